Context: an optimization exercise on an open-source flow, tuned for small area and few clock cycles. The choices shown serve that exercise and are no tape-out recipe.
Where RTL was checked, it was by simulation tests only, not by an equivalence proof against the original.
Order is by start time. A run may have started before the one above it ended, and the first run may already hold edits.
Some runs may be left out. An edit can pass the tests and still lose a function that they never use.
No functional check of the RTL was part of runs 1 to 4, 6, 8, 16, 19, 20, 22 to 24, 28 to 30 and 32.
No activity file was given, so power comes from the tool's default toggle rates.

==> design.v <==
module crc16_x25_byte (
    input  wire [15:0] crc_in,
    input  wire [7:0]  data,
    output reg  [15:0] crc_out
);
    integer i;
    reg [15:0] c;
    always @(*) begin
        c = crc_in ^ {8'h00, data};
        for (i = 0; i < 8; i = i + 1) begin
            if (c[0])
                c = (c >> 1) ^ 16'h8408;
            else
                c = c >> 1;
        end
        crc_out = c;
    end
endmodule
module hdlc_deframer (
    input  wire       clk,
    input  wire       rst,
    input  wire       rx_valid,
    output wire       rx_ready,
    input  wire [7:0] rx_data,
    input  wire       rx_clear,
    output reg        pl_valid,
    input  wire       pl_ready,
    output reg  [7:0] pl_data,
    output reg        pl_end,
    output reg        pl_crc_ok,
    output reg        pl_abort
);
    localparam [7:0] FLAG = 8'h7E;
    localparam [7:0] ESC  = 8'h7D;
    reg        open;        
    reg        nonempty;    
    reg        esc;         
    reg  [1:0] cnt;         
    reg  [7:0] d0;          
    reg  [7:0] d1;          
    reg [15:0] crc;         
    reg        pend_end;    
    wire        out_free = !pl_valid || pl_ready;
    assign rx_ready = out_free && !pend_end;
    wire        take    = rx_valid && rx_ready;
    wire        is_flag = (rx_data == FLAG);
    wire        is_esc  = (rx_data == ESC);
    wire [7:0]  ubyte   = esc ? (rx_data ^ 8'h20) : rx_data;
    wire [15:0] crc_next;
    crc16_x25_byte u_crc (.crc_in(crc), .data(d0), .crc_out(crc_next));
    wire [15:0] rx_crc  = {d1, d0};
    wire        crc_ok  = !esc && (rx_crc == ~crc);
    always @(posedge clk) begin
        if (rst) begin
            open     <= 1'b0;
            nonempty <= 1'b0;
            esc      <= 1'b0;
            cnt      <= 2'd0;
            crc      <= 16'hFFFF;
            pend_end <= 1'b0;
            pl_valid <= 1'b0;
            pl_end   <= 1'b0;
            pl_crc_ok <= 1'b0;
            pl_abort <= 1'b0;
        end else begin
            if (pl_valid && pl_ready)
                pl_valid <= 1'b0;
            if (pend_end && out_free) begin
                pend_end  <= 1'b0;
                pl_valid  <= 1'b1;
                pl_end    <= 1'b1;
                pl_crc_ok <= 1'b0;
                pl_abort  <= 1'b0;
            end else if (take) begin
                if (rx_clear) begin
                    if (open && nonempty) begin
                        pl_valid  <= 1'b1;
                        pl_end    <= 1'b1;
                        pl_crc_ok <= 1'b0;
                        pl_abort  <= 1'b1;
                    end
                    open     <= 1'b0;
                    nonempty <= 1'b0;
                    esc      <= 1'b0;
                    cnt      <= 2'd0;
                    crc      <= 16'hFFFF;
                end else if (is_flag) begin
                    if (open && nonempty) begin
                        case (cnt)
                            2'd0: begin
                                pl_valid  <= 1'b1;
                                pl_end    <= 1'b1;
                                pl_crc_ok <= 1'b0;
                                pl_abort  <= 1'b0;
                            end
                            2'd1: begin
                                pl_valid  <= 1'b1;
                                pl_end    <= 1'b0;
                                pl_data   <= d0;
                                pend_end  <= 1'b1;
                            end
                            default: begin
                                pl_valid  <= 1'b1;
                                pl_end    <= 1'b1;
                                pl_crc_ok <= crc_ok;
                                pl_abort  <= 1'b0;
                            end
                        endcase
                    end
                    open     <= 1'b1;
                    nonempty <= 1'b0;
                    esc      <= 1'b0;
                    cnt      <= 2'd0;
                    crc      <= 16'hFFFF;
                end else if (open) begin
                    nonempty <= 1'b1;
                    if (!esc && is_esc) begin
                        esc <= 1'b1;
                    end else begin
                        esc <= 1'b0;
                        case (cnt)
                            2'd0: begin
                                d0  <= ubyte;
                                cnt <= 2'd1;
                            end
                            2'd1: begin
                                d1  <= ubyte;
                                cnt <= 2'd2;
                            end
                            default: begin
                                pl_valid <= 1'b1;
                                pl_end   <= 1'b0;
                                pl_data  <= d0;
                                crc      <= crc_next;
                                d0       <= d1;
                                d1       <= ubyte;
                            end
                        endcase
                    end
                end
            end
        end
    end
endmodule
module hdlc_rx32_unpack (
    input  wire        clk,
    input  wire        rst,
    input  wire        rx_valid,
    output wire        rx_ready,
    input  wire [31:0] rx_data,
    input  wire  [2:0] rx_len,
    input  wire        rx_clear,
    output wire        b_valid,
    input  wire        b_ready,
    output wire  [7:0] b_data,
    output wire        b_clear
);
    reg        full;
    reg [31:0] data;
    reg  [2:0] len;
    reg        clear;
    reg  [1:0] idx;        
    wire last = clear || ({1'b0, idx} + 3'd1 >= len);
    assign b_valid  = full;
    assign b_data   = data[8*idx +: 8];
    assign b_clear  = clear;
    assign rx_ready = !full || (b_ready && last);
    always @(posedge clk) begin
        if (rst) begin
            full <= 1'b0;
            idx  <= 2'd0;
        end else begin
            if (rx_valid && rx_ready) begin
                full  <= 1'b1;
                data  <= rx_data;
                len   <= rx_len;
                clear <= rx_clear;
                idx   <= 2'd0;
            end else if (full && b_ready) begin
                if (last)
                    full <= 1'b0;
                else
                    idx <= idx + 2'd1;
            end
        end
    end
endmodule
module hdlc_rx32_pack (
    input  wire        clk,
    input  wire        rst,
    input  wire        b_valid,
    output wire        b_ready,
    input  wire  [7:0] b_data,
    input  wire        b_end,
    input  wire        b_crc_ok,
    input  wire        b_abort,
    output reg         pl_valid,
    input  wire        pl_ready,
    output reg  [31:0] pl_data,
    output reg   [2:0] pl_len,
    output reg         pl_end,
    output reg         pl_crc_ok,
    output reg         pl_abort
);
    reg [31:0] acc;
    reg  [2:0] acc_n;      
    wire out_free = !pl_valid || pl_ready;
    assign b_ready = b_end ? out_free : (acc_n != 3'd4 || out_free);
    always @(posedge clk) begin
        if (rst) begin
            acc_n    <= 3'd0;
            pl_valid <= 1'b0;
        end else begin
            if (pl_valid && pl_ready)
                pl_valid <= 1'b0;
            if (b_valid && b_ready && b_end) begin
                pl_valid  <= 1'b1;
                pl_data   <= acc;
                pl_len    <= acc_n;
                pl_end    <= 1'b1;
                pl_crc_ok <= b_crc_ok;
                pl_abort  <= b_abort;
                acc_n     <= 3'd0;
            end else if (acc_n == 3'd4 && out_free) begin
                pl_valid  <= 1'b1;
                pl_data   <= acc;
                pl_len    <= 3'd4;
                pl_end    <= 1'b0;
                if (b_valid && b_ready) begin
                    acc[7:0] <= b_data;
                    acc_n    <= 3'd1;
                end else begin
                    acc_n    <= 3'd0;
                end
            end else if (b_valid && b_ready) begin
                acc[8*acc_n[1:0] +: 8] <= b_data;
                acc_n <= acc_n + 3'd1;
            end
        end
    end
endmodule
module hdlc_rx32 (
    input  wire        clk,
    input  wire        rst,
    input  wire        rx_valid,
    output wire        rx_ready,
    input  wire [31:0] rx_data,
    input  wire  [2:0] rx_len,
    input  wire        rx_clear,
    output wire        pl_valid,
    input  wire        pl_ready,
    output wire [31:0] pl_data,
    output wire  [2:0] pl_len,
    output wire        pl_end,
    output wire        pl_crc_ok,
    output wire        pl_abort
);
    wire       u_valid, u_ready, u_clear;
    wire [7:0] u_data;
    wire       d_valid, d_ready, d_end, d_crc_ok, d_abort;
    wire [7:0] d_data;
    hdlc_rx32_unpack u_unpack (
        .clk(clk), .rst(rst),
        .rx_valid(rx_valid), .rx_ready(rx_ready), .rx_data(rx_data),
        .rx_len(rx_len), .rx_clear(rx_clear),
        .b_valid(u_valid), .b_ready(u_ready), .b_data(u_data), .b_clear(u_clear)
    );
    hdlc_deframer u_deframer (
        .clk(clk), .rst(rst),
        .rx_valid(u_valid), .rx_ready(u_ready), .rx_data(u_data), .rx_clear(u_clear),
        .pl_valid(d_valid), .pl_ready(d_ready), .pl_data(d_data), .pl_end(d_end),
        .pl_crc_ok(d_crc_ok), .pl_abort(d_abort)
    );
    hdlc_rx32_pack u_pack (
        .clk(clk), .rst(rst),
        .b_valid(d_valid), .b_ready(d_ready), .b_data(d_data), .b_end(d_end),
        .b_crc_ok(d_crc_ok), .b_abort(d_abort),
        .pl_valid(pl_valid), .pl_ready(pl_ready), .pl_data(pl_data), .pl_len(pl_len),
        .pl_end(pl_end), .pl_crc_ok(pl_crc_ok), .pl_abort(pl_abort)
    );
endmodule
==> run.sh <==
#!/bin/bash
# synth_recipe.tcl (not shown) runs the flow's synth.tcl, then flattens the netlist and writes it again
# the make line also repeats each setting of config.mk as NAME=value (left out here)
make -C /OpenROAD-flow-scripts/flow DESIGN_CONFIG=/design/flow/config.mk WORK_HOME=/design/flow/orfs CLKGATE_MAP_FILE= SYNTH_SCRIPT=/design/flow/synth_recipe.tcl finish
==> config.mk <==
export PLATFORM = sky130hd
export DESIGN_NAME = hdlc_rx32
export DESIGN_NICKNAME = hdlc_rx32
export VERILOG_FILES = /design/flow/design.v
export SDC_FILE = /design/flow/constraint.sdc
export NUM_CORES = 4
export LEC_CHECK = 0
export CAP_MARGIN = 20
export CORE_MARGIN = 2
export CORE_UTILIZATION = 40
export SLEW_MARGIN = 20
==> constraint.sdc <==
create_clock -name core_clock -period 5.5 [get_ports {clk}]
set_input_delay 1.1000 -clock core_clock [delete_from_list [all_inputs] [get_ports {clk}]]
set_output_delay 1.1000 -clock core_clock [all_outputs]
set_load 0.01 [all_outputs]
==> run summary, run 1 <==
max cap viols 0; Reg clk slew, reported paths 0.06 ns; vias 3952; Wirelength per Cell 15.3 um; Remaining DRCs 0; RSZ-0062 raised after global routing false; Pwr per Cell Area 308 mW/mm2; Ant. Diodes 0; post-route ant nets 0; max-slew violations 0; worst path cell trace ha_1 -> ha_1 -> a21o_1 -> a21oi_1 -> o21ai_0 -> clkdlybuf4s50_1; clock sink count 163; outcome complete, no violations; CTS tree done; largest net degree at the start of global routing 37; clock latency on the worst-skew pair 0.42 ns; Total GRT Usage 14.3%; Async SR Flop Fraction 0%; measured slew at the worst slew-check pin 1.03 ns; Cell variety after synth 58; CP Launch Type flip-flop; Final Instance Count excl. Fillers 787; pre-CTS WS 1.55 ns; endpoints failing hold 0; Synth warnings 4; Post-Route WL 12.0 mm; Clock H-tree levels 4; port bufs 79; total gr overflow 0; number of synthesized flops with an enable pin 130; top cell type's share of synthesized area 57.6%; worst path required time 4.40 ns; Fin Setup TNS 0 ns; Post-CTS Setup Inserts 0; Seq/Total Area, Yosys 67.3%; Worst EP arrival 2.98 ns; CP max stage cell dfxtp_1; headroom to the max-slew limit 31.4%; routability cong. 0.801; synthesized flop and latch total 163; worst-case clock buffer depth 2; FMAX 245 MHz; Core Region 0.0166 mm2; Std-Cell Rows 47; cell with the most instances on the worst path ha_1; Tmin final 4.08 ns; post-cts sizing count 0; clock root cell clkbuf_16; Crit Path Class reg -> out; area grow syn2layout 24.0%; crit end category output pin; CP peak stage delay 0.71 ns; syn avg cell area 14.5 um2; Initial Util 40.9%; Final Cycle Share 74.1%; Peak VDD IR 219 uV; setup ws final 1.42 ns; Total Power 0.00259 W; total CTS buffers 17; dpl cells 756; Worst Skew 0.00667 ns; leakage power 2.79 nW; crit-path max FO 13; Hold Path Class reg -> reg; 1st-iter DRT viols 206; final net count 604; wire length of the first global-routing pass 20.0 mm; Mapped Nets 518; share of post-route cells with drive strength above 1 12.2%; DR pass1 iterations 4; Setup-failing EPs final 0; R2R setup slack 2.37 ns; Area contributors post-synth edfxtp_1 58%, dfxtp_1 9.7%, xnor2_1 2.6%; vias in the first global route 3981; post-synth top area cell edfxtp_1; Cells after Synth 469; synthesized area 0.00678 mm2; initial antenna violation count 0; die height 134 um; Fillers 1413; Synth Flop Type edfxtp_1; IO Pins 80; post-DR vias/cell 5.02; cts hold-fix bufs 0; die area 0.0180 mm2; Die X 134 um; DP HPWL 8.74 mm
-- cell usage in the layout, fill, tap and decap left out, types with 3 or more instances in the layout --
cell type / instances
a211oi_1: 4
a21o_1: 3
a21oi_1: 13
a22o_1: 8
a2bb2oi_1: 5
a2bb2oi_2: 10
and2_1: 3
and4b_1: 4
buf_4: 3
bufinv_16: 3
clkbuf_16: 17
clkdlybuf4s50_1: 79
clkinv_4: 3
dfxtp_1: 33
edfxtp_1: 130
ha_1: 9
inv_1: 35
mux2_2: 9
mux4_1: 3
mux4_2: 5
nand2_1: 33
nand2b_1: 5
nand3_1: 7
nor2_1: 12
nor2b_1: 4
nor3_1: 6
nor3b_2: 3
o21ai_0: 30
xnor2_1: 20
xor2_1: 13
-- stage by stage --
stage | area [um2] | hold slack (ns) | util, %
6_report | 8410 | 0.449 | 50.7
5_1_grt | 8410 | 0.459 | 50.7
4_1_cts | 8390 | 0.451 | 50.6
3_5_place_dp | 7800 | 0.436 | 47.0
3_3_place_gp | 7800 | 0.440 | 47.0
2_1_floorplan | 6780 | 0.408 | -
-- critical path, delay by kind of cell, from the launching register on --
kind | cells | cell delay, ns
flops | 1 | 0.71
compound gates | 3 | 0.57
buf+inv | 1 | 0.61
fa+ha+maj | 2 | 0.65
-- state kept, by name (all words and copies together) (netlist names), 2 cells and up --
name,count
u_deframer.cnt,2
u_unpack.len,3
u_pack.pl_data,32
u_deframer.pl_data,8
u_deframer.crc,16
u_pack.pl_len,3
u_deframer.d1,8
u_deframer.d0,8
u_unpack.data,32
u_unpack.idx,2
u_pack.acc_n,3
u_pack.acc,32
-- synthesized netlist by cell type (3+ instances only) --
cell type / number
nor3_1: 7
o21ai_0: 30
edfxtp_1: 130
nand2_1: 33
a22o_1: 8
and4b_1: 4
a21oi_1: 14
nor4_1: 3
nand2b_1: 5
dfxtp_1: 33
xor2_1: 13
a2bb2oi_1: 5
a211oi_1: 4
clkbuf_1: 10
xnor2_1: 20
nor2b_1: 4
nand3_1: 7
a2bb2oi_2: 10
a21o_1: 3
inv_1: 35
buf_6: 4
nor3b_1: 5
mux4_1: 3
ha_1: 9
mux2_2: 9
and2_1: 3
mux4_2: 5
nor2_1: 12
-- power by group --
group / total [W] / internal (W) / switching [W] / leakage, nW
clock: 0.00118 / 0.000714 / 0.000462 / 0.287
combinational: 0.0000758 / 0.0000447 / 0.0000311 / 1.22
sequential: 0.00134 / 0.00133 / 0.00000548 / 1.28
total: 0.00259 / 0.00209 / 0.000499 / 2.79
-- final timing paths --
check,startpoint,to,depth (start not counted)
worst min-delay path,u_pack.acc[13]$_DFFE_PP_,u_pack.pl_data[13]$_DFFE_PP_,0
worst max-delay path,u_unpack.idx[0]$_SDFFE_PP0P_,rx_ready,6
worst min register to register,u_pack.acc[13]$_DFFE_PP_,u_pack.pl_data[13]$_DFFE_PP_,0
worst max register to register,u_pack.acc_n[0]$_SDFFE_PP0P_,u_deframer.crc[3]$_SDFFE_PP1P_,7
-- cells by family after synthesis --
logic type / count (synthesis) / share of synthesized area (%)
buf+inv: 50 / 3.23
compound gates: 102 / 11.7
xor+xnor: 33 / 4.26
simple gates: 94 / 7.37
mux: 18 / 4.47
flops: 163 / 67.3
fa+ha+maj: 9 / 1.66
-- layer usage --
layer,global-route usage [%],vias up,share of wire [%]
li1,-,1940,-
met1,17.9,1874,44
met2,23.2,122,49
met3,4.23,16,5.2
met4,5.73,0,1.7
met5,0,-,0
-- layout make-up --
type                       count  area [um2]  share of cell area [%]
clock buffer                  19         433                    5.15
clock inverter                12         158                    1.88
inverter                      35         131                    1.56
multi-input combinational    256        2030                    24.2
sequential                   163        4560                    54.3
tap                          220         275                    3.27
timing repair buffer          82         813                    9.67
==> run 2, diff against run 1 <==
==> design.v (replaced) <==
module crc16_x25_byte (
    input  wire [15:0] crc_in,
    input  wire [7:0]  data,
    output reg  [15:0] crc_out
);
    integer i;
    reg [15:0] c;
    always @(*) begin
        c = crc_in ^ {8'h00, data};
        for (i = 0; i < 8; i = i + 1) begin
            if (c[0])
                c = (c >> 1) ^ 16'h8408;
            else
                c = c >> 1;
        end
        crc_out = c;
    end
endmodule
module hdlc_rx32 (
    input  wire        clk,
    input  wire        rst,
    input  wire        rx_valid,
    output wire        rx_ready,
    input  wire [31:0] rx_data,
    input  wire  [2:0] rx_len,
    input  wire        rx_clear,
    output wire        pl_valid,
    input  wire        pl_ready,
    output reg  [31:0] pl_data,
    output wire  [2:0] pl_len,
    output wire        pl_end,
    output wire        pl_crc_ok,
    output wire        pl_abort
);
    localparam [7:0]  FLAG = 8'h7E;
    localparam [7:0]  ESC  = 8'h7D;
    localparam [15:0] RESIDUE = 16'hF0B8;
    reg        open_r;      
    reg        ne_r;        
    reg        esc_r;       
    reg  [1:0] hc_r;        
    reg  [7:0] h0_r;        
    reg  [7:0] h1_r;        
    reg [15:0] crc_r;       
    reg  [1:0] off_r;       
    wire [15:0] c_step [0:3];
    reg  [3:0] inr, flg, val, endp;
    reg  [7:0] u [0:3];
    reg  [2:0] rank [0:3];    
    reg  [2:0] krank [0:4];   
    reg  [3:0] esc_at;        
    reg [15:0] c_at [0:4];
    reg  [3:0] open_at, ne_at;
    reg        o, n, e;
    reg  [2:0] k;
    reg [15:0] c;
    integer p;
    crc16_x25_byte u_c0 (.crc_in(c_at[0]), .data(u[0]), .crc_out(c_step[0]));
    crc16_x25_byte u_c1 (.crc_in(c_at[1]), .data(u[1]), .crc_out(c_step[1]));
    crc16_x25_byte u_c2 (.crc_in(c_at[2]), .data(u[2]), .crc_out(c_step[2]));
    crc16_x25_byte u_c3 (.crc_in(c_at[3]), .data(u[3]), .crc_out(c_step[3]));
    always @(*) begin
        o = open_r; n = ne_r; e = esc_r; k = {1'b0, hc_r}; c = crc_r;
        for (p = 0; p < 4; p = p + 1) begin
            inr[p]    = (p >= off_r) && (p < rx_len);
            flg[p]    = 1'b0;
            val[p]    = 1'b0;
            endp[p]   = 1'b0;
            u[p]      = rx_data[8*p +: 8] ^ {2'b00, e, 5'b00000};
            esc_at[p] = e;
            krank[p]  = k;
            rank[p]   = k;
            c_at[p]   = c;
            open_at[p] = o;
            ne_at[p]  = n;
            if (inr[p]) begin
                if (rx_data[8*p +: 8] == FLAG) begin
                    flg[p]  = 1'b1;
                    endp[p] = o && n;
                    o = 1'b1; n = 1'b0; e = 1'b0; k = 3'd0; c = 16'hFFFF;
                end else if (o) begin
                    n = 1'b1;
                    if (!e && rx_data[8*p +: 8] == ESC) begin
                        e = 1'b1;
                    end else begin
                        e = 1'b0;
                        val[p] = 1'b1;
                        k = k + 3'd1;
                        c = c_step[p];
                    end
                end
            end
        end
        krank[4] = k;
        c_at[4]  = c;
    end
    reg  [2:0] nend;
    reg  [1:0] e1;
    reg        has_end;
    always @(*) begin
        nend = 3'd0; e1 = 2'd0; has_end = 1'b0;
        for (p = 3; p >= 0; p = p - 1) begin
            nend = nend + {2'b00, endp[p]};
            if (endp[p]) begin
                e1 = p;
                has_end = 1'b1;
            end
        end
    end
    wire split = !rx_clear && ((nend >= 3'd2) || (endp[0] && val[1] && val[2] && val[3]));
    reg  [3:0] sel;
    reg        hin;
    reg  [2:0] tlen;
    reg        flag_after;
    always @(*) begin
        flag_after = 1'b0;
        sel = 4'd0;
        for (p = 3; p >= 0; p = p - 1) begin
            if (!has_end || p < e1) begin
                sel[p] = val[p] && !flag_after;
                if (flg[p]) flag_after = 1'b1;
            end
        end
        hin  = !flag_after;
        tlen = has_end ? krank[e1] : krank[4];
    end
    wire [2:0] nemit = has_end ? ((tlen >= 3'd2) ? tlen - 3'd2 : tlen)
                               : ((tlen >= 3'd2) ? tlen - 3'd2 : 3'd0);
    integer i;
    always @(*) begin
        for (i = 0; i < 4; i = i + 1) begin
            pl_data[8*i +: 8] = 8'h00;
            if (hin && hc_r == 2'd2 && i == 0)
                pl_data[8*i +: 8] = h0_r;
            if (hin && hc_r != 2'd0 && i == hc_r - 1)
                pl_data[8*i +: 8] = pl_data[8*i +: 8] | h1_r;
            for (p = 0; p < 4; p = p + 1)
                if (sel[p] && rank[p] == i)
                    pl_data[8*i +: 8] = pl_data[8*i +: 8] | u[p];
        end
    end
    wire        crc_good = (c_at[e1] == RESIDUE) && !esc_at[e1] && (krank[e1] >= 3'd2);
    wire        clr_end  = open_r && ne_r;
    wire        ev       = rx_clear ? clr_end : (has_end || nemit != 3'd0);
    assign pl_valid  = rx_valid && ev;
    assign pl_len    = rx_clear ? 3'd0 : nemit;
    assign pl_end    = rx_clear ? 1'b1 : has_end;
    assign pl_crc_ok = !rx_clear && crc_good;
    assign pl_abort  = rx_clear;
    wire go = rx_valid && (!ev || pl_ready);
    assign rx_ready = (!ev || pl_ready) && !split;
    reg [7:0] nh0, nh1;
    always @(*) begin
        nh0 = h0_r; nh1 = h1_r;
        for (p = 0; p < 4; p = p + 1)
            if (val[p]) begin
                nh0 = nh1;
                nh1 = u[p];
            end
    end
    always @(posedge clk) begin
        if (rst) begin
            open_r <= 1'b0;
            off_r  <= 2'd0;
        end else if (go) begin
            if (rx_clear) begin
                open_r <= 1'b0;
                off_r  <= 2'd0;
            end else if (split) begin
                open_r <= 1'b1;
                ne_r   <= 1'b0;
                esc_r  <= 1'b0;
                hc_r   <= 2'd0;
                crc_r  <= 16'hFFFF;
                off_r  <= e1 + 2'd1;
            end else begin
                open_r <= o;
                ne_r   <= n;
                esc_r  <= e;
                hc_r   <= (k >= 3'd2) ? 2'd2 : k[1:0];
                crc_r  <= c;
                h0_r   <= nh0;
                h1_r   <= nh1;
                off_r  <= 2'd0;
            end
        end
    end
endmodule
==> run 2 against run 1 <==
The layout now fails its checks (negative setup slack). Worst hold slack better by 0.16 ns. Worst setup slack worse by 2.2 ns. Area after synthesis up 2.3%. Wire length rose to 3.2 times the previous value. Final cell count up 97%. Non-clock buffer count up 406. First-iteration DRC count rose to 6.9 times the previous value. Cell area up 46%. Synthesized cell count up 93%. Sequential share of layout area down 45 points. Die area up 2.3%. Clock power down about 70%. Largest power group is now combinational logic.
==> run summary, run 2 <==
most frequent cells in the layout 353 x buf_4, 108 x nand2_1, 55 x buf_6; Clock H-tree levels 2 (-2); outcome finished with violations; clock latency on the worst-skew pair 0.30 ns (-0.12 ns); initial antenna violation count 0 (unchanged); Initial Util 40.5% (-0.34 points); Synth Flop Type edfxtp_1; FMAX 159 MHz (-35%); setup ws final -0.805 ns (-2.23 ns); headroom to the max-slew limit 51.0% (+20 points); max cap viols 0 (unchanged); final net count 1395 (+130%); post-synthesis xor/xnor area fraction 15.1% (+11 points); Core Region 0.0171 mm2 (+3.2%); Hold Path Class reg -> reg; Fin Setup TNS -20.55 ns (-20.55 ns); area grow syn2layout 76.8%; Area contributors post-synth edfxtp_1 16%, nand2_1 6.8%, a22oi_1 5.7%; Crit Path Class in -> out; syn avg cell area 7.66 um2 (-47%); wire length of the first global-routing pass 53.9 mm (+170%); crit end category output pin; commonest cells in the netlist 125 x nand2_1, 63 x nor2_1, 53 x a22oi_1, 53 x o21ai_0, 48 x clkbuf_1; vias 9652 (+140%); max FFs per register 16; measured slew at the worst slew-check pin 0.731 ns (-0.296 ns); Die X 136 um (+1.1%); post-route ant nets 0 (unchanged); port bufs 79 (unchanged); Cells after Synth 905 (+93%); leakage power 5.53 nW (+98%); total CTS buffers 5 (-12); most common cell after layout, fill and taps aside buf_4; routability cong. 1.04 (+30%); endpoints failing hold 0 (unchanged); pre-CTS WS -1.70 ns (-3.24 ns); biggest regs crc_r: 16 flops, h0_r: 8 flops, h1_r: 8 flops; Ant. Diodes 0 (unchanged); Reg clk slew, reported paths 0.06 ns (about the same); vias in the first global route 8881 (+120%); Tmin final 6.31 ns (+2.23 ns); post-synthesis simple-gate area fraction 24.0% (+17 points); crit-path max FO 4 (-9); cts hold-fix bufs 0 (unchanged); post-DR vias/cell 6.21 (+24%); top cell type's share of synthesized area 15.6% (-42 points); clock sink count 39 (-76%); DP HPWL 29.2 mm (+230%); number of synthesized flops with an enable pin 36 (-72%); synthesized area 0.00694 mm2 (+2.3%); most common cell in the netlist nand2_1; Cell variety after synth 92 (+59%); Mapped Nets 972 (+88%); RSZ-0062 raised after global routing true; DR pass1 iterations 10 (+6); Pwr per Cell Area 103 mW/mm2 (-67%); worst-case clock buffer depth 2 (unchanged); Most flops, register crc_r; die height 136 um (+1.1%); Remaining DRCs 0 (unchanged); Worst Skew 0.00630 ns (-0.000370 ns); share of post-route cells with drive strength above 1 51.6% (+39 points); adder-cell share of the synthesized area 4.98% (+3.3 points); clock root cell clkbuf_16; largest net degree at the start of global routing 23 (-38%); total gr overflow 0 (unchanged); Seq/Total Area, Yosys 16.5% (-51 points); Async SR Flop Fraction 0% (unchanged); compound-cell area share of the yosys netlist 30.8% (+19 points); 1st-iter DRT viols 1426 (+590%); IO Pins 80 (unchanged); worst path required time 4.40 ns (about the same); Setup-failing EPs final 75 (+75); Final Cycle Share 115% (+41 points); Post-Route WL 38.3 mm (+220%); Layout Check Failures negative setup slack; mux contribution to synthesized area 2.92% (-1.5 points); post-synth top area cell edfxtp_1; die area 0.0184 mm2 (+2.3%); CTS tree done; Wirelength per Cell 24.6 um (+61%); Synth warnings 10 (+6); CP Launch Type input pin; synthesized flop and latch total 39 (-76%); Peak VDD IR 101 uV (-54%); Worst EP arrival 5.21 ns (+2.23 ns); Std-Cell Rows 48 (+2.1%); max-slew violations 0 (unchanged); Total GRT Usage 39.7% (+25 points); largest family of logic cells by synthesized area compound AO/OA/AOI/OAI gates
[run 2: changes by cell type after synthesis, sizes merged, moves of 38 or more]
cell    delta
edfxtp    -94
nor2      +52
nand2     +93
clkbuf    +39
a22oi     +54
nand3     +38
[run 2: layout make-up]
type,count,area [um2]
clock buffers,5,125
inverters,28,108
clock inverters,3,38.8
fillers,1394,4850
repair buffers,488,3990
well taps,225,282
flip-flops and latches,39,1140
multi-input cells,766,6580
[run 2: logic make-up (layout without fill, tap and decap cells)]
family | count (synthesis) | count (layout)
xor+xnor | 91 | 91
fa+ha+maj | 27 | 27
simple gates | 340 | 341
compound gates | 288 | 288
buf+inv | 101 | 524
mux | 19 | 19
flops | 39 | 39
[run 2: repair_timing]
item                                    in CTS  in global routing
setup buffers                               38                 47
gates cloned                                 1                  0
gates resized for setup                    256                216
endpoints found under the setup margin      94                 86
pin swaps                                   75                113
[run 2: per-layer routing]
layer / vias to the layer above / share of wire [%] / track usage, %
li1: 4242 / - / -
met1: 4598 / 39 / 52.5
met2: 659 / 44 / 62.0
met3: 153 / 11 / 9.32
met4: 0 / 5.5 / 16.8
met5: - / 0 / 0
[run 2: stage by stage]
step	instance area [um2]	cells	hold slack [ns]	utilization (%)	total power [W]
after global routing	12300	1554	0.650	71.6	0.00130
after floorplan	7170	905	0.524	-	0.000590
after CTS	11400	1509	0.609	66.4	0.00121
after global placement	10500	1466	0.598	61.4	0.000828
after detailed placement	10500	1466	0.600	61.4	0.000828
final	12300	1554	0.610	71.6	0.00126
[run 2: worst max-delay path, cell delays in order]
cell and delay [ns]:
buf_6 0.10, buf_6 0.11, buf_4 0.15, xnor2_2 0.18
xor3_2 0.31, xnor2_1 0.17, a221oi_2 0.27, buf_4 0.20
xnor2_2 0.13, xnor3_2 0.39, buf_4 0.18, xor2_1 0.15
o22ai_2 0.13, or4b_4 0.48, nor3_2 0.15, a21oi_1 0.09
a211oi_2 0.24, nand2_1 0.12, o41ai_4 0.36, buf_2 0.19
[run 2: path summary, 6_finish.rpt]
kind                                            start               endpoint  slack [ns]  cells past startpoint
worst max-delay path                       rx_data[1]              pl_crc_ok       -0.81                     20
worst min-delay path            off_r[0]$_SDFFE_PP0P_  off_r[0]$_SDFFE_PP0P_        0.61                      3
worst max register to register    esc_r$_SDFFCE_PP0P_      h0_r[1]$_DFFE_PP_        0.26                     25
worst min register to register  off_r[0]$_SDFFE_PP0P_  off_r[0]$_SDFFE_PP0P_        0.61                      3
[run 2: power breakdown]
group          total [W]  internal (W)  switching, W
clock network   0.000349      0.000212      0.000137
logic           0.000575      0.000289      0.000286
registers       0.000337      0.000330    0.00000747
total            0.00126      0.000831      0.000430
==> run 3, diff against run 2 <==
==> design.v (replaced) <==
module crc16_x25_byte (
    input  wire [15:0] crc_in,
    input  wire [7:0]  data,
    output reg  [15:0] crc_out
);
    integer i;
    reg [15:0] c;
    always @(*) begin
        c = crc_in ^ {8'h00, data};
        for (i = 0; i < 8; i = i + 1) begin
            if (c[0])
                c = (c >> 1) ^ 16'h8408;
            else
                c = c >> 1;
        end
        crc_out = c;
    end
endmodule
module hdlc_rx32 (
    input  wire        clk,
    input  wire        rst,
    input  wire        rx_valid,
    output wire        rx_ready,
    input  wire [31:0] rx_data,
    input  wire  [2:0] rx_len,
    input  wire        rx_clear,
    output wire        pl_valid,
    input  wire        pl_ready,
    output reg  [31:0] pl_data,
    output wire  [2:0] pl_len,
    output wire        pl_end,
    output wire        pl_crc_ok,
    output wire        pl_abort
);
    localparam [7:0]  FLAG = 8'h7E;
    localparam [7:0]  ESC  = 8'h7D;
    localparam [15:0] RESIDUE = 16'hF0B8;
    reg        open_r;      
    reg        ne_r;        
    reg        esc_r;       
    reg  [1:0] hc_r;        
    reg  [7:0] h0_r;        
    reg  [7:0] h1_r;        
    reg [15:0] crc_r;       
    reg  [1:0] off_r;       
    integer p, j;
    reg [3:0] inr, isf, ise;
    always @(*) begin
        for (p = 0; p < 4; p = p + 1) begin
            inr[p] = (p >= off_r) && (p < rx_len);
            isf[p] = inr[p] && (rx_data[8*p +: 8] == FLAG);
            ise[p] = (rx_data[8*p +: 8] == ESC);
        end
    end
    reg       hasf;
    reg [1:0] f;
    reg [3:0] pre, post;    
    reg       grp, second;
    always @(*) begin
        hasf = 1'b0; f = 2'd0;
        for (p = 3; p >= 0; p = p - 1)
            if (isf[p]) begin hasf = 1'b1; f = p; end
        pre = 4'd0; post = 4'd0; grp = 1'b1; second = 1'b0;
        for (p = 0; p < 4; p = p + 1) begin
            if (!hasf || p < f) begin
                pre[p] = inr[p];
            end else if (p > f) begin
                if (grp && !isf[p]) grp = 1'b0;
                if (!grp) begin
                    post[p] = inr[p] && !isf[p];
                    if (isf[p]) second = 1'b1;
                end
            end
        end
    end
    reg [3:0] body, val;
    reg [7:0] u [0:3];
    reg       e;
    reg [3:0] esc_at;
    always @(*) begin
        e = esc_r;
        for (p = 0; p < 4; p = p + 1) begin
            body[p] = (pre[p] && open_r) || post[p];
            esc_at[p] = e;
            if (hasf && p == f) e = 1'b0;
            u[p] = rx_data[8*p +: 8] ^ {2'b00, e, 5'b00000};
            val[p] = 1'b0;
            if (body[p]) begin
                if (!e && ise[p]) begin
                    e = 1'b1;
                end else begin
                    e = 1'b0;
                    val[p] = 1'b1;
                end
            end
        end
    end
    wire esc_f = esc_at[f];
    reg [7:0] v [0:3];
    reg [2:0] n, nb;
    reg [2:0] cnt;
    always @(*) begin
        cnt = 3'd0; nb = 3'd0;
        for (j = 0; j < 4; j = j + 1) v[j] = 8'h00;
        for (p = 0; p < 4; p = p + 1) begin
            if (val[p]) begin
                for (j = 0; j < 4; j = j + 1)
                    if (cnt == j) v[j] = u[p];
                cnt = cnt + 3'd1;
                if (pre[p]) nb = nb + 3'd1;
            end
        end
        n = cnt;
    end
    wire old_ne = ne_r || (|(pre & body));
    wire endf   = hasf && open_r && old_ne;
    wire split  = !rx_clear && hasf && (second || (endf && (n - nb == 3'd3)));
    wire [1:0] hce  = (hasf && !endf) ? 2'd0 : hc_r;
    wire [2:0] tcnt = {1'b0, hce} + (endf ? nb : n);
    wire [2:0] nemit = (tcnt >= 3'd2) ? tcnt - 3'd2 : (endf ? tcnt : 3'd0);
    always @(*) begin
        case (hce)
            2'd2: pl_data = {v[1], v[0], h1_r, h0_r};
            2'd1: pl_data = {v[2], v[1], v[0], h1_r};
            default: pl_data = {v[3], v[2], v[1], v[0]};
        endcase
    end
    wire [15:0] crc_v0;
    crc16_x25_byte u_c0 (.crc_in(crc_r), .data(v[0]), .crc_out(crc_v0));
    reg crc_hit;
    always @(*) begin
        case (nb)
            3'd0: crc_hit = (crc_r  == RESIDUE);
            3'd1: crc_hit = (crc_v0 == RESIDUE);
            3'd2: crc_hit = (crc_r  == ~{v[1], v[0]});
            default: crc_hit = (crc_v0 == ~{v[2], v[1]});
        endcase
    end
    wire crc_good = crc_hit && !esc_f && (tcnt >= 3'd2);
    wire [15:0] cs [0:3];
    reg  [15:0] ci [0:3];
    crc16_x25_byte u_s0 (.crc_in(ci[0]), .data(v[0]), .crc_out(cs[0]));
    crc16_x25_byte u_s1 (.crc_in(ci[1]), .data(v[1]), .crc_out(cs[1]));
    crc16_x25_byte u_s2 (.crc_in(ci[2]), .data(v[2]), .crc_out(cs[2]));
    crc16_x25_byte u_s3 (.crc_in(ci[3]), .data(v[3]), .crc_out(cs[3]));
    always @(*) begin
        ci[0] = (hasf && nb == 3'd0) ? 16'hFFFF : crc_r;
        ci[1] = (hasf && nb == 3'd1) ? 16'hFFFF : cs[0];
        ci[2] = (hasf && nb == 3'd2) ? 16'hFFFF : cs[1];
        ci[3] = (hasf && nb == 3'd3) ? 16'hFFFF : cs[2];
    end
    reg [15:0] crc_n;
    always @(*) begin
        case (n)
            3'd0: crc_n = hasf ? 16'hFFFF : crc_r;
            3'd1: crc_n = (hasf && nb == 3'd1) ? 16'hFFFF : cs[0];
            3'd2: crc_n = (hasf && nb == 3'd2) ? 16'hFFFF : cs[1];
            3'd3: crc_n = (hasf && nb == 3'd3) ? 16'hFFFF : cs[2];
            default: crc_n = cs[3];
        endcase
    end
    reg [7:0] nh0, nh1;
    always @(*) begin
        case (n)
            3'd0: begin nh0 = h0_r; nh1 = h1_r; end
            3'd1: begin nh0 = h1_r; nh1 = v[0]; end
            3'd2: begin nh0 = v[0]; nh1 = v[1]; end
            3'd3: begin nh0 = v[1]; nh1 = v[2]; end
            default: begin nh0 = v[2]; nh1 = v[3]; end
        endcase
    end
    wire [2:0] hn = hasf ? (n - nb) : ({1'b0, hc_r} + n);
    wire ev = rx_clear ? (open_r && ne_r) : (endf || nemit != 3'd0);
    assign pl_valid  = rx_valid && ev;
    assign pl_len    = rx_clear ? 3'd0 : nemit;
    assign pl_end    = rx_clear || endf;
    assign pl_crc_ok = !rx_clear && crc_good;
    assign pl_abort  = rx_clear;
    wire go = rx_valid && (!ev || pl_ready);
    assign rx_ready = (!ev || pl_ready) && !split;
    wire new_ne = |post;
    always @(posedge clk) begin
        if (rst) begin
            open_r <= 1'b0;
            off_r  <= 2'd0;
        end else if (go) begin
            if (rx_clear) begin
                open_r <= 1'b0;
                off_r  <= 2'd0;
            end else if (split) begin
                open_r <= 1'b1;
                ne_r   <= 1'b0;
                esc_r  <= 1'b0;
                hc_r   <= 2'd0;
                crc_r  <= 16'hFFFF;
                off_r  <= f + 2'd1;
            end else begin
                open_r <= open_r || hasf;
                ne_r   <= hasf ? new_ne : (ne_r || (|body));
                esc_r  <= e;
                hc_r   <= (hn >= 3'd2) ? 2'd2 : hn[1:0];
                crc_r  <= crc_n;
                h0_r   <= nh0;
                h1_r   <= nh1;
                off_r  <= 2'd0;
            end
        end
    end
endmodule
==> run 3 against run 2 <==
The layout still fails its checks (negative setup slack). Utilization increased by 1.3 points. Clock skew increased by 0.0047 ns. Wire length increased by 22%. Synthesized cell count increased by 37%. Critical endpoint is now crc_r[10]$_SDFFCE_PP1P_. Largest cell class unchanged. Highest routed layer unchanged.
==> run summary, run 3 <==
post-synth top area cell edfxtp_1; Wirelength per Cell 22.7 um (-7.7%); vias in the first global route 11.6k (+31%); post-DR vias/cell 6.13 (-1.3%); worst path bufs/invs 5 (-1); max cap viols 0 (unchanged); crit-path max FO 4 (unchanged); adder-cell share of the synthesized area 3.48% (-1.5 points); mux contribution to synthesized area 4.12% (+1.2 points); Synth Flop Type edfxtp_1; CP Launch Type input pin; Fillers 1732 (+24%); most common cell after layout, fill and taps aside buf_4; Most flops, register crc_r; CP max stage cell or4_4; Hold Path Class reg -> reg; post-route ant nets 0 (unchanged); Clock H-tree levels 2 (unchanged); largest net degree at the start of global routing 44 (+91%); outcome finished with violations; wire length of the first global-routing pass 67.7 mm (+25%); vias 12.6k (+30%); Min Hold Slack 0.634 ns (+0.0242 ns); Initial Util 40.8% (+0.25 points); compound-cell area share of the yosys netlist 29.5% (-1.3 points); Final Instance Count excl. Fillers 2055 (+32%); R2R setup slack -1.66 ns (-1.92 ns); Worst EP arrival 7.78 ns (+2.57 ns); Crit Path Class in -> reg; DR pass1 iterations 6 (-4); initial antenna violation count 0 (unchanged); max FFs per register 16 (unchanged); largest family of logic cells by synthesized area compound AO/OA/AOI/OAI gates; number of synthesized flops with an enable pin 36 (unchanged); dpl cells 1942 (+32%); area grow syn2layout 79.0%; routability cong. 0.975 (-6.6%); Layout Check Failures negative setup slack; CTS tree done; Final Util 73.0% (+1.3 points); Std-Cell Rows 54 (+13%); worst path required time 5.55 ns (+1.15 ns); Cell variety after synth 109 (+18%); Async SR Flop Fraction 0% (unchanged); Tmin final 7.73 ns (+1.42 ns); clock sink count 39 (unchanged); 1st-iter DRT viols 1455 (+2.0%); Reg clk slew, reported paths 0.07 ns (about the same); Pwr per Cell Area 82.3 mW/mm2 (-20%); leakage power 6.73 nW (+22%); Final Cycle Share 141% (+26 points); IO Pins 80 (unchanged); worst-case clock buffer depth 2 (unchanged); measured slew at the worst slew-check pin 0.747 ns (+0.0157 ns); share of post-route cells with drive strength above 1 52.4% (+0.78 points); endpoints failing hold 0 (unchanged); total gr overflow 0 (unchanged); Peak VDD IR 121 uV (+19%); port bufs 79 (unchanged); top cell type's share of synthesized area 12.1% (-3.5 points); Synth warnings 8 (-2); Core Region 0.0219 mm2 (+28%); clock root cell clkbuf_16; die height 153 um (+13%); Setup-failing EPs final 99 (+32%); setup ws final -2.23 ns (-1.42 ns); Mapped Nets 1303 (+34%); syn avg cell area 7.20 um2 (-6.1%); Cells after Synth 1240 (+37%); die area 0.0235 mm2 (+28%); final net count 1837 (+32%); Seq/Total Area, Yosys 12.8% (-3.7 points); RSZ-0062 raised after global routing true; FMAX 129 MHz (-18%); most frequent cells in the layout 441 x buf_4, 150 x nand2_1, 79 x nor2_1; CP top delay family simple AND/OR/NAND/NOR gates; most common cell in the netlist nand2_1; crit end category flip-flop; biggest regs crc_r: 16 flops, h0_r: 8 flops, h1_r: 8 flops; CP peak stage delay 0.48 ns (about the same); Area contributors post-synth edfxtp_1 12%, xnor2_1 7.8%, nand2_1 7.1%; clock latency on the worst-skew pair 0.31 ns (about the same); Ant. Diodes 0 (unchanged); headroom to the max-slew limit 49.9% (-1.1 points); commonest cells in the netlist 169 x nand2_1, 96 x nor2_1, 83 x a21oi_1, 83 x o21ai_0, 80 x xnor2_1; post-synthesis simple-gate area fraction 28.4% (+4.5 points); post-synthesis xor/xnor area fraction 15.8% (+0.71 points); Worst Skew 0.0110 ns (+0.00467 ns); synthesized flop and latch total 39 (unchanged); total CTS buffers 5 (unchanged); Post-Route WL 46.7 mm (+22%); synthesized area 0.00893 mm2 (+29%); DP HPWL 35.2 mm (+20%); Remaining DRCs 0 (unchanged); Total GRT Usage 36.6% (-3.1 points); Fin Setup TNS -140.76 ns (-120.21 ns); max-slew violations 0 (unchanged); Die X 153 um (+13%)
[run 3: worst paths after layout]
check	startpoint	endpoint	depth (start not counted)
hold / removal	off_r[0]$_SDFFE_PP0P_	off_r[0]$_SDFFE_PP0P_	3
setup reg to reg	off_r[1]$_SDFFE_PP0P_	crc_r[10]$_SDFFCE_PP1P_	32
hold reg to reg	off_r[0]$_SDFFE_PP0P_	off_r[0]$_SDFFE_PP0P_	3
setup / recovery	rx_data[29]	crc_r[10]$_SDFFCE_PP1P_	32
[run 3: cell type report]
class | count | area (um2) | share of cell area, %
clock inverter | 2 | 12.5 | 0.0783
timing repair buffer | 613 | 5060 | 31.7
inverter | 34 | 156 | 0.979
tap | 280 | 350 | 2.19
clock buffer | 6 | 129 | 0.807
multi-input combinational | 1081 | 9130 | 57.1
sequential | 39 | 1140 | 7.14
[run 3: worst reg2reg max path: cells and delay by family (launching register included)]
kind            cells  cell delay (ns)
fa+ha+maj           2             0.42
buf+inv             5             0.56
mux                 4             0.92
flops               1             0.38
simple gates       10             2.03
xor+xnor            3             0.85
compound gates      8             1.72
[run 3: kinds of logic after synthesis]
group | count (synthesis)
AND/OR/NAND/NOR | 495
XOR/XNOR | 137
AO/OA/AOI/OAI | 391
buffers and inverters | 121
adder cells (fa/ha/maj) | 23
multiplexers | 34
flip-flops | 39
[run 3: where the power goes]
group | switching, W | internal [W]
registers | 0.00000225 | 0.000324
logic | 0.000331 | 0.000350
clock network | 0.000139 | 0.000168
total | 0.000473 | 0.000842
[run 3: timing repair]
item / 4_1_cts / 5_1_grt
gates cloned: 1 / 4
pin swaps: 78 / 104
endpoints found under the setup margin: 114 / 112
hold buffers: 0 / 0
gates resized for setup: 294 / 261
setup buffers: 50 / 60
[run 3: layer usage]
metal	wire length, um	part of all wire (%)	GRT usage, %	vias to the layer above
li1	-	-	-	5722
met3	4740	10	5.67	131
met5	0	0	0	-
met2	20800	45	58.4	735
met4	1880	4.0	10.0	0
met1	19300	41	51.4	6005
[run 3: through the flow]
step / power, W / area [um2] / setup slack [ns]
2_1_floorplan: 0.000643 / 9980 / -2.41
3_3_place_gp: 0.000900 / 13900 / -2.83
3_5_place_dp: 0.000903 / 13900 / -2.93
4_1_cts: 0.00125 / 14900 / -2.15
5_1_grt: 0.00136 / 16000 / -2.47
6_report: 0.00131 / 16000 / -2.23
==> run 4, diff against run 3 <==
==> design.v (replaced) <==
module crc16_x25_byte (
    input  wire [15:0] crc_in,
    input  wire [7:0]  data,
    output reg  [15:0] crc_out
);
    integer i;
    reg [15:0] c;
    always @(*) begin
        c = crc_in ^ {8'h00, data};
        for (i = 0; i < 8; i = i + 1) begin
            if (c[0])
                c = (c >> 1) ^ 16'h8408;
            else
                c = c >> 1;
        end
        crc_out = c;
    end
endmodule
module hdlc_rx32 (
    input  wire        clk,
    input  wire        rst,
    input  wire        rx_valid,
    output wire        rx_ready,
    input  wire [31:0] rx_data,
    input  wire  [2:0] rx_len,
    input  wire        rx_clear,
    output wire        pl_valid,
    input  wire        pl_ready,
    output wire [31:0] pl_data,
    output wire  [2:0] pl_len,
    output wire        pl_end,
    output wire        pl_crc_ok,
    output wire        pl_abort
);
    localparam [7:0]  FLAG = 8'h7E;
    localparam [7:0]  ESC  = 8'h7D;
    localparam [15:0] RESIDUE = 16'hF0B8;
    reg        open_r;      
    reg        ne_r;        
    reg        esc_r;       
    reg  [1:0] hc_r;        
    reg  [7:0] h0_r;        
    reg  [7:0] h1_r;        
    reg [15:0] crc_r;       
    reg        half_r;      
    wire [15:0] b = half_r ? rx_data[31:16] : rx_data[15:0];
    wire [7:0]  b0 = b[7:0];
    wire [7:0]  b1 = b[15:8];
    wire        in0 = 1'b1;                                   
    wire        in1 = half_r ? rx_len[2] : (rx_len[2] | rx_len[1]);
    wire        more = !half_r && (rx_len[2] | (&rx_len[1:0]));   
    wire f0 = in0 && (b0 == FLAG);
    wire f1 = in1 && (b1 == FLAG);
    wire x0 = (b0 == ESC);
    wire x1 = (b1 == ESC);
    wire end0  = f0 && open_r && ne_r;
    wire bd0   = !f0 && open_r;                   
    wire i0    = bd0 && !esc_r && x0;             
    wire v0    = bd0 && !i0;                      
    wire [7:0] u0 = b0 ^ {2'b00, esc_r, 5'b00000};
    wire o1    = f0 || open_r;                    
    wire n1    = !f0 && (ne_r || bd0);            
    wire e1    = i0;                              
    wire end1  = f1 && o1 && n1;
    wire bd1   = in1 && !f1 && o1;
    wire i1    = bd1 && !e1 && x1;
    wire v1    = bd1 && !i1;
    wire [7:0] u1 = b1 ^ {2'b00, e1, 5'b00000};
    wire has_end = end0 || end1;
    wire hin  = !f0 || end0;                      
    wire [1:0] hce = hin ? hc_r : 2'd0;
    wire [2:0] tcnt = {1'b0, hce} + {2'b00, v0} + {2'b00, v1 && !end0};
    wire [2:0] nemit = (tcnt >= 3'd2) ? tcnt - 3'd2 : (has_end ? tcnt : 3'd0);
    wire [7:0] c0 = (v0 && !end0) ? u0 : u1;      
    reg  [7:0] slot0, slot1;
    always @(*) begin
        case (hce)
            2'd2: begin slot0 = h0_r; slot1 = h1_r; end
            2'd1: begin slot0 = h1_r; slot1 = c0;   end
            default: begin slot0 = c0; slot1 = u1;  end
        endcase
    end
    assign pl_data = {slot1, slot0, slot1, slot0};
    wire [15:0] cs0, cs1;
    wire [15:0] ca0 = crc_r;
    crc16_x25_byte u_s0 (.crc_in(ca0), .data(u0), .crc_out(cs0));
    wire [15:0] ca1 = f0 ? 16'hFFFF : (v0 ? cs0 : ca0);
    crc16_x25_byte u_s1 (.crc_in(ca1), .data(u1), .crc_out(cs1));
    wire [15:0] ca2 = f1 ? 16'hFFFF : (v1 ? cs1 : ca1);
    wire esc_at_end = end0 ? esc_r : e1;
    wire crc_good = ((end0 ? ca0 : ca1) == RESIDUE) && !esc_at_end && (tcnt >= 3'd2);
    wire ev = rx_clear ? (open_r && ne_r) : (has_end || nemit != 3'd0);
    assign pl_valid  = rx_valid && ev;
    assign pl_len    = rx_clear ? 3'd0 : nemit;
    assign pl_end    = rx_clear || has_end;
    assign pl_crc_ok = !rx_clear && crc_good;
    assign pl_abort  = rx_clear;
    wire go = rx_valid && (!ev || pl_ready);
    assign rx_ready = (!ev || pl_ready) && (rx_clear || !more);
    wire o2 = f1 || o1;
    wire n2 = !f1 && (n1 || bd1);
    wire e2 = f1 ? 1'b0 : (bd1 ? i1 : e1);
    wire [2:0] kb = f1 ? 3'd0 :
                    f0 ? {2'b00, v1} :
                    {1'b0, hc_r} + {2'b00, v0} + {2'b00, v1};
    always @(posedge clk) begin
        if (rst) begin
            open_r <= 1'b0;
            hc_r   <= 2'd0;
            half_r <= 1'b0;
        end else if (go) begin
            if (rx_clear) begin
                open_r <= 1'b0;
                half_r <= 1'b0;
            end else begin
                open_r <= o2;
                ne_r   <= n2;
                esc_r  <= e2;
                hc_r   <= (kb >= 3'd2) ? 2'd2 : kb[1:0];
                crc_r  <= ca2;
                if (v1) begin
                    h0_r <= v0 ? u0 : h1_r;
                    h1_r <= u1;
                end else if (v0) begin
                    h0_r <= h1_r;
                    h1_r <= u0;
                end
                half_r <= more;
            end
        end
    end
endmodule
==> run 4 against run 3 <==
Cell area shrank 69%. Largest power group is now registers. Via count shrank 72%. Sequential share of layout area grew 15 points. Largest cell class unchanged. Still fails the layout checks on negative setup slack. Clock-buffer cell count shrank 1. First-iteration DRC count shrank 89%. Sequential cell count shrank 1. Global-route usage shrank 14 points. Clock skew shrank 0.0026 ns. Worst setup slack gained 2.2 ns. Die area shrank 56%. Wire length shrank 76%.
==> run summary, run 4 <==
outcome finished with violations; Layout Check Failures negative setup slack; Tmin final 5.52 ns (-2.21 ns); Ant. Diodes 0 (unchanged); Std-Cell Rows 35 (-35%); largest net degree at the start of global routing 42 (-4.5%); Setup-failing EPs final 1 (-99%); die height 101 um (-34%); vias 3563 (-72%); top cell type's share of synthesized area 26.9% (+15 points); Die X 101 um (-34%); port bufs 78 (-1.3%); Cells after Synth 410 (-67%); Worst Skew 0.00836 ns (-0.00260 ns); Synth warnings 2 (-6); Pwr per Cell Area 168 mW/mm2 (+100%); CP Launch Type input pin; endpoints failing hold 0 (unchanged); Wirelength per Cell 18.4 um (-19%); vias in the first global route 3404 (-71%); max FFs per register 16 (unchanged); max-slew violations 0 (unchanged); CP max stage cell clkdlybuf4s50_1; final net count 547 (-70%); cts hold-fix bufs 0 (unchanged); Most flops, register crc_r; routability cong. 0.927 (-4.9%); area grow syn2layout 32.7%; worst path required time 4.40 ns (-1.15 ns); max cap viols 0 (unchanged); leakage power 1.85 nW (-72%); clock latency on the worst-skew pair 0.30 ns (about the same); Post-Route WL 11.3 mm (-76%); worst path cell trace clkdlybuf4s50_1 -> nand4_1 -> or2_1 -> a211oi_2 -> buf_6 -> and3_1 -> nor2_1 -> fa_1 -> inv_1 -> maj3_1 -> a221oi_1 -> clkdlybuf4s50_1; Crit Path Class in -> out; worst hold path startpoint hc_r[0]$_SDFFE_PP0P_; most common cell in the netlist a21oi_1; Final Instance Count excl. Fillers 614 (-70%); total gr overflow 0 (unchanged); Seq/Total Area, Yosys 29.1% (+16 points); initial antenna violation count 0 (unchanged); Remaining DRCs 0 (unchanged); Core Region 0.00920 mm2 (-58%); Clock H-tree levels 2 (unchanged); biggest regs crc_r: 16 flops, h0_r: 8 flops, h1_r: 8 flops; total CTS buffers 5 (unchanged); worst-case clock buffer depth 2 (unchanged); wire length of the first global-routing pass 18.2 mm (-73%); post-route ant nets 0 (unchanged); RR Startpoint half_r$_SDFFE_PP0P_; Final Cycle Share 100% (-40 points); post-synth top area cell edfxtp_1; syn avg cell area 9.24 um2 (+28%); CTS tree done; most frequent cells in the layout 76 x clkdlybuf4s50_1, 46 x buf_4, 36 x a21oi_1; number of synthesized flops with an enable pin 34 (-5.6%); crit-path max FO 6 (+2); Mapped Nets 455 (-65%); Async SR Flop Fraction 0% (unchanged); FMAX 181 MHz (+40%); Cell variety after synth 70 (-36%); DP HPWL 8.85 mm (-75%); Peak VDD IR 105 uV (-13%); Hold Path Class reg -> reg; headroom to the max-slew limit 40.0% (-9.9 points); crit end category output pin; Fillers 847 (-51%); Synth Flop Type edfxtp_1; Worst Setup SP rx_data[22]; synthesized area 0.00379 mm2 (-58%); most common cell after layout, fill and taps aside clkdlybuf4s50_1; synthesized flop and latch total 38 (-2.6%); cell with the most instances on the worst path clkdlybuf4s50_1; Reg clk slew, reported paths 0.08 ns (about the same); Min Hold Slack 0.481 ns (-0.153 ns); clock sink count 38 (-2.6%); IO Pins 80 (unchanged); Area contributors post-synth edfxtp_1 27%, xnor2_2 6.0%, a21oi_1 4.9%; share of post-route cells with drive strength above 1 20.9% (-32 points); Initial Util 41.2% (+0.42 points); RSZ-0062 raised after global routing true; dpl cells 605 (-69%); CP peak stage delay 0.58 ns (+0.10 ns); commonest cells in the netlist 37 x a21oi_1, 34 x edfxtp_1, 32 x nor2_1, 28 x nand2_1, 22 x o21ai_0; DR pass1 iterations 5 (-1); Worst EP arrival 4.42 ns (-3.36 ns); Total GRT Usage 22.8% (-14 points); measured slew at the worst slew-check pin 0.898 ns (+0.152 ns); die area 0.0103 mm2 (-56%); post-DR vias/cell 5.80 (-5.3%); clock root cell clkbuf_8; 1st-iter DRT viols 164 (-89%); R2R setup slack 1.07 ns (+2.73 ns); setup ws final -0.0215 ns (+2.21 ns)
-- run 4: cell count changes after synthesis, moves of 45 or more --
cell	delta
xnor2_1	-63
o21ai_0	-61
nand2_1	-141
clkbuf_1	-45
a21oi_1	-46
nor2_1	-64
-- run 4: worst paths after layout --
| check | endpoint | depth (start not counted) |
|---|---|---|
| worst max register to register | h0_r[2]$_DFFE_PP_ | 16 |
| worst min register to register | hc_r[0]$_SDFFE_PP0P_ | 2 |
| worst max-delay path | pl_valid | 12 |
| worst min-delay path | hc_r[0]$_SDFFE_PP0P_ | 2 |
-- run 4: through the flow --
step / setup TNS [ns] / utilization, % / total power, W / worst slack (ns) / cell area (um2)
2_1_floorplan: 0 / - / 0.000496 / 0.0974 / 3800
3_3_place_gp: -0.0203 / 52.9 / 0.000604 / -0.0133 / 4860
3_5_place_dp: -0.0983 / 52.9 / 0.000607 / -0.0580 / 4860
4_1_cts: 0 / 54.3 / 0.000849 / 0.00773 / 4990
5_1_grt: -0.125 / 54.7 / 0.000882 / -0.125 / 5030
6_report: -0.0215 / 54.7 / 0.000846 / -0.0215 / 5030
-- run 4: power by group --
group	total [W]	switching [W]	internal, W
sequential	0.000325	0.00000663	0.000319
clock	0.000243	0.000109	0.000134
combinational	0.000277	0.000132	0.000145
total	0.000846	0.000248	0.000597
-- run 4: cells by family (layout without fill, tap and decap cells) --
family / Yosys count / after routing / share of synthesized area (%)
xor+xnor: 47 / 47 / 14.6
flops: 38 / 38 / 29.1
mux: 22 / 22 / 6.47
buf+inv: 56 / 149 / 8.62
other cells: 1 / 1 / 0.0990
simple gates: 110 / 110 / 14.8
compound gates: 130 / 130 / 24.1
fa+ha+maj: 6 / 6 / 2.31
-- run 4: final cells by class --
type / instances / area, um2 / area share [%]
multi-input combinational: 316 / 2410 / 48.0
inverter: 12 / 45.0 / 0.896
clock inverter: 3 / 40.0 / 0.796
tap: 111 / 139 / 2.76
timing repair buffer: 129 / 1220 / 24.3
sequential: 38 / 1100 / 21.9
clock buffer: 5 / 68.8 / 1.37
-- run 4: routing by layer --
layer	wire length, um	vias up	track usage (%)
met5	0	-	0
met4	164	0	5.61
met3	508	13	2.48
met2	5520	114	39.7
met1	5100	1748	30.3
li1	-	1688	-
-- run 4: what timing repair did --
item | 4_1_cts | 5_1_grt
pin swaps | 1 | 3
setup endpoints to repair | 3 | 11
gates resized for setup | 3 | 6
cloned | 0 | 0
setup buffers | 1 | 0
-- run 4: critical path: cells and delay by family --
family                     cells  cell delay (ns)
and+or+nand+nor                4             0.62
adders and majority gates      2             0.85
buffers and inverters          4             1.29
AOI/OAI and AO/OA              2             0.57
==> run 5, diff against run 4 <==
--- a/design.v
+++ b/design.v
@@ -71,4 +71,15 @@
     wire [1:0] hce = hin ? hc_r : 2'd0;
-    wire [2:0] tcnt = {1'b0, hce} + {2'b00, v0} + {2'b00, v1 && !end0};
-    wire [2:0] nemit = (tcnt >= 3'd2) ? tcnt - 3'd2 : (has_end ? tcnt : 3'd0);
+    wire       v1n = v1 && !end0;
+    reg  [2:0] nemit;
+    reg        tge2;
+    always @(*) begin
+        case ({hce, v0, v1n})
+            4'b00_00:                     begin tge2 = 1'b0; nemit = 3'd0; end
+            4'b00_01, 4'b00_10, 4'b01_00: begin tge2 = 1'b0; nemit = has_end ? 3'd1 : 3'd0; end
+            4'b00_11, 4'b01_01, 4'b01_10, 4'b10_00: begin tge2 = 1'b1; nemit = 3'd0; end
+            4'b01_11, 4'b10_01, 4'b10_10: begin tge2 = 1'b1; nemit = 3'd1; end
+            4'b10_11:                     begin tge2 = 1'b1; nemit = 3'd2; end
+            default:                      begin tge2 = 1'b1; nemit = 3'd0; end
+        endcase
+    end
     wire [7:0] c0 = (v0 && !end0) ? u0 : u1;      
@@ -90,3 +101,3 @@
     wire esc_at_end = end0 ? esc_r : e1;
-    wire crc_good = ((end0 ? ca0 : ca1) == RESIDUE) && !esc_at_end && (tcnt >= 3'd2);
+    wire crc_good = ((end0 ? ca0 : ca1) == RESIDUE) && !esc_at_end && tge2;
     wire ev = rx_clear ? (open_r && ne_r) : (has_end || nemit != 3'd0);
==> run 5 against run 4 <==
The run now finishes clean. Register-to-register slack better by 0.63 ns. Clock-buffer cell count unchanged. Clock skew is 0.0031 ns lower. Worst hold slack better by 0.019 ns. Area after synthesis up 2.6%.
==> run summary, run 5 <==
total gr overflow 0 (unchanged); Peak VDD IR 86.3 uV (-18%); Async SR Flop Fraction 0% (unchanged); reg2reg path depth 12 (-4); NetSw 0.000255 W (+2.6%); final net count 557 (+1.8%); Hold Path Class reg -> reg; post-synth top area cell edfxtp_1; outcome complete, no violations; Post-Route WL 12.0 mm (+6.3%); Total GRT Usage 23.8% (+0.99 points); vias in the first global route 3548 (+4.2%); worst-case clock buffer depth 2 (unchanged); CP Launch Type input pin; max FFs per register 16 (unchanged); IO Pins 80 (unchanged); Gate power share 30.7% (-2.1 points); Final Cycle Share 97.5% (-2.8 points); FMAX 186 MHz (+2.9%); Cell variety after synth 68 (-2.9%); die height 103 um (+1.2%); Hold Crit Depth 2 (unchanged); crit end category output pin; Mapped Nets 480 (+5.5%); syn avg cell area 8.93 um2 (-3.3%); Fin Setup TNS 0 ns (+0.0215 ns); Die X 103 um (+1.2%); largest net degree at the start of global routing 34 (-19%); leakage power 1.81 nW (-2.2%); wire length of the first global-routing pass 19.0 mm (+4.4%); Std-Cell Rows 35 (unchanged); most common cell in the netlist nand2_1; clock share of power 32.9% (+4.2 points); 1st-iter DRT viols 217 (+32%); share of post-route cells with drive strength above 1 17.2% (-3.7 points); number of synthesized flops with an enable pin 34 (unchanged); biggest regs crc_r: 16 flops, h0_r: 8 flops, h1_r: 8 flops; Remaining DRCs 0 (unchanged); R2R setup slack 1.70 ns (+0.63 ns); P_int 0.000638 W (+6.8%); Most flops, register crc_r; top cell type's share of synthesized area 26.3% (-0.68 points); vias 3645 (+2.3%); port bufs 78 (unchanged); commonest cells in the netlist 53 x nand2_1, 40 x o21ai_0, 34 x edfxtp_1, 27 x a21oi_1, 24 x xnor2_1; routability cong. 1.01 (+9.1%); worst path required time 4.40 ns (about the same); clock latency on the worst-skew pair 0.30 ns (about the same); Core Region 0.00933 mm2 (+1.4%); Reg clk slew, reported paths 0.08 ns (about the same); Worst EP arrival 4.26 ns (-0.16 ns); post-route ant nets 0 (unchanged); Sequential Power Share 36.5% (-2.0 points); Tmin final 5.36 ns (-0.157 ns); CTS tree done; crit-path max FO 8 (+2); Ant. Diodes 0 (unchanged); endpoints failing hold 0 (unchanged); synthesized flop and latch total 38 (unchanged); clock sink count 38 (unchanged); Area contributors post-synth edfxtp_1 26%, xnor2_2 5.4%, xnor2_1 5.4%; total CTS buffers 5 (unchanged); area grow syn2layout 29.4%; die area 0.0105 mm2 (+2.5%); cts hold-fix bufs 0 (unchanged); max-slew violations 0 (unchanged); Worst Skew 0.00522 ns (-0.00314 ns); Clock H-tree levels 2 (unchanged); initial antenna violation count 0 (unchanged); Pwr per Cell Area 178 mW/mm2 (+5.6%); DR pass1 iterations 5 (unchanged); measured slew at the worst slew-check pin 0.800 ns (-0.0979 ns); clock root cell clkbuf_8; Synth Flop Type edfxtp_1; Crit Path Class in -> out; Synth warnings 2 (unchanged); pre-CTS WS 0.0555 ns (+0.114 ns); max cap viols 0 (unchanged); most frequent cells in the layout 75 x clkdlybuf4s50_1, 53 x nand2_1, 39 x o21ai_0; setup ws final 0.135 ns (+0.157 ns); Wirelength per Cell 18.7 um (+1.7%); Sw Ratio 28.6% (-0.81 points); Cells after Synth 435 (+6.1%); Initial Util 41.7% (+0.47 points); Setup-failing EPs final 0 (-1); RSZ-0062 raised after global routing false; post-DR vias/cell 5.68 (-2.2%); headroom to the max-slew limit 46.6% (+6.6 points); most common cell after layout, fill and taps aside clkdlybuf4s50_1; Seq/Total Area, Yosys 28.3% (-0.73 points); DP HPWL 9.46 mm (+6.9%); synthesized area 0.00389 mm2 (+2.6%)
## run 5: cell count changes in the layout (fill, tap and decap cells not counted), sizes merged, moves of 4 or more
cell / previous run / this run
xnor2: 32 / 39
buf: 51 / 38
a2bb2oi: 5 / 0
nand3: 3 / 7
a21oi: 38 / 33
nor2: 33 / 12
nand4: 8 / 1
nand2: 29 / 53
xor2: 14 / 10
o21ai: 27 / 47
a21o: 6 / 2
a211oi: 5 / 11
## run 5: metrics by stage
step / hold slack, ns / power, W / instances / utilization, % / cell area, um2
after floorplan: 0.435 / 0.000503 / 435 / - / 3890
after global placement: 0.451 / 0.000603 / 630 / 51.8 / 4830
after detailed placement: 0.492 / 0.000604 / 630 / 51.8 / 4830
after CTS: 0.503 / 0.000894 / 638 / 53.3 / 4970
after global routing: 0.548 / 0.000929 / 642 / 53.9 / 5030
final: 0.500 / 0.000893 / 642 / 53.9 / 5030
## run 5: final timing paths
check / startpoint / end
max: rx_data[0] / pl_valid
min: hc_r[0]$_SDFFE_PP0P_ / hc_r[0]$_SDFFE_PP0P_
max reg2reg: half_r$_SDFFE_PP0P_ / crc_r[3]$_SDFFCE_PN1P_
min reg2reg: hc_r[0]$_SDFFE_PP0P_ / hc_r[0]$_SDFFE_PP0P_
## run 5: routing by layer
layer | global-route usage, % | share of wire, % | vias up
met5 | 0 | 0 | -
met4 | 6.56 | 1.5 | 0
met3 | 3.19 | 5.5 | 16
met2 | 40.0 | 49 | 130
met1 | 32.2 | 44 | 1750
li1 | - | - | 1749
## run 5: timing repair
action / in CTS / in global routing
setup endpoints to repair: 0 / 7
resized for setup: 0 / 15
setup buffers: 0 / 3
## run 5: logic make-up (layout without fill, tap and decap cells)
logic type / Yosys count / after routing / synth area share, %
fa+ha+maj: 5 / 5 / 1.80
buf+inv: 59 / 136 / 8.85
flops: 38 / 38 / 28.3
mux: 19 / 19 / 5.28
compound gates: 150 / 150 / 26.5
xor+xnor: 50 / 50 / 15.1
simple gates: 113 / 114 / 14.0
other cells: 1 / 1 / 0.0965
## run 5: layout make-up
cell class	instances	area [um2]
fill	890	4300
multi-input combinational	339	2490
sequential	38	1100
timing repair buffer	116	1100
tap	129	161
clock buffer	5	68.8
clock inverter	3	63.8
inverter	12	47.5
## run 5: critical path, cell delays in order
cell and delay (ns):
clkdlybuf4s50_1 0.51, or3b_1 0.36, a21o_1 0.23, a221o_2 0.44, and2_4 0.23, inv_4 0.10
buf_4 0.17, nor2_1 0.09, a221o_1 0.38, and3_1 0.19, clkdlybuf4s50_1 0.47
## run 5: power by group through the flow
stage               registers (W)  logic, W  clock network, W
CTS                      0.000325  0.000273          0.000295
global placement         0.000332  0.000271                 0
global route             0.000326  0.000295          0.000307
detailed placement       0.000332  0.000272                 0
floorplan                0.000328  0.000175                 0
finish                   0.000326  0.000274          0.000294
Testbench counts for the RTL of run 5, summed over its fixed seeds: cycles 49,670.
==> run 6, diff against run 5 <==
==> design.v (replaced) <==
module crc16_x25_byte (
    input  wire [15:0] crc_in,
    input  wire [7:0]  data,
    output reg  [15:0] crc_out
);
    integer i;
    reg [15:0] c;
    always @(*) begin
        c = crc_in ^ {8'h00, data};
        for (i = 0; i < 8; i = i + 1) begin
            if (c[0])
                c = (c >> 1) ^ 16'h8408;
            else
                c = c >> 1;
        end
        crc_out = c;
    end
endmodule
module hdlc_rx32 (
    input  wire        clk,
    input  wire        rst,
    input  wire        rx_valid,
    output wire        rx_ready,
    input  wire [31:0] rx_data,
    input  wire  [2:0] rx_len,
    input  wire        rx_clear,
    output wire        pl_valid,
    input  wire        pl_ready,
    output wire [31:0] pl_data,
    output reg   [2:0] pl_len,
    output wire        pl_end,
    output wire        pl_crc_ok,
    output wire        pl_abort
);
    localparam [7:0]  FLAG = 8'h7E;
    localparam [7:0]  ESC  = 8'h7D;
    localparam [15:0] RESIDUE = 16'hF0B8;
    reg        open_r;      
    reg        ne_r;        
    reg        esc_r;       
    reg  [1:0] hc_r;        
    reg  [7:0] h0_r;        
    reg  [7:0] h1_r;        
    reg [15:0] crc_r;       
    reg  [1:0] off_r;       
    integer p;
    reg  [3:0] inr, fl, vl, en, esc_at;
    reg  [7:0] u [0:3];
    reg        o, n, e;
    always @(*) begin
        o = open_r; n = ne_r; e = esc_r;
        for (p = 0; p < 4; p = p + 1) begin
            inr[p]    = (p >= off_r) && (p < rx_len);
            fl[p]     = inr[p] && (rx_data[8*p +: 8] == FLAG);
            vl[p]     = 1'b0;
            en[p]     = 1'b0;
            esc_at[p] = e;
            u[p]      = rx_data[8*p +: 8] ^ {2'b00, e, 5'b00000};
            if (fl[p]) begin
                en[p] = o && n;
                o = 1'b1; n = 1'b0; e = 1'b0;
            end else if (inr[p] && o) begin
                n = 1'b1;
                if (!e && rx_data[8*p +: 8] == ESC) begin
                    e = 1'b1;
                end else begin
                    e = 1'b0;
                    vl[p] = 1'b1;
                end
            end
        end
    end
    wire       has_end = |en;
    wire [2:0] cut = en[0] ? 3'd0 : en[1] ? 3'd1 : en[2] ? 3'd2 : en[3] ? 3'd3 : 3'd4;
    wire       two_ends = (en[0] && (en[2] || en[3])) || (en[1] && en[3]);
    wire       split = !rx_clear && (two_ends || (en[0] && vl[1] && vl[2] && vl[3]));
    reg  [3:0] em;
    reg        hin, fseen;
    always @(*) begin
        fseen = 1'b0;
        em = 4'd0;
        for (p = 3; p >= 0; p = p - 1) begin
            if (p < cut) begin
                em[p] = vl[p] && !fseen;
                if (fl[p]) fseen = 1'b1;
            end
        end
        hin = !fseen;
    end
    wire [1:0] hce = hin ? hc_r : 2'd0;
    wire [7:0] v0 = em[0] ? u[0] : em[1] ? u[1] : u[2];
    wire [7:0] v1 = (em[0] && em[1]) ? u[1] : ((em[0] || em[1]) && em[2]) ? u[2] : u[3];
    reg  [2:0] nem;
    always @(*) begin
        case (em)
            4'b0000: nem = 3'd0;
            4'b0001, 4'b0010, 4'b0100, 4'b1000: nem = 3'd1;
            4'b0111, 4'b1011, 4'b1101, 4'b1110: nem = 3'd3;
            4'b1111: nem = 3'd4;
            default: nem = 3'd2;
        endcase
    end
    reg  [2:0] nemit;
    reg        tge2;
    always @(*) begin
        case ({hce, nem})
            5'b00_000:            begin tge2 = 1'b0; nemit = 3'd0; end
            5'b00_001, 5'b01_000: begin tge2 = 1'b0; nemit = has_end ? 3'd1 : 3'd0; end
            5'b00_010, 5'b01_001, 5'b10_000: begin tge2 = 1'b1; nemit = 3'd0; end
            5'b00_011, 5'b01_010, 5'b10_001: begin tge2 = 1'b1; nemit = 3'd1; end
            5'b00_100, 5'b01_011, 5'b10_010: begin tge2 = 1'b1; nemit = 3'd2; end
            5'b01_100, 5'b10_011: begin tge2 = 1'b1; nemit = 3'd3; end
            5'b10_100:            begin tge2 = 1'b1; nemit = 3'd4; end
            default:              begin tge2 = 1'b1; nemit = 3'd0; end
        endcase
    end
    reg [7:0] s0, s1, s2;
    always @(*) begin
        case (hce)
            2'd2:    begin s0 = h0_r; s1 = h1_r; s2 = v0; end
            2'd1:    begin s0 = h1_r; s1 = v0;   s2 = v1; end
            default: begin s0 = v0;   s1 = v1;   s2 = v1; end
        endcase
    end
    assign pl_data = {v1, s2, s1, s0};
    wire [15:0] r1s, r2s, n3, n4;
    crc16_x25_byte u_r1 (.crc_in(crc_r), .data(h0_r), .crc_out(r1s));
    wire [15:0] r1 = (hc_r == 2'd2) ? r1s : crc_r;
    crc16_x25_byte u_r2 (.crc_in(r1), .data(h1_r), .crc_out(r2s));
    wire [15:0] r2 = (hc_r != 2'd0) ? r2s : r1;
    wire [15:0] n0 = hin ? crc_r : 16'hFFFF;
    wire [15:0] n1 = hin ? r1 : 16'hFFFF;
    wire [15:0] n2 = hin ? r2 : 16'hFFFF;
    crc16_x25_byte u_n3 (.crc_in(n2), .data(v0), .crc_out(n3));
    crc16_x25_byte u_n4 (.crc_in(n3), .data(v1), .crc_out(n4));
    reg [15:0] nsel, rcv;
    always @(*) begin
        case (nem)
            3'd0:    begin nsel = n0; rcv = {h1_r, h0_r}; end
            3'd1:    begin nsel = n1; rcv = {v0, h1_r}; end
            3'd2:    begin nsel = n2; rcv = {v1, v0}; end
            default: begin nsel = n3; rcv = {u[2], v1}; end
        endcase
    end
    wire [15:0] crc_n = (nem[2]) ? n4 : nsel;
    wire esc_cut  = esc_at[cut[1:0]];
    wire crc_good = (nsel == ~rcv) && !esc_cut && tge2;
    reg [7:0] nh0, nh1;
    reg [2:0] kb;
    always @(*) begin
        nh0 = h0_r; nh1 = h1_r; kb = {1'b0, hc_r};
        for (p = 0; p < 4; p = p + 1) begin
            if (vl[p]) begin
                nh0 = nh1;
                nh1 = u[p];
                kb  = (kb == 3'd0) ? 3'd1 : 3'd2;
            end
            if (fl[p]) kb = 3'd0;
        end
    end
    wire ev = rx_clear ? (open_r && ne_r) : (has_end || nemit != 3'd0);
    assign pl_valid  = rx_valid && ev;
    always @(*) pl_len = rx_clear ? 3'd0 : nemit;
    assign pl_end    = rx_clear || has_end;
    assign pl_crc_ok = !rx_clear && crc_good;
    assign pl_abort  = rx_clear;
    wire go = rx_valid && (!ev || pl_ready);
    assign rx_ready = (!ev || pl_ready) && !split;
    always @(posedge clk) begin
        if (rst) begin
            open_r <= 1'b0;
            hc_r   <= 2'd0;
            off_r  <= 2'd0;
        end else if (go) begin
            if (rx_clear) begin
                open_r <= 1'b0;
            end else if (split) begin
                open_r <= 1'b1;
                ne_r   <= 1'b0;
                esc_r  <= 1'b0;
                hc_r   <= 2'd0;
                crc_r  <= 16'hFFFF;
                off_r  <= cut[1:0] + 2'd1;
            end else begin
                open_r <= o;
                ne_r   <= n;
                esc_r  <= e;
                hc_r   <= kb[1:0];
                crc_r  <= has_end ? 16'hFFFF : crc_n;
                h0_r   <= nh0;
                h1_r   <= nh1;
                off_r  <= 2'd0;
            end
        end
    end
endmodule
==> run 6 against run 5 <==
Now fails the layout checks on negative setup slack. Sequential power rose by 2%. Sequential cell count increased by 1. Sequential share of layout area shrank 14 points. Final cell count increased to 2.8 times the previous value. First-iteration DRC count grew to 5.5 times the previous value. Largest cell class unchanged. Total power grew 61%. Via count rose to 2.9 times the previous value. Critical path type unchanged. Global-route usage rose by 17 points. Clock power is about 30% higher. Clock-buffer cell count did not move. Synthesized cell count up 130%. Non-clock buffer count grew 448.
==> run summary, run 6 <==
most common cell after layout, fill and taps aside buf_4; headroom to the max-slew limit 39.3% (-7.3 points); measured slew at the worst slew-check pin 0.902 ns (+0.102 ns); max FFs per register 16 (unchanged); Most flops, register crc_r; port bufs 79 (+1.3%); clock latency on the worst-skew pair 0.32 ns (+0.02 ns); Fin Setup TNS -5.26 ns (-5.26 ns); worst-case clock buffer depth 2 (unchanged); area grow syn2layout 76.1%; leakage power 6.12 nW (+240%); Reg clk slew, reported paths 0.08 ns (about the same); vias 10.7k (+190%); 1st-iter DRT viols 1188 (+450%); Synth warnings 3 (+1); commonest cells in the netlist 131 x nand2_1, 90 x nor2_1, 77 x o21ai_0, 76 x xnor2_1, 52 x a21oi_1; Worst Skew 0.00730 ns (+0.00208 ns); Mapped Nets 1062 (+120%); RSZ-0062 raised after global routing true; Synth Flop Type edfxtp_1; Core Region 0.0194 mm2 (+110%); max cap viols 0 (unchanged); top cell type's share of synthesized area 13.0% (-13 points); DR pass1 iterations 5 (unchanged); worst hold path startpoint off_r[0]$_SDFFE_PP0P_; routability cong. 1.03 (+1.8%); crit end category output pin; Pwr per Cell Area 104 mW/mm2 (-42%); CTS tree done; Clock H-tree levels 2 (unchanged); Cell variety after synth 110 (+62%); Tmin final 6.39 ns (+1.02 ns); RR Startpoint off_r[0]$_SDFFE_PP0P_; Finished Cell Area 0.0138 mm2 (+180%); Placed Area 0.0119 mm2 (+150%); Hold Path Class reg -> reg; Seq/Total Area, Yosys 14.3% (-14 points); total gr overflow 0 (unchanged); die height 144 um (+41%); Worst Setup SP rx_data[7]; Cells after Synth 1016 (+130%); syn avg cell area 7.74 um2 (-13%); setup ws final -0.887 ns (-1.02 ns); synthesized area 0.00787 mm2 (+100%); reg2reg path depth 23 (+11); final net count 1558 (+180%); outcome finished with violations; initial antenna violation count 0 (unchanged); post-route ant nets 0 (unchanged); Initial Util 40.6% (-1.1 points); Crit Path Class in -> out; worst path cell trace buf_6 -> nand2b_4 -> or4_4 -> o32a_4 -> a211o_1 -> and4b_1 -> or2_4 -> buf_12 -> nand4_1 -> nand2_2 -> buf_6 -> buf_4 -> a32oi_1 -> a22o_1 -> xor2_1 -> nor4_2 -> nand4_1 -> nor4_4 -> buf_2; met2 WL 19.8 mm (+240%); wire length of the first global-routing pass 62.1 mm (+230%); Fillers 1580 (+78%); Post-Route WL 43.5 mm (+260%); IO Pins 80 (unchanged); post-synth top area cell edfxtp_1; total CTS buffers 5 (unchanged); FMAX 157 MHz (-16%); endpoints failing hold 0 (unchanged); Wirelength per Cell 24.5 um (+31%); area occupied by multi-input gates 0.00727 mm2 (+190%); worst path required time 4.40 ns (about the same); crit-path max FO 6 (-2); CP Launch Type input pin; Peak VDD IR 124 uV (+44%); synthesized flop and latch total 39 (+2.6%); max-slew violations 0 (unchanged); Worst EP arrival 5.29 ns (+1.03 ns); Routed met1 length 17.0 mm (+220%); top sig layer met4; share of post-route cells with drive strength above 1 48.8% (+32 points); CP peak stage delay 0.55 ns (+0.04 ns); most frequent cells in the layout 408 x buf_4, 125 x nand2_1, 79 x nor2_1; DR WL met3 3.97 mm (+500%); Area contributors post-synth edfxtp_1 13%, xnor2_1 8.5%, nand2_1 6.3%; Async SR Flop Fraction 0% (unchanged); Remaining DRCs 0 (unchanged); Final Cycle Share 116% (+19 points); biggest regs crc_r: 16 flops, h0_r: 8 flops, h1_r: 8 flops; Ant. Diodes 0 (unchanged); clock sink count 39 (+2.6%); CP max stage cell or4_4; vias in the first global route 10.2k (+190%); post-DR vias/cell 6.03 (+6.2%); most common cell in the netlist nand2_1; number of synthesized flops with an enable pin 34 (unchanged); Hold Crit Depth 3 (+1); Setup-failing EPs final 42 (+42); Die X 144 um (+41%); clock root cell clkbuf_16; DP HPWL 32.5 mm (+240%); largest net degree at the start of global routing 28 (-18%); die area 0.0208 mm2 (+98%); Layout Check Failures negative setup slack; Total GRT Usage 40.4% (+17 points); Std-Cell Rows 51 (+46%); sequential cell area 0.00112 mm2 (+1.8%)
## run 6: cell types whose count changed in the layout (fill, tap and decap cells not counted), sizes merged, moves of 20 or more
cell           delta
nand2            +80
xnor2            +40
clkdlybuf4s50    -59
mux2i            +30
buf             +486
nor2             +81
xor2             +20
o21ai            +42
nand3            +25
## run 6: layout make-up
type	count	share of cell area, %
flip-flops and latches	39	8.09
well taps	265	2.39
clock inverters	3	0.316
repair buffers	564	35.0
inverters	24	0.786
multi-input cells	878	52.5
clock buffers	5	0.903
## run 6: per-stage QoR
step,hold WS [ns],cells,total power (W),worst slack [ns],utilization (%)
after floorplan,0.502,1016,0.000645,-0.490,-
after global placement,0.639,1682,0.000988,-1.65,61.5
after global routing,0.685,1778,0.00148,-1.04,71.4
after detailed placement,0.628,1682,0.000987,-1.63,61.5
final,0.644,1778,0.00144,-0.887,71.4
after CTS,0.648,1735,0.00138,-0.838,66.5
## run 6: path summary, 6_finish.rpt
kind | endpoint | slack (ns)
min | off_r[0]$_SDFFE_PP0P_ | 0.64
max | pl_crc_ok | -0.89
max reg2reg | h0_r[7]$_DFFE_PP_ | 0.36
min reg2reg | off_r[0]$_SDFFE_PP0P_ | 0.64
## run 6: worst max-delay path, delay by kind of cell
family | cells | cell delay, ns
compound gates | 4 | 1.20
buf+inv | 5 | 0.71
simple gates | 9 | 2.17
xor+xnor | 1 | 0.09
## run 6: where the power goes
group / total, W / internal (W) / switching, W
clock network: 0.000383 / 0.000216 / 0.000168
logic: 0.000721 / 0.000379 / 0.000343
registers: 0.000333 / 0.000327 / 0.00000603
total: 0.00144 / 0.000921 / 0.000516
## run 6: what timing repair did
action | in CTS | in global routing
pin swaps | 66 | 69
gates resized for setup | 315 | 164
cloned | 3 | 2
endpoints found under the setup margin | 75 | 79
setup buffers | 45 | 47
hold buffers | 0 | 0
## run 6: logic make-up after synthesis
logic type                 after synthesis  share of synthesized area [%]
buffers and inverters                   99                           5.63
xor gates and xnor gates               131                           19.2
adders and majority gates                6                          0.954
AOI/OAI and AO/OA                      324                           29.5
DFF                                     39                           14.3
and+or+nand+nor                        363                           23.1
muxes                                   54                           7.36
## run 6: per-layer routing
metal  vias to the layer above  track usage, %
met1                      5092            51.7
met5                         -               0
met2                       648            65.9
li1                       4792               -
met3                       190            7.85
met4                         0            18.4
==> run 7, diff against run 6 <==
==> design.v: back to that of run 5 <==
==> flow/run.sh (new file) <==
#!/bin/bash
# Layout flow: the standard flow (standard.sh, ORFS synth to finish) with
# two changes:
#  - ABC maps the logic with flow/abc_area.script (structural choices, then
#    delay mapping with area recovery) in place of ORFS's speed script,
#    which upsizes every gate; synthesis is otherwise unchanged, so the
#    registers are the standard synthesis's;
#  - the port buffers are buf_1 cells instead of the default buffer cell.
# Each step's full log stays in orfs/logs/; make's own output goes to
# flow_make.log in the work folder.
set -euo pipefail
W=$PWD
rm -rf "$W/scripts_local"
cp -r "$FLOW_HOME/scripts" "$W/scripts_local"
cp "$W/flow/abc_area.script" "$W/scripts_local/abc_speed.script"
bash "$W/standard.sh" SCRIPTS_DIR="$W/scripts_local" \
    BUFFER_PORTS_ARGS="-buffer_cell sky130_fd_sc_hd__buf_1" finish \
    > "$W/flow_make.log" 2>&1
==> flow/abc_area.script (new file) <==
&get -n
&st
&dch
&nf -R 1000
&put
topo
==> standard.sh (new file) <==
#!/bin/bash
# synth_recipe.tcl (not shown) runs the flow's synth.tcl, then flattens the netlist and writes it again
# the make line also repeats each setting of config.mk as NAME=value (left out here)
make -C /OpenROAD-flow-scripts/flow DESIGN_CONFIG=/design/flow/config.mk WORK_HOME=/design/flow/orfs CLKGATE_MAP_FILE= SYNTH_SCRIPT=/design/flow/synth_recipe.tcl "${@:-finish}"
removed: run.sh
==> run 7 against run 6 <==
Now clean on timing, DRC and antenna. Cell area decreased by 72%. Non-clock buffer count decreased by 462. Global-route usage decreased by 18 points. Clock skew about the same. Sequential power decreased by 1%. Die area decreased by 58%. Via count decreased by 70%. Clock-buffer cell count unchanged. Highest routed layer unchanged.
==> run summary, run 7 <==
outcome complete, no violations; Fin Setup TNS 0 ns (+5.26 ns); biggest regs crc_r: 16 flops, h0_r: 8 flops, h1_r: 8 flops; Std-Cell Rows 32 (-37%); vias in the first global route 2981 (-71%); headroom to the max-slew limit 51.0% (+12 points); Worst Skew 0.00750 ns (+0.000198 ns); Synth Flop Type edfxtp_1; Async SR Flop Fraction 0% (unchanged); syn avg cell area 8.68 um2 (+12%); most frequent cells in the layout 78 x buf_1, 45 x nor2_1, 35 x a21oi_1; vias 3195 (-70%); Peak VDD IR 99.6 uV (-20%); post-synth top area cell edfxtp_1; worst path required time 4.40 ns (about the same); commonest cells in the netlist 46 x nor2_1, 35 x a21oi_1, 34 x edfxtp_1, 34 x nand2_1, 31 x o21ai_0; dpl cells 554 (-67%); Reg clk slew, reported paths 0.08 ns (about the same); die height 93.5 um (-35%); CTS tree done; mux contribution to synthesized area 7.27% (-0.096 points); area grow syn2layout 20.9%; Ant. Diodes 0 (unchanged); Pwr per Cell Area 215 mW/mm2 (+110%); post-DR vias/cell 5.67 (-5.9%); crit end category output pin; Final Util 50.1% (-21 points); clock root cell clkbuf_8; compound-cell area share of the yosys netlist 23.9% (-5.5 points); port bufs 78 (-1.3%); Gate power share 31.3% (-19 points); P_int 0.000553 W (-40%); CP Launch Type input pin; CP peak stage delay 0.31 ns (-0.24 ns); wire length of the first global-routing pass 15.1 mm (-76%); Worst EP arrival 4.10 ns (-1.19 ns); worst path bufs/invs 3 (-2); total CTS buffers 5 (unchanged); cts hold-fix bufs 0 (unchanged); Post-Route WL 9.57 mm (-78%); Tmin final 5.20 ns (-1.19 ns); IO Pins 80 (unchanged); Total GRT Usage 22.1% (-18 points); DP HPWL 7.41 mm (-77%); post-synthesis xor/xnor area fraction 11.2% (-8.0 points); Sequential Power Share 39.6% (+16 points); adder-cell share of the synthesized area 2.19% (+1.2 points); top cell type's share of synthesized area 31.9% (+19 points); crit-path max FO 7 (+1); Core Region 0.00773 mm2 (-60%); FMAX 192 MHz (+23%); Setup-failing EPs final 0 (-100%); clock latency on the worst-skew pair 0.30 ns (-0.02 ns); Area contributors post-synth edfxtp_1 32%, xnor2_1 7.4%, mux2i_1 6.6%; post-synthesis simple-gate area fraction 15.5% (-7.6 points); Cell variety after synth 40 (-64%); Wirelength per Cell 17.0 um (-31%); max FFs per register 16 (unchanged); Final Instance Count excl. Fillers 563 (-68%); synthesized flop and latch total 38 (-2.6%); largest net degree at the start of global routing 34 (+21%); CP max stage cell nor4_2; clock sink count 38 (-2.6%); initial antenna violation count 0 (unchanged); Synth warnings 2 (-1); NetSw 0.000279 W (-46%); most common cell after layout, fill and taps aside buf_1; leakage power 1.32 nW (-78%); Mapped Nets 414 (-61%); Die X 93.5 um (-35%); Clock H-tree levels 2 (unchanged); worst path cell trace buf_1 -> mux2i_2 -> nor4b_4 -> nand4_1 -> nand2_1 -> nor2_1 -> nor2_2 -> clkinv_2 -> nand2_1 -> o21ai_0 -> nor4_2 -> nand4_1 -> a211oi_1 -> o21ai_0 -> a21oi_1 -> buf_1; post-route ant nets 0 (unchanged); Crit Path Class in -> out; number of synthesized flops with an enable pin 34 (unchanged); Total Power 0.000831 W (-42%); max cap viols 0 (unchanged); most common cell in the netlist nor2_1; final net count 505 (-68%); synthesized area 0.00320 mm2 (-59%); Seq/Total Area, Yosys 34.4% (+20 points); die area 0.00874 mm2 (-58%); Final Cycle Share 94.5% (-22 points); Initial Util 41.4% (+0.88 points); CP top delay family simple AND/OR/NAND/NOR gates; routability cong. 0.977 (-5.1%); Most flops, register crc_r; 1st-iter DRT viols 308 (-74%); share of post-route cells with drive strength above 1 9.98% (-39 points); setup ws final 0.304 ns (+1.19 ns); Sw Ratio 33.5% (-2.4 points); Hold Path Class reg -> reg; Cells after Synth 369 (-64%); measured slew at the worst slew-check pin 0.734 ns (-0.167 ns); total gr overflow 0 (unchanged); worst-case clock buffer depth 2 (unchanged); max-slew violations 0 (unchanged); largest family of logic cells by synthesized area compound AO/OA/AOI/OAI gates; endpoints failing hold 0 (unchanged); clock share of power 29.1% (+2.4 points); pre-CTS WS 0.307 ns (+1.94 ns); Remaining DRCs 0 (unchanged); DR pass1 iterations 5 (unchanged)
## run 7: repair_timing
item                       in CTS  in global routing
hold endpoints to repair        0                  0
setup endpoints to repair       0                  2
gates resized for setup         0                  2
setup buffers                   0                  1
## run 7: final timing paths
kind,start,slack [ns],depth (start not counted),end
worst max-delay path,rx_data[7],0.30,16,pl_crc_ok
worst min register to register,hc_r[0]$_SDFFE_PP0P_,0.51,2,hc_r[0]$_SDFFE_PP0P_
worst max register to register,half_r$_SDFFE_PP0P_,1.01,16,h0_r[5]$_DFFE_PP_
worst min-delay path,hc_r[0]$_SDFFE_PP0P_,0.51,2,hc_r[0]$_SDFFE_PP0P_
## run 7: kinds of logic (layout without fill, tap and decap cells)
logic type,Yosys count,after routing
compound gates,122,122
xor+xnor,41,41
fa+ha+maj,5,5
buf+inv,28,120
flops,38,38
mux,23,23
other cells,1,1
simple gates,111,111
## run 7: per-layer routing
layer	vias up	global-route usage, %	wire (um)
met3	14	2.90	494
met4	0	4.17	103
met5	-	0	0
met1	1503	30.4	4320
li1	1556	-	-
met2	122	37.3	4650
## run 7: area by class of cell
cell class	count	area (um2)
Clock inverter	3	40.0
Timing Repair Buffer	102	473
Clock buffer	5	68.8
Tap cell	102	128
Multi-Input combinational cell	303	2010
Fill cell	761	3860
Sequential cell	38	1100
Inverter	10	43.8
## run 7: power groups by stage
stage	sequential (W)	combinational, W	clock, W
global route	0.000330	0.000288	0.000252
floorplan	0.000334	0.000197	0
detailed placement	0.000335	0.000259	0
finish	0.000329	0.000261	0.000242
CTS	0.000329	0.000260	0.000242
global placement	0.000335	0.000259	0
## run 7: metrics by stage
stage                     instance area [um2]  hold WS (ns)
final                                    3870         0.513
after global routing                     3870         0.577
after CTS                                3850         0.511
after detailed placement                 3750         0.499
after global placement                   3750         0.494
after floorplan                          3290         0.477
## run 7: worst reg2reg max path, stage by stage (launching register included)
cell and delay [ns]:
dfxtp_2 0.59, buf_4 0.26, mux2_1 0.46, nand4_1 0.21
nand2_1 0.13, nor2_1 0.31, clkinv_1 0.21, a31oi_4 0.30
clkinv_4 0.09, nor3_4 0.19, nor2_1 0.09, a22oi_1 0.18
a22oi_1 0.11, nor2b_1 0.18, nand2b_2 0.23, nor3_4 0.23
a21boi_4 0.39
Testbench counts for the RTL of run 7, summed over its fixed seeds: cycles 49,670.
==> run 8, diff against run 7 <==
--- a/design.v
+++ b/design.v
@@ -69,2 +69,7 @@
     wire has_end = end0 || end1;
+    wire [7:0] b2 = rx_data[23:16];
+    wire [7:0] b3 = rx_data[31:24];
+    wire fast = !half_r && rx_len[2] && !rx_clear && open_r && (hc_r == 2'd2) &&
+                !f0 && !x0 && !f1 && !x1 &&
+                (b2 != FLAG) && (b2 != ESC) && (b3 != FLAG) && (b3 != ESC);
     wire hin  = !f0 || end0;                      
@@ -84,12 +89,4 @@
     end
-    wire [7:0] c0 = (v0 && !end0) ? u0 : u1;      
-    reg  [7:0] slot0, slot1;
-    always @(*) begin
-        case (hce)
-            2'd2: begin slot0 = h0_r; slot1 = h1_r; end
-            2'd1: begin slot0 = h1_r; slot1 = c0;   end
-            default: begin slot0 = c0; slot1 = u1;  end
-        endcase
-    end
-    assign pl_data = {slot1, slot0, slot1, slot0};
+    wire [7:0] slot0 = (hce == 2'd2) ? h0_r : (hce == 2'd1) ? h1_r : u0;
+    assign pl_data = {u1, u0, h1_r, slot0};
     wire [15:0] cs0, cs1;
@@ -100,2 +97,5 @@
     wire [15:0] ca2 = f1 ? 16'hFFFF : (v1 ? cs1 : ca1);
+    wire [15:0] cs2, cs3;
+    crc16_x25_byte u_s2 (.crc_in(ca2), .data(b2), .crc_out(cs2));
+    crc16_x25_byte u_s3 (.crc_in(cs2), .data(b3), .crc_out(cs3));
     wire esc_at_end = end0 ? esc_r : e1;
@@ -104,3 +104,3 @@
     assign pl_valid  = rx_valid && ev;
-    assign pl_len    = rx_clear ? 3'd0 : nemit;
+    assign pl_len    = rx_clear ? 3'd0 : fast ? 3'd4 : nemit;
     assign pl_end    = rx_clear || has_end;
@@ -109,3 +109,3 @@
     wire go = rx_valid && (!ev || pl_ready);
-    assign rx_ready = (!ev || pl_ready) && (rx_clear || !more);
+    assign rx_ready = (!ev || pl_ready) && (rx_clear || !more || fast);
     wire o2 = f1 || o1;
@@ -125,2 +125,7 @@
                 half_r <= 1'b0;
+            end else if (fast) begin
+                esc_r  <= 1'b0;
+                crc_r  <= cs3;
+                h0_r   <= b2;
+                h1_r   <= b3;
             end else begin
==> run 8 against run 7 <==
Still clean on timing, DRC and antenna. Clock-buffer cell count unchanged. Worst hold slack improved by 0.035 ns. Clock power decreased by 15%. Die area increased by 18%. Final cell count increased by 37%. Sequential share of layout area decreased by 6.9 points.
==> run summary, run 8 <==
CP max stage cell or3_1; crit-path max FO 3 (-4); die height 101 um (+8.5%); IO Pins 80 (unchanged); post-DR vias/cell 5.53 (-2.6%); Hold Path Class reg -> reg; measured slew at the worst slew-check pin 0.629 ns (-0.106 ns); DR WL met3 896 um (+81%); Cells after Synth 485 (+31%); Worst Skew 0.0145 ns (+0.00698 ns); Routed met1 length 6.59 mm (+52%); DR pass1 iterations 5 (unchanged); Async SR Flop Fraction 0% (unchanged); vias in the first global route 3981 (+34%); Hold Path Sink hc_r[0]$_SDFFE_PP0P_; endpoints failing hold 0 (unchanged); Most flops, register crc_r; Clock H-tree levels 2 (unchanged); synthesized flop and latch total 38 (unchanged); reg2reg path depth 22 (+6); DP HPWL 11.5 mm (+55%); Finished Cell Area 0.00509 mm2 (+32%); area grow syn2layout 34.1%; most common cell after layout, fill and taps aside buf_1; Remaining DRCs 0 (unchanged); post-route ant nets 0 (unchanged); final net count 685 (+36%); clock sink count 38 (unchanged); outcome complete, no violations; Core Region 0.00924 mm2 (+20%); clock latency on the worst-skew pair 0.30 ns (about the same); Initial Util 41.1% (-0.34 points); port bufs 79 (+1.3%); most common cell in the netlist xnor2_1; Die X 101 um (+8.5%); Pwr per Cell Area 175 mW/mm2 (-19%); Setup-failing EPs final 0 (unchanged); Wirelength per Cell 19.2 um (+13%); top cell type's share of synthesized area 26.9% (-5.0 points); Std-Cell Rows 35 (+9.4%); worst path bufs/invs 4 (+1); CP Launch Type input pin; max FFs per register 16 (unchanged); total gr overflow 0 (unchanged); crit end category output pin; setup ws final 0.154 ns (-0.150 ns); CTS tree done; worst path cell trace buf_1 -> mux2_1 -> nor4_4 -> nand4_1 -> nand2_2 -> nor3_4 -> buf_4 -> or3_1 -> nor2b_4 -> clkinv_8 -> o21ai_1 -> nand2_1 -> mux2_1 -> o21a_1 -> a221oi_2 -> a21oi_1 -> buf_1; Post-Route WL 14.8 mm (+55%); max-slew violations 0 (unchanged); max cap viols 0 (unchanged); Min Hold Slack 0.548 ns (+0.0352 ns); RSZ-0062 raised after global routing true; largest net degree at the start of global routing 42 (+24%); CP top delay family simple AND/OR/NAND/NOR gates; Ant. Diodes 0 (unchanged); R2R setup slack 0.53 ns (-0.48 ns); leakage power 1.82 nW (+37%); Placed Area 0.00487 mm2 (+30%); share of post-route cells with drive strength above 1 16.6% (+6.6 points); worst-case clock buffer depth 2 (unchanged); commonest cells in the netlist 68 x xnor2_1, 65 x nor2_1, 64 x nand2_1, 61 x a21oi_1, 42 x o21ai_0; Reg clk slew, reported paths 0.08 ns (about the same); Area contributors post-synth edfxtp_1 27%, xnor2_1 16%, a21oi_1 8.0%; Tmin final 5.35 ns (+0.150 ns); biggest regs crc_r: 16 flops, h0_r: 8 flops, h1_r: 8 flops; Final Util 55.1% (+5.0 points); worst hold path startpoint hc_r[0]$_SDFFE_PP0P_; Synth Flop Type edfxtp_1; Seq/Total Area, Yosys 29.0% (-5.4 points); Cell variety after synth 39 (-2.5%); die area 0.0103 mm2 (+18%); met2 WL 6.73 mm (+45%); CP peak stage delay 0.39 ns (+0.08 ns); most frequent cells in the layout 79 x buf_1, 73 x buf_4, 64 x nor2_1; Hold Crit Depth 2 (unchanged); RR Startpoint half_r$_SDFFE_PP0P_; clock root cell clkbuf_8; synthesized area 0.00380 mm2 (+19%); Fin Setup TNS 0 ns (unchanged); pre-CTS WS -0.226 ns (-0.534 ns); worst path required time 4.40 ns (about the same); Worst EP arrival 4.25 ns (+0.15 ns); vias 4272 (+34%); FMAX 187 MHz (-2.8%); Synth warnings 2 (unchanged); post-synth top area cell edfxtp_1; total CTS buffers 5 (unchanged); headroom to the max-slew limit 58.1% (+7.0 points); Mapped Nets 527 (+27%); Critical R2R Capture crc_r[10]$_DFFE_PP_; Final Cycle Share 97.2% (+2.7 points); Crit Path Class in -> out; routability cong. 0.974 (-0.28%); Peak VDD IR 95.7 uV (-3.9%); top sig layer met4; number of synthesized flops with an enable pin 34 (unchanged); wire length of the first global-routing pass 22.3 mm (+47%); syn avg cell area 7.83 um2 (-9.8%); initial antenna violation count 0 (unchanged); Total GRT Usage 28.8% (+6.7 points); 1st-iter DRT viols 247 (-20%)
## run 8: cell type report
class,count,area (um2)
multi-input cells,430,2810
repair buffers,152,845
inverters,16,86.3
clock inverters,3,16.3
well taps,129,161
clock buffers,5,68.8
fillers,914,4150
flip-flops and latches,38,1100
## run 8: how the worst max path moves through the flow
stage	startpoint	to	slack, ns	cells after the start
2_1_floorplan	rx_data[18]	h0_r[0]$_DFFE_PP_	-0.12	16
3_3_place_gp	rx_data[21]	crc_r[2]$_DFFE_PP_	-0.13	20
3_5_place_dp	rx_data[21]	crc_r[2]$_DFFE_PP_	-0.23	20
4_1_cts	rx_data[20]	crc_r[2]$_DFFE_PP_	0.1	20
5_1_grt	rx_data[23]	rx_ready	-0.09	16
6_report	rx_data[23]	rx_ready	0.15	17
## run 8: timing repair
item / in CTS / in global routing
setup buffers: 0 / 8
hold buffers: 0 / 0
endpoints found under the setup margin: 0 / 11
gates resized for setup: 0 / 13
## run 8: cells by family after synthesis
kind of cell | after synthesis | share of synthesized area (%)
simple gates | 177 | 20.6
fa+ha+maj | 2 | 0.857
compound gates | 138 | 20.3
flops | 38 | 29.0
xor+xnor | 92 | 21.6
buf+inv | 17 | 1.78
mux | 21 | 5.87
## run 8: metrics by stage
step           cells  power [W]
3_3_place_gp     757   0.000668
6_report         773   0.000891
3_5_place_dp     757   0.000668
5_1_grt          773   0.000929
4_1_cts          765   0.000871
2_1_floorplan    485   0.000541
## run 8: worst register-to-register path: stages, from the launching register on
cell and delay (ns):
dfxtp_1 0.32, buf_4 0.28, mux2_1 0.44, nor4_4 0.34
nand4_1 0.17, nand2_2 0.13, nor3_4 0.06, nor2_4 0.19
clkinv_8 0.15, buf_4 0.22, a21oi_1 0.15, o21ai_0 0.21
xnor2_1 0.20, xnor2_1 0.32, xnor2_1 0.12, a211oi_1 0.35
xnor2_1 0.22, xnor2_1 0.15, xnor2_1 0.27, xnor2_1 0.15
nand2_1 0.13, nor2_1 0.12, a21oi_1 0.05
## run 8: per-layer routing
layer,up-vias,GRT usage [%]
met5,-,0
li1,2062,-
met1,1996,39.4
met2,175,45.6
met3,39,3.66
met4,0,12.4
## run 8: power breakdown
group,switching [W],internal (W),total (W),leakage [nW]
logic,0.000193,0.000169,0.000362,1.43
registers,0.00000578,0.000319,0.000324,0.343
clock network,0.000118,0.0000873,0.000205,0.0416
total,0.000317,0.000575,0.000891,1.82
==> run 9, diff against run 8 <==
--- a/design.v
+++ b/design.v
@@ -69,7 +69,2 @@
     wire has_end = end0 || end1;
-    wire [7:0] b2 = rx_data[23:16];
-    wire [7:0] b3 = rx_data[31:24];
-    wire fast = !half_r && rx_len[2] && !rx_clear && open_r && (hc_r == 2'd2) &&
-                !f0 && !x0 && !f1 && !x1 &&
-                (b2 != FLAG) && (b2 != ESC) && (b3 != FLAG) && (b3 != ESC);
     wire hin  = !f0 || end0;                      
@@ -90,3 +85,3 @@
     wire [7:0] slot0 = (hce == 2'd2) ? h0_r : (hce == 2'd1) ? h1_r : u0;
-    assign pl_data = {u1, u0, h1_r, slot0};
+    assign pl_data = {b, h1_r, slot0};
     wire [15:0] cs0, cs1;
@@ -97,5 +92,2 @@
     wire [15:0] ca2 = f1 ? 16'hFFFF : (v1 ? cs1 : ca1);
-    wire [15:0] cs2, cs3;
-    crc16_x25_byte u_s2 (.crc_in(ca2), .data(b2), .crc_out(cs2));
-    crc16_x25_byte u_s3 (.crc_in(cs2), .data(b3), .crc_out(cs3));
     wire esc_at_end = end0 ? esc_r : e1;
@@ -104,3 +96,3 @@
     assign pl_valid  = rx_valid && ev;
-    assign pl_len    = rx_clear ? 3'd0 : fast ? 3'd4 : nemit;
+    assign pl_len    = rx_clear ? 3'd0 : nemit;
     assign pl_end    = rx_clear || has_end;
@@ -109,3 +101,3 @@
     wire go = rx_valid && (!ev || pl_ready);
-    assign rx_ready = (!ev || pl_ready) && (rx_clear || !more || fast);
+    assign rx_ready = (!ev || pl_ready) && (rx_clear || !more);
     wire o2 = f1 || o1;
@@ -125,7 +117,2 @@
                 half_r <= 1'b0;
-            end else if (fast) begin
-                esc_r  <= 1'b0;
-                crc_r  <= cs3;
-                h0_r   <= b2;
-                h1_r   <= b3;
             end else begin
==> run 9 against run 8 <==
Register-to-register slack better by 0.14 ns. Worst setup slack gained 0.088 ns. Clock skew decreased by 0.0069 ns. Sequential cell count did not move.
==> run summary, run 9 <==
outcome complete, no violations; area grow syn2layout 23.5%; worst-case clock buffer depth 2 (unchanged); Total GRT Usage 23.6% (-5.2 points); clock sink count 38 (unchanged); Total Power 0.000723 W (-19%); Final Instance Count excl. Fillers 558 (-28%); worst hold path startpoint hc_r[0]$_SDFFE_PP0P_; Post-CTS Setup Inserts 0 (unchanged); CP Launch Type input pin; measured slew at the worst slew-check pin 0.909 ns (+0.280 ns); most frequent cells in the layout 78 x buf_1, 64 x a21oi_1, 39 x o21ai_0; wire length of the first global-routing pass 15.3 mm (-31%); Final Cycle Share 95.6% (-1.6 points); number of synthesized flops with an enable pin 34 (unchanged); clock root cell clkbuf_8; max FFs per register 16 (unchanged); Seq/Total Area, Yosys 36.8% (+7.8 points); Initial Util 41.2% (+0.13 points); Core Region 0.00725 mm2 (-22%); total gr overflow 0 (unchanged); endpoints failing hold 0 (unchanged); Reg clk slew, reported paths 0.07 ns (about the same); cts hold-fix bufs 0 (unchanged); Crit Path Class in -> out; Critical R2R Capture crc_r[7]$_SDFFCE_PN1P_; reg2reg path depth 14 (-36%); Ant. Diodes 0 (unchanged); post-route ant nets 0 (unchanged); Cells after Synth 352 (-27%); IO Pins 80 (unchanged); vias in the first global route 2863 (-28%); Setup-failing EPs final 0 (unchanged); total CTS buffers 5 (unchanged); share of post-route cells with drive strength above 1 7.63% (-9.0 points); CTS tree done; synthesized flop and latch total 38 (unchanged); Synth warnings 2 (unchanged); Area contributors post-synth edfxtp_1 34%, a21oi_1 11%, xnor2_1 8.8%; post-synth top area cell edfxtp_1; vias 3060 (-28%); Finished Cell Area 0.00369 mm2 (-27%); Die X 90.5 um (-11%); Mapped Nets 394 (-25%); Hold Path Sink hc_r[0]$_SDFFE_PP0P_; Hold Crit Depth 2 (unchanged); DP HPWL 7.19 mm (-37%); crit end category output pin; Pwr per Cell Area 196 mW/mm2 (+12%); Async SR Flop Fraction 0% (unchanged); crit-path max FO 12 (+9); Peak VDD IR 79.1 uV (-17%); leakage power 1.22 nW (-33%); Wirelength per Cell 17.2 um (-10%); Tmin final 5.26 ns (-0.0879 ns); Std-Cell Rows 31 (-11%); routability cong. 0.884 (-9.3%); dpl cells 550 (-27%); RR Startpoint half_r$_SDFFE_PP0P_; Most flops, register crc_r; syn avg cell area 8.50 um2 (+8.5%); die height 90.5 um (-11%); most common cell after layout, fill and taps aside buf_1; headroom to the max-slew limit 39.2% (-19 points); clock latency on the worst-skew pair 0.30 ns (about the same); Post-Route WL 9.59 mm (-35%); die area 0.00818 mm2 (-20%); 1st-iter DRT viols 302 (+22%); RSZ-0062 raised after global routing false; biggest regs crc_r: 16 flops, h0_r: 8 flops, h1_r: 8 flops; commonest cells in the netlist 64 x a21oi_1, 39 x o21ai_0, 37 x nor2_1, 34 x edfxtp_1; R2R setup slack 0.67 ns (+0.14 ns); post-DR vias/cell 5.48 (-0.77%); Hold Path Class reg -> reg; max-slew violations 0 (unchanged); FMAX 190 MHz (+1.7%); most common cell in the netlist a21oi_1; Worst Skew 0.00762 ns (-0.00687 ns); Fin Setup TNS 0 ns (unchanged); Clock H-tree levels 2 (unchanged); DR pass1 iterations 5 (unchanged); top cell type's share of synthesized area 34.1% (+7.3 points); final net count 500 (-27%); Placed Area 0.00361 mm2 (-26%); Remaining DRCs 0 (unchanged); largest net degree at the start of global routing 34 (-19%); worst path required time 4.40 ns (about the same); max cap viols 0 (unchanged); Synth Flop Type edfxtp_1; synthesized area 0.00299 mm2 (-21%); Worst EP arrival 4.16 ns (-0.09 ns); Cell variety after synth 42 (+7.7%); Min Hold Slack 0.590 ns (+0.0411 ns); initial antenna violation count 0 (unchanged); port bufs 78 (-1.3%); post-cts sizing count 0 (unchanged)
## run 9: logic make-up after synthesis
logic type / share of synthesized area [%]
AOI/OAI and AO/OA: 22.4
and+or+nand+nor: 15.0
xor gates and xnor gates: 13.8
DFF: 36.8
muxes: 8.03
buffers and inverters: 2.76
adders and majority gates: 1.09
other: 0.125
## run 9: metrics by stage
stage	util (%)	setup WS (ns)
floorplan	-	0.0654
global placement	49.7	0.344
detailed placement	49.7	0.258
CTS	50.9	0.256
global route	50.9	0.00822
finish	50.9	0.242
## run 9: power breakdown
part	leakage, nW	total [W]	switching [W]	internal, W
combinational	0.831	0.000199	0.000119	0.0000798
sequential	0.343	0.000327	0.00000801	0.000319
clock	0.0416	0.000196	0.000109	0.0000870
## run 9: layout make-up
class,instances,area [um2]
inverter,18,73.8
multi-input combinational,294,1830
tap,99,124
sequential,38,1100
clock buffer,5,68.8
timing repair buffer,101,478
fill,740,3560
clock inverter,3,16.3
## run 9: how the worst max path moves through the flow
stage | startpoint | endpoint | slack (ns) | cells after the start
floorplan | rx_data[16] | h0_r[0]$_DFFE_PP_ | 0.07 | 14
global placement | rx_data[16] | pl_valid | 0.34 | 10
detailed placement | rx_data[16] | pl_valid | 0.26 | 10
CTS | rx_data[16] | pl_valid | 0.26 | 10
global route | half_r$_SDFFE_PP0P_ | pl_crc_ok | 0.008 | 13
finish | rx_data[16] | pl_valid | 0.24 | 10
## run 9: metal layers
metal	up-vias	global-route usage, %	routed length (um)	share of wire (%)
li1	1507	-	-	-
met1	1395	32.2	4310	45
met2	143	39.2	4510	47
met3	15	3.34	637	6.6
met4	0	6.28	139	1.4
met5	-	0	0	0
## run 9: critical path: stages
cell	delay, ns
buf_1	0.07
mux2_1	0.43
nor4_4	0.49
and3_1	0.25
o21ai_0	0.17
nor2_1	0.74
a22oi_1	0.22
a32oi_1	0.34
and2_0	0.18
buf_1	0.15
Testbench counts for the RTL of run 9, summed over its fixed seeds: cycles 49,670.
==> run 10, diff against run 9 <==
--- a/config.mk
+++ b/config.mk
@@ -7,5 +7,5 @@
 export LEC_CHECK = 0
-export CAP_MARGIN = 20
+export CAP_MARGIN = 0
 export CORE_MARGIN = 2
 export CORE_UTILIZATION = 40
-export SLEW_MARGIN = 20
+export SLEW_MARGIN = 0
==> run 10 against run 9 <==
Clock power hardly changed. Synthesized cell count is the same. Critical path depth is the same. Worst setup slack stayed put. First-iteration DRC count stayed put. Cell area is the same. Global-route usage stayed put. Worst hold slack did not move. Clock skew unchanged. Highest routed layer unchanged.
==> run summary, run 10 <==
area grow syn2layout 23.5% (unchanged); measured slew at the worst slew-check pin 0.909 ns (unchanged); max cap viols 0 (unchanged); post-DR vias/cell 5.48 (unchanged); outcome complete, no violations; Area contributors post-synth edfxtp_1 34%, a21oi_1 11%, xnor2_1 8.8%; crit end category output pin; Reg clk slew, reported paths 0.07 ns (about the same); Cell variety after synth 42 (unchanged); Wirelength per Cell 17.2 um (unchanged); top cell type's share of synthesized area 34.1% (unchanged); clock share of power 27.2% (about the same); CP peak stage delay 0.74 ns (about the same); leakage power 1.22 nW (unchanged); number of synthesized flops with an enable pin 34 (unchanged); max FFs per register 16 (unchanged); most frequent cells in the layout 78 x buf_1, 64 x a21oi_1, 39 x o21ai_0; biggest regs crc_r: 16 flops, h0_r: 8 flops, h1_r: 8 flops; Critical R2R Capture crc_r[7]$_SDFFCE_PN1P_; Remaining DRCs 0 (unchanged); post-cts sizing count 0 (unchanged); Cells after Synth 352 (unchanged); most common cell after layout, fill and taps aside buf_1; Pwr per Cell Area 196 mW/mm2 (unchanged); cell with the most instances on the worst path buf_1; largest family of logic cells by synthesized area compound AO/OA/AOI/OAI gates; Mapped Nets 394 (unchanged); die area 0.00818 mm2 (unchanged); P_int 0.000486 W (unchanged); DP HPWL 7.19 mm (unchanged); Clock H-tree levels 2 (unchanged); Worst Skew 0.00762 ns (unchanged); Post-CTS Setup Inserts 0 (unchanged); share of post-route cells with drive strength above 1 7.63% (unchanged); die height 90.5 um (unchanged); most common cell in the netlist a21oi_1; vias 3060 (unchanged); Final Cycle Share 95.6% (unchanged); Tmin final 5.26 ns (unchanged); Initial Util 41.2% (unchanged); NetSw 0.000236 W (unchanged); clock sink count 38 (unchanged); Std-Cell Rows 31 (unchanged); post-synth top area cell edfxtp_1; clock root cell clkbuf_8; cts hold-fix bufs 0 (unchanged); initial antenna violation count 0 (unchanged); syn avg cell area 8.50 um2 (unchanged); R2R setup slack 0.67 ns (about the same); Crit Path Class in -> out; 1st-iter DRT viols 302 (unchanged); Hold Path Sink hc_r[0]$_SDFFE_PP0P_; DR pass1 iterations 5 (unchanged); RR Startpoint half_r$_SDFFE_PP0P_; vias in the first global route 2863 (unchanged); CP Launch Type input pin; Post-Route WL 9.59 mm (unchanged); reg2reg path depth 14 (unchanged); CP max stage cell nor2_1; max-slew violations 0 (unchanged); worst hold path startpoint hc_r[0]$_SDFFE_PP0P_; total CTS buffers 5 (unchanged); Seq/Total Area, Yosys 36.8% (unchanged); Hold Path Class reg -> reg; crit-path max FO 12 (unchanged); Async SR Flop Fraction 0% (unchanged); Worst EP arrival 4.16 ns (about the same); Total GRT Usage 23.6% (unchanged); routability cong. 0.884 (unchanged); Fillers 740 (unchanged); compound-cell area share of the yosys netlist 22.4% (unchanged); headroom to the max-slew limit 39.2% (unchanged); commonest cells in the netlist 64 x a21oi_1, 39 x o21ai_0, 37 x nor2_1, 34 x edfxtp_1; IO Pins 80 (unchanged); total gr overflow 0 (unchanged); Ant. Diodes 0 (unchanged); synthesized area 0.00299 mm2 (unchanged); worst-case clock buffer depth 2 (unchanged); post-route ant nets 0 (unchanged); wire length of the first global-routing pass 15.3 mm (unchanged); largest net degree at the start of global routing 34 (unchanged); Synth warnings 2 (unchanged); adder-cell share of the synthesized area 1.09% (unchanged); RSZ-0062 raised after global routing false; synthesized flop and latch total 38 (unchanged); post-synthesis xor/xnor area fraction 13.8% (unchanged); worst path cell trace buf_1 -> mux2_1 -> nor4_4 -> and3_1 -> o21ai_0 -> nor2_1 -> a22oi_1 -> a32oi_1 -> and2_0 -> buf_1; Peak VDD IR 79.1 uV (unchanged); Most flops, register crc_r; FMAX 190 MHz (unchanged); clock latency on the worst-skew pair 0.30 ns (about the same); Sw Ratio 32.7% (unchanged); Setup-failing EPs final 0 (unchanged); Hold Crit Depth 2 (unchanged); port bufs 78 (unchanged); Gate power share 27.5% (about the same); post-synthesis simple-gate area fraction 15.0% (unchanged); worst path required time 4.40 ns (about the same); mux contribution to synthesized area 8.03% (unchanged); Die X 90.5 um (unchanged); Total Power 0.000723 W (unchanged); Fin Setup TNS 0 ns (unchanged); Sequential Power Share 45.3% (about the same); Core Region 0.00725 mm2 (unchanged); endpoints failing hold 0 (unchanged); CTS tree done; final net count 500 (unchanged); Synth Flop Type edfxtp_1
==> run 10: cell families after synthesis <==
logic type                 Yosys count
AOI/OAI and AO/OA                  122
xor gates and xnor gates            47
adders and majority gates            2
buffers and inverters               20
DFF                                 38
muxes                               23
other                                1
and+or+nand+nor                     99
==> run 10: stage by stage <==
step / hold WS (ns) / util (%) / worst slack, ns / std cells / cell area [um2]
3_5_place_dp: 0.578 / 49.7 / 0.258 / 550 / 3610
2_1_floorplan: 0.519 / - / 0.0654 / 352 / 3020
3_3_place_gp: 0.580 / 49.7 / 0.344 / 550 / 3610
6_report: 0.590 / 50.9 / 0.242 / 558 / 3690
5_1_grt: 0.618 / 50.9 / 0.00822 / 558 / 3690
4_1_cts: 0.589 / 50.9 / 0.256 / 558 / 3690
==> run 10: final cells by class <==
cell class | count | area (um2) | area share, %
tap | 99 | 124 | 3.35
clock inverter | 3 | 16.3 | 0.441
inverter | 18 | 73.8 | 2.00
clock buffer | 5 | 68.8 | 1.86
timing repair buffer | 101 | 478 | 12.9
sequential | 38 | 1100 | 29.8
multi-input combinational | 294 | 1830 | 49.6
==> run 10: metal layers <==
metal | routed length [um] | global-route usage, %
met5 | 0 | 0
met2 | 4510 | 39.2
met1 | 4310 | 32.2
met3 | 637 | 3.34
met4 | 139 | 6.28
==> run 10: how the worst max path moves through the flow <==
stage,startpoint,endpoint,slack (ns),cells past startpoint
finish,rx_data[16],pl_valid,0.24,10
global route,half_r$_SDFFE_PP0P_,pl_crc_ok,0.008,13
CTS,rx_data[16],pl_valid,0.26,10
detailed placement,rx_data[16],pl_valid,0.26,10
global placement,rx_data[16],pl_valid,0.34,10
floorplan,rx_data[16],h0_r[0]$_DFFE_PP_,0.07,14
==> run 10: worst max-delay path: cells and delay by family <==
| kind | cells | cell delay (ns) |
|---|---|---|
| simple gates | 4 | 1.66 |
| compound gates | 3 | 0.73 |
| mux | 1 | 0.43 |
| buf+inv | 2 | 0.22 |
==> run 10: power by group through the flow <==
stage / logic [W] / registers (W) / clock network [W]
floorplan: 0.000128 / 0.000333 / 0
global placement: 0.000197 / 0.000334 / 0
detailed placement: 0.000197 / 0.000334 / 0
CTS: 0.000199 / 0.000327 / 0.000198
global route: 0.000219 / 0.000328 / 0.000210
finish: 0.000199 / 0.000327 / 0.000196
==> run 11, diff against run 10 <==
--- a/config.mk
+++ b/config.mk
@@ -9,3 +9,5 @@
 export CORE_MARGIN = 2
-export CORE_UTILIZATION = 40
+export CORE_UTILIZATION = 60
+export CTS_BUF_LIST = sky130_fd_sc_hd__clkbuf_4
+export GPL_TIMING_DRIVEN = 0
 export SLEW_MARGIN = 0
==> run 11 against run 10 <==
First-iteration DRC count grew 38%. Fmax shrank 1.4%. Critical path depth grew 2. Clock skew shrank 0.0023 ns. Global-route usage grew 10 points. Worst hold slack lost 0.0098 ns. Total power shrank 5.3%. Non-clock buffer count shrank 6. Final cell count shrank 6.1%. Via count grew 8.4%. Die area shrank 32%. Worst setup slack lost 0.074 ns. Critical endpoint is now pl_crc_ok. Highest routed layer unchanged.
==> run summary, run 11 <==
port bufs 78 (unchanged); die height 74.6 um (-18%); Crit Path Class in -> out; Die X 74.6 um (-18%); crit-path max FO 19 (+7); Most flops, register crc_r; worst path cell trace buf_1 -> mux2_2 -> nand4_1 -> or4_4 -> nand3_4 -> a21oi_1 -> o21ai_0 -> nand4b_1 -> a2111oi_0 -> nand3_1 -> a2111oi_2 -> buf_1; Finished Cell Area 0.00375 mm2 (+1.5%); Wirelength per Cell 19.0 um (+11%); Hold Path Class reg -> reg; Peak VDD IR 147 uV (+86%); Area contributors post-synth edfxtp_1 34%, a21oi_1 11%, xnor2_1 8.8%; syn avg cell area 8.50 um2 (unchanged); Clock H-tree levels 2 (unchanged); synthesized flop and latch total 38 (unchanged); total gr overflow 0 (unchanged); initial antenna violation count 0 (unchanged); commonest cells in the netlist 64 x a21oi_1, 39 x o21ai_0, 37 x nor2_1, 34 x edfxtp_1; synthesized area 0.00299 mm2 (unchanged); Cell variety after synth 42 (unchanged); largest family of logic cells by synthesized area compound AO/OA/AOI/OAI gates; post-synth top area cell edfxtp_1; worst hold path startpoint hc_r[1]$_SDFFE_PP0P_; DP HPWL 6.34 mm (-12%); Seq/Total Area, Yosys 36.8% (unchanged); post-synthesis xor/xnor area fraction 13.8% (unchanged); Placed Area 0.00340 mm2 (-5.8%); Total GRT Usage 33.9% (+10 points); Worst EP arrival 4.23 ns (+0.07 ns); measured slew at the worst slew-check pin 1.10 ns (+0.186 ns); top cell type's share of synthesized area 34.1% (unchanged); met2 WL 4.83 mm (+7.1%); most common cell after layout, fill and taps aside buf_1; clock sink count 38 (unchanged); top sig layer met4; Cells after Synth 352 (unchanged); Initial Util 62.9% (+22 points); crit end category output pin; Std-Cell Rows 25 (-19%); routability cong. 1.00 (+14%); DR pass1 iterations 5 (unchanged); wire length of the first global-routing pass 14.0 mm (-8.9%); Tmin final 5.33 ns (+0.0744 ns); Hold Crit Depth 2 (unchanged); max FFs per register 16 (unchanged); cell with the most instances on the worst path buf_1; biggest regs crc_r: 16 flops, h0_r: 8 flops, h1_r: 8 flops; reg2reg path depth 15 (+1); headroom to the max-slew limit 26.4% (-13 points); Async SR Flop Fraction 0% (unchanged); max-slew violations 0 (unchanged); share of post-route cells with drive strength above 1 12.5% (+4.8 points); Final Cycle Share 97.0% (+1.4 points); CP max stage cell or4_4; post-synthesis simple-gate area fraction 15.0% (unchanged); vias 3316 (+8.4%); adder-cell share of the synthesized area 1.09% (unchanged); compound-cell area share of the yosys netlist 22.4% (unchanged); Reg clk slew, reported paths 0.12 ns (+0.05 ns); DR WL met3 1.09 mm (+71%); CP Launch Type input pin; clock latency on the worst-skew pair 0.36 ns (+0.06 ns); Post-Route WL 9.97 mm (+3.9%); Routed met1 length 3.70 mm (-14%); FMAX 188 MHz (-1.4%); Mapped Nets 394 (unchanged); worst-case clock buffer depth 2 (unchanged); outcome complete, no violations; Pwr per Cell Area 183 mW/mm2 (-6.7%); clock root cell clkbuf_4; number of synthesized flops with an enable pin 34 (unchanged); Synth Flop Type edfxtp_1; Ant. Diodes 0 (unchanged); Synth warnings 2 (unchanged); endpoints failing hold 0 (unchanged); area grow syn2layout 25.4%; CTS tree done; die area 0.00556 mm2 (-32%); RSZ-0062 raised after global routing false; Final Instance Count excl. Fillers 524 (-6.1%); Worst Skew 0.00528 ns (-0.00234 ns); max cap viols 0 (unchanged); 1st-iter DRT viols 416 (+38%); Worst Setup SP rx_data[22]; RR Startpoint half_r$_SDFFE_PP0P_; largest net degree at the start of global routing 37 (+8.8%); Remaining DRCs 0 (unchanged); total CTS buffers 5 (unchanged); IO Pins 80 (unchanged); final net count 498 (-0.40%); Setup-failing EPs final 0 (unchanged); post-route ant nets 0 (unchanged); leakage power 1.19 nW (-1.7%); post-DR vias/cell 6.33 (+15%); dpl cells 497 (-9.6%); most frequent cells in the layout 78 x buf_1, 62 x a21oi_1, 39 x o21ai_0; most common cell in the netlist a21oi_1; Core Region 0.00475 mm2 (-34%); worst path required time 4.40 ns (about the same); CP peak stage delay 0.61 ns (-0.13 ns); mux contribution to synthesized area 8.03% (unchanged); vias in the first global route 2840 (-0.80%)
[run 11: cell counts after synthesis]
No cell type changed its count.
[run 11: power by group]
| part | internal [W] | switching, W | total (W) |
|---|---|---|---|
| clock network | 0.0000476 | 0.000101 | 0.000149 |
| logic | 0.0000819 | 0.000124 | 0.000206 |
| registers | 0.000319 | 0.0000104 | 0.000330 |
[run 11: metal layers]
layer  GRT usage [%]  up-vias
met3            5.96       42
met2            55.9      247
met1            45.3     1508
met5               0        -
li1                -     1519
met4            11.3        0
[run 11: area by class of cell]
cell class | instances | area (um2)
inverter | 18 | 86.3
sequential | 38 | 1100
fill | 386 | 1010
clock inverter | 3 | 16.3
timing repair buffer | 93 | 405
clock buffer | 5 | 37.5
multi-input combinational | 298 | 2000
tap | 67 | 83.8
buffer | 2 | 15.0
[run 11: final timing paths]
kind	to	slack, ns
setup / recovery	pl_crc_ok	0.17
hold / removal	hc_r[1]$_SDFFE_PP0P_	0.58
setup reg to reg	esc_r$_SDFFCE_PN0P_	0.51
hold reg to reg	hc_r[1]$_SDFFE_PP0P_	0.58
[run 11: repair_timing]
action | CTS | global route
setup buffers | 4 | 11
resized for setup | 16 | 19
setup endpoints to repair | 51 | 38
cloned | 2 | 2
hold buffers | 0 | 0
pin swaps | 3 | 5
[run 11: critical path, delay by kind of cell]
kind | cells | cell delay, ns
muxes | 1 | 0.23
and+or+nand+nor | 5 | 1.47
AOI/OAI and AO/OA | 4 | 1.17
buffers and inverters | 2 | 0.26
[run 11: kinds of logic after synthesis]
| logic type | Yosys count |
|---|---|
| buffers and inverters | 20 |
| flip-flops | 38 |
| adder cells (fa/ha/maj) | 2 |
| XOR/XNOR | 47 |
| AO/OA/AOI/OAI | 122 |
| other | 1 |
| AND/OR/NAND/NOR | 99 |
| multiplexers | 23 |
[run 11: stage by stage]
stage | util [%] | total power [W] | setup WS [ns] | hold WS (ns) | setup TNS, ns
CTS | 75.2 | 0.000669 | 0.0216 | 0.577 | 0
detailed placement | 71.4 | 0.000519 | -1.36 | 0.560 | -42.29
floorplan | - | 0.000461 | 0.0654 | 0.519 | 0
global placement | 71.4 | 0.000516 | -1.27 | 0.555 | -39.35
finish | 78.8 | 0.000684 | 0.168 | 0.580 | 0
global route | 78.8 | 0.000712 | 0.0364 | 0.616 | 0
==> run 12, diff against run 11 <==
--- a/config.mk
+++ b/config.mk
@@ -9,4 +9,3 @@
 export CORE_MARGIN = 2
-export CORE_UTILIZATION = 60
-export CTS_BUF_LIST = sky130_fd_sc_hd__clkbuf_4
+export CORE_UTILIZATION = 40
 export GPL_TIMING_DRIVEN = 0
==> run 12 against run 11 <==
Non-clock buffer count is 1 lower. First-iteration DRC count shrank 13%. Synthesized cell count is the same. Die area rose by 47%. Total power is 20% higher. Combinational power down 3%. Register-to-register slack improved by 0.08 ns. Sequential cell count stayed put.
==> run summary, run 12 <==
outcome complete, no violations; synthesized flop and latch total 38 (unchanged); most common cell after layout, fill and taps aside buf_1; most common cell in the netlist a21oi_1; clock share of power 35.4% (+14 points); Gate power share 24.3% (-5.7 points); Std-Cell Rows 31 (+24%); crit-path max FO 5 (-14); commonest cells in the netlist 64 x a21oi_1, 39 x o21ai_0, 37 x nor2_1, 34 x edfxtp_1; area grow syn2layout 28.6%; 1st-iter DRT viols 363 (-13%); Sequential Power Share 40.3% (-7.9 points); Wirelength per Cell 17.8 um (-6.6%); max cap viols 0 (unchanged); dpl cells 529 (+6.4%); Final Instance Count excl. Fillers 554 (+5.7%); Reg clk slew, reported paths 0.08 ns (-0.04 ns); worst path required time 4.40 ns (about the same); biggest regs crc_r: 16 flops, h0_r: 8 flops, h1_r: 8 flops; crit end category output pin; Worst Setup SP rx_data[19]; Most flops, register crc_r; clock root cell clkbuf_8; clock latency on the worst-skew pair 0.30 ns (-0.06 ns); post-DR vias/cell 5.64 (-11%); most frequent cells in the layout 78 x buf_1, 62 x a21oi_1, 37 x o21ai_0; endpoints failing hold 0 (unchanged); port bufs 78 (unchanged); Crit Path Class in -> out; Peak VDD IR 119 uV (-19%); CP Launch Type input pin; Seq/Total Area, Yosys 36.8% (unchanged); die height 90.5 um (+21%); worst-case clock buffer depth 2 (unchanged); Cells after Synth 352 (unchanged); Die X 90.5 um (+21%); total CTS buffers 5 (unchanged); Mapped Nets 394 (unchanged); post-route ant nets 0 (unchanged); Hold Path Class reg -> reg; Final Cycle Share 98.3% (+1.3 points); FMAX 185 MHz (-1.4%); post-synth top area cell edfxtp_1; Cell variety after synth 42 (unchanged); max-slew violations 0 (unchanged); number of synthesized flops with an enable pin 34 (unchanged); Ant. Diodes 0 (unchanged); Fin Setup TNS 0 ns (unchanged); Core Region 0.00725 mm2 (+53%); Synth Flop Type edfxtp_1; syn avg cell area 8.50 um2 (unchanged); Initial Util 41.2% (-22 points); measured slew at the worst slew-check pin 1.26 ns (+0.165 ns); RR Startpoint half_r$_SDFFE_PP0P_; max FFs per register 16 (unchanged); Sw Ratio 29.6% (-4.8 points); total gr overflow 0 (unchanged); Synth warnings 2 (unchanged); leakage power 1.22 nW (+2.4%); DP HPWL 6.63 mm (+4.5%); top cell type's share of synthesized area 34.1% (unchanged); Remaining DRCs 0 (unchanged); worst hold path startpoint hc_r[0]$_SDFFE_PP0P_; wire length of the first global-routing pass 15.2 mm (+9.3%); Async SR Flop Fraction 0% (unchanged); synthesized area 0.00299 mm2 (unchanged); Final Util 53.0% (-26 points); final net count 496 (-0.40%); vias 3125 (-5.8%); P_int 0.000576 W (+28%); headroom to the max-slew limit 15.3% (-11 points); IO Pins 80 (unchanged); largest net degree at the start of global routing 37 (unchanged); CTS tree done; Setup-failing EPs final 0 (unchanged); initial antenna violation count 0 (unchanged); DR pass1 iterations 7 (+2); NetSw 0.000242 W (+2.8%); Post-Route WL 9.84 mm (-1.3%); Pwr per Cell Area 213 mW/mm2 (+17%); Worst EP arrival 4.31 ns (+0.08 ns); clock sink count 38 (unchanged); Clock H-tree levels 2 (unchanged); Tmin final 5.41 ns (+0.0738 ns); share of post-route cells with drive strength above 1 10.8% (-1.7 points); Area contributors post-synth edfxtp_1 34%, a21oi_1 11%, xnor2_1 8.8%; Worst Skew 0.0153 ns (+0.0100 ns); vias in the first global route 2807 (-1.2%); die area 0.00818 mm2 (+47%); routability cong. 0.873 (-13%); Fillers 683 (+77%); Total GRT Usage 23.4% (-11 points)
## run 12: per-stage QoR
stage	area (um2)	hold WS, ns	setup WS [ns]	total power [W]
finish	3850	0.588	0.0938	0.000818
global route	3850	0.623	-0.0327	0.000848
global placement	3440	0.558	-1.51	0.000520
detailed placement	3440	0.560	-1.57	0.000521
CTS	3690	0.575	-0.00800	0.000815
floorplan	3020	0.519	0.0654	0.000461
## run 12: final cells by class
class                   count  area [um2]  share of cell area, %
flip-flops and latches     38        1100                   28.7
clock inverters             3        63.8                   1.66
well taps                  99         124                   3.22
multi-input cells         297        1960                   50.9
plain buffers               2        15.0                  0.390
inverters                  18        87.6                   2.28
repair buffers             92         423                   11.0
clock buffers               5        68.8                   1.79
## run 12: worst paths after layout
| check | depth (start not counted) | slack (ns) | end |
|---|---|---|---|
| min | 2 | 0.59 | hc_r[0]$_SDFFE_PP0P_ |
| max | 14 | 0.09 | rx_ready |
| min reg2reg | 2 | 0.59 | hc_r[0]$_SDFFE_PP0P_ |
| max reg2reg | 15 | 0.59 | h0_r[3]$_DFFE_PP_ |
## run 12: critical path: stages
cell,delay (ns)
buf_1,0.07
mux2_1,0.27
nand2_1,0.22
or4_4,0.58
or3b_4,0.44
nand4_1,0.28
nand2_8,0.12
buf_12,0.15
nor3_2,0.24
nor2_1,0.10
a22oi_1,0.22
a32oi_1,0.18
a21oi_1,0.17
buf_1,0.16
## run 12: power groups by stage
| stage | registers, W | clock network, W | logic (W) |
|---|---|---|---|
| floorplan | 0.000333 | 0 | 0.000128 |
| global placement | 0.000335 | 0 | 0.000185 |
| detailed placement | 0.000336 | 0 | 0.000186 |
| CTS | 0.000330 | 0.000293 | 0.000192 |
| global route | 0.000331 | 0.000301 | 0.000216 |
| finish | 0.000330 | 0.000290 | 0.000199 |
## run 12: per-layer routing
layer	global-route usage, %	part of all wire, %	vias to the layer above
met2	39.1	47	160
met3	5.09	7.8	33
met4	5.38	2.4	0
met5	0	0	-
li1	-	-	1507
met1	30.9	43	1425
## run 12: timing repair
action	4_1_cts	5_1_grt
hold buffers	0	0
pin swaps	4	3
hold endpoints to repair	0	0
setup buffers	3	11
cloned	2	1
resized for setup	17	13
endpoints found under the setup margin	51	38
## run 12: kinds of logic (layout without fill, tap and decap cells)
family / Yosys count / count (layout) / synth area share, %
simple gates: 99 / 102 / 15.0
flops: 38 / 38 / 36.8
fa+ha+maj: 2 / 2 / 1.09
compound gates: 122 / 122 / 22.4
mux: 23 / 23 / 8.03
xor+xnor: 47 / 47 / 13.8
other cells: 1 / 1 / 0.125
buf+inv: 20 / 120 / 2.76
==> run 13, diff against run 12 <==
--- a/flow/run.sh
+++ b/flow/run.sh
@@ -16,3 +16,3 @@
 bash "$W/standard.sh" SCRIPTS_DIR="$W/scripts_local" \
-    BUFFER_PORTS_ARGS="-buffer_cell sky130_fd_sc_hd__buf_1" finish \
+    BUFFER_PORTS_ARGS="-buffer_cell sky130_fd_sc_hd__buf_1" GPL_KEEP_OVERFLOW=0 finish \
     > "$W/flow_make.log" 2>&1
--- a/config.mk
+++ b/config.mk
@@ -7,6 +7,7 @@
 export LEC_CHECK = 0
-export CAP_MARGIN = 0
+export CAP_MARGIN = 20
 export CORE_MARGIN = 2
 export CORE_UTILIZATION = 40
-export GPL_TIMING_DRIVEN = 0
-export SLEW_MARGIN = 0
+export CTS_CLUSTER_DIAMETER = 200
+export CTS_CLUSTER_SIZE = 50
+export SLEW_MARGIN = 20
==> run 13 against run 12 <==
Still clean. Area after synthesis is the same. Fmax up 1.5%. Clock-buffer cell count is 1 higher. Cell area down 0.88%. Global-route usage is 0.29 points higher. Non-clock buffer count decreased by 5. Clock skew down 0.0059 ns. Die area is the same.
==> run summary, run 13 <==
Synth Flop Type edfxtp_1; measured slew at the worst slew-check pin 0.810 ns (-0.451 ns); Critical R2R Capture h0_r[5]$_DFFE_PP_; Most flops, register crc_r; vias in the first global route 2914 (+3.8%); Peak VDD IR 128 uV (+7.5%); Post-Route WL 9.84 mm (about the same); top cell type's share of synthesized area 34.1% (unchanged); wire length of the first global-routing pass 15.6 mm (+2.3%); R2R setup slack 0.63 ns (+0.04 ns); Hold Path Sink hc_r[0]$_SDFFE_PP0P_; Pwr per Cell Area 216 mW/mm2 (+1.8%); Hold Path Class reg -> reg; final net count 491 (-1.0%); Final Cycle Share 96.8% (-1.5 points); Wirelength per Cell 17.9 um (+0.87%); Core Region 0.00725 mm2 (unchanged); clock latency on the worst-skew pair 0.30 ns (about the same); Cell variety after synth 42 (unchanged); CP top delay family simple AND/OR/NAND/NOR gates; crit-path max FO 34 (+29); crit end category output pin; endpoints failing hold 0 (unchanged); total gr overflow 0 (unchanged); syn avg cell area 8.50 um2 (unchanged); max FFs per register 16 (unchanged); commonest cells in the netlist 64 x a21oi_1, 39 x o21ai_0, 37 x nor2_1, 34 x edfxtp_1; Total GRT Usage 23.7% (+0.29 points); Remaining DRCs 0 (unchanged); Tmin final 5.32 ns (-0.0817 ns); die area 0.00818 mm2 (unchanged); clock root cell clkbuf_8; routability cong. 0.935 (+7.2%); number of synthesized flops with an enable pin 34 (unchanged); Hold Crit Depth 2 (unchanged); Std-Cell Rows 31 (unchanged); worst path cell trace buf_1 -> mux2_1 -> nor4_1 -> nand4_1 -> o211a_4 -> nand4_1 -> nand2_8 -> clkinv_8 -> a21oi_2 -> nor2_1 -> a22oi_2 -> a32oi_2 -> and2_0 -> buf_1; max-slew violations 0 (unchanged); most frequent cells in the layout 78 x buf_1, 62 x a21oi_1, 38 x o21ai_0; leakage power 1.20 nW (-2.1%); CP Launch Type input pin; Worst EP arrival 4.22 ns (-0.09 ns); Sequential Power Share 40.0% (-0.3 points); Crit Path Class in -> out; most common cell after layout, fill and taps aside buf_1; Worst Skew 0.00945 ns (-0.00586 ns); area grow syn2layout 27.5%; die height 90.5 um (unchanged); CP peak stage delay 0.53 ns (-0.05 ns); Reg clk slew, reported paths 0.08 ns (about the same); clock sink count 38 (unchanged); DP HPWL 6.89 mm (+4.0%); P_int 0.000588 W (+2.1%); CP max stage cell nor4_1; Synth warnings 2 (unchanged); largest net degree at the start of global routing 37 (unchanged); most common cell in the netlist a21oi_1; post-route ant nets 0 (unchanged); max cap viols 0 (unchanged); CTS tree done; Ant. Diodes 0 (unchanged); worst path required time 4.40 ns (about the same); Initial Util 41.2% (unchanged); Async SR Flop Fraction 0% (unchanged); post-DR vias/cell 5.75 (+2.0%); reg2reg path depth 14 (-1); DR pass1 iterations 5 (-2); worst hold path startpoint hc_r[0]$_SDFFE_PP0P_; worst path bufs/invs 3 (unchanged); Gate power share 23.6% (-0.7 points); clock share of power 36.4% (+1.0 points); synthesized area 0.00299 mm2 (unchanged); initial antenna violation count 0 (unchanged); vias 3158 (+1.1%); Sw Ratio 28.7% (-0.84 points); dpl cells 527 (-0.38%); RR Startpoint half_r$_SDFFE_PP0P_; worst-case clock buffer depth 2 (unchanged); IO Pins 80 (unchanged); Mapped Nets 394 (unchanged); port bufs 78 (unchanged); biggest regs crc_r: 16 flops, h0_r: 8 flops, h1_r: 8 flops; outcome complete, no violations; Area contributors post-synth edfxtp_1 34%, a21oi_1 11%, xnor2_1 8.8%; Cells after Synth 352 (unchanged); post-synth top area cell edfxtp_1; synthesized flop and latch total 38 (unchanged); NetSw 0.000237 W (-2.0%); setup ws final 0.175 ns (+0.0817 ns); Seq/Total Area, Yosys 36.8% (unchanged); pre-CTS WS -1.42 ns (+0.149 ns); Setup-failing EPs final 0 (unchanged); share of post-route cells with drive strength above 1 10.0% (-0.77 points); Final Instance Count excl. Fillers 549 (-0.90%); total CTS buffers 5 (unchanged); Clock H-tree levels 2 (unchanged); 1st-iter DRT viols 300 (-17%); headroom to the max-slew limit 45.8% (+31 points); FMAX 188 MHz (+1.5%); Die X 90.5 um (unchanged)
run 13: cell count changes in the layout (fill, tap and decap cells not counted), sizes merged:
| cell | change |
|---|---|
| clkbuf | +1 |
| clkinv | -1 |
| buf | -5 |
run 13: worst max-delay path by stage:
stage | from | endpoint | slack (ns) | cells after the start
floorplan | rx_data[16] | h0_r[0]$_DFFE_PP_ | 0.07 | 14
global placement | rx_data[23] | h0_r[0]$_DFFE_PP_ | -1.23 | 16
detailed placement | rx_data[23] | h0_r[5]$_DFFE_PP_ | -1.42 | 16
CTS | half_r$_SDFFE_PP0P_ | pl_crc_ok | 0.01 | 12
global route | rx_data[7] | rx_ready | -0.009 | 16
finish | rx_data[31] | pl_valid | 0.18 | 14
run 13: worst reg2reg max path: stages, from the launching register on:
cell and delay [ns]:
dfxtp_4 0.55, mux2i_4 0.39, nand4_1 0.16, or4_4 0.59, or3b_1 0.44, nand4_1 0.28, nand2_8 0.13, nor3_2 0.31
nor2_1 0.12, a22oi_2 0.21, a32oi_2 0.16, clkinv_1 0.06, o21ai_0 0.17, or3_1 0.46, a21oi_2 0.46
run 13: power by group through the flow:
stage / logic, W / registers (W) / clock network [W]
detailed placement: 0.000184 / 0.000336 / 0
global placement: 0.000183 / 0.000336 / 0
global route: 0.000211 / 0.000331 / 0.000317
CTS: 0.000191 / 0.000330 / 0.000304
floorplan: 0.000128 / 0.000333 / 0
finish: 0.000195 / 0.000330 / 0.000301
run 13: metrics by stage:
stage / total power (W) / instance area, um2 / hold slack, ns / TNS [ns] / util [%]
2_1_floorplan: 0.000461 / 3020 / 0.519 / 0 / -
3_3_place_gp: 0.000518 / 3420 / 0.558 / -37.68 / 47.2
3_5_place_dp: 0.000520 / 3420 / 0.561 / -45.53 / 47.2
4_1_cts: 0.000825 / 3690 / 0.585 / 0 / 50.9
5_1_grt: 0.000859 / 3810 / 0.652 / -0.00923 / 52.6
6_report: 0.000825 / 3810 / 0.585 / 0 / 52.6
run 13: cell families after synthesis:
group                      Yosys count  synth area share, %
buffers and inverters               20                 2.76
AOI/OAI and AO/OA                  122                 22.4
xor gates and xnor gates            47                 13.8
DFF                                 38                 36.8
adders and majority gates            2                 1.09
and+or+nand+nor                     99                 15.0
muxes                               23                 8.03
other                                1                0.125
run 13: area by class of cell:
cell class / instances / area [um2]
flip-flops and latches: 38 / 1100
repair buffers: 89 / 375
clock buffers: 6 / 82.6
clock inverters: 2 / 60.1
well taps: 99 / 124
multi-input cells: 297 / 1980
fillers: 699 / 3440
inverters: 18 / 83.8
run 13: repair_timing:
action	4_1_cts	5_1_grt
pin swaps	4	3
setup buffers	4	7
endpoints found under the setup margin	51	38
hold buffers	0	0
gates cloned	2	1
resized for setup	16	12
run 13: per-layer routing:
layer | routed length [um] | global-route usage (%)
met5 | 0 | 0
met4 | 165 | 5.13
met3 | 627 | 4.17
met2 | 4750 | 39.9
met1 | 4300 | 31.8
==> run 14, diff against run 13 <==
--- a/flow/run.sh
+++ b/flow/run.sh
@@ -16,3 +16,3 @@
 bash "$W/standard.sh" SCRIPTS_DIR="$W/scripts_local" \
-    BUFFER_PORTS_ARGS="-buffer_cell sky130_fd_sc_hd__buf_1" GPL_KEEP_OVERFLOW=0 finish \
+    BUFFER_PORTS_ARGS="-buffer_cell sky130_fd_sc_hd__buf_1" finish \
     > "$W/flow_make.log" 2>&1
==> run 14 against run 13 <==
Critical endpoint unchanged. Via count decreased by 3.1%. Worst hold slack gained 0.0044 ns. Final cell count up 1.6%. Combinational power increased by 2%. Area after synthesis is the same. Sequential power about the same.
==> run summary, run 14 <==
outcome complete, no violations; RSZ-0062 raised after global routing false; Placed Area 0.00361 mm2 (+5.3%); Ant. Diodes 0 (unchanged); Crit Path Class in -> out; cell with the most instances on the worst path buf_1; Worst Skew 0.00762 ns (-0.00183 ns); Synth warnings 2 (unchanged); 1st-iter DRT viols 302 (+0.67%); Tmin final 5.26 ns (-0.0666 ns); Post-Route WL 9.59 mm (-2.5%); FMAX 190 MHz (+1.3%); top cell type's share of synthesized area 34.1% (unchanged); synthesized flop and latch total 38 (unchanged); post-synth top area cell edfxtp_1; measured slew at the worst slew-check pin 0.909 ns (+0.0991 ns); Remaining DRCs 0 (unchanged); clock sink count 38 (unchanged); die area 0.00818 mm2 (unchanged); CP max stage cell nor2_1; Setup-failing EPs final 0 (unchanged); post-cts sizing count 0 (-16); worst path cell trace buf_1 -> mux2_1 -> nor4_4 -> and3_1 -> o21ai_0 -> nor2_1 -> a22oi_1 -> a32oi_1 -> and2_0 -> buf_1; Synth Flop Type edfxtp_1; most frequent cells in the layout 78 x buf_1, 64 x a21oi_1, 39 x o21ai_0; Cell variety after synth 42 (unchanged); CP top delay family simple AND/OR/NAND/NOR gates; Post-CTS Setup Inserts 0 (-4); port bufs 78 (unchanged); endpoints failing hold 0 (unchanged); max cap viols 0 (unchanged); wire length of the first global-routing pass 15.3 mm (-1.8%); total CTS buffers 5 (unchanged); Wirelength per Cell 17.2 um (-4.1%); Mapped Nets 394 (unchanged); pre-CTS WS 0.258 ns (+1.68 ns); area grow syn2layout 23.5%; Most flops, register crc_r; DR pass1 iterations 5 (unchanged); crit end category output pin; leakage power 1.22 nW (+1.4%); Pwr per Cell Area 196 mW/mm2 (-9.6%); Core Region 0.00725 mm2 (unchanged); max FFs per register 16 (unchanged); most common cell after layout, fill and taps aside buf_1; max-slew violations 0 (unchanged); biggest regs crc_r: 16 flops, h0_r: 8 flops, h1_r: 8 flops; CP Launch Type input pin; CP peak stage delay 0.74 ns (+0.21 ns); Initial Util 41.2% (unchanged); crit-path max FO 12 (-65%); Final Cycle Share 95.6% (-1.2 points); total gr overflow 0 (unchanged); headroom to the max-slew limit 39.2% (-6.6 points); Worst EP arrival 4.16 ns (-0.06 ns); commonest cells in the netlist 64 x a21oi_1, 39 x o21ai_0, 37 x nor2_1, 34 x edfxtp_1; worst path required time 4.40 ns (about the same); worst path bufs/invs 2 (-1); Peak VDD IR 79.1 uV (-38%); DP HPWL 7.19 mm (+4.4%); Async SR Flop Fraction 0% (unchanged); Seq/Total Area, Yosys 36.8% (unchanged); final net count 500 (+1.8%); Hold Path Class reg -> reg; vias 3060 (-3.1%); Die X 90.5 um (unchanged); Fin Setup TNS 0 ns (unchanged); Cells after Synth 352 (unchanged); IO Pins 80 (unchanged); vias in the first global route 2863 (-1.8%); Finished Cell Area 0.00369 mm2 (-3.2%); Final Util 50.9% (-1.7 points); Total Power 0.000723 W (-12%); die height 90.5 um (unchanged); number of synthesized flops with an enable pin 34 (unchanged); worst-case clock buffer depth 2 (unchanged); share of post-route cells with drive strength above 1 7.63% (-2.4 points); post-DR vias/cell 5.48 (-4.7%); synthesized area 0.00299 mm2 (unchanged); largest net degree at the start of global routing 34 (-8.1%); area occupied by multi-input gates 0.00183 mm2 (-7.6%); Reg clk slew, reported paths 0.07 ns (about the same); Total GRT Usage 23.6% (-0.072 points); sequential cell area 0.00110 mm2 (-0.34%); Clock H-tree levels 2 (unchanged); setup ws final 0.242 ns (+0.0666 ns); routability cong. 0.884 (-5.5%); post-route ant nets 0 (unchanged); cts hold-fix bufs 0 (unchanged); initial antenna violation count 0 (unchanged); CTS tree done; syn avg cell area 8.50 um2 (unchanged); most common cell in the netlist a21oi_1; clock root cell clkbuf_8; Area contributors post-synth edfxtp_1 34%, a21oi_1 11%, xnor2_1 8.8%; Fillers 740 (+5.9%); Std-Cell Rows 31 (unchanged); clock latency on the worst-skew pair 0.30 ns (about the same)
## run 14: cell counts after synthesis
Identical to the previous run, type by type.
## run 14: path summary, 6_finish.rpt
| check | from | to | slack, ns | cells past startpoint |
|---|---|---|---|---|
| worst max register to register | half_r$_SDFFE_PP0P_ | crc_r[7]$_SDFFCE_PN1P_ | 0.67 | 14 |
| worst min register to register | hc_r[0]$_SDFFE_PP0P_ | hc_r[0]$_SDFFE_PP0P_ | 0.59 | 2 |
| worst min-delay path | hc_r[0]$_SDFFE_PP0P_ | hc_r[0]$_SDFFE_PP0P_ | 0.59 | 2 |
| worst max-delay path | rx_data[16] | pl_valid | 0.24 | 10 |
## run 14: where the power goes
group,switching (W),internal [W]
Clock,0.000109,0.0000870
Combinational,0.000119,0.0000798
Sequential,0.00000801,0.000319
## run 14: cell type report
cell class / count / share of cell area [%]
repair buffers: 101 / 12.9
flip-flops and latches: 38 / 29.8
clock buffers: 5 / 1.86
inverters: 18 / 2.00
multi-input cells: 294 / 49.6
well taps: 99 / 3.35
clock inverters: 3 / 0.441
## run 14: kinds of logic (layout without fill, tap and decap cells)
group / count (synthesis) / after routing / share of synthesized area, %
AND/OR/NAND/NOR: 99 / 99 / 15.0
XOR/XNOR: 47 / 47 / 13.8
multiplexers: 23 / 23 / 8.03
flip-flops: 38 / 38 / 36.8
buffers and inverters: 20 / 127 / 2.76
AO/OA/AOI/OAI: 122 / 122 / 22.4
other: 1 / 1 / 0.125
adder cells (fa/ha/maj): 2 / 2 / 1.09
## run 14: per-layer routing
metal	part of all wire [%]	vias up	GRT usage [%]
met5	0	-	0
met4	1.4	0	6.28
met3	6.6	15	3.34
met2	47	143	39.2
met1	45	1395	32.2
li1	-	1507	-
## run 14: per-stage QoR
stage          cells  hold slack, ns
6_report         558           0.590
5_1_grt          558           0.618
4_1_cts          558           0.589
3_5_place_dp     550           0.578
3_3_place_gp     550           0.580
2_1_floorplan    352           0.519
## run 14: worst register-to-register path, cell delays in order, from the launching register on
cell and delay, ns:
dfxtp_1 0.65, buf_4 0.28, mux2_1 0.23, nand4_1 0.20
or4_1 0.58, or3b_1 0.45, nand4_1 0.16, nand2_2 0.11
nor3_1 0.31, a22oi_1 0.17, a32oi_1 0.34, clkinv_1 0.09
o21ai_0 0.20, or3_1 0.21, clkinv_2 0.44
==> run 15, diff against run 14 <==
--- a/flow/run.sh
+++ b/flow/run.sh
@@ -16,3 +16,3 @@
 bash "$W/standard.sh" SCRIPTS_DIR="$W/scripts_local" \
-    BUFFER_PORTS_ARGS="-buffer_cell sky130_fd_sc_hd__buf_1" finish \
+    BUFFER_PORTS_ARGS="-buffer_cell sky130_fd_sc_hd__buf_1" GPL_KEEP_OVERFLOW=0 finish \
     > "$W/flow_make.log" 2>&1
--- a/config.mk
+++ b/config.mk
@@ -10,4 +10,2 @@
 export CORE_UTILIZATION = 40
-export CTS_CLUSTER_DIAMETER = 200
-export CTS_CLUSTER_SIZE = 50
 export SLEW_MARGIN = 20
==> run 15 against run 14 <==
First-iteration DRC count shrank 0.66%. Worst setup slack got worse by 0.067 ns. Via count up 3.2%. Area after synthesis did not move. Utilization grew 1.7 points. Total power increased by 14%. Critical path depth increased by 4. Sequential cell count is the same.
==> run summary, run 15 <==
synthesized flop and latch total 38 (unchanged); Cell variety after synth 42 (unchanged); Final Cycle Share 96.8% (+1.2 points); Ant. Diodes 0 (unchanged); port bufs 78 (unchanged); Clock H-tree levels 2 (unchanged); Async SR Flop Fraction 0% (unchanged); Hold Path Class reg -> reg; Synth warnings 2 (unchanged); crit end category output pin; Min Hold Slack 0.585 ns (-0.00437 ns); most common cell in the netlist a21oi_1; Worst EP arrival 4.22 ns (+0.06 ns); syn avg cell area 8.50 um2 (unchanged); worst path required time 4.40 ns (about the same); top cell type's share of synthesized area 34.1% (unchanged); Post-Route WL 9.84 mm (+2.5%); met2 usage 39.9% (+0.68 points); outcome complete, no violations; commonest cells in the netlist 64 x a21oi_1, 39 x o21ai_0, 37 x nor2_1, 34 x edfxtp_1; Finished Cell Area 0.00381 mm2 (+3.3%); FMAX 188 MHz (-1.2%); Fillers 699 (-5.5%); max cap viols 0 (unchanged); DR pass1 iterations 5 (unchanged); Seq/Total Area, Yosys 36.8% (unchanged); die height 90.5 um (unchanged); post-DR vias/cell 5.75 (+4.9%); R2R setup slack 0.63 ns (-0.04 ns); vias 3158 (+3.2%); final net count 491 (-1.8%); max-slew violations 0 (unchanged); area grow syn2layout 27.5%; wire length of the first global-routing pass 15.6 mm (+1.8%); routability cong. 0.935 (+5.8%); Tmin final 5.32 ns (+0.0666 ns); largest net degree at the start of global routing 37 (+8.8%); clock root cell clkbuf_8; most common cell after layout, fill and taps aside buf_1; synthesized area 0.00299 mm2 (unchanged); reg2reg path depth 14 (unchanged); biggest regs crc_r: 16 flops, h0_r: 8 flops, h1_r: 8 flops; post-route ant nets 0 (unchanged); Peak VDD IR 128 uV (+62%); RR Startpoint half_r$_SDFFE_PP0P_; max FFs per register 16 (unchanged); Std-Cell Rows 31 (unchanged); Initial Util 41.2% (unchanged); Hold Crit Depth 2 (unchanged); Reg clk slew, reported paths 0.08 ns (about the same); Synth Flop Type edfxtp_1; post-synth top area cell edfxtp_1; Hold Path Sink hc_r[0]$_SDFFE_PP0P_; Worst Skew 0.00945 ns (+0.00183 ns); met3 usage 4.17% (+0.83 points); Total GRT Usage 23.7% (+0.072 points); Cells after Synth 352 (unchanged); Area contributors post-synth edfxtp_1 34%, a21oi_1 11%, xnor2_1 8.8%; initial antenna violation count 0 (unchanged); Wirelength per Cell 17.9 um (+4.2%); Critical R2R Capture h0_r[5]$_DFFE_PP_; worst hold path startpoint hc_r[0]$_SDFFE_PP0P_; Pwr per Cell Area 216 mW/mm2 (+11%); clock latency on the worst-skew pair 0.30 ns (about the same); Core Region 0.00725 mm2 (unchanged); GRT busiest layer met2; DP HPWL 6.89 mm (-4.2%); GR Util met1 31.8% (-0.44 points); Placed Area 0.00342 mm2 (-5.1%); Remaining DRCs 0 (unchanged); most frequent cells in the layout 78 x buf_1, 62 x a21oi_1, 38 x o21ai_0; endpoints failing hold 0 (unchanged); Die X 90.5 um (unchanged); worst-case clock buffer depth 2 (unchanged); crit-path max FO 34 (+22); die area 0.00818 mm2 (unchanged); Mapped Nets 394 (unchanged); Crit Path Class in -> out; Setup-failing EPs final 0 (unchanged); total CTS buffers 5 (unchanged); total gr overflow 0 (unchanged); measured slew at the worst slew-check pin 0.810 ns (-0.0991 ns); CP Launch Type input pin; share of post-route cells with drive strength above 1 10.0% (+2.4 points); number of synthesized flops with an enable pin 34 (unchanged); vias in the first global route 2914 (+1.8%); Most flops, register crc_r; 1st-iter DRT viols 300 (-0.66%); clock sink count 38 (unchanged); leakage power 1.20 nW (-1.4%); CTS tree done; headroom to the max-slew limit 45.8% (+6.6 points); IO Pins 80 (unchanged)
-- run 15: final cells by class --
type	instances	area [um2]	share of cell area [%]
timing repair buffer	89	375	9.85
tap	99	124	3.25
clock buffer	6	82.6	2.17
inverter	18	83.8	2.20
multi-input combinational	297	1980	52.0
clock inverter	2	60.1	1.58
sequential	38	1100	29.0
-- run 15: how the worst max path moves through the flow --
stage	startpoint	endpoint	slack, ns
3_3_place_gp	rx_data[23]	h0_r[0]$_DFFE_PP_	-1.23
2_1_floorplan	rx_data[16]	h0_r[0]$_DFFE_PP_	0.07
4_1_cts	half_r$_SDFFE_PP0P_	pl_crc_ok	0.01
6_report	rx_data[31]	pl_valid	0.18
3_5_place_dp	rx_data[23]	h0_r[5]$_DFFE_PP_	-1.42
5_1_grt	rx_data[7]	rx_ready	-0.009
-- run 15: cells by family after synthesis --
kind of cell    after synthesis  share of synthesized area (%)
compound gates              122                           22.4
xor+xnor                     47                           13.8
fa+ha+maj                     2                           1.09
buf+inv                      20                           2.76
flops                        38                           36.8
mux                          23                           8.03
other cells                   1                          0.125
simple gates                 99                           15.0
-- run 15: timing repair --
action / in CTS / in global routing
pin swaps: 4 / 3
hold buffers: 0 / 0
gates resized for setup: 16 / 12
cloned: 2 / 1
setup buffers: 4 / 7
endpoints found under the setup margin: 51 / 38
-- run 15: through the flow --
| step | std cells | util (%) | setup TNS [ns] | setup WS, ns | power, W |
|---|---|---|---|---|---|
| 2_1_floorplan | 352 | - | 0 | 0.0654 | 0.000461 |
| 3_3_place_gp | 527 | 47.2 | -37.68 | -1.23 | 0.000518 |
| 3_5_place_dp | 527 | 47.2 | -45.53 | -1.42 | 0.000520 |
| 4_1_cts | 541 | 50.9 | 0 | 0.0143 | 0.000825 |
| 5_1_grt | 549 | 52.6 | -0.00923 | -0.00923 | 0.000859 |
| 6_report | 549 | 52.6 | 0 | 0.175 | 0.000825 |
-- run 15: report_power, final --
group	total, W	internal, W	switching (W)
combinational	0.000195	0.0000750	0.000120
sequential	0.000330	0.000319	0.0000106
clock	0.000301	0.000194	0.000107
total	0.000825	0.000588	0.000237
-- run 15: critical path, cell delays in order --
cell and delay [ns]:
buf_1 0.07, mux2_1 0.42, nor4_1 0.53, nand4_1 0.29, o211a_4 0.28, nand4_1 0.26, nand2_8 0.13, clkinv_8 0.16
a21oi_2 0.09, nor2_1 0.18, a22oi_2 0.10, a32oi_2 0.29, and2_0 0.16, buf_1 0.15
-- run 15: routing by layer --
layer	wire length, um	vias to the layer above
met5	0	-
met4	165	0
met3	627	16
met2	4750	154
met1	4300	1480
li1	-	1508
==> run 16, diff against run 15 <==
--- a/design.v
+++ b/design.v
@@ -36,3 +36,2 @@
     localparam [7:0]  ESC  = 8'h7D;
-    localparam [15:0] RESIDUE = 16'hF0B8;
     reg        open_r;      
@@ -69,2 +68,7 @@
     wire has_end = end0 || end1;
+    wire [7:0] b2 = rx_data[23:16];
+    wire [7:0] b3 = rx_data[31:24];
+    wire fast = !half_r && rx_len[2] && !rx_clear && open_r && (hc_r == 2'd2) &&
+                !f0 && !x0 && !f1 && !x1 &&
+                (b2 != FLAG) && (b2 != ESC) && (b3 != FLAG) && (b3 != ESC);
     wire hin  = !f0 || end0;                      
@@ -85,14 +89,20 @@
     wire [7:0] slot0 = (hce == 2'd2) ? h0_r : (hce == 2'd1) ? h1_r : u0;
-    assign pl_data = {b, h1_r, slot0};
-    wire [15:0] cs0, cs1;
-    wire [15:0] ca0 = crc_r;
-    crc16_x25_byte u_s0 (.crc_in(ca0), .data(u0), .crc_out(cs0));
-    wire [15:0] ca1 = f0 ? 16'hFFFF : (v0 ? cs0 : ca0);
-    crc16_x25_byte u_s1 (.crc_in(ca1), .data(u1), .crc_out(cs1));
-    wire [15:0] ca2 = f1 ? 16'hFFFF : (v1 ? cs1 : ca1);
+    assign pl_data = {u1, u0, h1_r, slot0};
+    wire        hc2 = (hc_r == 2'd2);
+    wire [15:0] cx, cp2, cf1, cf2;
+    crc16_x25_byte u_x  (.crc_in(crc_r), .data(hc2 ? h0_r : h1_r), .crc_out(cx));
+    crc16_x25_byte u_p2 (.crc_in(cx),    .data(h1_r), .crc_out(cp2));
+    crc16_x25_byte u_f1 (.crc_in(cp2),   .data(u0),   .crc_out(cf1));
+    crc16_x25_byte u_f2 (.crc_in(cf1),   .data(u1),   .crc_out(cf2));
+    wire [15:0] rcv   = (end1 && v0) ? {u0, h1_r} : {h1_r, h0_r};
+    wire [15:0] pcrc  = (nemit == 3'd1) ? cx : crc_r;
     wire esc_at_end = end0 ? esc_r : e1;
-    wire crc_good = ((end0 ? ca0 : ca1) == RESIDUE) && !esc_at_end && tge2;
+    wire crc_good = (pcrc == ~rcv) && !esc_at_end && tge2;
+    wire [15:0] crc_n = fast ? cf2 :
+                        (f0 || f1) ? 16'hFFFF :
+                        (nemit == 3'd2) ? cp2 :
+                        (nemit == 3'd1) ? cx : crc_r;
     wire ev = rx_clear ? (open_r && ne_r) : (has_end || nemit != 3'd0);
     assign pl_valid  = rx_valid && ev;
-    assign pl_len    = rx_clear ? 3'd0 : nemit;
+    assign pl_len    = rx_clear ? 3'd0 : fast ? 3'd4 : nemit;
     assign pl_end    = rx_clear || has_end;
@@ -101,3 +111,3 @@
     wire go = rx_valid && (!ev || pl_ready);
-    assign rx_ready = (!ev || pl_ready) && (rx_clear || !more);
+    assign rx_ready = (!ev || pl_ready) && (rx_clear || !more || fast);
     wire o2 = f1 || o1;
@@ -117,2 +127,7 @@
                 half_r <= 1'b0;
+            end else if (fast) begin
+                esc_r  <= 1'b0;
+                crc_r  <= crc_n;
+                h0_r   <= b2;
+                h1_r   <= b3;
             end else begin
@@ -122,3 +137,3 @@
                 hc_r   <= (kb >= 3'd2) ? 2'd2 : kb[1:0];
-                crc_r  <= ca2;
+                crc_r  <= crc_n;
                 if (v1) begin
--- a/flow/run.sh
+++ b/flow/run.sh
@@ -16,3 +16,3 @@
 bash "$W/standard.sh" SCRIPTS_DIR="$W/scripts_local" \
-    BUFFER_PORTS_ARGS="-buffer_cell sky130_fd_sc_hd__buf_1" GPL_KEEP_OVERFLOW=0 finish \
+    BUFFER_PORTS_ARGS="-buffer_cell sky130_fd_sc_hd__buf_1" finish \
     > "$W/flow_make.log" 2>&1
==> run 16 against run 15 <==
Now fails the layout checks on negative setup slack. Non-clock buffer count increased by 99. Cell area increased by 46%. Sequential power decreased by 2%. Synthesized cell count increased by 48%. Total power increased by 79%. Global-route usage increased by 5.4 points. Critical path type unchanged. Sequential share of layout area decreased by 9.3 points.
==> run summary, run 16 <==
share of post-route cells with drive strength above 1 19.9% (+9.9 points); Final Instance Count excl. Fillers 848 (+54%); Synth warnings 2 (unchanged); crit-path max FO 4 (-88%); RSZ-0062 raised after global routing true; worst path cell trace buf_1 -> mux2i_2 -> nor4_4 -> nand4_1 -> nor2b_1 -> or3_4 -> or2_4 -> o22ai_2 -> buf_4 -> a21oi_1 -> a2111oi_0 -> buf_4 -> nand4_1 -> a2111oi_2 -> nand4_1 -> nor3_2 -> buf_2; 1st-iter DRT viols 347 (+16%); IO Pins 80 (unchanged); Die X 105 um (+16%); Finished Cell Area 0.00558 mm2 (+46%); post-route ant nets 0 (unchanged); cts hold-fix bufs 0 (unchanged); Fin Setup TNS -0.419 ns (-0.419 ns); post-synth top area cell edfxtp_1; FMAX 169 MHz (-10%); total gr overflow 0 (unchanged); Placed Area 0.00542 mm2 (+58%); Pwr per Cell Area 264 mW/mm2 (+22%); Total GRT Usage 29.0% (+5.4 points); DP HPWL 12.6 mm (+82%); Total Power 0.00148 W (+79%); worst path required time 4.40 ns (about the same); compound-cell area share of the yosys netlist 18.1% (-4.3 points); post-synthesis xor/xnor area fraction 21.0% (+7.2 points); DR pass1 iterations 5 (unchanged); most common cell in the netlist nor2_1; Remaining DRCs 0 (unchanged); initial antenna violation count 0 (unchanged); CP max stage cell a2111oi_0; number of synthesized flops with an enable pin 34 (unchanged); largest net degree at the start of global routing 42 (+14%); Cell variety after synth 36 (-14%); post-DR vias/cell 5.50 (-4.4%); Initial Util 41.4% (+0.13 points); Wirelength per Cell 18.8 um (+4.9%); Layout Check Failures negative setup slack; total CTS buffers 5 (unchanged); worst-case clock buffer depth 2 (unchanged); synthesized flop and latch total 38 (unchanged); max FFs per register 16 (unchanged); top cell type's share of synthesized area 25.3% (-8.9 points); adder-cell share of the synthesized area 0.805% (-0.28 points); commonest cells in the netlist 82 x nor2_1, 66 x nand2_1, 58 x xnor2_1, 56 x a21oi_1, 48 x o21ai_0; Clock H-tree levels 2 (unchanged); crit end category output pin; Min Hold Slack 0.562 ns (-0.0227 ns); area occupied by multi-input gates 0.00304 mm2 (+53%); post-synthesis simple-gate area fraction 20.2% (+5.2 points); measured slew at the worst slew-check pin 0.855 ns (+0.0452 ns); Hold Path Class reg -> reg; Synth Flop Type edfxtp_1; max cap viols 0 (unchanged); Mapped Nets 562 (+43%); leakage power 2.12 nW (+77%); CP peak stage delay 0.78 ns (+0.25 ns); Fillers 946 (+35%); wire length of the first global-routing pass 24.8 mm (+59%); clock sink count 38 (unchanged); Cells after Synth 520 (+48%); most frequent cells in the layout 105 x buf_4, 81 x nor2_1, 78 x buf_1; Tmin final 5.92 ns (+0.595 ns); clock root cell clkbuf_8; Post-Route WL 15.9 mm (+62%); sequential cell area 0.00110 mm2 (-0.34%); dpl cells 838 (+59%); Most flops, register crc_r; die height 105 um (+16%); Peak VDD IR 113 uV (-11%); max-slew violations 0 (unchanged); die area 0.0109 mm2 (+34%); Worst EP arrival 4.82 ns (+0.60 ns); Core Region 0.00977 mm2 (+35%); CTS tree done; Reg clk slew, reported paths 0.09 ns (about the same); most common cell after layout, fill and taps aside buf_4; Std-Cell Rows 36 (+16%); Worst Skew 0.0154 ns (+0.00593 ns); largest family of logic cells by synthesized area XOR/XNOR gates; headroom to the max-slew limit 41.5% (-4.2 points); outcome finished with violations; vias in the first global route 4551 (+56%); biggest regs crc_r: 16 flops, h0_r: 8 flops, h1_r: 8 flops; Async SR Flop Fraction 0% (unchanged); endpoints failing hold 0 (unchanged); area grow syn2layout 38.1%; clock latency on the worst-skew pair 0.31 ns (about the same); Ant. Diodes 0 (unchanged); Final Cycle Share 108% (+11 points); setup ws final -0.419 ns (-0.595 ns); port bufs 79 (+1.3%); Crit Path Class in -> out; syn avg cell area 7.77 um2 (-8.5%); synthesized area 0.00404 mm2 (+35%); vias 4663 (+48%); cell with the most instances on the worst path nand4_1; final net count 756 (+54%); Area contributors post-synth edfxtp_1 25%, xnor2_1 13%, xor2_1 8.4%; CP Launch Type input pin; Setup-failing EPs final 1 (+1); routability cong. 0.998 (+6.7%); Seq/Total Area, Yosys 27.2% (-9.6 points); mux contribution to synthesized area 11.2% (+3.2 points)
[run 16: cell types whose count changed after synthesis, moves of 4 or more]
cell	previous run	this run
a21oi_1	64	56
a31oi_1	1	10
clkinv_1	18	13
mux2i_1	15	33
nand2_1	30	66
nor2_1	37	82
nor3_1	4	12
o21ai_0	39	48
o22ai_1	1	5
or3_1	1	5
xnor2_1	30	58
xor2_1	17	39
[run 16: timing repair]
item,in CTS,in global routing
pin swaps,2,2
gates resized for setup,9,7
hold endpoints to repair,0,0
setup buffers,1,1
setup endpoints to repair,2,2
[run 16: cell type report]
class,instances,area share [%]
clock buffers,6,1.30
clock inverters,2,0.157
inverters,13,0.874
multi-input cells,468,54.4
flip-flops and latches,38,19.7
well taps,133,2.98
repair buffers,188,20.6
[run 16: path summary, 6_finish.rpt]
kind,start,to,slack [ns],cells past startpoint
min reg2reg,hc_r[1]$_SDFFE_PP0P_,hc_r[1]$_SDFFE_PP0P_,0.56,2
max reg2reg,hc_r[1]$_SDFFE_PP0P_,crc_r[7]$_DFFE_PP_,0.36,16
max,rx_data[20],pl_crc_ok,-0.42,17
min,hc_r[1]$_SDFFE_PP0P_,hc_r[1]$_SDFFE_PP0P_,0.56,2
[run 16: cells by family after synthesis]
group                      after synthesis
adders and majority gates                2
AOI/OAI and AO/OA                      133
and+or+nand+nor                        192
xor gates and xnor gates                97
buffers and inverters                   14
muxes                                   44
DFF                                     38
[run 16: where the power goes]
part,total [W],internal (W),switching (W)
Combinational,0.000950,0.000442,0.000508
Clock,0.000201,0.0000876,0.000114
Sequential,0.000325,0.000319,0.00000627
[run 16: stage by stage]
stage	worst slack (ns)	utilization (%)
2_1_floorplan	-0.392	-
3_3_place_gp	-0.412	55.5
3_5_place_dp	-0.556	55.5
4_1_cts	-0.348	56.7
5_1_grt	-0.615	57.1
6_report	-0.419	57.1
[run 16: layer usage]
layer,up-vias,share of wire [%],GRT usage [%]
met2,220,47,48.4
met1,2168,43,39.6
met5,-,0,0
met4,0,2.5,8.49
li1,2250,-,-
met3,25,7.2,3.12
[run 16: critical path, delay by kind of cell]
family | cells | cell delay [ns]
AO/OA/AOI/OAI | 4 | 1.20
buffers and inverters | 4 | 0.65
multiplexers | 1 | 0.11
AND/OR/NAND/NOR | 8 | 1.79
==> run 17, diff against run 16 <==
==> design.v: back to that of run 9 <==
--- a/config.mk
+++ b/config.mk
@@ -11 +11,2 @@
 export SLEW_MARGIN = 20
+export TNS_END_PERCENT = 0
==> run 17 against run 16 <==
The run now finishes clean. Clock power decreased by 4%. Worst setup slack improved by 0.73 ns. Sequential share of layout area increased by 10 points. Die area fell by 25%. Combinational power is 79% lower. Critical path depth shrank 4. Clock-buffer cell count did not move. Final cell count is 34% lower. Wire length is 40% lower. Total power down 51%. Register-to-register slack better by 0.55 ns. Critical endpoint unchanged.
==> run summary, run 17 <==
outcome complete, no violations; Mapped Nets 394 (-30%); 1st-iter DRT viols 232 (-33%); Setup-failing EPs final 0 (-1); max FFs per register 16 (unchanged); post-synthesis simple-gate area fraction 15.0% (-5.2 points); Most flops, register crc_r; vias in the first global route 2817 (-38%); Async SR Flop Fraction 0% (unchanged); top cell type's share of synthesized area 34.1% (+8.9 points); worst path bufs/invs 2 (-2); total CTS buffers 5 (unchanged); FMAX 193 MHz (+14%); largest net degree at the start of global routing 34 (-19%); Initial Util 41.2% (-0.13 points); synthesized area 0.00299 mm2 (-26%); setup ws final 0.315 ns (+0.734 ns); max-slew violations 0 (unchanged); Clock H-tree levels 2 (unchanged); most common cell after layout, fill and taps aside buf_1; final net count 502 (-34%); wire length of the first global-routing pass 14.9 mm (-40%); Post-Route WL 9.50 mm (-40%); Seq/Total Area, Yosys 36.8% (+9.6 points); endpoints failing hold 0 (unchanged); leakage power 1.23 nW (-42%); Tmin final 5.18 ns (-0.734 ns); worst path cell trace buf_1 -> mux2i_1 -> nand4_1 -> or4_1 -> or3b_1 -> nand4_1 -> nand2_2 -> nor3_1 -> nor2_1 -> nand3_1 -> nand3_1 -> a2111oi_2 -> buf_1; die area 0.00818 mm2 (-25%); pre-CTS WS 0.213 ns (+0.768 ns); measured slew at the worst slew-check pin 0.644 ns (-0.211 ns); commonest cells in the netlist 64 x a21oi_1, 39 x o21ai_0, 37 x nor2_1, 34 x edfxtp_1; Peak VDD IR 71.9 uV (-37%); Std-Cell Rows 31 (-14%); Cell variety after synth 42 (+17%); Crit Path Class in -> out; die height 90.5 um (-13%); Final Util 50.9% (-6.2 points); clock sink count 38 (unchanged); crit end category output pin; most frequent cells in the layout 78 x buf_1, 64 x a21oi_1, 39 x o21ai_0; post-synth top area cell edfxtp_1; CP top delay family simple AND/OR/NAND/NOR gates; biggest regs crc_r: 16 flops, h0_r: 8 flops, h1_r: 8 flops; Pwr per Cell Area 194 mW/mm2 (-27%); mux contribution to synthesized area 8.03% (-3.2 points); Final Cycle Share 94.3% (-13 points); area grow syn2layout 23.5%; Remaining DRCs 0 (unchanged); Final Instance Count excl. Fillers 560 (-34%); Fillers 726 (-23%); worst-case clock buffer depth 2 (unchanged); most common cell in the netlist a21oi_1; vias 3085 (-34%); adder-cell share of the synthesized area 1.09% (+0.28 points); Core Region 0.00725 mm2 (-26%); port bufs 78 (-1.3%); max cap viols 0 (unchanged); CP max stage cell or4_1; Cells after Synth 352 (-32%); post-route ant nets 0 (unchanged); Synth warnings 2 (unchanged); CTS tree done; post-synthesis xor/xnor area fraction 13.8% (-7.2 points); worst path required time 4.40 ns (about the same); sequential cell area 0.00110 mm2 (+0.11%); Total GRT Usage 23.0% (-6.0 points); Hold Path Class reg -> reg; total gr overflow 0 (unchanged); headroom to the max-slew limit 56.8% (+15 points); DR pass1 iterations 5 (unchanged); cts hold-fix bufs 0 (unchanged); Worst EP arrival 4.08 ns (-0.74 ns); Worst Skew 0.00591 ns (-0.00947 ns); DP HPWL 7.27 mm (-42%); share of post-route cells with drive strength above 1 8.24% (-12 points); Synth Flop Type edfxtp_1; compound-cell area share of the yosys netlist 22.4% (+4.3 points); synthesized flop and latch total 38 (unchanged); post-DR vias/cell 5.51 (+0.18%); CP Launch Type input pin; dpl cells 552 (-34%); clock latency on the worst-skew pair 0.30 ns (about the same); routability cong. 0.931 (-6.6%); CP peak stage delay 0.60 ns (-0.18 ns); area occupied by multi-input gates 0.00184 mm2 (-40%); Total Power 0.000716 W (-51%); Die X 90.5 um (-13%); largest family of logic cells by synthesized area compound AO/OA/AOI/OAI gates; Reg clk slew, reported paths 0.08 ns (about the same); Min Hold Slack 0.612 ns (+0.0490 ns); Ant. Diodes 0 (unchanged); RSZ-0062 raised after global routing false; IO Pins 80 (unchanged); Area contributors post-synth edfxtp_1 34%, a21oi_1 11%, xnor2_1 8.8%; Wirelength per Cell 17.0 um (-9.7%); syn avg cell area 8.50 um2 (+9.3%); number of synthesized flops with an enable pin 34 (unchanged); initial antenna violation count 0 (unchanged); clock root cell clkbuf_8; crit-path max FO 4 (unchanged)
## run 17: cell types whose count changed in the layout (fill, tap and decap cells not counted), sizes merged, moves of 4 or more
cell    delta
or3        -4
o21ai      -9
o22ai      -4
nor2      -45
xnor2     -28
clkinv     +5
mux2i     -18
a31oi      -9
a21oi      +8
nand2     -36
xor2      -22
nor3       -8
buf       -85
## run 17: worst paths after layout
check	start	end	slack, ns	cells after the start
setup / recovery	rx_data[23]	pl_crc_ok	0.32	13
hold / removal	hc_r[1]$_SDFFE_PP0P_	hc_r[1]$_SDFFE_PP0P_	0.61	2
setup reg to reg	half_r$_SDFFE_PP0P_	crc_r[4]$_SDFFCE_PN1P_	0.91	13
hold reg to reg	hc_r[1]$_SDFFE_PP0P_	hc_r[1]$_SDFFE_PP0P_	0.61	2
## run 17: per-stage QoR
| stage | setup TNS, ns | instance area, um2 |
|---|---|---|
| final | 0 | 3690 |
| after global routing | 0 | 3690 |
| after CTS | 0 | 3690 |
| after detailed placement | 0 | 3610 |
| after global placement | 0 | 3610 |
| after floorplan | -0.655 | 3020 |
## run 17: worst min-delay path: stages (launching register included)
cell	delay [ns]
dfxtp_1	0.37
mux2i_1	0.15
nor2_1	0.05
## run 17: cells by family (layout without fill, tap and decap cells)
family,Yosys count,count (layout)
DFF,38,38
and+or+nand+nor,99,99
buffers and inverters,20,129
xor gates and xnor gates,47,47
other,1,1
adders and majority gates,2,2
AOI/OAI and AO/OA,122,122
muxes,23,23
## run 17: cell type report
class	count	area share (%)
Tap cell	99	3.35
Inverter	18	1.90
Clock inverter	2	0.237
Timing Repair Buffer	103	13.0
Clock buffer	6	1.96
Sequential cell	38	29.8
Multi-Input combinational cell	294	49.7
## run 17: metal layers
layer | vias to the layer above | part of all wire, % | GRT usage [%]
li1 | 1502 | - | -
met1 | 1446 | 44 | 30.0
met2 | 121 | 47 | 37.9
met3 | 16 | 6.1 | 4.09
met4 | 0 | 2.5 | 8.72
met5 | - | 0 | 0
## run 17: where the power goes
group,switching [W],total [W],internal (W)
Combinational,0.000116,0.000195,0.0000789
Sequential,0.00000912,0.000329,0.000320
Clock,0.000105,0.000192,0.0000873
## run 17: repair_timing
action / CTS / global route
resized for setup: 0 / 2
endpoints found under the setup margin: 0 / 3
setup buffers: 0 / 0
Testbench counts for the RTL of run 17, summed over its fixed seeds: cycles 49,670.
==> run 18, diff against run 17 <==
--- a/config.mk
+++ b/config.mk
@@ -9,4 +9,4 @@
 export CORE_MARGIN = 2
-export CORE_UTILIZATION = 40
+export CORE_UTILIZATION = 55
+export PLACE_DENSITY = 0.8
 export SLEW_MARGIN = 20
-export TNS_END_PERCENT = 0
==> run 18 against run 17 <==
Highest routed layer unchanged. Fmax shrank 0.65%. Final cell count shrank 6.1%. Clock power grew 52%. Synthesized cell count is the same. First-iteration DRC count grew 22%. Largest power group unchanged. Clock skew grew 0.0017 ns.
==> run summary, run 18 <==
clock sink count 38 (unchanged); Synth warnings 2 (unchanged); Die X 77.7 um (-14%); worst path cell trace buf_1 -> mux2_1 -> nand4_1 -> or4_1 -> nand3_2 -> clkinv_1 -> o31ai_1 -> clkinv_1 -> o32ai_1 -> nand3_1 -> a2111oi_1 -> buf_1; Wirelength per Cell 18.2 um (+7.4%); crit-path max FO 11 (+7); critical path depth 12 (-1); Critical R2R Capture h1_r[5]$_DFFE_PP_; biggest regs crc_r: 16 flops, h0_r: 8 flops, h1_r: 8 flops; max cap viols 0 (unchanged); headroom to the max-slew limit 53.6% (-3.2 points); FMAX 192 MHz (-0.65%); dpl cells 518 (-6.2%); total gr overflow 0 (unchanged); Crit Path Class in -> out; crit end category output pin; post-route ant nets 0 (unchanged); setup ws final 0.282 ns (-0.0337 ns); Cells after Synth 352 (unchanged); Fin Setup TNS 0 ns (unchanged); synthesized area 0.00299 mm2 (unchanged); worst hold path startpoint hc_r[0]$_SDFFE_PP0P_; Hold Path Class reg -> reg; IO Pins 80 (unchanged); 1st-iter DRT viols 284 (+22%); worst-case clock buffer depth 2 (unchanged); Setup-failing EPs final 0 (unchanged); outcome complete, no violations; post-DR vias/cell 6.08 (+10%); CP peak stage delay 0.65 ns (+0.05 ns); Worst Skew 0.00758 ns (+0.00167 ns); RSZ-0062 raised after global routing false; Final Cycle Share 94.9% (+0.61 points); most common cell after layout, fill and taps aside buf_1; Cell variety after synth 42 (unchanged); Final Instance Count excl. Fillers 526 (-6.1%); CP top delay family simple AND/OR/NAND/NOR gates; final net count 497 (-1.0%); Post-Route WL 9.59 mm (+0.92%); total CTS buffers 5 (unchanged); max FFs per register 16 (unchanged); Synth Flop Type edfxtp_1; wire length of the first global-routing pass 15.0 mm (+1.0%); cts hold-fix bufs 0 (unchanged); endpoints failing hold 0 (unchanged); CP Launch Type input pin; area grow syn2layout 22.7%; Hold Path Sink hc_r[0]$_SDFFE_PP0P_; top cell type's share of synthesized area 34.1% (unchanged); DR pass1 iterations 5 (unchanged); Placed Area 0.00354 mm2 (-1.9%); Area contributors post-synth edfxtp_1 34%, a21oi_1 11%, xnor2_1 8.8%; leakage power 1.22 nW (-0.20%); Std-Cell Rows 26 (-16%); Peak VDD IR 141 uV (+96%); routability cong. 0.950 (+2.0%); Worst EP arrival 4.12 ns (+0.04 ns); clock latency on the worst-skew pair 0.30 ns (about the same); Most flops, register crc_r; Finished Cell Area 0.00367 mm2 (-0.64%); vias in the first global route 2953 (+4.8%); share of post-route cells with drive strength above 1 7.24% (-1.0 points); post-synth top area cell edfxtp_1; synthesized flop and latch total 38 (unchanged); reg2reg path depth 13 (unchanged); Reg clk slew, reported paths 0.08 ns (about the same); Clock H-tree levels 2 (unchanged); Mapped Nets 394 (unchanged); Pwr per Cell Area 223 mW/mm2 (+15%); worst path required time 4.40 ns (about the same); DP HPWL 7.15 mm (-1.6%); largest net degree at the start of global routing 35 (+2.9%); syn avg cell area 8.50 um2 (unchanged); sequential cell area 0.00110 mm2 (unchanged); Async SR Flop Fraction 0% (unchanged); vias 3197 (+3.6%); Remaining DRCs 0 (unchanged); pre-CTS WS 0.284 ns (+0.0715 ns); Worst Setup SP rx_data[20]; number of synthesized flops with an enable pin 34 (unchanged); area occupied by multi-input gates 0.00183 mm2 (-0.27%); measured slew at the worst slew-check pin 0.691 ns (+0.0475 ns); CP max stage cell or4_1; Initial Util 57.8% (+17 points); Hold Crit Depth 2 (unchanged); Total GRT Usage 32.2% (+9.2 points); Tmin final 5.22 ns (+0.0337 ns); Core Region 0.00517 mm2 (-29%); Seq/Total Area, Yosys 36.8% (unchanged); clock root cell clkbuf_8; commonest cells in the netlist 64 x a21oi_1, 39 x o21ai_0, 37 x nor2_1, 34 x edfxtp_1; RR Startpoint half_r$_SDFFE_PP0P_; die height 77.7 um (-14%); port bufs 78 (unchanged); CTS tree done; R2R setup slack 0.88 ns (-0.03 ns); Fillers 453 (-38%); Ant. Diodes 0 (unchanged); worst path bufs/invs 4 (+2); most frequent cells in the layout 78 x buf_1, 64 x a21oi_1, 38 x o21ai_0; max-slew violations 0 (unchanged); initial antenna violation count 0 (unchanged); Post-CTS Setup Inserts 0 (unchanged); die area 0.00604 mm2 (-26%); most common cell in the netlist a21oi_1
-- run 18: cell families (layout without fill, tap and decap cells) --
kind of cell,Yosys count,in the layout,synth area share [%]
other,1,1,0.125
buffers and inverters,20,124,2.76
adders and majority gates,2,2,1.09
AOI/OAI and AO/OA,122,122,22.4
DFF,38,38,36.8
xor gates and xnor gates,47,47,13.8
muxes,23,23,8.03
and+or+nand+nor,99,99,15.0
-- run 18: how the worst max path moves through the flow --
stage | endpoint
finish | pl_crc_ok
global route | pl_crc_ok
CTS | pl_crc_ok
detailed placement | pl_crc_ok
global placement | pl_crc_ok
floorplan | h0_r[0]$_DFFE_PP_
-- run 18: per-layer routing --
layer | vias up | global-route usage [%] | share of wire [%]
met3 | 20 | 5.58 | 8.9
met5 | - | 0 | 0
met1 | 1491 | 42.2 | 41
met4 | 0 | 9.46 | 1.7
met2 | 187 | 54.4 | 49
li1 | 1499 | - | -
-- run 18: cell type report --
cell class | instances | area share, %
clock buffers | 5 | 1.88
clock inverters | 3 | 1.74
inverters | 18 | 2.01
multi-input cells | 294 | 49.9
flip-flops and latches | 38 | 30.0
well taps | 70 | 2.39
repair buffers | 98 | 12.1
-- run 18: metrics by stage --
stage / hold slack (ns) / total power, W / utilization [%]
CTS: 0.576 / 0.000816 / 70.9
floorplan: 0.519 / 0.000461 / -
detailed placement: 0.564 / 0.000531 / 68.4
global placement: 0.565 / 0.000528 / 68.4
global route: 0.599 / 0.000848 / 70.9
finish: 0.578 / 0.000820 / 70.9
-- run 18: worst register-to-register path, stage by stage, from the launching register on --
cell	delay, ns
dfxtp_2	0.56
mux2i_1	0.32
nand4_1	0.23
or4_1	0.59
or3b_1	0.46
nand4_1	0.16
nand2_2	0.10
nor3_1	0.33
a22oi_1	0.17
a32oi_1	0.30
clkinv_1	0.09
o21ai_0	0.23
or3_1	0.22
clkinv_2	0.44
-- run 18: timing repair --
item	in CTS	in global routing
endpoints found under the hold margin	0	0
setup endpoints to repair	0	1
resized for setup	0	2
-- run 18: where the power goes --
| part | switching [W] | leakage [nW] | internal [W] |
|---|---|---|---|
| clock network | 0.000112 | 0.0658 | 0.000180 |
| registers | 0.00000884 | 0.343 | 0.000320 |
| logic | 0.000121 | 0.815 | 0.0000792 |
| total | 0.000242 | 1.22 | 0.000578 |
==> run 19, diff against run 18 <==
--- a/design.v
+++ b/design.v
@@ -38,3 +38,2 @@
     reg        open_r;      
-    reg        ne_r;        
     reg        esc_r;       
@@ -45,2 +44,3 @@
     reg        half_r;      
+    wire        ne_r = (hc_r != 2'd0) || esc_r;
     wire [15:0] b = half_r ? rx_data[31:16] : rx_data[15:0];
@@ -103,3 +103,2 @@
     wire o2 = f1 || o1;
-    wire n2 = !f1 && (n1 || bd1);
     wire e2 = f1 ? 1'b0 : (bd1 ? i1 : e1);
@@ -119,3 +118,2 @@
                 open_r <= o2;
-                ne_r   <= n2;
                 esc_r  <= e2;
--- a/config.mk
+++ b/config.mk
@@ -9,4 +9,3 @@
 export CORE_MARGIN = 2
-export CORE_UTILIZATION = 55
-export PLACE_DENSITY = 0.8
+export CORE_UTILIZATION = 40
 export SLEW_MARGIN = 20
==> run 19 against run 18 <==
Still clean. Register-to-register slack improved by 0.02 ns. Utilization decreased by 18 points. Sequential cell count decreased by 1. Area after synthesis decreased by 2.0%. Die area increased by 33%. Combinational power increased by 2%. Worst hold slack improved by 0.0053 ns. Sequential power decreased by 3%. Largest cell class unchanged.
==> run summary, run 19 <==
outcome complete, no violations; area grow syn2layout 28.4%; Crit Path Class in -> out; most frequent cells in the layout 78 x buf_1, 50 x o21ai_0, 41 x a21oi_1; Worst EP arrival 4.07 ns (-0.05 ns); biggest regs crc_r: 16 flops, h0_r: 8 flops, h1_r: 8 flops; worst path cell trace buf_1 -> mux2i_1 -> nand4_1 -> or4_1 -> buf_4 -> nand3_2 -> buf_4 -> a21oi_1 -> o21ai_0 -> and4b_1 -> nand3_1 -> a21oi_1 -> nand3_1 -> a2111oi_2 -> buf_1; sequential cell area 0.00107 mm2 (-2.7%); RSZ-0062 raised after global routing false; Sw Ratio 29.5% (+0.084 points); most common cell in the netlist o21ai_0; dpl cells 550 (+6.2%); Cells after Synth 347 (-1.4%); measured slew at the worst slew-check pin 0.573 ns (-0.118 ns); endpoints failing hold 0 (unchanged); CTS tree done; top cell type's share of synthesized area 33.8% (-0.33 points); Final Cycle Share 94.0% (-0.93 points); Sequential Power Share 39.3% (-0.7 points); Synth warnings 2 (unchanged); leakage power 1.28 nW (+4.5%); vias in the first global route 2720 (-7.9%); clock sink count 37 (-2.6%); crit end category output pin; initial antenna violation count 0 (unchanged); CP max stage cell or4_1; post-cts sizing count 0 (unchanged); number of synthesized flops with an enable pin 33 (-2.9%); synthesized area 0.00293 mm2 (-2.0%); Reg clk slew, reported paths 0.08 ns (about the same); post-synth top area cell edfxtp_1; routability cong. 0.892 (-6.1%); Ant. Diodes 0 (unchanged); syn avg cell area 8.44 um2 (-0.60%); Final Util 52.4% (-18 points); max cap viols 0 (unchanged); Core Region 0.00718 mm2 (+39%); 1st-iter DRT viols 300 (+5.6%); max-slew violations 0 (unchanged); Die X 89.6 um (+15%); die height 89.6 um (+15%); Most flops, register crc_r; IO Pins 80 (unchanged); final net count 500 (+0.60%); commonest cells in the netlist 50 x o21ai_0, 41 x a21oi_1, 41 x nand2_1, 33 x edfxtp_1, 32 x nor2_1; Remaining DRCs 0 (unchanged); DP HPWL 7.05 mm (-1.4%); clock root cell clkbuf_8; port bufs 78 (unchanged); most common cell after layout, fill and taps aside buf_1; post-DR vias/cell 5.33 (-12%); post-route ant nets 0 (unchanged); area occupied by multi-input gates 0.00186 mm2 (+1.6%); Worst Skew 0.00415 ns (-0.00343 ns); Peak VDD IR 100 uV (-29%); P_int 0.000573 W (-0.92%); Tmin final 5.17 ns (-0.0509 ns); max FFs per register 16 (unchanged); Mapped Nets 389 (-1.3%); NetSw 0.000240 W (-0.52%); share of post-route cells with drive strength above 1 10.0% (+2.8 points); crit-path max FO 20 (+9); clock share of power 35.7% (+0.2 points); Hold Path Class reg -> reg; headroom to the max-slew limit 61.5% (+7.9 points); Pwr per Cell Area 216 mW/mm2 (-3.3%); Async SR Flop Fraction 0% (unchanged); CP Launch Type input pin; FMAX 194 MHz (+0.99%); Fin Setup TNS 0 ns (unchanged); Post-CTS Setup Inserts 0 (unchanged); Initial Util 40.8% (-17 points); total gr overflow 0 (unchanged); pre-CTS WS 0.259 ns (-0.0251 ns); Synth Flop Type edfxtp_1; Gate power share 25.1% (+0.7 points); Area contributors post-synth edfxtp_1 34%, o21ai_0 8.5%, xor2_1 7.8%; worst-case clock buffer depth 2 (unchanged); vias 2975 (-6.9%); Seq/Total Area, Yosys 36.5% (-0.27 points); largest net degree at the start of global routing 54 (+54%); Post-Route WL 9.47 mm (-1.2%); Std-Cell Rows 31 (+19%); Cell variety after synth 39 (-7.1%); Wirelength per Cell 17.0 um (-6.9%); worst path required time 4.40 ns (about the same); total CTS buffers 5 (unchanged); Final Instance Count excl. Fillers 558 (+6.1%); Clock H-tree levels 2 (unchanged); CP peak stage delay 0.56 ns (-0.09 ns); cts hold-fix bufs 0 (unchanged); Total GRT Usage 23.7% (-8.5 points); setup ws final 0.333 ns (+0.0509 ns); DR pass1 iterations 4 (-1); Fillers 696 (+54%); clock latency on the worst-skew pair 0.30 ns (about the same); die area 0.00803 mm2 (+33%); synthesized flop and latch total 37 (-2.6%); wire length of the first global-routing pass 14.2 mm (-5.2%); Setup-failing EPs final 0 (unchanged)
-- run 19: cells by family (layout without fill, tap and decap cells) --
| group | Yosys count | after routing | share of synthesized area [%] |
|---|---|---|---|
| flip-flops | 37 | 37 | 36.6 |
| XOR/XNOR | 49 | 49 | 14.6 |
| AND/OR/NAND/NOR | 105 | 105 | 16.1 |
| AO/OA/AOI/OAI | 115 | 115 | 21.5 |
| multiplexers | 21 | 21 | 7.56 |
| other | 1 | 1 | 0.128 |
| buffers and inverters | 17 | 129 | 2.43 |
| adder cells (fa/ha/maj) | 2 | 2 | 1.11 |
-- run 19: path summary, 6_finish.rpt --
path / start / endpoint / slack [ns] / depth (start not counted)
max: rx_data[23] / pl_crc_ok / 0.33 / 15
min reg2reg: hc_r[0]$_SDFFE_PP0P_ / hc_r[0]$_SDFFE_PP0P_ / 0.58 / 2
max reg2reg: half_r$_SDFFE_PP0P_ / h0_r[5]$_DFFE_PP_ / 0.90 / 17
min: hc_r[0]$_SDFFE_PP0P_ / hc_r[0]$_SDFFE_PP0P_ / 0.58 / 2
-- run 19: final cells by class --
class | count | area share [%]
tap | 99 | 3.29
sequential | 37 | 28.5
multi-input combinational | 293 | 49.4
clock buffer | 5 | 1.83
inverter | 15 | 1.53
timing repair buffer | 106 | 13.7
clock inverter | 3 | 1.73
-- run 19: worst max-delay path, delay by kind of cell --
| family | cells | cell delay [ns] |
|---|---|---|
| multiplexers | 1 | 0.19 |
| AND/OR/NAND/NOR | 6 | 1.34 |
| AO/OA/AOI/OAI | 4 | 0.76 |
| buffers and inverters | 4 | 0.68 |
-- run 19: routing by layer --
layer / routed length (um) / track usage, %
met1: 4370 / 31.1
met2: 4450 / 40.3
met3: 473 / 4.02
met4: 178 / 6.38
met5: 0 / 0
-- run 19: stage by stage --
stage          total power (W)  hold slack (ns)  cell area [um2]
3_3_place_gp          0.000527            0.557             3620
4_1_cts               0.000816            0.586             3760
5_1_grt               0.000849            0.629             3760
6_report              0.000813            0.583             3760
2_1_floorplan         0.000453            0.519             3000
3_5_place_dp          0.000528            0.574             3620
-- run 19: power groups by stage --
| stage | clock, W | combinational, W | sequential, W |
|---|---|---|---|
| detailed placement | 0 | 0.000202 | 0.000326 |
| CTS | 0.000293 | 0.000204 | 0.000319 |
| floorplan | 0 | 0.000128 | 0.000325 |
| global placement | 0 | 0.000202 | 0.000325 |
| global route | 0.000303 | 0.000226 | 0.000320 |
| finish | 0.000290 | 0.000204 | 0.000319 |
==> run 20, diff against run 19 <==
--- a/design.v
+++ b/design.v
@@ -38,2 +38,3 @@
     reg        open_r;      
+    reg        ne_r;        
     reg        esc_r;       
@@ -44,3 +45,2 @@
     reg        half_r;      
-    wire        ne_r = (hc_r != 2'd0) || esc_r;
     wire [15:0] b = half_r ? rx_data[31:16] : rx_data[15:0];
@@ -100,5 +100,6 @@
     assign pl_abort  = rx_clear;
-    wire go = rx_valid && (!ev || pl_ready);
-    assign rx_ready = (!ev || pl_ready) && (rx_clear || !more);
+    wire go = rx_valid && pl_ready;
+    assign rx_ready = pl_ready && (rx_clear || !more);
     wire o2 = f1 || o1;
+    wire n2 = !f1 && (n1 || bd1);
     wire e2 = f1 ? 1'b0 : (bd1 ? i1 : e1);
@@ -118,2 +119,3 @@
                 open_r <= o2;
+                ne_r   <= n2;
                 esc_r  <= e2;
==> run 20 against run 19 <==
Still clean on timing, DRC and antenna. Clock power increased by 1%. Register-to-register slack improved by 0.62 ns. Area after synthesis increased by 1.1%. Non-clock buffer count decreased by 12. Via count increased by 1.9%. Clock skew increased by 0.0064 ns. Critical path type unchanged. Highest routed layer unchanged.
==> run summary, run 20 <==
outcome complete, no violations; commonest cells in the netlist 53 x nand2_1, 45 x a21oi_1, 40 x nor2_1, 34 x edfxtp_1, 34 x xnor2_1; total CTS buffers 5 (unchanged); vias 3032 (+1.9%); initial antenna violation count 0 (unchanged); synthesized flop and latch total 38 (+2.7%); Final Util 50.7% (-1.7 points); DP HPWL 7.23 mm (+2.6%); measured slew at the worst slew-check pin 0.618 ns (+0.0455 ns); crit-path max FO 12 (-40%); Final Cycle Share 92.5% (-1.5 points); Tmin final 5.09 ns (-0.0812 ns); Die X 90.0 um (+0.51%); Clock H-tree levels 2 (unchanged); Finished Cell Area 0.00366 mm2 (-2.8%); most frequent cells in the layout 78 x buf_1, 53 x nand2_1, 45 x a21oi_1; post-DR vias/cell 5.52 (+3.6%); crit end category output pin; cts hold-fix bufs 0 (unchanged); FMAX 197 MHz (+1.6%); max cap viols 0 (unchanged); Setup-failing EPs final 0 (unchanged); Seq/Total Area, Yosys 37.2% (+0.63 points); CP max stage cell a2111oi_0; Reg clk slew, reported paths 0.08 ns (about the same); vias in the first global route 2894 (+6.4%); Post-CTS Setup Inserts 0 (unchanged); worst path cell trace buf_1 -> mux2i_1 -> clkinv_1 -> nand2_1 -> or4_1 -> nand3_2 -> buf_4 -> nand2_1 -> nor2_1 -> a21oi_1 -> nand2_1 -> a2111oi_0 -> nand2_1 -> nor3_1 -> buf_1; Placed Area 0.00352 mm2 (-2.8%); wire length of the first global-routing pass 15.2 mm (+7.1%); number of synthesized flops with an enable pin 34 (+3.0%); IO Pins 80 (unchanged); 1st-iter DRT viols 276 (-8.0%); post-cts sizing count 0 (unchanged); Total GRT Usage 23.4% (-0.24 points); Synth Flop Type edfxtp_1; Area contributors post-synth edfxtp_1 34%, xnor2_1 10%, a21oi_1 7.6%; Ant. Diodes 0 (unchanged); DR pass1 iterations 5 (+1); Std-Cell Rows 31 (unchanged); RSZ-0062 raised after global routing false; Cells after Synth 350 (+0.86%); total gr overflow 0 (unchanged); most common cell in the netlist nand2_1; leakage power 1.24 nW (-2.9%); Min Hold Slack 0.562 ns (-0.0211 ns); endpoints failing hold 0 (unchanged); clock sink count 38 (+2.7%); Peak VDD IR 113 uV (+13%); CP top delay family simple AND/OR/NAND/NOR gates; final net count 491 (-1.8%); Remaining DRCs 0 (unchanged); routability cong. 1.01 (+14%); cell with the most instances on the worst path nand2_1; Async SR Flop Fraction 0% (unchanged); largest net degree at the start of global routing 29 (-46%); biggest regs crc_r: 16 flops, h0_r: 8 flops, h1_r: 8 flops; Core Region 0.00721 mm2 (+0.54%); CP peak stage delay 0.37 ns (-0.19 ns); worst path required time 4.40 ns (about the same); Crit Path Class in -> out; Cell variety after synth 38 (-2.6%); post-synth top area cell edfxtp_1; max FFs per register 16 (unchanged); area grow syn2layout 23.6%; top cell type's share of synthesized area 34.5% (+0.66 points); CP Launch Type input pin; CTS tree done; worst path bufs/invs 4 (unchanged); Worst Skew 0.0105 ns (+0.00638 ns); most common cell after layout, fill and taps aside buf_1; Initial Util 41.1% (+0.21 points); Fin Setup TNS 0 ns (unchanged); headroom to the max-slew limit 57.6% (-3.9 points); synthesized area 0.00296 mm2 (+1.1%); Synth warnings 2 (unchanged); share of post-route cells with drive strength above 1 6.67% (-3.4 points); Most flops, register crc_r; Post-Route WL 9.46 mm (-0.12%); die area 0.00811 mm2 (+1.0%); post-route ant nets 0 (unchanged); Worst EP arrival 3.99 ns (-0.08 ns); Pwr per Cell Area 208 mW/mm2 (-3.5%); max-slew violations 0 (unchanged); Hold Path Class reg -> reg; die height 90.0 um (+0.51%); syn avg cell area 8.46 um2 (+0.20%); clock latency on the worst-skew pair 0.30 ns (about the same); Total Power 0.000763 W (-6.2%); port bufs 78 (unchanged); worst-case clock buffer depth 2 (unchanged); clock root cell clkbuf_8; Wirelength per Cell 17.2 um (+1.5%); Mapped Nets 392 (+0.77%)
run 20: cell types whose count changed after synthesis, moves of 3 or more:
cell / previous run / this run
a211oi_1: 3 / 6
a21oi_1: 41 / 45
a31oi_1: 9 / 0
clkinv_1: 15 / 10
nand2_1: 41 / 53
nand3_1: 8 / 4
nor2_1: 32 / 40
nor3_1: 2 / 8
nor4_1: 4 / 1
o211ai_1: 2 / 9
o21ai_0: 50 / 33
o22a_1: 0 / 3
xnor2_1: 23 / 34
xor2_1: 26 / 12
run 20: area by class of cell:
class	count	area, um2
Multi-Input combinational cell	300	1840
Tap cell	99	124
Sequential cell	38	1100
Inverter	10	38.8
Clock buffer	5	68.8
Fill cell	715	3550
Timing Repair Buffer	94	413
Clock inverter	3	68.8
run 20: kinds of logic (layout without fill, tap and decap cells):
logic type	count (synthesis)	count (layout)	synth area share, %
adder cells (fa/ha/maj)	2	2	1.10
other	1	1	0.127
AO/OA/AOI/OAI	105	105	20.4
flip-flops	38	38	37.2
buffers and inverters	12	112	1.77
XOR/XNOR	46	46	13.6
AND/OR/NAND/NOR	125	125	18.3
multiplexers	21	21	7.52
run 20: worst register-to-register path, delay by kind of cell (launching register included):
kind                      cells  cell delay, ns
and+or+nand+nor               4            1.14
AOI/OAI and AO/OA             4            0.79
xor gates and xnor gates      2            0.63
DFF                           1            0.59
muxes                         1            0.35
buffers and inverters         1            0.25
run 20: stage by stage:
step	worst slack, ns	instances
final	0.414	549
after global routing	0.0555	549
after CTS	0.344	549
after detailed placement	0.456	541
after global placement	0.484	541
after floorplan	0.210	350
run 20: final timing paths:
check	depth (start not counted)	slack [ns]	start	end
max reg2reg	12	1.52	half_r$_SDFFE_PP0P_	crc_r[1]$_SDFFCE_PN1P_
min	2	0.56	hc_r[0]$_SDFFE_PP0P_	hc_r[0]$_SDFFE_PP0P_
max	15	0.41	rx_data[19]	pl_crc_ok
min reg2reg	2	0.56	hc_r[0]$_SDFFE_PP0P_	hc_r[0]$_SDFFE_PP0P_
run 20: power by group:
group	leakage [nW]	total (W)	switching [W]	internal [W]
logic	0.835	0.000148	0.0000903	0.0000577
registers	0.340	0.000321	0.00000540	0.000316
clock network	0.0683	0.000294	0.000112	0.000182
total	1.24	0.000763	0.000208	0.000555
run 20: routing by layer:
metal / share of wire [%] / GRT usage, %
met5: 0 / 0
met1: 45 / 32.3
met2: 46 / 38.2
met3: 6.5 / 3.94
met4: 2.1 / 6.15
==> run 21, diff against run 20 <==
--- a/design.v
+++ b/design.v
@@ -38,3 +38,2 @@
     reg        open_r;      
-    reg        ne_r;        
     reg        esc_r;       
@@ -45,2 +44,3 @@
     reg        half_r;      
+    wire        ne_r = (hc_r != 2'd0) || esc_r;
     wire [15:0] b = half_r ? rx_data[31:16] : rx_data[15:0];
@@ -103,3 +103,2 @@
     wire o2 = f1 || o1;
-    wire n2 = !f1 && (n1 || bd1);
     wire e2 = f1 ? 1'b0 : (bd1 ? i1 : e1);
@@ -119,3 +118,2 @@
                 open_r <= o2;
-                ne_r   <= n2;
                 esc_r  <= e2;
==> run 21 against run 20 <==
Global-route usage shrank 0.56 points. Fmax shrank 2.3%. Worst setup slack lost 0.12 ns. Non-clock buffer count grew 2. Register-to-register slack gained 0.08 ns. Final cell count grew 0.18%. First-iteration DRC count shrank 26%. Highest routed layer unchanged.
==> run summary, run 21 <==
max-slew violations 0 (unchanged); RSZ-0062 raised after global routing false; Fillers 740 (+3.5%); Reg clk slew, reported paths 0.08 ns (about the same); Post-CTS Setup Inserts 0 (unchanged); leakage power 1.23 nW (-1.0%); routability cong. 0.947 (-6.7%); GR Util met1 30.7% (-1.6 points); port bufs 78 (unchanged); pre-CTS WS 0.328 ns (-0.128 ns); CTS tree done; IO Pins 80 (unchanged); Cell variety after synth 39 (+2.6%); Placed Area 0.00350 mm2 (-0.71%); top cell type's share of synthesized area 33.8% (-0.69 points); Initial Util 40.9% (-0.18 points); largest net degree at the start of global routing 37 (+28%); share of post-route cells with drive strength above 1 6.43% (-0.24 points); met3 usage 4.20% (+0.27 points); Remaining DRCs 0 (unchanged); Post-Route WL 8.97 mm (-5.2%); Gate power share 22.9% (+3.5 points); clock sink count 37 (-2.6%); Worst Skew 0.00559 ns (-0.00494 ns); crit-path max FO 6 (-6); worst-case clock buffer depth 2 (unchanged); number of synthesized flops with an enable pin 33 (-2.9%); DP HPWL 6.86 mm (-5.2%); Die X 89.6 um (-0.47%); Worst EP arrival 4.10 ns (+0.11 ns); Seq/Total Area, Yosys 36.5% (-0.66 points); CP Launch Type input pin; max FFs per register 16 (unchanged); die area 0.00803 mm2 (-0.93%); most common cell in the netlist a21oi_1; Final Cycle Share 94.6% (+2.1 points); Tmin final 5.20 ns (+0.118 ns); NetSw 0.000194 W (-6.8%); GRT busiest layer met2; total gr overflow 0 (unchanged); met2 usage 37.5% (-0.72 points); max cap viols 0 (unchanged); Sw Ratio 30.0% (+2.8 points); DR pass1 iterations 5 (unchanged); initial antenna violation count 0 (unchanged); synthesized area 0.00293 mm2 (-0.97%); commonest cells in the netlist 54 x a21oi_1, 45 x nand2_1, 41 x o21ai_0, 39 x nor2_1; most common cell after layout, fill and taps aside buf_1; total CTS buffers 5 (unchanged); wire length of the first global-routing pass 13.8 mm (-9.6%); Async SR Flop Fraction 0% (unchanged); setup ws final 0.296 ns (-0.118 ns); synthesized flop and latch total 37 (-2.6%); Std-Cell Rows 31 (unchanged); Most flops, register crc_r; 1st-iter DRT viols 203 (-26%); Mapped Nets 391 (-0.26%); Hold Path Class reg -> reg; Crit Path Class in -> out; Synth warnings 2 (unchanged); FMAX 192 MHz (-2.3%); die height 89.6 um (-0.47%); vias 2952 (-2.6%); clock share of power 28.8% (-9.7 points); Area contributors post-synth edfxtp_1 34%, xnor2_1 9.9%, a21oi_1 9.2%; headroom to the max-slew limit 40.9% (-17 points); Cells after Synth 349 (-0.29%); worst path required time 4.40 ns (about the same); Total GRT Usage 22.9% (-0.56 points); P_int 0.000451 W (-19%); measured slew at the worst slew-check pin 0.881 ns (+0.263 ns); final net count 492 (+0.20%); syn avg cell area 8.40 um2 (-0.69%); post-synth top area cell edfxtp_1; Sequential Power Share 48.3% (+6.2 points); clock root cell clkbuf_8; endpoints failing hold 0 (unchanged); Ant. Diodes 0 (unchanged); crit end category output pin; Setup-failing EPs final 0 (unchanged); Core Region 0.00718 mm2 (-0.54%); area grow syn2layout 22.0%; clock latency on the worst-skew pair 0.29 ns (about the same); cts hold-fix bufs 0 (unchanged); vias in the first global route 2708 (-6.4%); Peak VDD IR 91.8 uV (-19%); post-cts sizing count 0 (unchanged); Pwr per Cell Area 180 mW/mm2 (-14%); Synth Flop Type edfxtp_1; Finished Cell Area 0.00358 mm2 (-2.3%); most frequent cells in the layout 78 x buf_1, 54 x a21oi_1, 45 x nand2_1; post-DR vias/cell 5.37 (-2.8%); Wirelength per Cell 16.3 um (-5.4%); biggest regs crc_r: 16 flops, h0_r: 8 flops, h1_r: 8 flops; post-route ant nets 0 (unchanged); Final Util 49.9% (-0.88 points); outcome complete, no violations; Clock H-tree levels 2 (unchanged)
[run 21: per-layer routing]
layer  share of wire [%]  wire length, um
met5                   0                0
met4                 1.6              147
met3                 5.3              479
met2                  47             4190
met1                  46             4150
[run 21: worst max-delay path, stage by stage]
cell	delay, ns
buf_1	0.07
mux2i_1	0.62
nand2_1	0.08
or4_1	0.47
nor2_1	0.16
nor2_1	0.05
or2_2	0.32
clkinv_2	0.06
a21oi_1	0.11
or2_0	0.25
nor2_1	0.17
a21oi_1	0.06
nor2_1	0.11
nor2_1	0.06
a221oi_1	0.23
buf_1	0.18
[run 21: worst paths after layout]
path / from / end / slack (ns) / cells after the start
hold / removal: half_r$_SDFFE_PP0P_ / half_r$_SDFFE_PP0P_ / 0.50 / 2
setup / recovery: rx_data[17] / pl_valid / 0.30 / 16
setup reg to reg: half_r$_SDFFE_PP0P_ / crc_r[9]$_SDFFCE_PP1P_ / 1.60 / 13
hold reg to reg: half_r$_SDFFE_PP0P_ / half_r$_SDFFE_PP0P_ / 0.50 / 2
[run 21: power groups by stage]
stage                     clock [W]  sequential (W)  combinational (W)
after global placement            0        0.000317           0.000145
after global routing       0.000204        0.000311           0.000164
after floorplan                   0        0.000318          0.0000971
final                      0.000186        0.000311           0.000147
after detailed placement          0        0.000318           0.000146
after CTS                  0.000189        0.000311           0.000147
[run 21: kinds of logic (layout without fill, tap and decap cells)]
kind of cell / count (synthesis) / count (layout) / share of synthesized area (%)
mux: 22 / 22 / 8.02
flops: 37 / 37 / 36.5
fa+ha+maj: 2 / 2 / 1.11
compound gates: 111 / 111 / 20.5
other cells: 1 / 1 / 0.128
buf+inv: 11 / 113 / 1.66
xor+xnor: 47 / 47 / 14.0
simple gates: 118 / 118 / 18.0
[run 21: through the flow]
| stage | hold WS (ns) | cells | power (W) | TNS (ns) |
|---|---|---|---|---|
| after floorplan | 0.507 | 349 | 0.000415 | -0.176 |
| after global placement | 0.468 | 542 | 0.000463 | 0 |
| after detailed placement | 0.493 | 542 | 0.000464 | 0 |
| after CTS | 0.510 | 550 | 0.000648 | 0 |
| after global routing | 0.570 | 550 | 0.000680 | 0 |
| final | 0.500 | 550 | 0.000644 | 0 |
[run 21: area by class of cell]
type	count	area, um2	share of cell area [%]
multi-input combinational	301	1840	51.4
clock inverter	3	12.5	0.350
inverter	9	35.0	0.979
tap	99	124	3.46
timing repair buffer	96	428	12.0
sequential	37	1070	29.9
clock buffer	5	68.8	1.92
Testbench counts for the RTL of run 21, summed over its fixed seeds: cycles 49,670.
==> run 22, diff against run 21 <==
--- a/design.v
+++ b/design.v
@@ -69,2 +69,7 @@
     wire has_end = end0 || end1;
+    wire [7:0] b2 = rx_data[23:16];
+    wire [7:0] b3 = rx_data[31:24];
+    wire fast = !half_r && rx_len[2] && !rx_clear && open_r && (hc_r == 2'd2) &&
+                !f0 && !x0 && !f1 && !x1 &&
+                (b2 != FLAG) && (b2 != ESC) && (b3 != FLAG) && (b3 != ESC);
     wire hin  = !f0 || end0;                      
@@ -85,3 +90,3 @@
     wire [7:0] slot0 = (hce == 2'd2) ? h0_r : (hce == 2'd1) ? h1_r : u0;
-    assign pl_data = {b, h1_r, slot0};
+    assign pl_data = {u1, u0, h1_r, slot0};
     wire [15:0] cs0, cs1;
@@ -92,2 +97,5 @@
     wire [15:0] ca2 = f1 ? 16'hFFFF : (v1 ? cs1 : ca1);
+    wire [15:0] cs2, cs3;
+    crc16_x25_byte u_s2 (.crc_in(ca2), .data(b2), .crc_out(cs2));
+    crc16_x25_byte u_s3 (.crc_in(cs2), .data(b3), .crc_out(cs3));
     wire esc_at_end = end0 ? esc_r : e1;
@@ -96,3 +104,3 @@
     assign pl_valid  = rx_valid && ev;
-    assign pl_len    = rx_clear ? 3'd0 : nemit;
+    assign pl_len    = rx_clear ? 3'd0 : fast ? 3'd4 : nemit;
     assign pl_end    = rx_clear || has_end;
@@ -101,3 +109,3 @@
     wire go = rx_valid && pl_ready;
-    assign rx_ready = pl_ready && (rx_clear || !more);
+    assign rx_ready = pl_ready && (rx_clear || !more || fast);
     wire o2 = f1 || o1;
@@ -116,2 +124,7 @@
                 half_r <= 1'b0;
+            end else if (fast) begin
+                esc_r  <= 1'b0;
+                crc_r  <= cs3;
+                h0_r   <= b2;
+                h1_r   <= b3;
             end else begin
==> run 22 against run 21 <==
Still clean on timing, DRC and antenna. Final cell count increased by 36%. Sequential share of layout area shrank 8.4 points. Sequential cell count is the same. Clock skew rose by 0.0023 ns. Cell area up 39%. Global-route usage increased by 7.0 points. Critical endpoint is now crc_r[1]$_DFFE_PP_. Largest cell class unchanged.
==> run summary, run 22 <==
outcome complete, no violations; most frequent cells in the layout 79 x buf_1, 73 x buf_4, 67 x nand2_1; CP top delay family XOR/XNOR gates; Worst EP arrival 5.35 ns (+1.25 ns); CP Launch Type input pin; worst path bufs/invs 2 (-1); post-DR vias/cell 5.78 (+7.8%); Pwr per Cell Area 177 mW/mm2 (-1.8%); worst path cell trace buf_1 -> mux2_1 -> nor4_4 -> nand4_1 -> nor3_2 -> or2_4 -> buf_12 -> a21oi_1 -> o21ai_0 -> o31ai_4 -> xnor2_1 -> xnor2_2 -> xor2_1 -> a21oi_1 -> xnor2_1 -> xnor2_1 -> xnor2_2 -> xnor2_1 -> nor2_1 -> nor2_1 -> a21oi_1; max FFs per register 16 (unchanged); routability cong. 0.937 (-0.99%); Std-Cell Rows 35 (+13%); most common cell after layout, fill and taps aside buf_1; Tmin final 5.30 ns (+0.0953 ns); Final Util 54.4% (+4.6 points); Final Cycle Share 96.4% (+1.7 points); largest net degree at the start of global routing 44 (+19%); Wirelength per Cell 19.6 um (+20%); Cell variety after synth 38 (-2.6%); Clock H-tree levels 2 (unchanged); Post-Route WL 14.7 mm (+64%); IO Pins 80 (unchanged); DP HPWL 11.5 mm (+67%); die area 0.0101 mm2 (+26%); Hold Crit Depth 2 (unchanged); reg2reg path depth 23 (+10); vias in the first global route 4033 (+49%); headroom to the max-slew limit 44.6% (+3.7 points); area grow syn2layout 33.7%; met3 usage 2.84% (-1.4 points); R2R setup slack 0.31 ns (-1.29 ns); CP max stage cell xnor2_1; GRT busiest layer met2; Critical R2R Capture crc_r[1]$_DFFE_PP_; Placed Area 0.00475 mm2 (+36%); clock latency on the worst-skew pair 0.30 ns (about the same); Mapped Nets 519 (+33%); top cell type's share of synthesized area 26.6% (-7.2 points); Hold Path Class reg -> reg; die height 101 um (+12%); GR Util met1 42.7% (+12 points); Worst Skew 0.00786 ns (+0.00227 ns); Ant. Diodes 0 (unchanged); Remaining DRCs 0 (unchanged); Synth warnings 2 (unchanged); Most flops, register crc_r; dpl cells 737 (+36%); Async SR Flop Fraction 0% (unchanged); port bufs 79 (+1.3%); syn avg cell area 7.81 um2 (-7.0%); CTS tree done; crit end category flip-flop; DR pass1 iterations 5 (unchanged); max cap viols 0 (unchanged); total CTS buffers 5 (unchanged); Area contributors post-synth edfxtp_1 27%, xnor2_1 16%, o21ai_0 7.1%; measured slew at the worst slew-check pin 0.825 ns (-0.0555 ns); leakage power 1.81 nW (+47%); worst hold path startpoint open_r$_SDFFE_PP0P_; Reg clk slew, reported paths 0.08 ns (about the same); Core Region 0.00915 mm2 (+28%); 1st-iter DRT viols 411 (+100%); max-slew violations 0 (unchanged); RSZ-0062 raised after global routing true; cell with the most instances on the worst path xnor2_1; crit-path max FO 40 (+34); Final Instance Count excl. Fillers 748 (+36%); CP peak stage delay 0.45 ns (-0.17 ns); Crit Path Class in -> reg; biggest regs crc_r: 16 flops, h0_r: 8 flops, h1_r: 8 flops; Initial Util 40.7% (-0.16 points); vias 4327 (+47%); Min Hold Slack 0.580 ns (+0.0793 ns); Synth Flop Type edfxtp_1; Total GRT Usage 29.8% (+7.0 points); cts hold-fix bufs 0 (unchanged); clock sink count 37 (unchanged); wire length of the first global-routing pass 22.9 mm (+66%); share of post-route cells with drive strength above 1 16.5% (+10 points); FMAX 189 MHz (-1.8%); endpoints failing hold 0 (unchanged); met2 usage 47.6% (+10 points); Die X 101 um (+12%); Hold Path Sink open_r$_SDFFE_PP0P_; number of synthesized flops with an enable pin 33 (unchanged); final net count 678 (+38%); Peak VDD IR 108 uV (+17%); post-route ant nets 0 (unchanged); initial antenna violation count 0 (unchanged); worst path required time 5.55 ns (+1.15 ns); Cells after Synth 477 (+37%); total gr overflow 0 (unchanged); synthesized flop and latch total 37 (unchanged); Seq/Total Area, Yosys 28.7% (-7.8 points); synthesized area 0.00373 mm2 (+27%); Setup-failing EPs final 0 (unchanged); Finished Cell Area 0.00498 mm2 (+39%); worst-case clock buffer depth 2 (unchanged); clock root cell clkbuf_8; Fin Setup TNS 0 ns (unchanged); RR Startpoint half_r$_SDFFE_PP0P_; post-synth top area cell edfxtp_1; commonest cells in the netlist 67 x nand2_1, 67 x xnor2_1, 64 x nor2_1, 53 x o21ai_0, 50 x a21oi_1
==> run 22: cell count changes after synthesis, sizes merged, moves of 4 or more <==
cell,before,now
a211oi,4,11
a21oi,54,50
a31oi,2,9
mux2,12,7
mux2i,10,14
nand2,45,67
nor2,39,64
o21ai,41,53
xnor2,33,67
xor2,14,26
==> run 22: timing repair <==
action / in CTS / in global routing
setup endpoints to repair: 0 / 15
resized for setup: 0 / 14
setup buffers: 0 / 3
==> run 22: routing by layer <==
metal | share of wire (%) | up-vias
li1 | - | 2036
met2 | 46 | 250
met1 | 42 | 2003
met3 | 8.2 | 38
met4 | 3.4 | 0
met5 | 0 | -
==> run 22: layout make-up <==
class / instances / area, um2
Fill cell: 890 / 4170
Inverter: 10 / 40.0
Sequential cell: 37 / 1070
Timing Repair Buffer: 153 / 865
Clock buffer: 5 / 68.8
Clock inverter: 3 / 46.3
Multi-Input combinational cell: 429 / 2750
Tap cell: 111 / 139
==> run 22: worst register-to-register path, delay by kind of cell (launching register included) <==
| kind | cells | cell delay (ns) |
|---|---|---|
| flops | 1 | 0.57 |
| xor+xnor | 7 | 1.73 |
| compound gates | 5 | 0.70 |
| buf+inv | 3 | 0.69 |
| mux | 1 | 0.22 |
| simple gates | 7 | 1.04 |
==> run 22: kinds of logic (layout without fill, tap and decap cells) <==
| kind of cell | count (synthesis) | in the layout | share of synthesized area (%) |
|---|---|---|---|
| and+or+nand+nor | 175 | 175 | 20.8 |
| AOI/OAI and AO/OA | 138 | 138 | 20.6 |
| xor gates and xnor gates | 93 | 93 | 21.9 |
| DFF | 37 | 37 | 28.7 |
| muxes | 21 | 21 | 5.88 |
| buffers and inverters | 11 | 171 | 1.21 |
| adders and majority gates | 2 | 2 | 0.873 |
==> run 22: how the worst max path moves through the flow <==
stage | startpoint | endpoint | slack [ns] | cells past startpoint
5_1_grt | rx_data[23] | crc_r[1]$_DFFE_PP_ | -0.06 | 21
3_3_place_gp | rx_data[23] | crc_r[10]$_DFFE_PP_ | -0.24 | 19
4_1_cts | rx_data[23] | crc_r[10]$_DFFE_PP_ | 0.02 | 19
2_1_floorplan | rx_data[23] | crc_r[10]$_DFFE_PP_ | 0.01 | 19
3_5_place_dp | rx_data[23] | crc_r[10]$_DFFE_PP_ | -0.27 | 19
6_report | rx_data[23] | crc_r[1]$_DFFE_PP_ | 0.20 | 21
==> run 22: metrics by stage <==
stage                     total power [W]  setup WS, ns
final                            0.000881         0.200
after global routing             0.000920       -0.0618
after CTS                        0.000869        0.0162
after detailed placement         0.000619        -0.273
after global placement           0.000619        -0.239
after floorplan                  0.000505        0.0134
==> run 22: report_power, final <==
part           total [W]  internal [W]  switching [W]  leakage, nW
Sequential      0.000311      0.000307     0.00000457        0.331
Combinational   0.000319      0.000149       0.000170         1.42
Clock           0.000251      0.000136       0.000115       0.0543
Total           0.000881      0.000592       0.000289         1.81
==> run 23, diff against run 22 <==
--- a/design.v
+++ b/design.v
@@ -36,3 +36,2 @@
     localparam [7:0]  ESC  = 8'h7D;
-    localparam [15:0] RESIDUE = 16'hF0B8;
     reg        open_r;      
@@ -72,4 +71,10 @@
     wire fast = !half_r && rx_len[2] && !rx_clear && open_r && (hc_r == 2'd2) &&
-                !f0 && !x0 && !f1 && !x1 &&
-                (b2 != FLAG) && (b2 != ESC) && (b3 != FLAG) && (b3 != ESC);
+                !f0 && !f1 && (b2 != FLAG) && (b3 != FLAG);
+    wire i2 = !i1 && (b2 == ESC);
+    wire i3 = !i2 && (b3 == ESC);
+    wire [7:0] u2 = b2 ^ {2'b00, i1, 5'b00000};
+    wire [7:0] u3 = b3 ^ {2'b00, i2, 5'b00000};
+    wire [2:0] fn = 3'd4 - {2'b00, i0} - {2'b00, i1} - {2'b00, i2} - {2'b00, i3};
+    wire [7:0] fv0 = i0 ? u1 : u0;
+    wire [7:0] fv1 = (!i0 && !i1) ? u1 : (!i2) ? u2 : u3;
     wire hin  = !f0 || end0;                      
@@ -90,17 +95,25 @@
     wire [7:0] slot0 = (hce == 2'd2) ? h0_r : (hce == 2'd1) ? h1_r : u0;
-    assign pl_data = {u1, u0, h1_r, slot0};
-    wire [15:0] cs0, cs1;
-    wire [15:0] ca0 = crc_r;
-    crc16_x25_byte u_s0 (.crc_in(ca0), .data(u0), .crc_out(cs0));
-    wire [15:0] ca1 = f0 ? 16'hFFFF : (v0 ? cs0 : ca0);
-    crc16_x25_byte u_s1 (.crc_in(ca1), .data(u1), .crc_out(cs1));
-    wire [15:0] ca2 = f1 ? 16'hFFFF : (v1 ? cs1 : ca1);
-    wire [15:0] cs2, cs3;
-    crc16_x25_byte u_s2 (.crc_in(ca2), .data(b2), .crc_out(cs2));
-    crc16_x25_byte u_s3 (.crc_in(cs2), .data(b3), .crc_out(cs3));
+    assign pl_data = {fv1, fv0, h1_r, slot0};
+    wire        hc2 = (hc_r == 2'd2);
+    wire [15:0] cx, cp2, cf1, cf2;
+    crc16_x25_byte u_x  (.crc_in(crc_r), .data(hc2 ? h0_r : h1_r), .crc_out(cx));
+    crc16_x25_byte u_p2 (.crc_in(cx),    .data(h1_r), .crc_out(cp2));
+    crc16_x25_byte u_f1 (.crc_in(cp2),   .data(fv0),  .crc_out(cf1));
+    crc16_x25_byte u_f2 (.crc_in(cf1),   .data(fv1),  .crc_out(cf2));
+    wire ok_h   = (crc_r == ~{h1_r, h0_r});
+    wire ok_u   = hc2 ? (cx == ~{u0, h1_r}) : ({u0, h1_r} == 16'h0000);
     wire esc_at_end = end0 ? esc_r : e1;
-    wire crc_good = ((end0 ? ca0 : ca1) == RESIDUE) && !esc_at_end && tge2;
-    wire ev = rx_clear ? (open_r && ne_r) : (has_end || nemit != 3'd0);
+    wire crc_good = ((end1 && v0) ? ok_u : ok_h) && !esc_at_end && tge2;
+    reg [15:0] crc_n;
+    always @(*) begin
+        if (fast)
+            crc_n = (fn == 3'd4) ? cf2 : (fn == 3'd3) ? cf1 : cp2;
+        else if (f0 || f1)
+            crc_n = 16'hFFFF;
+        else
+            crc_n = (nemit == 3'd2) ? cp2 : (nemit == 3'd1) ? cx : crc_r;
+    end
+    wire ev = rx_clear ? (open_r && ne_r) : (fast || has_end || nemit != 3'd0);
     assign pl_valid  = rx_valid && ev;
-    assign pl_len    = rx_clear ? 3'd0 : fast ? 3'd4 : nemit;
+    assign pl_len    = rx_clear ? 3'd0 : fast ? fn : nemit;
     assign pl_end    = rx_clear || has_end;
@@ -124,13 +137,11 @@
                 half_r <= 1'b0;
-            end else if (fast) begin
-                esc_r  <= 1'b0;
-                crc_r  <= cs3;
-                h0_r   <= b2;
-                h1_r   <= b3;
             end else begin
                 open_r <= o2;
-                esc_r  <= e2;
-                hc_r   <= (kb >= 3'd2) ? 2'd2 : kb[1:0];
-                crc_r  <= ca2;
-                if (v1) begin
+                esc_r  <= fast ? i3 : e2;
+                hc_r   <= fast ? 2'd2 : (kb >= 3'd2) ? 2'd2 : kb[1:0];
+                crc_r  <= crc_n;
+                if (fast) begin
+                    h0_r <= i3 ? (i1 ? u0 : u1) : (i2 ? u1 : u2);
+                    h1_r <= i3 ? u2 : u3;
+                end else if (v1) begin
                     h0_r <= v0 ? u0 : h1_r;
@@ -141,3 +152,3 @@
                 end
-                half_r <= more;
+                half_r <= more && !fast;
             end
==> run 23 against run 22 <==
Clock power up 22%. Total power up 62%. Utilization down 1.9 points. Clock-buffer cell count up 3. Register-to-register slack better by 0.04 ns. Worst hold slack worse by 0.0014 ns. Sequential cell count unchanged. Non-clock buffer count down 4. Combinational power rose to 2.5 times the previous value. Critical path type is now in -> out. Critical endpoint is now pl_len[1].
==> run summary, run 23 <==
largest net degree at the start of global routing 30 (-32%); Worst Skew 0.00492 ns (-0.00294 ns); Reg clk slew, reported paths 0.06 ns (-0.02 ns); NetSw 0.000575 W (+99%); reg2reg path depth 16 (-30%); Wirelength per Cell 20.3 um (+3.4%); leakage power 2.06 nW (+14%); pre-CTS WS -0.0721 ns (+0.201 ns); IO Pins 80 (unchanged); top cell type's share of synthesized area 21.1% (-5.5 points); port bufs 79 (unchanged); crit end category output pin; area grow syn2layout 27.7%; Gate power share 56.6% (+20 points); most common cell after layout, fill and taps aside buf_1; die height 112 um (+12%); Final Cycle Share 99.1% (+2.8 points); Die X 112 um (+12%); crit-path max FO 3 (-93%); Hold Path Class reg -> reg; clock latency on the worst-skew pair 0.29 ns (about the same); Core Region 0.0114 mm2 (+25%); synthesized area 0.00469 mm2 (+26%); worst-case clock buffer depth 2 (unchanged); worst path required time 4.40 ns (-1.15 ns); syn avg cell area 7.73 um2 (-1.0%); DP HPWL 14.2 mm (+24%); share of post-route cells with drive strength above 1 13.5% (-3.0 points); Ant. Diodes 0 (unchanged); post-synth top area cell edfxtp_1; routability cong. 0.991 (+5.8%); RSZ-0062 raised after global routing true; R2R setup slack 0.35 ns (+0.04 ns); Post-Route WL 18.4 mm (+25%); Remaining DRCs 0 (unchanged); measured slew at the worst slew-check pin 1.06 ns (+0.230 ns); Std-Cell Rows 39 (+11%); final net count 811 (+20%); total gr overflow 0 (unchanged); commonest cells in the netlist 76 x a21oi_1, 72 x xnor2_1, 71 x nor2_1, 60 x nand2_1, 54 x o21ai_0; Hold Crit Depth 2 (unchanged); wire length of the first global-routing pass 29.0 mm (+27%); clock share of power 21.5% (-7.0 points); Setup-failing EPs final 0 (unchanged); total CTS buffers 5 (unchanged); P_int 0.000850 W (+44%); Async SR Flop Fraction 0% (unchanged); clock sink count 37 (unchanged); post-DR vias/cell 6.03 (+4.2%); worst hold path startpoint hc_r[1]$_SDFFE_PP0P_; Synth Flop Type edfxtp_1; Sw Ratio 40.3% (+7.5 points); biggest regs crc_r: 16 flops, h0_r: 8 flops, h1_r: 8 flops; Initial Util 41.1% (+0.38 points); vias 5459 (+26%); Fillers 1129 (+27%); initial antenna violation count 0 (unchanged); Most flops, register crc_r; DR pass1 iterations 6 (+1); post-route ant nets 0 (unchanged); outcome complete, no violations; Pwr per Cell Area 238 mW/mm2 (+34%); Cells after Synth 607 (+27%); RR Startpoint hc_r[1]$_SDFFE_PP0P_; Total GRT Usage 29.2% (-0.62 points); CP Launch Type input pin; Hold Path Sink hc_r[1]$_SDFFE_PP0P_; max cap viols 0 (unchanged); Area contributors post-synth edfxtp_1 21%, xnor2_1 13%, xor2_1 8.8%; max FFs per register 16 (unchanged); vias in the first global route 5309 (+32%); Peak VDD IR 210 uV (+95%); most common cell in the netlist a21oi_1; Seq/Total Area, Yosys 22.8% (-5.9 points); Cell variety after synth 45 (+18%); Sequential Power Share 21.8% (-13 points); FMAX 183 MHz (-2.8%); CTS tree done; Fin Setup TNS 0 ns (unchanged); Synth warnings 2 (unchanged); most frequent cells in the layout 77 x buf_1, 76 x a21oi_1, 70 x buf_4; Clock H-tree levels 2 (unchanged); synthesized flop and latch total 37 (unchanged); Tmin final 5.45 ns (+0.152 ns); Crit Path Class in -> out; max-slew violations 0 (unchanged); endpoints failing hold 0 (unchanged); cts hold-fix bufs 0 (unchanged); headroom to the max-slew limit 29.4% (-15 points); Worst EP arrival 4.35 ns (-1.00 ns); clock root cell clkbuf_16; 1st-iter DRT viols 427 (+3.9%); Critical R2R Capture crc_r[8]$_DFFE_PP_; number of synthesized flops with an enable pin 33 (unchanged); Mapped Nets 656 (+26%); die area 0.0126 mm2 (+25%); setup ws final 0.0484 ns (-0.152 ns)
-- run 23: changes by cell type after synthesis, sizes merged, moves of 7 or more --
cell and change:
xor2 +21, nand2b +12, and2 +7, nand2 -7
nor2 +7, clkinv +8, a21oi +26
-- run 23: worst max-delay path, stage by stage --
cell,delay (ns)
buf_6,0.09
mux2_4,0.27
or4_4,0.52
nand4bb_4,0.25
nor2b_4,0.15
nor3_2,0.21
and3_4,0.23
clkinv_4,0.06
nand3_4,0.08
clkinv_4,0.05
fa_1,0.49
inv_2,0.05
ha_4,0.15
ha_4,0.26
nor2_2,0.04
a211oi_2,0.18
buf_2,0.16
-- run 23: logic make-up after synthesis --
logic type	after synthesis	synth area share, %
buf+inv	19	1.60
compound gates	193	24.1
mux	30	6.69
flops	37	22.8
xor+xnor	119	22.2
simple gates	200	19.8
fa+ha+maj	9	2.72
-- run 23: power by group through the flow --
stage               logic, W  clock network (W)  registers [W]
finish              0.000807           0.000307       0.000311
global route        0.000874           0.000315       0.000311
CTS                 0.000785           0.000307       0.000311
detailed placement  0.000774                  0       0.000317
global placement    0.000772                  0       0.000317
floorplan           0.000536                  0       0.000317
-- run 23: metrics by stage --
step / hold slack, ns / area, um2 / instances / power [W] / util (%)
floorplan: 0.520 / 4760 / 607 / 0.000854 / -
global placement: 0.553 / 5750 / 897 / 0.00109 / 50.3
detailed placement: 0.562 / 5750 / 897 / 0.00109 / 50.3
CTS: 0.582 / 5900 / 905 / 0.00140 / 51.7
global route: 0.620 / 5990 / 906 / 0.00150 / 52.5
finish: 0.578 / 5990 / 906 / 0.00143 / 52.5
-- run 23: how the worst max path moves through the flow --
stage	endpoint	cells past startpoint	startpoint
after floorplan	pl_len[1]	15	rx_data[23]
after global placement	pl_len[1]	17	rx_data[23]
after detailed placement	pl_len[1]	17	rx_data[23]
after CTS	pl_len[1]	17	rx_data[23]
after global routing	pl_valid	12	half_r$_SDFFE_PP0P_
final	pl_len[1]	17	rx_data[7]
-- run 23: per-layer routing --
metal,GRT usage [%],wire length [um]
met4,9.92,575
met2,48.3,8480
met1,39.6,7970
met5,0,0
met3,3.56,1360
-- run 23: layout make-up --
cell class	instances	area (um2)	area share [%]
well taps	143	179	2.99
clock buffers	8	146	2.44
inverters	18	78.8	1.32
multi-input cells	551	3690	61.5
repair buffers	149	831	13.9
flip-flops and latches	37	1070	17.9
-- run 23: repair_timing --
action                     in CTS  in global routing
hold endpoints to repair        0                  0
gates resized for setup         3                 16
pin swaps                       3                  8
cloned                          0                  0
setup buffers                   0                  1
setup endpoints to repair       1                  9
==> run 24, diff against run 23 <==
==> flow/abc_area.script (replaced) <==
&get -n
&st
&dch
&nf
&st
&syn2
&if -g -K 6
&synch2
&nf
&st
&syn2
&if -g -K 6
&synch2
&nf
&st
&syn2
&if -g -K 6
&synch2
&nf
&st
&syn2
&if -g -K 6
&synch2
&nf
&st
&syn2
&if -g -K 6
&synch2
&nf
&put
buffer -c
topo
stime -c
dnsize -c
==> run 24 against run 23 <==
Utilization shrank 4.1 points. Fmax grew 3.6%. Area after synthesis grew 18%. Non-clock buffer count shrank 15. Critical endpoint is now pl_crc_ok.
==> run summary, run 24 <==
Tmin final 5.26 ns (-0.187 ns); synthesized area 0.00554 mm2 (+18%); sequential cell area 0.00107 mm2 (unchanged); Ant. Diodes 0 (unchanged); clock root cell clkbuf_16; Pwr per Cell Area 208 mW/mm2 (-12%); DP HPWL 17.4 mm (+23%); Clock H-tree levels 2 (unchanged); cell with the most instances on the worst path buf_4; headroom to the max-slew limit 27.0% (-2.4 points); worst path required time 4.40 ns (about the same); port bufs 79 (unchanged); die area 0.0148 mm2 (+17%); wire length of the first global-routing pass 34.1 mm (+18%); CP top delay family XOR/XNOR gates; CP peak stage delay 0.87 ns (+0.35 ns); top cell type's share of synthesized area 17.9% (-3.2 points); Final Util 48.4% (-4.1 points); final net count 854 (+5.3%); endpoints failing hold 0 (unchanged); Core Region 0.0134 mm2 (+17%); Hold Crit Depth 2 (unchanged); max cap viols 0 (unchanged); Sequential Power Share 23.1% (+1.3 points); CP max stage cell xnor2_1; Synth Flop Type edfxtp_1; Fillers 1374 (+22%); Worst Setup SP hc_r[1]$_SDFFE_PP0P_; Setup-failing EPs final 0 (unchanged); Initial Util 41.3% (+0.23 points); Wirelength per Cell 22.7 um (+12%); max FFs per register 16 (unchanged); CTS tree done; most common cell in the netlist xnor2_1; clock share of power 23.3% (+1.8 points); total gr overflow 0 (unchanged); vias 6073 (+11%); NetSw 0.000525 W (-8.7%); routability cong. 0.993 (+0.16%); Fin Setup TNS 0 ns (unchanged); area occupied by multi-input gates 0.00425 mm2 (+15%); Most flops, register crc_r; most frequent cells in the layout 82 x xnor2_1, 79 x buf_1, 77 x nand2_1; Seq/Total Area, Yosys 19.3% (-3.5 points); worst hold path startpoint hc_r[0]$_SDFFE_PP0P_; Final Cycle Share 95.7% (-3.4 points); clock sink count 37 (unchanged); Cells after Synth 702 (+16%); R2R setup slack 0.47 ns (+0.12 ns); initial antenna violation count 0 (unchanged); Gate power share 53.7% (-2.9 points); Worst EP arrival 4.16 ns (-0.19 ns); RSZ-0062 raised after global routing false; Post-Route WL 22.3 mm (+21%); Post-CTS Setup Inserts 0 (unchanged); Die X 122 um (+8.3%); Sw Ratio 38.9% (-1.4 points); Remaining DRCs 0 (unchanged); post-DR vias/cell 6.18 (+2.6%); die height 122 um (+8.3%); synthesized flop and latch total 37 (unchanged); Crit Path Class reg -> out; worst path bufs/invs 3 (-2); Async SR Flop Fraction 0% (unchanged); vias in the first global route 5679 (+7.0%); post-synth top area cell edfxtp_1; syn avg cell area 7.89 um2 (+2.1%); area grow syn2layout 17.1%; biggest regs crc_r: 16 flops, h0_r: 8 flops, h1_r: 8 flops; Area contributors post-synth edfxtp_1 18%, xnor2_1 13%, a21oi_1 6.1%; FMAX 190 MHz (+3.6%); worst-case clock buffer depth 2 (unchanged); RR Startpoint hc_r[1]$_SDFFE_PP0P_; Peak VDD IR 183 uV (-13%); IO Pins 80 (unchanged); reg2reg path depth 11 (-5); Cell variety after synth 65 (+44%); outcome complete, no violations; measured slew at the worst slew-check pin 1.09 ns (+0.0318 ns); P_int 0.000824 W (-3.0%); Hold Path Sink hc_r[0]$_SDFFE_PP0P_; largest net degree at the start of global routing 31 (+3.3%); Total GRT Usage 30.4% (+1.2 points); most common cell after layout, fill and taps aside xnor2_1; post-route ant nets 0 (unchanged); clock latency on the worst-skew pair 0.29 ns (about the same); Final Instance Count excl. Fillers 982 (+8.4%); Hold Path Class reg -> reg; leakage power 2.32 nW (+13%); crit-path max FO 11 (+8); CP Launch Type flip-flop; crit end category output pin; share of post-route cells with drive strength above 1 9.31% (-4.2 points); Reg clk slew, reported paths 0.06 ns (about the same); max-slew violations 0 (unchanged); total CTS buffers 5 (unchanged); Worst Skew 0.00634 ns (+0.00142 ns); worst path cell trace nor2b_1 -> buf_4 -> mux2i_1 -> xnor2_1 -> xor2_1 -> buf_4 -> or3_1 -> a22oi_1 -> a31oi_1 -> o31ai_1 -> and3_1 -> buf_1; 1st-iter DRT viols 629 (+47%); Std-Cell Rows 42 (+7.7%); number of synthesized flops with an enable pin 33 (unchanged); dpl cells 974 (+8.6%); commonest cells in the netlist 82 x xnor2_1, 77 x nand2_1, 67 x a21oi_1, 59 x o21ai_0, 54 x nor2_1; Mapped Nets 751 (+14%); Synth warnings 2 (unchanged); Critical R2R Capture crc_r[2]$_DFFE_PP_; DR pass1 iterations 7 (+1)
==> run 24: cell types whose count changed in the layout (fill, tap and decap cells not counted), moves of 8 or more <==
| cell | delta |
|---|---|
| nand2b_1 | -8 |
| mux2i_1 | +14 |
| clkinv_1 | -12 |
| xnor2_1 | +16 |
| nand2_1 | +17 |
| inv_1 | +17 |
| mux2_1 | -10 |
| buf_4 | -15 |
| nor2_1 | -15 |
| xor2_1 | -11 |
| xnor3_1 | +9 |
| a21oi_1 | -9 |
==> run 24: power by group through the flow <==
stage	Combinational [W]	Clock (W)	Sequential, W
floorplan	0.000489	0	0.000315
global placement	0.000704	0	0.000317
detailed placement	0.000702	0	0.000317
CTS	0.000708	0.000314	0.000311
global route	0.000772	0.000326	0.000311
finish	0.000724	0.000314	0.000311
==> run 24: tightest hold or removal path, cell delays in order, from the launching register on <==
cell	delay, ns
dfxtp_1	0.38
o21ai_0	0.11
a21oi_1	0.07
==> run 24: logic make-up after synthesis <==
logic type                 share of synthesized area, %
adders and majority gates                          2.30
buffers and inverters                              4.02
DFF                                                19.3
muxes                                              6.78
and+or+nand+nor                                    18.7
AOI/OAI and AO/OA                                  23.5
xor gates and xnor gates                           25.3
==> run 24: timing repair <==
| item | in CTS | in global routing |
|---|---|---|
| resized for setup | 0 | 2 |
| setup endpoints to repair | 0 | 1 |
| hold buffers | 0 | 0 |
==> run 24: final cells by class <==
class / count / share of cell area (%)
clock inverter: 1 / 0.0772
inverter: 19 / 1.10
tap: 176 / 3.40
timing repair buffer: 134 / 10.9
clock buffer: 7 / 2.35
multi-input combinational: 608 / 65.6
sequential: 37 / 16.5
==> run 24: worst max path at each step <==
| stage | endpoint | slack, ns | depth (start not counted) |
|---|---|---|---|
| CTS | pl_len[1] | 0.10 | 13 |
| finish | pl_crc_ok | 0.24 | 12 |
| detailed placement | crc_r[6]$_DFFE_PP_ | 0.11 | 15 |
| global route | pl_len[1] | 0.05 | 13 |
| global placement | pl_len[1] | 0.18 | 13 |
| floorplan | pl_len[1] | 0.03 | 14 |
==> run 24: layer usage <==
metal  wire length [um]  part of all wire (%)  vias to the layer above  global-route usage (%)
met4                763                   3.4                        0                    10.3
met3               2320                    10                       48                    6.98
li1                   -                     -                     2775                       -
met5                  0                     0                        -                       0
met2               9230                    41                      386                    43.9
met1               9950                    45                     2864                    44.5
==> run 24: through the flow <==
step	cell area, um2	hold slack (ns)	setup WS, ns	power, W
CTS	6480	0.604	0.103	0.00133
global route	6480	0.643	0.0463	0.00141
detailed placement	6320	0.593	0.114	0.00102
floorplan	5540	0.557	0.0295	0.000804
global placement	6320	0.586	0.177	0.00102
finish	6480	0.604	0.236	0.00135
==> run 25, diff against run 24 <==
==> design.v: back to that of run 21 <==
==> run 25 against run 24 <==
Clock skew is 0.0044 ns higher. Total power fell by 43%. Register-to-register slack gained 0.89 ns. Largest cell class unchanged. Highest routed layer unchanged.
==> run summary, run 25 <==
max FFs per register 16 (unchanged); vias 3342 (-45%); adder-cell share of the synthesized area 0.972% (-1.3 points); DP HPWL 8.04 mm (-54%); commonest cells in the netlist 47 x nand2_1, 36 x nor2_1, 33 x edfxtp_1, 30 x xnor2_1, 29 x a21oi_1; sequential cell area 0.00107 mm2 (unchanged); synthesized area 0.00335 mm2 (-40%); Setup-failing EPs final 0 (unchanged); Area contributors post-synth edfxtp_1 30%, xnor2_1 7.9%, mux2i_1 5.7%; RSZ-0062 raised after global routing false; outcome complete, no violations; die height 95.5 um (-22%); Fin Setup TNS 0 ns (unchanged); vias in the first global route 3081 (-46%); largest family of logic cells by synthesized area compound AO/OA/AOI/OAI gates; Std-Cell Rows 33 (-21%); top cell type's share of synthesized area 29.6% (+12 points); post-route ant nets 0 (unchanged); Fillers 819 (-40%); largest net degree at the start of global routing 27 (-13%); RR Startpoint half_r$_SDFFE_PP0P_; Worst Skew 0.0107 ns (+0.00438 ns); IO Pins 80 (unchanged); syn avg cell area 8.41 um2 (+6.6%); pre-CTS WS 0.272 ns (+0.159 ns); Final Cycle Share 95.0% (-0.70 points); 1st-iter DRT viols 278 (-56%); port bufs 78 (-1.3%); biggest regs crc_r: 16 flops, h0_r: 8 flops, h1_r: 8 flops; total CTS buffers 5 (unchanged); synthesized flop and latch total 37 (unchanged); Initial Util 40.9% (-0.39 points); Total GRT Usage 23.4% (-7.1 points); worst hold path startpoint hc_r[0]$_SDFFE_PP0P_; Hold Path Class reg -> reg; number of synthesized flops with an enable pin 33 (unchanged); worst path required time 4.40 ns (about the same); share of post-route cells with drive strength above 1 9.34% (+0.031 points); Cell variety after synth 58 (-11%); cts hold-fix bufs 0 (unchanged); Seq/Total Area, Yosys 32.0% (+13 points); Worst EP arrival 4.13 ns (-0.03 ns); Async SR Flop Fraction 0% (unchanged); Mapped Nets 440 (-41%); leakage power 1.39 nW (-40%); Pwr per Cell Area 192 mW/mm2 (-7.7%); mux contribution to synthesized area 8.71% (+1.9 points); Synth warnings 2 (unchanged); post-synth top area cell edfxtp_1; met3 usage 3.32% (-3.7 points); most common cell in the netlist nand2_1; Tmin final 5.23 ns (-0.0387 ns); wire length of the first global-routing pass 16.1 mm (-53%); Die X 95.5 um (-22%); post-cts sizing count 0 (unchanged); post-synthesis simple-gate area fraction 18.8% (+0.12 points); CTS tree done; worst-case clock buffer depth 2 (unchanged); Sw Ratio 27.6% (-11 points); Cells after Synth 398 (-43%); Post-CTS Setup Inserts 0 (unchanged); clock sink count 37 (unchanged); area grow syn2layout 18.8%; clock share of power 39.1% (+16 points); Ant. Diodes 0 (unchanged); P_int 0.000553 W (-33%); Worst Setup SP rx_data[1]; Peak VDD IR 106 uV (-42%); GRT busiest layer met2; Wirelength per Cell 17.9 um (-21%); Synth Flop Type edfxtp_1; Sequential Power Share 40.7% (+18 points); Min Hold Slack 0.622 ns (+0.0180 ns); met2 usage 38.1% (-5.8 points); measured slew at the worst slew-check pin 0.945 ns (-0.143 ns); compound-cell area share of the yosys netlist 20.0% (-3.5 points); Reg clk slew, reported paths 0.09 ns (+0.03 ns); initial antenna violation count 0 (unchanged); Core Region 0.00818 mm2 (-39%); reg2reg path depth 15 (+4); Final Util 48.6% (+0.25 points); Remaining DRCs 0 (unchanged); NetSw 0.000211 W (-60%); Hold Path Sink hc_r[0]$_SDFFE_PP0P_; Gate power share 20.1% (-34 points); Hold Crit Depth 2 (unchanged); crit-path max FO 5 (-6); final net count 523 (-39%); GR Util met1 31.3% (-13 points); area occupied by multi-input gates 0.00211 mm2 (-50%); max cap viols 0 (unchanged); Finished Cell Area 0.00398 mm2 (-39%); Clock H-tree levels 2 (unchanged); routability cong. 0.938 (-5.5%); clock latency on the worst-skew pair 0.30 ns (about the same); setup ws final 0.274 ns (+0.0387 ns); post-DR vias/cell 5.69 (-7.9%); most frequent cells in the layout 78 x buf_1, 47 x nand2_1, 35 x nor2_1; clock root cell clkbuf_8; endpoints failing hold 0 (unchanged); most common cell after layout, fill and taps aside buf_1; DR pass1 iterations 5 (-2); FMAX 191 MHz (+0.74%); post-synthesis xor/xnor area fraction 14.3% (-11 points); CP Launch Type input pin; max-slew violations 0 (unchanged); die area 0.00912 mm2 (-38%); Critical R2R Capture hc_r[0]$_SDFFE_PP0P_; Most flops, register crc_r; Placed Area 0.00384 mm2 (-39%); R2R setup slack 1.36 ns (+0.89 ns); Crit Path Class in -> out; headroom to the max-slew limit 36.5% (+9.5 points); total gr overflow 0 (unchanged); crit end category output pin; Post-Route WL 10.5 mm (-53%)
## run 25: cell types whose count changed after synthesis, sizes merged, moves of 8 or more
cell / change
a211oi: -10
a21oi: -38
clkbuf: -12
mux2i: -14
nand2: -30
nor2: -18
nor3: -8
o21ai: -36
xnor2: -52
xor2: -19
## run 25: power by group through the flow
stage                     Clock [W]  Combinational [W]  Sequential, W
after floorplan                   0           0.000104       0.000316
after detailed placement          0           0.000152       0.000317
after global placement            0           0.000152       0.000318
after CTS                  0.000301           0.000154       0.000311
final                      0.000299           0.000154       0.000311
after global routing       0.000313           0.000170       0.000312
## run 25: worst max path at each step
stage | endpoint | slack, ns | cells after the start
finish | pl_crc_ok | 0.27 | 11
global route | pl_crc_ok | 0.06 | 13
CTS | pl_crc_ok | 0.26 | 11
detailed placement | pl_crc_ok | 0.27 | 11
global placement | pl_crc_ok | 0.33 | 11
floorplan | pl_crc_ok | 0.27 | 10
## run 25: cell families (layout without fill, tap and decap cells)
logic type	count (synthesis)	in the layout
multiplexers	28	28
other	1	1
buffers and inverters	42	126
flip-flops	37	37
XOR/XNOR	50	50
AO/OA/AOI/OAI	105	105
AND/OR/NAND/NOR	133	133
adder cells (fa/ha/maj)	2	2
## run 25: metrics by stage
| step | total power, W | instances |
|---|---|---|
| CTS | 0.000766 | 587 |
| detailed placement | 0.000470 | 579 |
| global route | 0.000795 | 587 |
| global placement | 0.000470 | 579 |
| finish | 0.000764 | 587 |
| floorplan | 0.000420 | 398 |
## run 25: metal layers
metal / part of all wire (%) / vias up
met5: 0 / -
met3: 6.1 / 25
met1: 45 / 1584
met4: 2.8 / 0
met2: 46 / 124
li1: - / 1609
## run 25: cell type report
cell class              instances  area share, %
inverters                      18           1.70
repair buffers                100           11.5
clock buffers                   5           1.73
clock inverters                 3           1.73
multi-input cells             319           53.1
flip-flops and latches         37           26.9
well taps                     105           3.31
## run 25: worst max-delay path, cell delays in order
cell     delay, ns
buf_1         0.14
or3b_2        0.49
and2_0        0.17
a221o_1       0.41
nand2_1       0.13
inv_1         0.09
mux2_2        0.31
or4_1         0.53
a221o_1       0.29
nor4_1        0.28
buf_1         0.19
Testbench counts for the RTL of run 25, summed over its fixed seeds: cycles 49,670.
==> run 26, diff against run 25 <==
--- a/flow/run.sh
+++ b/flow/run.sh
@@ -16,3 +16,4 @@
 bash "$W/standard.sh" SCRIPTS_DIR="$W/scripts_local" \
-    BUFFER_PORTS_ARGS="-buffer_cell sky130_fd_sc_hd__buf_1" finish \
+    BUFFER_PORTS_ARGS="-buffer_cell sky130_fd_sc_hd__buf_1" \
+    CTS_ARGS="-sink_clustering_enable -repair_clock_nets -sink_clustering_size 40 -sink_clustering_max_diameter 300" finish \
     > "$W/flow_make.log" 2>&1
==> flow/abc_area.script (replaced) <==
&get -n
&st
&dch
&nf -R 1000
&put
topo
==> run 26 against run 25 <==
Global-route usage fell by 0.51 points. Clock-buffer cell count did not move. Synthesized cell count fell by 12%. Worst hold slack got worse by 0.12 ns. Fmax rose by 0.41%. Still clean on timing, DRC and antenna. Largest cell class unchanged. Sequential cell count did not move. Non-clock buffer count fell by 4. Critical path type unchanged. Register-to-register slack improved by 0.24 ns.
==> run summary, run 26 <==
synthesized flop and latch total 37 (unchanged); post-synthesis xor/xnor area fraction 14.0% (-0.28 points); Post-CTS Setup Inserts 0 (unchanged); syn avg cell area 8.40 um2 (about the same); vias 2952 (-12%); Peak VDD IR 91.8 uV (-13%); biggest regs crc_r: 16 flops, h0_r: 8 flops, h1_r: 8 flops; worst path required time 4.40 ns (about the same); clock root cell clkbuf_8; worst path bufs/invs 3 (unchanged); number of synthesized flops with an enable pin 33 (unchanged); most common cell after layout, fill and taps aside buf_1; Hold Path Sink half_r$_SDFFE_PP0P_; initial antenna violation count 0 (unchanged); outcome complete, no violations; Total GRT Usage 22.9% (-0.51 points); Crit Path Class in -> out; wire length of the first global-routing pass 13.8 mm (-14%); Worst EP arrival 4.10 ns (-0.03 ns); RSZ-0062 raised after global routing false; CP max stage cell mux2i_1; worst hold path startpoint half_r$_SDFFE_PP0P_; DP HPWL 6.86 mm (-15%); Most flops, register crc_r; CP top delay family simple AND/OR/NAND/NOR gates; post-DR vias/cell 5.37 (-5.7%); area grow syn2layout 22.0%; RR Startpoint half_r$_SDFFE_PP0P_; Initial Util 40.9% (-0.068 points); headroom to the max-slew limit 40.9% (+4.5 points); adder-cell share of the synthesized area 1.11% (+0.14 points); CTS tree done; Core Region 0.00718 mm2 (-12%); max cap viols 0 (unchanged); share of post-route cells with drive strength above 1 6.43% (-2.9 points); Worst Skew 0.00559 ns (-0.00513 ns); post-synthesis simple-gate area fraction 18.0% (-0.80 points); synthesized area 0.00293 mm2 (-12%); die height 89.6 um (-6.1%); Area contributors post-synth edfxtp_1 34%, xnor2_1 9.9%, a21oi_1 9.2%; clock latency on the worst-skew pair 0.29 ns (about the same); most common cell in the netlist a21oi_1; Final Cycle Share 94.6% (-0.38 points); Final Util 49.9% (+1.2 points); post-cts sizing count 0 (unchanged); final net count 492 (-5.9%); Tmin final 5.20 ns (-0.0212 ns); max-slew violations 0 (unchanged); total gr overflow 0 (unchanged); crit-path max FO 6 (+1); Mapped Nets 391 (-11%); Hold Path Class reg -> reg; crit end category output pin; 1st-iter DRT viols 203 (-27%); max FFs per register 16 (unchanged); worst-case clock buffer depth 2 (unchanged); Total Power 0.000644 W (-16%); R2R setup slack 1.60 ns (+0.24 ns); Wirelength per Cell 16.3 um (-8.7%); reg2reg path depth 13 (-2); Reg clk slew, reported paths 0.08 ns (about the same); post-synth top area cell edfxtp_1; commonest cells in the netlist 54 x a21oi_1, 45 x nand2_1, 41 x o21ai_0, 39 x nor2_1; FMAX 192 MHz (+0.41%); cts hold-fix bufs 0 (unchanged); top cell type's share of synthesized area 33.8% (+4.2 points); Ant. Diodes 0 (unchanged); Cells after Synth 349 (-12%); CP Launch Type input pin; Pwr per Cell Area 180 mW/mm2 (-6.2%); leakage power 1.23 nW (-11%); port bufs 78 (unchanged); Setup-failing EPs final 0 (unchanged); clock sink count 37 (unchanged); worst path cell trace buf_1 -> mux2i_1 -> nand2_1 -> or4_1 -> nor2_1 -> nor2_1 -> or2_2 -> clkinv_2 -> a21oi_1 -> or2_0 -> nor2_1 -> a21oi_1 -> nor2_1 -> nor2_1 -> a221oi_1 -> buf_1; Remaining DRCs 0 (unchanged); CP peak stage delay 0.62 ns (+0.09 ns); post-route ant nets 0 (unchanged); Hold Crit Depth 2 (unchanged); endpoints failing hold 0 (unchanged); largest family of logic cells by synthesized area compound AO/OA/AOI/OAI gates; total CTS buffers 5 (unchanged); measured slew at the worst slew-check pin 0.881 ns (-0.0641 ns); vias in the first global route 2708 (-12%); routability cong. 0.947 (+0.87%); Cell variety after synth 39 (-33%); Std-Cell Rows 31 (-6.1%); Synth Flop Type edfxtp_1; Post-Route WL 8.97 mm (-14%); most frequent cells in the layout 78 x buf_1, 54 x a21oi_1, 45 x nand2_1; Synth warnings 2 (unchanged); compound-cell area share of the yosys netlist 20.5% (+0.48 points); DR pass1 iterations 5 (unchanged); largest net degree at the start of global routing 37 (+37%); cell with the most instances on the worst path nor2_1; die area 0.00803 mm2 (-12%); Async SR Flop Fraction 0% (unchanged); Seq/Total Area, Yosys 36.5% (+4.5 points); mux contribution to synthesized area 8.02% (-0.69 points); Clock H-tree levels 2 (unchanged); IO Pins 80 (unchanged); Critical R2R Capture crc_r[9]$_SDFFCE_PP1P_; Die X 89.6 um (-6.1%)
run 26: routing by layer:
layer,up-vias,track usage (%),part of all wire [%]
li1,1475,-,-
met1,1356,30.7,46
met2,107,37.5,47
met3,14,4.20,5.3
met4,0,7.06,1.6
met5,-,0,0
run 26: logic make-up after synthesis:
group	count (synthesis)
and+or+nand+nor	118
adders and majority gates	2
muxes	22
other	1
DFF	37
xor gates and xnor gates	47
AOI/OAI and AO/OA	111
buffers and inverters	11
run 26: power breakdown:
group	switching [W]	internal [W]	leakage (nW)	total, W
clock	0.000100	0.0000854	0.0430	0.000186
combinational	0.0000893	0.0000581	0.857	0.000147
sequential	0.00000389	0.000307	0.330	0.000311
total	0.000194	0.000451	1.23	0.000644
run 26: per-stage QoR:
stage	setup WS [ns]	area (um2)	hold WS, ns	cells	setup TNS (ns)
after CTS	0.321	3580	0.510	550	0
final	0.296	3580	0.500	550	0
after floorplan	-0.176	2950	0.507	349	-0.176
after detailed placement	0.328	3500	0.493	542	0
after global routing	0.0605	3580	0.570	550	0
after global placement	0.362	3500	0.468	542	0
run 26: tightest hold or removal path, cell delays in order, from the launching register on:
cell     delay [ns]
dfxtp_1        0.33
a21oi_1        0.06
nor2_1         0.07
run 26: cell type report:
type | instances | area [um2]
Inverter | 9 | 35.0
Multi-Input combinational cell | 301 | 1840
Clock buffer | 5 | 68.8
Clock inverter | 3 | 12.5
Timing Repair Buffer | 96 | 428
Sequential cell | 37 | 1070
Fill cell | 740 | 3600
Tap cell | 99 | 124
run 26: how the worst max path moves through the flow:
stage | start | end | slack, ns | depth (start not counted)
finish | rx_data[17] | pl_valid | 0.30 | 16
global route | rx_data[17] | pl_crc_ok | 0.06 | 13
CTS | rx_data[17] | pl_crc_ok | 0.32 | 13
detailed placement | rx_data[17] | pl_valid | 0.33 | 16
global placement | rx_data[17] | pl_valid | 0.36 | 16
floorplan | rx_data[16] | pl_valid | -0.18 | 13
==> run 27, diff against run 26 <==
--- a/flow/run.sh
+++ b/flow/run.sh
@@ -17,3 +17,3 @@
     BUFFER_PORTS_ARGS="-buffer_cell sky130_fd_sc_hd__buf_1" \
-    CTS_ARGS="-sink_clustering_enable -repair_clock_nets -sink_clustering_size 40 -sink_clustering_max_diameter 300" finish \
+    CTS_ARGS="-repair_clock_nets -buf_list sky130_fd_sc_hd__clkbuf_8 -root_buf sky130_fd_sc_hd__clkbuf_8" finish \
     > "$W/flow_make.log" 2>&1
==> run 27 against run 26 <==
Still clean on timing, DRC and antenna. Non-clock buffer count unchanged. Die area stayed put. Fmax unchanged. Synthesized cell count did not move. Worst hold slack unchanged. Final cell count unchanged. Utilization did not move. Sequential cell count is the same. Cell area unchanged. Critical endpoint unchanged. Largest cell class unchanged. Highest routed layer unchanged.
==> run summary, run 27 <==
Sw Ratio 30.0% (unchanged); Tmin final 5.20 ns (unchanged); clock share of power 28.8% (about the same); vias in the first global route 2708 (unchanged); post-DR vias/cell 5.37 (unchanged); post-cts sizing count 0 (unchanged); Initial Util 40.9% (unchanged); worst path bufs/invs 3 (unchanged); largest net degree at the start of global routing 37 (unchanged); Remaining DRCs 0 (unchanged); CP Launch Type input pin; Final Util 49.9% (unchanged); Final Instance Count excl. Fillers 550 (unchanged); Ant. Diodes 0 (unchanged); Finished Cell Area 0.00358 mm2 (unchanged); port bufs 78 (unchanged); Peak VDD IR 91.8 uV (unchanged); outcome complete, no violations; pre-CTS WS 0.328 ns (unchanged); final net count 492 (unchanged); wire length of the first global-routing pass 13.8 mm (unchanged); crit end category output pin; post-synth top area cell edfxtp_1; number of synthesized flops with an enable pin 33 (unchanged); Hold Path Class reg -> reg; initial antenna violation count 0 (unchanged); Pwr per Cell Area 180 mW/mm2 (unchanged); Worst Skew 0.00559 ns (unchanged); total CTS buffers 5 (unchanged); max FFs per register 16 (unchanged); FMAX 192 MHz (unchanged); Final Cycle Share 94.6% (unchanged); Synth Flop Type edfxtp_1; DR pass1 iterations 5 (unchanged); Cell variety after synth 39 (unchanged); CP peak stage delay 0.62 ns (about the same); setup ws final 0.296 ns (unchanged); CTS tree done; total gr overflow 0 (unchanged); worst path cell trace buf_1 -> mux2i_1 -> nand2_1 -> or4_1 -> nor2_1 -> nor2_1 -> or2_2 -> clkinv_2 -> a21oi_1 -> or2_0 -> nor2_1 -> a21oi_1 -> nor2_1 -> nor2_1 -> a221oi_1 -> buf_1; crit-path max FO 6 (unchanged); Die X 89.6 um (unchanged); area grow syn2layout 22.0% (unchanged); synthesized flop and latch total 37 (unchanged); top cell type's share of synthesized area 33.8% (unchanged); Core Region 0.00718 mm2 (unchanged); cts hold-fix bufs 0 (unchanged); Reg clk slew, reported paths 0.08 ns (about the same); most common cell after layout, fill and taps aside buf_1; headroom to the max-slew limit 40.9% (unchanged); die height 89.6 um (unchanged); RSZ-0062 raised after global routing false; clock root cell clkbuf_8; leakage power 1.23 nW (unchanged); dpl cells 542 (unchanged); Fillers 740 (unchanged); Worst EP arrival 4.10 ns (about the same); Post-CTS Setup Inserts 0 (unchanged); Setup-failing EPs final 0 (unchanged); Sequential Power Share 48.3% (about the same); worst path required time 4.40 ns (about the same); max-slew violations 0 (unchanged); Synth warnings 2 (unchanged); IO Pins 80 (unchanged); Cells after Synth 349 (unchanged); measured slew at the worst slew-check pin 0.881 ns (unchanged); endpoints failing hold 0 (unchanged); share of post-route cells with drive strength above 1 6.43% (unchanged); most frequent cells in the layout 78 x buf_1, 54 x a21oi_1, 45 x nand2_1; Async SR Flop Fraction 0% (unchanged); Seq/Total Area, Yosys 36.5% (unchanged); Area contributors post-synth edfxtp_1 34%, xnor2_1 9.9%, a21oi_1 9.2%; Gate power share 22.9% (about the same); Post-Route WL 8.97 mm (unchanged); commonest cells in the netlist 54 x a21oi_1, 45 x nand2_1, 41 x o21ai_0, 39 x nor2_1; clock latency on the worst-skew pair 0.29 ns (about the same); Most flops, register crc_r; vias 2952 (unchanged); synthesized area 0.00293 mm2 (unchanged); Total GRT Usage 22.9% (unchanged); max cap viols 0 (unchanged); Crit Path Class in -> out; DP HPWL 6.86 mm (unchanged); Mapped Nets 391 (unchanged); syn avg cell area 8.40 um2 (unchanged); biggest regs crc_r: 16 flops, h0_r: 8 flops, h1_r: 8 flops; cell with the most instances on the worst path nor2_1; CP top delay family simple AND/OR/NAND/NOR gates; NetSw 0.000194 W (unchanged); Clock H-tree levels 2 (unchanged); routability cong. 0.947 (unchanged); Total Power 0.000644 W (unchanged); most common cell in the netlist a21oi_1; post-route ant nets 0 (unchanged); P_int 0.000451 W (unchanged); 1st-iter DRT viols 203 (unchanged); die area 0.00803 mm2 (unchanged); CP max stage cell mux2i_1; clock sink count 37 (unchanged); worst-case clock buffer depth 2 (unchanged); Wirelength per Cell 16.3 um (unchanged); Placed Area 0.00350 mm2 (unchanged); Std-Cell Rows 31 (unchanged)
==> run 27: worst register-to-register path: stages, from the launching register on <==
cell	delay, ns
dfxtp_1	0.33
buf_4	0.27
mux2i_1	0.73
nand2_1	0.08
or4_1	0.47
nand3_2	0.15
buf_4	0.26
a21oi_1	0.10
o21ai_0	0.16
xor2_1	0.42
xnor2_1	0.27
xor2_1	0.22
nand2_1	0.09
o211ai_1	0.08
==> run 27: final timing paths <==
kind              cells after the start           startpoint                      to  slack, ns
hold reg to reg                       2  half_r$_SDFFE_PP0P_     half_r$_SDFFE_PP0P_       0.50
setup reg to reg                     13  half_r$_SDFFE_PP0P_  crc_r[9]$_SDFFCE_PP1P_       1.60
hold / removal                        2  half_r$_SDFFE_PP0P_     half_r$_SDFFE_PP0P_       0.50
setup / recovery                     16          rx_data[17]                pl_valid       0.30
==> run 27: kinds of logic (layout without fill, tap and decap cells) <==
group	count (synthesis)	count (layout)	synth area share, %
simple gates	118	118	18.0
xor+xnor	47	47	14.0
fa+ha+maj	2	2	1.11
compound gates	111	111	20.5
other cells	1	1	0.128
buf+inv	11	113	1.66
flops	37	37	36.5
mux	22	22	8.02
==> run 27: power by group through the flow <==
stage	sequential (W)	clock, W	combinational, W
CTS	0.000311	0.000189	0.000147
finish	0.000311	0.000186	0.000147
floorplan	0.000318	0	0.0000971
detailed placement	0.000318	0	0.000146
global placement	0.000317	0	0.000145
global route	0.000311	0.000204	0.000164
==> run 27: area by class of cell <==
class,instances,area [um2],area share (%)
Inverter,9,35.0,0.979
Multi-Input combinational cell,301,1840,51.4
Tap cell,99,124,3.46
Sequential cell,37,1070,29.9
Clock buffer,5,68.8,1.92
Timing Repair Buffer,96,428,12.0
Clock inverter,3,12.5,0.350
==> run 27: metal layers <==
metal	GRT usage (%)	share of wire, %
met1	30.7	46
met2	37.5	47
met3	4.20	5.3
met4	7.06	1.6
met5	0	0
==> run 27: metrics by stage <==
stage	TNS (ns)	hold slack (ns)
6_report	0	0.500
3_5_place_dp	0	0.493
3_3_place_gp	0	0.468
2_1_floorplan	-0.176	0.507
5_1_grt	0	0.570
4_1_cts	0	0.510
==> run 28, diff against run 27 <==
--- a/design.v
+++ b/design.v
@@ -36,3 +36,2 @@
     localparam [7:0]  ESC  = 8'h7D;
-    localparam [15:0] RESIDUE = 16'hF0B8;
     reg        open_r;      
@@ -69,2 +68,15 @@
     wire has_end = end0 || end1;
+    wire [7:0] b2 = rx_data[23:16];
+    wire [7:0] b3 = rx_data[31:24];
+    wire fast = !half_r && rx_len[2] && !rx_clear && open_r && (hc_r == 2'd2) &&
+                !f0 && !f1 && (b2 != FLAG) && (b3 != FLAG);
+    wire i2 = !i1 && (b2 == ESC);
+    wire i3 = !i2 && (b3 == ESC);
+    wire [7:0] u2 = b2 ^ {2'b00, i1, 5'b00000};
+    wire [7:0] u3 = b3 ^ {2'b00, i2, 5'b00000};
+    wire       fi_any = i0 || i1 || i2 || i3;
+    wire       fi_two = (i0 && (i2 || i3)) || (i1 && i3);
+    wire [2:0] fn = {!fi_any, fi_any, fi_any && !fi_two};
+    wire [7:0] fv0 = i0 ? u1 : u0;
+    wire [7:0] fv1 = (!i0 && !i1) ? u1 : (!i2) ? u2 : u3;
     wire hin  = !f0 || end0;                      
@@ -85,14 +97,25 @@
     wire [7:0] slot0 = (hce == 2'd2) ? h0_r : (hce == 2'd1) ? h1_r : u0;
-    assign pl_data = {b, h1_r, slot0};
-    wire [15:0] cs0, cs1;
-    wire [15:0] ca0 = crc_r;
-    crc16_x25_byte u_s0 (.crc_in(ca0), .data(u0), .crc_out(cs0));
-    wire [15:0] ca1 = f0 ? 16'hFFFF : (v0 ? cs0 : ca0);
-    crc16_x25_byte u_s1 (.crc_in(ca1), .data(u1), .crc_out(cs1));
-    wire [15:0] ca2 = f1 ? 16'hFFFF : (v1 ? cs1 : ca1);
+    assign pl_data = {fv1, fv0, h1_r, slot0};
+    wire        hc2 = (hc_r == 2'd2);
+    wire [15:0] cx, cp2, cf1, cf2;
+    crc16_x25_byte u_x  (.crc_in(crc_r), .data(hc2 ? h0_r : h1_r), .crc_out(cx));
+    crc16_x25_byte u_p2 (.crc_in(cx),    .data(h1_r), .crc_out(cp2));
+    crc16_x25_byte u_f1 (.crc_in(cp2),   .data(fv0),  .crc_out(cf1));
+    crc16_x25_byte u_f2 (.crc_in(cf1),   .data(fv1),  .crc_out(cf2));
+    wire ok_h   = (crc_r == ~{h1_r, h0_r});
+    wire ok_u   = hc2 ? (cx == ~{u0, h1_r}) : ({u0, h1_r} == 16'h0000);
     wire esc_at_end = end0 ? esc_r : e1;
-    wire crc_good = ((end0 ? ca0 : ca1) == RESIDUE) && !esc_at_end && tge2;
-    wire ev = rx_clear ? (open_r && ne_r) : (has_end || nemit != 3'd0);
+    wire crc_good = ((end1 && v0) ? ok_u : ok_h) && !esc_at_end && tge2;
+    reg [15:0] crc_n;
+    always @(*) begin
+        if (fast)
+            crc_n = !fi_any ? cf2 : !fi_two ? cf1 : cp2;
+        else if (f0 || f1)
+            crc_n = 16'hFFFF;
+        else
+            crc_n = (nemit == 3'd2) ? cp2 : (nemit == 3'd1) ? cx : crc_r;
+    end
+    wire ev = rx_clear ? (open_r && ne_r) : (fast || has_end || nemit != 3'd0);
     assign pl_valid  = rx_valid && ev;
-    assign pl_len    = rx_clear ? 3'd0 : nemit;
+    assign pl_len    = rx_clear ? 3'd0 : fast ? fn : nemit;
     assign pl_end    = rx_clear || has_end;
@@ -101,8 +124,9 @@
     wire go = rx_valid && pl_ready;
-    assign rx_ready = pl_ready && (rx_clear || !more);
+    assign rx_ready = pl_ready && (rx_clear || !more || fast);
     wire o2 = f1 || o1;
     wire e2 = f1 ? 1'b0 : (bd1 ? i1 : e1);
-    wire [2:0] kb = f1 ? 3'd0 :
-                    f0 ? {2'b00, v1} :
-                    {1'b0, hc_r} + {2'b00, v0} + {2'b00, v1};
+    wire [1:0] kb = f1 ? 2'd0 :
+                    f0 ? {1'b0, v1} :
+                    (hc_r[1] || (hc_r[0] && (v0 || v1)) || (v0 && v1)) ? 2'd2 :
+                    (hc_r[0] || v0 || v1) ? 2'd1 : 2'd0;
     always @(posedge clk) begin
@@ -118,6 +142,9 @@
                 open_r <= o2;
-                esc_r  <= e2;
-                hc_r   <= (kb >= 3'd2) ? 2'd2 : kb[1:0];
-                crc_r  <= ca2;
-                if (v1) begin
+                esc_r  <= fast ? i3 : e2;
+                hc_r   <= fast ? 2'd2 : kb;
+                crc_r  <= crc_n;
+                if (fast) begin
+                    h0_r <= i3 ? (i1 ? u0 : u1) : (i2 ? u1 : u2);
+                    h1_r <= i3 ? u2 : u3;
+                end else if (v1) begin
                     h0_r <= v0 ? u0 : h1_r;
@@ -128,3 +155,3 @@
                 end
-                half_r <= more;
+                half_r <= more && !fast;
             end
--- a/flow/run.sh
+++ b/flow/run.sh
@@ -16,4 +16,3 @@
 bash "$W/standard.sh" SCRIPTS_DIR="$W/scripts_local" \
-    BUFFER_PORTS_ARGS="-buffer_cell sky130_fd_sc_hd__buf_1" \
-    CTS_ARGS="-repair_clock_nets -buf_list sky130_fd_sc_hd__clkbuf_8 -root_buf sky130_fd_sc_hd__clkbuf_8" finish \
+    BUFFER_PORTS_ARGS="-buffer_cell sky130_fd_sc_hd__buf_1" finish \
     > "$W/flow_make.log" 2>&1
==> run 28 against run 27 <==
The layout now fails its checks (negative setup slack). First-iteration DRC count rose to 3.9 times the previous value. Area after synthesis up 57%. Utilization increased by 4.9 points.
==> run summary, run 28 <==
outcome finished with violations; Layout Check Failures negative setup slack; synthesized flop and latch total 37 (unchanged); total CTS buffers 5 (unchanged); syn avg cell area 7.61 um2 (-9.4%); most common cell after layout, fill and taps aside buf_4; vias in the first global route 5377 (+99%); Fillers 1135 (+53%); most common cell in the netlist nand2_1; RSZ-0062 raised after global routing true; Critical R2R Capture crc_r[1]$_DFFE_PP_; Hold Crit Depth 2 (unchanged); IO Pins 80 (unchanged); Synth Flop Type edfxtp_1; Cells after Synth 604 (+73%); CP Launch Type input pin; FMAX 179 MHz (-7.0%); Die X 111 um (+24%); leakage power 2.23 nW (+81%); number of synthesized flops with an enable pin 33 (unchanged); Ant. Diodes 0 (unchanged); dpl cells 924 (+70%); area occupied by multi-input gates 0.00364 mm2 (+98%); CP max stage cell or4b_4; clock latency on the worst-skew pair 0.29 ns (about the same); RR Startpoint hc_r[1]$_SDFFE_PP0P_; CTS tree done; crit-path max FO 5 (-1); cell with the most instances on the worst path buf_2; cts hold-fix bufs 0 (unchanged); synthesized area 0.00460 mm2 (+57%); commonest cells in the netlist 82 x nand2_1, 79 x a21oi_1, 77 x xnor2_1, 60 x o21ai_0, 53 x nor2_1; die height 111 um (+24%); area grow syn2layout 34.8%; DP HPWL 16.1 mm (+130%); Crit Path Class in -> out; Worst EP arrival 4.50 ns (+0.40 ns); 1st-iter DRT viols 784 (+290%); Cell variety after synth 50 (+28%); measured slew at the worst slew-check pin 1.01 ns (+0.131 ns); clock root cell clkbuf_16; worst path required time 4.40 ns (about the same); Reg clk slew, reported paths 0.06 ns (-0.02 ns); Hold Path Class reg -> reg; endpoints failing hold 0 (unchanged); most frequent cells in the layout 103 x buf_4, 81 x nand2_1, 77 x a21oi_1; Worst Skew 0.00772 ns (+0.00213 ns); Std-Cell Rows 39 (+26%); clock sink count 37 (unchanged); total gr overflow 0 (unchanged); Wirelength per Cell 21.8 um (+33%); Mapped Nets 647 (+65%); Total GRT Usage 32.2% (+9.3 points); Finished Cell Area 0.00620 mm2 (+73%); initial antenna violation count 0 (unchanged); final net count 835 (+70%); R2R setup slack 0.33 ns (-1.27 ns); max cap viols 0 (unchanged); setup ws final -0.0953 ns (-0.391 ns); share of post-route cells with drive strength above 1 18.3% (+12 points); Most flops, register crc_r; Initial Util 40.6% (-0.24 points); max-slew violations 0 (unchanged); worst path cell trace buf_2 -> mux2i_2 -> or4b_4 -> nor4_4 -> nor2_2 -> or3_4 -> or2_4 -> buf_4 -> nor2_4 -> nor2b_4 -> nand2_2 -> o21ai_2 -> a22o_1 -> a21oi_2 -> ha_2 -> nand2_1 -> o311a_1 -> buf_2; die area 0.0124 mm2 (+54%); Async SR Flop Fraction 0% (unchanged); Synth warnings 2 (unchanged); sequential cell area 0.00107 mm2 (+0.12%); largest net degree at the start of global routing 24 (-35%); Hold Path Sink hc_r[0]$_SDFFE_PP0P_; worst hold path startpoint hc_r[0]$_SDFFE_PP0P_; Placed Area 0.00589 mm2 (+68%); post-DR vias/cell 6.11 (+14%); post-synth top area cell edfxtp_1; Core Region 0.0113 mm2 (+58%); biggest regs crc_r: 16 flops, h0_r: 8 flops, h1_r: 8 flops; Pwr per Cell Area 210 mW/mm2 (+17%); headroom to the max-slew limit 32.3% (-8.6 points); vias 5719 (+94%); worst-case clock buffer depth 2 (unchanged); Seq/Total Area, Yosys 23.3% (-13 points); max FFs per register 16 (unchanged); Clock H-tree levels 2 (unchanged); port bufs 79 (+1.3%); wire length of the first global-routing pass 31.3 mm (+130%); Final Cycle Share 102% (+7.1 points); Post-Route WL 20.4 mm (+130%); CP peak stage delay 0.60 ns (-0.02 ns); DR pass1 iterations 5 (unchanged); Setup-failing EPs final 1 (+1); Final Instance Count excl. Fillers 936 (+70%); reg2reg path depth 16 (+3); post-route ant nets 0 (unchanged); routability cong. 0.950 (+0.40%); Tmin final 5.60 ns (+0.391 ns); top cell type's share of synthesized area 21.5% (-12 points); Area contributors post-synth edfxtp_1 22%, xnor2_1 15%, a21oi_1 8.6%; Peak VDD IR 223 uV (+140%); crit end category output pin; Remaining DRCs 0 (unchanged)
[run 28: changes by cell type in the layout (fill, tap and decap cells not counted), sizes merged, moves of 6 or more]
cell / before / now
mux2: 12 / 6
a31oi: 2 / 9
nor2: 39 / 53
nor4: 2 / 16
nand2: 45 / 82
xor2: 14 / 35
xnor2: 33 / 77
a21oi: 54 / 79
buf: 96 / 178
o21ai: 41 / 60
o221ai: 0 / 11
mux2i: 10 / 24
nand3: 2 / 9
o22ai: 0 / 8
[run 28: worst max-delay path by stage]
stage                      startpoint   endpoint  slack, ns  cells past startpoint
final                      rx_data[5]   pl_valid       -0.1                     18
after global routing       rx_data[5]   pl_valid      -0.21                     18
after CTS                  rx_data[5]   pl_valid      -0.04                     17
after detailed placement   rx_data[5]   pl_valid      -0.17                     18
after floorplan           rx_data[20]   pl_valid      -0.13                     16
after global placement    rx_data[31]  pl_len[1]      -0.04                     13
[run 28: cell families after synthesis]
group           after synthesis  share of synthesized area [%]
fa+ha+maj                     3                          0.816
xor+xnor                    112                           21.3
mux                          30                           6.69
flops                        37                           23.3
buf+inv                      15                           1.31
simple gates                200                           19.9
compound gates              207                           26.7
[run 28: worst max-delay path, delay by kind of cell]
family / cells / cell delay, ns
buf+inv: 3 / 0.39
mux: 1 / 0.08
simple gates: 9 / 2.04
compound gates: 4 / 0.69
fa+ha+maj: 1 / 0.19
[run 28: final cells by class]
cell class	count	share of cell area, %
timing repair buffer	182	17.4
tap	143	2.89
sequential	37	17.3
multi-input combinational	552	58.8
inverter	14	0.847
clock inverter	2	0.605
clock buffer	6	2.24
[run 28: where the power goes]
group | switching (W) | internal, W
clock network | 0.000122 | 0.000226
logic | 0.000362 | 0.000284
registers | 0.00000516 | 0.000306
total | 0.000489 | 0.000816
[run 28: timing repair]
| action | in CTS | in global routing |
|---|---|---|
| endpoints found under the setup margin | 3 | 8 |
| cloned | 0 | 0 |
| resized for setup | 2 | 27 |
| pin swaps | 3 | 9 |
| setup buffers | 0 | 4 |
[run 28: through the flow]
step | setup TNS [ns] | hold WS, ns | power (W) | setup slack, ns | util (%)
final | -0.0953 | 0.628 | 0.00130 | -0.0953 | 54.8
after global routing | -0.325 | 0.672 | 0.00136 | -0.207 | 54.8
after CTS | -0.0421 | 0.623 | 0.00129 | -0.0421 | 53.7
after detailed placement | -0.342 | 0.614 | 0.000939 | -0.174 | 52.0
after global placement | -0.0548 | 0.589 | 0.000931 | -0.0375 | 52.0
after floorplan | -0.128 | 0.539 | 0.000698 | -0.128 | -
[run 28: layer usage]
metal / global-route usage (%) / wire length (um) / vias to the layer above
met5: 0 / 0 / -
met4: 8.81 / 524 / 0
met3: 6.23 / 2340 / 43
met2: 48.0 / 8780 / 374
met1: 47.4 / 8730 / 2671
li1: - / - / 2631
==> run 29, diff against run 28 <==
--- a/design.v
+++ b/design.v
@@ -36,2 +36,3 @@
     localparam [7:0]  ESC  = 8'h7D;
+    localparam [15:0] RESIDUE = 16'hF0B8;
     reg        open_r;      
@@ -68,15 +69,2 @@
     wire has_end = end0 || end1;
-    wire [7:0] b2 = rx_data[23:16];
-    wire [7:0] b3 = rx_data[31:24];
-    wire fast = !half_r && rx_len[2] && !rx_clear && open_r && (hc_r == 2'd2) &&
-                !f0 && !f1 && (b2 != FLAG) && (b3 != FLAG);
-    wire i2 = !i1 && (b2 == ESC);
-    wire i3 = !i2 && (b3 == ESC);
-    wire [7:0] u2 = b2 ^ {2'b00, i1, 5'b00000};
-    wire [7:0] u3 = b3 ^ {2'b00, i2, 5'b00000};
-    wire       fi_any = i0 || i1 || i2 || i3;
-    wire       fi_two = (i0 && (i2 || i3)) || (i1 && i3);
-    wire [2:0] fn = {!fi_any, fi_any, fi_any && !fi_two};
-    wire [7:0] fv0 = i0 ? u1 : u0;
-    wire [7:0] fv1 = (!i0 && !i1) ? u1 : (!i2) ? u2 : u3;
     wire hin  = !f0 || end0;                      
@@ -97,25 +85,16 @@
     wire [7:0] slot0 = (hce == 2'd2) ? h0_r : (hce == 2'd1) ? h1_r : u0;
-    assign pl_data = {fv1, fv0, h1_r, slot0};
-    wire        hc2 = (hc_r == 2'd2);
-    wire [15:0] cx, cp2, cf1, cf2;
-    crc16_x25_byte u_x  (.crc_in(crc_r), .data(hc2 ? h0_r : h1_r), .crc_out(cx));
-    crc16_x25_byte u_p2 (.crc_in(cx),    .data(h1_r), .crc_out(cp2));
-    crc16_x25_byte u_f1 (.crc_in(cp2),   .data(fv0),  .crc_out(cf1));
-    crc16_x25_byte u_f2 (.crc_in(cf1),   .data(fv1),  .crc_out(cf2));
-    wire ok_h   = (crc_r == ~{h1_r, h0_r});
-    wire ok_u   = hc2 ? (cx == ~{u0, h1_r}) : ({u0, h1_r} == 16'h0000);
+    assign pl_data = {b, h1_r, slot0};
+    wire [15:0] cs0, cs1;
+    wire [15:0] ca0 = crc_r;
+    crc16_x25_byte u_s0 (.crc_in(ca0), .data(u0), .crc_out(cs0));
+    wire [15:0] ca1 = f0 ? 16'hFFFF : (v0 ? cs0 : ca0);
+    crc16_x25_byte u_s1 (.crc_in(ca1), .data(u1), .crc_out(cs1));
+    wire [15:0] ca2 = f1 ? 16'hFFFF : (v1 ? cs1 : ca1);
     wire esc_at_end = end0 ? esc_r : e1;
-    wire crc_good = ((end1 && v0) ? ok_u : ok_h) && !esc_at_end && tge2;
-    reg [15:0] crc_n;
-    always @(*) begin
-        if (fast)
-            crc_n = !fi_any ? cf2 : !fi_two ? cf1 : cp2;
-        else if (f0 || f1)
-            crc_n = 16'hFFFF;
-        else
-            crc_n = (nemit == 3'd2) ? cp2 : (nemit == 3'd1) ? cx : crc_r;
-    end
-    wire ev = rx_clear ? (open_r && ne_r) : (fast || has_end || nemit != 3'd0);
+    wire res_r  = (crc_r == RESIDUE);
+    wire res_s0 = (cs0 == RESIDUE);
+    wire crc_good = ((end1 && v0) ? res_s0 : res_r) && !esc_at_end && tge2;
+    wire ev = rx_clear ? (open_r && ne_r) : (has_end || nemit != 3'd0);
     assign pl_valid  = rx_valid && ev;
-    assign pl_len    = rx_clear ? 3'd0 : fast ? fn : nemit;
+    assign pl_len    = rx_clear ? 3'd0 : nemit;
     assign pl_end    = rx_clear || has_end;
@@ -124,3 +103,3 @@
     wire go = rx_valid && pl_ready;
-    assign rx_ready = pl_ready && (rx_clear || !more || fast);
+    assign rx_ready = pl_ready && (rx_clear || !more);
     wire o2 = f1 || o1;
@@ -142,9 +121,6 @@
                 open_r <= o2;
-                esc_r  <= fast ? i3 : e2;
-                hc_r   <= fast ? 2'd2 : kb;
-                crc_r  <= crc_n;
-                if (fast) begin
-                    h0_r <= i3 ? (i1 ? u0 : u1) : (i2 ? u1 : u2);
-                    h1_r <= i3 ? u2 : u3;
-                end else if (v1) begin
+                esc_r  <= e2;
+                hc_r   <= kb;
+                crc_r  <= ca2;
+                if (v1) begin
                     h0_r <= v0 ? u0 : h1_r;
@@ -155,3 +131,3 @@
                 end
-                half_r <= more && !fast;
+                half_r <= more;
             end
==> run 29 against run 28 <==
The run now finishes clean. Combinational power shrank 76%. Non-clock buffer count decreased by 85. Cell area down 42%. Utilization fell by 4.8 points. Wire length fell by 56%. Largest cell class unchanged. Highest routed layer unchanged.
==> run summary, run 29 <==
post-synth top area cell edfxtp_1; Most flops, register crc_r; Total GRT Usage 23.1% (-9.1 points); Setup-failing EPs final 0 (-1); final net count 494 (-41%); IO Pins 80 (unchanged); area grow syn2layout 22.3%; total CTS buffers 5 (unchanged); Cells after Synth 352 (-42%); Die X 89.6 um (-19%); leakage power 1.22 nW (-45%); Peak VDD IR 90.9 uV (-59%); Initial Util 40.9% (+0.26 points); RSZ-0062 raised after global routing false; Post-CTS Setup Inserts 0 (unchanged); Std-Cell Rows 31 (-21%); Wirelength per Cell 16.3 um (-25%); Final Cycle Share 93.9% (-7.9 points); top cell type's share of synthesized area 33.8% (+12 points); Fillers 734 (-35%); biggest regs crc_r: 16 flops, h0_r: 8 flops, h1_r: 8 flops; commonest cells in the netlist 73 x nand2_1, 35 x nor2_1, 33 x edfxtp_1, 33 x xnor2_1, 30 x a21oi_1; Tmin final 5.16 ns (-0.433 ns); Post-Route WL 9.00 mm (-56%); Synth warnings 2 (unchanged); Synth Flop Type edfxtp_1; CTS tree done; number of synthesized flops with an enable pin 33 (unchanged); Remaining DRCs 0 (unchanged); CP max stage cell dfxtp_1; Worst EP arrival 4.06 ns (-0.44 ns); post-DR vias/cell 5.39 (-12%); most common cell after layout, fill and taps aside buf_1; met2 usage 38.4% (-9.6 points); Finished Cell Area 0.00359 mm2 (-42%); Fin Setup TNS 0 ns (+0.0953 ns); Async SR Flop Fraction 0% (unchanged); wire length of the first global-routing pass 14.1 mm (-55%); cts hold-fix bufs 0 (unchanged); DP HPWL 6.86 mm (-57%); post-cts sizing count 0 (-2); most common cell in the netlist nand2_1; port bufs 78 (-1.3%); most frequent cells in the layout 78 x buf_1, 73 x nand2_1, 34 x nor2_1; die height 89.6 um (-19%); worst-case clock buffer depth 2 (unchanged); Pwr per Cell Area 186 mW/mm2 (-12%); Reg clk slew, reported paths 0.08 ns (+0.02 ns); Area contributors post-synth edfxtp_1 34%, xnor2_1 9.9%, nand2_1 9.3%; synthesized flop and latch total 37 (unchanged); GRT busiest layer met2; syn avg cell area 8.34 um2 (+9.5%); crit-path max FO 22 (+17); Core Region 0.00718 mm2 (-37%); 1st-iter DRT viols 129 (-84%); CP top delay family simple AND/OR/NAND/NOR gates; vias 2988 (-48%); share of post-route cells with drive strength above 1 6.59% (-12 points); Crit Path Class reg -> out; measured slew at the worst slew-check pin 1.06 ns (+0.0496 ns); outcome complete, no violations; clock root cell clkbuf_8; met3 usage 4.02% (-2.2 points); Ant. Diodes 0 (unchanged); Mapped Nets 392 (-39%); clock sink count 37 (unchanged); Seq/Total Area, Yosys 36.5% (+13 points); max-slew violations 0 (unchanged); clock latency on the worst-skew pair 0.30 ns (about the same); crit end category output pin; Cell variety after synth 36 (-28%); post-route ant nets 0 (unchanged); Hold Path Class reg -> reg; Placed Area 0.00350 mm2 (-41%); worst path cell trace mux2_1 -> or4_1 -> nor4_1 -> nand2b_1 -> buf_4 -> nor3_1 -> a41o_1 -> nand4_1 -> a2111oi_0 -> buf_1; DR pass1 iterations 4 (-1); worst path required time 4.40 ns (about the same); max FFs per register 16 (unchanged); CP Launch Type flip-flop; Worst Skew 0.00604 ns (-0.00168 ns); largest net degree at the start of global routing 48 (+100%); max cap viols 0 (unchanged); endpoints failing hold 0 (unchanged); GR Util met1 30.6% (-17 points); die area 0.00804 mm2 (-35%); vias in the first global route 2748 (-49%); CP peak stage delay 0.88 ns (+0.28 ns); R2R setup slack 1.00 ns (+0.67 ns); headroom to the max-slew limit 29.2% (-3.1 points); initial antenna violation count 0 (unchanged); routability cong. 0.913 (-3.9%); synthesized area 0.00293 mm2 (-36%); FMAX 194 MHz (+8.4%); worst path bufs/invs 2 (-1); total gr overflow 0 (unchanged); Clock H-tree levels 2 (unchanged)
[run 29: changes by cell type after synthesis, sizes merged, moves of 10 or more]
| cell | delta |
|---|---|
| mux2i | -10 |
| o21ai | -40 |
| o211ai | +12 |
| o221ai | -11 |
| xnor2 | -44 |
| nor2 | -18 |
| xor2 | -19 |
| a21oi | -49 |
[run 29: kinds of logic (layout without fill, tap and decap cells)]
family,after synthesis,count (layout),synth area share (%)
AO/OA/AOI/OAI,86,86,17.7
XOR/XNOR,49,49,14.6
buffers and inverters,12,115,1.79
flip-flops,37,37,36.5
multiplexers,21,21,7.46
other,1,1,0.128
AND/OR/NAND/NOR,146,146,21.8
[run 29: worst paths after layout]
check / cells after the start / from / endpoint
worst max-delay path: 10 / half_r$_SDFFE_PP0P_ / pl_crc_ok
worst min register to register: 2 / hc_r[0]$_SDFFE_PP0P_ / hc_r[0]$_SDFFE_PP0P_
worst min-delay path: 2 / hc_r[0]$_SDFFE_PP0P_ / hc_r[0]$_SDFFE_PP0P_
worst max register to register: 13 / half_r$_SDFFE_PP0P_ / crc_r[7]$_SDFFCE_PN1P_
[run 29: where the power goes]
| group | switching (W) | total (W) | internal, W |
|---|---|---|---|
| registers | 0.00000486 | 0.000312 | 0.000307 |
| clock network | 0.000110 | 0.000200 | 0.0000900 |
| logic | 0.0000923 | 0.000155 | 0.0000629 |
[run 29: area by class of cell]
cell class | count | area (um2) | share of cell area [%]
flip-flops and latches | 37 | 1070 | 29.9
inverters | 10 | 37.5 | 1.05
well taps | 99 | 124 | 3.45
repair buffers | 97 | 435 | 12.1
clock inverters | 3 | 21.3 | 0.593
clock buffers | 5 | 68.8 | 1.92
multi-input cells | 303 | 1830 | 51.0
[run 29: routing by layer]
| layer | vias up | wire length [um] |
|---|---|---|
| li1 | 1479 | - |
| met1 | 1421 | 4060 |
| met2 | 75 | 4350 |
| met3 | 13 | 455 |
| met4 | 0 | 144 |
| met5 | - | 0 |
[run 29: through the flow]
step                worst slack, ns  power, W  utilization [%]  cells  hold slack, ns
finish                        0.338  0.000667             50.0    554           0.596
global route                 0.0349  0.000698             50.0    554           0.631
floorplan                     0.152  0.000418                -    352           0.525
global placement              0.487  0.000473             48.7    546           0.579
detailed placement            0.478  0.000473             48.7    546           0.581
CTS                           0.335  0.000674             50.0    554           0.599
[run 29: tightest hold or removal path: cells and delay by family (launching register included)]
kind | cells | cell delay, ns
AOI/OAI and AO/OA | 1 | 0.15
DFF | 1 | 0.36
and+or+nand+nor | 1 | 0.04
==> run 30, diff against run 29 <==
==> design.v: back to that of run 23 <==
--- a/config.mk
+++ b/config.mk
@@ -10,2 +10,3 @@
 export CORE_UTILIZATION = 40
+export GPL_TIMING_DRIVEN = 0
 export SLEW_MARGIN = 20
==> run 30 against run 29 <==
The layout now fails its checks (negative setup slack). Combinational power increased to 4.8 times the previous value. Die area is 57% higher. First-iteration DRC count grew to 4.2 times the previous value. Sequential power about the same. Critical path depth is 7 higher. Clock power is 57% higher. Largest cell class unchanged.
==> run summary, run 30 <==
worst hold path startpoint hc_r[1]$_SDFFE_PP0P_; most common cell in the netlist a21oi_1; most common cell after layout, fill and taps aside a21oi_1; met2 WL 8.35 mm (+92%); wire length of the first global-routing pass 28.2 mm (+100%); Post-Route WL 18.0 mm (+100%); clock latency on the worst-skew pair 0.30 ns (about the same); Cells after Synth 607 (+72%); Cell variety after synth 45 (+25%); Routed met1 length 7.62 mm (+88%); Clock H-tree levels 2 (unchanged); Std-Cell Rows 39 (+26%); CP peak stage delay 0.54 ns (-0.34 ns); DP HPWL 13.2 mm (+92%); Setup-failing EPs final 1 (+1); clock share of power 22.9% (-7.1 points); setup ws final -0.0557 ns (-0.393 ns); outcome finished with violations; post-route ant nets 0 (unchanged); worst path bufs/invs 5 (+3); Final Util 51.7% (+1.7 points); CP top delay family simple AND/OR/NAND/NOR gates; worst-case clock buffer depth 2 (unchanged); endpoints failing hold 0 (unchanged); Hold Crit Depth 2 (unchanged); die height 112 um (+25%); post-synth top area cell edfxtp_1; Layout Check Failures negative setup slack; P_int 0.000788 W (+71%); IO Pins 80 (unchanged); die area 0.0126 mm2 (+57%); Tmin final 5.56 ns (+0.393 ns); Peak VDD IR 129 uV (+42%); biggest regs crc_r: 16 flops, h0_r: 8 flops, h1_r: 8 flops; CP Launch Type input pin; final net count 760 (+54%); port bufs 79 (+1.3%); Core Region 0.0114 mm2 (+59%); worst path required time 4.40 ns (about the same); reg2reg path depth 17 (+4); max cap viols 0 (unchanged); Die X 112 um (+25%); area grow syn2layout 25.7%; Area contributors post-synth edfxtp_1 21%, xnor2_1 13%, xor2_1 8.8%; max-slew violations 0 (unchanged); vias in the first global route 4986 (+81%); Mapped Nets 656 (+67%); Most flops, register crc_r; Worst Skew 0.0131 ns (+0.00702 ns); max FFs per register 16 (unchanged); clock sink count 37 (unchanged); RR Startpoint hc_r[1]$_SDFFE_PP0P_; syn avg cell area 7.73 um2 (-7.3%); Sw Ratio 42.4% (+11 points); initial antenna violation count 0 (unchanged); Hold Path Class reg -> reg; FMAX 180 MHz (-7.1%); cts hold-fix bufs 0 (unchanged); top sig layer met4; Wirelength per Cell 21.1 um (+30%); number of synthesized flops with an enable pin 33 (unchanged); Total Power 0.00137 W (+110%); Sequential Power Share 22.9% (-24 points); worst path cell trace buf_6 -> mux2_4 -> or4_4 -> nand4bb_4 -> nor2b_4 -> nor3_4 -> and3_4 -> clkinv_4 -> nand3_4 -> clkinv_8 -> fa_1 -> clkinv_2 -> ha_4 -> ha_4 -> nor2_2 -> a211oi_2 -> buf_2; measured slew at the worst slew-check pin 0.928 ns (-0.133 ns); crit-path max FO 6 (-73%); Initial Util 41.1% (+0.20 points); most frequent cells in the layout 76 x a21oi_1, 73 x buf_1, 65 x nor2_1; routability cong. 0.936 (+2.5%); post-DR vias/cell 6.15 (+14%); share of post-route cells with drive strength above 1 12.9% (+6.3 points); vias 5262 (+76%); RSZ-0062 raised after global routing true; Fin Setup TNS -0.0557 ns (-0.0557 ns); Synth Flop Type edfxtp_1; CP max stage cell fa_1; headroom to the max-slew limit 38.1% (+8.9 points); top cell type's share of synthesized area 21.1% (-13 points); Placed Area 0.00524 mm2 (+50%); largest net degree at the start of global routing 31 (-35%); Critical R2R Capture crc_r[10]$_DFFE_PP_; 1st-iter DRT viols 545 (+320%); Remaining DRCs 0 (unchanged); total CTS buffers 5 (unchanged); Worst EP arrival 4.46 ns (+0.40 ns); Async SR Flop Fraction 0% (unchanged); crit end category output pin; Gate power share 54.2% (+31 points); Crit Path Class in -> out; Seq/Total Area, Yosys 22.8% (-14 points); synthesized flop and latch total 37 (unchanged); Final Cycle Share 101% (+7.2 points); Synth warnings 2 (unchanged); Min Hold Slack 0.594 ns (-0.00276 ns); clock root cell clkbuf_16; total gr overflow 0 (unchanged); DR WL met3 1.48 mm (+230%); Hold Path Sink hc_r[1]$_SDFFE_PP0P_; Finished Cell Area 0.00590 mm2 (+64%); Fillers 1131 (+54%); CTS tree done; commonest cells in the netlist 76 x a21oi_1, 72 x xnor2_1, 71 x nor2_1, 60 x nand2_1, 54 x o21ai_0; Reg clk slew, reported paths 0.07 ns (about the same); Pwr per Cell Area 232 mW/mm2 (+25%); Ant. Diodes 0 (unchanged); Total GRT Usage 28.4% (+5.3 points); DR pass1 iterations 6 (+2); R2R setup slack 0.27 ns (-0.73 ns); NetSw 0.000580 W (+180%); synthesized area 0.00469 mm2 (+60%); leakage power 1.93 nW (+57%); cell with the most instances on the worst path ha_4
[run 30: cell count changes after synthesis, moves of 7 or more]
cell / before / now
nand2_1: 73 / 60
ha_1: 0 / 7
a211oi_1: 2 / 16
clkinv_1: 10 / 18
o211ai_1: 17 / 7
nor2_1: 35 / 71
xnor2_1: 33 / 72
xor2_1: 16 / 47
nand2b_1: 2 / 12
o21ai_0: 20 / 54
a21oi_1: 30 / 76
[run 30: worst max path at each step]
stage,from,end,slack (ns),depth (start not counted)
6_report,rx_data[23],pl_len[1],-0.06,17
5_1_grt,rx_data[23],pl_len[1],-0.15,17
4_1_cts,rx_data[7],pl_len[1],-0.05,17
3_5_place_dp,rx_data[22],crc_r[3]$_DFFE_PP_,-1.22,20
3_3_place_gp,hc_r[1]$_SDFFE_PP0P_,crc_r[10]$_DFFE_PP_,-1.42,16
2_1_floorplan,rx_data[23],pl_len[1],-0.09,15
[run 30: final cells by class]
| cell class | instances | area [um2] | share of cell area (%) |
|---|---|---|---|
| multi-input combinational | 551 | 3920 | 66.4 |
| sequential | 37 | 1070 | 18.2 |
| timing repair buffer | 97 | 467 | 7.91 |
| tap | 143 | 179 | 3.03 |
| clock buffer | 6 | 139 | 2.35 |
| inverter | 18 | 100 | 1.70 |
| clock inverter | 2 | 13.8 | 0.233 |
| buffer | 1 | 7.51 | 0.127 |
[run 30: cell families after synthesis]
group | after synthesis | share of synthesized area, %
multiplexers | 30 | 6.69
AND/OR/NAND/NOR | 200 | 19.8
AO/OA/AOI/OAI | 193 | 24.1
XOR/XNOR | 119 | 22.2
adder cells (fa/ha/maj) | 9 | 2.72
buffers and inverters | 19 | 1.60
flip-flops | 37 | 22.8
[run 30: power by group through the flow]
stage                     Combinational, W  Clock [W]  Sequential, W
after floorplan                   0.000536          0       0.000317
after global placement            0.000674          0       0.000319
after detailed placement          0.000674          0       0.000319
after CTS                         0.000697   0.000314       0.000313
after global routing              0.000793   0.000322       0.000314
final                             0.000742   0.000313       0.000313
[run 30: metrics by stage]
step / instances / setup WS [ns]
after detailed placement: 829 / -1.22
after global routing: 855 / -0.149
after floorplan: 607 / -0.0894
after global placement: 829 / -1.42
final: 855 / -0.0557
after CTS: 847 / -0.0486
[run 30: worst register-to-register path: cells and delay by family (launching register included)]
family | cells | cell delay (ns)
AOI/OAI and AO/OA | 2 | 0.35
buffers and inverters | 1 | 0.16
DFF | 1 | 0.46
xor gates and xnor gates | 12 | 3.45
muxes | 1 | 0.30
and+or+nand+nor | 1 | 0.22
[run 30: routing by layer]
layer / vias to the layer above / global-route usage (%)
met4: 0 / 9.76
met3: 37 / 4.00
met1: 2510 / 39.4
met5: - / 0
li1: 2426 / -
met2: 289 / 45.4
[run 30: what timing repair did]
item | in CTS | in global routing
resized for setup | 43 | 28
pin swaps | 9 | 0
setup endpoints to repair | 46 | 20
endpoints found under the hold margin | 0 | 0
setup buffers | 10 | 8
==> run 31, diff against run 30 <==
==> design.v: back to that of run 21 <==
==> flow/abc_area.script (replaced) <==
&get -n
&st
&dch
&nf -R 1000
&put
buffer -c
topo
stime -c
dnsize -c
--- a/config.mk
+++ b/config.mk
@@ -10,3 +10,2 @@
 export CORE_UTILIZATION = 40
-export GPL_TIMING_DRIVEN = 0
 export SLEW_MARGIN = 20
==> run 31 against run 30 <==
Clock skew decreased by 0.0060 ns. The run now finishes clean. First-iteration DRC count decreased by 59%. Combinational power decreased by about 80%. Clock-buffer cell count decreased by 1. Critical endpoint is now pl_valid. Clock power decreased by 25%. Synthesized cell count decreased by 40%. Area after synthesis decreased by 36%. Critical path type unchanged. Global-route usage decreased by 5.6 points.
==> run summary, run 31 <==
outcome complete, no violations; Min Hold Slack 0.574 ns (-0.0196 ns); worst path cell trace buf_1 -> mux2_2 -> nand4_1 -> nor4_2 -> nor2_1 -> or3_1 -> or2_2 -> inv_1 -> a21oi_1 -> or2_2 -> nor2_1 -> a21oi_1 -> nor2_1 -> nor2_1 -> a221oi_1 -> buf_1; final net count 491 (-35%); CP max stage cell or3_1; FMAX 195 MHz (+8.2%); syn avg cell area 8.18 um2 (+5.8%); Peak VDD IR 87.2 uV (-33%); Clock H-tree levels 2 (unchanged); most frequent cells in the layout 78 x buf_1, 54 x a21oi_1, 45 x nand2_1; Wirelength per Cell 16.7 um (-21%); area grow syn2layout 19.2%; Fin Setup TNS 0 ns (+0.0557 ns); share of post-route cells with drive strength above 1 9.58% (-3.3 points); RR Startpoint half_r$_SDFFE_PP0P_; Hold Path Class reg -> reg; total CTS buffers 5 (unchanged); Final Cycle Share 93.3% (-7.7 points); vias 3008 (-43%); Final Util 49.3% (-2.3 points); max FFs per register 16 (unchanged); Worst EP arrival 4.03 ns (-0.43 ns); leakage power 1.26 nW (-35%); Tmin final 5.13 ns (-0.422 ns); Area contributors post-synth edfxtp_1 33%, xnor2_1 9.6%, a21oi_1 9.0%; Worst Setup SP rx_data[22]; Std-Cell Rows 31 (-21%); largest net degree at the start of global routing 38 (+23%); die area 0.00821 mm2 (-35%); wire length of the first global-routing pass 14.8 mm (-48%); die height 90.6 um (-19%); clock root cell clkbuf_8; CP peak stage delay 0.43 ns (-0.11 ns); reg2reg path depth 13 (-4); endpoints failing hold 0 (unchanged); Reg clk slew, reported paths 0.07 ns (about the same); Placed Area 0.00347 mm2 (-34%); R2R setup slack 1.65 ns (+1.38 ns); clock latency on the worst-skew pair 0.30 ns (about the same); Final Instance Count excl. Fillers 548 (-36%); Total GRT Usage 22.7% (-5.6 points); CP endpoint pl_valid; Initial Util 41.4% (+0.29 points); Synth Flop Type edfxtp_1; Cell variety after synth 42 (-6.7%); Critical R2R Capture crc_r[1]$_SDFFCE_PP1P_; Seq/Total Area, Yosys 35.7% (+13 points); Remaining DRCs 0 (unchanged); Crit Path Class in -> out; 1st-iter DRT viols 223 (-59%); Cells after Synth 367 (-40%); IO Pins 80 (unchanged); Post-Route WL 9.16 mm (-49%); most common cell in the netlist a21oi_1; RSZ-0062 raised after global routing false; headroom to the max-slew limit 62.3% (+24 points); Async SR Flop Fraction 0% (unchanged); synthesized flop and latch total 37 (unchanged); Worst Skew 0.00708 ns (-0.00598 ns); dpl cells 541 (-35%); port bufs 78 (-1.3%); CTS tree done; max-slew violations 0 (unchanged); vias in the first global route 2760 (-45%); Setup-failing EPs final 0 (-1); Fillers 743 (-34%); post-DR vias/cell 5.49 (-11%); max cap viols 0 (unchanged); clock sink count 37 (unchanged); Synth warnings 2 (unchanged); Die X 90.6 um (-19%); post-synth top area cell edfxtp_1; synthesized area 0.00300 mm2 (-36%); Most flops, register crc_r; worst-case clock buffer depth 2 (unchanged); CP Launch Type input pin; DP HPWL 6.90 mm (-48%); top cell type's share of synthesized area 33.0% (+12 points); biggest regs crc_r: 16 flops, h0_r: 8 flops, h1_r: 8 flops; DR pass1 iterations 5 (-1); crit-path max FO 5 (-1); Core Region 0.00725 mm2 (-36%); crit end category output pin; commonest cells in the netlist 54 x a21oi_1, 45 x nand2_1, 41 x o21ai_0, 39 x nor2_1; routability cong. 0.901 (-3.7%); Finished Cell Area 0.00358 mm2 (-39%); cell with the most instances on the worst path nor2_1; most common cell after layout, fill and taps aside buf_1; Ant. Diodes 0 (unchanged); total gr overflow 0 (unchanged); initial antenna violation count 0 (unchanged); worst path required time 4.40 ns (about the same); Pwr per Cell Area 193 mW/mm2 (-17%); post-route ant nets 0 (unchanged); Post-CTS Setup Inserts 0 (-10); measured slew at the worst slew-check pin 0.550 ns (-0.379 ns); number of synthesized flops with an enable pin 33 (unchanged); Mapped Nets 409 (-38%)
-- run 31: cell types whose count changed in the layout (fill, tap and decap cells not counted), moves of 13 or more --
cell / change
xnor2_1: -25
nor2_1: -26
xor2_1: -28
o21ai_0: -13
a21oi_1: -22
nand2_1: -13
-- run 31: power by group --
part	switching (W)	internal, W
combinational	0.0000863	0.0000586
clock	0.000102	0.000132
sequential	0.00000566	0.000307
total	0.000194	0.000498
-- run 31: logic make-up after synthesis --
kind of cell / after synthesis / share of synthesized area, %
compound gates: 111 / 20.1
xor+xnor: 47 / 13.7
fa+ha+maj: 2 / 1.08
buf+inv: 29 / 3.92
flops: 37 / 35.7
mux: 22 / 7.84
other cells: 1 / 0.125
simple gates: 118 / 17.6
-- run 31: critical path: cells and delay by family --
family                 cells  cell delay (ns)
and+or+nand+nor            9             2.00
buffers and inverters      3             0.32
AOI/OAI and AO/OA          3             0.39
muxes                      1             0.22
-- run 31: timing repair --
action	4_1_cts	5_1_grt
setup endpoints to repair	0	2
hold buffers	0	0
gates resized for setup	0	1
-- run 31: per-stage QoR --
step	power, W	setup slack, ns
6_report	0.000692	0.366
5_1_grt	0.000725	0.108
4_1_cts	0.000697	0.127
3_5_place_dp	0.000463	0.361
3_3_place_gp	0.000463	0.460
2_1_floorplan	0.000417	0.441
-- run 31: area by class of cell --
type,instances,area [um2],share of cell area [%]
Clock buffer,5,68.8,1.92
Clock inverter,2,35.0,0.979
Inverter,9,33.8,0.944
Multi-Input combinational cell,301,1820,51.0
Sequential cell,37,1070,30.0
Tap cell,99,124,3.46
Timing Repair Buffer,95,420,11.7
-- run 31: worst min path at each step --
| stage | start | to | slack [ns] | depth (start not counted) |
|---|---|---|---|---|
| after floorplan | hc_r[0]$_SDFFE_PP0P_ | hc_r[0]$_SDFFE_PP0P_ | 0.51 | 2 |
| after global placement | hc_r[1]$_SDFFE_PP0P_ | hc_r[1]$_SDFFE_PP0P_ | 0.56 | 2 |
| after detailed placement | hc_r[1]$_SDFFE_PP0P_ | hc_r[1]$_SDFFE_PP0P_ | 0.56 | 2 |
| after CTS | hc_r[1]$_SDFFE_PP0P_ | hc_r[1]$_SDFFE_PP0P_ | 0.58 | 2 |
| after global routing | hc_r[1]$_SDFFE_PP0P_ | hc_r[1]$_SDFFE_PP0P_ | 0.62 | 2 |
| final | hc_r[1]$_SDFFE_PP0P_ | hc_r[1]$_SDFFE_PP0P_ | 0.57 | 2 |
-- run 31: routing by layer --
| layer | GRT usage, % | up-vias | part of all wire [%] |
|---|---|---|---|
| met5 | 0 | - | 0 |
| met4 | 7.05 | 0 | 1.6 |
| met3 | 3.67 | 10 | 6.9 |
| met2 | 36.9 | 139 | 47 |
| met1 | 31.0 | 1394 | 45 |
| li1 | - | 1465 | - |
Testbench counts for the RTL of run 31, summed over its fixed seeds: cycles 49,670.
==> run 32, diff against run 31 <==
==> design.v: back to that of run 23 <==
==> run 32 against run 31 <==
Non-clock buffer count rose by 59. Worst hold slack improved by 0.012 ns. Synthesized cell count rose by 74%. Die area is 57% higher. Global-route usage grew 5.4 points. Critical path type unchanged. Critical endpoint is now pl_len[1]. Largest power group is now combinational logic.
==> run summary, run 32 <==
outcome complete, no violations; Crit Path Class in -> out; syn avg cell area 7.54 um2 (-7.8%); Worst Skew 0.00881 ns (+0.00173 ns); Worst EP arrival 4.32 ns (+0.29 ns); Mapped Nets 687 (+68%); Seq/Total Area, Yosys 22.3% (-13 points); biggest regs crc_r: 16 flops, h0_r: 8 flops, h1_r: 8 flops; Synth Flop Type edfxtp_1; vias 5409 (+80%); Placed Area 0.00575 mm2 (+66%); Tmin final 5.42 ns (+0.290 ns); number of synthesized flops with an enable pin 33 (unchanged); routability cong. 0.940 (+4.4%); Die X 114 um (+25%); total CTS buffers 5 (unchanged); met2 usage 42.1% (+5.2 points); final net count 816 (+66%); crit end category output pin; RSZ-0062 raised after global routing true; CTS tree done; max FFs per register 16 (unchanged); largest net degree at the start of global routing 30 (-21%); CP Launch Type input pin; Total GRT Usage 28.1% (+5.4 points); initial antenna violation count 0 (unchanged); Post-Route WL 18.3 mm (+100%); Min Hold Slack 0.586 ns (+0.0123 ns); most frequent cells in the layout 77 x buf_1, 76 x a21oi_1, 75 x buf_4; worst path required time 4.40 ns (about the same); clock sink count 37 (unchanged); max-slew violations 0 (unchanged); most common cell after layout, fill and taps aside buf_1; Reg clk slew, reported paths 0.06 ns (about the same); area occupied by multi-input gates 0.00363 mm2 (+99%); Wirelength per Cell 20.1 um (+20%); top cell type's share of synthesized area 20.6% (-12 points); wire length of the first global-routing pass 28.3 mm (+92%); area grow syn2layout 23.9%; Fillers 1130 (+52%); Core Region 0.0119 mm2 (+64%); Std-Cell Rows 40 (+29%); GRT busiest layer met1; post-route ant nets 0 (unchanged); DP HPWL 14.6 mm (+110%); most common cell in the netlist a21oi_1; GR Util met1 42.6% (+12 points); headroom to the max-slew limit 32.7% (-30 points); crit-path max FO 3 (-2); Async SR Flop Fraction 0% (unchanged); Final Cycle Share 98.6% (+5.3 points); synthesized area 0.00481 mm2 (+60%); FMAX 184 MHz (-5.3%); die height 114 um (+25%); commonest cells in the netlist 76 x a21oi_1, 72 x xnor2_1, 71 x nor2_1, 60 x nand2_1, 54 x o21ai_0; Initial Util 40.6% (-0.82 points); Area contributors post-synth edfxtp_1 21%, xnor2_1 13%, xor2_1 8.6%; endpoints failing hold 0 (unchanged); Cell variety after synth 50 (+19%); IO Pins 80 (unchanged); synthesized flop and latch total 37 (unchanged); Cells after Synth 638 (+74%); Synth warnings 2 (unchanged); Peak VDD IR 228 uV (+160%); post-DR vias/cell 5.91 (+7.7%); cts hold-fix bufs 0 (unchanged); Clock H-tree levels 2 (unchanged); 1st-iter DRT viols 618 (+180%); Finished Cell Area 0.00596 mm2 (+67%); post-synth top area cell edfxtp_1; met3 usage 3.72% (+0.047 points); Ant. Diodes 0 (unchanged); max cap viols 0 (unchanged); sequential cell area 0.00107 mm2 (-0.12%); Hold Path Class reg -> reg; clock latency on the worst-skew pair 0.29 ns (about the same); measured slew at the worst slew-check pin 1.01 ns (+0.456 ns); leakage power 2.08 nW (+65%); clock root cell clkbuf_16; share of post-route cells with drive strength above 1 13.9% (+4.4 points); Fin Setup TNS 0 ns (unchanged); Setup-failing EPs final 0 (unchanged); vias in the first global route 4990 (+81%); Remaining DRCs 0 (unchanged); DR pass1 iterations 5 (unchanged); port bufs 79 (+1.3%); Most flops, register crc_r; worst-case clock buffer depth 2 (unchanged); Pwr per Cell Area 237 mW/mm2 (+22%); die area 0.0129 mm2 (+57%); total gr overflow 0 (unchanged)
## run 32: path summary, 6_finish.rpt
kind / from / to / slack [ns] / cells after the start
hold / removal: hc_r[1]$_SDFFE_PP0P_ / hc_r[1]$_SDFFE_PP0P_ / 0.59 / 2
hold reg to reg: hc_r[1]$_SDFFE_PP0P_ / hc_r[1]$_SDFFE_PP0P_ / 0.59 / 2
setup reg to reg: hc_r[1]$_SDFFE_PP0P_ / crc_r[9]$_DFFE_PP_ / 0.56 / 17
setup / recovery: rx_data[7] / pl_len[1] / 0.08 / 17
## run 32: per-layer routing
metal | wire length, um | vias to the layer above
met3 | 1950 | 25
li1 | - | 2553
met2 | 7840 | 345
met4 | 358 | 0
met1 | 8200 | 2486
met5 | 0 | -
## run 32: layout make-up
type	instances	area share, %
clock buffers	8	2.29
inverters	18	1.22
multi-input cells	551	61.0
flip-flops and latches	37	18.0
well taps	147	3.09
repair buffers	154	14.5
## run 32: cells by family after synthesis
family,after synthesis,synth area share (%)
adder cells (fa/ha/maj),9,2.65
multiplexers,30,6.53
flip-flops,37,22.3
buffers and inverters,50,4.01
XOR/XNOR,119,21.7
AND/OR/NAND/NOR,200,19.4
AO/OA/AOI/OAI,193,23.5
## run 32: critical path, stage by stage
cell and delay [ns]:
buf_1 0.09, mux2_4 0.27, or4_4 0.49, nand4bb_4 0.21
nor2b_4 0.16, nor3_4 0.21, and3_4 0.22, inv_2 0.05
nand3_4 0.08, clkinv_4 0.06, fa_1 0.52, inv_1 0.04
ha_2 0.19, ha_4 0.27, nor2_1 0.05, a211oi_2 0.15
buf_2 0.16
## run 32: metrics by stage
step | instances | utilization (%) | setup WS (ns) | power (W)
after CTS | 913 | 49.7 | 0.0407 | 0.00140
after global placement | 905 | 48.5 | 0.00838 | 0.00112
after global routing | 915 | 50.2 | -0.0328 | 0.00148
final | 915 | 50.2 | 0.0764 | 0.00141
after detailed placement | 905 | 48.5 | -0.0553 | 0.00112
after floorplan | 638 | - | 0.0179 | 0.000855
## run 32: what timing repair did
item / CTS / global route
endpoints found under the setup margin: 1 / 3
setup buffers: 0 / 2
resized for setup: 2 / 10
pin swaps: 3 / 3
endpoints found under the hold margin: 0 / 0
## run 32: power by group
group          switching [W]  total, W  internal, W
Combinational       0.000450  0.000819     0.000369
Clock               0.000112  0.000281     0.000169
Sequential        0.00000372  0.000311     0.000307
==> run 33, diff against run 32 <==
==> design.v: back to that of run 21 <==
==> flow/abc_area.script (replaced) <==
&get -n
&st
&dch
&nf -R 1000
&put
topo
--- a/config.mk
+++ b/config.mk
@@ -10,2 +10,3 @@
 export CORE_UTILIZATION = 40
+export CTS_BUF_LIST = sky130_fd_sc_hd__clkbuf_4 sky130_fd_sc_hd__clkbuf_8
 export SLEW_MARGIN = 20
==> run 33 against run 32 <==
Utilization shrank 0.39 points. Fmax increased by 4.2%. Sequential cell count stayed put. Critical path depth decreased by 1. Combinational power fell by 82%. Clock power shrank 34%. Cell area fell by 40%. Still clean.
==> run summary, run 33 <==
outcome complete, no violations; Std-Cell Rows 31 (-23%); DR pass1 iterations 5 (unchanged); DP HPWL 6.86 mm (-53%); headroom to the max-slew limit 40.9% (+8.2 points); CP Launch Type input pin; die height 89.6 um (-21%); Post-Route WL 8.97 mm (-51%); worst path required time 4.40 ns (about the same); Fin Setup TNS 0 ns (unchanged); crit-path max FO 6 (+3); Cell variety after synth 39 (-22%); Remaining DRCs 0 (unchanged); mux contribution to synthesized area 8.02% (+1.5 points); endpoints failing hold 0 (unchanged); Die X 89.6 um (-21%); Final Instance Count excl. Fillers 550 (-40%); Final Cycle Share 94.6% (-4.0 points); max FFs per register 16 (unchanged); post-route ant nets 0 (unchanged); max-slew violations 0 (unchanged); largest family of logic cells by synthesized area compound AO/OA/AOI/OAI gates; worst path bufs/invs 3 (-2); final net count 492 (-40%); port bufs 78 (-1.3%); total gr overflow 0 (unchanged); die area 0.00803 mm2 (-38%); Total Power 0.000644 W (-54%); number of synthesized flops with an enable pin 33 (unchanged); routability cong. 0.947 (+0.68%); Async SR Flop Fraction 0% (unchanged); area grow syn2layout 22.0%; Final Util 49.9% (-0.39 points); FMAX 192 MHz (+4.2%); most frequent cells in the layout 78 x buf_1, 54 x a21oi_1, 45 x nand2_1; CP top delay family simple AND/OR/NAND/NOR gates; Seq/Total Area, Yosys 36.5% (+14 points); Area contributors post-synth edfxtp_1 34%, xnor2_1 9.9%, a21oi_1 9.2%; wire length of the first global-routing pass 13.8 mm (-51%); Pwr per Cell Area 180 mW/mm2 (-24%); CP max stage cell mux2i_1; CTS tree done; Worst EP arrival 4.10 ns (-0.22 ns); dpl cells 542 (-40%); vias 2952 (-45%); adder-cell share of the synthesized area 1.11% (-1.5 points); largest net degree at the start of global routing 37 (+23%); initial antenna violation count 0 (unchanged); Post-CTS Setup Inserts 0 (unchanged); Ant. Diodes 0 (unchanged); Hold Path Class reg -> reg; Synth warnings 2 (unchanged); share of post-route cells with drive strength above 1 6.43% (-7.5 points); Mapped Nets 391 (-43%); 1st-iter DRT viols 203 (-67%); cell with the most instances on the worst path nor2_1; Crit Path Class in -> out; Initial Util 40.9% (+0.31 points); Fillers 740 (-35%); synthesized area 0.00293 mm2 (-39%); Reg clk slew, reported paths 0.08 ns (+0.02 ns); clock latency on the worst-skew pair 0.29 ns (about the same); compound-cell area share of the yosys netlist 20.5% (-3.0 points); biggest regs crc_r: 16 flops, h0_r: 8 flops, h1_r: 8 flops; IO Pins 80 (unchanged); commonest cells in the netlist 54 x a21oi_1, 45 x nand2_1, 41 x o21ai_0, 39 x nor2_1; Wirelength per Cell 16.3 um (-19%); clock sink count 37 (unchanged); Peak VDD IR 91.8 uV (-60%); crit end category output pin; total CTS buffers 5 (unchanged); post-synthesis xor/xnor area fraction 14.0% (-7.6 points); top cell type's share of synthesized area 33.8% (+13 points); post-synth top area cell edfxtp_1; most common cell after layout, fill and taps aside buf_1; post-synthesis simple-gate area fraction 18.0% (-1.3 points); syn avg cell area 8.40 um2 (+11%); Tmin final 5.20 ns (-0.219 ns); Setup-failing EPs final 0 (unchanged); Cells after Synth 349 (-45%); leakage power 1.23 nW (-41%); measured slew at the worst slew-check pin 0.881 ns (-0.125 ns); RSZ-0062 raised after global routing false; cts hold-fix bufs 0 (unchanged); Core Region 0.00718 mm2 (-40%); Clock H-tree levels 2 (unchanged); worst-case clock buffer depth 2 (unchanged); post-cts sizing count 0 (-2); Worst Skew 0.00559 ns (-0.00322 ns); clock root cell clkbuf_8; synthesized flop and latch total 37 (unchanged); post-DR vias/cell 5.37 (-9.2%); most common cell in the netlist a21oi_1; CP peak stage delay 0.62 ns (+0.10 ns); Total GRT Usage 22.9% (-5.2 points); worst path cell trace buf_1 -> mux2i_1 -> nand2_1 -> or4_1 -> nor2_1 -> nor2_1 -> or2_2 -> clkinv_2 -> a21oi_1 -> or2_0 -> nor2_1 -> a21oi_1 -> nor2_1 -> nor2_1 -> a221oi_1 -> buf_1; max cap viols 0 (unchanged); Synth Flop Type edfxtp_1; Most flops, register crc_r; vias in the first global route 2708 (-46%)
## run 33: cell types whose count changed after synthesis, moves of 13 or more
cell      previous run  this run
xnor2_1             72        33
xor2_1              47        14
nor2_1              71        39
clkbuf_1            28         0
a21oi_1             76        54
inv_1               16         0
nand2_1             60        45
o21ai_0             54        41
## run 33: kinds of logic after synthesis
family / count (synthesis)
xor+xnor: 47
buf+inv: 11
mux: 22
compound gates: 111
other cells: 1
flops: 37
simple gates: 118
fa+ha+maj: 2
## run 33: worst paths after layout
path                       start                      to  slack [ns]  depth (start not counted)
min reg2reg  half_r$_SDFFE_PP0P_     half_r$_SDFFE_PP0P_        0.50                          2
max                  rx_data[17]                pl_valid        0.30                         16
max reg2reg  half_r$_SDFFE_PP0P_  crc_r[9]$_SDFFCE_PP1P_        1.60                         13
min          half_r$_SDFFE_PP0P_     half_r$_SDFFE_PP0P_        0.50                          2
## run 33: through the flow
stage               setup WS [ns]  area (um2)  hold slack (ns)
finish                      0.296        3580            0.500
global route               0.0605        3580            0.570
global placement            0.362        3500            0.468
CTS                         0.321        3580            0.510
floorplan                  -0.176        2950            0.507
detailed placement          0.328        3500            0.493
## run 33: power by group
| part | internal (W) | total, W | switching (W) |
|---|---|---|---|
| Clock | 0.0000854 | 0.000186 | 0.000100 |
| Sequential | 0.000307 | 0.000311 | 0.00000389 |
| Combinational | 0.0000581 | 0.000147 | 0.0000893 |
| Total | 0.000451 | 0.000644 | 0.000194 |
## run 33: area by class of cell
class / instances / area [um2] / share of cell area, %
Clock buffer: 5 / 68.8 / 1.92
Clock inverter: 3 / 12.5 / 0.350
Sequential cell: 37 / 1070 / 29.9
Multi-Input combinational cell: 301 / 1840 / 51.4
Tap cell: 99 / 124 / 3.46
Inverter: 9 / 35.0 / 0.979
Timing Repair Buffer: 96 / 428 / 12.0
## run 33: worst register-to-register path: stages, from the launching register on
cell and delay, ns:
dfxtp_1 0.33, buf_4 0.27, mux2i_1 0.73, nand2_1 0.08, or4_1 0.47, nand3_2 0.15
buf_4 0.26, a21oi_1 0.10, o21ai_0 0.16, xor2_1 0.42, xnor2_1 0.27, xor2_1 0.22
nand2_1 0.09, o211ai_1 0.08
## run 33: per-layer routing
metal  share of wire, %  global-route usage (%)
met1                 46                    30.7
met2                 47                    37.5
met3                5.3                    4.20
met4                1.6                    7.06
met5                  0                       0
Testbench counts for the RTL of run 33, summed over its fixed seeds: cycles 49,670.

==> re-timing with driven ports <==
In the flow no input, the clock included, has a driving cell. The finished layouts below were timed again as built, in two steps.
Step 1 assumes that a clkbuf_16 drives the clock port and a buf_2 every other input.
Step 2, shift: input delay + t, output delay - t, t = (earliest + latest rising clock arrival at the registers) / 2. This alone moves slack from input paths to output paths.
Three values: ideal ports, drivers, drivers and shift; two values: the first two.
run | t (ns) | slack for setup (ns) | clock arrival spread, ns | worst slew at a driven data input, ns
run 1 | 0.460 | 1.423 / 1.380 / 1.513 | 0.007 / 0.006 | 0.04
run 2 | 0.342 | -0.805 / -0.837 / -0.837 | 0.007 / 0.006 | 0.05
run 3 | 0.335 | -2.228 / -2.220 / -2.555 | 0.011 / 0.011 | 0.04
run 4 | 0.326 | -0.021 / -0.053 / -0.053 | 0.009 / 0.008 | 0.04
run 5 | 0.331 | 0.135 / 0.108 / 0.108 | 0.005 / 0.005 | 0.04
run 6 | 0.359 | -0.887 / -0.923 / -0.923 | 0.007 / 0.007 | 0.07
run 7 | 0.322 | 0.304 / 0.284 / 0.284 | 0.007 / 0.007 | 0.03
run 8 | 0.331 | 0.154 / 0.133 / -0.008 | 0.015 / 0.015 | 0.04
run 9 | 0.325 | 0.242 / 0.221 / 0.221 | 0.008 / 0.009 | 0.04
run 10 | 0.325 | 0.242 / 0.221 / 0.221 | 0.008 / 0.009 | 0.04
run 11 | 0.380 | 0.168 / 0.143 / -0.029 | 0.006 / 0.006 | 0.04
run 12 | 0.321 | 0.094 / 0.072 / 0.033 | 0.015 / 0.016 | 0.03
run 13 | 0.327 | 0.175 / 0.153 / 0.086 | 0.010 / 0.010 | 0.03
run 14 | 0.325 | 0.242 / 0.221 / 0.221 | 0.008 / 0.009 | 0.04
run 15 | 0.327 | 0.175 / 0.153 / 0.086 | 0.010 / 0.010 | 0.03
run 16 | 0.336 | -0.419 / -0.442 / -0.442 | 0.016 / 0.016 | 0.03
run 17 | 0.327 | 0.315 / 0.296 / 0.296 | 0.006 / 0.006 | 0.04
run 18 | 0.326 | 0.282 / 0.256 / 0.256 | 0.008 / 0.008 | 0.04
run 19 | 0.325 | 0.333 / 0.312 / 0.312 | 0.004 / 0.004 | 0.04
run 20 | 0.323 | 0.414 / 0.392 / 0.392 | 0.011 / 0.011 | 0.03
run 21 | 0.317 | 0.296 / 0.276 / 0.276 | 0.006 / 0.006 | 0.03
run 22 | 0.330 | 0.200 / 0.195 / -0.116 | 0.008 / 0.008 | 0.04
run 23 | 0.325 | 0.048 / 0.014 / 0.014 | 0.005 / 0.005 | 0.04
run 24 | 0.327 | 0.236 / 0.199 / 0.035 | 0.006 / 0.007 | 0.04
run 25 | 0.328 | 0.274 / 0.249 / 0.249 | 0.011 / 0.011 | 0.05
run 26 | 0.317 | 0.296 / 0.276 / 0.276 | 0.006 / 0.006 | 0.03
run 27 | 0.317 | 0.296 / 0.276 / 0.276 | 0.006 / 0.006 | 0.03
run 28 | 0.324 | -0.095 / -0.137 / -0.137 | 0.008 / 0.008 | 0.04
run 29 | 0.324 | 0.338 / 0.308 / 0.421 | 0.007 / 0.007 | 0.03
run 30 | 0.332 | -0.056 / -0.087 / -0.172 | 0.013 / 0.013 | 0.04
run 31 | 0.327 | 0.366 / 0.338 / 0.338 | 0.007 / 0.007 | 0.04
run 32 | 0.317 | 0.076 / 0.057 / 0.057 | 0.009 / 0.009 | 0.04
run 33 | 0.317 | 0.296 / 0.276 / 0.276 | 0.006 / 0.006 | 0.03
With both steps, setup timing fails in run 8, run 11 and run 22, where it was met with ideal ports. For run 3, which loses most, drivers alone change the setup slack by +0.008 ns; drivers and shift together by -0.327 ns.
